Context: an optimization exercise on an open-source flow, tuned for small area, a short achievable clock period and few clock cycles per item. The choices shown serve that exercise and are no tape-out recipe.
RTL that was checked went through simulation tests only; none was proved equivalent to the original.
Runs are listed by start time; runs that overlapped did not see each other's results, and the first one shown may already differ from the original design.
The series may have gaps, and a smaller design here may also do less where the tests do not look.
Function not checked in runs 3, 4, 18, 19, 24 and 25: the RTL went through the layout flow alone.
Power is estimated from default activity; no workload was simulated.

<file path="flow/design.v">
module pfc_pixel_encoder (
    input  wire        clk,
    input  wire        rst,         
    input  wire        in_valid,
    output wire        in_ready,
    input  wire [23:0] in_color,    
    input  wire [7:0]  in_bright,
    output wire        out_valid,
    input  wire        out_ready,
    output wire [7:0]  out_data,
    output wire        out_last     
);
    function [7:0] scale_lane;
        input [7:0] c;
        input [7:0] b;
        reg   [15:0] prod;
        reg   [15:0] quot;
        begin
            prod       = c * b;
            quot       = prod / 16'd255;
            scale_lane = quot[7:0];
        end
    endfunction
    function [7:0] encode_pair;
        input [1:0] pair;
        reg   [4:0] m0;
        reg   [4:0] m1;
        reg   [8:0] hi;
        begin
            m0          = pair[0] ? 5'b10000 : 5'b11110;
            m1          = pair[1] ? 5'b10000 : 5'b11110;
            hi          = {m0, 4'b0000};
            encode_pair = hi[7:0] | {4'b0000, m1[4:1]};
        end
    endfunction
    wire [23:0] scaled = {scale_lane(in_color[23:16], in_bright),
                          scale_lane(in_color[15:8],  in_bright),
                          scale_lane(in_color[7:0],   in_bright)};
    reg  [23:0] packed_q;    
    reg  [3:0]  byte_idx;    
    reg         full;        
    wire last_byte = (byte_idx == 4'd11);
    wire out_fire  = full & out_ready;
    wire in_fire   = in_valid & in_ready;
    assign in_ready  = ~full | (out_ready & last_byte);
    assign out_valid = full;
    assign out_last  = last_byte;
    reg [1:0] cur_pair;
    always @(*) begin
        case (byte_idx)
            4'd0:    cur_pair = packed_q[23:22];
            4'd1:    cur_pair = packed_q[21:20];
            4'd2:    cur_pair = packed_q[19:18];
            4'd3:    cur_pair = packed_q[17:16];
            4'd4:    cur_pair = packed_q[15:14];
            4'd5:    cur_pair = packed_q[13:12];
            4'd6:    cur_pair = packed_q[11:10];
            4'd7:    cur_pair = packed_q[9:8];
            4'd8:    cur_pair = packed_q[7:6];
            4'd9:    cur_pair = packed_q[5:4];
            4'd10:   cur_pair = packed_q[3:2];
            default: cur_pair = packed_q[1:0];
        endcase
    end
    assign out_data = encode_pair(cur_pair);
    always @(posedge clk) begin
        if (rst) begin
            full     <= 1'b0;
            byte_idx <= 4'd0;
            packed_q <= 24'd0;
        end else begin
            if (out_fire) begin
                if (last_byte) begin
                    full     <= 1'b0;
                    byte_idx <= 4'd0;
                end else begin
                    byte_idx <= byte_idx + 4'd1;
                end
            end
            if (in_fire) begin
                packed_q <= scaled;
                byte_idx <= 4'd0;
                full     <= 1'b1;
            end
        end
    end
endmodule
</file>
<file path="flow/run.sh">
#!/bin/bash
# synth_recipe.tcl (not shown) runs the flow's synth.tcl, then flattens the netlist and writes it again
# the make line also repeats each setting of config.mk as NAME=value (left out here)
make -C /OpenROAD-flow-scripts/flow DESIGN_CONFIG=/design/flow/config.mk WORK_HOME=/design/flow/orfs CLKGATE_MAP_FILE= SYNTH_SCRIPT=/design/flow/synth_recipe.tcl finish
</file>
<file path="flow/config.mk">
export PLATFORM = sky130hd
export DESIGN_NAME = pfc_pixel_encoder
export DESIGN_NICKNAME = pfc_pixel_encoder
export VERILOG_FILES = /design/flow/design.v
export SDC_FILE = /design/flow/constraint.sdc
export NUM_CORES = 4
export LEC_CHECK = 0
export CAP_MARGIN = 20
export CORE_MARGIN = 2
export CORE_UTILIZATION = 40
export SLEW_MARGIN = 20
</file>
<file path="flow/constraint.sdc">
create_clock -name core_clock -period 15.0 [get_ports {clk}]
set_input_delay 3.0000 -clock core_clock [delete_from_list [all_inputs] [get_ports {clk}]]
set_output_delay 3.0000 -clock core_clock [all_outputs]
set_load 0.01 [all_outputs]
</file>
==> impl_results.html, run 1 <==
<table>
<tr><th>Metric</th><th>Value</th></tr>
<tr><th colspan="2">Final layout</th></tr>
<tr><td>Ant diodes</td><td>0</td></tr>
<tr><td>Final net count</td><td>2100</td></tr>
<tr><td>Fin cells</td><td>2303</td></tr>
<tr><td>Fraction of layout cells with a size suffix above 1</td><td>0.0841</td></tr>
<tr><td>Final cell utilization of the core</td><td>0.429</td></tr>
<tr><td>Layout-stage area growth over the synthesis result</td><td>5.87%</td></tr>
<tr><td>Number of filler cells placed in the layout</td><td>3690</td></tr>
<tr><th colspan="2">Place</th></tr>
<tr><td>Estimated wirelength of the detail-placed design</td><td>31900 µm</td></tr>
<tr><td>PortBufs</td><td>44</td></tr>
<tr><td>Number of placed instances with taps included</td><td>2295</td></tr>
<tr><td>Final GP Congestion</td><td>0.961</td></tr>
<tr><td>Setup slack after placement</td><td>1.30 ns</td></tr>
<tr><th colspan="2">Global routing</th></tr>
<tr><td>Number of antenna violations at the first check in global routing</td><td>0</td></tr>
<tr><td>Maximum number of pins on one net before global-route repair</td><td>40</td></tr>
<tr><td>Wire length of the first global-routing pass</td><td>67300 µm</td></tr>
<tr><td>Tot GR Track Use</td><td>0.207</td></tr>
<tr><td>Total grt overflow</td><td>0</td></tr>
<tr><td>Number of global-route vias before repair</td><td>13600</td></tr>
<tr><th colspan="2">Synthesis</th></tr>
<tr><td>Most common flop cell mapped by yosys</td><td>dfxtp_1</td></tr>
<tr><td>Number of warnings reported in the yosys synthesis log</td><td>1</td></tr>
<tr><td>Syn_area_per_cell</td><td>7.76 µm²</td></tr>
<tr><td>Unique cell type count in the Yosys netlist</td><td>142</td></tr>
<tr><td>Dominant combinational cell family by area after synthesis</td><td>simple AND/OR/NAND/NOR gates</td></tr>
<tr><td>Multiplexer fraction of the synthesized cell area</td><td>0.0161</td></tr>
<tr><td>Simple-gate portion of the synthesized area</td><td>0.303</td></tr>
<tr><td>Total of flip-flops plus latches after synthesis</td><td>29</td></tr>
<tr><td>Synth Instances</td><td>1858</td></tr>
<tr><td>Adder-cell share of the synthesized area</td><td>0.252</td></tr>
<tr><td>Area share of xor/xnor cells in the synthesized design</td><td>0.0429</td></tr>
<tr><td>Post-Synthesis Cell Area</td><td>14400 µm²</td></tr>
<tr><td>Sequential fraction of the synthesis area</td><td>0.0403</td></tr>
<tr><td>Async set-or-reset flop fraction in the synthesized netlist</td><td>0</td></tr>
<tr><td>Compound-gate portion of the synthesized area</td><td>0.275</td></tr>
<tr><td>Number of flops mapped to enable cells by yosys</td><td>0</td></tr>
<tr><td>Syn_nets</td><td>2117</td></tr>
<tr><th colspan="2">Clocking</th></tr>
<tr><td>Clock buffer count from CTS</td><td>5</td></tr>
<tr><td>Register clock-pin slew on the reported worst setup and hold paths</td><td>0.05 ns</td></tr>
<tr><td>CTS H-tree depth</td><td>2</td></tr>
<tr><td>Count of hold-fix buffers inserted at cts</td><td>0</td></tr>
<tr><td>CTS Sinks</td><td>29</td></tr>
<tr><td>Root Buffer Master</td><td>clkbuf_16</td></tr>
<tr><td>Clock insertion delay at the later pin of the skew report</td><td>0.27 ns</td></tr>
<tr><td>Buffers inserted during post-CTS setup optimization</td><td>0</td></tr>
<tr><td>Post-cts resize count</td><td>0</td></tr>
<tr><td>CTS tree</td><td>built</td></tr>
<tr><td>Clock buffer depth</td><td>2</td></tr>
<tr><th colspan="2">Outcome</th></tr>
<tr><td>Run status</td><td>complete, no violations</td></tr>
<tr><th colspan="2">Timing</th></tr>
<tr><td>Worst path setup slack after routing</td><td>1.52 ns</td></tr>
<tr><td>Worst-Margin Slew</td><td>0.997 ns</td></tr>
<tr><td>Time the final worst path needs with I/O delays and setup</td><td>13.48 ns</td></tr>
<tr><td>Pins Over Slew Limit</td><td>0</td></tr>
<tr><td>Setup TNS after final layout</td><td>0 ns</td></tr>
<tr><td>Slew headroom</td><td>0.333</td></tr>
<tr><td>Final setup violating endpoints</td><td>0</td></tr>
<tr><td>RSZ-0062 raised after global routing</td><td>no</td></tr>
<tr><td>Max Freq</td><td>74.2 MHz</td></tr>
<tr><td>Final worst-path cycle share</td><td>0.899</td></tr>
<tr><td>Worst-case clock skew</td><td>0.00269 ns</td></tr>
<tr><td>Count of endpoints failing hold in the final timing report</td><td>0</td></tr>
<tr><th colspan="2">Worst setup path</th></tr>
<tr><td>CP Data Arrival Time</td><td>13.66 ns</td></tr>
<tr><td>Critical path buffer and inverter count</td><td>6</td></tr>
<tr><td>Critical Path Start Type</td><td>input port</td></tr>
<tr><td>Largest fanout on the critical path</td><td>24</td></tr>
<tr><td>CP Capture Type</td><td>flop</td></tr>
<tr><td>Cell class contributing the biggest share of worst-path delay</td><td>compound AO/OA/AOI/OAI gates</td></tr>
<tr><td>Required time of the critical path</td><td>15.19 ns</td></tr>
<tr><td>Category of the critical setup timing path</td><td>input port to flop</td></tr>
<tr><td>Slowest library cell on the worst path</td><td>clkdlybuf4s50_1</td></tr>
<tr><td>Stage delay of the slowest cell on the critical path</td><td>1.12 ns</td></tr>
<tr><th colspan="2">Floorplanning</th></tr>
<tr><td>Cell row count</td><td>69</td></tr>
<tr><td>Die extent in x</td><td>194 µm</td></tr>
<tr><td>Core area</td><td>35600 µm²</td></tr>
<tr><td>Initial cell density of the core</td><td>0.405</td></tr>
<tr><td>Area of the die</td><td>37600 µm²</td></tr>
<tr><td>Height of the chip</td><td>194 µm</td></tr>
<tr><td>I/O pins</td><td>47</td></tr>
<tr><th colspan="2">Routing</th></tr>
<tr><td>Detail Route Antenna Nets</td><td>0</td></tr>
<tr><td>DR DRC count</td><td>0</td></tr>
<tr><td>Wire length per cell</td><td>17.2 µm</td></tr>
<tr><td>Wirelength, routed</td><td>39500 µm</td></tr>
<tr><td>Vias</td><td>13800</td></tr>
<tr><td>Vias per cell</td><td>5.99</td></tr>
<tr><td>Number of DRC markers in iteration 0</td><td>977</td></tr>
<tr><td>Initial DRT Pass Iterations</td><td>6</td></tr>
<tr><th colspan="2">Hold path</th></tr>
<tr><td>Worst min-delay path category</td><td>flop to flop</td></tr>
<tr><th colspan="2">Job</th></tr>
<tr><td>Number of maximum-capacitance constraint violations</td><td>0</td></tr>
</table>
-- worst min-delay path: cells and delay by family (launching register included) --
kind	cells	cell delay (ns)
compound gates	1	0.05
flops	1	0.30
simple gates	1	0.05
-- cell type report --
cell class                      count  area (µm²)  area share
Multi-Input combinational cell   1588       12800       0.840
Inverter                          166         624      0.0409
Sequential cell                    29         581      0.0380
Tap cell                          461         577      0.0378
Timing Repair Buffer               51         493      0.0323
Clock buffer                        7         143     0.00934
Clock inverter                      1        30.0     0.00197
-- cell usage after synthesis, types with 8 or more instances --
| cell type | instances | area, µm² |
|---|---|---|
| a211o_1 | 11 | 96.3 |
| a211oi_1 | 35 | 263 |
| a21o_1 | 26 | 195 |
| a21oi_1 | 82 | 410 |
| a31o_2 | 10 | 87.6 |
| a31oi_1 | 15 | 93.8 |
| and2_1 | 191 | 1190 |
| and3_1 | 17 | 106 |
| and4_1 | 10 | 87.6 |
| buf_2 | 12 | 60.1 |
| buf_4 | 11 | 82.6 |
| clkbuf_1 | 41 | 154 |
| dfxtp_1 | 29 | 581 |
| fa_1 | 108 | 2160 |
| ha_1 | 115 | 1440 |
| inv_1 | 165 | 619 |
| mux2i_1 | 13 | 130 |
| nand2_1 | 138 | 518 |
| nand2b_1 | 10 | 62.6 |
| nand3_1 | 54 | 270 |
| nand4_1 | 19 | 119 |
| nor2_1 | 127 | 477 |
| nor2b_1 | 13 | 81.3 |
| nor3_1 | 71 | 355 |
| nor4_1 | 20 | 125 |
| o2111ai_1 | 12 | 105 |
| o211ai_1 | 22 | 165 |
| o21a_1 | 16 | 120 |
| o21ai_0 | 62 | 310 |
| o21ai_1 | 10 | 50.1 |
| o31a_1 | 8 | 70.1 |
| o31ai_1 | 11 | 82.6 |
| or2_2 | 13 | 81.3 |
| or3_1 | 23 | 144 |
| xnor2_1 | 42 | 368 |
| xor2_1 | 23 | 201 |
-- metrics by stage --
| step | hold slack, ns | area, µm² |
|---|---|---|
| after floorplan | 0.432 | 14400 |
| after global placement | 0.447 | 15100 |
| after detailed placement | 0.454 | 15100 |
| after CTS | 0.462 | 15300 |
| after global routing | 0.495 | 15300 |
| final | 0.456 | 15300 |
-- metal layers --
| metal | share of wire | wire (µm) | GRT usage |
|---|---|---|---|
| met1 | 0.45 | 17900 | 0.273 |
| met2 | 0.49 | 19500 | 0.373 |
| met3 | 0.038 | 1510 | 0.0134 |
| met4 | 0.017 | 661 | 0.0415 |
| met5 | 0 | 0 | 0 |
-- placed cells by master (no fill, tap or decap), types with 19 or more instances in the layout --
cell type	instances
a21o_1	26
dfxtp_1	29
xor2_1	23
o211ai_1	22
nor3_1	71
inv_1	165
a211oi_1	35
nor4_1	20
o21ai_0	62
a21oi_1	82
nand3_1	54
fa_1	108
or3_1	23
xnor2_1	42
ha_1	115
nor2_1	127
and2_1	191
nand4_1	19
clkdlybuf4s50_1	44
nand2_1	138
-- cell families (layout without fill, tap and decap cells) --
group,count (synthesis),after routing
and+or+nand+nor,781,781
muxes,21,21
AOI/OAI and AO/OA,490,490
adders and majority gates,226,226
other,2,2
DFF,29,29
buffers and inverters,241,225
xor gates and xnor gates,68,68
-- final timing paths --
check                                 from                        to  slack, ns  cells after the start
setup reg to reg  byte_idx[1]$_SDFFE_PP0P_  packed_q[8]$_SDFFE_PP0P_      12.32                     10
hold / removal    packed_q[6]$_SDFFE_PP0P_  packed_q[6]$_SDFFE_PP0P_       0.46                      2
setup / recovery              in_bright[2]  packed_q[0]$_SDFFE_PP0P_       1.52                     36
hold reg to reg   packed_q[6]$_SDFFE_PP0P_  packed_q[6]$_SDFFE_PP0P_       0.46                      2
-- sequential cells by signal, summed over array words and instances, names as in the netlist --
register  cells
full          1
packed_q     24
byte_idx      4
Testbench counts, summed over its fixed seeds: cycles 24,592, items 2,048.
Power of run 1 is not shown: default switching activity piles up to over one toggle a cycle in this logic, so the estimate is an artifact.
==> inputs of run 2 (changes only) <==
==> flow/design.v (replaced) <==
module pfc_pixel_encoder (
    input  wire        clk,
    input  wire        rst,         
    input  wire        in_valid,
    output wire        in_ready,
    input  wire [23:0] in_color,    
    input  wire [7:0]  in_bright,
    output wire        out_valid,
    input  wire        out_ready,
    output wire [7:0]  out_data,
    output wire        out_last     
);
    reg  [3:0]  fpos;       
    reg  [23:0] s_q;        
    reg  [7:0]  p_q;        
    reg  [7:0]  b_q;        
    reg  [1:0]  c_q;        
    reg  [1:0]  c11_q;      
    reg         cact;       
    reg         tk;         
    reg         ovalid;     
    reg         last_q;     
    reg         irdy;       
    wire shift = ovalid ? out_ready : ((fpos != 4'd0) | in_valid | tk);
    wire take  = irdy & in_valid;
    wire ld    = shift & in_valid & ((fpos == 4'd0) | (cact & (fpos != 4'd11)));
    reg [1:0] c_sel;
    always @(*) begin
        case (fpos)
            4'd0:    c_sel = in_color[17:16];
            4'd1:    c_sel = in_color[19:18];
            4'd2:    c_sel = in_color[21:20];
            4'd3:    c_sel = in_color[23:22];
            4'd4:    c_sel = in_color[9:8];
            4'd5:    c_sel = in_color[11:10];
            4'd6:    c_sel = in_color[13:12];
            4'd7:    c_sel = in_color[15:14];
            4'd8:    c_sel = in_color[1:0];
            4'd9:    c_sel = in_color[3:2];
            default: c_sel = in_color[5:4];
        endcase
    end
    wire       lane_start = (fpos == 4'd1) | (fpos == 4'd5) | (fpos == 4'd9);
    wire [1:0] cp   = (fpos == 4'd0) ? c11_q : c_q;
    wire [7:0] base = lane_start ? 8'd0 : p_q;
    wire [9:0] t    = {2'b00, base}
                    + (cp[0] ? {2'b00, b_q} : 10'd0)
                    + (cp[1] ? {1'b0, b_q, 1'b0} : 10'd0);
    wire [7:0] xl   = {s_q[1:0], s_q[3:2], s_q[5:4], s_q[7:6]};
    wire [8:0] sum  = {1'b0, p_q} + {1'b0, xl} + 9'd1;
    wire [7:0] q    = p_q + {7'd0, sum[8]};
    always @(posedge clk) begin
        if (rst) begin
            fpos   <= 4'd0;
            cact   <= 1'b0;
            tk     <= 1'b0;
            ovalid <= 1'b0;
            last_q <= 1'b1;
            irdy   <= 1'b0;
        end else begin
            if (shift) begin
                fpos   <= (fpos == 4'd11) ? 4'd0 : fpos + 4'd1;
                last_q <= (fpos == 4'd11);
                if (fpos == 4'd0) begin
                    ovalid <= tk;
                    tk     <= 1'b0;
                end
            end
            if (ld & (fpos == 4'd0))
                cact <= 1'b1;
            if (ld & (fpos == 4'd10))
                irdy <= 1'b1;
            if (take) begin
                cact <= 1'b0;
                tk   <= 1'b1;
                irdy <= 1'b0;
            end
        end
    end
    always @(posedge clk) begin
        if (ld) begin
            c_q <= c_sel;
            b_q <= in_bright;
        end
        if (take)
            c11_q <= in_color[7:6];
        if (shift) begin
            p_q <= t[9:2];
            if (lane_start)
                s_q <= {s_q[21:8], q, t[1:0]};
            else
                s_q <= {s_q[21:0], t[1:0]};
        end
    end
    assign in_ready  = irdy;
    assign out_valid = ovalid;
    assign out_last  = last_q;
    assign out_data  = {{3{~s_q[22]}}, 2'b01, {3{~s_q[23]}}};
endmodule
==> run 2 against run 1 <==
  * Still clean
  * Die area decreased by 78%
  * Worst setup slack improved by 8.9 ns
  * Synthesized area decreased by 79%
  * Non-clock buffer count decreased by 6
  * Register-to-register slack got worse by 1.3 ns
  * Via count decreased by 85%
  * Cell area decreased by 76%
  * Clock-buffer cell count decreased by 2
  * Global-route usage decreased by 7.1 points
  * Clock skew increased by 0.0050 ns
  * Critical path depth decreased by 30
  * Critical path type unchanged
  * Critical endpoint is now last_q$_SDFFE_PP1N_
==> impl_results.html, run 2 <==
<table>
<tr><th>Metric</th><th>Value</th></tr>
<tr><th colspan="2">Synthesis</th></tr>
<tr><td>Area share of the largest cell type after synthesis</td><td>0.432 (+0.282)</td></tr>
<tr><td>Most numerous cell in the Yosys netlist</td><td>edfxtp_1</td></tr>
<tr><td>Most common flop cell mapped by yosys</td><td>edfxtp_1</td></tr>
<tr><td>Number of flops mapped to enable cells by yosys</td><td>44 (+44)</td></tr>
<tr><td>Syn_nets</td><td>347 (-84%)</td></tr>
<tr><td>Unique cell type count in the Yosys netlist</td><td>42 (-70%)</td></tr>
<tr><td>Cell accounting for the most synthesized area</td><td>edfxtp_1</td></tr>
<tr><td>Synth Instances</td><td>281 (-85%)</td></tr>
<tr><td>Leading post-synthesis cells by cell area</td><td>edfxtp_1, ha_1, dfxtp_1, fa_1, nand2_1</td></tr>
<tr><td>Top cells by count, synth</td><td>edfxtp_1, nand2_1, ha_1</td></tr>
<tr><td>Post-Synthesis Cell Area</td><td>3060 µm² (-79%)</td></tr>
<tr><td>Number of warnings reported in the yosys synthesis log</td><td>1 (unchanged)</td></tr>
<tr><td>Async set-or-reset flop fraction in the synthesized netlist</td><td>0 (unchanged)</td></tr>
<tr><td>Total of flip-flops plus latches after synthesis</td><td>53 (+83%)</td></tr>
<tr><td>Syn_area_per_cell</td><td>10.9 µm² (+40%)</td></tr>
<tr><td>Sequential fraction of the synthesis area</td><td>0.491 (+0.451)</td></tr>
<tr><th colspan="2">Timing</th></tr>
<tr><td>Setup TNS after final layout</td><td>0 ns (unchanged)</td></tr>
<tr><td>Max Freq</td><td>219 MHz (+200%)</td></tr>
<tr><td>Worst-Margin Slew</td><td>0.641 ns (-0.357 ns)</td></tr>
<tr><td>RSZ-0062 raised after global routing</td><td>no</td></tr>
<tr><td>Final worst-path cycle share</td><td>0.304 (-0.594)</td></tr>
<tr><td>Count of endpoints failing hold in the final timing report</td><td>0 (unchanged)</td></tr>
<tr><td>Worst-case clock skew</td><td>0.00771 ns (+0.00502 ns)</td></tr>
<tr><td>Slew headroom</td><td>0.572 (+0.239)</td></tr>
<tr><td>Final setup violating endpoints</td><td>0 (unchanged)</td></tr>
<tr><td>Time the final worst path needs with I/O delays and setup</td><td>4.56 ns (-8.91 ns)</td></tr>
<tr><td>Pins Over Slew Limit</td><td>0 (unchanged)</td></tr>
<tr><th colspan="2">Worst setup path</th></tr>
<tr><td>Critical Path Start Type</td><td>input port</td></tr>
<tr><td>Critical path buffer and inverter count</td><td>2 (-4)</td></tr>
<tr><td>CP Data Arrival Time</td><td>4.77 ns (-8.89 ns)</td></tr>
<tr><td>Stage delay of the slowest cell on the critical path</td><td>0.46 ns (-0.66 ns)</td></tr>
<tr><td>Required time of the critical path</td><td>15.21 ns (+0.02 ns)</td></tr>
<tr><td>CP cell instances</td><td>clkdlybuf4s50_1 -&gt; nand2b_1 -&gt; a21boi_4 -&gt; buf_4 -&gt; and2b_1 -&gt; a311o_1</td></tr>
<tr><td>Largest fanout on the critical path</td><td>42 (+75%)</td></tr>
<tr><td>Slowest library cell on the worst path</td><td>clkdlybuf4s50_1</td></tr>
<tr><td>CP Capture Type</td><td>flop</td></tr>
<tr><td>Cell class contributing the biggest share of worst-path delay</td><td>buffers and inverters</td></tr>
<tr><td>Register-to-register setup slack</td><td>10.99 ns (-1.33 ns)</td></tr>
<tr><td>Category of the critical setup timing path</td><td>input port to flop</td></tr>
<tr><th colspan="2">Routing</th></tr>
<tr><td>Vias</td><td>2027 (-85%)</td></tr>
<tr><td>Wirelength, routed</td><td>5240 µm (-87%)</td></tr>
<tr><td>Wire length per cell</td><td>12.5 µm (-27%)</td></tr>
<tr><td>DR DRC count</td><td>0 (unchanged)</td></tr>
<tr><td>Vias per cell</td><td>4.85 (-19%)</td></tr>
<tr><td>Number of DRC markers in iteration 0</td><td>82 (-92%)</td></tr>
<tr><td>Detail Route Antenna Nets</td><td>0 (unchanged)</td></tr>
<tr><td>Initial DRT Pass Iterations</td><td>4 (-2)</td></tr>
<tr><th colspan="2">Final layout</th></tr>
<tr><td>Number of flip-flops under the largest register name</td><td>24 (unchanged)</td></tr>
<tr><td>Ant diodes</td><td>0 (unchanged)</td></tr>
<tr><td>Final cell utilization of the core</td><td>0.495 (+0.0659)</td></tr>
<tr><td>Final net count</td><td>384 (-82%)</td></tr>
<tr><td>Fraction of layout cells with a size suffix above 1</td><td>0.0502 (-0.0340)</td></tr>
<tr><td>Leading cell types in the layout, fill and taps excluded</td><td>edfxtp_1, clkdlybuf4s50_1, nand2_1</td></tr>
<tr><td>Layout-stage area growth over the synthesis result</td><td>18.7%</td></tr>
<tr><td>Register with the highest flop count</td><td>s_q</td></tr>
<tr><td>Top flop regs</td><td>s_q: 24 flops, b_q: 8 flops, p_q: 8 flops</td></tr>
<tr><th colspan="2">Global routing</th></tr>
<tr><td>Wire length of the first global-routing pass</td><td>9160 µm (-86%)</td></tr>
<tr><td>Number of antenna violations at the first check in global routing</td><td>0 (unchanged)</td></tr>
<tr><td>Total grt overflow</td><td>0 (unchanged)</td></tr>
<tr><td>Number of global-route vias before repair</td><td>1969 (-86%)</td></tr>
<tr><td>Tot GR Track Use</td><td>0.136 (-0.0711)</td></tr>
<tr><td>Met1 demand-to-capacity share in global routing</td><td>0.188 (-0.0850)</td></tr>
<tr><td>Met3 GRT Util</td><td>0.0249 (+0.0115)</td></tr>
<tr><td>Routing layer with the top usage in global route</td><td>met2</td></tr>
<tr><td>Met2 Use GR</td><td>0.215 (-0.158)</td></tr>
<tr><td>Maximum number of pins on one net before global-route repair</td><td>43 (+7.5%)</td></tr>
<tr><th colspan="2">Place</th></tr>
<tr><td>Final GP Congestion</td><td>0.817 (-15%)</td></tr>
<tr><td>Estimated wirelength of the detail-placed design</td><td>3960 µm (-88%)</td></tr>
<tr><td>PortBufs</td><td>44 (unchanged)</td></tr>
<tr><th colspan="2">Floorplanning</th></tr>
<tr><td>Cell row count</td><td>31 (-55%)</td></tr>
<tr><td>Height of the chip</td><td>91.4 µm (-53%)</td></tr>
<tr><td>Area of the die</td><td>8360 µm² (-78%)</td></tr>
<tr><td>Die extent in x</td><td>91.4 µm (-53%)</td></tr>
<tr><td>Core area</td><td>7330 µm² (-79%)</td></tr>
<tr><td>I/O pins</td><td>47 (unchanged)</td></tr>
<tr><td>Initial cell density of the core</td><td>0.417 (+0.0118)</td></tr>
<tr><th colspan="2">Clocking</th></tr>
<tr><td>Clock buffer count from CTS</td><td>5 (unchanged)</td></tr>
<tr><td>Clock insertion delay at the later pin of the skew report</td><td>0.31 ns (+0.04 ns)</td></tr>
<tr><td>Clock buffer depth</td><td>2 (unchanged)</td></tr>
<tr><td>Post-cts resize count</td><td>0 (unchanged)</td></tr>
<tr><td>Root Buffer Master</td><td>clkbuf_8</td></tr>
<tr><td>Buffers inserted during post-CTS setup optimization</td><td>0 (unchanged)</td></tr>
<tr><td>CTS H-tree depth</td><td>2 (unchanged)</td></tr>
<tr><td>CTS tree</td><td>built</td></tr>
<tr><td>Count of hold-fix buffers inserted at cts</td><td>0 (unchanged)</td></tr>
<tr><td>CTS Sinks</td><td>53 (+83%)</td></tr>
<tr><td>Register clock-pin slew on the reported worst setup and hold paths</td><td>0.10 ns (+0.05 ns)</td></tr>
<tr><th colspan="2">Hold path</th></tr>
<tr><td>Worst min-delay path category</td><td>flop to flop</td></tr>
<tr><th colspan="2">Outcome</th></tr>
<tr><td>Run status</td><td>complete, no violations</td></tr>
<tr><th colspan="2">Power</th></tr>
<tr><td>Power density of the placed cells</td><td>165 nW/µm²</td></tr>
<tr><td>Reported leakage power</td><td>1.47 nW</td></tr>
<tr><td>Worst voltage drop across the vdd grid</td><td>0.0651 mV</td></tr>
<tr><th colspan="2">Job</th></tr>
<tr><td>Number of maximum-capacitance constraint violations</td><td>0 (unchanged)</td></tr>
</table>
run 2: kinds of logic (layout without fill, tap and decap cells):
logic type	count (synthesis)	count (layout)	synth area share
multiplexers	5	5	0.0180
buffers and inverters	36	74	0.0589
adder cells (fa/ha/maj)	30	30	0.142
AO/OA/AOI/OAI	50	50	0.107
AND/OR/NAND/NOR	93	93	0.146
other	2	2	0.00246
XOR/XNOR	12	12	0.0344
flip-flops	53	53	0.491
run 2: metal layers:
layer | vias up | part of all wire | wire (µm)
met3 | 8 | 0.042 | 218
met5 | - | 0 | 0
met4 | 0 | 0.015 | 78
met2 | 43 | 0.47 | 2450
li1 | 1053 | - | -
met1 | 923 | 0.48 | 2500
run 2: stage by stage:
stage	setup slack [ns]	hold WS, ns	cells	total power (W)	area [µm²]
2_1_floorplan	11.01	0.400	281	0.000456	3060
3_3_place_gp	10.13	0.405	410	0.000518	3540
3_5_place_dp	10.09	0.406	410	0.000523	3540
4_1_cts	10.43	0.432	418	0.000608	3630
5_1_grt	10.34	0.437	418	0.000659	3630
6_report	10.44	0.429	418	0.000599	3630
run 2: path summary, 6_finish.rpt:
path                                            from             endpoint  depth (start not counted)
worst max-delay path                       out_ready  last_q$_SDFFE_PP1N_                          6
worst min register to register     s_q[16]$_DFFE_PN_    s_q[18]$_DFFE_PN_                          0
worst max register to register  fpos[0]$_SDFFE_PP0N_     p_q[5]$_DFFE_PN_                         14
worst min-delay path               s_q[16]$_DFFE_PN_    s_q[18]$_DFFE_PN_                          0
run 2: final cells by class:
class | count | area [µm²]
inverters | 21 | 78.8
flip-flops and latches | 53 | 1500
well taps | 99 | 124
fillers | 668 | 3700
clock inverters | 3 | 25.0
multi-input cells | 192 | 1380
clock buffers | 5 | 68.8
repair buffers | 45 | 448
run 2: power breakdown:
part | total [W] | switching, W | internal (W)
clock | 0.0000841 | 0.0000500 | 0.0000341
combinational | 0.000254 | 0.000134 | 0.000120
sequential | 0.000261 | 0.0000312 | 0.000230
Testbench counts for the RTL of run 2, summed over its fixed seeds: cycles 24,688, items 2,048.
==> inputs of run 3 (changes only) <==
--- a/flow/design.v
+++ b/flow/design.v
@@ -21,34 +21,35 @@
     reg         ovalid;     
     reg         last_q;     
     reg         irdy;       
-    wire shift = ovalid ? out_ready : ((fpos != 4'd0) | in_valid | tk);
+    wire [1:0] lane = fpos[3:2];
+    wire [1:0] step = fpos[1:0];
+    wire f0  = (fpos == 4'd0);
+    wire f10 = lane[1] & (step == 2'd2);
+    wire f11 = lane[1] & (step == 2'd3);
+    wire shift = ovalid ? out_ready : (~f0 | in_valid | tk);
     wire take  = irdy & in_valid;
-    wire ld    = shift & in_valid & ((fpos == 4'd0) | (cact & (fpos != 4'd11)));
-    reg [1:0] c_sel;
-    always @(*) begin
-        case (fpos)
-            4'd0:    c_sel = in_color[17:16];
-            4'd1:    c_sel = in_color[19:18];
-            4'd2:    c_sel = in_color[21:20];
-            4'd3:    c_sel = in_color[23:22];
-            4'd4:    c_sel = in_color[9:8];
-            4'd5:    c_sel = in_color[11:10];
-            4'd6:    c_sel = in_color[13:12];
-            4'd7:    c_sel = in_color[15:14];
-            4'd8:    c_sel = in_color[1:0];
-            4'd9:    c_sel = in_color[3:2];
-            default: c_sel = in_color[5:4];
-        endcase
-    end
-    wire       lane_start = (fpos == 4'd1) | (fpos == 4'd5) | (fpos == 4'd9);
-    wire [1:0] cp   = (fpos == 4'd0) ? c11_q : c_q;
+    wire ld    = shift & in_valid & (f0 | (cact & ~f11));
+    wire [7:0] c_lane = lane[1] ? in_color[7:0] : lane[0] ? in_color[15:8] : in_color[23:16];
+    wire [1:0] c_sel  = c_lane[2 * step +: 2];
+    wire       lane_start = (step == 2'd1);
+    wire [1:0] cp   = f0 ? c11_q : c_q;
     wire [7:0] base = lane_start ? 8'd0 : p_q;
     wire [9:0] t    = {2'b00, base}
                     + (cp[0] ? {2'b00, b_q} : 10'd0)
                     + (cp[1] ? {1'b0, b_q, 1'b0} : 10'd0);
     wire [7:0] xl   = {s_q[1:0], s_q[3:2], s_q[5:4], s_q[7:6]};
-    wire [8:0] sum  = {1'b0, p_q} + {1'b0, xl} + 9'd1;
-    wire [7:0] q    = p_q + {7'd0, sum[8]};
+    wire [8:0] cy;
+    wire [8:0] ones;
+    assign cy[0]   = 1'b1;
+    assign ones[0] = 1'b1;
+    genvar i;
+    generate
+        for (i = 0; i < 8; i = i + 1) begin : g_conv
+            assign cy[i+1]   = (p_q[i] & xl[i]) | ((p_q[i] | xl[i]) & cy[i]);
+            assign ones[i+1] = ones[i] & p_q[i];
+        end
+    endgenerate
+    wire [7:0] q = p_q ^ ({8{cy[8]}} & ones[7:0]);
     always @(posedge clk) begin
         if (rst) begin
             fpos   <= 4'd0;
@@ -59,16 +60,16 @@
             irdy   <= 1'b0;
         end else begin
             if (shift) begin
-                fpos   <= (fpos == 4'd11) ? 4'd0 : fpos + 4'd1;
-                last_q <= (fpos == 4'd11);
-                if (fpos == 4'd0) begin
+                fpos   <= f11 ? 4'd0 : fpos + 4'd1;
+                last_q <= f11;
+                if (f0) begin
                     ovalid <= tk;
                     tk     <= 1'b0;
                 end
             end
-            if (ld & (fpos == 4'd0))
+            if (ld & f0)
                 cact <= 1'b1;
-            if (ld & (fpos == 4'd10))
+            if (ld & f10)
                 irdy <= 1'b1;
             if (take) begin
                 cact <= 1'b0;
==> flow/flow/run.sh (new file) <==
#!/bin/bash
# Standard layout (standard.sh), with two changes:
#  - port buffers use the smallest buffer cell (buf_1) instead of the
#    resizer's default pick;
#  - timing repair aims for setup slack of 11.2 ns at the design's clock, so
#    that the achieved period (clock period less slack) is pushed down.
export BUFFER_PORTS_ARGS="-buffer_cell sky130_fd_sc_hd__buf_1"
export SETUP_SLACK_MARGIN=11.2
bash standard.sh > standard.log 2>&1
==> flow/standard.sh (new file) <==
#!/bin/bash
# synth_recipe.tcl (not shown) runs the flow's synth.tcl, then flattens the netlist and writes it again
# the make line also repeats each setting of config.mk as NAME=value (left out here)
make -C /OpenROAD-flow-scripts/flow DESIGN_CONFIG=/design/flow/config.mk WORK_HOME=/design/flow/orfs CLKGATE_MAP_FILE= SYNTH_SCRIPT=/design/flow/synth_recipe.tcl "${@:-finish}"
removed: flow/run.sh
==> run 3 against run 2 <==
  * Global-route usage down 0.48 points
  * Hold slack got worse by 0.0013 ns
  * Via count is 5.2% higher
  * Clock skew is 0.00097 ns higher
  * Clock-buffer cell count grew 2
  * Sequential power grew 6%
  * Synthesized area fell by 0.98%
  * Critical endpoint is now out_data[0]
  * Largest cell class unchanged
  * Highest routed layer unchanged
==> impl_results.html, run 3 <==
<table>
<tr><th>Metric</th><th>Value</th></tr>
<tr><th colspan="2">Outcome</th></tr>
<tr><td>Run status</td><td>complete, no violations</td></tr>
<tr><th colspan="2">Timing</th></tr>
<tr><td>Count of endpoints failing hold in the final timing report</td><td>0 (unchanged)</td></tr>
<tr><td>Final setup violating endpoints</td><td>0 (unchanged)</td></tr>
<tr><td>Time the final worst path needs with I/O delays and setup</td><td>3.89 ns (-0.673 ns)</td></tr>
<tr><td>Worst Hold Slack</td><td>0.428 ns (-0.00132 ns)</td></tr>
<tr><td>Max Freq</td><td>257 MHz (+17%)</td></tr>
<tr><td>Worst-Margin Slew</td><td>0.926 ns (+0.285 ns)</td></tr>
<tr><td>Slew headroom</td><td>0.375 (-0.198)</td></tr>
<tr><td>Final worst-path cycle share</td><td>0.259 (-0.0449)</td></tr>
<tr><td>Setup TNS after final layout</td><td>0 ns (unchanged)</td></tr>
<tr><td>Worst-case clock skew</td><td>0.00869 ns (+0.000974 ns)</td></tr>
<tr><td>Pins Over Slew Limit</td><td>0 (unchanged)</td></tr>
<tr><td>RSZ-0062 raised after global routing</td><td>yes</td></tr>
<tr><th colspan="2">Final layout</th></tr>
<tr><td>Most common cell after layout, fill and taps aside</td><td>edfxtp_1</td></tr>
<tr><td>Number of filler cells placed in the layout</td><td>703 (+5.2%)</td></tr>
<tr><td>Fraction of layout cells with a size suffix above 1</td><td>0.183 (+0.133)</td></tr>
<tr><td>Leading cell types in the layout, fill and taps excluded</td><td>edfxtp_1, nand2_1, buf_1</td></tr>
<tr><td>Register with the highest flop count</td><td>s_q</td></tr>
<tr><td>Layout-stage area growth over the synthesis result</td><td>17.7%</td></tr>
<tr><td>Fin cells</td><td>416 (-0.48%)</td></tr>
<tr><td>Total non-filler cell area in the finished layout</td><td>3560 µm² (-1.8%)</td></tr>
<tr><td>Top flop regs</td><td>s_q: 24 flops, b_q: 8 flops, p_q: 8 flops</td></tr>
<tr><td>Ant diodes</td><td>0 (unchanged)</td></tr>
<tr><td>Number of flip-flops under the largest register name</td><td>24 (unchanged)</td></tr>
<tr><td>Final net count</td><td>374 (-2.6%)</td></tr>
<tr><th colspan="2">Worst setup path</th></tr>
<tr><td>Category of the critical setup timing path</td><td>flop to primary output</td></tr>
<tr><td>Required time of the critical path</td><td>12.00 ns (-3.21 ns)</td></tr>
<tr><td>Stage delay of the slowest cell on the critical path</td><td>0.38 ns (-0.08 ns)</td></tr>
<tr><td>Largest fanout on the critical path</td><td>3 (-93%)</td></tr>
<tr><td>CP Data Arrival Time</td><td>0.89 ns (-3.88 ns)</td></tr>
<tr><td>Slowest library cell on the worst path</td><td>edfxtp_1</td></tr>
<tr><td>Critical path buffer and inverter count</td><td>2 (unchanged)</td></tr>
<tr><td>Critical Path Start Type</td><td>flop</td></tr>
<tr><td>Cell class contributing the biggest share of worst-path delay</td><td>flip-flops</td></tr>
<tr><td>CP cell instances</td><td>inv_2 -&gt; buf_6</td></tr>
<tr><td>CP Capture Type</td><td>primary output</td></tr>
<tr><th colspan="2">Global routing</th></tr>
<tr><td>Number of antenna violations at the first check in global routing</td><td>0 (unchanged)</td></tr>
<tr><td>Number of global-route vias before repair</td><td>1932 (-1.9%)</td></tr>
<tr><td>Wire length of the first global-routing pass</td><td>8820 µm (-3.7%)</td></tr>
<tr><td>Tot GR Track Use</td><td>0.131 (-0.00483)</td></tr>
<tr><td>Total grt overflow</td><td>0 (unchanged)</td></tr>
<tr><td>Maximum number of pins on one net before global-route repair</td><td>42 (-2.3%)</td></tr>
<tr><th colspan="2">Floorplanning</th></tr>
<tr><td>Die extent in x</td><td>91.0 µm (-0.47%)</td></tr>
<tr><td>I/O pins</td><td>47 (unchanged)</td></tr>
<tr><td>Height of the chip</td><td>91.0 µm (-0.47%)</td></tr>
<tr><td>Area of the die</td><td>8280 µm² (-0.94%)</td></tr>
<tr><td>Initial cell density of the core</td><td>0.415 (-0.00190)</td></tr>
<tr><td>Cell row count</td><td>31 (unchanged)</td></tr>
<tr><td>Core area</td><td>7290 µm² (-0.53%)</td></tr>
<tr><th colspan="2">Synthesis</th></tr>
<tr><td>Syn_nets</td><td>332 (-4.3%)</td></tr>
<tr><td>Total of flip-flops plus latches after synthesis</td><td>53 (unchanged)</td></tr>
<tr><td>Leading post-synthesis cells by cell area</td><td>edfxtp_1, dfxtp_1, ha_1, fa_1, nand2_1</td></tr>
<tr><td>Post-Synthesis Cell Area</td><td>3030 µm² (-0.98%)</td></tr>
<tr><td>Async set-or-reset flop fraction in the synthesized netlist</td><td>0 (unchanged)</td></tr>
<tr><td>Cell accounting for the most synthesized area</td><td>edfxtp_1</td></tr>
<tr><td>Area share of the largest cell type after synthesis</td><td>0.436 (+0.00429)</td></tr>
<tr><td>Most numerous cell in the Yosys netlist</td><td>edfxtp_1</td></tr>
<tr><td>Number of flops mapped to enable cells by yosys</td><td>44 (unchanged)</td></tr>
<tr><td>Number of warnings reported in the yosys synthesis log</td><td>1 (unchanged)</td></tr>
<tr><td>Sequential fraction of the synthesis area</td><td>0.496 (+0.00487)</td></tr>
<tr><td>Top cells by count, synth</td><td>edfxtp_1, nand2_1, inv_1</td></tr>
<tr><td>Most common flop cell mapped by yosys</td><td>edfxtp_1</td></tr>
<tr><td>Synth Instances</td><td>274 (-2.5%)</td></tr>
<tr><td>Unique cell type count in the Yosys netlist</td><td>52 (+24%)</td></tr>
<tr><td>Syn_area_per_cell</td><td>11.1 µm² (+1.5%)</td></tr>
<tr><th colspan="2">Clocking</th></tr>
<tr><td>Register clock-pin slew on the reported worst setup and hold paths</td><td>0.10 ns (about the same)</td></tr>
<tr><td>Clock insertion delay at the later pin of the skew report</td><td>0.31 ns (about the same)</td></tr>
<tr><td>CTS H-tree depth</td><td>2 (unchanged)</td></tr>
<tr><td>Clock buffer count from CTS</td><td>5 (unchanged)</td></tr>
<tr><td>CTS tree</td><td>built</td></tr>
<tr><td>Root Buffer Master</td><td>clkbuf_8</td></tr>
<tr><td>Clock buffer depth</td><td>2 (unchanged)</td></tr>
<tr><td>CTS Sinks</td><td>53 (unchanged)</td></tr>
<tr><th colspan="2">Power</th></tr>
<tr><td>Power density of the placed cells</td><td>176 nW/µm² (+6.4%)</td></tr>
<tr><td>Total power</td><td>0.000626 W (+4.5%)</td></tr>
<tr><td>Reported leakage power</td><td>1.42 nW (-3.4%)</td></tr>
<tr><td>Worst voltage drop across the vdd grid</td><td>0.0626 mV (-3.8%)</td></tr>
<tr><th colspan="2">Job</th></tr>
<tr><td>Number of maximum-capacitance constraint violations</td><td>0 (unchanged)</td></tr>
<tr><th colspan="2">Routing</th></tr>
<tr><td>Detail Route Antenna Nets</td><td>0 (unchanged)</td></tr>
<tr><td>Initial DRT Pass Iterations</td><td>5 (+1)</td></tr>
<tr><td>Number of DRC markers in iteration 0</td><td>137 (+67%)</td></tr>
<tr><td>Wirelength, routed</td><td>5590 µm (+6.7%)</td></tr>
<tr><td>Vias per cell</td><td>5.13 (+5.7%)</td></tr>
<tr><td>Vias</td><td>2132 (+5.2%)</td></tr>
<tr><td>Wire length per cell</td><td>13.4 µm (+7.2%)</td></tr>
<tr><td>DR DRC count</td><td>0 (unchanged)</td></tr>
<tr><th colspan="2">Place</th></tr>
<tr><td>Final GP Congestion</td><td>0.850 (+4.0%)</td></tr>
<tr><td>Number of placed instances with taps included</td><td>403 (-1.7%)</td></tr>
<tr><td>Estimated wirelength of the detail-placed design</td><td>3840 µm (-3.0%)</td></tr>
<tr><td>Post-detailed-placement cell area</td><td>3270 µm² (-7.5%)</td></tr>
<tr><td>PortBufs</td><td>44 (unchanged)</td></tr>
<tr><th colspan="2">Hold path</th></tr>
<tr><td>Worst min-delay path category</td><td>flop to flop</td></tr>
</table>
-- run 3: changes by cell type after synthesis, sizes merged, moves of 6 or more --
cell and change:
ha -8, nor2 +6, o21ai -8, mux4 +6
xor2 -6, a21oi +6
-- run 3: power breakdown --
part           switching (W)  leakage (nW)  internal [W]
combinational       0.000139         0.854      0.000126
clock              0.0000466        0.0488     0.0000377
sequential         0.0000454         0.515      0.000232
total               0.000231          1.42      0.000395
-- run 3: metal layers --
layer / part of all wire / global-route usage / up-vias / routed length (µm)
li1: - / - / 1063 / -
met1: 0.46 / 0.172 / 1004 / 2560
met2: 0.48 / 0.217 / 59 / 2700
met3: 0.047 / 0.0282 / 6 / 263
met4: 0.011 / 0.0442 / 0 / 64
met5: 0 / 0 / - / 0
-- run 3: path summary, 6_finish.rpt --
path                   startpoint           endpoint  slack (ns)  depth (start not counted)
max             s_q[23]$_DFFE_PN_        out_data[0]       11.11                          2
min             s_q[14]$_DFFE_PN_  s_q[16]$_DFFE_PN_        0.43                          0
max reg2reg  fpos[1]$_SDFFE_PP0N_   p_q[6]$_DFFE_PN_       11.28                         14
min reg2reg     s_q[14]$_DFFE_PN_  s_q[16]$_DFFE_PN_        0.43                          0
-- run 3: logic make-up after synthesis --
kind of cell	Yosys count	synth area share
simple gates	86	0.128
mux	12	0.0657
other cells	2	0.00248
flops	53	0.496
fa+ha+maj	22	0.111
compound gates	54	0.121
xor+xnor	7	0.0202
buf+inv	38	0.0562
-- run 3: cell type report --
cell class                 instances  area [µm²]  area share
multi-input combinational        183        1430       0.400
clock buffer                       7        86.3      0.0242
clock inverter                     1        6.26     0.00176
inverter                          23        87.6      0.0246
tap                               99         124      0.0347
sequential                        53        1510       0.425
timing repair buffer              50         322      0.0902
-- run 3: through the flow --
step / setup slack (ns) / util
floorplan: 10.65 / -
global placement: 10.66 / 0.449
detailed placement: 10.64 / 0.449
CTS: 11.11 / 0.468
global route: 11.07 / 0.489
finish: 11.11 / 0.489
-- run 3: worst register-to-register path, stage by stage, from the launching register on --
cell	delay, ns
dfxtp_2	0.42
inv_1	0.16
ha_1	0.20
and2_2	0.25
mux2_4	0.28
nand2_1	0.09
fa_1	0.59
inv_1	0.06
ha_1	0.28
a21o_1	0.18
a21oi_1	0.23
nor2b_1	0.08
o21a_1	0.19
o41a_1	0.33
xor2_1	0.15
-- run 3: timing repair --
item | 4_1_cts | 5_1_grt
setup buffers | 1 | 2
resized for setup | 20 | 22
pin swaps | 1 | 4
gates cloned | 0 | 2
endpoints found under the setup margin | 51 | 19
hold buffers | 0 | 0
endpoints found under the hold margin | 0 | 0
==> inputs of run 4 (changes only) <==
==> flow/flow/run.sh (replaced) <==
#!/bin/bash
# Standard layout (standard.sh), with two changes:
#  - port buffers use the smallest buffer cell (buf_1) instead of the
#    resizer's default pick;
#  - timing repair aims for setup slack of 11.6 ns at the design's clock, so
#    that the achieved period (clock period less slack) is pushed down.
export BUFFER_PORTS_ARGS="-buffer_cell sky130_fd_sc_hd__buf_1"
export SETUP_SLACK_MARGIN=11.6
bash standard.sh > standard.log 2>&1
==> run 4 against run 3 <==
  * Still clean on timing, DRC and antenna
  * Non-clock buffer count is 26 higher
  * Synthesized cell count is the same
  * Global-route usage grew 1.7 points
  * Hold slack worse by 0.0034 ns
  * Sequential cell count stayed put
  * Clock-buffer cell count decreased by 2
  * Clock power down 6.2%
  * Die area unchanged
  * Via count up 5.3%
  * Sequential power barely moved
  * First-iteration DRC count fell by 39%
  * Core utilization increased by 5.8 points
  * Critical path type unchanged
==> impl_results.html, run 4 <==
<table>
<tr><th>Metric</th><th>Value</th></tr>
<tr><th colspan="2">Floorplanning</th></tr>
<tr><td>Height of the chip</td><td>91.0 µm (unchanged)</td></tr>
<tr><td>Area of the die</td><td>8280 µm² (unchanged)</td></tr>
<tr><td>I/O pins</td><td>47 (unchanged)</td></tr>
<tr><td>Die extent in x</td><td>91.0 µm (unchanged)</td></tr>
<tr><td>Initial cell density of the core</td><td>0.415 (unchanged)</td></tr>
<tr><td>Cell row count</td><td>31 (unchanged)</td></tr>
<tr><td>Core area</td><td>7290 µm² (unchanged)</td></tr>
<tr><th colspan="2">Synthesis</th></tr>
<tr><td>Synth Instances</td><td>274 (unchanged)</td></tr>
<tr><td>Syn_nets</td><td>332 (unchanged)</td></tr>
<tr><td>Most common flop cell mapped by yosys</td><td>edfxtp_1</td></tr>
<tr><td>Cell accounting for the most synthesized area</td><td>edfxtp_1</td></tr>
<tr><td>Number of flops mapped to enable cells by yosys</td><td>44 (unchanged)</td></tr>
<tr><td>Post-Synthesis Cell Area</td><td>3030 µm² (unchanged)</td></tr>
<tr><td>Syn_area_per_cell</td><td>11.1 µm² (unchanged)</td></tr>
<tr><td>Sequential fraction of the synthesis area</td><td>0.496 (unchanged)</td></tr>
<tr><td>Unique cell type count in the Yosys netlist</td><td>52 (unchanged)</td></tr>
<tr><td>Async set-or-reset flop fraction in the synthesized netlist</td><td>0 (unchanged)</td></tr>
<tr><td>Leading post-synthesis cells by cell area</td><td>edfxtp_1, dfxtp_1, ha_1, fa_1, nand2_1</td></tr>
<tr><td>Most numerous cell in the Yosys netlist</td><td>edfxtp_1</td></tr>
<tr><td>Top cells by count, synth</td><td>edfxtp_1, nand2_1, inv_1</td></tr>
<tr><td>Number of warnings reported in the yosys synthesis log</td><td>1 (unchanged)</td></tr>
<tr><td>Area share of the largest cell type after synthesis</td><td>0.436 (unchanged)</td></tr>
<tr><td>Total of flip-flops plus latches after synthesis</td><td>53 (unchanged)</td></tr>
<tr><th colspan="2">Power</th></tr>
<tr><td>Worst voltage drop across the vdd grid</td><td>0.0839 mV (+34%)</td></tr>
<tr><td>Total power</td><td>0.000673 W (+7.5%)</td></tr>
<tr><td>Power density of the placed cells</td><td>169 nW/µm² (-3.9%)</td></tr>
<tr><td>Reported leakage power</td><td>1.61 nW (+13%)</td></tr>
<tr><th colspan="2">Global routing</th></tr>
<tr><td>Wire length of the first global-routing pass</td><td>9830 µm (+11%)</td></tr>
<tr><td>Number of antenna violations at the first check in global routing</td><td>0 (unchanged)</td></tr>
<tr><td>Number of global-route vias before repair</td><td>2103 (+8.9%)</td></tr>
<tr><td>Total grt overflow</td><td>0 (unchanged)</td></tr>
<tr><td>Tot GR Track Use</td><td>0.149 (+0.0173)</td></tr>
<tr><td>Maximum number of pins on one net before global-route repair</td><td>19 (-55%)</td></tr>
<tr><th colspan="2">Timing</th></tr>
<tr><td>RSZ-0062 raised after global routing</td><td>yes</td></tr>
<tr><td>Max Freq</td><td>259 MHz (+0.77%)</td></tr>
<tr><td>Slew headroom</td><td>0.380 (+0.00553)</td></tr>
<tr><td>Worst-Margin Slew</td><td>0.918 ns (-0.00818 ns)</td></tr>
<tr><td>Worst-case clock skew</td><td>0.0167 ns (+0.00797 ns)</td></tr>
<tr><td>Final setup violating endpoints</td><td>0 (unchanged)</td></tr>
<tr><td>Count of endpoints failing hold in the final timing report</td><td>0 (unchanged)</td></tr>
<tr><td>Time the final worst path needs with I/O delays and setup</td><td>3.86 ns (-0.0299 ns)</td></tr>
<tr><td>Setup TNS after final layout</td><td>0 ns (unchanged)</td></tr>
<tr><td>Pins Over Slew Limit</td><td>0 (unchanged)</td></tr>
<tr><td>Final worst-path cycle share</td><td>0.257 (-0.00199)</td></tr>
<tr><th colspan="2">Routing</th></tr>
<tr><td>Wire length per cell</td><td>14.1 µm (+5.1%)</td></tr>
<tr><td>Vias</td><td>2245 (+5.3%)</td></tr>
<tr><td>Detail Route Antenna Nets</td><td>0 (unchanged)</td></tr>
<tr><td>Number of DRC markers in iteration 0</td><td>83 (-39%)</td></tr>
<tr><td>DR DRC count</td><td>0 (unchanged)</td></tr>
<tr><td>Vias per cell</td><td>5.08 (-0.89%)</td></tr>
<tr><td>Initial DRT Pass Iterations</td><td>4 (-1)</td></tr>
<tr><td>Wirelength, routed</td><td>6240 µm (+12%)</td></tr>
<tr><th colspan="2">Clocking</th></tr>
<tr><td>CTS tree</td><td>built</td></tr>
<tr><td>Root Buffer Master</td><td>clkbuf_8</td></tr>
<tr><td>Count of hold-fix buffers inserted at cts</td><td>0 (unchanged)</td></tr>
<tr><td>CTS Sinks</td><td>53 (unchanged)</td></tr>
<tr><td>Register clock-pin slew on the reported worst setup and hold paths</td><td>0.08 ns (-0.02 ns)</td></tr>
<tr><td>Clock insertion delay at the later pin of the skew report</td><td>0.31 ns (about the same)</td></tr>
<tr><td>CTS H-tree depth</td><td>2 (unchanged)</td></tr>
<tr><td>Clock buffer depth</td><td>2 (unchanged)</td></tr>
<tr><td>Clock buffer count from CTS</td><td>5 (unchanged)</td></tr>
<tr><th colspan="2">Final layout</th></tr>
<tr><td>Leading cell types in the layout, fill and taps excluded</td><td>edfxtp_1, nand2_1, buf_1</td></tr>
<tr><td>Most common cell after layout, fill and taps aside</td><td>edfxtp_1</td></tr>
<tr><td>Fraction of layout cells with a size suffix above 1</td><td>0.292 (+0.109)</td></tr>
<tr><td>Number of flip-flops under the largest register name</td><td>24 (unchanged)</td></tr>
<tr><td>Ant diodes</td><td>0 (unchanged)</td></tr>
<tr><td>Storage cell area</td><td>1520 µm² (+0.25%)</td></tr>
<tr><td>Layout-stage area growth over the synthesis result</td><td>31.7%</td></tr>
<tr><td>Final cell utilization of the core</td><td>0.547 (+0.0580)</td></tr>
<tr><td>Final net count</td><td>400 (+7.0%)</td></tr>
<tr><td>Top flop regs</td><td>s_q: 24 flops, b_q: 8 flops, p_q: 8 flops</td></tr>
<tr><td>Register with the highest flop count</td><td>s_q</td></tr>
<tr><td>Number of filler cells placed in the layout</td><td>640 (-9.0%)</td></tr>
<tr><td>Fin cells</td><td>442 (+6.3%)</td></tr>
<tr><td>Area used by multi-input combinational logic</td><td>1490 µm² (+4.8%)</td></tr>
<tr><th colspan="2">Job</th></tr>
<tr><td>Number of maximum-capacitance constraint violations</td><td>0 (unchanged)</td></tr>
<tr><th colspan="2">Outcome</th></tr>
<tr><td>Run status</td><td>complete, no violations</td></tr>
<tr><th colspan="2">Hold path</th></tr>
<tr><td>Worst min-delay path category</td><td>flop to flop</td></tr>
<tr><th colspan="2">Worst setup path</th></tr>
<tr><td>Stage delay of the slowest cell on the critical path</td><td>0.38 ns (about the same)</td></tr>
<tr><td>Category of the critical setup timing path</td><td>flop to primary output</td></tr>
<tr><td>Required time of the critical path</td><td>12.00 ns (about the same)</td></tr>
<tr><td>Slowest library cell on the worst path</td><td>edfxtp_1</td></tr>
<tr><td>CP cell instances</td><td>inv_2 -&gt; buf_2</td></tr>
<tr><td>CP Capture Type</td><td>primary output</td></tr>
<tr><td>Critical path buffer and inverter count</td><td>2 (unchanged)</td></tr>
<tr><td>CP Data Arrival Time</td><td>0.86 ns (-0.03 ns)</td></tr>
<tr><td>Critical Path Start Type</td><td>flop</td></tr>
<tr><td>Largest fanout on the critical path</td><td>3 (unchanged)</td></tr>
<tr><td>Cell class contributing the biggest share of worst-path delay</td><td>flip-flops</td></tr>
<tr><th colspan="2">Place</th></tr>
<tr><td>Number of placed instances with taps included</td><td>403 (unchanged)</td></tr>
<tr><td>Estimated wirelength of the detail-placed design</td><td>3900 µm (+1.7%)</td></tr>
<tr><td>Final GP Congestion</td><td>0.811 (-4.6%)</td></tr>
<tr><td>PortBufs</td><td>44 (unchanged)</td></tr>
</table>
==> run 4: cell counts after synthesis <==
Identical to the previous run, type by type.
==> run 4: metal layers <==
layer | up-vias | routed length [µm] | part of all wire | global-route usage
met4 | 0 | 54 | 0.0087 | 0.0417
met3 | 4 | 191 | 0.031 | 0.0299
met2 | 51 | 3250 | 0.52 | 0.254
met5 | - | 0 | 0 | 0
li1 | 1118 | - | - | -
met1 | 1072 | 2750 | 0.44 | 0.192
==> run 4: area by class of cell <==
class | count | share of cell area
sequential | 53 | 0.381
tap | 99 | 0.0311
clock inverter | 3 | 0.00439
clock buffer | 5 | 0.0173
inverter | 23 | 0.0238
multi-input combinational | 183 | 0.375
timing repair buffer | 76 | 0.168
==> run 4: repair_timing <==
action,CTS,global route
pin swaps,6,11
endpoints found under the setup margin,64,64
setup buffers,18,7
gates cloned,6,0
gates resized for setup,46,28
==> run 4: cell families after synthesis <==
| group | after synthesis | share of synthesized area |
|---|---|---|
| fa+ha+maj | 22 | 0.111 |
| compound gates | 54 | 0.121 |
| simple gates | 86 | 0.128 |
| buf+inv | 38 | 0.0562 |
| mux | 12 | 0.0657 |
| flops | 53 | 0.496 |
| other cells | 2 | 0.00248 |
| xor+xnor | 7 | 0.0202 |
==> run 4: path summary, 6_finish.rpt <==
| kind | start | to | slack [ns] | cells past startpoint |
|---|---|---|---|---|
| min | s_q[16]$_DFFE_PN_ | s_q[18]$_DFFE_PN_ | 0.42 | 0 |
| min reg2reg | s_q[16]$_DFFE_PN_ | s_q[18]$_DFFE_PN_ | 0.42 | 0 |
| max | s_q[23]$_DFFE_PN_ | out_data[1] | 11.14 | 2 |
| max reg2reg | fpos[1]$_SDFFE_PP0N_ | p_q[6]$_DFFE_PN_ | 11.67 | 14 |
==> run 4: power breakdown <==
| part | switching [W] | total [W] | internal (W) | leakage, nW |
|---|---|---|---|---|
| clock network | 0.0000467 | 0.0000791 | 0.0000324 | 0.0455 |
| logic | 0.000158 | 0.000319 | 0.000161 | 1.05 |
| registers | 0.0000436 | 0.000275 | 0.000232 | 0.516 |
==> run 4: metrics by stage <==
step | area (µm²) | setup slack [ns] | hold slack, ns
after floorplan | 3110 | 10.65 | 0.400
after global placement | 3290 | 10.65 | 0.404
after detailed placement | 3290 | 10.59 | 0.407
after CTS | 3830 | 11.12 | 0.430
after global routing | 3990 | 11.08 | 0.434
final | 3990 | 11.14 | 0.425
==> inputs of run 5 (changes only) <==
--- a/flow/design.v
+++ b/flow/design.v
@@ -37,7 +37,7 @@
     wire [9:0] t    = {2'b00, base}
                     + (cp[0] ? {2'b00, b_q} : 10'd0)
                     + (cp[1] ? {1'b0, b_q, 1'b0} : 10'd0);
-    wire [7:0] xl   = {s_q[1:0], s_q[3:2], s_q[5:4], s_q[7:6]};
+    wire [7:0] xl   = ~{s_q[1:0], s_q[3:2], s_q[5:4], s_q[7:6]};
     wire [8:0] cy;
     wire [8:0] ones;
     assign cy[0]   = 1'b1;
@@ -88,13 +88,13 @@
         if (shift) begin
             p_q <= t[9:2];
             if (lane_start)
-                s_q <= {s_q[21:8], q, t[1:0]};
+                s_q <= {s_q[21:8], ~q, ~t[1:0]};
             else
-                s_q <= {s_q[21:0], t[1:0]};
+                s_q <= {s_q[21:0], ~t[1:0]};
         end
     end
     assign in_ready  = irdy;
     assign out_valid = ovalid;
     assign out_last  = last_q;
-    assign out_data  = {{3{~s_q[22]}}, 2'b01, {3{~s_q[23]}}};
+    assign out_data  = {{3{s_q[22]}}, 2'b01, {3{s_q[23]}}};
 endmodule
==> flow/flow/run.sh (replaced) <==
#!/bin/bash
export BUFFER_PORTS_ARGS="-buffer_cell sky130_fd_sc_hd__buf_1"
export SETUP_SLACK_MARGIN=11.3
bash standard.sh > standard.log 2>&1
==> run 5 against run 4 <==
  * Critical path depth is 1 lower
  * Total power is 5.9% lower
  * Still clean
  * Highest routed layer unchanged
  * Cell count down 4.3%
  * Combinational power is 13% lower
==> impl_results.html, run 5 <==
<table>
<tr><th>Metric</th><th>Value</th></tr>
<tr><th colspan="2">Final layout</th></tr>
<tr><td>Most common cell after layout, fill and taps aside</td><td>edfxtp_1</td></tr>
<tr><td>Layout-stage area growth over the synthesis result</td><td>18.5%</td></tr>
<tr><td>Fraction of layout cells with a size suffix above 1</td><td>0.191 (-0.100)</td></tr>
<tr><td>Ant diodes</td><td>0 (unchanged)</td></tr>
<tr><td>Final cell utilization of the core</td><td>0.493 (-0.0543)</td></tr>
<tr><td>Number of flip-flops under the largest register name</td><td>24 (unchanged)</td></tr>
<tr><td>Number of filler cells placed in the layout</td><td>672 (+5.0%)</td></tr>
<tr><td>Final net count</td><td>381 (-4.8%)</td></tr>
<tr><td>Leading cell types in the layout, fill and taps excluded</td><td>edfxtp_1, buf_1, nand2_1</td></tr>
<tr><td>Top flop regs</td><td>s_q: 24 flops, b_q: 8 flops, p_q: 8 flops</td></tr>
<tr><td>Register with the highest flop count</td><td>s_q</td></tr>
<tr><th colspan="2">Worst setup path</th></tr>
<tr><td>Critical Path Start Type</td><td>flop</td></tr>
<tr><td>Stage delay of the slowest cell on the critical path</td><td>0.41 ns (+0.03 ns)</td></tr>
<tr><td>CP Data Arrival Time</td><td>0.86 ns (about the same)</td></tr>
<tr><td>CP cell instances</td><td>buf_1</td></tr>
<tr><td>CP Capture Type</td><td>primary output</td></tr>
<tr><td>Critical path buffer and inverter count</td><td>1 (-1)</td></tr>
<tr><td>Slowest library cell on the worst path</td><td>edfxtp_1</td></tr>
<tr><td>Required time of the critical path</td><td>12.00 ns (about the same)</td></tr>
<tr><td>Category of the critical setup timing path</td><td>flop to primary output</td></tr>
<tr><td>Cell class contributing the biggest share of worst-path delay</td><td>flip-flops</td></tr>
<tr><td>Largest fanout on the critical path</td><td>3 (unchanged)</td></tr>
<tr><th colspan="2">Synthesis</th></tr>
<tr><td>Leading post-synthesis cells by cell area</td><td>edfxtp_1, dfxtp_1, ha_1, fa_1, nand2_1</td></tr>
<tr><td>Async set-or-reset flop fraction in the synthesized netlist</td><td>0 (unchanged)</td></tr>
<tr><td>Cell accounting for the most synthesized area</td><td>edfxtp_1</td></tr>
<tr><td>Syn_area_per_cell</td><td>11.2 µm² (+1.4%)</td></tr>
<tr><td>Area share of the largest cell type after synthesis</td><td>0.434 (-0.00269)</td></tr>
<tr><td>Sequential fraction of the synthesis area</td><td>0.493 (-0.00305)</td></tr>
<tr><td>Top cells by count, synth</td><td>edfxtp_1, nand2_1, inv_1</td></tr>
<tr><td>Unique cell type count in the Yosys netlist</td><td>47 (-9.6%)</td></tr>
<tr><td>Most common flop cell mapped by yosys</td><td>edfxtp_1</td></tr>
<tr><td>Synth Instances</td><td>272 (-0.73%)</td></tr>
<tr><td>Number of warnings reported in the yosys synthesis log</td><td>1 (unchanged)</td></tr>
<tr><td>Syn_nets</td><td>330 (-0.60%)</td></tr>
<tr><td>Number of flops mapped to enable cells by yosys</td><td>44 (unchanged)</td></tr>
<tr><td>Total of flip-flops plus latches after synthesis</td><td>53 (unchanged)</td></tr>
<tr><td>Post-Synthesis Cell Area</td><td>3050 µm² (+0.62%)</td></tr>
<tr><td>Most numerous cell in the Yosys netlist</td><td>edfxtp_1</td></tr>
<tr><th colspan="2">Timing</th></tr>
<tr><td>Time the final worst path needs with I/O delays and setup</td><td>3.86 ns (+0.00140 ns)</td></tr>
<tr><td>Worst-case clock skew</td><td>0.00730 ns (-0.00935 ns)</td></tr>
<tr><td>Max Freq</td><td>259 MHz (about the same)</td></tr>
<tr><td>RSZ-0062 raised after global routing</td><td>yes</td></tr>
<tr><td>Worst path setup slack after routing</td><td>11.14 ns (-0.00140 ns)</td></tr>
<tr><td>Pins Over Slew Limit</td><td>0 (unchanged)</td></tr>
<tr><td>Setup TNS after final layout</td><td>0 ns (unchanged)</td></tr>
<tr><td>Final worst-path cycle share</td><td>0.258 (about the same)</td></tr>
<tr><td>Count of endpoints failing hold in the final timing report</td><td>0 (unchanged)</td></tr>
<tr><td>Final setup violating endpoints</td><td>0 (unchanged)</td></tr>
<tr><th colspan="2">Power</th></tr>
<tr><td>Reported leakage power</td><td>1.48 nW (-7.9%)</td></tr>
<tr><td>Worst voltage drop across the vdd grid</td><td>0.0639 mV (-24%)</td></tr>
<tr><td>Power density of the placed cells</td><td>175 nW/µm² (+3.9%)</td></tr>
<tr><th colspan="2">Routing</th></tr>
<tr><td>Wire length per cell</td><td>12.8 µm (-9.1%)</td></tr>
<tr><td>Number of DRC markers in iteration 0</td><td>70 (-16%)</td></tr>
<tr><td>Initial DRT Pass Iterations</td><td>4 (unchanged)</td></tr>
<tr><td>Detail Route Antenna Nets</td><td>0 (unchanged)</td></tr>
<tr><td>Vias per cell</td><td>4.93 (-3.0%)</td></tr>
<tr><td>DR DRC count</td><td>0 (unchanged)</td></tr>
<tr><td>Wirelength, routed</td><td>5430 µm (-13%)</td></tr>
<tr><td>Vias</td><td>2085 (-7.1%)</td></tr>
<tr><th colspan="2">Global routing</th></tr>
<tr><td>Met2 Use GR</td><td>0.220 (-0.0340)</td></tr>
<tr><td>Maximum number of pins on one net before global-route repair</td><td>20 (+1)</td></tr>
<tr><td>Number of global-route vias before repair</td><td>1873 (-11%)</td></tr>
<tr><td>Met3 GRT Util</td><td>0.0249 (-0.00498)</td></tr>
<tr><td>Tot GR Track Use</td><td>0.131 (-0.0171)</td></tr>
<tr><td>Routing layer with the top usage in global route</td><td>met2</td></tr>
<tr><td>Total grt overflow</td><td>0 (unchanged)</td></tr>
<tr><td>Met1 demand-to-capacity share in global routing</td><td>0.176 (-0.0159)</td></tr>
<tr><td>Wire length of the first global-routing pass</td><td>8740 µm (-11%)</td></tr>
<tr><td>Number of antenna violations at the first check in global routing</td><td>0 (unchanged)</td></tr>
<tr><th colspan="2">Clocking</th></tr>
<tr><td>Clock insertion delay at the later pin of the skew report</td><td>0.31 ns (about the same)</td></tr>
<tr><td>Clock buffer depth</td><td>2 (unchanged)</td></tr>
<tr><td>Clock buffer count from CTS</td><td>5 (unchanged)</td></tr>
<tr><td>CTS tree</td><td>built</td></tr>
<tr><td>Register clock-pin slew on the reported worst setup and hold paths</td><td>0.10 ns (+0.02 ns)</td></tr>
<tr><td>Count of hold-fix buffers inserted at cts</td><td>0 (unchanged)</td></tr>
<tr><td>CTS H-tree depth</td><td>2 (unchanged)</td></tr>
<tr><td>Root Buffer Master</td><td>clkbuf_8</td></tr>
<tr><td>CTS Sinks</td><td>53 (unchanged)</td></tr>
<tr><th colspan="2">Place</th></tr>
<tr><td>Final GP Congestion</td><td>0.838 (+3.4%)</td></tr>
<tr><td>Estimated wirelength of the detail-placed design</td><td>3720 µm (-4.6%)</td></tr>
<tr><td>PortBufs</td><td>44 (unchanged)</td></tr>
<tr><td>Setup slack after placement</td><td>10.19 ns (-0.406 ns)</td></tr>
<tr><th colspan="2">Floorplanning</th></tr>
<tr><td>Core area</td><td>7330 µm² (+0.53%)</td></tr>
<tr><td>Height of the chip</td><td>91.3 µm (+0.30%)</td></tr>
<tr><td>Die extent in x</td><td>91.3 µm (+0.30%)</td></tr>
<tr><td>Initial cell density of the core</td><td>0.416 (about the same)</td></tr>
<tr><td>Area of the die</td><td>8330 µm² (+0.59%)</td></tr>
<tr><td>I/O pins</td><td>47 (unchanged)</td></tr>
<tr><td>Cell row count</td><td>31 (unchanged)</td></tr>
<tr><th colspan="2">Hold path</th></tr>
<tr><td>Worst min-delay path category</td><td>flop to flop</td></tr>
<tr><th colspan="2">Outcome</th></tr>
<tr><td>Run status</td><td>complete, no violations</td></tr>
<tr><th colspan="2">Job</th></tr>
<tr><td>Number of maximum-capacitance constraint violations</td><td>0 (unchanged)</td></tr>
</table>
run 5: final timing paths:
kind / slack [ns] / start / depth (start not counted) / endpoint
worst max register to register: 11.57 / fpos[0]$_SDFFE_PP0N_ / 16 / p_q[7]$_DFFE_PN_
worst max-delay path: 11.14 / s_q[23]$_DFFE_PN_ / 1 / out_data[1]
worst min register to register: 0.43 / s_q[21]$_DFFE_PN_ / 0 / s_q[23]$_DFFE_PN_
worst min-delay path: 0.43 / s_q[21]$_DFFE_PN_ / 0 / s_q[23]$_DFFE_PN_
run 5: power by group:
part / switching [W] / internal [W] / total, W
logic: 0.000146 / 0.000133 / 0.000278
clock network: 0.0000511 / 0.0000350 / 0.0000861
registers: 0.0000360 / 0.000233 / 0.000269
total: 0.000233 / 0.000400 / 0.000633
run 5: worst register-to-register path: stages (launching register included):
cell	delay, ns
dfxtp_4	0.37
inv_1	0.12
ha_1	0.17
and2_4	0.27
mux2_4	0.25
nand2_1	0.10
fa_1	0.53
inv_1	0.04
ha_1	0.20
inv_1	0.07
fa_1	0.19
inv_1	0.05
a21o_1	0.17
a21oi_1	0.22
o21bai_1	0.11
a21oi_1	0.22
o21ai_0	0.11
run 5: repair_timing:
| item | 4_1_cts | 5_1_grt |
|---|---|---|
| pin swaps | 4 | 3 |
| gates cloned | 2 | 0 |
| setup buffers | 9 | 4 |
| endpoints found under the setup margin | 52 | 44 |
| gates resized for setup | 25 | 14 |
run 5: cell families after synthesis:
logic type,after synthesis,synth area share
xor+xnor,9,0.0259
simple gates,76,0.113
mux,15,0.0674
fa+ha+maj,23,0.113
buf+inv,47,0.0694
flops,53,0.493
compound gates,47,0.116
other cells,2,0.00246
run 5: cell type report:
| class | count | area [µm²] | share of cell area |
|---|---|---|---|
| Sequential cell | 53 | 1520 | 0.420 |
| Multi-Input combinational cell | 174 | 1430 | 0.395 |
| Timing Repair Buffer | 57 | 323 | 0.0894 |
| Inverter | 32 | 124 | 0.0343 |
| Tap cell | 99 | 124 | 0.0343 |
| Clock buffer | 5 | 68.8 | 0.0191 |
| Clock inverter | 3 | 28.8 | 0.00797 |
run 5: per-layer routing:
layer,routed length (µm),vias up
met2,2620,46
met1,2590,989
met5,0,-
li1,-,1048
met4,31,0
met3,190,2
run 5: per-stage QoR:
step                total power [W]  area [µm²]  cells  hold slack (ns)
finish                     0.000633        3610    423            0.427
global route               0.000687        3610    423            0.446
CTS                        0.000632        3530    419            0.430
detailed placement         0.000531        3260    400            0.405
global placement           0.000526        3260    400            0.405
floorplan                  0.000482        3060    272            0.400
Testbench counts for the RTL of run 5, summed over its fixed seeds: cycles 24,688, items 2,048.
==> inputs of run 6 (changes only) <==
==> flow/flow/run.sh (replaced) <==
#!/bin/bash
export BUFFER_PORTS_ARGS="-buffer_cell sky130_fd_sc_hd__buf_1"
export SETUP_SLACK_MARGIN=10.9
bash standard.sh > standard.log 2>&1
==> run 6 against run 5 <==
  * Clock-buffer cell count up 1
  * Register-to-register slack worse by 0.40 ns
  * Total power down 1.2%
  * Via count down 2.5%
  * Worst setup slack worse by 0.11 ns
  * Cell area down 5.6%
  * Sequential share of layout area up 2.1 points
  * Still clean on timing, DRC and antenna
  * First-iteration DRC count up 53%
  * Largest power group is now registers
  * Fmax down 2.7%
  * Synthesized cell count unchanged
==> impl_results.html, run 6 <==
<table>
<tr><th>Metric</th><th>Value</th></tr>
<tr><th colspan="2">Outcome</th></tr>
<tr><td>Run status</td><td>complete, no violations</td></tr>
<tr><th colspan="2">Synthesis</th></tr>
<tr><td>Leading post-synthesis cells by cell area</td><td>edfxtp_1, dfxtp_1, ha_1, fa_1, nand2_1</td></tr>
<tr><td>Syn_nets</td><td>330 (unchanged)</td></tr>
<tr><td>Number of warnings reported in the yosys synthesis log</td><td>1 (unchanged)</td></tr>
<tr><td>Unique cell type count in the Yosys netlist</td><td>47 (unchanged)</td></tr>
<tr><td>Most numerous cell in the Yosys netlist</td><td>edfxtp_1</td></tr>
<tr><td>Top cells by count, synth</td><td>edfxtp_1, nand2_1, inv_1</td></tr>
<tr><td>Sequential fraction of the synthesis area</td><td>0.493 (unchanged)</td></tr>
<tr><td>Syn_area_per_cell</td><td>11.2 µm² (unchanged)</td></tr>
<tr><td>Async set-or-reset flop fraction in the synthesized netlist</td><td>0 (unchanged)</td></tr>
<tr><td>Most common flop cell mapped by yosys</td><td>edfxtp_1</td></tr>
<tr><td>Cell accounting for the most synthesized area</td><td>edfxtp_1</td></tr>
<tr><td>Total of flip-flops plus latches after synthesis</td><td>53 (unchanged)</td></tr>
<tr><td>Post-Synthesis Cell Area</td><td>3050 µm² (unchanged)</td></tr>
<tr><td>Number of flops mapped to enable cells by yosys</td><td>44 (unchanged)</td></tr>
<tr><td>Synth Instances</td><td>272 (unchanged)</td></tr>
<tr><td>Area share of the largest cell type after synthesis</td><td>0.434 (unchanged)</td></tr>
<tr><th colspan="2">Job</th></tr>
<tr><td>Number of maximum-capacitance constraint violations</td><td>0 (unchanged)</td></tr>
<tr><th colspan="2">Place</th></tr>
<tr><td>Estimated wirelength of the detail-placed design</td><td>3770 µm (+1.3%)</td></tr>
<tr><td>Post-detailed-placement cell area</td><td>3250 µm² (-0.23%)</td></tr>
<tr><td>Final GP Congestion</td><td>0.769 (-8.3%)</td></tr>
<tr><td>PortBufs</td><td>44 (unchanged)</td></tr>
<tr><th colspan="2">Final layout</th></tr>
<tr><td>Leading cell types in the layout, fill and taps excluded</td><td>edfxtp_1, buf_1, nand2_1</td></tr>
<tr><td>Number of flip-flops under the largest register name</td><td>24 (unchanged)</td></tr>
<tr><td>Fraction of layout cells with a size suffix above 1</td><td>0.0965 (-0.0949)</td></tr>
<tr><td>Final cell utilization of the core</td><td>0.465 (-0.0278)</td></tr>
<tr><td>Final net count</td><td>368 (-3.4%)</td></tr>
<tr><td>Ant diodes</td><td>0 (unchanged)</td></tr>
<tr><td>Register with the highest flop count</td><td>s_q</td></tr>
<tr><td>Layout-stage area growth over the synthesis result</td><td>11.8%</td></tr>
<tr><td>Top flop regs</td><td>s_q: 24 flops, b_q: 8 flops, p_q: 8 flops</td></tr>
<tr><td>Total non-filler cell area in the finished layout</td><td>3410 µm² (-5.6%)</td></tr>
<tr><th colspan="2">Floorplanning</th></tr>
<tr><td>Cell row count</td><td>31 (unchanged)</td></tr>
<tr><td>Initial cell density of the core</td><td>0.416 (unchanged)</td></tr>
<tr><td>Area of the die</td><td>8330 µm² (unchanged)</td></tr>
<tr><td>I/O pins</td><td>47 (unchanged)</td></tr>
<tr><td>Height of the chip</td><td>91.3 µm (unchanged)</td></tr>
<tr><td>Die extent in x</td><td>91.3 µm (unchanged)</td></tr>
<tr><td>Core area</td><td>7330 µm² (unchanged)</td></tr>
<tr><th colspan="2">Worst setup path</th></tr>
<tr><td>Critical Path Start Type</td><td>flop</td></tr>
<tr><td>CP Capture Type</td><td>primary output</td></tr>
<tr><td>Required time of the critical path</td><td>12.00 ns (about the same)</td></tr>
<tr><td>Slowest library cell on the worst path</td><td>dfxtp_1</td></tr>
<tr><td>Cell class contributing the biggest share of worst-path delay</td><td>flip-flops</td></tr>
<tr><td>Register-to-register setup slack</td><td>11.17 ns (-0.40 ns)</td></tr>
<tr><td>Category of the critical setup timing path</td><td>flop to primary output</td></tr>
<tr><td>Critical path origin</td><td>ovalid$_SDFFE_PP0P_</td></tr>
<tr><td>Path depth of the worst reg2reg path</td><td>16 (unchanged)</td></tr>
<tr><td>CP Data Arrival Time</td><td>0.97 ns (+0.11 ns)</td></tr>
<tr><td>Stage delay of the slowest cell on the critical path</td><td>0.48 ns (+0.07 ns)</td></tr>
<tr><td>Critical path buffer and inverter count</td><td>1 (unchanged)</td></tr>
<tr><td>Beginning of the worst register-to-register path</td><td>fpos[1]$_SDFFE_PP0N_</td></tr>
<tr><td>Largest fanout on the critical path</td><td>4 (+1)</td></tr>
<tr><td>CP cell instances</td><td>buf_1</td></tr>
<tr><td>Capturing point of the worst reg2reg path</td><td>p_q[7]$_DFFE_PN_</td></tr>
<tr><th colspan="2">Routing</th></tr>
<tr><td>DR DRC count</td><td>0 (unchanged)</td></tr>
<tr><td>Vias per cell</td><td>4.96 (+0.55%)</td></tr>
<tr><td>Vias</td><td>2032 (-2.5%)</td></tr>
<tr><td>Wire length per cell</td><td>13.1 µm (+2.4%)</td></tr>
<tr><td>Detail Route Antenna Nets</td><td>0 (unchanged)</td></tr>
<tr><td>Initial DRT Pass Iterations</td><td>4 (unchanged)</td></tr>
<tr><td>Wirelength, routed</td><td>5390 µm (-0.76%)</td></tr>
<tr><td>Number of DRC markers in iteration 0</td><td>107 (+53%)</td></tr>
<tr><th colspan="2">Timing</th></tr>
<tr><td>Worst-Margin Slew</td><td>0.606 ns</td></tr>
<tr><td>Count of endpoints failing hold in the final timing report</td><td>0 (unchanged)</td></tr>
<tr><td>Final setup violating endpoints</td><td>0 (unchanged)</td></tr>
<tr><td>Max Freq</td><td>252 MHz (-2.7%)</td></tr>
<tr><td>Pins Over Slew Limit</td><td>0 (unchanged)</td></tr>
<tr><td>Time the final worst path needs with I/O delays and setup</td><td>3.97 ns (+0.109 ns)</td></tr>
<tr><td>Worst-case clock skew</td><td>0.00568 ns (-0.00163 ns)</td></tr>
<tr><td>Final worst-path cycle share</td><td>0.265 (+0.00728)</td></tr>
<tr><td>RSZ-0062 raised after global routing</td><td>no</td></tr>
<tr><td>Slew headroom</td><td>0.595</td></tr>
<tr><td>Setup TNS after final layout</td><td>0 ns (unchanged)</td></tr>
<tr><th colspan="2">Power</th></tr>
<tr><td>Reported leakage power</td><td>1.35 nW (-8.8%)</td></tr>
<tr><td>Proportion of power drawn by the clock network</td><td>0.152 (+0.016)</td></tr>
<tr><td>Combinational fraction of design power</td><td>0.414 (-0.026)</td></tr>
<tr><td>Worst voltage drop across the vdd grid</td><td>0.0659 mV (+3.2%)</td></tr>
<tr><td>Psw</td><td>0.000225 W (-3.6%)</td></tr>
<tr><td>Power density of the placed cells</td><td>184 nW/µm² (+4.7%)</td></tr>
<tr><td>Sequential Power Share</td><td>0.434 (+0.010)</td></tr>
<tr><td>Switching share of power</td><td>0.359 (-0.00884)</td></tr>
<tr><td>Internal power</td><td>0.000401 W (+0.19%)</td></tr>
<tr><th colspan="2">Clocking</th></tr>
<tr><td>CTS H-tree depth</td><td>2 (unchanged)</td></tr>
<tr><td>Register clock-pin slew on the reported worst setup and hold paths</td><td>0.09 ns (about the same)</td></tr>
<tr><td>Clock buffer count from CTS</td><td>5 (unchanged)</td></tr>
<tr><td>Root Buffer Master</td><td>clkbuf_8</td></tr>
<tr><td>Clock insertion delay at the later pin of the skew report</td><td>0.31 ns (about the same)</td></tr>
<tr><td>CTS tree</td><td>built</td></tr>
<tr><td>CTS Sinks</td><td>53 (unchanged)</td></tr>
<tr><td>Clock buffer depth</td><td>2 (unchanged)</td></tr>
<tr><th colspan="2">Global routing</th></tr>
<tr><td>Maximum number of pins on one net before global-route repair</td><td>21 (+5.0%)</td></tr>
<tr><td>Wire length of the first global-routing pass</td><td>9180 µm (+5.1%)</td></tr>
<tr><td>Number of global-route vias before repair</td><td>2017 (+7.7%)</td></tr>
<tr><td>Number of antenna violations at the first check in global routing</td><td>0 (unchanged)</td></tr>
<tr><td>Total grt overflow</td><td>0 (unchanged)</td></tr>
<tr><td>Tot GR Track Use</td><td>0.137 (+0.00573)</td></tr>
<tr><th colspan="2">Hold path</th></tr>
<tr><td>Worst min-delay path startpoint</td><td>s_q[17]$_DFFE_PN_</td></tr>
<tr><td>Instance count along the most critical hold path</td><td>0 (unchanged)</td></tr>
<tr><td>Worst min-delay path category</td><td>flop to flop</td></tr>
<tr><td>Destination of the worst hold path</td><td>s_q[19]$_DFFE_PN_</td></tr>
</table>
==> run 6: metal layers <==
| layer | vias up | global-route usage | part of all wire |
|---|---|---|---|
| met5 | - | 0 | 0 |
| met4 | 0 | 0.0568 | 0.012 |
| met3 | 6 | 0.0241 | 0.042 |
| met2 | 45 | 0.227 | 0.48 |
| met1 | 960 | 0.178 | 0.46 |
| li1 | 1021 | - | - |
==> run 6: layout make-up <==
cell class              count  area [µm²]
flip-flops and latches     53        1510
clock inverters             2        33.8
clock buffers               6        72.6
fillers                   679        3920
well taps                  99         124
repair buffers             44         165
multi-input cells         174        1390
inverters                  32         120
==> run 6: worst max path at each step <==
stage	to	slack, ns	cells after the start
finish	out_valid	11.03	1
detailed placement	fpos[0]$_SDFFE_PP0N_	10.18	6
CTS	fpos[0]$_SDFFE_PP0N_	10.89	6
floorplan	fpos[0]$_SDFFE_PP0N_	10.63	5
global route	p_q[6]$_DFFE_PN_	10.92	13
global placement	fpos[0]$_SDFFE_PP0N_	10.27	6
==> run 6: what timing repair did <==
action / CTS / global route
endpoints found under the hold margin: 0 / 0
gates resized for setup: 3 / 4
hold buffers: 0 / 0
setup endpoints to repair: 40 / 24
cloned: 1 / 1
setup buffers: 0 / 0
pin swaps: 0 / 1
==> run 6: logic make-up after synthesis <==
| kind of cell | after synthesis | synth area share |
|---|---|---|
| buf+inv | 47 | 0.0694 |
| xor+xnor | 9 | 0.0259 |
| simple gates | 76 | 0.113 |
| other cells | 2 | 0.00246 |
| compound gates | 47 | 0.116 |
| mux | 15 | 0.0674 |
| flops | 53 | 0.493 |
| fa+ha+maj | 23 | 0.113 |
==> run 6: metrics by stage <==
stage | cells | hold slack, ns | worst slack, ns | total power (W)
finish | 410 | 0.427 | 11.03 | 0.000625
global route | 410 | 0.436 | 10.92 | 0.000685
CTS | 409 | 0.425 | 10.89 | 0.000630
detailed placement | 400 | 0.405 | 10.18 | 0.000532
global placement | 400 | 0.405 | 10.27 | 0.000523
floorplan | 272 | 0.400 | 10.63 | 0.000480
==> run 6: power by group through the flow <==
stage	sequential [W]	clock, W	combinational (W)
floorplan	0.000257	0	0.000223
global placement	0.000273	0	0.000251
detailed placement	0.000274	0	0.000258
CTS	0.000271	0.0000985	0.000260
global route	0.000278	0.000103	0.000304
finish	0.000272	0.0000952	0.000259
==> inputs of run 7 (changes only) <==
--- a/flow/design.v
+++ b/flow/design.v
@@ -11,7 +11,8 @@
     output wire        out_last     
 );
     reg  [3:0]  fpos;       
-    reg  [23:0] s_q;        
+    reg  [21:0] s_q;        
+    reg  [1:0]  top_n;      
     reg  [7:0]  p_q;        
     reg  [7:0]  b_q;        
     reg  [1:0]  c_q;        
@@ -19,6 +20,7 @@
     reg         cact;       
     reg         tk;         
     reg         ovalid;     
+    reg         ovalid_o;   
     reg         last_q;     
     reg         irdy;       
     wire [1:0] lane = fpos[3:2];
@@ -37,25 +39,23 @@
     wire [9:0] t    = {2'b00, base}
                     + (cp[0] ? {2'b00, b_q} : 10'd0)
                     + (cp[1] ? {1'b0, b_q, 1'b0} : 10'd0);
-    wire [7:0] xl   = ~{s_q[1:0], s_q[3:2], s_q[5:4], s_q[7:6]};
+    wire [7:0] xl   = {s_q[1:0], s_q[3:2], s_q[5:4], s_q[7:6]};
     wire [8:0] cy;
-    wire [8:0] ones;
-    assign cy[0]   = 1'b1;
-    assign ones[0] = 1'b1;
+    assign cy[0] = 1'b1;
     genvar i;
     generate
         for (i = 0; i < 8; i = i + 1) begin : g_conv
-            assign cy[i+1]   = (p_q[i] & xl[i]) | ((p_q[i] | xl[i]) & cy[i]);
-            assign ones[i+1] = ones[i] & p_q[i];
+            assign cy[i+1] = (p_q[i] ^ xl[i]) ? cy[i] : p_q[i];
         end
     endgenerate
-    wire [7:0] q = p_q ^ ({8{cy[8]}} & ones[7:0]);
+    wire [7:0] q = p_q + {7'd0, cy[8]};
     always @(posedge clk) begin
         if (rst) begin
             fpos   <= 4'd0;
             cact   <= 1'b0;
             tk     <= 1'b0;
             ovalid <= 1'b0;
+            ovalid_o <= 1'b0;
             last_q <= 1'b1;
             irdy   <= 1'b0;
         end else begin
@@ -64,6 +64,7 @@
                 last_q <= f11;
                 if (f0) begin
                     ovalid <= tk;
+                    ovalid_o <= tk;
                     tk     <= 1'b0;
                 end
             end
@@ -87,14 +88,15 @@
             c11_q <= in_color[7:6];
         if (shift) begin
             p_q <= t[9:2];
+            top_n <= ~s_q[21:20];
             if (lane_start)
-                s_q <= {s_q[21:8], ~q, ~t[1:0]};
+                s_q <= {s_q[19:8], q, t[1:0]};
             else
-                s_q <= {s_q[21:0], ~t[1:0]};
+                s_q <= {s_q[19:0], t[1:0]};
         end
     end
     assign in_ready  = irdy;
-    assign out_valid = ovalid;
+    assign out_valid = ovalid_o;
     assign out_last  = last_q;
-    assign out_data  = {{3{s_q[22]}}, 2'b01, {3{s_q[23]}}};
+    assign out_data  = {{3{top_n[0]}}, 2'b01, {3{top_n[1]}}};
 endmodule
==> flow/flow/run.sh (replaced) <==
#!/bin/bash
export BUFFER_PORTS_ARGS="-buffer_cell sky130_fd_sc_hd__buf_1"
bash standard.sh > standard.log 2>&1
==> run 7 against run 6 <==
  * Clock power decreased by 13%
  * Fmax decreased by 3.6%
  * Cell count decreased by 4.9%
  * Sequential power decreased by 3%
  * Sequential share of layout area increased by 1.8 points
  * Core utilization decreased by 1.0 points
  * Synthesized area decreased by 3.4%
  * Synthesized cell count decreased by 8.1%
==> impl_results.html, run 7 <==
<table>
<tr><th>Metric</th><th>Value</th></tr>
<tr><th colspan="2">Synthesis</th></tr>
<tr><td>Post-Synthesis Cell Area</td><td>2940 µm² (-3.4%)</td></tr>
<tr><td>Cell accounting for the most synthesized area</td><td>edfxtp_1</td></tr>
<tr><td>Number of flops mapped to enable cells by yosys</td><td>44 (unchanged)</td></tr>
<tr><td>Most common flop cell mapped by yosys</td><td>edfxtp_1</td></tr>
<tr><td>Sequential fraction of the synthesis area</td><td>0.510 (+0.0176)</td></tr>
<tr><td>Most numerous cell in the Yosys netlist</td><td>edfxtp_1</td></tr>
<tr><td>Leading post-synthesis cells by cell area</td><td>edfxtp_1, ha_1, dfxtp_1, fa_1, mux4_2</td></tr>
<tr><td>Top cells by count, synth</td><td>edfxtp_1, nor2_1, nand2_1</td></tr>
<tr><td>Unique cell type count in the Yosys netlist</td><td>44 (-6.4%)</td></tr>
<tr><td>Synth Instances</td><td>250 (-8.1%)</td></tr>
<tr><td>Number of warnings reported in the yosys synthesis log</td><td>1 (unchanged)</td></tr>
<tr><td>Total of flip-flops plus latches after synthesis</td><td>53 (unchanged)</td></tr>
<tr><td>Syn_area_per_cell</td><td>11.8 µm² (+5.0%)</td></tr>
<tr><td>Syn_nets</td><td>309 (-6.4%)</td></tr>
<tr><td>Area share of the largest cell type after synthesis</td><td>0.449 (+0.0155)</td></tr>
<tr><td>Async set-or-reset flop fraction in the synthesized netlist</td><td>0 (unchanged)</td></tr>
<tr><th colspan="2">Outcome</th></tr>
<tr><td>Run status</td><td>complete, no violations</td></tr>
<tr><th colspan="2">Floorplanning</th></tr>
<tr><td>Die extent in x</td><td>89.8 µm (-1.7%)</td></tr>
<tr><td>Area of the die</td><td>8060 µm² (-3.3%)</td></tr>
<tr><td>Height of the chip</td><td>89.8 µm (-1.7%)</td></tr>
<tr><td>Initial cell density of the core</td><td>0.410 (-0.00566)</td></tr>
<tr><td>Core area</td><td>7180 µm² (-2.1%)</td></tr>
<tr><td>Cell row count</td><td>31 (unchanged)</td></tr>
<tr><td>I/O pins</td><td>47 (unchanged)</td></tr>
<tr><th colspan="2">Clocking</th></tr>
<tr><td>Count of hold-fix buffers inserted at cts</td><td>0 (unchanged)</td></tr>
<tr><td>Clock buffer count from CTS</td><td>5 (unchanged)</td></tr>
<tr><td>CTS Sinks</td><td>53 (unchanged)</td></tr>
<tr><td>Root Buffer Master</td><td>clkbuf_8</td></tr>
<tr><td>Register clock-pin slew on the reported worst setup and hold paths</td><td>0.10 ns (about the same)</td></tr>
<tr><td>CTS tree</td><td>built</td></tr>
<tr><td>Clock insertion delay at the later pin of the skew report</td><td>0.30 ns (about the same)</td></tr>
<tr><td>CTS H-tree depth</td><td>2 (unchanged)</td></tr>
<tr><td>Buffers inserted during post-CTS setup optimization</td><td>0 (unchanged)</td></tr>
<tr><td>Post-cts resize count</td><td>0 (-3)</td></tr>
<tr><td>Clock buffer depth</td><td>2 (unchanged)</td></tr>
<tr><th colspan="2">Worst setup path</th></tr>
<tr><td>CP cell instances</td><td>buf_1 -&gt; nand2b_1 -&gt; a21boi_4 -&gt; buf_4 -&gt; nor2b_1 -&gt; a311o_1</td></tr>
<tr><td>Largest fanout on the critical path</td><td>40 (+36)</td></tr>
<tr><td>Category of the critical setup timing path</td><td>input port to flop</td></tr>
<tr><td>Stage delay of the slowest cell on the critical path</td><td>0.42 ns (-0.06 ns)</td></tr>
<tr><td>Critical path buffer and inverter count</td><td>2 (+1)</td></tr>
<tr><td>CP Data Arrival Time</td><td>4.33 ns (+3.36 ns)</td></tr>
<tr><td>Required time of the critical path</td><td>15.20 ns (+3.20 ns)</td></tr>
<tr><td>Cell class contributing the biggest share of worst-path delay</td><td>compound AO/OA/AOI/OAI gates</td></tr>
<tr><td>Critical Path Start Type</td><td>input port</td></tr>
<tr><td>Slowest library cell on the worst path</td><td>buf_4</td></tr>
<tr><td>CP Capture Type</td><td>flop</td></tr>
<tr><th colspan="2">Global routing</th></tr>
<tr><td>Total grt overflow</td><td>0 (unchanged)</td></tr>
<tr><td>Number of antenna violations at the first check in global routing</td><td>0 (unchanged)</td></tr>
<tr><td>Number of global-route vias before repair</td><td>1803 (-11%)</td></tr>
<tr><td>Tot GR Track Use</td><td>0.129 (-0.00810)</td></tr>
<tr><td>Wire length of the first global-routing pass</td><td>8420 µm (-8.2%)</td></tr>
<tr><td>Maximum number of pins on one net before global-route repair</td><td>41 (+95%)</td></tr>
<tr><th colspan="2">Routing</th></tr>
<tr><td>Detail Route Antenna Nets</td><td>0 (unchanged)</td></tr>
<tr><td>Wirelength, routed</td><td>4890 µm (-9.2%)</td></tr>
<tr><td>Wire length per cell</td><td>12.5 µm (-4.6%)</td></tr>
<tr><td>Initial DRT Pass Iterations</td><td>4 (unchanged)</td></tr>
<tr><td>Vias</td><td>1862 (-8.4%)</td></tr>
<tr><td>Vias per cell</td><td>4.77 (-3.7%)</td></tr>
<tr><td>DR DRC count</td><td>0 (unchanged)</td></tr>
<tr><td>Number of DRC markers in iteration 0</td><td>129 (+21%)</td></tr>
<tr><th colspan="2">Timing</th></tr>
<tr><td>Max Freq</td><td>243 MHz (-3.6%)</td></tr>
<tr><td>Time the final worst path needs with I/O delays and setup</td><td>4.12 ns (+0.149 ns)</td></tr>
<tr><td>Worst-case clock skew</td><td>0.00819 ns (+0.00252 ns)</td></tr>
<tr><td>Slew headroom</td><td>0.541 (-0.0542)</td></tr>
<tr><td>Final setup violating endpoints</td><td>0 (unchanged)</td></tr>
<tr><td>RSZ-0062 raised after global routing</td><td>no</td></tr>
<tr><td>Final worst-path cycle share</td><td>0.275 (+0.00994)</td></tr>
<tr><td>Count of endpoints failing hold in the final timing report</td><td>0 (unchanged)</td></tr>
<tr><td>Setup TNS after final layout</td><td>0 ns (unchanged)</td></tr>
<tr><td>Pins Over Slew Limit</td><td>0 (unchanged)</td></tr>
<tr><td>Worst-Margin Slew</td><td>0.689 ns (+0.0828 ns)</td></tr>
<tr><th colspan="2">Final layout</th></tr>
<tr><td>Register with the highest flop count</td><td>s_q</td></tr>
<tr><td>Number of filler cells placed in the layout</td><td>693 (+2.1%)</td></tr>
<tr><td>Storage cell area</td><td>1500 µm² (-0.25%)</td></tr>
<tr><td>Final net count</td><td>349 (-5.2%)</td></tr>
<tr><td>Final cell utilization of the core</td><td>0.455 (-0.0100)</td></tr>
<tr><td>Number of flip-flops under the largest register name</td><td>22 (-8.3%)</td></tr>
<tr><td>Leading cell types in the layout, fill and taps excluded</td><td>edfxtp_1, buf_1, nor2_1</td></tr>
<tr><td>Top flop regs</td><td>s_q: 22 flops, b_q: 8 flops, p_q: 8 flops</td></tr>
<tr><td>Area used by multi-input combinational logic</td><td>1290 µm² (-6.8%)</td></tr>
<tr><td>Ant diodes</td><td>0 (unchanged)</td></tr>
<tr><td>Layout-stage area growth over the synthesis result</td><td>10.9%</td></tr>
<tr><td>Fraction of layout cells with a size suffix above 1</td><td>0.0756 (-0.0209)</td></tr>
<tr><th colspan="2">Power</th></tr>
<tr><td>Power density of the placed cells</td><td>173 nW/µm² (-5.7%)</td></tr>
<tr><td>Worst voltage drop across the vdd grid</td><td>0.0746 mV (+13%)</td></tr>
<tr><td>Reported leakage power</td><td>1.24 nW (-7.9%)</td></tr>
<tr><th colspan="2">Job</th></tr>
<tr><td>Number of maximum-capacitance constraint violations</td><td>0 (unchanged)</td></tr>
<tr><th colspan="2">Place</th></tr>
<tr><td>Final GP Congestion</td><td>0.829 (+7.8%)</td></tr>
<tr><td>Estimated wirelength of the detail-placed design</td><td>3670 µm (-2.8%)</td></tr>
<tr><td>PortBufs</td><td>44 (unchanged)</td></tr>
<tr><th colspan="2">Hold path</th></tr>
<tr><td>Worst min-delay path category</td><td>flop to flop</td></tr>
</table>
run 7: cell count changes in the layout (fill, tap and decap cells not counted), moves of 5 or more:
cell / change
nand2_1: -14
inv_1: -11
nor2_1: +9
nand2b_1: +6
a21oi_1: +5
run 7: logic make-up (layout without fill, tap and decap cells):
| logic type | Yosys count | after routing | synth area share |
|---|---|---|---|
| other | 2 | 2 | 0.00255 |
| AND/OR/NAND/NOR | 74 | 74 | 0.122 |
| AO/OA/AOI/OAI | 42 | 42 | 0.0932 |
| multiplexers | 13 | 13 | 0.0715 |
| flip-flops | 53 | 53 | 0.510 |
| buffers and inverters | 33 | 74 | 0.0527 |
| adder cells (fa/ha/maj) | 23 | 23 | 0.118 |
| XOR/XNOR | 10 | 10 | 0.0298 |
run 7: stage by stage:
stage / cell area [µm²] / setup WS, ns / std cells / hold WS [ns] / total power [W]
finish: 3260 / 10.88 / 390 / 0.428 / 0.000565
global route: 3260 / 10.68 / 390 / 0.437 / 0.000617
CTS: 3260 / 10.88 / 390 / 0.431 / 0.000572
detailed placement: 3170 / 10.53 / 382 / 0.405 / 0.000486
global placement: 3170 / 10.60 / 382 / 0.404 / 0.000484
floorplan: 2940 / 10.19 / 250 / 0.400 / 0.000438
run 7: path summary, 6_finish.rpt:
kind                              from             endpoint  slack [ns]  depth (start not counted)
setup reg to reg  fpos[0]$_SDFFE_PP0N_     p_q[5]$_DFFE_PN_       11.07                         15
hold reg to reg      s_q[14]$_DFFE_PN_    s_q[16]$_DFFE_PN_        0.43                          0
setup / recovery             out_ready  last_q$_SDFFE_PP1N_       10.88                          6
hold / removal       s_q[14]$_DFFE_PN_    s_q[16]$_DFFE_PN_        0.43                          0
run 7: metal layers:
layer,GRT usage,wire [µm],vias to the layer above
li1,-,-,957
met1,0.192,2500,863
met4,0.0436,48,0
met2,0.188,2150,38
met5,0,0,-
met3,0.0277,193,4
run 7: final cells by class:
class / instances / area share
multi-input cells: 164 / 0.396
repair buffers: 45 / 0.0529
flip-flops and latches: 53 / 0.460
inverters: 21 / 0.0242
clock inverters: 3 / 0.00767
clock buffers: 5 / 0.0211
well taps: 99 / 0.0380
run 7: where the power goes:
group | switching (W) | internal (W)
combinational | 0.000114 | 0.000102
sequential | 0.0000372 | 0.000228
clock | 0.0000489 | 0.0000338
total | 0.000200 | 0.000364
Testbench counts for the RTL of run 7, summed over its fixed seeds: cycles 24,688, items 2,048.
==> inputs of run 8 (changes only) <==
==> flow/flow/run.sh (replaced) <==
#!/bin/bash
export BUFFER_PORTS_ARGS="-buffer_cell sky130_fd_sc_hd__buf_1"
export SETUP_SLACK_MARGIN=10.9
bash standard.sh > standard.log 2>&1
==> run 8 against run 7 <==
  * Clock power grew 1%
  * Sequential cell count unchanged
  * Cell area grew 0.61%
  * Non-clock buffer count increased by 1
  * Total power up 1.3%
  * Critical endpoint unchanged
  * Largest cell class unchanged
  * Largest power group unchanged
==> impl_results.html, run 8 <==
<table>
<tr><th>Metric</th><th>Value</th></tr>
<tr><th colspan="2">Place</th></tr>
<tr><td>Estimated wirelength of the detail-placed design</td><td>3920 µm (+6.9%)</td></tr>
<tr><td>Number of placed instances with taps included</td><td>382 (unchanged)</td></tr>
<tr><td>Post-detailed-placement cell area</td><td>3180 µm² (+0.24%)</td></tr>
<tr><td>Final GP Congestion</td><td>0.813 (-1.8%)</td></tr>
<tr><td>PortBufs</td><td>44 (unchanged)</td></tr>
<tr><th colspan="2">Clocking</th></tr>
<tr><td>Clock buffer depth</td><td>2 (unchanged)</td></tr>
<tr><td>Count of hold-fix buffers inserted at cts</td><td>0 (unchanged)</td></tr>
<tr><td>Register clock-pin slew on the reported worst setup and hold paths</td><td>0.10 ns (about the same)</td></tr>
<tr><td>Root Buffer Master</td><td>clkbuf_8</td></tr>
<tr><td>CTS Sinks</td><td>53 (unchanged)</td></tr>
<tr><td>Clock insertion delay at the later pin of the skew report</td><td>0.31 ns (about the same)</td></tr>
<tr><td>CTS H-tree depth</td><td>2 (unchanged)</td></tr>
<tr><td>CTS tree</td><td>built</td></tr>
<tr><td>Clock buffer count from CTS</td><td>5 (unchanged)</td></tr>
<tr><th colspan="2">Timing</th></tr>
<tr><td>RSZ-0062 raised after global routing</td><td>no</td></tr>
<tr><td>Slew headroom</td><td>0.548 (+0.00781)</td></tr>
<tr><td>Final setup violating endpoints</td><td>0 (unchanged)</td></tr>
<tr><td>Worst-case clock skew</td><td>0.00985 ns (+0.00166 ns)</td></tr>
<tr><td>Worst-Margin Slew</td><td>0.678 ns (-0.0117 ns)</td></tr>
<tr><td>Final worst-path cycle share</td><td>0.261 (-0.0140)</td></tr>
<tr><td>Max Freq</td><td>256 MHz (+5.4%)</td></tr>
<tr><td>Pins Over Slew Limit</td><td>0 (unchanged)</td></tr>
<tr><td>Setup TNS after final layout</td><td>0 ns (unchanged)</td></tr>
<tr><td>Time the final worst path needs with I/O delays and setup</td><td>3.91 ns (-0.210 ns)</td></tr>
<tr><td>Worst Hold Slack</td><td>0.433 ns (+0.00438 ns)</td></tr>
<tr><td>Count of endpoints failing hold in the final timing report</td><td>0 (unchanged)</td></tr>
<tr><th colspan="2">Worst setup path</th></tr>
<tr><td>Slowest library cell on the worst path</td><td>buf_6</td></tr>
<tr><td>Category of the critical setup timing path</td><td>input port to flop</td></tr>
<tr><td>Critical Path Start Type</td><td>input port</td></tr>
<tr><td>Required time of the critical path</td><td>15.20 ns (about the same)</td></tr>
<tr><td>CP cell instances</td><td>buf_1 -&gt; nor3_1 -&gt; a21boi_4 -&gt; buf_6 -&gt; nor2b_1 -&gt; a311o_1</td></tr>
<tr><td>CP Data Arrival Time</td><td>4.11 ns (-0.22 ns)</td></tr>
<tr><td>CP Capture Type</td><td>flop</td></tr>
<tr><td>Stage delay of the slowest cell on the critical path</td><td>0.32 ns (-0.10 ns)</td></tr>
<tr><td>Largest fanout on the critical path</td><td>40 (unchanged)</td></tr>
<tr><th colspan="2">Power</th></tr>
<tr><td>Combinational fraction of design power</td><td>0.390 (+0.006)</td></tr>
<tr><td>Worst voltage drop across the vdd grid</td><td>0.0692 mV (-7.2%)</td></tr>
<tr><td>Psw</td><td>0.000205 W (+2.5%)</td></tr>
<tr><td>Proportion of power drawn by the clock network</td><td>0.146 (about the same)</td></tr>
<tr><td>Internal power</td><td>0.000367 W (+0.68%)</td></tr>
<tr><td>Reported leakage power</td><td>1.25 nW (+0.97%)</td></tr>
<tr><td>Sequential Power Share</td><td>0.464 (-0.006)</td></tr>
<tr><td>Power density of the placed cells</td><td>174 nW/µm² (+0.70%)</td></tr>
<tr><td>Switching share of power</td><td>0.359 (+0.00402)</td></tr>
<tr><th colspan="2">Routing</th></tr>
<tr><td>Number of DRC markers in iteration 0</td><td>94 (-27%)</td></tr>
<tr><td>Wire length per cell</td><td>13.2 µm (+5.6%)</td></tr>
<tr><td>Vias per cell</td><td>5.00 (+4.7%)</td></tr>
<tr><td>Vias</td><td>1954 (+4.9%)</td></tr>
<tr><td>DR DRC count</td><td>0 (unchanged)</td></tr>
<tr><td>Wirelength, routed</td><td>5180 µm (+5.9%)</td></tr>
<tr><td>Initial DRT Pass Iterations</td><td>4 (unchanged)</td></tr>
<tr><td>Detail Route Antenna Nets</td><td>0 (unchanged)</td></tr>
<tr><th colspan="2">Final layout</th></tr>
<tr><td>Register with the highest flop count</td><td>s_q</td></tr>
<tr><td>Leading cell types in the layout, fill and taps excluded</td><td>edfxtp_1, buf_1, nor2_1</td></tr>
<tr><td>Top flop regs</td><td>s_q: 22 flops, b_q: 8 flops, p_q: 8 flops</td></tr>
<tr><td>Final cell utilization of the core</td><td>0.458 (+0.00279)</td></tr>
<tr><td>Layout-stage area growth over the synthesis result</td><td>11.6%</td></tr>
<tr><td>Fin cells</td><td>391 (+0.26%)</td></tr>
<tr><td>Ant diodes</td><td>0 (unchanged)</td></tr>
<tr><td>Final net count</td><td>350 (+0.29%)</td></tr>
<tr><td>Total non-filler cell area in the finished layout</td><td>3280 µm² (+0.61%)</td></tr>
<tr><td>Number of flip-flops under the largest register name</td><td>22 (unchanged)</td></tr>
<tr><td>Fraction of layout cells with a size suffix above 1</td><td>0.0856 (+0.0100)</td></tr>
<tr><th colspan="2">Hold path</th></tr>
<tr><td>Worst min-delay path category</td><td>flop to flop</td></tr>
<tr><th colspan="2">Global routing</th></tr>
<tr><td>Total grt overflow</td><td>0 (unchanged)</td></tr>
<tr><td>Maximum number of pins on one net before global-route repair</td><td>41 (unchanged)</td></tr>
<tr><td>Number of antenna violations at the first check in global routing</td><td>0 (unchanged)</td></tr>
<tr><td>Tot GR Track Use</td><td>0.135 (+0.00547)</td></tr>
<tr><td>Number of global-route vias before repair</td><td>1921 (+6.5%)</td></tr>
<tr><td>Wire length of the first global-routing pass</td><td>8860 µm (+5.2%)</td></tr>
<tr><th colspan="2">Synthesis</th></tr>
<tr><td>Compound-gate portion of the synthesized area</td><td>0.0932 (unchanged)</td></tr>
<tr><td>Post-Synthesis Cell Area</td><td>2940 µm² (unchanged)</td></tr>
<tr><td>Multiplexer fraction of the synthesized cell area</td><td>0.0715 (unchanged)</td></tr>
<tr><td>Sequential fraction of the synthesis area</td><td>0.510 (unchanged)</td></tr>
<tr><td>Unique cell type count in the Yosys netlist</td><td>44 (unchanged)</td></tr>
<tr><td>Total of flip-flops plus latches after synthesis</td><td>53 (unchanged)</td></tr>
<tr><td>Leading post-synthesis cells by cell area</td><td>edfxtp_1, ha_1, dfxtp_1, fa_1, mux4_2</td></tr>
<tr><td>Most common flop cell mapped by yosys</td><td>edfxtp_1</td></tr>
<tr><td>Dominant combinational cell family by area after synthesis</td><td>simple AND/OR/NAND/NOR gates</td></tr>
<tr><td>Adder-cell share of the synthesized area</td><td>0.118 (unchanged)</td></tr>
<tr><td>Simple-gate portion of the synthesized area</td><td>0.122 (unchanged)</td></tr>
<tr><td>Area share of xor/xnor cells in the synthesized design</td><td>0.0298 (unchanged)</td></tr>
<tr><td>Number of flops mapped to enable cells by yosys</td><td>44 (unchanged)</td></tr>
<tr><td>Most numerous cell in the Yosys netlist</td><td>edfxtp_1</td></tr>
<tr><td>Number of warnings reported in the yosys synthesis log</td><td>1 (unchanged)</td></tr>
<tr><td>Async set-or-reset flop fraction in the synthesized netlist</td><td>0 (unchanged)</td></tr>
<tr><td>Cell accounting for the most synthesized area</td><td>edfxtp_1</td></tr>
<tr><td>Synth Instances</td><td>250 (unchanged)</td></tr>
<tr><td>Syn_nets</td><td>309 (unchanged)</td></tr>
<tr><td>Area share of the largest cell type after synthesis</td><td>0.449 (unchanged)</td></tr>
<tr><td>Top cells by count, synth</td><td>edfxtp_1, nor2_1, nand2_1</td></tr>
<tr><td>Syn_area_per_cell</td><td>11.8 µm² (unchanged)</td></tr>
<tr><th colspan="2">Floorplanning</th></tr>
<tr><td>Die extent in x</td><td>89.8 µm (unchanged)</td></tr>
<tr><td>Area of the die</td><td>8060 µm² (unchanged)</td></tr>
<tr><td>Initial cell density of the core</td><td>0.410 (unchanged)</td></tr>
<tr><td>I/O pins</td><td>47 (unchanged)</td></tr>
<tr><td>Cell row count</td><td>31 (unchanged)</td></tr>
<tr><td>Height of the chip</td><td>89.8 µm (unchanged)</td></tr>
<tr><td>Core area</td><td>7180 µm² (unchanged)</td></tr>
<tr><th colspan="2">Job</th></tr>
<tr><td>Number of maximum-capacitance constraint violations</td><td>0 (unchanged)</td></tr>
<tr><th colspan="2">Outcome</th></tr>
<tr><td>Run status</td><td>complete, no violations</td></tr>
</table>
## run 8: cell counts after synthesis
No cell type changed its count.
## run 8: routing by layer
layer,GRT usage,part of all wire,vias up
met1,0.177,0.45,932
li1,-,-,959
met5,0,0,-
met4,0.0269,0.0019,0
met3,0.0293,0.055,2
met2,0.231,0.49,61
## run 8: layout make-up
cell class / instances / area (µm²)
Inverter: 21 / 78.8
Fill cell: 667 / 3890
Multi-Input combinational cell: 164 / 1300
Sequential cell: 53 / 1500
Clock buffer: 5 / 68.8
Timing Repair Buffer: 46 / 184
Tap cell: 99 / 124
Clock inverter: 3 / 25.0
## run 8: repair_timing
item                       CTS  global route
gates resized for setup      0             3
setup endpoints to repair    0             7
setup buffers                0             1
hold endpoints to repair     0             0
## run 8: cells by family after synthesis
kind of cell    Yosys count
simple gates             74
flops                    53
xor+xnor                 10
mux                      13
fa+ha+maj                23
compound gates           42
buf+inv                  33
other cells               2
## run 8: through the flow
| stage | total power [W] | setup slack (ns) |
|---|---|---|
| after detailed placement | 0.000493 | 10.65 |
| after global placement | 0.000485 | 10.70 |
| after floorplan | 0.000439 | 10.66 |
| final | 0.000572 | 11.09 |
| after CTS | 0.000578 | 10.91 |
| after global routing | 0.000620 | 10.93 |
## run 8: power by group through the flow
stage | combinational [W] | clock (W) | sequential (W)
2_1_floorplan | 0.000183 | 0 | 0.000256
3_3_place_gp | 0.000217 | 0 | 0.000269
3_5_place_dp | 0.000224 | 0 | 0.000270
4_1_cts | 0.000225 | 0.0000862 | 0.000266
5_1_grt | 0.000257 | 0.0000909 | 0.000273
6_report | 0.000223 | 0.0000836 | 0.000266
## run 8: path summary, 6_finish.rpt
path / from / end / slack (ns) / cells after the start
worst max register to register: fpos[1]$_SDFFE_PP0N_ / p_q[7]$_DFFE_PN_ / 11.18 / 15
worst min-delay path: s_q[18]$_DFFE_PN_ / s_q[20]$_DFFE_PN_ / 0.43 / 0
worst min register to register: s_q[18]$_DFFE_PN_ / s_q[20]$_DFFE_PN_ / 0.43 / 0
worst max-delay path: in_valid / last_q$_SDFFE_PP1N_ / 11.09 / 6
## run 8: critical path: cells and delay by family
family                 cells  cell delay, ns
buffers and inverters      2            0.48
AOI/OAI and AO/OA          2            0.43
and+or+nand+nor            2            0.18
==> inputs of run 9 (changes only) <==
==> flow/flow/run.sh (replaced) <==
#!/bin/bash
export BUFFER_PORTS_ARGS="-buffer_cell sky130_fd_sc_hd__buf_1"
export SETUP_SLACK_MARGIN=11.1
bash standard.sh > standard.log 2>&1
==> run 9 against run 8 <==
  * Hold slack worse by 0.0040 ns
  * Cell area is 1.4% higher
  * Sequential power is essentially flat
  * Routed wire length rose by 0.60%
  * Critical path type is now flop to primary output
==> impl_results.html, run 9 <==
<table>
<tr><th>Metric</th><th>Value</th></tr>
<tr><th colspan="2">Clocking</th></tr>
<tr><td>Clock insertion delay at the later pin of the skew report</td><td>0.31 ns (about the same)</td></tr>
<tr><td>CTS Sinks</td><td>53 (unchanged)</td></tr>
<tr><td>Register clock-pin slew on the reported worst setup and hold paths</td><td>0.10 ns (about the same)</td></tr>
<tr><td>CTS H-tree depth</td><td>2 (unchanged)</td></tr>
<tr><td>CTS tree</td><td>built</td></tr>
<tr><td>Clock buffer count from CTS</td><td>5 (unchanged)</td></tr>
<tr><td>Root Buffer Master</td><td>clkbuf_8</td></tr>
<tr><td>Clock buffer depth</td><td>2 (unchanged)</td></tr>
<tr><td>Count of hold-fix buffers inserted at cts</td><td>0 (unchanged)</td></tr>
<tr><th colspan="2">Worst setup path</th></tr>
<tr><td>Largest fanout on the critical path</td><td>4 (-90%)</td></tr>
<tr><td>CP Capture Type</td><td>primary output</td></tr>
<tr><td>CP cell instances</td><td>buf_1</td></tr>
<tr><td>Required time of the critical path</td><td>12.00 ns (-3.20 ns)</td></tr>
<tr><td>CP Data Arrival Time</td><td>0.87 ns (-3.24 ns)</td></tr>
<tr><td>Category of the critical setup timing path</td><td>flop to primary output</td></tr>
<tr><td>Slowest library cell on the worst path</td><td>dfxtp_2</td></tr>
<tr><td>Stage delay of the slowest cell on the critical path</td><td>0.40 ns (+0.08 ns)</td></tr>
<tr><td>Critical Path Start Type</td><td>flop</td></tr>
<tr><td>Critical path buffer and inverter count</td><td>1 (-1)</td></tr>
<tr><td>Cell class contributing the biggest share of worst-path delay</td><td>flip-flops</td></tr>
<tr><th colspan="2">Routing</th></tr>
<tr><td>Wire length per cell</td><td>13.3 µm (+0.34%)</td></tr>
<tr><td>Wirelength, routed</td><td>5210 µm (+0.60%)</td></tr>
<tr><td>DR DRC count</td><td>0 (unchanged)</td></tr>
<tr><td>Number of DRC markers in iteration 0</td><td>109 (+16%)</td></tr>
<tr><td>Vias per cell</td><td>5.00 (+0.10%)</td></tr>
<tr><td>Vias</td><td>1961 (+0.36%)</td></tr>
<tr><td>Detail Route Antenna Nets</td><td>0 (unchanged)</td></tr>
<tr><td>Initial DRT Pass Iterations</td><td>4 (unchanged)</td></tr>
<tr><th colspan="2">Synthesis</th></tr>
<tr><td>Area share of the largest cell type after synthesis</td><td>0.449 (unchanged)</td></tr>
<tr><td>Syn_area_per_cell</td><td>11.8 µm² (unchanged)</td></tr>
<tr><td>Number of warnings reported in the yosys synthesis log</td><td>1 (unchanged)</td></tr>
<tr><td>Most common flop cell mapped by yosys</td><td>edfxtp_1</td></tr>
<tr><td>Syn_nets</td><td>309 (unchanged)</td></tr>
<tr><td>Cell accounting for the most synthesized area</td><td>edfxtp_1</td></tr>
<tr><td>Number of flops mapped to enable cells by yosys</td><td>44 (unchanged)</td></tr>
<tr><td>Sequential fraction of the synthesis area</td><td>0.510 (unchanged)</td></tr>
<tr><td>Leading post-synthesis cells by cell area</td><td>edfxtp_1, ha_1, dfxtp_1, fa_1, mux4_2</td></tr>
<tr><td>Most numerous cell in the Yosys netlist</td><td>edfxtp_1</td></tr>
<tr><td>Synth Instances</td><td>250 (unchanged)</td></tr>
<tr><td>Total of flip-flops plus latches after synthesis</td><td>53 (unchanged)</td></tr>
<tr><td>Post-Synthesis Cell Area</td><td>2940 µm² (unchanged)</td></tr>
<tr><td>Top cells by count, synth</td><td>edfxtp_1, nor2_1, nand2_1</td></tr>
<tr><td>Async set-or-reset flop fraction in the synthesized netlist</td><td>0 (unchanged)</td></tr>
<tr><td>Unique cell type count in the Yosys netlist</td><td>44 (unchanged)</td></tr>
<tr><th colspan="2">Timing</th></tr>
<tr><td>Final worst-path cycle share</td><td>0.258 (-0.00284)</td></tr>
<tr><td>Time the final worst path needs with I/O delays and setup</td><td>3.87 ns (-0.0426 ns)</td></tr>
<tr><td>Final setup violating endpoints</td><td>0 (unchanged)</td></tr>
<tr><td>RSZ-0062 raised after global routing</td><td>yes</td></tr>
<tr><td>Pins Over Slew Limit</td><td>0 (unchanged)</td></tr>
<tr><td>Worst-Margin Slew</td><td>0.668 ns (-0.00974 ns)</td></tr>
<tr><td>Worst path setup slack after routing</td><td>11.13 ns (+0.0426 ns)</td></tr>
<tr><td>Setup TNS after final layout</td><td>0 ns (unchanged)</td></tr>
<tr><td>Count of endpoints failing hold in the final timing report</td><td>0 (unchanged)</td></tr>
<tr><td>Slew headroom</td><td>0.555 (+0.00649)</td></tr>
<tr><td>Max Freq</td><td>259 MHz (+1.1%)</td></tr>
<tr><td>Worst-case clock skew</td><td>0.0111 ns (+0.00120 ns)</td></tr>
<tr><th colspan="2">Job</th></tr>
<tr><td>Number of maximum-capacitance constraint violations</td><td>0 (unchanged)</td></tr>
<tr><th colspan="2">Power</th></tr>
<tr><td>Sequential Power Share</td><td>0.460 (-0.004)</td></tr>
<tr><td>Proportion of power drawn by the clock network</td><td>0.145 (about the same)</td></tr>
<tr><td>Power density of the placed cells</td><td>173 nW/µm² (-0.48%)</td></tr>
<tr><td>Worst voltage drop across the vdd grid</td><td>0.0693 mV (+0.12%)</td></tr>
<tr><td>Internal power</td><td>0.000371 W (+1.1%)</td></tr>
<tr><td>Combinational fraction of design power</td><td>0.395 (+0.005)</td></tr>
<tr><td>Switching share of power</td><td>0.358 (-0.00130)</td></tr>
<tr><td>Reported leakage power</td><td>1.29 nW (+2.6%)</td></tr>
<tr><td>Total power</td><td>0.000578 W (+0.92%)</td></tr>
<tr><td>Psw</td><td>0.000207 W (+0.55%)</td></tr>
<tr><th colspan="2">Final layout</th></tr>
<tr><td>Most common cell after layout, fill and taps aside</td><td>edfxtp_1</td></tr>
<tr><td>Number of flip-flops under the largest register name</td><td>22 (unchanged)</td></tr>
<tr><td>Layout-stage area growth over the synthesis result</td><td>13.2%</td></tr>
<tr><td>Top flop regs</td><td>s_q: 22 flops, b_q: 8 flops, p_q: 8 flops</td></tr>
<tr><td>Leading cell types in the layout, fill and taps excluded</td><td>edfxtp_1, buf_1, nor2_1</td></tr>
<tr><td>Final net count</td><td>351 (+0.29%)</td></tr>
<tr><td>Ant diodes</td><td>0 (unchanged)</td></tr>
<tr><td>Register with the highest flop count</td><td>s_q</td></tr>
<tr><td>Fraction of layout cells with a size suffix above 1</td><td>0.116 (+0.0304)</td></tr>
<tr><td>Total non-filler cell area in the finished layout</td><td>3330 µm² (+1.4%)</td></tr>
<tr><th colspan="2">Floorplanning</th></tr>
<tr><td>Height of the chip</td><td>89.8 µm (unchanged)</td></tr>
<tr><td>Cell row count</td><td>31 (unchanged)</td></tr>
<tr><td>Area of the die</td><td>8060 µm² (unchanged)</td></tr>
<tr><td>I/O pins</td><td>47 (unchanged)</td></tr>
<tr><td>Core area</td><td>7180 µm² (unchanged)</td></tr>
<tr><td>Die extent in x</td><td>89.8 µm (unchanged)</td></tr>
<tr><td>Initial cell density of the core</td><td>0.410 (unchanged)</td></tr>
<tr><th colspan="2">Global routing</th></tr>
<tr><td>Number of antenna violations at the first check in global routing</td><td>0 (unchanged)</td></tr>
<tr><td>Tot GR Track Use</td><td>0.134 (-0.000181)</td></tr>
<tr><td>Wire length of the first global-routing pass</td><td>8850 µm (-0.16%)</td></tr>
<tr><td>Maximum number of pins on one net before global-route repair</td><td>41 (unchanged)</td></tr>
<tr><td>Total grt overflow</td><td>0 (unchanged)</td></tr>
<tr><td>Number of global-route vias before repair</td><td>1929 (+0.42%)</td></tr>
<tr><th colspan="2">Hold path</th></tr>
<tr><td>Worst min-delay path category</td><td>flop to flop</td></tr>
<tr><th colspan="2">Place</th></tr>
<tr><td>Estimated wirelength of the detail-placed design</td><td>3920 µm (unchanged)</td></tr>
<tr><td>Post-detailed-placement cell area</td><td>3180 µm² (unchanged)</td></tr>
<tr><td>Final GP Congestion</td><td>0.813 (unchanged)</td></tr>
<tr><td>PortBufs</td><td>44 (unchanged)</td></tr>
<tr><td>Setup slack after placement</td><td>10.65 ns (unchanged)</td></tr>
<tr><th colspan="2">Outcome</th></tr>
<tr><td>Run status</td><td>complete, no violations</td></tr>
</table>
## run 9: layout make-up
class                           count  area (µm²)
Clock buffer                        5        68.8
Clock inverter                      3        25.0
Fill cell                         664        3850
Inverter                           21        78.8
Multi-Input combinational cell    164        1310
Sequential cell                    53        1500
Tap cell                           99         124
Timing Repair Buffer               47         223
## run 9: layer usage
layer	up-vias	part of all wire	track usage
li1	961	-	-
met1	943	0.46	0.176
met2	55	0.49	0.232
met3	2	0.050	0.0293
met4	0	0.0019	0.0269
met5	-	0	0
## run 9: kinds of logic (layout without fill, tap and decap cells)
group | count (synthesis) | after routing | synth area share
XOR/XNOR | 10 | 10 | 0.0298
adder cells (fa/ha/maj) | 23 | 23 | 0.118
AND/OR/NAND/NOR | 74 | 74 | 0.122
other | 2 | 2 | 0.00255
buffers and inverters | 33 | 76 | 0.0527
AO/OA/AOI/OAI | 42 | 42 | 0.0932
flip-flops | 53 | 53 | 0.510
multiplexers | 13 | 13 | 0.0715
## run 9: repair_timing
action	4_1_cts	5_1_grt
gates cloned	0	1
setup endpoints to repair	11	13
pin swaps	0	1
gates resized for setup	4	9
setup buffers	1	0
## run 9: per-stage QoR
stage,hold slack (ns),util,cells
global placement,0.407,0.443,382
detailed placement,0.406,0.443,382
CTS,0.431,0.458,391
global route,0.443,0.464,392
finish,0.429,0.464,392
floorplan,0.400,-,250
## run 9: worst paths after layout
path	to	start	depth (start not counted)	slack, ns
worst max-delay path	out_valid	ovalid$_SDFFE_PP0P_	1	11.13
worst min-delay path	s_q[20]$_DFFE_PN_	s_q[18]$_DFFE_PN_	0	0.43
worst max register to register	p_q[7]$_DFFE_PN_	fpos[1]$_SDFFE_PP0N_	15	11.32
worst min register to register	s_q[20]$_DFFE_PN_	s_q[18]$_DFFE_PN_	0	0.43
## run 9: power groups by stage
stage	sequential [W]	combinational (W)	clock [W]
after CTS	0.000266	0.000227	0.0000862
after floorplan	0.000256	0.000183	0
after detailed placement	0.000270	0.000224	0
after global routing	0.000272	0.000262	0.0000909
after global placement	0.000269	0.000217	0
final	0.000266	0.000228	0.0000838
==> inputs of run 10 (changes only) <==
==> flow/flow/run.sh (replaced) <==
#!/bin/bash
export BUFFER_PORTS_ARGS="-buffer_cell sky130_fd_sc_hd__buf_1"
export SETUP_SLACK_MARGIN=10.9
bash standard.sh > standard.log 2>&1
--- a/flow/config.mk
+++ b/flow/config.mk
@@ -8,4 +8,6 @@
 export CAP_MARGIN = 20
 export CORE_MARGIN = 2
 export CORE_UTILIZATION = 40
+export CTS_CLUSTER_DIAMETER = 500
+export CTS_CLUSTER_SIZE = 100
 export SLEW_MARGIN = 20
==> run 10 against run 9 <==
  * Global-route usage about the same
  * Non-clock buffer count is 1 lower
  * Fmax down 1.1%
  * Total power decreased by 0.91%
  * Clock skew decreased by 0.0012 ns
  * Via count is 0.36% lower
  * Worst setup slack worse by 0.043 ns
  * Largest power group unchanged
==> impl_results.html, run 10 <==
<table>
<tr><th>Metric</th><th>Value</th></tr>
<tr><th colspan="2">Outcome</th></tr>
<tr><td>Run status</td><td>complete, no violations</td></tr>
<tr><th colspan="2">Global routing</th></tr>
<tr><td>Wire length of the first global-routing pass</td><td>8860 µm (+0.16%)</td></tr>
<tr><td>Number of global-route vias before repair</td><td>1921 (-0.41%)</td></tr>
<tr><td>Number of antenna violations at the first check in global routing</td><td>0 (unchanged)</td></tr>
<tr><td>Total grt overflow</td><td>0 (unchanged)</td></tr>
<tr><td>Tot GR Track Use</td><td>0.135 (+0.000181)</td></tr>
<tr><td>Maximum number of pins on one net before global-route repair</td><td>41 (unchanged)</td></tr>
<tr><th colspan="2">Worst setup path</th></tr>
<tr><td>Stage delay of the slowest cell on the critical path</td><td>0.32 ns (-0.08 ns)</td></tr>
<tr><td>Cell class contributing the biggest share of worst-path delay</td><td>buffers and inverters</td></tr>
<tr><td>Category of the critical setup timing path</td><td>input port to flop</td></tr>
<tr><td>Path depth of the worst reg2reg path</td><td>15 (unchanged)</td></tr>
<tr><td>CP cell instances</td><td>buf_1 -&gt; nor3_1 -&gt; a21boi_4 -&gt; buf_6 -&gt; nor2b_1 -&gt; a311o_1</td></tr>
<tr><td>Critical path buffer and inverter count</td><td>2 (+1)</td></tr>
<tr><td>Largest fanout on the critical path</td><td>40 (+36)</td></tr>
<tr><td>Capturing point of the worst reg2reg path</td><td>p_q[7]$_DFFE_PN_</td></tr>
<tr><td>CP Capture Type</td><td>flop</td></tr>
<tr><td>CP Data Arrival Time</td><td>4.11 ns (+3.24 ns)</td></tr>
<tr><td>Required time of the critical path</td><td>15.20 ns (+3.20 ns)</td></tr>
<tr><td>Slowest library cell on the worst path</td><td>buf_6</td></tr>
<tr><td>Beginning of the worst register-to-register path</td><td>fpos[1]$_SDFFE_PP0N_</td></tr>
<tr><td>Critical Path Start Type</td><td>input port</td></tr>
<tr><td>Register-to-register setup slack</td><td>11.18 ns (-0.14 ns)</td></tr>
<tr><th colspan="2">Hold path</th></tr>
<tr><td>Worst min-delay path startpoint</td><td>s_q[18]$_DFFE_PN_</td></tr>
<tr><td>Destination of the worst hold path</td><td>s_q[20]$_DFFE_PN_</td></tr>
<tr><td>Instance count along the most critical hold path</td><td>0 (unchanged)</td></tr>
<tr><td>Worst min-delay path category</td><td>flop to flop</td></tr>
<tr><th colspan="2">Synthesis</th></tr>
<tr><td>Syn_area_per_cell</td><td>11.8 µm² (unchanged)</td></tr>
<tr><td>Synth Instances</td><td>250 (unchanged)</td></tr>
<tr><td>Number of flops mapped to enable cells by yosys</td><td>44 (unchanged)</td></tr>
<tr><td>Top cells by count, synth</td><td>edfxtp_1, nor2_1, nand2_1</td></tr>
<tr><td>Post-Synthesis Cell Area</td><td>2940 µm² (unchanged)</td></tr>
<tr><td>Async set-or-reset flop fraction in the synthesized netlist</td><td>0 (unchanged)</td></tr>
<tr><td>Syn_nets</td><td>309 (unchanged)</td></tr>
<tr><td>Leading post-synthesis cells by cell area</td><td>edfxtp_1, ha_1, dfxtp_1, fa_1, mux4_2</td></tr>
<tr><td>Unique cell type count in the Yosys netlist</td><td>44 (unchanged)</td></tr>
<tr><td>Most numerous cell in the Yosys netlist</td><td>edfxtp_1</td></tr>
<tr><td>Cell accounting for the most synthesized area</td><td>edfxtp_1</td></tr>
<tr><td>Number of warnings reported in the yosys synthesis log</td><td>1 (unchanged)</td></tr>
<tr><td>Sequential fraction of the synthesis area</td><td>0.510 (unchanged)</td></tr>
<tr><td>Total of flip-flops plus latches after synthesis</td><td>53 (unchanged)</td></tr>
<tr><td>Area share of the largest cell type after synthesis</td><td>0.449 (unchanged)</td></tr>
<tr><td>Most common flop cell mapped by yosys</td><td>edfxtp_1</td></tr>
<tr><th colspan="2">Clocking</th></tr>
<tr><td>Register clock-pin slew on the reported worst setup and hold paths</td><td>0.10 ns (about the same)</td></tr>
<tr><td>Clock buffer count from CTS</td><td>5 (unchanged)</td></tr>
<tr><td>CTS tree</td><td>built</td></tr>
<tr><td>CTS Sinks</td><td>53 (unchanged)</td></tr>
<tr><td>CTS H-tree depth</td><td>2 (unchanged)</td></tr>
<tr><td>Root Buffer Master</td><td>clkbuf_8</td></tr>
<tr><td>Clock insertion delay at the later pin of the skew report</td><td>0.31 ns (about the same)</td></tr>
<tr><td>Clock buffer depth</td><td>2 (unchanged)</td></tr>
<tr><th colspan="2">Routing</th></tr>
<tr><td>Vias</td><td>1954 (-0.36%)</td></tr>
<tr><td>Number of DRC markers in iteration 0</td><td>94 (-14%)</td></tr>
<tr><td>Vias per cell</td><td>5.00 (-0.10%)</td></tr>
<tr><td>Wire length per cell</td><td>13.2 µm (-0.34%)</td></tr>
<tr><td>DR DRC count</td><td>0 (unchanged)</td></tr>
<tr><td>Wirelength, routed</td><td>5180 µm (-0.60%)</td></tr>
<tr><td>Detail Route Antenna Nets</td><td>0 (unchanged)</td></tr>
<tr><td>Initial DRT Pass Iterations</td><td>4 (unchanged)</td></tr>
<tr><th colspan="2">Final layout</th></tr>
<tr><td>Top flop regs</td><td>s_q: 22 flops, b_q: 8 flops, p_q: 8 flops</td></tr>
<tr><td>Leading cell types in the layout, fill and taps excluded</td><td>edfxtp_1, buf_1, nor2_1</td></tr>
<tr><td>Layout-stage area growth over the synthesis result</td><td>11.6%</td></tr>
<tr><td>Fin cells</td><td>391 (-0.26%)</td></tr>
<tr><td>Ant diodes</td><td>0 (unchanged)</td></tr>
<tr><td>Fraction of layout cells with a size suffix above 1</td><td>0.0856 (-0.0304)</td></tr>
<tr><td>Final cell utilization of the core</td><td>0.458 (-0.00645)</td></tr>
<tr><td>Final net count</td><td>350 (-0.28%)</td></tr>
<tr><td>Number of flip-flops under the largest register name</td><td>22 (unchanged)</td></tr>
<tr><td>Register with the highest flop count</td><td>s_q</td></tr>
<tr><th colspan="2">Timing</th></tr>
<tr><td>Setup TNS after final layout</td><td>0 ns (unchanged)</td></tr>
<tr><td>Count of endpoints failing hold in the final timing report</td><td>0 (unchanged)</td></tr>
<tr><td>Worst path setup slack after routing</td><td>11.09 ns (-0.0426 ns)</td></tr>
<tr><td>Time the final worst path needs with I/O delays and setup</td><td>3.91 ns (+0.0426 ns)</td></tr>
<tr><td>RSZ-0062 raised after global routing</td><td>no</td></tr>
<tr><td>Slew headroom</td><td>0.548 (-0.00649)</td></tr>
<tr><td>Pins Over Slew Limit</td><td>0 (unchanged)</td></tr>
<tr><td>Worst-Margin Slew</td><td>0.678 ns (+0.00974 ns)</td></tr>
<tr><td>Worst-case clock skew</td><td>0.00985 ns (-0.00120 ns)</td></tr>
<tr><td>Final worst-path cycle share</td><td>0.261 (+0.00284)</td></tr>
<tr><td>Max Freq</td><td>256 MHz (-1.1%)</td></tr>
<tr><td>Final setup violating endpoints</td><td>0 (unchanged)</td></tr>
<tr><th colspan="2">Floorplanning</th></tr>
<tr><td>Initial cell density of the core</td><td>0.410 (unchanged)</td></tr>
<tr><td>Cell row count</td><td>31 (unchanged)</td></tr>
<tr><td>Area of the die</td><td>8060 µm² (unchanged)</td></tr>
<tr><td>Height of the chip</td><td>89.8 µm (unchanged)</td></tr>
<tr><td>Core area</td><td>7180 µm² (unchanged)</td></tr>
<tr><td>I/O pins</td><td>47 (unchanged)</td></tr>
<tr><td>Die extent in x</td><td>89.8 µm (unchanged)</td></tr>
<tr><th colspan="2">Power</th></tr>
<tr><td>Worst voltage drop across the vdd grid</td><td>0.0692 mV (-0.12%)</td></tr>
<tr><td>Reported leakage power</td><td>1.25 nW (-2.5%)</td></tr>
<tr><td>Power density of the placed cells</td><td>174 nW/µm² (+0.48%)</td></tr>
<tr><th colspan="2">Job</th></tr>
<tr><td>Number of maximum-capacitance constraint violations</td><td>0 (unchanged)</td></tr>
<tr><th colspan="2">Place</th></tr>
<tr><td>PortBufs</td><td>44 (unchanged)</td></tr>
<tr><td>Final GP Congestion</td><td>0.813 (unchanged)</td></tr>
<tr><td>Number of placed instances with taps included</td><td>382 (unchanged)</td></tr>
<tr><td>Estimated wirelength of the detail-placed design</td><td>3920 µm (unchanged)</td></tr>
<tr><td>Setup slack after placement</td><td>10.65 ns (unchanged)</td></tr>
</table>
## run 10: metal layers
| layer | routed length [µm] | vias up | global-route usage |
|---|---|---|---|
| met1 | 2340 | 932 | 0.177 |
| li1 | - | 959 | - |
| met3 | 283 | 2 | 0.0293 |
| met2 | 2540 | 61 | 0.231 |
| met4 | 10 | 0 | 0.0269 |
| met5 | 0 | - | 0 |
## run 10: where the power goes
part | leakage (nW) | switching [W] | internal, W
clock network | 0.0447 | 0.0000498 | 0.0000338
logic | 0.699 | 0.000118 | 0.000105
registers | 0.510 | 0.0000374 | 0.000228
## run 10: repair_timing
action	in CTS	in global routing
hold buffers	0	0
resized for setup	0	3
setup buffers	0	1
setup endpoints to repair	0	7
## run 10: metrics by stage
step | instance area, µm² | total power [W] | hold slack (ns)
6_report | 3280 | 0.000572 | 0.433
3_5_place_dp | 3180 | 0.000493 | 0.406
5_1_grt | 3280 | 0.000620 | 0.443
2_1_floorplan | 2960 | 0.000439 | 0.400
3_3_place_gp | 3180 | 0.000485 | 0.407
4_1_cts | 3270 | 0.000578 | 0.431
## run 10: worst max-delay path by stage
stage | startpoint | endpoint | cells past startpoint
floorplan | out_ready | last_q$_SDFFE_PP1N_ | 4
global placement | out_ready | last_q$_SDFFE_PP1N_ | 6
detailed placement | in_valid | last_q$_SDFFE_PP1N_ | 6
CTS | fpos[0]$_SDFFE_PP0N_ | p_q[7]$_DFFE_PN_ | 15
global route | in_valid | last_q$_SDFFE_PP1N_ | 6
finish | in_valid | last_q$_SDFFE_PP1N_ | 6
## run 10: layout make-up
| type | count | area, µm² |
|---|---|---|
| fillers | 667 | 3890 |
| well taps | 99 | 124 |
| flip-flops and latches | 53 | 1500 |
| multi-input cells | 164 | 1300 |
| clock inverters | 3 | 25.0 |
| clock buffers | 5 | 68.8 |
| repair buffers | 46 | 184 |
| inverters | 21 | 78.8 |
## run 10: logic make-up (layout without fill, tap and decap cells)
kind of cell             after synthesis  after routing  synth area share
multiplexers                          13             13            0.0715
adder cells (fa/ha/maj)               23             23             0.118
AND/OR/NAND/NOR                       74             74             0.122
AO/OA/AOI/OAI                         42             42            0.0932
buffers and inverters                 33             75            0.0527
XOR/XNOR                              10             10            0.0298
flip-flops                            53             53             0.510
other                                  2              2           0.00255
==> inputs of run 11 (changes only) <==
==> flow/flow/run.sh (replaced) <==
#!/bin/bash
export BUFFER_PORTS_ARGS="-buffer_cell sky130_fd_sc_hd__buf_1"
export SETUP_SLACK_MARGIN=10.9
export CTS_ARGS="-repair_clock_nets -sink_clustering_enable -sink_clustering_size 60 -sink_clustering_max_diameter 500 -dont_use_dummy_load -root_buf sky130_fd_sc_hd__clkbuf_16 -buf_list sky130_fd_sc_hd__clkbuf_16"
bash standard.sh > standard.log 2>&1
--- a/flow/config.mk
+++ b/flow/config.mk
@@ -8,6 +8,4 @@
 export CAP_MARGIN = 20
 export CORE_MARGIN = 2
 export CORE_UTILIZATION = 40
-export CTS_CLUSTER_DIAMETER = 500
-export CTS_CLUSTER_SIZE = 100
 export SLEW_MARGIN = 20
==> run 11 against run 10 <==
  * Clock skew increased by 0.0081 ns
  * Global-route usage decreased by 0.14 points
  * Sequential power about the same
  * Largest power group unchanged
  * Sequential share of layout area decreased by 0.53 points
  * Critical endpoint unchanged
  * Sequential cell count unchanged
  * Still clean on timing, DRC and antenna
  * Core utilization up 0.54 points
  * First-iteration DRC count up 16%
==> impl_results.html, run 11 <==
<table>
<tr><th>Metric</th><th>Value</th></tr>
<tr><th colspan="2">Synthesis</th></tr>
<tr><td>Area share of the largest cell type after synthesis</td><td>0.449 (unchanged)</td></tr>
<tr><td>Top cells by count, synth</td><td>edfxtp_1, nor2_1, nand2_1</td></tr>
<tr><td>Most numerous cell in the Yosys netlist</td><td>edfxtp_1</td></tr>
<tr><td>Unique cell type count in the Yosys netlist</td><td>44 (unchanged)</td></tr>
<tr><td>Number of warnings reported in the yosys synthesis log</td><td>1 (unchanged)</td></tr>
<tr><td>Syn_nets</td><td>309 (unchanged)</td></tr>
<tr><td>Total of flip-flops plus latches after synthesis</td><td>53 (unchanged)</td></tr>
<tr><td>Cell accounting for the most synthesized area</td><td>edfxtp_1</td></tr>
<tr><td>Most common flop cell mapped by yosys</td><td>edfxtp_1</td></tr>
<tr><td>Number of flops mapped to enable cells by yosys</td><td>44 (unchanged)</td></tr>
<tr><td>Sequential fraction of the synthesis area</td><td>0.510 (unchanged)</td></tr>
<tr><td>Post-Synthesis Cell Area</td><td>2940 µm² (unchanged)</td></tr>
<tr><td>Leading post-synthesis cells by cell area</td><td>edfxtp_1, ha_1, dfxtp_1, fa_1, mux4_2</td></tr>
<tr><td>Async set-or-reset flop fraction in the synthesized netlist</td><td>0 (unchanged)</td></tr>
<tr><td>Synth Instances</td><td>250 (unchanged)</td></tr>
<tr><td>Syn_area_per_cell</td><td>11.8 µm² (unchanged)</td></tr>
<tr><th colspan="2">Clocking</th></tr>
<tr><td>CTS Sinks</td><td>53 (unchanged)</td></tr>
<tr><td>Clock buffer depth</td><td>2 (unchanged)</td></tr>
<tr><td>CTS tree</td><td>built</td></tr>
<tr><td>CTS H-tree depth</td><td>2 (unchanged)</td></tr>
<tr><td>Clock insertion delay at the later pin of the skew report</td><td>0.29 ns (-0.02 ns)</td></tr>
<tr><td>Count of hold-fix buffers inserted at cts</td><td>0 (unchanged)</td></tr>
<tr><td>Clock buffer count from CTS</td><td>5 (unchanged)</td></tr>
<tr><td>Root Buffer Master</td><td>clkbuf_16</td></tr>
<tr><td>Register clock-pin slew on the reported worst setup and hold paths</td><td>0.07 ns (-0.03 ns)</td></tr>
<tr><th colspan="2">Timing</th></tr>
<tr><td>Setup TNS after final layout</td><td>0 ns (unchanged)</td></tr>
<tr><td>Time the final worst path needs with I/O delays and setup</td><td>3.94 ns (+0.0282 ns)</td></tr>
<tr><td>Final setup violating endpoints</td><td>0 (unchanged)</td></tr>
<tr><td>Worst path setup slack after routing</td><td>11.06 ns (-0.0282 ns)</td></tr>
<tr><td>Pins Over Slew Limit</td><td>0 (unchanged)</td></tr>
<tr><td>Worst-Margin Slew</td><td>0.676 ns (-0.00146 ns)</td></tr>
<tr><td>Final worst-path cycle share</td><td>0.263 (+0.00188)</td></tr>
<tr><td>RSZ-0062 raised after global routing</td><td>no</td></tr>
<tr><td>Max Freq</td><td>254 MHz (-0.72%)</td></tr>
<tr><td>Worst-case clock skew</td><td>0.0179 ns (+0.00806 ns)</td></tr>
<tr><td>Count of endpoints failing hold in the final timing report</td><td>0 (unchanged)</td></tr>
<tr><td>Slew headroom</td><td>0.549 (+0.000974)</td></tr>
<tr><th colspan="2">Worst setup path</th></tr>
<tr><td>Slowest library cell on the worst path</td><td>clkbuf_8</td></tr>
<tr><td>Largest fanout on the critical path</td><td>40 (unchanged)</td></tr>
<tr><td>Critical Path Start Type</td><td>input port</td></tr>
<tr><td>Stage delay of the slowest cell on the critical path</td><td>0.33 ns (about the same)</td></tr>
<tr><td>CP cell instances</td><td>buf_1 -&gt; nand2b_4 -&gt; a21boi_4 -&gt; clkbuf_8 -&gt; nor2b_1 -&gt; a311o_1</td></tr>
<tr><td>Required time of the critical path</td><td>15.17 ns (-0.03 ns)</td></tr>
<tr><td>Path depth of the worst reg2reg path</td><td>15 (unchanged)</td></tr>
<tr><td>Beginning of the worst register-to-register path</td><td>fpos[1]$_SDFFE_PP0N_</td></tr>
<tr><td>Register-to-register setup slack</td><td>11.21 ns (+0.03 ns)</td></tr>
<tr><td>CP Capture Type</td><td>flop</td></tr>
<tr><td>CP Data Arrival Time</td><td>4.11 ns (about the same)</td></tr>
<tr><td>Capturing point of the worst reg2reg path</td><td>p_q[7]$_DFFE_PN_</td></tr>
<tr><td>Category of the critical setup timing path</td><td>input port to flop</td></tr>
<tr><th colspan="2">Final layout</th></tr>
<tr><td>Register with the highest flop count</td><td>s_q</td></tr>
<tr><td>Number of flip-flops under the largest register name</td><td>22 (unchanged)</td></tr>
<tr><td>Leading cell types in the layout, fill and taps excluded</td><td>edfxtp_1, buf_1, nor2_1</td></tr>
<tr><td>Layout-stage area growth over the synthesis result</td><td>12.9%</td></tr>
<tr><td>Total non-filler cell area in the finished layout</td><td>3320 µm² (+1.2%)</td></tr>
<tr><td>Fraction of layout cells with a size suffix above 1</td><td>0.0796 (-0.00603)</td></tr>
<tr><td>Top flop regs</td><td>s_q: 22 flops, b_q: 8 flops, p_q: 8 flops</td></tr>
<tr><td>Final net count</td><td>350 (unchanged)</td></tr>
<tr><td>Ant diodes</td><td>0 (unchanged)</td></tr>
<tr><th colspan="2">Floorplanning</th></tr>
<tr><td>Height of the chip</td><td>89.8 µm (unchanged)</td></tr>
<tr><td>I/O pins</td><td>47 (unchanged)</td></tr>
<tr><td>Cell row count</td><td>31 (unchanged)</td></tr>
<tr><td>Core area</td><td>7180 µm² (unchanged)</td></tr>
<tr><td>Area of the die</td><td>8060 µm² (unchanged)</td></tr>
<tr><td>Initial cell density of the core</td><td>0.410 (unchanged)</td></tr>
<tr><td>Die extent in x</td><td>89.8 µm (unchanged)</td></tr>
<tr><th colspan="2">Routing</th></tr>
<tr><td>Wire length per cell</td><td>13.2 µm (about the same)</td></tr>
<tr><td>Vias</td><td>1967 (+0.67%)</td></tr>
<tr><td>Initial DRT Pass Iterations</td><td>4 (unchanged)</td></tr>
<tr><td>Number of DRC markers in iteration 0</td><td>109 (+16%)</td></tr>
<tr><td>DR DRC count</td><td>0 (unchanged)</td></tr>
<tr><td>Vias per cell</td><td>5.07 (+1.4%)</td></tr>
<tr><td>Detail Route Antenna Nets</td><td>0 (unchanged)</td></tr>
<tr><td>Wirelength, routed</td><td>5140 µm (-0.79%)</td></tr>
<tr><th colspan="2">Hold path</th></tr>
<tr><td>Worst min-delay path startpoint</td><td>s_q[18]$_DFFE_PN_</td></tr>
<tr><td>Instance count along the most critical hold path</td><td>0 (unchanged)</td></tr>
<tr><td>Worst min-delay path category</td><td>flop to flop</td></tr>
<tr><td>Destination of the worst hold path</td><td>s_q[20]$_DFFE_PN_</td></tr>
<tr><th colspan="2">Power</th></tr>
<tr><td>Worst voltage drop across the vdd grid</td><td>0.0697 mV (+0.66%)</td></tr>
<tr><td>Total power</td><td>0.000594 W (+3.8%)</td></tr>
<tr><td>Power density of the placed cells</td><td>179 nW/µm² (+2.5%)</td></tr>
<tr><td>Reported leakage power</td><td>1.28 nW (+1.7%)</td></tr>
<tr><th colspan="2">Place</th></tr>
<tr><td>Post-detailed-placement cell area</td><td>3180 µm² (unchanged)</td></tr>
<tr><td>Final GP Congestion</td><td>0.813 (unchanged)</td></tr>
<tr><td>Estimated wirelength of the detail-placed design</td><td>3920 µm (unchanged)</td></tr>
<tr><td>PortBufs</td><td>44 (unchanged)</td></tr>
<tr><td>Setup slack after placement</td><td>10.65 ns (unchanged)</td></tr>
<tr><th colspan="2">Global routing</th></tr>
<tr><td>Number of global-route vias before repair</td><td>1920 (-0.052%)</td></tr>
<tr><td>Maximum number of pins on one net before global-route repair</td><td>41 (unchanged)</td></tr>
<tr><td>Wire length of the first global-routing pass</td><td>8800 µm (-0.70%)</td></tr>
<tr><td>Number of antenna violations at the first check in global routing</td><td>0 (unchanged)</td></tr>
<tr><td>Tot GR Track Use</td><td>0.133 (-0.00145)</td></tr>
<tr><td>Met1 demand-to-capacity share in global routing</td><td>0.177 (-0.000551)</td></tr>
<tr><td>Met3 GRT Util</td><td>0.0344 (+0.00503)</td></tr>
<tr><td>Met2 Use GR</td><td>0.227 (-0.00379)</td></tr>
<tr><td>Routing layer with the top usage in global route</td><td>met2</td></tr>
<tr><td>Total grt overflow</td><td>0 (unchanged)</td></tr>
<tr><th colspan="2">Outcome</th></tr>
<tr><td>Run status</td><td>complete, no violations</td></tr>
<tr><th colspan="2">Job</th></tr>
<tr><td>Number of maximum-capacitance constraint violations</td><td>0 (unchanged)</td></tr>
</table>
==> run 11: worst max path at each step <==
| stage | slack, ns | cells after the start | from | endpoint |
|---|---|---|---|---|
| global placement | 10.70 | 6 | out_ready | last_q$_SDFFE_PP1N_ |
| detailed placement | 10.65 | 6 | in_valid | last_q$_SDFFE_PP1N_ |
| finish | 11.06 | 6 | out_ready | last_q$_SDFFE_PP1N_ |
| floorplan | 10.66 | 4 | out_ready | last_q$_SDFFE_PP1N_ |
| global route | 10.92 | 6 | in_valid | last_q$_SDFFE_PP1N_ |
| CTS | 10.92 | 15 | fpos[0]$_SDFFE_PP0N_ | p_q[7]$_DFFE_PN_ |
==> run 11: power by group <==
group / internal [W] / switching (W)
registers: 0.000229 / 0.0000376
logic: 0.000105 / 0.000118
clock network: 0.0000590 / 0.0000449
total: 0.000393 / 0.000201
==> run 11: cell families after synthesis <==
group	synth area share
buffers and inverters	0.0527
AND/OR/NAND/NOR	0.122
other	0.00255
XOR/XNOR	0.0298
multiplexers	0.0715
flip-flops	0.510
AO/OA/AOI/OAI	0.0932
adder cells (fa/ha/maj)	0.118
==> run 11: layer usage <==
layer  vias to the layer above  part of all wire  routed length, µm
met2                        59              0.48               2470
met1                       952              0.47               2400
li1                        956                 -                  -
met5                         -                 0                  0
met3                         0             0.052                266
met4                         0                 0                  0
==> run 11: per-stage QoR <==
stage	hold slack, ns	instances	utilization
global placement	0.407	382	0.443
global route	0.433	388	0.463
detailed placement	0.406	382	0.443
finish	0.424	388	0.463
floorplan	0.400	250	-
CTS	0.423	387	0.460
==> run 11: repair_timing <==
action,4_1_cts,5_1_grt
setup buffers,0,1
setup endpoints to repair,0,7
resized for setup,0,5
==> run 11: area by class of cell <==
cell class,count,area (µm²)
inverters,21,78.8
repair buffers,46,186
flip-flops and latches,53,1500
multi-input cells,164,1310
fillers,658,3850
well taps,99,124
clock buffers,5,125
==> run 11: critical path, delay by kind of cell <==
family,cells,cell delay [ns]
buffers and inverters,2,0.42
AO/OA/AOI/OAI,2,0.44
AND/OR/NAND/NOR,2,0.23
==> inputs of run 12 (changes only) <==
==> flow/flow/run.sh (replaced) <==
#!/bin/bash
export BUFFER_PORTS_ARGS="-buffer_cell sky130_fd_sc_hd__buf_1"
export SETUP_SLACK_MARGIN=10.9
export CTS_ARGS="-repair_clock_nets -dont_use_dummy_load"
bash standard.sh > standard.log 2>&1
==> run 12 against run 11 <==
  * Total power fell by 5.3%
  * Synthesized cell count did not move
  * First-iteration DRC count fell by 19%
  * Clock-buffer cell count did not move
  * Worst setup slack improved by 0.020 ns
  * Sequential power barely moved
  * Combinational power barely moved
  * Non-clock buffer count did not move
  * Via count did not move
  * Critical path depth fell by 1
  * Die area did not move
  * Critical path type unchanged
  * Critical endpoint unchanged
  * Largest cell class unchanged
  * Highest routed layer is now met4
==> impl_results.html, run 12 <==
<table>
<tr><th>Metric</th><th>Value</th></tr>
<tr><th colspan="2">Routing</th></tr>
<tr><td>Initial DRT Pass Iterations</td><td>4 (unchanged)</td></tr>
<tr><td>Vias per cell</td><td>5.07 (unchanged)</td></tr>
<tr><td>Vias</td><td>1967 (unchanged)</td></tr>
<tr><td>Wire length per cell</td><td>13.3 µm (+0.23%)</td></tr>
<tr><td>Detail Route Antenna Nets</td><td>0 (unchanged)</td></tr>
<tr><td>Wirelength, routed</td><td>5150 µm (+0.23%)</td></tr>
<tr><td>Number of DRC markers in iteration 0</td><td>88 (-19%)</td></tr>
<tr><td>DR DRC count</td><td>0 (unchanged)</td></tr>
<tr><th colspan="2">Floorplanning</th></tr>
<tr><td>I/O pins</td><td>47 (unchanged)</td></tr>
<tr><td>Die extent in x</td><td>89.8 µm (unchanged)</td></tr>
<tr><td>Core area</td><td>7180 µm² (unchanged)</td></tr>
<tr><td>Initial cell density of the core</td><td>0.410 (unchanged)</td></tr>
<tr><td>Cell row count</td><td>31 (unchanged)</td></tr>
<tr><td>Height of the chip</td><td>89.8 µm (unchanged)</td></tr>
<tr><td>Area of the die</td><td>8060 µm² (unchanged)</td></tr>
<tr><th colspan="2">Place</th></tr>
<tr><td>Estimated wirelength of the detail-placed design</td><td>3920 µm (unchanged)</td></tr>
<tr><td>Final GP Congestion</td><td>0.813 (unchanged)</td></tr>
<tr><td>Post-detailed-placement cell area</td><td>3180 µm² (unchanged)</td></tr>
<tr><td>Setup slack after placement</td><td>10.65 ns (unchanged)</td></tr>
<tr><td>PortBufs</td><td>44 (unchanged)</td></tr>
<tr><th colspan="2">Hold path</th></tr>
<tr><td>Worst min-delay path category</td><td>flop to flop</td></tr>
<tr><td>Worst min-delay path startpoint</td><td>s_q[18]$_DFFE_PN_</td></tr>
<tr><td>Destination of the worst hold path</td><td>s_q[20]$_DFFE_PN_</td></tr>
<tr><td>Instance count along the most critical hold path</td><td>0 (unchanged)</td></tr>
<tr><th colspan="2">Worst setup path</th></tr>
<tr><td>Path depth of the worst reg2reg path</td><td>15 (unchanged)</td></tr>
<tr><td>Required time of the critical path</td><td>15.19 ns (+0.02 ns)</td></tr>
<tr><td>Beginning of the worst register-to-register path</td><td>fpos[1]$_SDFFE_PP0N_</td></tr>
<tr><td>Critical Path Start Type</td><td>input port</td></tr>
<tr><td>Register-to-register setup slack</td><td>11.17 ns (-0.04 ns)</td></tr>
<tr><td>CP Capture Type</td><td>flop</td></tr>
<tr><td>Largest fanout on the critical path</td><td>40 (unchanged)</td></tr>
<tr><td>Slowest library cell on the worst path</td><td>a311o_1</td></tr>
<tr><td>CP Data Arrival Time</td><td>4.11 ns (about the same)</td></tr>
<tr><td>Capturing point of the worst reg2reg path</td><td>p_q[7]$_DFFE_PN_</td></tr>
<tr><td>Stage delay of the slowest cell on the critical path</td><td>0.38 ns (+0.05 ns)</td></tr>
<tr><td>Category of the critical setup timing path</td><td>input port to flop</td></tr>
<tr><td>CP cell instances</td><td>buf_1 -&gt; nor3_1 -&gt; a21boi_4 -&gt; buf_6 -&gt; a311o_1</td></tr>
<tr><th colspan="2">Synthesis</th></tr>
<tr><td>Synth Instances</td><td>250 (unchanged)</td></tr>
<tr><td>Total of flip-flops plus latches after synthesis</td><td>53 (unchanged)</td></tr>
<tr><td>Syn_area_per_cell</td><td>11.8 µm² (unchanged)</td></tr>
<tr><td>Area share of the largest cell type after synthesis</td><td>0.449 (unchanged)</td></tr>
<tr><td>Most common flop cell mapped by yosys</td><td>edfxtp_1</td></tr>
<tr><td>Most numerous cell in the Yosys netlist</td><td>edfxtp_1</td></tr>
<tr><td>Unique cell type count in the Yosys netlist</td><td>44 (unchanged)</td></tr>
<tr><td>Post-Synthesis Cell Area</td><td>2940 µm² (unchanged)</td></tr>
<tr><td>Leading post-synthesis cells by cell area</td><td>edfxtp_1, ha_1, dfxtp_1, fa_1, mux4_2</td></tr>
<tr><td>Number of warnings reported in the yosys synthesis log</td><td>1 (unchanged)</td></tr>
<tr><td>Sequential fraction of the synthesis area</td><td>0.510 (unchanged)</td></tr>
<tr><td>Number of flops mapped to enable cells by yosys</td><td>44 (unchanged)</td></tr>
<tr><td>Syn_nets</td><td>309 (unchanged)</td></tr>
<tr><td>Top cells by count, synth</td><td>edfxtp_1, nor2_1, nand2_1</td></tr>
<tr><td>Async set-or-reset flop fraction in the synthesized netlist</td><td>0 (unchanged)</td></tr>
<tr><td>Cell accounting for the most synthesized area</td><td>edfxtp_1</td></tr>
<tr><th colspan="2">Final layout</th></tr>
<tr><td>Ant diodes</td><td>0 (unchanged)</td></tr>
<tr><td>Top flop regs</td><td>s_q: 22 flops, b_q: 8 flops, p_q: 8 flops</td></tr>
<tr><td>Layout-stage area growth over the synthesis result</td><td>10.8%</td></tr>
<tr><td>Total non-filler cell area in the finished layout</td><td>3260 µm² (-1.9%)</td></tr>
<tr><td>Number of filler cells placed in the layout</td><td>667 (+1.4%)</td></tr>
<tr><td>Register with the highest flop count</td><td>s_q</td></tr>
<tr><td>Final net count</td><td>350 (unchanged)</td></tr>
<tr><td>Leading cell types in the layout, fill and taps excluded</td><td>edfxtp_1, buf_1, nor2_1</td></tr>
<tr><td>Fraction of layout cells with a size suffix above 1</td><td>0.0761 (-0.00346)</td></tr>
<tr><td>Number of flip-flops under the largest register name</td><td>22 (unchanged)</td></tr>
<tr><th colspan="2">Clocking</th></tr>
<tr><td>CTS Sinks</td><td>53 (unchanged)</td></tr>
<tr><td>Register clock-pin slew on the reported worst setup and hold paths</td><td>0.10 ns (+0.03 ns)</td></tr>
<tr><td>Clock buffer depth</td><td>2 (unchanged)</td></tr>
<tr><td>Clock insertion delay at the later pin of the skew report</td><td>0.30 ns (about the same)</td></tr>
<tr><td>CTS H-tree depth</td><td>2 (unchanged)</td></tr>
<tr><td>Clock buffer count from CTS</td><td>5 (unchanged)</td></tr>
<tr><td>CTS tree</td><td>built</td></tr>
<tr><td>Root Buffer Master</td><td>clkbuf_8</td></tr>
<tr><th colspan="2">Power</th></tr>
<tr><td>Power density of the placed cells</td><td>173 nW/µm² (-3.4%)</td></tr>
<tr><td>Reported leakage power</td><td>1.25 nW (-2.4%)</td></tr>
<tr><td>Worst voltage drop across the vdd grid</td><td>0.0655 mV (-6.1%)</td></tr>
<tr><th colspan="2">Global routing</th></tr>
<tr><td>Number of global-route vias before repair</td><td>1912 (-0.42%)</td></tr>
<tr><td>Number of antenna violations at the first check in global routing</td><td>0 (unchanged)</td></tr>
<tr><td>Maximum number of pins on one net before global-route repair</td><td>41 (unchanged)</td></tr>
<tr><td>Tot GR Track Use</td><td>0.133 (+0.000181)</td></tr>
<tr><td>Total grt overflow</td><td>0 (unchanged)</td></tr>
<tr><td>Wire length of the first global-routing pass</td><td>8830 µm (+0.32%)</td></tr>
<tr><th colspan="2">Timing</th></tr>
<tr><td>Max Freq</td><td>255 MHz (+0.52%)</td></tr>
<tr><td>Setup TNS after final layout</td><td>0 ns (unchanged)</td></tr>
<tr><td>Count of endpoints failing hold in the final timing report</td><td>0 (unchanged)</td></tr>
<tr><td>Final setup violating endpoints</td><td>0 (unchanged)</td></tr>
<tr><td>Worst-Margin Slew</td><td>0.687 ns (+0.0114 ns)</td></tr>
<tr><td>Worst path setup slack after routing</td><td>11.08 ns (+0.0203 ns)</td></tr>
<tr><td>Final worst-path cycle share</td><td>0.261 (-0.00135)</td></tr>
<tr><td>Worst-case clock skew</td><td>0.0259 ns (+0.00801 ns)</td></tr>
<tr><td>RSZ-0062 raised after global routing</td><td>no</td></tr>
<tr><td>Slew headroom</td><td>0.542 (-0.00758)</td></tr>
<tr><td>Time the final worst path needs with I/O delays and setup</td><td>3.92 ns (-0.0203 ns)</td></tr>
<tr><td>Pins Over Slew Limit</td><td>0 (unchanged)</td></tr>
<tr><th colspan="2">Job</th></tr>
<tr><td>Number of maximum-capacitance constraint violations</td><td>0 (unchanged)</td></tr>
<tr><th colspan="2">Outcome</th></tr>
<tr><td>Run status</td><td>complete, no violations</td></tr>
</table>
-- run 12: worst max path at each step --
| stage | from | end | cells past startpoint |
|---|---|---|---|
| 2_1_floorplan | out_ready | last_q$_SDFFE_PP1N_ | 4 |
| 3_3_place_gp | out_ready | last_q$_SDFFE_PP1N_ | 6 |
| 3_5_place_dp | in_valid | last_q$_SDFFE_PP1N_ | 6 |
| 4_1_cts | fpos[0]$_SDFFE_PP0N_ | p_q[7]$_DFFE_PN_ | 15 |
| 5_1_grt | in_valid | last_q$_SDFFE_PP1N_ | 6 |
| 6_report | in_valid | last_q$_SDFFE_PP1N_ | 5 |
-- run 12: per-layer routing --
layer | vias up | part of all wire | global-route usage
met5 | - | 0 | 0
met4 | 0 | 0.0056 | 0.0192
met3 | 5 | 0.063 | 0.0293
met2 | 64 | 0.48 | 0.230
met1 | 945 | 0.45 | 0.178
li1 | 953 | - | -
-- run 12: worst max-delay path, delay by kind of cell --
family                 cells  cell delay [ns]
AOI/OAI and AO/OA          2             0.47
buffers and inverters      2             0.34
and+or+nand+nor            1             0.28
-- run 12: repair_timing --
item,in CTS,in global routing
endpoints found under the setup margin,0,7
setup buffers,0,1
hold buffers,0,0
endpoints found under the hold margin,0,0
resized for setup,0,3
-- run 12: cell type report --
| class | instances | area (µm²) | area share |
|---|---|---|---|
| multi-input combinational | 164 | 1300 | 0.399 |
| sequential | 53 | 1500 | 0.461 |
| inverter | 21 | 78.8 | 0.0242 |
| tap | 99 | 124 | 0.0380 |
| clock buffer | 5 | 68.8 | 0.0211 |
| timing repair buffer | 46 | 184 | 0.0565 |
-- run 12: power by group --
group,switching (W),internal [W],total [W]
clock network,0.0000428,0.0000303,0.0000731
logic,0.000119,0.000105,0.000224
registers,0.0000373,0.000228,0.000266
-- run 12: logic make-up (layout without fill, tap and decap cells) --
| kind of cell | after synthesis | count (layout) | share of synthesized area |
|---|---|---|---|
| AOI/OAI and AO/OA | 42 | 42 | 0.0932 |
| xor gates and xnor gates | 10 | 10 | 0.0298 |
| adders and majority gates | 23 | 23 | 0.118 |
| buffers and inverters | 33 | 72 | 0.0527 |
| DFF | 53 | 53 | 0.510 |
| muxes | 13 | 13 | 0.0715 |
| other | 2 | 2 | 0.00255 |
| and+or+nand+nor | 74 | 74 | 0.122 |
-- run 12: per-stage QoR --
stage                     hold slack [ns]  total power (W)   util  instances
final                               0.432         0.000562  0.454        388
after CTS                           0.431         0.000566  0.452        387
after floorplan                     0.400         0.000439      -        250
after detailed placement            0.406         0.000493  0.443        382
after global placement              0.407         0.000485  0.443        382
after global routing                0.443         0.000609  0.454        388
==> inputs of run 13 (changes only) <==
--- a/flow/config.mk
+++ b/flow/config.mk
@@ -7,5 +7,6 @@
 export LEC_CHECK = 0
 export CAP_MARGIN = 20
 export CORE_MARGIN = 2
-export CORE_UTILIZATION = 40
+export CORE_UTILIZATION = 60
+export PLACE_DENSITY = 0.75
 export SLEW_MARGIN = 20
==> run 13 against run 12 <==
  * Register-to-register slack is essentially flat
  * Clock-buffer cell count is the same
  * Die area shrank 32%
  * Combinational power is essentially flat
  * Fmax shrank 1.6%
  * Cell area is essentially flat
  * Synthesized area is the same
  * Critical path depth shrank 4
  * Clock power shrank 3.3%
  * Sequential power is essentially flat
==> impl_results.html, run 13 <==
<table>
<tr><th>Metric</th><th>Value</th></tr>
<tr><th colspan="2">Outcome</th></tr>
<tr><td>Run status</td><td>complete, no violations</td></tr>
<tr><th colspan="2">Place</th></tr>
<tr><td>Setup slack after placement</td><td>10.24 ns (-0.415 ns)</td></tr>
<tr><td>Final GP Congestion</td><td>0.854 (+4.9%)</td></tr>
<tr><td>Number of placed instances with taps included</td><td>349 (-8.6%)</td></tr>
<tr><td>PortBufs</td><td>44 (unchanged)</td></tr>
<tr><td>Estimated wirelength of the detail-placed design</td><td>3730 µm (-4.9%)</td></tr>
<tr><th colspan="2">Timing</th></tr>
<tr><td>Final worst-path cycle share</td><td>0.266 (+0.00428)</td></tr>
<tr><td>Time the final worst path needs with I/O delays and setup</td><td>3.98 ns (+0.0642 ns)</td></tr>
<tr><td>Worst path setup slack after routing</td><td>11.02 ns (-0.0642 ns)</td></tr>
<tr><td>Slew headroom</td><td>0.563 (+0.0217)</td></tr>
<tr><td>Max Freq</td><td>251 MHz (-1.6%)</td></tr>
<tr><td>Worst Hold Slack</td><td>0.401 ns (-0.0310 ns)</td></tr>
<tr><td>Pins Over Slew Limit</td><td>0 (unchanged)</td></tr>
<tr><td>RSZ-0062 raised after global routing</td><td>no</td></tr>
<tr><td>Count of endpoints failing hold in the final timing report</td><td>0 (unchanged)</td></tr>
<tr><td>Worst-Margin Slew</td><td>0.655 ns (-0.0325 ns)</td></tr>
<tr><td>Setup TNS after final layout</td><td>0 ns (unchanged)</td></tr>
<tr><td>Final setup violating endpoints</td><td>0 (unchanged)</td></tr>
<tr><td>Worst-case clock skew</td><td>0.0175 ns (-0.00838 ns)</td></tr>
<tr><th colspan="2">Power</th></tr>
<tr><td>Power density of the placed cells</td><td>173 nW/µm² (about the same)</td></tr>
<tr><td>Worst voltage drop across the vdd grid</td><td>0.0863 mV (+32%)</td></tr>
<tr><td>Reported leakage power</td><td>1.26 nW (+1.5%)</td></tr>
<tr><th colspan="2">Synthesis</th></tr>
<tr><td>Syn_nets</td><td>309 (unchanged)</td></tr>
<tr><td>Most numerous cell in the Yosys netlist</td><td>edfxtp_1</td></tr>
<tr><td>Number of flops mapped to enable cells by yosys</td><td>44 (unchanged)</td></tr>
<tr><td>Post-Synthesis Cell Area</td><td>2940 µm² (unchanged)</td></tr>
<tr><td>Number of warnings reported in the yosys synthesis log</td><td>1 (unchanged)</td></tr>
<tr><td>Area share of the largest cell type after synthesis</td><td>0.449 (unchanged)</td></tr>
<tr><td>Total of flip-flops plus latches after synthesis</td><td>53 (unchanged)</td></tr>
<tr><td>Leading post-synthesis cells by cell area</td><td>edfxtp_1, ha_1, dfxtp_1, fa_1, mux4_2</td></tr>
<tr><td>Sequential fraction of the synthesis area</td><td>0.510 (unchanged)</td></tr>
<tr><td>Syn_area_per_cell</td><td>11.8 µm² (unchanged)</td></tr>
<tr><td>Synth Instances</td><td>250 (unchanged)</td></tr>
<tr><td>Most common flop cell mapped by yosys</td><td>edfxtp_1</td></tr>
<tr><td>Top cells by count, synth</td><td>edfxtp_1, nor2_1, nand2_1</td></tr>
<tr><td>Async set-or-reset flop fraction in the synthesized netlist</td><td>0 (unchanged)</td></tr>
<tr><td>Cell accounting for the most synthesized area</td><td>edfxtp_1</td></tr>
<tr><td>Unique cell type count in the Yosys netlist</td><td>44 (unchanged)</td></tr>
<tr><th colspan="2">Worst setup path</th></tr>
<tr><td>Category of the critical setup timing path</td><td>flop to primary output</td></tr>
<tr><td>Beginning of the worst register-to-register path</td><td>fpos[1]$_SDFFE_PP0N_</td></tr>
<tr><td>CP cell instances</td><td>buf_1</td></tr>
<tr><td>Register-to-register setup slack</td><td>11.18 ns (about the same)</td></tr>
<tr><td>Required time of the critical path</td><td>12.00 ns (-3.19 ns)</td></tr>
<tr><td>Capturing point of the worst reg2reg path</td><td>p_q[7]$_DFFE_PN_</td></tr>
<tr><td>Critical path origin</td><td>ovalid$_SDFFE_PP0P_</td></tr>
<tr><td>Critical path buffer and inverter count</td><td>1 (-1)</td></tr>
<tr><td>CP Data Arrival Time</td><td>0.98 ns (-3.13 ns)</td></tr>
<tr><td>Critical Path Start Type</td><td>flop</td></tr>
<tr><td>Path depth of the worst reg2reg path</td><td>15 (unchanged)</td></tr>
<tr><td>Number of gates on the worst path with buffers counted</td><td>1 (-4)</td></tr>
<tr><td>Stage delay of the slowest cell on the critical path</td><td>0.49 ns (+0.11 ns)</td></tr>
<tr><td>End point of the critical path</td><td>out_valid</td></tr>
<tr><td>Slowest library cell on the worst path</td><td>dfxtp_1</td></tr>
<tr><td>Cell class contributing the biggest share of worst-path delay</td><td>flip-flops</td></tr>
<tr><td>Largest fanout on the critical path</td><td>4 (-90%)</td></tr>
<tr><td>CP Capture Type</td><td>primary output</td></tr>
<tr><th colspan="2">Global routing</th></tr>
<tr><td>Total grt overflow</td><td>0 (unchanged)</td></tr>
<tr><td>Number of antenna violations at the first check in global routing</td><td>0 (unchanged)</td></tr>
<tr><td>Number of global-route vias before repair</td><td>1837 (-3.9%)</td></tr>
<tr><td>Wire length of the first global-routing pass</td><td>8220 µm (-6.9%)</td></tr>
<tr><td>Maximum number of pins on one net before global-route repair</td><td>23 (-44%)</td></tr>
<tr><td>Tot GR Track Use</td><td>0.199 (+0.0660)</td></tr>
<tr><th colspan="2">Hold path</th></tr>
<tr><td>Worst min-delay path category</td><td>flop to flop</td></tr>
<tr><th colspan="2">Final layout</th></tr>
<tr><td>Fraction of layout cells with a size suffix above 1</td><td>0.0859 (+0.00979)</td></tr>
<tr><td>Final net count</td><td>352 (+0.57%)</td></tr>
<tr><td>Ant diodes</td><td>0 (unchanged)</td></tr>
<tr><td>Number of filler cells placed in the layout</td><td>351 (-47%)</td></tr>
<tr><td>Top flop regs</td><td>s_q: 22 flops, b_q: 8 flops, p_q: 8 flops</td></tr>
<tr><td>Final cell utilization of the core</td><td>0.689 (+0.235)</td></tr>
<tr><td>Fin cells</td><td>358 (-7.7%)</td></tr>
<tr><td>Number of flip-flops under the largest register name</td><td>22 (unchanged)</td></tr>
<tr><td>Leading cell types in the layout, fill and taps excluded</td><td>edfxtp_1, buf_1, nor2_1</td></tr>
<tr><td>Register with the highest flop count</td><td>s_q</td></tr>
<tr><td>Layout-stage area growth over the synthesis result</td><td>10.7% (about the same)</td></tr>
<tr><th colspan="2">Routing</th></tr>
<tr><td>Wirelength, routed</td><td>5210 µm (+1.2%)</td></tr>
<tr><td>Vias per cell</td><td>5.49 (+8.2%)</td></tr>
<tr><td>Initial DRT Pass Iterations</td><td>4 (unchanged)</td></tr>
<tr><td>Vias</td><td>1964 (-0.15%)</td></tr>
<tr><td>Detail Route Antenna Nets</td><td>0 (unchanged)</td></tr>
<tr><td>DR DRC count</td><td>0 (unchanged)</td></tr>
<tr><td>Wire length per cell</td><td>14.6 µm (+9.7%)</td></tr>
<tr><td>Number of DRC markers in iteration 0</td><td>98 (+11%)</td></tr>
<tr><th colspan="2">Floorplanning</th></tr>
<tr><td>Initial cell density of the core</td><td>0.623 (+0.213)</td></tr>
<tr><td>Height of the chip</td><td>74.0 µm (-18%)</td></tr>
<tr><td>I/O pins</td><td>47 (unchanged)</td></tr>
<tr><td>Cell row count</td><td>25 (-19%)</td></tr>
<tr><td>Area of the die</td><td>5480 µm² (-32%)</td></tr>
<tr><td>Die extent in x</td><td>74.0 µm (-18%)</td></tr>
<tr><td>Core area</td><td>4720 µm² (-34%)</td></tr>
<tr><th colspan="2">Clocking</th></tr>
<tr><td>Clock buffer count from CTS</td><td>5 (unchanged)</td></tr>
<tr><td>CTS tree</td><td>built</td></tr>
<tr><td>CTS Sinks</td><td>53 (unchanged)</td></tr>
<tr><td>Register clock-pin slew on the reported worst setup and hold paths</td><td>0.09 ns (about the same)</td></tr>
<tr><td>CTS H-tree depth</td><td>2 (unchanged)</td></tr>
<tr><td>Clock insertion delay at the later pin of the skew report</td><td>0.30 ns (about the same)</td></tr>
<tr><td>Clock buffer depth</td><td>2 (unchanged)</td></tr>
<tr><td>Root Buffer Master</td><td>clkbuf_8</td></tr>
<tr><th colspan="2">Job</th></tr>
<tr><td>Number of maximum-capacitance constraint violations</td><td>0 (unchanged)</td></tr>
</table>
## run 13: changes by cell type in the layout (fill, tap and decap cells not counted), sizes merged
cell and delta:
a21boi +2
## run 13: routing by layer
| layer | vias to the layer above | track usage | part of all wire |
|---|---|---|---|
| met5 | - | 0 | 0 |
| met3 | 9 | 0.0501 | 0.061 |
| li1 | 965 | - | - |
| met1 | 925 | 0.265 | 0.45 |
| met4 | 0 | 0.0586 | 0.013 |
| met2 | 65 | 0.327 | 0.47 |
## run 13: area by class of cell
type,count,area [µm²],share of cell area
clock buffers,5,68.8,0.0211
inverters,21,78.8,0.0242
multi-input cells,166,1340,0.412
flip-flops and latches,53,1500,0.462
well taps,67,83.8,0.0257
repair buffers,46,180,0.0553
## run 13: what timing repair did
action / CTS / global route
pin swaps: 1 / 1
setup endpoints to repair: 37 / 7
setup buffers: 0 / 2
cloned: 1 / 1
hold buffers: 0 / 0
gates resized for setup: 2 / 2
## run 13: how the worst min path moves through the flow
| stage | to | cells after the start | slack, ns | from |
|---|---|---|---|---|
| after floorplan | s_q[10]$_DFFE_PN_ | 0 | 0.40 | s_q[8]$_DFFE_PN_ |
| after global placement | s_q[18]$_DFFE_PN_ | 0 | 0.40 | s_q[16]$_DFFE_PN_ |
| after detailed placement | s_q[13]$_DFFE_PN_ | 0 | 0.41 | s_q[11]$_DFFE_PN_ |
| after CTS | s_q[13]$_DFFE_PN_ | 0 | 0.41 | s_q[11]$_DFFE_PN_ |
| after global routing | s_q[13]$_DFFE_PN_ | 0 | 0.42 | s_q[11]$_DFFE_PN_ |
| final | s_q[13]$_DFFE_PN_ | 0 | 0.40 | s_q[11]$_DFFE_PN_ |
## run 13: power breakdown
part,total (W),switching [W],internal (W)
combinational,0.000225,0.000119,0.000106
sequential,0.000267,0.0000382,0.000229
clock,0.0000707,0.0000406,0.0000302
total,0.000562,0.000198,0.000365
## run 13: logic make-up (layout without fill, tap and decap cells)
| family | after synthesis | in the layout | share of synthesized area |
|---|---|---|---|
| muxes | 13 | 13 | 0.0715 |
| and+or+nand+nor | 74 | 74 | 0.122 |
| adders and majority gates | 23 | 23 | 0.118 |
| AOI/OAI and AO/OA | 42 | 44 | 0.0932 |
| other | 2 | 2 | 0.00255 |
| xor gates and xnor gates | 10 | 10 | 0.0298 |
| buffers and inverters | 33 | 72 | 0.0527 |
| DFF | 53 | 53 | 0.510 |
## run 13: stage by stage
| step | power, W | cell area (µm²) |
|---|---|---|
| after global routing | 0.000609 | 3260 |
| final | 0.000562 | 3260 |
| after detailed placement | 0.000487 | 3130 |
| after CTS | 0.000560 | 3220 |
| after global placement | 0.000480 | 3130 |
| after floorplan | 0.000439 | 2960 |
==> inputs of run 14 (changes only) <==
--- a/flow/config.mk
+++ b/flow/config.mk
@@ -7,6 +7,6 @@
 export LEC_CHECK = 0
 export CAP_MARGIN = 20
 export CORE_MARGIN = 2
-export CORE_UTILIZATION = 60
-export PLACE_DENSITY = 0.75
+export CORE_UTILIZATION = 70
+export PLACE_DENSITY = 0.85
 export SLEW_MARGIN = 20
==> run 14 against run 13 <==
  * Routed wire length increased by 13%
  * Register-to-register slack got worse by 0.03 ns
  * Sequential cell count unchanged
  * Sequential share of layout area increased by 0.053 points
  * Hold slack better by 0.023 ns
  * Synthesized area unchanged
  * Core utilization increased by 12 points
  * Clock power is 0.7% higher
  * Critical path depth rose by 6
  * Combinational power up 6%
  * Critical path type is now input port to flop
==> impl_results.html, run 14 <==
<table>
<tr><th>Metric</th><th>Value</th></tr>
<tr><th colspan="2">Outcome</th></tr>
<tr><td>Run status</td><td>complete, no violations</td></tr>
<tr><th colspan="2">Clocking</th></tr>
<tr><td>CTS tree</td><td>built</td></tr>
<tr><td>CTS Sinks</td><td>53 (unchanged)</td></tr>
<tr><td>CTS H-tree depth</td><td>2 (unchanged)</td></tr>
<tr><td>Clock buffer count from CTS</td><td>5 (unchanged)</td></tr>
<tr><td>Clock insertion delay at the later pin of the skew report</td><td>0.30 ns (about the same)</td></tr>
<tr><td>Root Buffer Master</td><td>clkbuf_8</td></tr>
<tr><td>Register clock-pin slew on the reported worst setup and hold paths</td><td>0.08 ns (about the same)</td></tr>
<tr><td>Clock buffer depth</td><td>2 (unchanged)</td></tr>
<tr><th colspan="2">Timing</th></tr>
<tr><td>Time the final worst path needs with I/O delays and setup</td><td>3.98 ns (+0.00180 ns)</td></tr>
<tr><td>Setup TNS after final layout</td><td>0 ns (unchanged)</td></tr>
<tr><td>Slew headroom</td><td>0.532 (-0.0312)</td></tr>
<tr><td>Count of endpoints failing hold in the final timing report</td><td>0 (unchanged)</td></tr>
<tr><td>Final setup violating endpoints</td><td>0 (unchanged)</td></tr>
<tr><td>RSZ-0062 raised after global routing</td><td>no</td></tr>
<tr><td>Final worst-path cycle share</td><td>0.266 (about the same)</td></tr>
<tr><td>Pins Over Slew Limit</td><td>0 (unchanged)</td></tr>
<tr><td>Worst path setup slack after routing</td><td>11.02 ns (-0.00180 ns)</td></tr>
<tr><td>Worst-Margin Slew</td><td>0.702 ns (+0.0468 ns)</td></tr>
<tr><td>Worst-case clock skew</td><td>0.00682 ns (-0.0107 ns)</td></tr>
<tr><td>Max Freq</td><td>251 MHz (about the same)</td></tr>
<tr><th colspan="2">Floorplanning</th></tr>
<tr><td>Die extent in x</td><td>68.8 µm (-7.0%)</td></tr>
<tr><td>I/O pins</td><td>47 (unchanged)</td></tr>
<tr><td>Core area</td><td>4030 µm² (-15%)</td></tr>
<tr><td>Cell row count</td><td>23 (-8.0%)</td></tr>
<tr><td>Area of the die</td><td>4740 µm² (-14%)</td></tr>
<tr><td>Height of the chip</td><td>68.8 µm (-7.0%)</td></tr>
<tr><td>Initial cell density of the core</td><td>0.730 (+0.107)</td></tr>
<tr><th colspan="2">Worst setup path</th></tr>
<tr><td>CP Capture Type</td><td>flop</td></tr>
<tr><td>Stage delay of the slowest cell on the critical path</td><td>0.35 ns (-0.14 ns)</td></tr>
<tr><td>Category of the critical setup timing path</td><td>input port to flop</td></tr>
<tr><td>CP cell instances</td><td>buf_1 -&gt; nor3_2 -&gt; a21boi_4 -&gt; buf_16 -&gt; nand2_1 -&gt; mux2i_1 -&gt; nor2_1</td></tr>
<tr><td>CP Data Arrival Time</td><td>4.17 ns (+3.19 ns)</td></tr>
<tr><td>Slowest library cell on the worst path</td><td>nor3_2</td></tr>
<tr><td>Largest fanout on the critical path</td><td>21 (+17)</td></tr>
<tr><td>Critical Path Start Type</td><td>input port</td></tr>
<tr><td>Required time of the critical path</td><td>15.18 ns (+3.18 ns)</td></tr>
<tr><th colspan="2">Synthesis</th></tr>
<tr><td>Compound-gate portion of the synthesized area</td><td>0.0932 (unchanged)</td></tr>
<tr><td>Unique cell type count in the Yosys netlist</td><td>44 (unchanged)</td></tr>
<tr><td>Area share of the largest cell type after synthesis</td><td>0.449 (unchanged)</td></tr>
<tr><td>Total of flip-flops plus latches after synthesis</td><td>53 (unchanged)</td></tr>
<tr><td>Top cells by count, synth</td><td>edfxtp_1, nor2_1, nand2_1</td></tr>
<tr><td>Adder-cell share of the synthesized area</td><td>0.118 (unchanged)</td></tr>
<tr><td>Async set-or-reset flop fraction in the synthesized netlist</td><td>0 (unchanged)</td></tr>
<tr><td>Dominant combinational cell family by area after synthesis</td><td>simple AND/OR/NAND/NOR gates</td></tr>
<tr><td>Post-Synthesis Cell Area</td><td>2940 µm² (unchanged)</td></tr>
<tr><td>Syn_nets</td><td>309 (unchanged)</td></tr>
<tr><td>Number of flops mapped to enable cells by yosys</td><td>44 (unchanged)</td></tr>
<tr><td>Multiplexer fraction of the synthesized cell area</td><td>0.0715 (unchanged)</td></tr>
<tr><td>Syn_area_per_cell</td><td>11.8 µm² (unchanged)</td></tr>
<tr><td>Simple-gate portion of the synthesized area</td><td>0.122 (unchanged)</td></tr>
<tr><td>Area share of xor/xnor cells in the synthesized design</td><td>0.0298 (unchanged)</td></tr>
<tr><td>Sequential fraction of the synthesis area</td><td>0.510 (unchanged)</td></tr>
<tr><td>Most numerous cell in the Yosys netlist</td><td>edfxtp_1</td></tr>
<tr><td>Most common flop cell mapped by yosys</td><td>edfxtp_1</td></tr>
<tr><td>Cell accounting for the most synthesized area</td><td>edfxtp_1</td></tr>
<tr><td>Number of warnings reported in the yosys synthesis log</td><td>1 (unchanged)</td></tr>
<tr><td>Leading post-synthesis cells by cell area</td><td>edfxtp_1, ha_1, dfxtp_1, fa_1, mux4_2</td></tr>
<tr><td>Synth Instances</td><td>250 (unchanged)</td></tr>
<tr><th colspan="2">Final layout</th></tr>
<tr><td>Number of flip-flops under the largest register name</td><td>22 (unchanged)</td></tr>
<tr><td>Fraction of layout cells with a size suffix above 1</td><td>0.0922 (+0.00624)</td></tr>
<tr><td>Final net count</td><td>354 (+0.57%)</td></tr>
<tr><td>Leading cell types in the layout, fill and taps excluded</td><td>edfxtp_1, buf_1, nor2_1</td></tr>
<tr><td>Top flop regs</td><td>s_q: 22 flops, b_q: 8 flops, p_q: 8 flops</td></tr>
<tr><td>Number of filler cells placed in the layout</td><td>241 (-31%)</td></tr>
<tr><td>Fin cells</td><td>343 (-4.2%)</td></tr>
<tr><td>Layout-stage area growth over the synthesis result</td><td>10.5%</td></tr>
<tr><td>Register with the highest flop count</td><td>s_q</td></tr>
<tr><td>Ant diodes</td><td>0 (unchanged)</td></tr>
<tr><th colspan="2">Routing</th></tr>
<tr><td>Wire length per cell</td><td>17.1 µm (+18%)</td></tr>
<tr><td>Number of DRC markers in iteration 0</td><td>184 (+88%)</td></tr>
<tr><td>Initial DRT Pass Iterations</td><td>4 (unchanged)</td></tr>
<tr><td>Vias</td><td>2076 (+5.7%)</td></tr>
<tr><td>DR DRC count</td><td>0 (unchanged)</td></tr>
<tr><td>Wirelength, routed</td><td>5880 µm (+13%)</td></tr>
<tr><td>Detail Route Antenna Nets</td><td>0 (unchanged)</td></tr>
<tr><td>Vias per cell</td><td>6.05 (+10%)</td></tr>
<tr><th colspan="2">Global routing</th></tr>
<tr><td>Number of antenna violations at the first check in global routing</td><td>0 (unchanged)</td></tr>
<tr><td>Tot GR Track Use</td><td>0.272 (+0.0722)</td></tr>
<tr><td>Total grt overflow</td><td>0 (unchanged)</td></tr>
<tr><td>Wire length of the first global-routing pass</td><td>9000 µm (+9.5%)</td></tr>
<tr><td>Maximum number of pins on one net before global-route repair</td><td>23 (unchanged)</td></tr>
<tr><td>Number of global-route vias before repair</td><td>1977 (+7.6%)</td></tr>
<tr><th colspan="2">Power</th></tr>
<tr><td>Worst voltage drop across the vdd grid</td><td>0.103 mV (+20%)</td></tr>
<tr><td>Reported leakage power</td><td>1.27 nW (+0.74%)</td></tr>
<tr><td>Power density of the placed cells</td><td>178 nW/µm² (+2.9%)</td></tr>
<tr><th colspan="2">Place</th></tr>
<tr><td>Final GP Congestion</td><td>0.834 (-2.3%)</td></tr>
<tr><td>Estimated wirelength of the detail-placed design</td><td>4330 µm (+16%)</td></tr>
<tr><td>Number of placed instances with taps included</td><td>333 (-4.6%)</td></tr>
<tr><td>PortBufs</td><td>44 (unchanged)</td></tr>
<tr><td>Setup slack after placement</td><td>10.40 ns (+0.163 ns)</td></tr>
<tr><th colspan="2">Hold path</th></tr>
<tr><td>Worst min-delay path category</td><td>flop to flop</td></tr>
<tr><th colspan="2">Job</th></tr>
<tr><td>Number of maximum-capacitance constraint violations</td><td>0 (unchanged)</td></tr>
</table>
-- run 14: changes by cell type in the layout (fill, tap and decap cells not counted), sizes merged --
cell    before  now
buf         46   49
a21boi       5    4
-- run 14: worst paths after layout --
kind / slack [ns] / endpoint / start / cells after the start
hold reg to reg: 0.42 / s_q[12]$_DFFE_PN_ / s_q[10]$_DFFE_PN_ / 0
hold / removal: 0.42 / s_q[12]$_DFFE_PN_ / s_q[10]$_DFFE_PN_ / 0
setup / recovery: 11.02 / fpos[2]$_SDFFE_PP0N_ / in_valid / 7
setup reg to reg: 11.15 / p_q[5]$_DFFE_PN_ / fpos[1]$_SDFFE_PP0N_ / 15
-- run 14: power by group --
part / total [W] / switching (W) / leakage (nW) / internal [W]
logic: 0.000238 / 0.000128 / 0.727 / 0.000109
clock network: 0.0000712 / 0.0000410 / 0.0359 / 0.0000302
registers: 0.000269 / 0.0000406 / 0.510 / 0.000229
total: 0.000578 / 0.000210 / 1.27 / 0.000368
-- run 14: cell type report --
class / instances / area (µm²) / area share
Sequential cell: 53 / 1500 / 0.462
Multi-Input combinational cell: 165 / 1320 / 0.405
Timing Repair Buffer: 49 / 223 / 0.0685
Inverter: 21 / 78.8 / 0.0242
Clock buffer: 5 / 68.8 / 0.0212
Tap cell: 50 / 62.6 / 0.0192
-- run 14: critical path: cells and delay by family --
| kind | cells | cell delay, ns |
|---|---|---|
| muxes | 1 | 0.21 |
| buffers and inverters | 2 | 0.31 |
| and+or+nand+nor | 3 | 0.48 |
| AOI/OAI and AO/OA | 1 | 0.15 |
-- run 14: logic make-up after synthesis --
kind of cell / count (synthesis)
xor gates and xnor gates: 10
and+or+nand+nor: 74
DFF: 53
adders and majority gates: 23
AOI/OAI and AO/OA: 42
buffers and inverters: 33
other: 2
muxes: 13
-- run 14: what timing repair did --
item	CTS	global route
cloned	1	0
hold buffers	0	0
gates resized for setup	1	1
setup endpoints to repair	20	5
setup buffers	0	4
pin swaps	0	1
-- run 14: per-layer routing --
metal / global-route usage / vias to the layer above / wire [µm]
met1: 0.344 / 983 / 2300
met2: 0.463 / 109 / 3070
met5: 0 / - / 0
li1: - / 966 / -
met4: 0.0956 / 0 / 126
met3: 0.0568 / 18 / 393
-- run 14: metrics by stage --
stage	util	total power, W	hold WS, ns	area (µm²)
2_1_floorplan	-	0.000439	0.400	2960
3_3_place_gp	0.771	0.000479	0.402	3110
3_5_place_dp	0.778	0.000500	0.409	3140
4_1_cts	0.799	0.000572	0.426	3220
5_1_grt	0.807	0.000619	0.435	3250
6_report	0.807	0.000578	0.424	3250
==> inputs of run 15 (changes only) <==
==> flow/flow/run.sh (replaced) <==
#!/bin/bash
export BUFFER_PORTS_ARGS="-buffer_cell sky130_fd_sc_hd__buf_1"
export SETUP_SLACK_MARGIN=10.9
export CTS_ARGS="-repair_clock_nets -dont_use_dummy_load -buf_list sky130_fd_sc_hd__clkbuf_4 -root_buf sky130_fd_sc_hd__clkbuf_8"
bash standard.sh > standard.log 2>&1
--- a/flow/config.mk
+++ b/flow/config.mk
@@ -7,6 +7,5 @@
 export LEC_CHECK = 0
 export CAP_MARGIN = 20
 export CORE_MARGIN = 2
-export CORE_UTILIZATION = 70
-export PLACE_DENSITY = 0.85
+export CORE_UTILIZATION = 40
 export SLEW_MARGIN = 20
==> run 15 against run 14 <==
  * Combinational power decreased by 6%
  * Synthesized cell count unchanged
  * Clock skew increased by 0.019 ns
  * Global-route usage decreased by 14 points
  * Total power decreased by 2.7%
  * Clock power increased by 3%
  * Cell area increased by 0.19%
  * Fmax increased by 1.7%
  * Via count decreased by 5.3%
  * Sequential power about the same
  * Critical path type unchanged
  * Largest cell class unchanged
==> impl_results.html, run 15 <==
<table>
<tr><th>Metric</th><th>Value</th></tr>
<tr><th colspan="2">Worst setup path</th></tr>
<tr><td>Register-to-register setup slack</td><td>11.17 ns (+0.02 ns)</td></tr>
<tr><td>Largest fanout on the critical path</td><td>40 (+90%)</td></tr>
<tr><td>Category of the critical setup timing path</td><td>input port to flop</td></tr>
<tr><td>Capturing point of the worst reg2reg path</td><td>p_q[7]$_DFFE_PN_</td></tr>
<tr><td>Critical Path Start Type</td><td>input port</td></tr>
<tr><td>CP Data Arrival Time</td><td>4.11 ns (-0.06 ns)</td></tr>
<tr><td>Beginning of the worst register-to-register path</td><td>fpos[1]$_SDFFE_PP0N_</td></tr>
<tr><td>Path depth of the worst reg2reg path</td><td>15 (unchanged)</td></tr>
<tr><td>Required time of the critical path</td><td>15.19 ns (about the same)</td></tr>
<tr><td>CP Capture Type</td><td>flop</td></tr>
<tr><th colspan="2">Synthesis</th></tr>
<tr><td>Syn_area_per_cell</td><td>11.8 µm² (unchanged)</td></tr>
<tr><td>Async set-or-reset flop fraction in the synthesized netlist</td><td>0 (unchanged)</td></tr>
<tr><td>Top cells by count, synth</td><td>edfxtp_1, nor2_1, nand2_1</td></tr>
<tr><td>Total of flip-flops plus latches after synthesis</td><td>53 (unchanged)</td></tr>
<tr><td>Area share of the largest cell type after synthesis</td><td>0.449 (unchanged)</td></tr>
<tr><td>Post-Synthesis Cell Area</td><td>2940 µm² (unchanged)</td></tr>
<tr><td>Sequential fraction of the synthesis area</td><td>0.510 (unchanged)</td></tr>
<tr><td>Most common flop cell mapped by yosys</td><td>edfxtp_1</td></tr>
<tr><td>Synth Instances</td><td>250 (unchanged)</td></tr>
<tr><td>Unique cell type count in the Yosys netlist</td><td>44 (unchanged)</td></tr>
<tr><td>Cell accounting for the most synthesized area</td><td>edfxtp_1</td></tr>
<tr><td>Number of warnings reported in the yosys synthesis log</td><td>1 (unchanged)</td></tr>
<tr><td>Number of flops mapped to enable cells by yosys</td><td>44 (unchanged)</td></tr>
<tr><td>Syn_nets</td><td>309 (unchanged)</td></tr>
<tr><td>Leading post-synthesis cells by cell area</td><td>edfxtp_1, ha_1, dfxtp_1, fa_1, mux4_2</td></tr>
<tr><td>Most numerous cell in the Yosys netlist</td><td>edfxtp_1</td></tr>
<tr><th colspan="2">Final layout</th></tr>
<tr><td>Final net count</td><td>350 (-1.1%)</td></tr>
<tr><td>Layout-stage area growth over the synthesis result</td><td>10.8%</td></tr>
<tr><td>Ant diodes</td><td>0 (unchanged)</td></tr>
<tr><td>Register with the highest flop count</td><td>s_q</td></tr>
<tr><td>Number of flip-flops under the largest register name</td><td>22 (unchanged)</td></tr>
<tr><td>Fraction of layout cells with a size suffix above 1</td><td>0.0761 (-0.0160)</td></tr>
<tr><td>Top flop regs</td><td>s_q: 22 flops, b_q: 8 flops, p_q: 8 flops</td></tr>
<tr><td>Leading cell types in the layout, fill and taps excluded</td><td>edfxtp_1, buf_1, nor2_1</td></tr>
<tr><th colspan="2">Floorplanning</th></tr>
<tr><td>Height of the chip</td><td>89.8 µm (+30%)</td></tr>
<tr><td>Core area</td><td>7180 µm² (+78%)</td></tr>
<tr><td>Cell row count</td><td>31 (+35%)</td></tr>
<tr><td>Die extent in x</td><td>89.8 µm (+30%)</td></tr>
<tr><td>I/O pins</td><td>47 (unchanged)</td></tr>
<tr><td>Initial cell density of the core</td><td>0.410 (-0.320)</td></tr>
<tr><td>Area of the die</td><td>8060 µm² (+70%)</td></tr>
<tr><th colspan="2">Clocking</th></tr>
<tr><td>Count of hold-fix buffers inserted at cts</td><td>0 (unchanged)</td></tr>
<tr><td>CTS H-tree depth</td><td>2 (unchanged)</td></tr>
<tr><td>CTS Sinks</td><td>53 (unchanged)</td></tr>
<tr><td>Root Buffer Master</td><td>clkbuf_8</td></tr>
<tr><td>Clock buffer count from CTS</td><td>5 (unchanged)</td></tr>
<tr><td>CTS tree</td><td>built</td></tr>
<tr><td>Register clock-pin slew on the reported worst setup and hold paths</td><td>0.10 ns (+0.02 ns)</td></tr>
<tr><td>Clock buffer depth</td><td>2 (unchanged)</td></tr>
<tr><td>Clock insertion delay at the later pin of the skew report</td><td>0.30 ns (about the same)</td></tr>
<tr><th colspan="2">Routing</th></tr>
<tr><td>Vias</td><td>1967 (-5.3%)</td></tr>
<tr><td>Number of DRC markers in iteration 0</td><td>88 (-52%)</td></tr>
<tr><td>Initial DRT Pass Iterations</td><td>4 (unchanged)</td></tr>
<tr><td>Vias per cell</td><td>5.07 (-16%)</td></tr>
<tr><td>DR DRC count</td><td>0 (unchanged)</td></tr>
<tr><td>Wirelength, routed</td><td>5150 µm (-12%)</td></tr>
<tr><td>Wire length per cell</td><td>13.3 µm (-23%)</td></tr>
<tr><td>Detail Route Antenna Nets</td><td>0 (unchanged)</td></tr>
<tr><th colspan="2">Hold path</th></tr>
<tr><td>Destination of the worst hold path</td><td>s_q[20]$_DFFE_PN_</td></tr>
<tr><td>Instance count along the most critical hold path</td><td>0 (unchanged)</td></tr>
<tr><td>Worst min-delay path category</td><td>flop to flop</td></tr>
<tr><td>Worst min-delay path startpoint</td><td>s_q[18]$_DFFE_PN_</td></tr>
<tr><th colspan="2">Timing</th></tr>
<tr><td>Worst-Margin Slew</td><td>0.687 ns (-0.0143 ns)</td></tr>
<tr><td>Final setup violating endpoints</td><td>0 (unchanged)</td></tr>
<tr><td>Pins Over Slew Limit</td><td>0 (unchanged)</td></tr>
<tr><td>Slew headroom</td><td>0.542 (+0.00956)</td></tr>
<tr><td>RSZ-0062 raised after global routing</td><td>no</td></tr>
<tr><td>Max Freq</td><td>255 MHz (+1.7%)</td></tr>
<tr><td>Final worst-path cycle share</td><td>0.261 (-0.00440)</td></tr>
<tr><td>Setup TNS after final layout</td><td>0 ns (unchanged)</td></tr>
<tr><td>Worst-case clock skew</td><td>0.0259 ns (+0.0191 ns)</td></tr>
<tr><td>Worst path setup slack after routing</td><td>11.08 ns (+0.0660 ns)</td></tr>
<tr><td>Count of endpoints failing hold in the final timing report</td><td>0 (unchanged)</td></tr>
<tr><td>Time the final worst path needs with I/O delays and setup</td><td>3.92 ns (-0.0660 ns)</td></tr>
<tr><th colspan="2">Place</th></tr>
<tr><td>PortBufs</td><td>44 (unchanged)</td></tr>
<tr><td>Setup slack after placement</td><td>10.65 ns (+0.253 ns)</td></tr>
<tr><td>Estimated wirelength of the detail-placed design</td><td>3920 µm (-9.3%)</td></tr>
<tr><td>Final GP Congestion</td><td>0.813 (-2.5%)</td></tr>
<tr><th colspan="2">Job</th></tr>
<tr><td>Number of maximum-capacitance constraint violations</td><td>0 (unchanged)</td></tr>
<tr><th colspan="2">Power</th></tr>
<tr><td>Power density of the placed cells</td><td>173 nW/µm² (-2.9%)</td></tr>
<tr><td>Worst voltage drop across the vdd grid</td><td>0.0655 mV (-37%)</td></tr>
<tr><td>Reported leakage power</td><td>1.25 nW (-2.2%)</td></tr>
<tr><th colspan="2">Global routing</th></tr>
<tr><td>Tot GR Track Use</td><td>0.133 (-0.138)</td></tr>
<tr><td>Number of global-route vias before repair</td><td>1912 (-3.3%)</td></tr>
<tr><td>Wire length of the first global-routing pass</td><td>8830 µm (-1.9%)</td></tr>
<tr><td>Number of antenna violations at the first check in global routing</td><td>0 (unchanged)</td></tr>
<tr><td>Maximum number of pins on one net before global-route repair</td><td>41 (+78%)</td></tr>
<tr><td>Total grt overflow</td><td>0 (unchanged)</td></tr>
<tr><th colspan="2">Outcome</th></tr>
<tr><td>Run status</td><td>complete, no violations</td></tr>
</table>
run 15: cell counts after synthesis:
Identical to the previous run, type by type.
run 15: through the flow:
| step | total power, W | instances | hold WS, ns | utilization | cell area [µm²] |
|---|---|---|---|---|---|
| 3_5_place_dp | 0.000493 | 382 | 0.406 | 0.443 | 3180 |
| 5_1_grt | 0.000609 | 388 | 0.443 | 0.454 | 3260 |
| 4_1_cts | 0.000566 | 387 | 0.431 | 0.452 | 3250 |
| 6_report | 0.000562 | 388 | 0.432 | 0.454 | 3260 |
| 2_1_floorplan | 0.000439 | 250 | 0.400 | - | 2960 |
| 3_3_place_gp | 0.000485 | 382 | 0.407 | 0.443 | 3180 |
run 15: kinds of logic after synthesis:
| logic type | share of synthesized area |
|---|---|
| AOI/OAI and AO/OA | 0.0932 |
| xor gates and xnor gates | 0.0298 |
| adders and majority gates | 0.118 |
| buffers and inverters | 0.0527 |
| DFF | 0.510 |
| muxes | 0.0715 |
| other | 0.00255 |
| and+or+nand+nor | 0.122 |
run 15: critical path: stages:
cell      delay (ns)
buf_1           0.12
nor3_1          0.28
a21boi_4        0.09
buf_6           0.22
a311o_1         0.38
run 15: area by class of cell:
type                    instances  area [µm²]
well taps                      99         124
inverters                      21        78.8
flip-flops and latches         53        1500
multi-input cells             164        1300
clock buffers                   5        68.8
repair buffers                 46         184
fillers                       667        3920
run 15: what timing repair did:
item	CTS	global route
resized for setup	0	3
setup buffers	0	1
setup endpoints to repair	0	7
run 15: per-layer routing:
layer / share of wire / GRT usage / up-vias
met3: 0.063 / 0.0293 / 5
met2: 0.48 / 0.230 / 64
met1: 0.45 / 0.178 / 945
li1: - / - / 953
met5: 0 / 0 / -
met4: 0.0056 / 0.0192 / 0
run 15: worst max path at each step:
stage	slack, ns	endpoint	start
after floorplan	10.66	last_q$_SDFFE_PP1N_	out_ready
after global placement	10.70	last_q$_SDFFE_PP1N_	out_ready
after detailed placement	10.65	last_q$_SDFFE_PP1N_	in_valid
after CTS	10.91	p_q[7]$_DFFE_PN_	fpos[0]$_SDFFE_PP0N_
after global routing	10.91	last_q$_SDFFE_PP1N_	in_valid
final	11.08	last_q$_SDFFE_PP1N_	in_valid
run 15: power breakdown:
part	switching, W	total (W)	internal (W)
registers	0.0000373	0.000266	0.000228
clock network	0.0000428	0.0000731	0.0000303
logic	0.000119	0.000224	0.000105
==> inputs of run 16 (changes only) <==
==> flow/flow/run.sh (replaced) <==
#!/bin/bash
export BUFFER_PORTS_ARGS="-buffer_cell sky130_fd_sc_hd__buf_1"
export SETUP_SLACK_MARGIN=10.7
export CTS_ARGS="-repair_clock_nets -dont_use_dummy_load"
bash standard.sh > standard.log 2>&1
==> run 16 against run 15 <==
  * Synthesized cell count unchanged
  * Critical endpoint unchanged
  * Fmax down 6.5%
  * Total power is 0.27% lower
  * Sequential power is essentially flat
  * Die area stayed put
  * Sequential cell count unchanged
  * Register-to-register slack worse by 0.04 ns
  * Via count down 3.2%
==> impl_results.html, run 16 <==
<table>
<tr><th>Metric</th><th>Value</th></tr>
<tr><th colspan="2">Synthesis</th></tr>
<tr><td>Syn_area_per_cell</td><td>11.8 µm² (unchanged)</td></tr>
<tr><td>Cell accounting for the most synthesized area</td><td>edfxtp_1</td></tr>
<tr><td>Syn_nets</td><td>309 (unchanged)</td></tr>
<tr><td>Most common flop cell mapped by yosys</td><td>edfxtp_1</td></tr>
<tr><td>Sequential fraction of the synthesis area</td><td>0.510 (unchanged)</td></tr>
<tr><td>Total of flip-flops plus latches after synthesis</td><td>53 (unchanged)</td></tr>
<tr><td>Async set-or-reset flop fraction in the synthesized netlist</td><td>0 (unchanged)</td></tr>
<tr><td>Synth Instances</td><td>250 (unchanged)</td></tr>
<tr><td>Number of flops mapped to enable cells by yosys</td><td>44 (unchanged)</td></tr>
<tr><td>Top cells by count, synth</td><td>edfxtp_1, nor2_1, nand2_1</td></tr>
<tr><td>Area share of the largest cell type after synthesis</td><td>0.449 (unchanged)</td></tr>
<tr><td>Number of warnings reported in the yosys synthesis log</td><td>1 (unchanged)</td></tr>
<tr><td>Post-Synthesis Cell Area</td><td>2940 µm² (unchanged)</td></tr>
<tr><td>Leading post-synthesis cells by cell area</td><td>edfxtp_1, ha_1, dfxtp_1, fa_1, mux4_2</td></tr>
<tr><td>Most numerous cell in the Yosys netlist</td><td>edfxtp_1</td></tr>
<tr><td>Unique cell type count in the Yosys netlist</td><td>44 (unchanged)</td></tr>
<tr><th colspan="2">Floorplanning</th></tr>
<tr><td>Area of the die</td><td>8060 µm² (unchanged)</td></tr>
<tr><td>Height of the chip</td><td>89.8 µm (unchanged)</td></tr>
<tr><td>Initial cell density of the core</td><td>0.410 (unchanged)</td></tr>
<tr><td>Cell row count</td><td>31 (unchanged)</td></tr>
<tr><td>I/O pins</td><td>47 (unchanged)</td></tr>
<tr><td>Core area</td><td>7180 µm² (unchanged)</td></tr>
<tr><td>Die extent in x</td><td>89.8 µm (unchanged)</td></tr>
<tr><th colspan="2">Final layout</th></tr>
<tr><td>Total non-filler cell area in the finished layout</td><td>3270 µm² (+0.46%)</td></tr>
<tr><td>Leading cell types in the layout, fill and taps excluded</td><td>edfxtp_1, buf_1, nor2_1</td></tr>
<tr><td>Register with the highest flop count</td><td>s_q</td></tr>
<tr><td>Final cell utilization of the core</td><td>0.456 (+0.00209)</td></tr>
<tr><td>Ant diodes</td><td>0 (unchanged)</td></tr>
<tr><td>Number of filler cells placed in the layout</td><td>683 (+2.4%)</td></tr>
<tr><td>Final net count</td><td>350 (unchanged)</td></tr>
<tr><td>Number of flip-flops under the largest register name</td><td>22 (unchanged)</td></tr>
<tr><td>Layout-stage area growth over the synthesis result</td><td>11.3%</td></tr>
<tr><td>Fin cells</td><td>388 (unchanged)</td></tr>
<tr><td>Top flop regs</td><td>s_q: 22 flops, b_q: 8 flops, p_q: 8 flops</td></tr>
<tr><td>Fraction of layout cells with a size suffix above 1</td><td>0.0727 (-0.00346)</td></tr>
<tr><th colspan="2">Timing</th></tr>
<tr><td>Final worst-path cycle share</td><td>0.279 (+0.0180)</td></tr>
<tr><td>Pins Over Slew Limit</td><td>0 (unchanged)</td></tr>
<tr><td>Count of endpoints failing hold in the final timing report</td><td>0 (unchanged)</td></tr>
<tr><td>Time the final worst path needs with I/O delays and setup</td><td>4.19 ns (+0.271 ns)</td></tr>
<tr><td>Worst Hold Slack</td><td>0.411 ns (-0.0211 ns)</td></tr>
<tr><td>RSZ-0062 raised after global routing</td><td>no</td></tr>
<tr><td>Setup TNS after final layout</td><td>0 ns (unchanged)</td></tr>
<tr><td>Slew headroom</td><td>0.567 (+0.0253)</td></tr>
<tr><td>Final setup violating endpoints</td><td>0 (unchanged)</td></tr>
<tr><td>Worst-case clock skew</td><td>0.0125 ns (-0.0134 ns)</td></tr>
<tr><td>Worst-Margin Slew</td><td>0.648 ns (-0.0396 ns)</td></tr>
<tr><td>Max Freq</td><td>239 MHz (-6.5%)</td></tr>
<tr><th colspan="2">Worst setup path</th></tr>
<tr><td>CP Data Arrival Time</td><td>4.39 ns (+0.28 ns)</td></tr>
<tr><td>Required time of the critical path</td><td>15.20 ns (about the same)</td></tr>
<tr><td>Category of the critical setup timing path</td><td>input port to flop</td></tr>
<tr><td>Critical Path Start Type</td><td>input port</td></tr>
<tr><td>CP Capture Type</td><td>flop</td></tr>
<tr><td>Largest fanout on the critical path</td><td>22 (-45%)</td></tr>
<tr><th colspan="2">Routing</th></tr>
<tr><td>Initial DRT Pass Iterations</td><td>4 (unchanged)</td></tr>
<tr><td>Vias per cell</td><td>4.91 (-3.2%)</td></tr>
<tr><td>Detail Route Antenna Nets</td><td>0 (unchanged)</td></tr>
<tr><td>DR DRC count</td><td>0 (unchanged)</td></tr>
<tr><td>Wirelength, routed</td><td>4930 µm (-4.3%)</td></tr>
<tr><td>Vias</td><td>1905 (-3.2%)</td></tr>
<tr><td>Wire length per cell</td><td>12.7 µm (-4.3%)</td></tr>
<tr><td>Number of DRC markers in iteration 0</td><td>66 (-25%)</td></tr>
<tr><th colspan="2">Global routing</th></tr>
<tr><td>Maximum number of pins on one net before global-route repair</td><td>23 (-44%)</td></tr>
<tr><td>Number of antenna violations at the first check in global routing</td><td>0 (unchanged)</td></tr>
<tr><td>Total grt overflow</td><td>0 (unchanged)</td></tr>
<tr><td>Tot GR Track Use</td><td>0.129 (-0.00391)</td></tr>
<tr><td>Number of global-route vias before repair</td><td>1888 (-1.3%)</td></tr>
<tr><td>Wire length of the first global-routing pass</td><td>8570 µm (-2.9%)</td></tr>
<tr><th colspan="2">Power</th></tr>
<tr><td>Worst voltage drop across the vdd grid</td><td>0.0721 mV (+10%)</td></tr>
<tr><td>Reported leakage power</td><td>1.25 nW (+0.49%)</td></tr>
<tr><td>Power density of the placed cells</td><td>171 nW/µm² (-0.73%)</td></tr>
<tr><th colspan="2">Hold path</th></tr>
<tr><td>Worst min-delay path category</td><td>flop to flop</td></tr>
<tr><th colspan="2">Clocking</th></tr>
<tr><td>Root Buffer Master</td><td>clkbuf_8</td></tr>
<tr><td>CTS Sinks</td><td>53 (unchanged)</td></tr>
<tr><td>Count of hold-fix buffers inserted at cts</td><td>0 (unchanged)</td></tr>
<tr><td>CTS tree</td><td>built</td></tr>
<tr><td>Buffers inserted during post-CTS setup optimization</td><td>0 (unchanged)</td></tr>
<tr><td>CTS H-tree depth</td><td>2 (unchanged)</td></tr>
<tr><td>Clock buffer depth</td><td>2 (unchanged)</td></tr>
<tr><td>Clock buffer count from CTS</td><td>5 (unchanged)</td></tr>
<tr><td>Register clock-pin slew on the reported worst setup and hold paths</td><td>0.09 ns (about the same)</td></tr>
<tr><td>Post-cts resize count</td><td>0 (unchanged)</td></tr>
<tr><td>Clock insertion delay at the later pin of the skew report</td><td>0.30 ns (about the same)</td></tr>
<tr><th colspan="2">Place</th></tr>
<tr><td>Number of placed instances with taps included</td><td>382 (unchanged)</td></tr>
<tr><td>Final GP Congestion</td><td>0.783 (-3.7%)</td></tr>
<tr><td>PortBufs</td><td>44 (unchanged)</td></tr>
<tr><td>Estimated wirelength of the detail-placed design</td><td>3760 µm (-4.1%)</td></tr>
<tr><td>Post-detailed-placement cell area</td><td>3200 µm² (+0.63%)</td></tr>
<tr><th colspan="2">Job</th></tr>
<tr><td>Number of maximum-capacitance constraint violations</td><td>0 (unchanged)</td></tr>
<tr><th colspan="2">Outcome</th></tr>
<tr><td>Run status</td><td>complete, no violations</td></tr>
</table>
-- run 16: cell count changes in the layout (fill, tap and decap cells not counted) --
cell	previous run	this run
dfxtp_1	8	9
dfxtp_2	1	0
a21boi_1	1	0
buf_6	1	0
buf_16	0	1
a21boi_0	1	2
-- run 16: per-layer routing --
metal	wire, µm	track usage	part of all wire	vias up
li1	-	-	-	952
met1	2360	0.172	0.48	886
met2	2280	0.215	0.46	59
met3	232	0.0285	0.047	8
met4	56	0.0359	0.011	0
met5	0	0	0	-
-- run 16: cells by family after synthesis --
kind of cell	after synthesis	synth area share
muxes	13	0.0715
DFF	53	0.510
other	2	0.00255
xor gates and xnor gates	10	0.0298
AOI/OAI and AO/OA	42	0.0932
buffers and inverters	33	0.0527
adders and majority gates	23	0.118
and+or+nand+nor	74	0.122
-- run 16: final timing paths --
kind / start / end / slack [ns] / cells after the start
worst max-delay path: in_valid / last_q$_SDFFE_PP1N_ / 10.81 / 6
worst min-delay path: s_q[10]$_DFFE_PN_ / s_q[12]$_DFFE_PN_ / 0.41 / 0
worst max register to register: fpos[0]$_SDFFE_PP0N_ / p_q[7]$_DFFE_PN_ / 11.13 / 15
worst min register to register: s_q[10]$_DFFE_PN_ / s_q[12]$_DFFE_PN_ / 0.41 / 0
-- run 16: layout make-up --
| class | instances | area [µm²] | share of cell area |
|---|---|---|---|
| Timing Repair Buffer | 46 | 200 | 0.0612 |
| Tap cell | 99 | 124 | 0.0378 |
| Multi-Input combinational cell | 164 | 1300 | 0.397 |
| Inverter | 21 | 78.8 | 0.0241 |
| Sequential cell | 53 | 1500 | 0.459 |
| Clock buffer | 5 | 68.8 | 0.0210 |
-- run 16: worst max-delay path, cell delays in order --
cell and delay, ns:
buf_1 0.17, nor3_1 0.10, a21boi_4 0.55, buf_16 0.24
nor2b_1 0.06, a311o_1 0.26
-- run 16: per-stage QoR --
stage,power [W],setup WS (ns)
3_3_place_gp,0.000483,10.30
6_report,0.000561,10.81
3_5_place_dp,0.000492,10.45
4_1_cts,0.000567,10.78
2_1_floorplan,0.000439,10.66
5_1_grt,0.000610,10.71
-- run 16: report_power, final --
| part | switching, W | total (W) | internal, W | leakage [nW] |
|---|---|---|---|---|
| Clock | 0.0000419 | 0.0000721 | 0.0000302 | 0.0359 |
| Combinational | 0.000117 | 0.000223 | 0.000106 | 0.706 |
| Sequential | 0.0000378 | 0.000266 | 0.000228 | 0.510 |
==> inputs of run 17 (changes only) <==
==> flow/flow/run.sh (replaced) <==
#!/bin/bash
export BUFFER_PORTS_ARGS="-buffer_cell sky130_fd_sc_hd__buf_1"
export SETUP_SLACK_MARGIN=11.0
export CTS_ARGS="-repair_clock_nets -dont_use_dummy_load"
bash standard.sh > standard.log 2>&1
==> run 17 against run 16 <==
  * Still clean on timing, DRC and antenna
  * Clock power up 1%
  * Sequential share of layout area up 0.056 points
  * Core utilization about the same
  * Critical path type is now flop to primary output
  * Critical endpoint is now out_valid
  * Highest routed layer unchanged
==> impl_results.html, run 17 <==
<table>
<tr><th>Metric</th><th>Value</th></tr>
<tr><th colspan="2">Timing</th></tr>
<tr><td>Worst-case clock skew</td><td>0.0259 ns (+0.0135 ns)</td></tr>
<tr><td>Slew headroom</td><td>0.542 (-0.0248)</td></tr>
<tr><td>Time the final worst path needs with I/O delays and setup</td><td>3.93 ns (-0.262 ns)</td></tr>
<tr><td>Final worst-path cycle share</td><td>0.262 (-0.0175)</td></tr>
<tr><td>RSZ-0062 raised after global routing</td><td>yes</td></tr>
<tr><td>Setup TNS after final layout</td><td>0 ns (unchanged)</td></tr>
<tr><td>Max Freq</td><td>255 MHz (+6.7%)</td></tr>
<tr><td>Count of endpoints failing hold in the final timing report</td><td>0 (unchanged)</td></tr>
<tr><td>Final setup violating endpoints</td><td>0 (unchanged)</td></tr>
<tr><td>Worst-Margin Slew</td><td>0.687 ns (+0.0389 ns)</td></tr>
<tr><td>Pins Over Slew Limit</td><td>0 (unchanged)</td></tr>
<tr><td>Worst Hold Slack</td><td>0.432 ns (+0.0211 ns)</td></tr>
<tr><th colspan="2">Hold path</th></tr>
<tr><td>Worst min-delay path category</td><td>flop to flop</td></tr>
<tr><td>Instance count along the most critical hold path</td><td>0 (unchanged)</td></tr>
<tr><td>Destination of the worst hold path</td><td>s_q[20]$_DFFE_PN_</td></tr>
<tr><td>Worst min-delay path startpoint</td><td>s_q[18]$_DFFE_PN_</td></tr>
<tr><th colspan="2">Worst setup path</th></tr>
<tr><td>Capturing point of the worst reg2reg path</td><td>p_q[7]$_DFFE_PN_</td></tr>
<tr><td>CP Capture Type</td><td>primary output</td></tr>
<tr><td>Required time of the critical path</td><td>12.00 ns (-3.20 ns)</td></tr>
<tr><td>Slowest library cell on the worst path</td><td>dfxtp_1</td></tr>
<tr><td>Cell class contributing the biggest share of worst-path delay</td><td>flip-flops</td></tr>
<tr><td>Critical Path Start Type</td><td>flop</td></tr>
<tr><td>Stage delay of the slowest cell on the critical path</td><td>0.45 ns (-0.10 ns)</td></tr>
<tr><td>Largest fanout on the critical path</td><td>4 (-82%)</td></tr>
<tr><td>Category of the critical setup timing path</td><td>flop to primary output</td></tr>
<tr><td>Critical path buffer and inverter count</td><td>1 (-1)</td></tr>
<tr><td>CP cell instances</td><td>buf_1</td></tr>
<tr><td>Path depth of the worst reg2reg path</td><td>15 (unchanged)</td></tr>
<tr><td>Critical path origin</td><td>ovalid$_SDFFE_PP0P_</td></tr>
<tr><td>Beginning of the worst register-to-register path</td><td>fpos[1]$_SDFFE_PP0N_</td></tr>
<tr><td>CP Data Arrival Time</td><td>0.93 ns (-3.46 ns)</td></tr>
<tr><td>Register-to-register setup slack</td><td>11.23 ns (+0.10 ns)</td></tr>
<tr><th colspan="2">Floorplanning</th></tr>
<tr><td>Cell row count</td><td>31 (unchanged)</td></tr>
<tr><td>Die extent in x</td><td>89.8 µm (unchanged)</td></tr>
<tr><td>I/O pins</td><td>47 (unchanged)</td></tr>
<tr><td>Core area</td><td>7180 µm² (unchanged)</td></tr>
<tr><td>Height of the chip</td><td>89.8 µm (unchanged)</td></tr>
<tr><td>Initial cell density of the core</td><td>0.410 (unchanged)</td></tr>
<tr><td>Area of the die</td><td>8060 µm² (unchanged)</td></tr>
<tr><th colspan="2">Routing</th></tr>
<tr><td>Detail Route Antenna Nets</td><td>0 (unchanged)</td></tr>
<tr><td>Wirelength, routed</td><td>5160 µm (+4.6%)</td></tr>
<tr><td>Vias per cell</td><td>5.06 (+3.0%)</td></tr>
<tr><td>Routed length on met3</td><td>292 µm (+26%)</td></tr>
<tr><td>Highest routed layer</td><td>met4</td></tr>
<tr><td>Wire length per cell</td><td>13.3 µm (+4.6%)</td></tr>
<tr><td>Vias</td><td>1962 (+3.0%)</td></tr>
<tr><td>Met2 wire length</td><td>2490 µm (+9.2%)</td></tr>
<tr><td>DR DRC count</td><td>0 (unchanged)</td></tr>
<tr><td>Initial DRT Pass Iterations</td><td>4 (unchanged)</td></tr>
<tr><td>Number of DRC markers in iteration 0</td><td>98 (+48%)</td></tr>
<tr><td>Length of routed wiring on met1</td><td>2350 µm (-0.63%)</td></tr>
<tr><th colspan="2">Global routing</th></tr>
<tr><td>Maximum number of pins on one net before global-route repair</td><td>41 (+78%)</td></tr>
<tr><td>Wire length of the first global-routing pass</td><td>8820 µm (+2.9%)</td></tr>
<tr><td>Number of antenna violations at the first check in global routing</td><td>0 (unchanged)</td></tr>
<tr><td>Total grt overflow</td><td>0 (unchanged)</td></tr>
<tr><td>Tot GR Track Use</td><td>0.133 (+0.00373)</td></tr>
<tr><td>Number of global-route vias before repair</td><td>1922 (+1.8%)</td></tr>
<tr><th colspan="2">Clocking</th></tr>
<tr><td>Clock insertion delay at the later pin of the skew report</td><td>0.30 ns (about the same)</td></tr>
<tr><td>Clock buffer depth</td><td>2 (unchanged)</td></tr>
<tr><td>CTS tree</td><td>built</td></tr>
<tr><td>Count of hold-fix buffers inserted at cts</td><td>0 (unchanged)</td></tr>
<tr><td>Register clock-pin slew on the reported worst setup and hold paths</td><td>0.10 ns (about the same)</td></tr>
<tr><td>Root Buffer Master</td><td>clkbuf_8</td></tr>
<tr><td>Clock buffer count from CTS</td><td>5 (unchanged)</td></tr>
<tr><td>CTS Sinks</td><td>53 (unchanged)</td></tr>
<tr><td>CTS H-tree depth</td><td>2 (unchanged)</td></tr>
<tr><th colspan="2">Final layout</th></tr>
<tr><td>Number of flip-flops under the largest register name</td><td>22 (unchanged)</td></tr>
<tr><td>Number of filler cells placed in the layout</td><td>668 (-2.2%)</td></tr>
<tr><td>Total non-filler cell area in the finished layout</td><td>3270 µm² (about the same)</td></tr>
<tr><td>Final net count</td><td>350 (unchanged)</td></tr>
<tr><td>Fin cells</td><td>388 (unchanged)</td></tr>
<tr><td>Top flop regs</td><td>s_q: 22 flops, b_q: 8 flops, p_q: 8 flops</td></tr>
<tr><td>Register with the highest flop count</td><td>s_q</td></tr>
<tr><td>Layout-stage area growth over the synthesis result</td><td>11.2% (about the same)</td></tr>
<tr><td>Fraction of layout cells with a size suffix above 1</td><td>0.0796 (+0.00692)</td></tr>
<tr><td>Storage cell area</td><td>1500 µm² (about the same)</td></tr>
<tr><td>Area used by multi-input combinational logic</td><td>1310 µm² (+0.38%)</td></tr>
<tr><td>Leading cell types in the layout, fill and taps excluded</td><td>edfxtp_1, buf_1, nor2_1</td></tr>
<tr><td>Ant diodes</td><td>0 (unchanged)</td></tr>
<tr><th colspan="2">Place</th></tr>
<tr><td>Post-detailed-placement cell area</td><td>3180 µm² (-0.63%)</td></tr>
<tr><td>Estimated wirelength of the detail-placed design</td><td>3920 µm (+4.3%)</td></tr>
<tr><td>Final GP Congestion</td><td>0.813 (+3.8%)</td></tr>
<tr><td>Number of placed instances with taps included</td><td>382 (unchanged)</td></tr>
<tr><td>PortBufs</td><td>44 (unchanged)</td></tr>
<tr><th colspan="2">Synthesis</th></tr>
<tr><td>Cell accounting for the most synthesized area</td><td>edfxtp_1</td></tr>
<tr><td>Synth Instances</td><td>250 (unchanged)</td></tr>
<tr><td>Syn_area_per_cell</td><td>11.8 µm² (unchanged)</td></tr>
<tr><td>Simple-gate portion of the synthesized area</td><td>0.122 (unchanged)</td></tr>
<tr><td>Number of flops mapped to enable cells by yosys</td><td>44 (unchanged)</td></tr>
<tr><td>Post-Synthesis Cell Area</td><td>2940 µm² (unchanged)</td></tr>
<tr><td>Dominant combinational cell family by area after synthesis</td><td>simple AND/OR/NAND/NOR gates</td></tr>
<tr><td>Number of warnings reported in the yosys synthesis log</td><td>1 (unchanged)</td></tr>
<tr><td>Sequential fraction of the synthesis area</td><td>0.510 (unchanged)</td></tr>
<tr><td>Total of flip-flops plus latches after synthesis</td><td>53 (unchanged)</td></tr>
<tr><td>Most common flop cell mapped by yosys</td><td>edfxtp_1</td></tr>
<tr><td>Syn_nets</td><td>309 (unchanged)</td></tr>
<tr><td>Most numerous cell in the Yosys netlist</td><td>edfxtp_1</td></tr>
<tr><td>Area share of xor/xnor cells in the synthesized design</td><td>0.0298 (unchanged)</td></tr>
<tr><td>Adder-cell share of the synthesized area</td><td>0.118 (unchanged)</td></tr>
<tr><td>Async set-or-reset flop fraction in the synthesized netlist</td><td>0 (unchanged)</td></tr>
<tr><td>Multiplexer fraction of the synthesized cell area</td><td>0.0715 (unchanged)</td></tr>
<tr><td>Area share of the largest cell type after synthesis</td><td>0.449 (unchanged)</td></tr>
<tr><td>Leading post-synthesis cells by cell area</td><td>edfxtp_1, ha_1, dfxtp_1, fa_1, mux4_2</td></tr>
<tr><td>Compound-gate portion of the synthesized area</td><td>0.0932 (unchanged)</td></tr>
<tr><td>Unique cell type count in the Yosys netlist</td><td>44 (unchanged)</td></tr>
<tr><td>Top cells by count, synth</td><td>edfxtp_1, nor2_1, nand2_1</td></tr>
<tr><th colspan="2">Power</th></tr>
<tr><td>Power density of the placed cells</td><td>172 nW/µm² (+0.45%)</td></tr>
<tr><td>Worst voltage drop across the vdd grid</td><td>0.0654 mV (-9.4%)</td></tr>
<tr><td>Sequential Power Share</td><td>0.471 (-0.003)</td></tr>
<tr><td>Psw</td><td>0.000199 W (+0.97%)</td></tr>
<tr><td>Proportion of power drawn by the clock network</td><td>0.129 (about the same)</td></tr>
<tr><td>Combinational fraction of design power</td><td>0.399 (+0.002)</td></tr>
<tr><td>Internal power</td><td>0.000365 W (+0.11%)</td></tr>
<tr><td>Switching share of power</td><td>0.353 (+0.00193)</td></tr>
<tr><td>Reported leakage power</td><td>1.25 nW (about the same)</td></tr>
<tr><th colspan="2">Outcome</th></tr>
<tr><td>Run status</td><td>complete, no violations</td></tr>
<tr><th colspan="2">Job</th></tr>
<tr><td>Number of maximum-capacitance constraint violations</td><td>0 (unchanged)</td></tr>
</table>
==> run 17: power groups by stage <==
stage	Sequential [W]	Clock [W]	Combinational, W
finish	0.000266	0.0000729	0.000225
global route	0.000273	0.0000792	0.000258
CTS	0.000266	0.0000745	0.000227
detailed placement	0.000270	0	0.000224
global placement	0.000269	0	0.000217
floorplan	0.000256	0	0.000183
==> run 17: logic make-up after synthesis <==
kind of cell | after synthesis
buffers and inverters | 33
and+or+nand+nor | 74
DFF | 53
AOI/OAI and AO/OA | 42
other | 2
adders and majority gates | 23
muxes | 13
xor gates and xnor gates | 10
==> run 17: layout make-up <==
| cell class | instances | share of cell area |
|---|---|---|
| multi-input cells | 164 | 0.399 |
| repair buffers | 46 | 0.0589 |
| clock buffers | 5 | 0.0210 |
| flip-flops and latches | 53 | 0.459 |
| well taps | 99 | 0.0379 |
| inverters | 21 | 0.0241 |
==> run 17: worst max path at each step <==
| stage | endpoint | slack, ns | depth (start not counted) |
|---|---|---|---|
| after floorplan | last_q$_SDFFE_PP1N_ | 10.66 | 4 |
| after global placement | last_q$_SDFFE_PP1N_ | 10.70 | 6 |
| after detailed placement | last_q$_SDFFE_PP1N_ | 10.65 | 6 |
| after CTS | p_q[7]$_DFFE_PN_ | 11.00 | 15 |
| after global routing | p_q[7]$_DFFE_PN_ | 10.99 | 15 |
| final | out_valid | 11.07 | 1 |
==> run 17: metrics by stage <==
step / power (W) / utilization / setup WS [ns]
floorplan: 0.000439 / - / 10.66
global placement: 0.000485 / 0.443 / 10.70
detailed placement: 0.000493 / 0.443 / 10.65
CTS: 0.000568 / 0.454 / 11.00
global route: 0.000610 / 0.456 / 10.99
finish: 0.000563 / 0.456 / 11.07
==> run 17: worst reg2reg max path, cell delays in order (launching register included) <==
cell and delay [ns]:
dfxtp_1 0.40, inv_1 0.22, ha_1 0.18, nor3b_4 0.24, mux2_2 0.43, nand2_1 0.13
fa_1 0.42, inv_1 0.07, ha_1 0.18, inv_1 0.06, fa_1 0.40, nor2b_1 0.14
o21ai_0 0.11, a21boi_1 0.27, o21ai_0 0.18, a21oi_1 0.17
==> run 17: timing repair <==
action | CTS | global route
resized for setup | 1 | 6
setup endpoints to repair | 4 | 7
setup buffers | 1 | 0
==> run 17: layer usage <==
layer  global-route usage  vias to the layer above
li1                     -                      953
met1                0.177                      941
met2                0.230                       63
met3               0.0293                        5
met4               0.0192                        0
met5                    0                        -
==> inputs of run 18 (changes only) <==
--- a/flow/design.v
+++ b/flow/design.v
@@ -34,11 +34,10 @@
     wire [7:0] c_lane = lane[1] ? in_color[7:0] : lane[0] ? in_color[15:8] : in_color[23:16];
     wire [1:0] c_sel  = c_lane[2 * step +: 2];
     wire       lane_start = (step == 2'd1);
-    wire [1:0] cp   = f0 ? c11_q : c_q;
     wire [7:0] base = lane_start ? 8'd0 : p_q;
     wire [9:0] t    = {2'b00, base}
-                    + (cp[0] ? {2'b00, b_q} : 10'd0)
-                    + (cp[1] ? {1'b0, b_q, 1'b0} : 10'd0);
+                    + (c_q[0] ? {2'b00, b_q} : 10'd0)
+                    + (c_q[1] ? {1'b0, b_q, 1'b0} : 10'd0);
     wire [7:0] xl   = {s_q[1:0], s_q[3:2], s_q[5:4], s_q[7:6]};
     wire [8:0] cy;
     assign cy[0] = 1'b1;
@@ -84,6 +83,8 @@
             c_q <= c_sel;
             b_q <= in_bright;
         end
+        if (shift & f11)
+            c_q <= take ? c_sel : c11_q;
         if (take)
             c11_q <= in_color[7:6];
         if (shift) begin
==> flow/flow/run.sh (replaced) <==
#!/bin/bash
export BUFFER_PORTS_ARGS="-buffer_cell sky130_fd_sc_hd__buf_1"
export SETUP_SLACK_MARGIN=10.9
export CTS_ARGS="-repair_clock_nets -dont_use_dummy_load"
bash standard.sh > standard.log 2>&1
==> run 18 against run 17 <==
  * Clock-buffer cell count unchanged
  * Routed wire length shrank 2.2%
  * Clock skew is 0.018 ns lower
  * Critical endpoint is now fpos[3]$_SDFFE_PP0N_
  * Highest routed layer unchanged
==> impl_results.html, run 18 <==
<table>
<tr><th>Metric</th><th>Value</th></tr>
<tr><th colspan="2">Outcome</th></tr>
<tr><td>Run status</td><td>complete, no violations</td></tr>
<tr><th colspan="2">Synthesis</th></tr>
<tr><td>Number of flops mapped to enable cells by yosys</td><td>44 (unchanged)</td></tr>
<tr><td>Unique cell type count in the Yosys netlist</td><td>47 (+6.8%)</td></tr>
<tr><td>Post-Synthesis Cell Area</td><td>3000 µm² (+2.0%)</td></tr>
<tr><td>Cell accounting for the most synthesized area</td><td>edfxtp_1</td></tr>
<tr><td>Most common flop cell mapped by yosys</td><td>edfxtp_1</td></tr>
<tr><td>Most numerous cell in the Yosys netlist</td><td>edfxtp_1</td></tr>
<tr><td>Sequential fraction of the synthesis area</td><td>0.500 (-0.0100)</td></tr>
<tr><td>Number of warnings reported in the yosys synthesis log</td><td>1 (unchanged)</td></tr>
<tr><td>Synth Instances</td><td>267 (+6.8%)</td></tr>
<tr><td>Syn_area_per_cell</td><td>11.2 µm² (-4.5%)</td></tr>
<tr><td>Area share of the largest cell type after synthesis</td><td>0.440 (-0.00880)</td></tr>
<tr><td>Total of flip-flops plus latches after synthesis</td><td>53 (unchanged)</td></tr>
<tr><td>Syn_nets</td><td>326 (+5.5%)</td></tr>
<tr><td>Top cells by count, synth</td><td>edfxtp_1, nand2_1, inv_1</td></tr>
<tr><td>Leading post-synthesis cells by cell area</td><td>edfxtp_1, ha_1, dfxtp_1, fa_1, nand2_1</td></tr>
<tr><td>Async set-or-reset flop fraction in the synthesized netlist</td><td>0 (unchanged)</td></tr>
<tr><th colspan="2">Hold path</th></tr>
<tr><td>Worst min-delay path category</td><td>flop to flop</td></tr>
<tr><th colspan="2">Final layout</th></tr>
<tr><td>Register with the highest flop count</td><td>s_q</td></tr>
<tr><td>Number of flip-flops under the largest register name</td><td>22 (unchanged)</td></tr>
<tr><td>Ant diodes</td><td>0 (unchanged)</td></tr>
<tr><td>Number of filler cells placed in the layout</td><td>695 (+4.0%)</td></tr>
<tr><td>Fin cells</td><td>400 (+3.1%)</td></tr>
<tr><td>Final net count</td><td>362 (+3.4%)</td></tr>
<tr><td>Fraction of layout cells with a size suffix above 1</td><td>0.0565 (-0.0231)</td></tr>
<tr><td>Leading cell types in the layout, fill and taps excluded</td><td>edfxtp_1, buf_1, nand2_1</td></tr>
<tr><td>Layout-stage area growth over the synthesis result</td><td>9.55%</td></tr>
<tr><td>Top flop regs</td><td>s_q: 22 flops, b_q: 8 flops, p_q: 8 flops</td></tr>
<tr><th colspan="2">Job</th></tr>
<tr><td>Number of maximum-capacitance constraint violations</td><td>0 (unchanged)</td></tr>
<tr><th colspan="2">Routing</th></tr>
<tr><td>Vias per cell</td><td>4.87 (-3.7%)</td></tr>
<tr><td>Wirelength, routed</td><td>5040 µm (-2.2%)</td></tr>
<tr><td>Detail Route Antenna Nets</td><td>0 (unchanged)</td></tr>
<tr><td>Number of DRC markers in iteration 0</td><td>64 (-35%)</td></tr>
<tr><td>Vias</td><td>1947 (-0.76%)</td></tr>
<tr><td>DR DRC count</td><td>0 (unchanged)</td></tr>
<tr><td>Initial DRT Pass Iterations</td><td>4 (unchanged)</td></tr>
<tr><td>Wire length per cell</td><td>12.6 µm (-5.1%)</td></tr>
<tr><th colspan="2">Clocking</th></tr>
<tr><td>Register clock-pin slew on the reported worst setup and hold paths</td><td>0.08 ns (-0.02 ns)</td></tr>
<tr><td>CTS Sinks</td><td>53 (unchanged)</td></tr>
<tr><td>CTS tree</td><td>built</td></tr>
<tr><td>CTS H-tree depth</td><td>2 (unchanged)</td></tr>
<tr><td>Clock insertion delay at the later pin of the skew report</td><td>0.30 ns (about the same)</td></tr>
<tr><td>Root Buffer Master</td><td>clkbuf_8</td></tr>
<tr><td>Clock buffer depth</td><td>2 (unchanged)</td></tr>
<tr><td>Clock buffer count from CTS</td><td>5 (unchanged)</td></tr>
<tr><th colspan="2">Global routing</th></tr>
<tr><td>Maximum number of pins on one net before global-route repair</td><td>38 (-7.3%)</td></tr>
<tr><td>Number of global-route vias before repair</td><td>1787 (-7.0%)</td></tr>
<tr><td>Number of antenna violations at the first check in global routing</td><td>0 (unchanged)</td></tr>
<tr><td>Tot GR Track Use</td><td>0.125 (-0.00821)</td></tr>
<tr><td>Wire length of the first global-routing pass</td><td>8220 µm (-6.7%)</td></tr>
<tr><td>Total grt overflow</td><td>0 (unchanged)</td></tr>
<tr><th colspan="2">Place</th></tr>
<tr><td>Setup slack after placement</td><td>10.57 ns (-0.0866 ns)</td></tr>
<tr><td>Number of placed instances with taps included</td><td>392 (+2.6%)</td></tr>
<tr><td>Estimated wirelength of the detail-placed design</td><td>3690 µm (-5.9%)</td></tr>
<tr><td>PortBufs</td><td>44 (unchanged)</td></tr>
<tr><td>Final GP Congestion</td><td>0.769 (-5.4%)</td></tr>
<tr><th colspan="2">Timing</th></tr>
<tr><td>Final setup violating endpoints</td><td>0 (unchanged)</td></tr>
<tr><td>Slew headroom</td><td>0.523 (-0.0190)</td></tr>
<tr><td>Pins Over Slew Limit</td><td>0 (unchanged)</td></tr>
<tr><td>Setup TNS after final layout</td><td>0 ns (unchanged)</td></tr>
<tr><td>Worst Hold Slack</td><td>0.426 ns (-0.00674 ns)</td></tr>
<tr><td>Worst path setup slack after routing</td><td>10.98 ns (-0.0913 ns)</td></tr>
<tr><td>Max Freq</td><td>249 MHz (-2.3%)</td></tr>
<tr><td>RSZ-0062 raised after global routing</td><td>no</td></tr>
<tr><td>Worst-Margin Slew</td><td>0.714 ns (+0.0275 ns)</td></tr>
<tr><td>Worst-case clock skew</td><td>0.00757 ns (-0.0184 ns)</td></tr>
<tr><td>Final worst-path cycle share</td><td>0.268 (+0.00609)</td></tr>
<tr><td>Time the final worst path needs with I/O delays and setup</td><td>4.02 ns (+0.0913 ns)</td></tr>
<tr><td>Count of endpoints failing hold in the final timing report</td><td>0 (unchanged)</td></tr>
<tr><th colspan="2">Power</th></tr>
<tr><td>Total power</td><td>0.000551 W (-2.2%)</td></tr>
<tr><td>Worst voltage drop across the vdd grid</td><td>0.0568 mV (-13%)</td></tr>
<tr><td>Power density of the placed cells</td><td>168 nW/µm² (-2.7%)</td></tr>
<tr><td>Reported leakage power</td><td>1.28 nW (+1.8%)</td></tr>
<tr><th colspan="2">Worst setup path</th></tr>
<tr><td>CP Data Arrival Time</td><td>4.23 ns (+3.30 ns)</td></tr>
<tr><td>Largest fanout on the critical path</td><td>37 (+33)</td></tr>
<tr><td>Critical Path Start Type</td><td>input port</td></tr>
<tr><td>CP Capture Type</td><td>flop</td></tr>
<tr><td>Category of the critical setup timing path</td><td>input port to flop</td></tr>
<tr><td>Required time of the critical path</td><td>15.21 ns (+3.21 ns)</td></tr>
<tr><td>Register-to-register setup slack</td><td>11.16 ns (-0.07 ns)</td></tr>
<tr><th colspan="2">Floorplanning</th></tr>
<tr><td>Initial cell density of the core</td><td>0.414 (+0.00372)</td></tr>
<tr><td>Core area</td><td>7250 µm² (+1.1%)</td></tr>
<tr><td>Height of the chip</td><td>90.6 µm (+0.95%)</td></tr>
<tr><td>Cell row count</td><td>31 (unchanged)</td></tr>
<tr><td>I/O pins</td><td>47 (unchanged)</td></tr>
<tr><td>Die extent in x</td><td>90.6 µm (+0.95%)</td></tr>
<tr><td>Area of the die</td><td>8210 µm² (+1.9%)</td></tr>
</table>
[run 18: cell types whose count changed in the layout (fill, tap and decap cells not counted), moves of 3 or more]
| cell | previous run | this run |
|---|---|---|
| a31oi_1 | 1 | 5 |
| mux2i_1 | 3 | 9 |
| mux4_2 | 6 | 0 |
| nand2_1 | 22 | 27 |
| nand3_1 | 4 | 8 |
| nor2_1 | 23 | 13 |
| xor2_1 | 4 | 7 |
[run 18: cell type report]
cell class / instances / area [µm²] / area share
Multi-Input combinational cell: 173 / 1310 / 0.400
Inverter: 23 / 91.3 / 0.0278
Clock buffer: 5 / 68.8 / 0.0209
Timing Repair Buffer: 47 / 188 / 0.0571
Tap cell: 99 / 124 / 0.0377
Sequential cell: 53 / 1500 / 0.457
[run 18: final timing paths]
check	startpoint	endpoint	depth (start not counted)
min	s_q[17]$_DFFE_PN_	s_q[19]$_DFFE_PN_	0
min reg2reg	s_q[17]$_DFFE_PN_	s_q[19]$_DFFE_PN_	0
max	out_ready	fpos[3]$_SDFFE_PP0N_	7
max reg2reg	fpos[0]$_SDFFE_PP0N_	p_q[6]$_DFFE_PN_	10
[run 18: kinds of logic (layout without fill, tap and decap cells)]
logic type	count (synthesis)	count (layout)	synth area share
simple gates	75	75	0.120
flops	53	53	0.500
compound gates	47	47	0.106
buf+inv	41	75	0.0625
fa+ha+maj	24	24	0.119
mux	13	13	0.0550
xor+xnor	12	12	0.0350
other cells	2	2	0.00250
[run 18: timing repair]
action                     in CTS  in global routing
setup endpoints to repair       0                  3
hold endpoints to repair        0                  0
resized for setup               0                  1
hold buffers                    0                  0
setup buffers                   0                  3
[run 18: per-stage QoR]
stage | instance area, µm² | util
5_1_grt | 3290 | 0.453
6_report | 3290 | 0.453
3_3_place_gp | 3190 | 0.440
4_1_cts | 3260 | 0.450
2_1_floorplan | 3000 | -
3_5_place_dp | 3190 | 0.440
[run 18: routing by layer]
layer	up-vias	share of wire	wire [µm]	global-route usage
met5	-	0	0	0
met4	0	0.014	72	0.0513
met3	7	0.041	209	0.0292
met2	40	0.46	2320	0.189
met1	896	0.48	2440	0.173
li1	1004	-	-	-
[run 18: power by group]
group          internal [W]  switching (W)
clock             0.0000302      0.0000424
sequential         0.000228      0.0000395
combinational     0.0000976       0.000113
total              0.000356       0.000195
[run 18: critical path, cell delays in order]
cell and delay [ns]:
buf_1 0.08, nand2b_1 0.19, o41ai_4 0.10, buf_4 0.17
inv_6 0.24, a41oi_1 0.16, a311oi_1 0.27
==> inputs of run 19 (changes only) <==
==> flow/flow/run.sh (replaced) <==
#!/bin/bash
export BUFFER_PORTS_ARGS="-buffer_cell sky130_fd_sc_hd__buf_1"
export SETUP_SLACK_MARGIN=11.1
export CTS_ARGS="-repair_clock_nets -dont_use_dummy_load"
bash standard.sh > standard.log 2>&1
==> run 19 against run 18 <==
  * Still clean
  * Clock skew up 0.017 ns
  * First-iteration DRC count rose by 110%
  * Clock power fell by 0.6%
  * Sequential cell count unchanged
  * Cell count unchanged
  * Worst setup slack better by 0.11 ns
  * Clock-buffer cell count did not move
  * Routed wire length did not move
  * Register-to-register slack improved by 0.22 ns
  * Hold slack worse by 0.026 ns
  * Critical endpoint is now c_q[1]$_DFFE_PP_
==> impl_results.html, run 19 <==
<table>
<tr><th>Metric</th><th>Value</th></tr>
<tr><th colspan="2">Outcome</th></tr>
<tr><td>Run status</td><td>complete, no violations</td></tr>
<tr><th colspan="2">Final layout</th></tr>
<tr><td>Total non-filler cell area in the finished layout</td><td>3330 µm² (+1.3%)</td></tr>
<tr><td>Layout-stage area growth over the synthesis result</td><td>11.0%</td></tr>
<tr><td>Ant diodes</td><td>0 (unchanged)</td></tr>
<tr><td>Leading cell types in the layout, fill and taps excluded</td><td>edfxtp_1, buf_1, nand2_1</td></tr>
<tr><td>Most common cell after layout, fill and taps aside</td><td>edfxtp_1</td></tr>
<tr><td>Final net count</td><td>362 (unchanged)</td></tr>
<tr><td>Number of flip-flops under the largest register name</td><td>22 (unchanged)</td></tr>
<tr><td>Register with the highest flop count</td><td>s_q</td></tr>
<tr><td>Top flop regs</td><td>s_q: 22 flops, b_q: 8 flops, p_q: 8 flops</td></tr>
<tr><td>Fraction of layout cells with a size suffix above 1</td><td>0.0864 (+0.0299)</td></tr>
<tr><th colspan="2">Routing</th></tr>
<tr><td>Detail Route Antenna Nets</td><td>0 (unchanged)</td></tr>
<tr><td>Wire length per cell</td><td>12.6 µm (unchanged)</td></tr>
<tr><td>Wirelength, routed</td><td>5040 µm (unchanged)</td></tr>
<tr><td>Number of DRC markers in iteration 0</td><td>137 (+110%)</td></tr>
<tr><td>Vias</td><td>1956 (+0.46%)</td></tr>
<tr><td>DR DRC count</td><td>0 (unchanged)</td></tr>
<tr><td>Vias per cell</td><td>4.89 (+0.46%)</td></tr>
<tr><td>Initial DRT Pass Iterations</td><td>5 (+1)</td></tr>
<tr><th colspan="2">Floorplanning</th></tr>
<tr><td>Cell row count</td><td>31 (unchanged)</td></tr>
<tr><td>I/O pins</td><td>47 (unchanged)</td></tr>
<tr><td>Area of the die</td><td>8210 µm² (unchanged)</td></tr>
<tr><td>Initial cell density of the core</td><td>0.414 (unchanged)</td></tr>
<tr><td>Die extent in x</td><td>90.6 µm (unchanged)</td></tr>
<tr><td>Height of the chip</td><td>90.6 µm (unchanged)</td></tr>
<tr><td>Core area</td><td>7250 µm² (unchanged)</td></tr>
<tr><th colspan="2">Timing</th></tr>
<tr><td>Setup TNS after final layout</td><td>0 ns (unchanged)</td></tr>
<tr><td>RSZ-0062 raised after global routing</td><td>yes</td></tr>
<tr><td>Final worst-path cycle share</td><td>0.260 (-0.00759)</td></tr>
<tr><td>Max Freq</td><td>256 MHz (+2.9%)</td></tr>
<tr><td>Pins Over Slew Limit</td><td>0 (unchanged)</td></tr>
<tr><td>Worst-Margin Slew</td><td>0.719 ns (+0.00422 ns)</td></tr>
<tr><td>Worst-case clock skew</td><td>0.0249 ns (+0.0173 ns)</td></tr>
<tr><td>Count of endpoints failing hold in the final timing report</td><td>0 (unchanged)</td></tr>
<tr><td>Slew headroom</td><td>0.520 (-0.00282)</td></tr>
<tr><td>Final setup violating endpoints</td><td>0 (unchanged)</td></tr>
<tr><td>Time the final worst path needs with I/O delays and setup</td><td>3.90 ns (-0.114 ns)</td></tr>
<tr><th colspan="2">Synthesis</th></tr>
<tr><td>Post-Synthesis Cell Area</td><td>3000 µm² (unchanged)</td></tr>
<tr><td>Unique cell type count in the Yosys netlist</td><td>47 (unchanged)</td></tr>
<tr><td>Dominant combinational cell family by area after synthesis</td><td>simple AND/OR/NAND/NOR gates</td></tr>
<tr><td>Most numerous cell in the Yosys netlist</td><td>edfxtp_1</td></tr>
<tr><td>Adder-cell share of the synthesized area</td><td>0.119 (unchanged)</td></tr>
<tr><td>Top cells by count, synth</td><td>edfxtp_1, nand2_1, inv_1</td></tr>
<tr><td>Leading post-synthesis cells by cell area</td><td>edfxtp_1, ha_1, dfxtp_1, fa_1, nand2_1</td></tr>
<tr><td>Syn_area_per_cell</td><td>11.2 µm² (unchanged)</td></tr>
<tr><td>Number of warnings reported in the yosys synthesis log</td><td>1 (unchanged)</td></tr>
<tr><td>Area share of the largest cell type after synthesis</td><td>0.440 (unchanged)</td></tr>
<tr><td>Multiplexer fraction of the synthesized cell area</td><td>0.0550 (unchanged)</td></tr>
<tr><td>Syn_nets</td><td>326 (unchanged)</td></tr>
<tr><td>Compound-gate portion of the synthesized area</td><td>0.106 (unchanged)</td></tr>
<tr><td>Synth Instances</td><td>267 (unchanged)</td></tr>
<tr><td>Number of flops mapped to enable cells by yosys</td><td>44 (unchanged)</td></tr>
<tr><td>Async set-or-reset flop fraction in the synthesized netlist</td><td>0 (unchanged)</td></tr>
<tr><td>Most common flop cell mapped by yosys</td><td>edfxtp_1</td></tr>
<tr><td>Simple-gate portion of the synthesized area</td><td>0.120 (unchanged)</td></tr>
<tr><td>Sequential fraction of the synthesis area</td><td>0.500 (unchanged)</td></tr>
<tr><td>Total of flip-flops plus latches after synthesis</td><td>53 (unchanged)</td></tr>
<tr><td>Cell accounting for the most synthesized area</td><td>edfxtp_1</td></tr>
<tr><td>Area share of xor/xnor cells in the synthesized design</td><td>0.0350 (unchanged)</td></tr>
<tr><th colspan="2">Clocking</th></tr>
<tr><td>Clock insertion delay at the later pin of the skew report</td><td>0.30 ns (about the same)</td></tr>
<tr><td>Count of hold-fix buffers inserted at cts</td><td>0 (unchanged)</td></tr>
<tr><td>Clock buffer count from CTS</td><td>5 (unchanged)</td></tr>
<tr><td>CTS Sinks</td><td>53 (unchanged)</td></tr>
<tr><td>CTS H-tree depth</td><td>2 (unchanged)</td></tr>
<tr><td>Register clock-pin slew on the reported worst setup and hold paths</td><td>0.10 ns (+0.02 ns)</td></tr>
<tr><td>Root Buffer Master</td><td>clkbuf_8</td></tr>
<tr><td>CTS tree</td><td>built</td></tr>
<tr><td>Clock buffer depth</td><td>2 (unchanged)</td></tr>
<tr><th colspan="2">Worst setup path</th></tr>
<tr><td>Category of the critical setup timing path</td><td>input port to flop</td></tr>
<tr><td>Critical Path Start Type</td><td>input port</td></tr>
<tr><td>Largest fanout on the critical path</td><td>1 (-97%)</td></tr>
<tr><td>Register-to-register setup slack</td><td>11.38 ns (+0.22 ns)</td></tr>
<tr><td>CP Data Arrival Time</td><td>3.95 ns (-0.28 ns)</td></tr>
<tr><td>Required time of the critical path</td><td>15.04 ns (-0.17 ns)</td></tr>
<tr><td>CP Capture Type</td><td>flop</td></tr>
<tr><th colspan="2">Global routing</th></tr>
<tr><td>Wire length of the first global-routing pass</td><td>8400 µm (+2.1%)</td></tr>
<tr><td>Number of antenna violations at the first check in global routing</td><td>0 (unchanged)</td></tr>
<tr><td>Number of global-route vias before repair</td><td>1857 (+3.9%)</td></tr>
<tr><td>Total grt overflow</td><td>0 (unchanged)</td></tr>
<tr><td>Tot GR Track Use</td><td>0.125 (about the same)</td></tr>
<tr><td>Maximum number of pins on one net before global-route repair</td><td>38 (unchanged)</td></tr>
<tr><th colspan="2">Hold path</th></tr>
<tr><td>Worst min-delay path category</td><td>flop to flop</td></tr>
<tr><th colspan="2">Place</th></tr>
<tr><td>Estimated wirelength of the detail-placed design</td><td>3690 µm (-0.12%)</td></tr>
<tr><td>Post-detailed-placement cell area</td><td>3200 µm² (+0.35%)</td></tr>
<tr><td>Final GP Congestion</td><td>0.813 (+5.7%)</td></tr>
<tr><td>PortBufs</td><td>44 (unchanged)</td></tr>
<tr><th colspan="2">Power</th></tr>
<tr><td>Reported leakage power</td><td>1.29 nW (+1.3%)</td></tr>
<tr><td>Power density of the placed cells</td><td>167 nW/µm² (-0.28%)</td></tr>
<tr><td>Worst voltage drop across the vdd grid</td><td>0.0561 mV (-1.2%)</td></tr>
<tr><th colspan="2">Job</th></tr>
<tr><td>Number of maximum-capacitance constraint violations</td><td>0 (unchanged)</td></tr>
</table>
==> run 19: cell counts after synthesis <==
No cell type changed its count.
==> run 19: kinds of logic (layout without fill, tap and decap cells) <==
kind of cell               count (synthesis)  count (layout)
muxes                                     13              13
other                                      2               2
AOI/OAI and AO/OA                         47              47
buffers and inverters                     41              75
DFF                                       53              53
adders and majority gates                 24              24
and+or+nand+nor                           75              75
xor gates and xnor gates                  12              12
==> run 19: worst max-delay path, cell delays in order <==
cell	delay, ns
buf_1	0.07
mux4_2	0.46
nor2_2	0.09
a211oi_1	0.05
a31oi_1	0.19
o21ai_1	0.08
==> run 19: layer usage <==
| metal | share of wire | global-route usage | wire length (µm) | vias to the layer above |
|---|---|---|---|---|
| met5 | 0 | 0 | 0 | - |
| met4 | 0.0044 | 0.0308 | 22 | 0 |
| met3 | 0.038 | 0.0267 | 193 | 2 |
| met2 | 0.47 | 0.205 | 2360 | 49 |
| met1 | 0.49 | 0.170 | 2470 | 902 |
| li1 | - | - | - | 1003 |
==> run 19: layout make-up <==
| type | instances | area [µm²] |
|---|---|---|
| Clock buffer | 5 | 68.8 |
| Fill cell | 700 | 3920 |
| Inverter | 23 | 113 |
| Multi-Input combinational cell | 173 | 1330 |
| Sequential cell | 53 | 1510 |
| Tap cell | 99 | 124 |
| Timing Repair Buffer | 46 | 183 |
| Timing Repair inverter | 1 | 8.76 |
==> run 19: stage by stage <==
stage / util / setup WS, ns / cells / power (W) / hold WS [ns]
after floorplan: - / 10.93 / 267 / 0.000437 / 0.400
after global placement: 0.442 / 10.69 / 392 / 0.000479 / 0.402
after detailed placement: 0.442 / 10.63 / 392 / 0.000484 / 0.405
after CTS: 0.455 / 11.07 / 398 / 0.000560 / 0.396
after global routing: 0.459 / 11.03 / 400 / 0.000605 / 0.432
final: 0.459 / 11.10 / 400 / 0.000557 / 0.399
==> run 19: worst paths after layout <==
path | start | depth (start not counted) | to
worst max-delay path | in_color[11] | 6 | c_q[1]$_DFFE_PP_
worst min-delay path | s_q[9]$_DFFE_PN_ | 0 | s_q[11]$_DFFE_PN_
worst max register to register | fpos[0]$_SDFFE_PP0N_ | 10 | p_q[6]$_DFFE_PN_
worst min register to register | s_q[9]$_DFFE_PN_ | 0 | s_q[11]$_DFFE_PN_
==> run 19: timing repair <==
| item | in CTS | in global routing |
|---|---|---|
| setup buffers | 1 | 1 |
| endpoints found under the setup margin | 5 | 12 |
| resized for setup | 3 | 6 |
| cloned | 0 | 1 |
| pin swaps | 3 | 1 |
==> run 19: power breakdown <==
part | internal (W) | switching [W]
Sequential | 0.000228 | 0.0000401
Clock | 0.0000302 | 0.0000420
Combinational | 0.000102 | 0.000114
==> inputs of run 20 (changes only) <==
--- a/flow/design.v
+++ b/flow/design.v
@@ -34,10 +34,11 @@
     wire [7:0] c_lane = lane[1] ? in_color[7:0] : lane[0] ? in_color[15:8] : in_color[23:16];
     wire [1:0] c_sel  = c_lane[2 * step +: 2];
     wire       lane_start = (step == 2'd1);
+    wire [1:0] cp   = f0 ? c11_q : c_q;
     wire [7:0] base = lane_start ? 8'd0 : p_q;
     wire [9:0] t    = {2'b00, base}
-                    + (c_q[0] ? {2'b00, b_q} : 10'd0)
-                    + (c_q[1] ? {1'b0, b_q, 1'b0} : 10'd0);
+                    + (cp[0] ? {2'b00, b_q} : 10'd0)
+                    + (cp[1] ? {1'b0, b_q, 1'b0} : 10'd0);
     wire [7:0] xl   = {s_q[1:0], s_q[3:2], s_q[5:4], s_q[7:6]};
     wire [8:0] cy;
     assign cy[0] = 1'b1;
@@ -83,8 +84,6 @@
             c_q <= c_sel;
             b_q <= in_bright;
         end
-        if (shift & f11)
-            c_q <= take ? c_sel : c11_q;
         if (take)
             c11_q <= in_color[7:6];
         if (shift) begin
==> flow/flow/run.sh (replaced) <==
#!/bin/bash
export BUFFER_PORTS_ARGS="-buffer_cell sky130_fd_sc_hd__buf_1"
export SETUP_SLACK_MARGIN=10.9
export CTS_ARGS="-repair_clock_nets -dont_use_dummy_load"
bash standard.sh > standard.log 2>&1
--- a/flow/config.mk
+++ b/flow/config.mk
@@ -8,4 +8,5 @@
 export CAP_MARGIN = 20
 export CORE_MARGIN = 2
 export CORE_UTILIZATION = 40
+export PLACE_DENSITY = 0.5
 export SLEW_MARGIN = 20
==> run 20 against run 19 <==
  * Still clean
  * Cell count fell by 3.0%
  * Register-to-register slack got worse by 0.03 ns
  * Routed wire length fell by 2.0%
  * Clock-buffer cell count did not move
  * Critical path depth fell by 1
  * Critical path type unchanged
  * Critical endpoint is now last_q$_SDFFE_PP1N_
  * Largest cell class unchanged
==> impl_results.html, run 20 <==
<table>
<tr><th>Metric</th><th>Value</th></tr>
<tr><th colspan="2">Clocking</th></tr>
<tr><td>CTS Sinks</td><td>53 (unchanged)</td></tr>
<tr><td>Count of hold-fix buffers inserted at cts</td><td>0 (unchanged)</td></tr>
<tr><td>Register clock-pin slew on the reported worst setup and hold paths</td><td>0.09 ns (about the same)</td></tr>
<tr><td>Clock buffer count from CTS</td><td>5 (unchanged)</td></tr>
<tr><td>Root Buffer Master</td><td>clkbuf_8</td></tr>
<tr><td>CTS H-tree depth</td><td>2 (unchanged)</td></tr>
<tr><td>Clock insertion delay at the later pin of the skew report</td><td>0.30 ns (about the same)</td></tr>
<tr><td>Clock buffer depth</td><td>2 (unchanged)</td></tr>
<tr><td>CTS tree</td><td>built</td></tr>
<tr><th colspan="2">Timing</th></tr>
<tr><td>Setup TNS after final layout</td><td>0 ns (unchanged)</td></tr>
<tr><td>Time the final worst path needs with I/O delays and setup</td><td>3.94 ns (+0.0318 ns)</td></tr>
<tr><td>Final setup violating endpoints</td><td>0 (unchanged)</td></tr>
<tr><td>Worst-Margin Slew</td><td>0.710 ns (-0.00859 ns)</td></tr>
<tr><td>Worst-case clock skew</td><td>0.0133 ns (-0.0115 ns)</td></tr>
<tr><td>Final worst-path cycle share</td><td>0.262 (+0.00212)</td></tr>
<tr><td>Slew headroom</td><td>0.527 (+0.00638)</td></tr>
<tr><td>RSZ-0062 raised after global routing</td><td>no</td></tr>
<tr><td>Pins Over Slew Limit</td><td>0 (unchanged)</td></tr>
<tr><td>Max Freq</td><td>254 MHz (-0.81%)</td></tr>
<tr><td>Count of endpoints failing hold in the final timing report</td><td>0 (unchanged)</td></tr>
<tr><th colspan="2">Floorplanning</th></tr>
<tr><td>Cell row count</td><td>31 (unchanged)</td></tr>
<tr><td>Core area</td><td>7180 µm² (-1.1%)</td></tr>
<tr><td>I/O pins</td><td>47 (unchanged)</td></tr>
<tr><td>Height of the chip</td><td>89.8 µm (-0.94%)</td></tr>
<tr><td>Initial cell density of the core</td><td>0.410 (-0.00372)</td></tr>
<tr><td>Area of the die</td><td>8060 µm² (-1.9%)</td></tr>
<tr><td>Die extent in x</td><td>89.8 µm (-0.94%)</td></tr>
<tr><th colspan="2">Synthesis</th></tr>
<tr><td>Post-Synthesis Cell Area</td><td>2940 µm² (-2.0%)</td></tr>
<tr><td>Leading post-synthesis cells by cell area</td><td>edfxtp_1, ha_1, dfxtp_1, fa_1, mux4_2</td></tr>
<tr><td>Unique cell type count in the Yosys netlist</td><td>44 (-6.4%)</td></tr>
<tr><td>Total of flip-flops plus latches after synthesis</td><td>53 (unchanged)</td></tr>
<tr><td>Syn_area_per_cell</td><td>11.8 µm² (+4.7%)</td></tr>
<tr><td>Area share of the largest cell type after synthesis</td><td>0.449 (+0.00880)</td></tr>
<tr><td>Most common flop cell mapped by yosys</td><td>edfxtp_1</td></tr>
<tr><td>Synth Instances</td><td>250 (-6.4%)</td></tr>
<tr><td>Cell accounting for the most synthesized area</td><td>edfxtp_1</td></tr>
<tr><td>Number of flops mapped to enable cells by yosys</td><td>44 (unchanged)</td></tr>
<tr><td>Syn_nets</td><td>309 (-5.2%)</td></tr>
<tr><td>Top cells by count, synth</td><td>edfxtp_1, nor2_1, nand2_1</td></tr>
<tr><td>Number of warnings reported in the yosys synthesis log</td><td>1 (unchanged)</td></tr>
<tr><td>Most numerous cell in the Yosys netlist</td><td>edfxtp_1</td></tr>
<tr><td>Sequential fraction of the synthesis area</td><td>0.510 (+0.0100)</td></tr>
<tr><td>Async set-or-reset flop fraction in the synthesized netlist</td><td>0 (unchanged)</td></tr>
<tr><th colspan="2">Worst setup path</th></tr>
<tr><td>Slowest library cell on the worst path</td><td>a311o_1</td></tr>
<tr><td>Capturing point of the worst reg2reg path</td><td>p_q[5]$_DFFE_PN_</td></tr>
<tr><td>Cell class contributing the biggest share of worst-path delay</td><td>compound AO/OA/AOI/OAI gates</td></tr>
<tr><td>Critical path buffer and inverter count</td><td>2 (+1)</td></tr>
<tr><td>Path depth of the worst reg2reg path</td><td>15 (+5)</td></tr>
<tr><td>Critical Path Start Type</td><td>input port</td></tr>
<tr><td>Largest fanout on the critical path</td><td>40 (+39)</td></tr>
<tr><td>Required time of the critical path</td><td>15.20 ns (+0.16 ns)</td></tr>
<tr><td>Register-to-register setup slack</td><td>11.35 ns (-0.03 ns)</td></tr>
<tr><td>CP Capture Type</td><td>flop</td></tr>
<tr><td>Category of the critical setup timing path</td><td>input port to flop</td></tr>
<tr><td>Stage delay of the slowest cell on the critical path</td><td>0.38 ns (-0.08 ns)</td></tr>
<tr><td>Beginning of the worst register-to-register path</td><td>fpos[1]$_SDFFE_PP0N_</td></tr>
<tr><td>CP cell instances</td><td>buf_1 -&gt; nor3_1 -&gt; a21boi_4 -&gt; buf_6 -&gt; a311o_1</td></tr>
<tr><td>CP Data Arrival Time</td><td>4.13 ns (+0.18 ns)</td></tr>
<tr><th colspan="2">Final layout</th></tr>
<tr><td>Number of filler cells placed in the layout</td><td>719 (+2.7%)</td></tr>
<tr><td>Number of flip-flops under the largest register name</td><td>22 (unchanged)</td></tr>
<tr><td>Final net count</td><td>350 (-3.3%)</td></tr>
<tr><td>Top flop regs</td><td>s_q: 22 flops, b_q: 8 flops, p_q: 8 flops</td></tr>
<tr><td>Ant diodes</td><td>0 (unchanged)</td></tr>
<tr><td>Fin cells</td><td>388 (-3.0%)</td></tr>
<tr><td>Leading cell types in the layout, fill and taps excluded</td><td>edfxtp_1, buf_1, nor2_1</td></tr>
<tr><td>Register with the highest flop count</td><td>s_q</td></tr>
<tr><td>Layout-stage area growth over the synthesis result</td><td>10.8%</td></tr>
<tr><td>Fraction of layout cells with a size suffix above 1</td><td>0.0761 (-0.0103)</td></tr>
<tr><th colspan="2">Global routing</th></tr>
<tr><td>Number of antenna violations at the first check in global routing</td><td>0 (unchanged)</td></tr>
<tr><td>Wire length of the first global-routing pass</td><td>8250 µm (-1.7%)</td></tr>
<tr><td>Tot GR Track Use</td><td>0.126 (+0.000587)</td></tr>
<tr><td>Number of global-route vias before repair</td><td>1791 (-3.6%)</td></tr>
<tr><td>Maximum number of pins on one net before global-route repair</td><td>41 (+7.9%)</td></tr>
<tr><td>Total grt overflow</td><td>0 (unchanged)</td></tr>
<tr><th colspan="2">Power</th></tr>
<tr><td>Worst voltage drop across the vdd grid</td><td>0.0507 mV (-9.7%)</td></tr>
<tr><td>Power density of the placed cells</td><td>171 nW/µm² (+2.2%)</td></tr>
<tr><td>Reported leakage power</td><td>1.25 nW (-3.6%)</td></tr>
<tr><th colspan="2">Hold path</th></tr>
<tr><td>Worst min-delay path startpoint</td><td>s_q[9]$_DFFE_PN_</td></tr>
<tr><td>Worst min-delay path category</td><td>flop to flop</td></tr>
<tr><td>Instance count along the most critical hold path</td><td>0 (unchanged)</td></tr>
<tr><td>Destination of the worst hold path</td><td>s_q[11]$_DFFE_PN_</td></tr>
<tr><th colspan="2">Routing</th></tr>
<tr><td>Wirelength, routed</td><td>4940 µm (-2.0%)</td></tr>
<tr><td>Wire length per cell</td><td>12.7 µm (+1.0%)</td></tr>
<tr><td>Number of DRC markers in iteration 0</td><td>71 (-48%)</td></tr>
<tr><td>Vias</td><td>1893 (-3.2%)</td></tr>
<tr><td>Initial DRT Pass Iterations</td><td>4 (-1)</td></tr>
<tr><td>DR DRC count</td><td>0 (unchanged)</td></tr>
<tr><td>Vias per cell</td><td>4.88 (-0.23%)</td></tr>
<tr><td>Detail Route Antenna Nets</td><td>0 (unchanged)</td></tr>
<tr><th colspan="2">Place</th></tr>
<tr><td>PortBufs</td><td>44 (unchanged)</td></tr>
<tr><td>Final GP Congestion</td><td>0.772 (-5.0%)</td></tr>
<tr><td>Estimated wirelength of the detail-placed design</td><td>3690 µm (+0.15%)</td></tr>
<tr><td>Number of placed instances with taps included</td><td>382 (-2.6%)</td></tr>
<tr><th colspan="2">Job</th></tr>
<tr><td>Number of maximum-capacitance constraint violations</td><td>0 (unchanged)</td></tr>
<tr><th colspan="2">Outcome</th></tr>
<tr><td>Run status</td><td>complete, no violations</td></tr>
</table>
-- run 20: worst register-to-register path: cells and delay by family (launching register included) --
kind	cells	cell delay (ns)
adder cells (fa/ha/maj)	4	1.17
AO/OA/AOI/OAI	4	0.68
AND/OR/NAND/NOR	3	0.48
multiplexers	1	0.44
flip-flops	1	0.40
buffers and inverters	3	0.34
-- run 20: per-layer routing --
layer,global-route usage,part of all wire
met1,0.172,0.52
met2,0.206,0.44
met3,0.0277,0.037
met4,0.0269,0.0077
met5,0,0
-- run 20: cell families (layout without fill, tap and decap cells) --
family | after synthesis | in the layout | share of synthesized area
other | 2 | 2 | 0.00255
buffers and inverters | 33 | 72 | 0.0527
multiplexers | 13 | 13 | 0.0715
AO/OA/AOI/OAI | 42 | 42 | 0.0932
adder cells (fa/ha/maj) | 23 | 23 | 0.118
flip-flops | 53 | 53 | 0.510
AND/OR/NAND/NOR | 74 | 74 | 0.122
XOR/XNOR | 10 | 10 | 0.0298
-- run 20: timing repair --
action,CTS,global route
setup endpoints to repair,0,5
setup buffers,0,1
resized for setup,0,3
-- run 20: power breakdown --
group | switching, W | internal (W)
clock network | 0.0000414 | 0.0000302
logic | 0.000113 | 0.000104
registers | 0.0000386 | 0.000228
-- run 20: how the worst max path moves through the flow --
stage | to | cells past startpoint | slack, ns | start
final | last_q$_SDFFE_PP1N_ | 5 | 11.06 | in_valid
after global routing | p_q[5]$_DFFE_PN_ | 15 | 10.96 | fpos[1]$_SDFFE_PP0N_
after CTS | p_q[5]$_DFFE_PN_ | 15 | 10.96 | fpos[0]$_SDFFE_PP0N_
after detailed placement | last_q$_SDFFE_PP1N_ | 6 | 10.64 | in_valid
after global placement | last_q$_SDFFE_PP1N_ | 6 | 10.69 | in_valid
after floorplan | last_q$_SDFFE_PP1N_ | 4 | 10.66 | out_ready
-- run 20: cell type report --
| cell class | count | area [µm²] | share of cell area |
|---|---|---|---|
| Sequential cell | 53 | 1500 | 0.461 |
| Multi-Input combinational cell | 164 | 1300 | 0.399 |
| Timing Repair Buffer | 46 | 184 | 0.0565 |
| Tap cell | 99 | 124 | 0.0380 |
| Inverter | 21 | 78.8 | 0.0242 |
| Clock buffer | 5 | 68.8 | 0.0211 |
-- run 20: through the flow --
stage	cell area (µm²)	hold slack [ns]	power, W	setup WS [ns]	utilization
final	3260	0.417	0.000556	11.06	0.454
after global routing	3260	0.418	0.000606	10.96	0.454
after CTS	3250	0.422	0.000563	10.96	0.452
after detailed placement	3180	0.405	0.000490	10.64	0.443
after global placement	3180	0.406	0.000488	10.69	0.443
after floorplan	2960	0.400	0.000439	10.66	-
Testbench counts for the RTL of run 20, summed over its fixed seeds: cycles 24,688, items 2,048.
==> inputs of run 21 (changes only) <==
--- a/flow/config.mk
+++ b/flow/config.mk
@@ -8,5 +8,5 @@
 export CAP_MARGIN = 20
 export CORE_MARGIN = 2
 export CORE_UTILIZATION = 40
-export PLACE_DENSITY = 0.5
+export GPL_TIMING_DRIVEN = 0
 export SLEW_MARGIN = 20
==> run 21 against run 20 <==
  * Total power rose by 1.9%
  * Die area did not move
  * Synthesized area did not move
  * Critical path type is now flop to primary output
  * Non-clock buffer count rose by 13
  * Clock-buffer cell count did not move
  * Combinational power rose by 7%
  * Largest cell class unchanged
  * Global-route usage rose by 0.20 points
==> impl_results.html, run 21 <==
<table>
<tr><th>Metric</th><th>Value</th></tr>
<tr><th colspan="2">Final layout</th></tr>
<tr><td>Ant diodes</td><td>0 (unchanged)</td></tr>
<tr><td>Fraction of layout cells with a size suffix above 1</td><td>0.109 (+0.0328)</td></tr>
<tr><td>Total non-filler cell area in the finished layout</td><td>3380 µm² (+3.6%)</td></tr>
<tr><td>Register with the highest flop count</td><td>s_q</td></tr>
<tr><td>Layout-stage area growth over the synthesis result</td><td>14.8%</td></tr>
<tr><td>Final net count</td><td>364 (+4.0%)</td></tr>
<tr><td>Top flop regs</td><td>s_q: 22 flops, b_q: 8 flops, p_q: 8 flops</td></tr>
<tr><td>Number of flip-flops under the largest register name</td><td>22 (unchanged)</td></tr>
<tr><td>Leading cell types in the layout, fill and taps excluded</td><td>buf_1, edfxtp_1, nor2_1</td></tr>
<tr><th colspan="2">Power</th></tr>
<tr><td>Total power</td><td>0.000567 W (+1.9%)</td></tr>
<tr><td>Power density of the placed cells</td><td>168 nW/µm² (-1.7%)</td></tr>
<tr><td>Worst voltage drop across the vdd grid</td><td>0.0568 mV (+12%)</td></tr>
<tr><td>Reported leakage power</td><td>1.31 nW (+5.4%)</td></tr>
<tr><th colspan="2">Global routing</th></tr>
<tr><td>Number of antenna violations at the first check in global routing</td><td>0 (unchanged)</td></tr>
<tr><td>Routing layer with the top usage in global route</td><td>met2</td></tr>
<tr><td>Total grt overflow</td><td>0 (unchanged)</td></tr>
<tr><td>Number of global-route vias before repair</td><td>1964 (+9.7%)</td></tr>
<tr><td>Maximum number of pins on one net before global-route repair</td><td>20 (-51%)</td></tr>
<tr><td>Tot GR Track Use</td><td>0.128 (+0.00199)</td></tr>
<tr><td>Met3 GRT Util</td><td>0.0285 (+0.000838)</td></tr>
<tr><td>Wire length of the first global-routing pass</td><td>8530 µm (+3.3%)</td></tr>
<tr><td>Met2 Use GR</td><td>0.220 (+0.0139)</td></tr>
<tr><td>Met1 demand-to-capacity share in global routing</td><td>0.170 (-0.00256)</td></tr>
<tr><th colspan="2">Clocking</th></tr>
<tr><td>CTS tree</td><td>built</td></tr>
<tr><td>CTS H-tree depth</td><td>2 (unchanged)</td></tr>
<tr><td>Root Buffer Master</td><td>clkbuf_8</td></tr>
<tr><td>Clock buffer depth</td><td>2 (unchanged)</td></tr>
<tr><td>CTS Sinks</td><td>53 (unchanged)</td></tr>
<tr><td>Clock buffer count from CTS</td><td>5 (unchanged)</td></tr>
<tr><td>Clock insertion delay at the later pin of the skew report</td><td>0.29 ns (about the same)</td></tr>
<tr><td>Register clock-pin slew on the reported worst setup and hold paths</td><td>0.09 ns (about the same)</td></tr>
<tr><td>Count of hold-fix buffers inserted at cts</td><td>0 (unchanged)</td></tr>
<tr><th colspan="2">Timing</th></tr>
<tr><td>Count of endpoints failing hold in the final timing report</td><td>0 (unchanged)</td></tr>
<tr><td>Setup TNS after final layout</td><td>0 ns (unchanged)</td></tr>
<tr><td>Pins Over Slew Limit</td><td>0 (unchanged)</td></tr>
<tr><td>Slew headroom</td><td>0.599 (+0.0722)</td></tr>
<tr><td>Worst path setup slack after routing</td><td>11.03 ns (-0.0303 ns)</td></tr>
<tr><td>RSZ-0062 raised after global routing</td><td>no</td></tr>
<tr><td>Worst-Margin Slew</td><td>0.598 ns (-0.112 ns)</td></tr>
<tr><td>Worst-case clock skew</td><td>0.0138 ns (+0.000489 ns)</td></tr>
<tr><td>Final setup violating endpoints</td><td>0 (unchanged)</td></tr>
<tr><td>Max Freq</td><td>252 MHz (-0.77%)</td></tr>
<tr><td>Time the final worst path needs with I/O delays and setup</td><td>3.97 ns (+0.0303 ns)</td></tr>
<tr><td>Final worst-path cycle share</td><td>0.264 (+0.00202)</td></tr>
<tr><th colspan="2">Worst setup path</th></tr>
<tr><td>Register-to-register setup slack</td><td>11.26 ns (-0.09 ns)</td></tr>
<tr><td>Path depth of the worst reg2reg path</td><td>16 (+1)</td></tr>
<tr><td>Slowest library cell on the worst path</td><td>edfxtp_1</td></tr>
<tr><td>Cell class contributing the biggest share of worst-path delay</td><td>flip-flops</td></tr>
<tr><td>Stage delay of the slowest cell on the critical path</td><td>0.41 ns (+0.03 ns)</td></tr>
<tr><td>CP cell instances</td><td>buf_4 -&gt; buf_1</td></tr>
<tr><td>Largest fanout on the critical path</td><td>3 (-93%)</td></tr>
<tr><td>CP Data Arrival Time</td><td>0.97 ns (-3.16 ns)</td></tr>
<tr><td>Critical path buffer and inverter count</td><td>2 (unchanged)</td></tr>
<tr><td>Category of the critical setup timing path</td><td>flop to primary output</td></tr>
<tr><td>Critical Path Start Type</td><td>flop</td></tr>
<tr><td>CP Capture Type</td><td>primary output</td></tr>
<tr><td>Number of gates on the worst path with buffers counted</td><td>2 (-3)</td></tr>
<tr><td>Critical path origin</td><td>top_n[1]$_DFFE_PN_</td></tr>
<tr><td>Required time of the critical path</td><td>12.00 ns (-3.20 ns)</td></tr>
<tr><td>Beginning of the worst register-to-register path</td><td>fpos[0]$_SDFFE_PP0N_</td></tr>
<tr><th colspan="2">Floorplanning</th></tr>
<tr><td>Die extent in x</td><td>89.8 µm (unchanged)</td></tr>
<tr><td>Height of the chip</td><td>89.8 µm (unchanged)</td></tr>
<tr><td>I/O pins</td><td>47 (unchanged)</td></tr>
<tr><td>Area of the die</td><td>8060 µm² (unchanged)</td></tr>
<tr><td>Core area</td><td>7180 µm² (unchanged)</td></tr>
<tr><td>Initial cell density of the core</td><td>0.410 (unchanged)</td></tr>
<tr><td>Cell row count</td><td>31 (unchanged)</td></tr>
<tr><th colspan="2">Place</th></tr>
<tr><td>Final GP Congestion</td><td>0.802 (+3.9%)</td></tr>
<tr><td>Setup slack after placement</td><td>10.54 ns (-0.0989 ns)</td></tr>
<tr><td>PortBufs</td><td>43 (-2.3%)</td></tr>
<tr><td>Post-detailed-placement cell area</td><td>3270 µm² (+2.9%)</td></tr>
<tr><td>Estimated wirelength of the detail-placed design</td><td>3680 µm (-0.33%)</td></tr>
<tr><th colspan="2">Routing</th></tr>
<tr><td>Initial DRT Pass Iterations</td><td>4 (unchanged)</td></tr>
<tr><td>Number of DRC markers in iteration 0</td><td>71 (unchanged)</td></tr>
<tr><td>Wirelength, routed</td><td>4810 µm (-2.6%)</td></tr>
<tr><td>Detail Route Antenna Nets</td><td>0 (unchanged)</td></tr>
<tr><td>Vias</td><td>1935 (+2.2%)</td></tr>
<tr><td>DR DRC count</td><td>0 (unchanged)</td></tr>
<tr><td>Vias per cell</td><td>4.81 (-1.3%)</td></tr>
<tr><td>Wire length per cell</td><td>12.0 µm (-6.0%)</td></tr>
<tr><th colspan="2">Synthesis</th></tr>
<tr><td>Number of warnings reported in the yosys synthesis log</td><td>1 (unchanged)</td></tr>
<tr><td>Leading post-synthesis cells by cell area</td><td>edfxtp_1, ha_1, dfxtp_1, fa_1, mux4_2</td></tr>
<tr><td>Number of flops mapped to enable cells by yosys</td><td>44 (unchanged)</td></tr>
<tr><td>Most numerous cell in the Yosys netlist</td><td>edfxtp_1</td></tr>
<tr><td>Synth Instances</td><td>250 (unchanged)</td></tr>
<tr><td>Unique cell type count in the Yosys netlist</td><td>44 (unchanged)</td></tr>
<tr><td>Syn_area_per_cell</td><td>11.8 µm² (unchanged)</td></tr>
<tr><td>Most common flop cell mapped by yosys</td><td>edfxtp_1</td></tr>
<tr><td>Cell accounting for the most synthesized area</td><td>edfxtp_1</td></tr>
<tr><td>Top cells by count, synth</td><td>edfxtp_1, nor2_1, nand2_1</td></tr>
<tr><td>Total of flip-flops plus latches after synthesis</td><td>53 (unchanged)</td></tr>
<tr><td>Syn_nets</td><td>309 (unchanged)</td></tr>
<tr><td>Area share of the largest cell type after synthesis</td><td>0.449 (unchanged)</td></tr>
<tr><td>Post-Synthesis Cell Area</td><td>2940 µm² (unchanged)</td></tr>
<tr><td>Async set-or-reset flop fraction in the synthesized netlist</td><td>0 (unchanged)</td></tr>
<tr><td>Sequential fraction of the synthesis area</td><td>0.510 (unchanged)</td></tr>
<tr><th colspan="2">Hold path</th></tr>
<tr><td>Worst min-delay path startpoint</td><td>s_q[12]$_DFFE_PN_</td></tr>
<tr><td>Instance count along the most critical hold path</td><td>0 (unchanged)</td></tr>
<tr><td>Worst min-delay path category</td><td>flop to flop</td></tr>
<tr><th colspan="2">Outcome</th></tr>
<tr><td>Run status</td><td>complete, no violations</td></tr>
<tr><th colspan="2">Job</th></tr>
<tr><td>Number of maximum-capacitance constraint violations</td><td>0 (unchanged)</td></tr>
</table>
run 21: cell counts after synthesis:
Identical to the previous run, type by type.
run 21: worst paths after layout:
kind / endpoint
max: out_data[1]
min: s_q[14]$_DFFE_PN_
max reg2reg: p_q[5]$_DFFE_PN_
min reg2reg: s_q[14]$_DFFE_PN_
run 21: worst reg2reg max path: stages (launching register included):
cell	delay [ns]
dfxtp_1	0.33
buf_2	0.20
inv_1	0.12
ha_1	0.15
nor3b_4	0.32
mux2_2	0.45
nand2_1	0.12
fa_1	0.42
inv_1	0.07
ha_1	0.17
inv_1	0.06
fa_1	0.41
nor2b_1	0.12
o21ai_0	0.10
a21boi_1	0.25
o21ai_0	0.15
a21oi_1	0.16
run 21: kinds of logic (layout without fill, tap and decap cells):
group                      after synthesis  in the layout  share of synthesized area
DFF                                     53             53                      0.510
xor gates and xnor gates                10             10                     0.0298
AOI/OAI and AO/OA                       42             43                     0.0932
other                                    2              2                    0.00255
adders and majority gates               23             23                      0.118
and+or+nand+nor                         74             74                      0.122
buffers and inverters                   33             85                     0.0527
muxes                                   13             13                     0.0715
run 21: power breakdown:
group / internal (W) / switching [W]
Clock: 0.0000302 / 0.0000404
Sequential: 0.000228 / 0.0000344
Combinational: 0.000113 / 0.000120
run 21: stage by stage:
step	hold slack, ns	utilization	cells
after floorplan	0.400	-	250
after global placement	0.406	0.452	392
after detailed placement	0.406	0.456	393
after CTS	0.411	0.467	399
after global routing	0.428	0.471	402
final	0.414	0.471	402
run 21: per-layer routing:
layer | vias up | wire length [µm]
li1 | 987 | -
met5 | - | 0
met2 | 50 | 2310
met1 | 898 | 2280
met3 | 0 | 223
met4 | 0 | 0
run 21: final cells by class:
cell class | instances | area [µm²]
well taps | 99 | 124
fillers | 680 | 3800
flip-flops and latches | 53 | 1500
plain buffers | 12 | 76.3
multi-input cells | 165 | 1320
clock buffers | 5 | 68.8
repair buffers | 47 | 211
inverters | 21 | 78.8
run 21: timing repair:
item / CTS / global route
pin swaps: 0 / 0
setup buffers: 0 / 3
endpoints found under the setup margin: 21 / 3
gates resized for setup: 1 / 1
gates cloned: 1 / 0
==> inputs of run 22 (changes only) <==
==> flow/flow/run.sh (replaced) <==
#!/bin/bash
export BUFFER_PORTS_ARGS="-buffer_cell sky130_fd_sc_hd__buf_1"
export SETUP_SLACK_MARGIN=10.9
export RECOVER_POWER=100
export CTS_ARGS="-repair_clock_nets -dont_use_dummy_load"
bash standard.sh > standard.log 2>&1
--- a/flow/config.mk
+++ b/flow/config.mk
@@ -8,5 +8,4 @@
 export CAP_MARGIN = 20
 export CORE_MARGIN = 2
 export CORE_UTILIZATION = 40
-export GPL_TIMING_DRIVEN = 0
 export SLEW_MARGIN = 20
==> run 22 against run 21 <==
  * The layout now fails its checks (capacitance limit, slew limit)
  * Synthesized area is the same
  * Clock skew grew 0.013 ns
  * Sequential power grew 2%
  * Combinational power shrank 6%
  * Clock-buffer cell count is the same
  * Clock power grew 2%
  * Cell area shrank 4.6%
==> impl_results.html, run 22 <==
<table>
<tr><th>Metric</th><th>Value</th></tr>
<tr><th colspan="2">Synthesis</th></tr>
<tr><td>Leading post-synthesis cells by cell area</td><td>edfxtp_1, ha_1, dfxtp_1, fa_1, mux4_2</td></tr>
<tr><td>Async set-or-reset flop fraction in the synthesized netlist</td><td>0 (unchanged)</td></tr>
<tr><td>Unique cell type count in the Yosys netlist</td><td>44 (unchanged)</td></tr>
<tr><td>Cell accounting for the most synthesized area</td><td>edfxtp_1</td></tr>
<tr><td>Total of flip-flops plus latches after synthesis</td><td>53 (unchanged)</td></tr>
<tr><td>Number of flops mapped to enable cells by yosys</td><td>44 (unchanged)</td></tr>
<tr><td>Number of warnings reported in the yosys synthesis log</td><td>1 (unchanged)</td></tr>
<tr><td>Top cells by count, synth</td><td>edfxtp_1, nor2_1, nand2_1</td></tr>
<tr><td>Syn_nets</td><td>309 (unchanged)</td></tr>
<tr><td>Area share of the largest cell type after synthesis</td><td>0.449 (unchanged)</td></tr>
<tr><td>Most common flop cell mapped by yosys</td><td>edfxtp_1</td></tr>
<tr><td>Most numerous cell in the Yosys netlist</td><td>edfxtp_1</td></tr>
<tr><td>Synth Instances</td><td>250 (unchanged)</td></tr>
<tr><td>Syn_area_per_cell</td><td>11.8 µm² (unchanged)</td></tr>
<tr><td>Post-Synthesis Cell Area</td><td>2940 µm² (unchanged)</td></tr>
<tr><td>Sequential fraction of the synthesis area</td><td>0.510 (unchanged)</td></tr>
<tr><th colspan="2">Timing</th></tr>
<tr><td>RSZ-0062 raised after global routing</td><td>no</td></tr>
<tr><td>Worst Hold Slack</td><td>0.432 ns (+0.0182 ns)</td></tr>
<tr><td>Max Freq</td><td>189 MHz (-25%)</td></tr>
<tr><td>Slew headroom</td><td>-0.364 (-0.963)</td></tr>
<tr><td>Worst-Margin Slew</td><td>2.05 ns (+1.45 ns)</td></tr>
<tr><td>Time the final worst path needs with I/O delays and setup</td><td>5.28 ns (+1.31 ns)</td></tr>
<tr><td>Count of endpoints failing hold in the final timing report</td><td>0 (unchanged)</td></tr>
<tr><td>Final worst-path cycle share</td><td>0.352 (+0.0875)</td></tr>
<tr><td>Final setup violating endpoints</td><td>0 (unchanged)</td></tr>
<tr><td>Worst-case clock skew</td><td>0.0268 ns (+0.0130 ns)</td></tr>
<tr><td>Pins Over Slew Limit</td><td>41 (+41)</td></tr>
<tr><td>Setup TNS after final layout</td><td>0 ns (unchanged)</td></tr>
<tr><th colspan="2">Worst setup path</th></tr>
<tr><td>Path depth of the worst reg2reg path</td><td>15 (-1)</td></tr>
<tr><td>Largest fanout on the critical path</td><td>40 (+37)</td></tr>
<tr><td>Register-to-register setup slack</td><td>10.77 ns (-0.49 ns)</td></tr>
<tr><td>CP Capture Type</td><td>flop</td></tr>
<tr><td>Category of the critical setup timing path</td><td>input port to flop</td></tr>
<tr><td>CP Data Arrival Time</td><td>5.45 ns (+4.48 ns)</td></tr>
<tr><td>Critical Path Start Type</td><td>input port</td></tr>
<tr><td>Required time of the critical path</td><td>15.17 ns (+3.17 ns)</td></tr>
<tr><td>Capturing point of the worst reg2reg path</td><td>p_q[7]$_DFFE_PN_</td></tr>
<tr><td>Beginning of the worst register-to-register path</td><td>fpos[1]$_SDFFE_PP0N_</td></tr>
<tr><th colspan="2">Global routing</th></tr>
<tr><td>Wire length of the first global-routing pass</td><td>8830 µm (+3.5%)</td></tr>
<tr><td>Number of global-route vias before repair</td><td>1912 (-2.6%)</td></tr>
<tr><td>Maximum number of pins on one net before global-route repair</td><td>41 (+110%)</td></tr>
<tr><td>Tot GR Track Use</td><td>0.133 (+0.00581)</td></tr>
<tr><td>Total grt overflow</td><td>0 (unchanged)</td></tr>
<tr><td>Number of antenna violations at the first check in global routing</td><td>0 (unchanged)</td></tr>
<tr><th colspan="2">Floorplanning</th></tr>
<tr><td>Die extent in x</td><td>89.8 µm (unchanged)</td></tr>
<tr><td>Cell row count</td><td>31 (unchanged)</td></tr>
<tr><td>Core area</td><td>7180 µm² (unchanged)</td></tr>
<tr><td>Height of the chip</td><td>89.8 µm (unchanged)</td></tr>
<tr><td>Area of the die</td><td>8060 µm² (unchanged)</td></tr>
<tr><td>Initial cell density of the core</td><td>0.410 (unchanged)</td></tr>
<tr><td>I/O pins</td><td>47 (unchanged)</td></tr>
<tr><th colspan="2">Clocking</th></tr>
<tr><td>Register clock-pin slew on the reported worst setup and hold paths</td><td>0.10 ns (about the same)</td></tr>
<tr><td>Clock buffer count from CTS</td><td>5 (unchanged)</td></tr>
<tr><td>Count of hold-fix buffers inserted at cts</td><td>0 (unchanged)</td></tr>
<tr><td>CTS Sinks</td><td>53 (unchanged)</td></tr>
<tr><td>Clock insertion delay at the later pin of the skew report</td><td>0.31 ns (+0.02 ns)</td></tr>
<tr><td>CTS tree</td><td>built</td></tr>
<tr><td>CTS H-tree depth</td><td>2 (unchanged)</td></tr>
<tr><td>Root Buffer Master</td><td>clkbuf_8</td></tr>
<tr><td>Clock buffer depth</td><td>2 (unchanged)</td></tr>
<tr><th colspan="2">Job</th></tr>
<tr><td>Number of maximum-capacitance constraint violations</td><td>1 (+1)</td></tr>
<tr><th colspan="2">Place</th></tr>
<tr><td>Final GP Congestion</td><td>0.813 (+1.4%)</td></tr>
<tr><td>Number of placed instances with taps included</td><td>382 (-2.8%)</td></tr>
<tr><td>Estimated wirelength of the detail-placed design</td><td>3920 µm (+6.5%)</td></tr>
<tr><td>PortBufs</td><td>44 (+2.3%)</td></tr>
<tr><th colspan="2">Hold path</th></tr>
<tr><td>Destination of the worst hold path</td><td>s_q[20]$_DFFE_PN_</td></tr>
<tr><td>Worst min-delay path startpoint</td><td>s_q[18]$_DFFE_PN_</td></tr>
<tr><td>Worst min-delay path category</td><td>flop to flop</td></tr>
<tr><td>Instance count along the most critical hold path</td><td>0 (unchanged)</td></tr>
<tr><th colspan="2">Final layout</th></tr>
<tr><td>Number of flip-flops under the largest register name</td><td>22 (unchanged)</td></tr>
<tr><td>Most common cell after layout, fill and taps aside</td><td>edfxtp_1</td></tr>
<tr><td>Number of filler cells placed in the layout</td><td>673 (-1.0%)</td></tr>
<tr><td>Final net count</td><td>350 (-3.8%)</td></tr>
<tr><td>Fraction of layout cells with a size suffix above 1</td><td>0.0588 (-0.0501)</td></tr>
<tr><td>Top flop regs</td><td>s_q: 22 flops, b_q: 8 flops, p_q: 8 flops</td></tr>
<tr><td>Layout-stage area growth over the synthesis result</td><td>9.49%</td></tr>
<tr><td>Final cell utilization of the core</td><td>0.449 (-0.0218)</td></tr>
<tr><td>Ant diodes</td><td>0 (unchanged)</td></tr>
<tr><td>Fin cells</td><td>388 (-3.5%)</td></tr>
<tr><td>Register with the highest flop count</td><td>s_q</td></tr>
<tr><td>Leading cell types in the layout, fill and taps excluded</td><td>edfxtp_1, buf_1, nor2_1</td></tr>
<tr><th colspan="2">Power</th></tr>
<tr><td>Worst voltage drop across the vdd grid</td><td>0.0652 mV (+15%)</td></tr>
<tr><td>Reported leakage power</td><td>1.22 nW (-7.1%)</td></tr>
<tr><td>Power density of the placed cells</td><td>174 nW/µm² (+3.5%)</td></tr>
<tr><th colspan="2">Routing</th></tr>
<tr><td>Number of DRC markers in iteration 0</td><td>90 (+27%)</td></tr>
<tr><td>Vias</td><td>1966 (+1.6%)</td></tr>
<tr><td>DR DRC count</td><td>0 (unchanged)</td></tr>
<tr><td>Detail Route Antenna Nets</td><td>0 (unchanged)</td></tr>
<tr><td>Wire length per cell</td><td>13.4 µm (+12%)</td></tr>
<tr><td>Vias per cell</td><td>5.07 (+5.3%)</td></tr>
<tr><td>Wirelength, routed</td><td>5200 µm (+8.1%)</td></tr>
<tr><td>Initial DRT Pass Iterations</td><td>4 (unchanged)</td></tr>
<tr><th colspan="2">Outcome</th></tr>
<tr><td>Checks failing in the layout checks</td><td>capacitance limit, slew limit</td></tr>
<tr><td>Run status</td><td>finished with violations</td></tr>
</table>
==> run 22: cell counts after synthesis <==
No cell type changed its count.
==> run 22: kinds of logic after synthesis <==
logic type,count (synthesis),share of synthesized area
and+or+nand+nor,74,0.122
DFF,53,0.510
AOI/OAI and AO/OA,42,0.0932
buffers and inverters,33,0.0527
adders and majority gates,23,0.118
muxes,13,0.0715
xor gates and xnor gates,10,0.0298
other,2,0.00255
==> run 22: worst max-delay path by stage <==
stage                         start              endpoint  cells past startpoint
2_1_floorplan             out_ready   last_q$_SDFFE_PP1N_                      4
3_3_place_gp              out_ready   last_q$_SDFFE_PP1N_                      6
3_5_place_dp               in_valid   last_q$_SDFFE_PP1N_                      6
4_1_cts        fpos[0]$_SDFFE_PP0N_      p_q[7]$_DFFE_PN_                     15
5_1_grt                   out_ready  fpos[2]$_SDFFE_PP0N_                      7
6_report                  out_ready  fpos[2]$_SDFFE_PP0N_                      7
==> run 22: worst max-delay path: stages <==
cell and delay [ns]:
buf_1 0.08, nand2b_1 0.20, a21boi_0 0.21, clkbuf_1 1.49, nand2_1 0.17, mux2i_1 0.23
nor2_1 0.05
==> run 22: what timing repair did <==
| item | 4_1_cts | 5_1_grt |
|---|---|---|
| resized for setup | 0 | 3 |
| setup endpoints to repair | 0 | 7 |
| setup buffers | 0 | 1 |
==> run 22: metal layers <==
| layer | track usage | routed length (µm) |
|---|---|---|
| met4 | 0.0192 | 29 |
| met3 | 0.0293 | 314 |
| met5 | 0 | 0 |
| met2 | 0.230 | 2480 |
| met1 | 0.178 | 2380 |
==> run 22: report_power, final <==
part / switching (W) / internal (W) / leakage (nW)
clock: 0.0000421 / 0.0000302 / 0.0359
sequential: 0.0000373 / 0.000229 / 0.510
combinational: 0.000118 / 0.000102 / 0.672
total: 0.000198 / 0.000362 / 1.22
==> run 22: metrics by stage <==
| step | total power [W] | area (µm²) | setup WS (ns) |
|---|---|---|---|
| floorplan | 0.000439 | 2960 | 10.66 |
| global placement | 0.000485 | 3180 | 10.70 |
| detailed placement | 0.000493 | 3180 | 10.65 |
| CTS | 0.000566 | 3250 | 10.91 |
| global route | 0.000606 | 3220 | 9.37 |
| finish | 0.000559 | 3220 | 9.72 |
==> run 22: area by class of cell <==
type / instances / area [µm²] / share of cell area
Clock buffer: 5 / 68.8 / 0.0214
Inverter: 21 / 78.8 / 0.0245
Multi-Input combinational cell: 164 / 1270 / 0.394
Sequential cell: 53 / 1500 / 0.467
Tap cell: 99 / 124 / 0.0385
Timing Repair Buffer: 46 / 176 / 0.0548
==> inputs of run 23 (changes only) <==
==> flow/flow/run.sh (replaced) <==
#!/bin/bash
export BUFFER_PORTS_ARGS="-buffer_cell sky130_fd_sc_hd__buf_1"
export SETUP_SLACK_MARGIN=11.1
export RECOVER_POWER=100
export CTS_ARGS="-repair_clock_nets -dont_use_dummy_load"
bash standard.sh > standard.log 2>&1
==> run 23 against run 22 <==
  * The run now finishes clean
  * Sequential share of layout area is 0.15 points lower
  * First-iteration DRC count is 18% higher
  * Routed wire length is 1.3% higher
  * Via count hardly changed
  * Critical path depth stayed put
  * Synthesized area stayed put
  * Total power hardly changed
  * Clock-buffer cell count stayed put
  * Cell area is 0.23% higher
  * Fmax is 13% higher
  * Clock power hardly changed
  * Highest routed layer unchanged
==> impl_results.html, run 23 <==
<table>
<tr><th>Metric</th><th>Value</th></tr>
<tr><th colspan="2">Synthesis</th></tr>
<tr><td>Synth Instances</td><td>250 (unchanged)</td></tr>
<tr><td>Top cells by count, synth</td><td>edfxtp_1, nor2_1, nand2_1</td></tr>
<tr><td>Cell accounting for the most synthesized area</td><td>edfxtp_1</td></tr>
<tr><td>Total of flip-flops plus latches after synthesis</td><td>53 (unchanged)</td></tr>
<tr><td>Async set-or-reset flop fraction in the synthesized netlist</td><td>0 (unchanged)</td></tr>
<tr><td>Unique cell type count in the Yosys netlist</td><td>44 (unchanged)</td></tr>
<tr><td>Syn_area_per_cell</td><td>11.8 µm² (unchanged)</td></tr>
<tr><td>Number of flops mapped to enable cells by yosys</td><td>44 (unchanged)</td></tr>
<tr><td>Most common flop cell mapped by yosys</td><td>edfxtp_1</td></tr>
<tr><td>Most numerous cell in the Yosys netlist</td><td>edfxtp_1</td></tr>
<tr><td>Number of warnings reported in the yosys synthesis log</td><td>1 (unchanged)</td></tr>
<tr><td>Post-Synthesis Cell Area</td><td>2940 µm² (unchanged)</td></tr>
<tr><td>Leading post-synthesis cells by cell area</td><td>edfxtp_1, ha_1, dfxtp_1, fa_1, mux4_2</td></tr>
<tr><td>Syn_nets</td><td>309 (unchanged)</td></tr>
<tr><td>Area share of the largest cell type after synthesis</td><td>0.449 (unchanged)</td></tr>
<tr><td>Sequential fraction of the synthesis area</td><td>0.510 (unchanged)</td></tr>
<tr><th colspan="2">Routing</th></tr>
<tr><td>Vias per cell</td><td>5.06 (-0.21%)</td></tr>
<tr><td>Wire length per cell</td><td>13.5 µm (+1.0%)</td></tr>
<tr><td>Number of DRC markers in iteration 0</td><td>106 (+18%)</td></tr>
<tr><td>Detail Route Antenna Nets</td><td>0 (unchanged)</td></tr>
<tr><td>Initial DRT Pass Iterations</td><td>4 (unchanged)</td></tr>
<tr><td>Vias</td><td>1967 (+0.051%)</td></tr>
<tr><td>Wirelength, routed</td><td>5270 µm (+1.3%)</td></tr>
<tr><td>DR DRC count</td><td>0 (unchanged)</td></tr>
<tr><th colspan="2">Worst setup path</th></tr>
<tr><td>Largest fanout on the critical path</td><td>20 (-50%)</td></tr>
<tr><td>Category of the critical setup timing path</td><td>input port to flop</td></tr>
<tr><td>CP Data Arrival Time</td><td>4.86 ns (-0.59 ns)</td></tr>
<tr><td>Required time of the critical path</td><td>15.18 ns (about the same)</td></tr>
<tr><td>CP Capture Type</td><td>flop</td></tr>
<tr><td>Critical Path Start Type</td><td>input port</td></tr>
<tr><th colspan="2">Clocking</th></tr>
<tr><td>CTS tree</td><td>built</td></tr>
<tr><td>Register clock-pin slew on the reported worst setup and hold paths</td><td>0.10 ns (about the same)</td></tr>
<tr><td>CTS H-tree depth</td><td>2 (unchanged)</td></tr>
<tr><td>Clock buffer depth</td><td>2 (unchanged)</td></tr>
<tr><td>Root Buffer Master</td><td>clkbuf_8</td></tr>
<tr><td>Clock buffer count from CTS</td><td>5 (unchanged)</td></tr>
<tr><td>Count of hold-fix buffers inserted at cts</td><td>0 (unchanged)</td></tr>
<tr><td>Clock insertion delay at the later pin of the skew report</td><td>0.31 ns (about the same)</td></tr>
<tr><td>CTS Sinks</td><td>53 (unchanged)</td></tr>
<tr><th colspan="2">Power</th></tr>
<tr><td>Reported leakage power</td><td>1.22 nW (+0.32%)</td></tr>
<tr><td>Worst voltage drop across the vdd grid</td><td>0.0652 mV (about the same)</td></tr>
<tr><td>Power density of the placed cells</td><td>173 nW/µm² (-0.22%)</td></tr>
<tr><th colspan="2">Timing</th></tr>
<tr><td>Worst path setup slack after routing</td><td>10.31 ns (+0.593 ns)</td></tr>
<tr><td>Setup TNS after final layout</td><td>0 ns (unchanged)</td></tr>
<tr><td>Max Freq</td><td>213 MHz (+13%)</td></tr>
<tr><td>Worst-Margin Slew</td><td>1.09 ns (-0.957 ns)</td></tr>
<tr><td>Count of endpoints failing hold in the final timing report</td><td>0 (unchanged)</td></tr>
<tr><td>Slew headroom</td><td>0.274 (+0.638)</td></tr>
<tr><td>Worst Hold Slack</td><td>0.429 ns (-0.00343 ns)</td></tr>
<tr><td>RSZ-0062 raised after global routing</td><td>yes</td></tr>
<tr><td>Pins Over Slew Limit</td><td>0 (-100%)</td></tr>
<tr><td>Time the final worst path needs with I/O delays and setup</td><td>4.69 ns (-0.593 ns)</td></tr>
<tr><td>Final setup violating endpoints</td><td>0 (unchanged)</td></tr>
<tr><td>Final worst-path cycle share</td><td>0.312 (-0.0395)</td></tr>
<tr><td>Worst-case clock skew</td><td>0.0270 ns (+0.000173 ns)</td></tr>
<tr><th colspan="2">Place</th></tr>
<tr><td>Final GP Congestion</td><td>0.813 (unchanged)</td></tr>
<tr><td>Setup slack after placement</td><td>10.65 ns (unchanged)</td></tr>
<tr><td>Number of placed instances with taps included</td><td>382 (unchanged)</td></tr>
<tr><td>PortBufs</td><td>44 (unchanged)</td></tr>
<tr><td>Estimated wirelength of the detail-placed design</td><td>3920 µm (unchanged)</td></tr>
<tr><td>Post-detailed-placement cell area</td><td>3180 µm² (unchanged)</td></tr>
<tr><th colspan="2">Final layout</th></tr>
<tr><td>Top flop regs</td><td>s_q: 22 flops, b_q: 8 flops, p_q: 8 flops</td></tr>
<tr><td>Fraction of layout cells with a size suffix above 1</td><td>0.0621 (+0.00325)</td></tr>
<tr><td>Fin cells</td><td>389 (+0.26%)</td></tr>
<tr><td>Most common cell after layout, fill and taps aside</td><td>edfxtp_1</td></tr>
<tr><td>Number of flip-flops under the largest register name</td><td>22 (unchanged)</td></tr>
<tr><td>Ant diodes</td><td>0 (unchanged)</td></tr>
<tr><td>Storage cell area</td><td>1500 µm² (about the same)</td></tr>
<tr><td>Area used by multi-input combinational logic</td><td>1270 µm² (+0.39%)</td></tr>
<tr><td>Register with the highest flop count</td><td>s_q</td></tr>
<tr><td>Total non-filler cell area in the finished layout</td><td>3230 µm² (+0.23%)</td></tr>
<tr><td>Leading cell types in the layout, fill and taps excluded</td><td>edfxtp_1, buf_1, nor2_1</td></tr>
<tr><td>Number of filler cells placed in the layout</td><td>674 (+0.15%)</td></tr>
<tr><td>Layout-stage area growth over the synthesis result</td><td>9.74%</td></tr>
<tr><td>Final net count</td><td>351 (+0.29%)</td></tr>
<tr><th colspan="2">Floorplanning</th></tr>
<tr><td>Die extent in x</td><td>89.8 µm (unchanged)</td></tr>
<tr><td>Height of the chip</td><td>89.8 µm (unchanged)</td></tr>
<tr><td>Core area</td><td>7180 µm² (unchanged)</td></tr>
<tr><td>I/O pins</td><td>47 (unchanged)</td></tr>
<tr><td>Cell row count</td><td>31 (unchanged)</td></tr>
<tr><td>Area of the die</td><td>8060 µm² (unchanged)</td></tr>
<tr><td>Initial cell density of the core</td><td>0.410 (unchanged)</td></tr>
<tr><th colspan="2">Global routing</th></tr>
<tr><td>Number of global-route vias before repair</td><td>1922 (+0.52%)</td></tr>
<tr><td>Wire length of the first global-routing pass</td><td>8820 µm (about the same)</td></tr>
<tr><td>Maximum number of pins on one net before global-route repair</td><td>41 (unchanged)</td></tr>
<tr><td>Tot GR Track Use</td><td>0.133 (-0.000181)</td></tr>
<tr><td>Number of antenna violations at the first check in global routing</td><td>0 (unchanged)</td></tr>
<tr><td>Total grt overflow</td><td>0 (unchanged)</td></tr>
<tr><th colspan="2">Job</th></tr>
<tr><td>Number of maximum-capacitance constraint violations</td><td>0 (-1)</td></tr>
<tr><th colspan="2">Outcome</th></tr>
<tr><td>Run status</td><td>complete, no violations</td></tr>
<tr><th colspan="2">Hold path</th></tr>
<tr><td>Worst min-delay path category</td><td>flop to flop</td></tr>
</table>
[run 23: cell counts after synthesis]
No cell type changed its count.
[run 23: worst max-delay path, stage by stage]
cell	delay, ns
buf_1	0.08
nand2b_1	0.20
a21boi_0	0.33
clkbuf_1	0.85
nand2_1	0.15
mux2i_1	0.20
nor2_1	0.06
[run 23: timing repair]
action / 4_1_cts / 5_1_grt
endpoints found under the setup margin: 24 / 14
endpoints found under the hold margin: 0 / 0
setup buffers: 1 / 0
cloned: 0 / 1
resized for setup: 4 / 9
[run 23: cells by family (layout without fill, tap and decap cells)]
group | Yosys count | in the layout | synth area share
xor gates and xnor gates | 10 | 10 | 0.0298
muxes | 13 | 13 | 0.0715
adders and majority gates | 23 | 23 | 0.118
and+or+nand+nor | 74 | 74 | 0.122
other | 2 | 2 | 0.00255
DFF | 53 | 53 | 0.510
buffers and inverters | 33 | 73 | 0.0527
AOI/OAI and AO/OA | 42 | 42 | 0.0932
[run 23: where the power goes]
group / total [W] / internal [W] / switching, W
clock network: 0.0000726 / 0.0000302 / 0.0000423
registers: 0.000266 / 0.000229 / 0.0000375
logic: 0.000221 / 0.000103 / 0.000118
[run 23: path summary, 6_finish.rpt]
path | start | endpoint | slack, ns | cells past startpoint
max reg2reg | fpos[0]$_SDFFE_PP0N_ | p_q[7]$_DFFE_PN_ | 10.90 | 15
min | s_q[18]$_DFFE_PN_ | s_q[20]$_DFFE_PN_ | 0.43 | 0
min reg2reg | s_q[18]$_DFFE_PN_ | s_q[20]$_DFFE_PN_ | 0.43 | 0
max | out_ready | fpos[2]$_SDFFE_PP0N_ | 10.31 | 7
[run 23: per-stage QoR]
step	total power [W]	util
2_1_floorplan	0.000439	-
3_3_place_gp	0.000485	0.443
3_5_place_dp	0.000493	0.443
4_1_cts	0.000568	0.455
5_1_grt	0.000606	0.450
6_report	0.000559	0.450
[run 23: final cells by class]
| cell class | count | share of cell area |
|---|---|---|
| sequential | 53 | 0.465 |
| multi-input combinational | 164 | 0.395 |
| timing repair buffer | 47 | 0.0558 |
| tap | 99 | 0.0384 |
| inverter | 21 | 0.0244 |
| clock buffer | 5 | 0.0213 |
[run 23: routing by layer]
layer | track usage | vias to the layer above | wire [µm] | share of wire
met5 | 0 | - | 0 | 0
met4 | 0.0192 | 0 | 29 | 0.0055
met3 | 0.0293 | 5 | 298 | 0.057
met2 | 0.230 | 57 | 2530 | 0.48
met1 | 0.177 | 951 | 2420 | 0.46
li1 | - | 954 | - | -
==> inputs of run 24 (changes only) <==
--- a/flow/design.v
+++ b/flow/design.v
@@ -96,7 +96,7 @@
         end
     end
     assign in_ready  = irdy;
-    assign out_valid = ovalid_o;
+    assign out_valid = ovalid;
     assign out_last  = last_q;
     assign out_data  = {{3{top_n[0]}}, 2'b01, {3{top_n[1]}}};
 endmodule
==> flow/flow/run.sh (replaced) <==
#!/bin/bash
export BUFFER_PORTS_ARGS="-buffer_cell sky130_fd_sc_hd__buf_1"
export SETUP_SLACK_MARGIN=10.9
export CTS_ARGS="-repair_clock_nets -dont_use_dummy_load"
bash standard.sh > standard.log 2>&1
==> run 24 against run 23 <==
  * Still clean
  * Sequential cell count did not move
  * Worst setup slack improved by 0.74 ns
  * Clock-buffer cell count did not move
  * Fmax rose by 19%
  * Routed wire length fell by 6.1%
  * Sequential power barely moved
  * Sequential share of layout area fell by 1.1 points
  * Hold slack got worse by 0.020 ns
  * Critical endpoint is now b_q[1]$_DFFE_PP_
  * Highest routed layer unchanged
==> impl_results.html, run 24 <==
<table>
<tr><th>Metric</th><th>Value</th></tr>
<tr><th colspan="2">Global routing</th></tr>
<tr><td>Total grt overflow</td><td>0 (unchanged)</td></tr>
<tr><td>Tot GR Track Use</td><td>0.129 (-0.00440)</td></tr>
<tr><td>Maximum number of pins on one net before global-route repair</td><td>42 (+2.4%)</td></tr>
<tr><td>Number of global-route vias before repair</td><td>1838 (-4.4%)</td></tr>
<tr><td>Wire length of the first global-routing pass</td><td>8530 µm (-3.3%)</td></tr>
<tr><td>Number of antenna violations at the first check in global routing</td><td>0 (unchanged)</td></tr>
<tr><th colspan="2">Routing</th></tr>
<tr><td>Vias</td><td>1922 (-2.3%)</td></tr>
<tr><td>Detail Route Antenna Nets</td><td>0 (unchanged)</td></tr>
<tr><td>Wire length per cell</td><td>12.6 µm (-7.1%)</td></tr>
<tr><td>Initial DRT Pass Iterations</td><td>4 (unchanged)</td></tr>
<tr><td>Vias per cell</td><td>4.89 (-3.3%)</td></tr>
<tr><td>Wirelength, routed</td><td>4950 µm (-6.1%)</td></tr>
<tr><td>Number of DRC markers in iteration 0</td><td>55 (-48%)</td></tr>
<tr><td>DR DRC count</td><td>0 (unchanged)</td></tr>
<tr><th colspan="2">Final layout</th></tr>
<tr><td>Ant diodes</td><td>0 (unchanged)</td></tr>
<tr><td>Number of flip-flops under the largest register name</td><td>22 (unchanged)</td></tr>
<tr><td>Leading cell types in the layout, fill and taps excluded</td><td>edfxtp_1, buf_1, nor2_1</td></tr>
<tr><td>Fin cells</td><td>393 (+1.0%)</td></tr>
<tr><td>Top flop regs</td><td>s_q: 22 flops, b_q: 8 flops, p_q: 8 flops</td></tr>
<tr><td>Final net count</td><td>355 (+1.1%)</td></tr>
<tr><td>Number of filler cells placed in the layout</td><td>691 (+2.5%)</td></tr>
<tr><td>Register with the highest flop count</td><td>s_q</td></tr>
<tr><td>Layout-stage area growth over the synthesis result</td><td>11.1%</td></tr>
<tr><td>Fraction of layout cells with a size suffix above 1</td><td>0.0748 (+0.0128)</td></tr>
<tr><th colspan="2">Worst setup path</th></tr>
<tr><td>Category of the critical setup timing path</td><td>input port to flop</td></tr>
<tr><td>Path depth of the worst reg2reg path</td><td>15 (unchanged)</td></tr>
<tr><td>Critical path origin</td><td>out_ready</td></tr>
<tr><td>CP Data Arrival Time</td><td>3.87 ns (-0.99 ns)</td></tr>
<tr><td>Beginning of the worst register-to-register path</td><td>fpos[1]$_SDFFE_PP0N_</td></tr>
<tr><td>CP Capture Type</td><td>flop</td></tr>
<tr><td>Required time of the critical path</td><td>14.93 ns (-0.25 ns)</td></tr>
<tr><td>Largest fanout on the critical path</td><td>10 (-50%)</td></tr>
<tr><td>Critical Path Start Type</td><td>input port</td></tr>
<tr><th colspan="2">Timing</th></tr>
<tr><td>Worst-case clock skew</td><td>0.0264 ns (-0.000552 ns)</td></tr>
<tr><td>Slew headroom</td><td>0.533 (+0.259)</td></tr>
<tr><td>Max Freq</td><td>254 MHz (+19%)</td></tr>
<tr><td>Time the final worst path needs with I/O delays and setup</td><td>3.94 ns (-0.742 ns)</td></tr>
<tr><td>Pins Over Slew Limit</td><td>0 (unchanged)</td></tr>
<tr><td>Setup TNS after final layout</td><td>0 ns (unchanged)</td></tr>
<tr><td>Count of endpoints failing hold in the final timing report</td><td>0 (unchanged)</td></tr>
<tr><td>Final setup violating endpoints</td><td>0 (unchanged)</td></tr>
<tr><td>Worst-Margin Slew</td><td>0.701 ns (-0.388 ns)</td></tr>
<tr><td>Final worst-path cycle share</td><td>0.263 (-0.0495)</td></tr>
<tr><td>RSZ-0062 raised after global routing</td><td>no</td></tr>
<tr><th colspan="2">Synthesis</th></tr>
<tr><td>Syn_area_per_cell</td><td>11.7 µm² (-0.75%)</td></tr>
<tr><td>Leading post-synthesis cells by cell area</td><td>edfxtp_1, ha_1, dfxtp_1, fa_1, mux4_1</td></tr>
<tr><td>Cell accounting for the most synthesized area</td><td>edfxtp_1</td></tr>
<tr><td>Most common flop cell mapped by yosys</td><td>edfxtp_1</td></tr>
<tr><td>Number of flops mapped to enable cells by yosys</td><td>44 (unchanged)</td></tr>
<tr><td>Syn_nets</td><td>314 (+1.6%)</td></tr>
<tr><td>Async set-or-reset flop fraction in the synthesized netlist</td><td>0 (unchanged)</td></tr>
<tr><td>Sequential fraction of the synthesis area</td><td>0.504 (-0.00622)</td></tr>
<tr><td>Number of warnings reported in the yosys synthesis log</td><td>1 (unchanged)</td></tr>
<tr><td>Post-Synthesis Cell Area</td><td>2980 µm² (+1.2%)</td></tr>
<tr><td>Total of flip-flops plus latches after synthesis</td><td>53 (unchanged)</td></tr>
<tr><td>Top cells by count, synth</td><td>edfxtp_1, nor2_1, inv_1</td></tr>
<tr><td>Unique cell type count in the Yosys netlist</td><td>46 (+4.5%)</td></tr>
<tr><td>Area share of the largest cell type after synthesis</td><td>0.444 (-0.00547)</td></tr>
<tr><td>Synth Instances</td><td>255 (+2.0%)</td></tr>
<tr><td>Most numerous cell in the Yosys netlist</td><td>edfxtp_1</td></tr>
<tr><th colspan="2">Clocking</th></tr>
<tr><td>CTS H-tree depth</td><td>2 (unchanged)</td></tr>
<tr><td>Clock buffer depth</td><td>2 (unchanged)</td></tr>
<tr><td>Register clock-pin slew on the reported worst setup and hold paths</td><td>0.10 ns (about the same)</td></tr>
<tr><td>CTS Sinks</td><td>53 (unchanged)</td></tr>
<tr><td>Count of hold-fix buffers inserted at cts</td><td>0 (unchanged)</td></tr>
<tr><td>Clock buffer count from CTS</td><td>5 (unchanged)</td></tr>
<tr><td>Clock insertion delay at the later pin of the skew report</td><td>0.31 ns (about the same)</td></tr>
<tr><td>CTS tree</td><td>built</td></tr>
<tr><td>Root Buffer Master</td><td>clkbuf_8</td></tr>
<tr><th colspan="2">Hold path</th></tr>
<tr><td>Worst min-delay path category</td><td>flop to flop</td></tr>
<tr><td>Worst min-delay path startpoint</td><td>s_q[13]$_DFFE_PN_</td></tr>
<tr><td>Instance count along the most critical hold path</td><td>0 (unchanged)</td></tr>
<tr><th colspan="2">Power</th></tr>
<tr><td>Reported leakage power</td><td>1.27 nW (+4.0%)</td></tr>
<tr><td>Worst voltage drop across the vdd grid</td><td>0.0601 mV (-7.8%)</td></tr>
<tr><td>Power density of the placed cells</td><td>170 nW/µm² (-2.1%)</td></tr>
<tr><td>Total power</td><td>0.000561 W (+0.24%)</td></tr>
<tr><th colspan="2">Job</th></tr>
<tr><td>Number of maximum-capacitance constraint violations</td><td>0 (unchanged)</td></tr>
<tr><th colspan="2">Floorplanning</th></tr>
<tr><td>Area of the die</td><td>8150 µm² (+1.2%)</td></tr>
<tr><td>I/O pins</td><td>47 (unchanged)</td></tr>
<tr><td>Initial cell density of the core</td><td>0.413 (+0.00283)</td></tr>
<tr><td>Height of the chip</td><td>90.3 µm (+0.58%)</td></tr>
<tr><td>Core area</td><td>7210 µm² (+0.54%)</td></tr>
<tr><td>Cell row count</td><td>31 (unchanged)</td></tr>
<tr><td>Die extent in x</td><td>90.3 µm (+0.58%)</td></tr>
<tr><th colspan="2">Place</th></tr>
<tr><td>Estimated wirelength of the detail-placed design</td><td>3700 µm (-5.6%)</td></tr>
<tr><td>Number of placed instances with taps included</td><td>387 (+1.3%)</td></tr>
<tr><td>PortBufs</td><td>44 (unchanged)</td></tr>
<tr><td>Final GP Congestion</td><td>0.869 (+6.9%)</td></tr>
<tr><th colspan="2">Outcome</th></tr>
<tr><td>Run status</td><td>complete, no violations</td></tr>
</table>
==> run 24: changes by cell type in the layout (fill, tap and decap cells not counted), moves of 2 or more <==
cell | before | now
mux4_1 | 0 | 4
inv_1 | 20 | 23
a21boi_0 | 3 | 1
a21oi_1 | 16 | 18
and2_2 | 0 | 2
buf_1 | 39 | 44
mux4_2 | 6 | 2
clkbuf_1 | 7 | 0
==> run 24: worst paths after layout <==
kind / end / slack, ns
min reg2reg: s_q[15]$_DFFE_PN_ / 0.41
min: s_q[15]$_DFFE_PN_ / 0.41
max reg2reg: p_q[5]$_DFFE_PN_ / 11.31
max: b_q[1]$_DFFE_PP_ / 11.06
==> run 24: cell type report <==
cell class	count	area [µm²]	area share
Clock buffer	5	68.8	0.0208
Inverter	23	86.3	0.0261
Multi-Input combinational cell	167	1340	0.406
Sequential cell	53	1500	0.454
Tap cell	99	124	0.0375
Timing Repair Buffer	46	184	0.0556
==> run 24: worst max-delay path, cell delays in order <==
cell	delay (ns)
buf_1	0.10
nand2b_4	0.15
nand2_1	0.11
a211oi_4	0.51
==> run 24: power by group <==
part / switching [W] / internal (W)
combinational: 0.000117 / 0.000105
sequential: 0.0000387 / 0.000229
clock: 0.0000413 / 0.0000302
total: 0.000197 / 0.000364
==> run 24: kinds of logic after synthesis <==
logic type	count (synthesis)	synth area share
buffers and inverters	35	0.0546
other	2	0.00252
adders and majority gates	23	0.117
muxes	12	0.0723
xor gates and xnor gates	10	0.0294
AOI/OAI and AO/OA	45	0.0987
and+or+nand+nor	75	0.121
DFF	53	0.504
==> run 24: per-layer routing <==
layer / share of wire / track usage / vias to the layer above
met5: 0 / 0 / -
met3: 0.047 / 0.0301 / 6
met2: 0.44 / 0.197 / 53
li1: - / - / 973
met1: 0.50 / 0.188 / 890
met4: 0.0077 / 0.0269 / 0
==> run 24: per-stage QoR <==
| stage | utilization | hold WS (ns) | setup slack, ns | area (µm²) |
|---|---|---|---|---|
| after detailed placement | 0.447 | 0.408 | 10.65 | 3230 |
| after floorplan | - | 0.400 | 10.64 | 3010 |
| after global routing | 0.458 | 0.425 | 10.96 | 3310 |
| after CTS | 0.457 | 0.407 | 10.95 | 3290 |
| after global placement | 0.447 | 0.406 | 10.70 | 3230 |
| final | 0.458 | 0.409 | 11.06 | 3310 |
==> run 24: what timing repair did <==
item / 4_1_cts / 5_1_grt
setup buffers: 0 / 1
gates resized for setup: 0 / 3
hold endpoints to repair: 0 / 0
setup endpoints to repair: 0 / 5
==> inputs of run 25 (changes only) <==
--- a/flow/design.v
+++ b/flow/design.v
@@ -96,7 +96,7 @@
         end
     end
     assign in_ready  = irdy;
-    assign out_valid = ovalid;
-    assign out_last  = last_q;
+    assign out_valid = ovalid_o;
+    assign out_last  = f0;
     assign out_data  = {{3{top_n[0]}}, 2'b01, {3{top_n[1]}}};
 endmodule
==> run 25 against run 24 <==
  * Sequential cell count shrank 1
  * Clock power about the same
  * Largest cell class unchanged
  * Non-clock buffer count increased by 6
  * Critical endpoint is now out_last
  * Total power is 1.1% higher
  * Still clean on timing, DRC and antenna
  * Core utilization increased by 0.72 points
  * Via count rose by 0.36%
==> impl_results.html, run 25 <==
<table>
<tr><th>Metric</th><th>Value</th></tr>
<tr><th colspan="2">Worst setup path</th></tr>
<tr><td>Largest fanout on the critical path</td><td>5 (-5)</td></tr>
<tr><td>Path depth of the worst reg2reg path</td><td>16 (+1)</td></tr>
<tr><td>CP Data Arrival Time</td><td>1.21 ns (-2.66 ns)</td></tr>
<tr><td>CP Capture Type</td><td>primary output</td></tr>
<tr><td>Beginning of the worst register-to-register path</td><td>fpos[0]$_SDFFE_PP0N_</td></tr>
<tr><td>Capturing point of the worst reg2reg path</td><td>p_q[7]$_DFFE_PN_</td></tr>
<tr><td>Critical path origin</td><td>fpos[0]$_SDFFE_PP0N_</td></tr>
<tr><td>Required time of the critical path</td><td>12.00 ns (-2.93 ns)</td></tr>
<tr><td>Critical Path Start Type</td><td>flop</td></tr>
<tr><td>Register-to-register setup slack</td><td>11.37 ns (+0.06 ns)</td></tr>
<tr><td>Category of the critical setup timing path</td><td>flop to primary output</td></tr>
<tr><th colspan="2">Routing</th></tr>
<tr><td>Detail Route Antenna Nets</td><td>0 (unchanged)</td></tr>
<tr><td>Initial DRT Pass Iterations</td><td>4 (unchanged)</td></tr>
<tr><td>Wire length per cell</td><td>12.8 µm (+1.6%)</td></tr>
<tr><td>Vias per cell</td><td>4.87 (-0.40%)</td></tr>
<tr><td>DR DRC count</td><td>0 (unchanged)</td></tr>
<tr><td>Vias</td><td>1929 (+0.36%)</td></tr>
<tr><td>Wirelength, routed</td><td>5060 µm (+2.4%)</td></tr>
<tr><td>Number of DRC markers in iteration 0</td><td>76 (+38%)</td></tr>
<tr><th colspan="2">Final layout</th></tr>
<tr><td>Layout-stage area growth over the synthesis result</td><td>14.4%</td></tr>
<tr><td>Total non-filler cell area in the finished layout</td><td>3340 µm² (+1.0%)</td></tr>
<tr><td>Storage cell area</td><td>1490 µm² (-0.83%)</td></tr>
<tr><td>Leading cell types in the layout, fill and taps excluded</td><td>edfxtp_1, buf_1, nor2_1</td></tr>
<tr><td>Final net count</td><td>358 (+0.85%)</td></tr>
<tr><td>Most common cell after layout, fill and taps aside</td><td>edfxtp_1</td></tr>
<tr><td>Fraction of layout cells with a size suffix above 1</td><td>0.118 (+0.0430)</td></tr>
<tr><td>Register with the highest flop count</td><td>s_q</td></tr>
<tr><td>Area used by multi-input combinational logic</td><td>1330 µm² (-0.93%)</td></tr>
<tr><td>Number of filler cells placed in the layout</td><td>698 (+1.0%)</td></tr>
<tr><td>Top flop regs</td><td>s_q: 22 flops, b_q: 8 flops, p_q: 8 flops</td></tr>
<tr><td>Number of flip-flops under the largest register name</td><td>22 (unchanged)</td></tr>
<tr><td>Final cell utilization of the core</td><td>0.466 (+0.00718)</td></tr>
<tr><td>Ant diodes</td><td>0 (unchanged)</td></tr>
<tr><th colspan="2">Floorplanning</th></tr>
<tr><td>Core area</td><td>7180 µm² (-0.54%)</td></tr>
<tr><td>Height of the chip</td><td>89.4 µm (-0.92%)</td></tr>
<tr><td>Initial cell density of the core</td><td>0.407 (-0.00579)</td></tr>
<tr><td>Die extent in x</td><td>89.4 µm (-0.92%)</td></tr>
<tr><td>Area of the die</td><td>8000 µm² (-1.8%)</td></tr>
<tr><td>Cell row count</td><td>31 (unchanged)</td></tr>
<tr><td>I/O pins</td><td>47 (unchanged)</td></tr>
<tr><th colspan="2">Clocking</th></tr>
<tr><td>Clock insertion delay at the later pin of the skew report</td><td>0.30 ns (about the same)</td></tr>
<tr><td>Clock buffer count from CTS</td><td>5 (unchanged)</td></tr>
<tr><td>Register clock-pin slew on the reported worst setup and hold paths</td><td>0.08 ns (-0.02 ns)</td></tr>
<tr><td>Root Buffer Master</td><td>clkbuf_8</td></tr>
<tr><td>CTS tree</td><td>built</td></tr>
<tr><td>CTS H-tree depth</td><td>2 (unchanged)</td></tr>
<tr><td>Clock buffer depth</td><td>2 (unchanged)</td></tr>
<tr><td>Count of hold-fix buffers inserted at cts</td><td>0 (unchanged)</td></tr>
<tr><td>CTS Sinks</td><td>52 (-1.9%)</td></tr>
<tr><th colspan="2">Timing</th></tr>
<tr><td>Time the final worst path needs with I/O delays and setup</td><td>4.21 ns (+0.270 ns)</td></tr>
<tr><td>Worst Hold Slack</td><td>0.412 ns (+0.00334 ns)</td></tr>
<tr><td>Slew headroom</td><td>0.551 (+0.0185)</td></tr>
<tr><td>Count of endpoints failing hold in the final timing report</td><td>0 (unchanged)</td></tr>
<tr><td>Worst-Margin Slew</td><td>0.673 ns (-0.0277 ns)</td></tr>
<tr><td>Final worst-path cycle share</td><td>0.281 (+0.0180)</td></tr>
<tr><td>Worst-case clock skew</td><td>0.0105 ns (-0.0159 ns)</td></tr>
<tr><td>Setup TNS after final layout</td><td>0 ns (unchanged)</td></tr>
<tr><td>Final setup violating endpoints</td><td>0 (unchanged)</td></tr>
<tr><td>RSZ-0062 raised after global routing</td><td>yes</td></tr>
<tr><td>Pins Over Slew Limit</td><td>0 (unchanged)</td></tr>
<tr><td>Max Freq</td><td>237 MHz (-6.4%)</td></tr>
<tr><th colspan="2">Power</th></tr>
<tr><td>Worst voltage drop across the vdd grid</td><td>0.0617 mV (+2.7%)</td></tr>
<tr><td>Reported leakage power</td><td>1.28 nW (+0.44%)</td></tr>
<tr><td>Power density of the placed cells</td><td>170 nW/µm² (about the same)</td></tr>
<tr><td>Total power</td><td>0.000567 W (+1.1%)</td></tr>
<tr><th colspan="2">Synthesis</th></tr>
<tr><td>Area share of the largest cell type after synthesis</td><td>0.452 (+0.00874)</td></tr>
<tr><td>Unique cell type count in the Yosys netlist</td><td>43 (-6.5%)</td></tr>
<tr><td>Cell accounting for the most synthesized area</td><td>edfxtp_1</td></tr>
<tr><td>Syn_nets</td><td>310 (-1.3%)</td></tr>
<tr><td>Sequential fraction of the synthesis area</td><td>0.507 (+0.00308)</td></tr>
<tr><td>Post-Synthesis Cell Area</td><td>2920 µm² (-1.9%)</td></tr>
<tr><td>Number of flops mapped to enable cells by yosys</td><td>44 (unchanged)</td></tr>
<tr><td>Total of flip-flops plus latches after synthesis</td><td>52 (-1.9%)</td></tr>
<tr><td>Synth Instances</td><td>251 (-1.6%)</td></tr>
<tr><td>Top cells by count, synth</td><td>edfxtp_1, nor2_1, inv_1, nand2_1</td></tr>
<tr><td>Most numerous cell in the Yosys netlist</td><td>edfxtp_1</td></tr>
<tr><td>Leading post-synthesis cells by cell area</td><td>edfxtp_1, ha_1, dfxtp_1, fa_1, mux4_2</td></tr>
<tr><td>Syn_area_per_cell</td><td>11.6 µm² (-0.37%)</td></tr>
<tr><td>Most common flop cell mapped by yosys</td><td>edfxtp_1</td></tr>
<tr><td>Async set-or-reset flop fraction in the synthesized netlist</td><td>0 (unchanged)</td></tr>
<tr><td>Number of warnings reported in the yosys synthesis log</td><td>1 (unchanged)</td></tr>
<tr><th colspan="2">Outcome</th></tr>
<tr><td>Run status</td><td>complete, no violations</td></tr>
<tr><th colspan="2">Hold path</th></tr>
<tr><td>Instance count along the most critical hold path</td><td>0 (unchanged)</td></tr>
<tr><td>Worst min-delay path category</td><td>flop to flop</td></tr>
<tr><td>Destination of the worst hold path</td><td>s_q[16]$_DFFE_PN_</td></tr>
<tr><td>Worst min-delay path startpoint</td><td>s_q[14]$_DFFE_PN_</td></tr>
<tr><th colspan="2">Place</th></tr>
<tr><td>Post-detailed-placement cell area</td><td>3150 µm² (-2.2%)</td></tr>
<tr><td>Final GP Congestion</td><td>0.871 (+0.22%)</td></tr>
<tr><td>Estimated wirelength of the detail-placed design</td><td>3620 µm (-2.2%)</td></tr>
<tr><td>PortBufs</td><td>44 (unchanged)</td></tr>
<tr><th colspan="2">Global routing</th></tr>
<tr><td>Maximum number of pins on one net before global-route repair</td><td>23 (-45%)</td></tr>
<tr><td>Number of antenna violations at the first check in global routing</td><td>0 (unchanged)</td></tr>
<tr><td>Total grt overflow</td><td>0 (unchanged)</td></tr>
<tr><td>Number of global-route vias before repair</td><td>1698 (-7.6%)</td></tr>
<tr><td>Tot GR Track Use</td><td>0.134 (+0.00538)</td></tr>
<tr><td>Wire length of the first global-routing pass</td><td>8110 µm (-4.9%)</td></tr>
<tr><th colspan="2">Job</th></tr>
<tr><td>Number of maximum-capacitance constraint violations</td><td>0 (unchanged)</td></tr>
</table>
## run 25: what timing repair did
action | 4_1_cts | 5_1_grt
pin swaps | 1 | 2
resized for setup | 5 | 10
endpoints found under the setup margin | 36 | 2
gates cloned | 1 | 0
setup buffers | 1 | 7
## run 25: metrics by stage
| step | cells | worst slack [ns] |
|---|---|---|
| floorplan | 251 | 10.83 |
| detailed placement | 382 | 10.27 |
| global placement | 382 | 10.31 |
| global route | 396 | 10.71 |
| finish | 396 | 10.79 |
| CTS | 389 | 10.65 |
## run 25: critical path, stage by stage (launching register included)
cell,delay [ns]
dfxtp_4,0.37
inv_4,0.07
ha_4,0.11
nor3b_4,0.20
buf_2,0.16
## run 25: how the worst max path moves through the flow
| stage | slack [ns] | cells past startpoint | endpoint |
|---|---|---|---|
| after floorplan | 10.83 | 5 | fpos[2]$_SDFFE_PP0N_ |
| after global placement | 10.31 | 6 | fpos[2]$_SDFFE_PP0N_ |
| after detailed placement | 10.27 | 6 | fpos[2]$_SDFFE_PP0N_ |
| after CTS | 10.65 | 4 | out_last |
| after global routing | 10.71 | 4 | out_last |
| final | 10.79 | 4 | out_last |
## run 25: final cells by class
cell class	count	share of cell area
Clock buffer	5	0.0206
Inverter	22	0.0270
Multi-Input combinational cell	166	0.398
Sequential cell	52	0.446
Tap cell	99	0.0371
Timing Repair Buffer	52	0.0715
## run 25: cell families after synthesis
kind of cell	after synthesis	synth area share
simple gates	76	0.123
flops	52	0.507
compound gates	41	0.0883
buf+inv	34	0.0548
fa+ha+maj	23	0.119
mux	13	0.0746
xor+xnor	10	0.0300
other cells	2	0.00257
## run 25: where the power goes
| group | leakage, nW | switching, W | total [W] | internal [W] |
|---|---|---|---|---|
| registers | 0.504 | 0.0000347 | 0.000260 | 0.000226 |
| logic | 0.737 | 0.000123 | 0.000235 | 0.000112 |
| clock network | 0.0359 | 0.0000411 | 0.0000713 | 0.0000302 |
## run 25: layer usage
metal	routed length, µm	share of wire	GRT usage	vias to the layer above
li1	-	-	-	968
met1	2500	0.49	0.200	917
met2	2350	0.46	0.200	41
met3	193	0.038	0.0305	3
met4	26	0.0051	0.0326	0
met5	0	0	0	-
==> inputs of run 26 (changes only) <==
--- a/flow/design.v
+++ b/flow/design.v
@@ -97,6 +97,6 @@
     end
     assign in_ready  = irdy;
     assign out_valid = ovalid_o;
-    assign out_last  = f0;
+    assign out_last  = last_q;
     assign out_data  = {{3{top_n[0]}}, 2'b01, {3{top_n[1]}}};
 endmodule
--- a/flow/config.mk
+++ b/flow/config.mk
@@ -5,7 +5,7 @@
 export SDC_FILE = /design/flow/constraint.sdc
 export NUM_CORES = 4
 export LEC_CHECK = 0
-export CAP_MARGIN = 20
+export CAP_MARGIN = 0
 export CORE_MARGIN = 2
 export CORE_UTILIZATION = 40
-export SLEW_MARGIN = 20
+export SLEW_MARGIN = 0
==> run 26 against run 25 <==
  * Still clean on timing, DRC and antenna
  * Sequential power grew 2%
  * Clock-buffer cell count is the same
  * Clock power grew 3%
  * Synthesized area grew 0.73%
  * Fmax grew 7.5%
  * Non-clock buffer count shrank 6
  * Cell count shrank 2.0%
  * Combinational power shrank 5%
  * Worst setup slack gained 0.30 ns
  * Sequential cell count grew 1
  * Cell area shrank 2.5%
  * Sequential share of layout area grew 1.5 points
==> impl_results.html, run 26 <==
<table>
<tr><th>Metric</th><th>Value</th></tr>
<tr><th colspan="2">Timing</th></tr>
<tr><td>Pins Over Slew Limit</td><td>0 (unchanged)</td></tr>
<tr><td>Worst-Margin Slew</td><td>0.687 ns (+0.0140 ns)</td></tr>
<tr><td>Final worst-path cycle share</td><td>0.261 (-0.0197)</td></tr>
<tr><td>RSZ-0062 raised after global routing</td><td>no</td></tr>
<tr><td>Worst-case clock skew</td><td>0.0259 ns (+0.0154 ns)</td></tr>
<tr><td>Worst Hold Slack</td><td>0.432 ns (+0.0202 ns)</td></tr>
<tr><td>Setup TNS after final layout</td><td>0 ns (unchanged)</td></tr>
<tr><td>Count of endpoints failing hold in the final timing report</td><td>0 (unchanged)</td></tr>
<tr><td>Time the final worst path needs with I/O delays and setup</td><td>3.92 ns (-0.296 ns)</td></tr>
<tr><td>Final setup violating endpoints</td><td>0 (unchanged)</td></tr>
<tr><td>Slew headroom</td><td>0.542 (-0.00931)</td></tr>
<tr><td>Max Freq</td><td>255 MHz (+7.5%)</td></tr>
<tr><th colspan="2">Global routing</th></tr>
<tr><td>Maximum number of pins on one net before global-route repair</td><td>41 (+78%)</td></tr>
<tr><td>Number of global-route vias before repair</td><td>1912 (+13%)</td></tr>
<tr><td>Total grt overflow</td><td>0 (unchanged)</td></tr>
<tr><td>Met3 GRT Util</td><td>0.0293 (-0.00113)</td></tr>
<tr><td>Met2 Use GR</td><td>0.230 (+0.0298)</td></tr>
<tr><td>Met1 demand-to-capacity share in global routing</td><td>0.178 (-0.0217)</td></tr>
<tr><td>Number of antenna violations at the first check in global routing</td><td>0 (unchanged)</td></tr>
<tr><td>Routing layer with the top usage in global route</td><td>met2</td></tr>
<tr><td>Tot GR Track Use</td><td>0.133 (-0.000804)</td></tr>
<tr><td>Wire length of the first global-routing pass</td><td>8830 µm (+8.8%)</td></tr>
<tr><th colspan="2">Power</th></tr>
<tr><td>Worst voltage drop across the vdd grid</td><td>0.0655 mV (+6.1%)</td></tr>
<tr><td>Reported leakage power</td><td>1.25 nW (-2.4%)</td></tr>
<tr><td>Power density of the placed cells</td><td>173 nW/µm² (+1.8%)</td></tr>
<tr><th colspan="2">Floorplanning</th></tr>
<tr><td>Area of the die</td><td>8060 µm² (+0.69%)</td></tr>
<tr><td>Height of the chip</td><td>89.8 µm (+0.35%)</td></tr>
<tr><td>Initial cell density of the core</td><td>0.410 (+0.00296)</td></tr>
<tr><td>Die extent in x</td><td>89.8 µm (+0.35%)</td></tr>
<tr><td>Cell row count</td><td>31 (unchanged)</td></tr>
<tr><td>I/O pins</td><td>47 (unchanged)</td></tr>
<tr><td>Core area</td><td>7180 µm² (unchanged)</td></tr>
<tr><th colspan="2">Worst setup path</th></tr>
<tr><td>Largest fanout on the critical path</td><td>40 (+35)</td></tr>
<tr><td>Required time of the critical path</td><td>15.19 ns (+3.19 ns)</td></tr>
<tr><td>Category of the critical setup timing path</td><td>input port to flop</td></tr>
<tr><td>CP cell instances</td><td>buf_1 -&gt; nor3_1 -&gt; a21boi_4 -&gt; buf_6 -&gt; a311o_1</td></tr>
<tr><td>CP Capture Type</td><td>flop</td></tr>
<tr><td>Critical path buffer and inverter count</td><td>2 (unchanged)</td></tr>
<tr><td>Path depth of the worst reg2reg path</td><td>15 (-1)</td></tr>
<tr><td>Stage delay of the slowest cell on the critical path</td><td>0.38 ns (about the same)</td></tr>
<tr><td>Cell class contributing the biggest share of worst-path delay</td><td>compound AO/OA/AOI/OAI gates</td></tr>
<tr><td>Number of gates on the worst path with buffers counted</td><td>5 (+1)</td></tr>
<tr><td>Critical Path Start Type</td><td>input port</td></tr>
<tr><td>CP Data Arrival Time</td><td>4.11 ns (+2.90 ns)</td></tr>
<tr><td>Slowest library cell on the worst path</td><td>a311o_1</td></tr>
<tr><th colspan="2">Place</th></tr>
<tr><td>Estimated wirelength of the detail-placed design</td><td>3920 µm (+8.3%)</td></tr>
<tr><td>Number of placed instances with taps included</td><td>382 (unchanged)</td></tr>
<tr><td>Final GP Congestion</td><td>0.813 (-6.6%)</td></tr>
<tr><td>PortBufs</td><td>44 (unchanged)</td></tr>
<tr><th colspan="2">Clocking</th></tr>
<tr><td>CTS H-tree depth</td><td>2 (unchanged)</td></tr>
<tr><td>Register clock-pin slew on the reported worst setup and hold paths</td><td>0.10 ns (+0.02 ns)</td></tr>
<tr><td>Clock buffer depth</td><td>2 (unchanged)</td></tr>
<tr><td>Root Buffer Master</td><td>clkbuf_8</td></tr>
<tr><td>Clock buffer count from CTS</td><td>5 (unchanged)</td></tr>
<tr><td>Count of hold-fix buffers inserted at cts</td><td>0 (unchanged)</td></tr>
<tr><td>CTS tree</td><td>built</td></tr>
<tr><td>Clock insertion delay at the later pin of the skew report</td><td>0.30 ns (about the same)</td></tr>
<tr><td>CTS Sinks</td><td>53 (+1.9%)</td></tr>
<tr><th colspan="2">Routing</th></tr>
<tr><td>Initial DRT Pass Iterations</td><td>4 (unchanged)</td></tr>
<tr><td>Number of DRC markers in iteration 0</td><td>88 (+16%)</td></tr>
<tr><td>Wirelength, routed</td><td>5150 µm (+1.7%)</td></tr>
<tr><td>DR DRC count</td><td>0 (unchanged)</td></tr>
<tr><td>Vias per cell</td><td>5.07 (+4.1%)</td></tr>
<tr><td>Wire length per cell</td><td>13.3 µm (+3.8%)</td></tr>
<tr><td>Vias</td><td>1967 (+2.0%)</td></tr>
<tr><td>Detail Route Antenna Nets</td><td>0 (unchanged)</td></tr>
<tr><th colspan="2">Synthesis</th></tr>
<tr><td>Cell accounting for the most synthesized area</td><td>edfxtp_1</td></tr>
<tr><td>Unique cell type count in the Yosys netlist</td><td>44 (+2.3%)</td></tr>
<tr><td>Syn_area_per_cell</td><td>11.8 µm² (+1.1%)</td></tr>
<tr><td>Most common flop cell mapped by yosys</td><td>edfxtp_1</td></tr>
<tr><td>Syn_nets</td><td>309 (-0.32%)</td></tr>
<tr><td>Sequential fraction of the synthesis area</td><td>0.510 (+0.00314)</td></tr>
<tr><td>Most numerous cell in the Yosys netlist</td><td>edfxtp_1</td></tr>
<tr><td>Synth Instances</td><td>250 (-0.40%)</td></tr>
<tr><td>Async set-or-reset flop fraction in the synthesized netlist</td><td>0 (unchanged)</td></tr>
<tr><td>Number of warnings reported in the yosys synthesis log</td><td>1 (unchanged)</td></tr>
<tr><td>Number of flops mapped to enable cells by yosys</td><td>44 (unchanged)</td></tr>
<tr><td>Total of flip-flops plus latches after synthesis</td><td>53 (+1.9%)</td></tr>
<tr><td>Top cells by count, synth</td><td>edfxtp_1, nor2_1, nand2_1</td></tr>
<tr><td>Leading post-synthesis cells by cell area</td><td>edfxtp_1, ha_1, dfxtp_1, fa_1, mux4_2</td></tr>
<tr><td>Post-Synthesis Cell Area</td><td>2940 µm² (+0.73%)</td></tr>
<tr><td>Area share of the largest cell type after synthesis</td><td>0.449 (-0.00327)</td></tr>
<tr><th colspan="2">Hold path</th></tr>
<tr><td>Instance count along the most critical hold path</td><td>0 (unchanged)</td></tr>
<tr><td>Worst min-delay path category</td><td>flop to flop</td></tr>
<tr><th colspan="2">Final layout</th></tr>
<tr><td>Final net count</td><td>350 (-2.2%)</td></tr>
<tr><td>Layout-stage area growth over the synthesis result</td><td>10.8%</td></tr>
<tr><td>Fin cells</td><td>388 (-2.0%)</td></tr>
<tr><td>Number of filler cells placed in the layout</td><td>667 (-4.4%)</td></tr>
<tr><td>Fraction of layout cells with a size suffix above 1</td><td>0.0761 (-0.0417)</td></tr>
<tr><td>Number of flip-flops under the largest register name</td><td>22 (unchanged)</td></tr>
<tr><td>Leading cell types in the layout, fill and taps excluded</td><td>edfxtp_1, buf_1, nor2_1</td></tr>
<tr><td>Ant diodes</td><td>0 (unchanged)</td></tr>
<tr><td>Top flop regs</td><td>s_q: 22 flops, b_q: 8 flops, p_q: 8 flops</td></tr>
<tr><td>Register with the highest flop count</td><td>s_q</td></tr>
<tr><th colspan="2">Job</th></tr>
<tr><td>Number of maximum-capacitance constraint violations</td><td>0 (unchanged)</td></tr>
<tr><th colspan="2">Outcome</th></tr>
<tr><td>Run status</td><td>complete, no violations</td></tr>
</table>
## run 26: report_power, final
group / total [W] / switching, W / internal, W / leakage (nW)
clock: 0.0000731 / 0.0000428 / 0.0000303 / 0.0359
sequential: 0.000266 / 0.0000373 / 0.000228 / 0.510
combinational: 0.000224 / 0.000119 / 0.000105 / 0.699
total: 0.000562 / 0.000199 / 0.000364 / 1.25
## run 26: kinds of logic (layout without fill, tap and decap cells)
kind of cell / Yosys count / count (layout) / synth area share
adders and majority gates: 23 / 23 / 0.118
buffers and inverters: 33 / 72 / 0.0527
xor gates and xnor gates: 10 / 10 / 0.0298
AOI/OAI and AO/OA: 42 / 42 / 0.0932
muxes: 13 / 13 / 0.0715
and+or+nand+nor: 74 / 74 / 0.122
DFF: 53 / 53 / 0.510
other: 2 / 2 / 0.00255
## run 26: cell type report
cell class | count | area (µm²) | area share
inverters | 21 | 78.8 | 0.0242
multi-input cells | 164 | 1300 | 0.399
repair buffers | 46 | 184 | 0.0565
well taps | 99 | 124 | 0.0380
clock buffers | 5 | 68.8 | 0.0211
flip-flops and latches | 53 | 1500 | 0.461
## run 26: worst register-to-register path: stages (launching register included)
cell and delay [ns]:
dfxtp_1 0.40, inv_1 0.22, ha_1 0.18, nor3b_4 0.28
mux2_2 0.44, nand2_1 0.13, fa_1 0.42, inv_1 0.07
ha_1 0.18, inv_1 0.06, fa_1 0.40, nor2b_1 0.14
o21ai_0 0.11, a21boi_1 0.27, o21ai_0 0.18, a21oi_1 0.17
## run 26: final timing paths
path	startpoint	end	slack (ns)
min reg2reg	s_q[18]$_DFFE_PN_	s_q[20]$_DFFE_PN_	0.43
max reg2reg	fpos[1]$_SDFFE_PP0N_	p_q[7]$_DFFE_PN_	11.17
min	s_q[18]$_DFFE_PN_	s_q[20]$_DFFE_PN_	0.43
max	in_valid	last_q$_SDFFE_PP1N_	11.08
## run 26: per-layer routing
layer | vias up | routed length [µm]
li1 | 953 | -
met1 | 945 | 2310
met2 | 64 | 2490
met3 | 5 | 322
met4 | 0 | 29
met5 | - | 0
## run 26: repair_timing
action / in CTS / in global routing
gates resized for setup: 0 / 3
setup buffers: 0 / 1
setup endpoints to repair: 0 / 7
hold endpoints to repair: 0 / 0
## run 26: per-stage QoR
stage	cell area, µm²	util	power, W	setup WS, ns
after floorplan	2960	-	0.000439	10.66
after global placement	3180	0.443	0.000485	10.70
final	3260	0.454	0.000562	11.08
after CTS	3250	0.452	0.000566	10.91
after global routing	3260	0.454	0.000609	10.91
after detailed placement	3180	0.443	0.000493	10.65
Testbench counts for the RTL of run 26, summed over its fixed seeds: cycles 24,688, items 2,048.
==> inputs of run 27 (changes only) <==
--- a/flow/config.mk
+++ b/flow/config.mk
@@ -5,7 +5,7 @@
 export SDC_FILE = /design/flow/constraint.sdc
 export NUM_CORES = 4
 export LEC_CHECK = 0
-export CAP_MARGIN = 0
+export CAP_MARGIN = 10
 export CORE_MARGIN = 2
 export CORE_UTILIZATION = 40
-export SLEW_MARGIN = 0
+export SLEW_MARGIN = 10
==> run 27 against run 26 <==
  * Still clean on timing, DRC and antenna
  * Synthesized area stayed put
  * Core utilization unchanged
  * Cell count unchanged
  * Via count is the same
  * Sequential power about the same
  * Clock skew did not move
  * Synthesized cell count unchanged
  * Fmax is the same
  * Register-to-register slack hardly changed
  * Critical endpoint unchanged
  * Largest power group unchanged
==> impl_results.html, run 27 <==
<table>
<tr><th>Metric</th><th>Value</th></tr>
<tr><th colspan="2">Timing</th></tr>
<tr><td>Worst-Margin Slew</td><td>0.687 ns (unchanged)</td></tr>
<tr><td>Final setup violating endpoints</td><td>0 (unchanged)</td></tr>
<tr><td>Count of endpoints failing hold in the final timing report</td><td>0 (unchanged)</td></tr>
<tr><td>Pins Over Slew Limit</td><td>0 (unchanged)</td></tr>
<tr><td>Time the final worst path needs with I/O delays and setup</td><td>3.92 ns (unchanged)</td></tr>
<tr><td>Worst path setup slack after routing</td><td>11.08 ns (unchanged)</td></tr>
<tr><td>Max Freq</td><td>255 MHz (unchanged)</td></tr>
<tr><td>Worst-case clock skew</td><td>0.0259 ns (unchanged)</td></tr>
<tr><td>RSZ-0062 raised after global routing</td><td>no</td></tr>
<tr><td>Final worst-path cycle share</td><td>0.261 (unchanged)</td></tr>
<tr><td>Setup TNS after final layout</td><td>0 ns (unchanged)</td></tr>
<tr><td>Slew headroom</td><td>0.542 (unchanged)</td></tr>
<tr><th colspan="2">Synthesis</th></tr>
<tr><td>Leading post-synthesis cells by cell area</td><td>edfxtp_1, ha_1, dfxtp_1, fa_1, mux4_2</td></tr>
<tr><td>Unique cell type count in the Yosys netlist</td><td>44 (unchanged)</td></tr>
<tr><td>Syn_nets</td><td>309 (unchanged)</td></tr>
<tr><td>Top cells by count, synth</td><td>edfxtp_1, nor2_1, nand2_1</td></tr>
<tr><td>Cell accounting for the most synthesized area</td><td>edfxtp_1</td></tr>
<tr><td>Post-Synthesis Cell Area</td><td>2940 µm² (unchanged)</td></tr>
<tr><td>Area share of the largest cell type after synthesis</td><td>0.449 (unchanged)</td></tr>
<tr><td>Async set-or-reset flop fraction in the synthesized netlist</td><td>0 (unchanged)</td></tr>
<tr><td>Sequential fraction of the synthesis area</td><td>0.510 (unchanged)</td></tr>
<tr><td>Most numerous cell in the Yosys netlist</td><td>edfxtp_1</td></tr>
<tr><td>Most common flop cell mapped by yosys</td><td>edfxtp_1</td></tr>
<tr><td>Number of warnings reported in the yosys synthesis log</td><td>1 (unchanged)</td></tr>
<tr><td>Synth Instances</td><td>250 (unchanged)</td></tr>
<tr><td>Total of flip-flops plus latches after synthesis</td><td>53 (unchanged)</td></tr>
<tr><td>Syn_area_per_cell</td><td>11.8 µm² (unchanged)</td></tr>
<tr><td>Number of flops mapped to enable cells by yosys</td><td>44 (unchanged)</td></tr>
<tr><th colspan="2">Routing</th></tr>
<tr><td>Wire length per cell</td><td>13.3 µm (unchanged)</td></tr>
<tr><td>Number of DRC markers in iteration 0</td><td>88 (unchanged)</td></tr>
<tr><td>Initial DRT Pass Iterations</td><td>4 (unchanged)</td></tr>
<tr><td>Vias</td><td>1967 (unchanged)</td></tr>
<tr><td>DR DRC count</td><td>0 (unchanged)</td></tr>
<tr><td>Detail Route Antenna Nets</td><td>0 (unchanged)</td></tr>
<tr><td>Wirelength, routed</td><td>5150 µm (unchanged)</td></tr>
<tr><td>Vias per cell</td><td>5.07 (unchanged)</td></tr>
<tr><th colspan="2">Final layout</th></tr>
<tr><td>Total non-filler cell area in the finished layout</td><td>3260 µm² (unchanged)</td></tr>
<tr><td>Storage cell area</td><td>1500 µm² (unchanged)</td></tr>
<tr><td>Final net count</td><td>350 (unchanged)</td></tr>
<tr><td>Ant diodes</td><td>0 (unchanged)</td></tr>
<tr><td>Top flop regs</td><td>s_q: 22 flops, b_q: 8 flops, p_q: 8 flops</td></tr>
<tr><td>Number of filler cells placed in the layout</td><td>667 (unchanged)</td></tr>
<tr><td>Fin cells</td><td>388 (unchanged)</td></tr>
<tr><td>Layout-stage area growth over the synthesis result</td><td>10.8% (unchanged)</td></tr>
<tr><td>Area used by multi-input combinational logic</td><td>1300 µm² (unchanged)</td></tr>
<tr><td>Fraction of layout cells with a size suffix above 1</td><td>0.0761 (unchanged)</td></tr>
<tr><td>Number of flip-flops under the largest register name</td><td>22 (unchanged)</td></tr>
<tr><td>Register with the highest flop count</td><td>s_q</td></tr>
<tr><td>Leading cell types in the layout, fill and taps excluded</td><td>edfxtp_1, buf_1, nor2_1</td></tr>
<tr><th colspan="2">Power</th></tr>
<tr><td>Worst voltage drop across the vdd grid</td><td>0.0655 mV (unchanged)</td></tr>
<tr><td>Power density of the placed cells</td><td>173 nW/µm² (unchanged)</td></tr>
<tr><td>Reported leakage power</td><td>1.25 nW (unchanged)</td></tr>
<tr><th colspan="2">Worst setup path</th></tr>
<tr><td>CP Data Arrival Time</td><td>4.11 ns (about the same)</td></tr>
<tr><td>Beginning of the worst register-to-register path</td><td>fpos[1]$_SDFFE_PP0N_</td></tr>
<tr><td>Path depth of the worst reg2reg path</td><td>15 (unchanged)</td></tr>
<tr><td>Category of the critical setup timing path</td><td>input port to flop</td></tr>
<tr><td>Largest fanout on the critical path</td><td>40 (unchanged)</td></tr>
<tr><td>Critical Path Start Type</td><td>input port</td></tr>
<tr><td>Required time of the critical path</td><td>15.19 ns (about the same)</td></tr>
<tr><td>Register-to-register setup slack</td><td>11.17 ns (about the same)</td></tr>
<tr><td>CP Capture Type</td><td>flop</td></tr>
<tr><td>Capturing point of the worst reg2reg path</td><td>p_q[7]$_DFFE_PN_</td></tr>
<tr><th colspan="2">Hold path</th></tr>
<tr><td>Instance count along the most critical hold path</td><td>0 (unchanged)</td></tr>
<tr><td>Worst min-delay path startpoint</td><td>s_q[18]$_DFFE_PN_</td></tr>
<tr><td>Destination of the worst hold path</td><td>s_q[20]$_DFFE_PN_</td></tr>
<tr><td>Worst min-delay path category</td><td>flop to flop</td></tr>
<tr><th colspan="2">Clocking</th></tr>
<tr><td>Root Buffer Master</td><td>clkbuf_8</td></tr>
<tr><td>Clock buffer depth</td><td>2 (unchanged)</td></tr>
<tr><td>CTS Sinks</td><td>53 (unchanged)</td></tr>
<tr><td>Register clock-pin slew on the reported worst setup and hold paths</td><td>0.10 ns (about the same)</td></tr>
<tr><td>Clock buffer count from CTS</td><td>5 (unchanged)</td></tr>
<tr><td>Clock insertion delay at the later pin of the skew report</td><td>0.30 ns (about the same)</td></tr>
<tr><td>CTS tree</td><td>built</td></tr>
<tr><td>CTS H-tree depth</td><td>2 (unchanged)</td></tr>
<tr><th colspan="2">Global routing</th></tr>
<tr><td>Total grt overflow</td><td>0 (unchanged)</td></tr>
<tr><td>Maximum number of pins on one net before global-route repair</td><td>41 (unchanged)</td></tr>
<tr><td>Number of antenna violations at the first check in global routing</td><td>0 (unchanged)</td></tr>
<tr><td>Tot GR Track Use</td><td>0.133 (unchanged)</td></tr>
<tr><td>Number of global-route vias before repair</td><td>1912 (unchanged)</td></tr>
<tr><td>Wire length of the first global-routing pass</td><td>8830 µm (unchanged)</td></tr>
<tr><th colspan="2">Place</th></tr>
<tr><td>Final GP Congestion</td><td>0.813 (unchanged)</td></tr>
<tr><td>Post-detailed-placement cell area</td><td>3180 µm² (unchanged)</td></tr>
<tr><td>Setup slack after placement</td><td>10.65 ns (unchanged)</td></tr>
<tr><td>PortBufs</td><td>44 (unchanged)</td></tr>
<tr><td>Estimated wirelength of the detail-placed design</td><td>3920 µm (unchanged)</td></tr>
<tr><td>Number of placed instances with taps included</td><td>382 (unchanged)</td></tr>
<tr><th colspan="2">Floorplanning</th></tr>
<tr><td>Initial cell density of the core</td><td>0.410 (unchanged)</td></tr>
<tr><td>Area of the die</td><td>8060 µm² (unchanged)</td></tr>
<tr><td>I/O pins</td><td>47 (unchanged)</td></tr>
<tr><td>Core area</td><td>7180 µm² (unchanged)</td></tr>
<tr><td>Height of the chip</td><td>89.8 µm (unchanged)</td></tr>
<tr><td>Die extent in x</td><td>89.8 µm (unchanged)</td></tr>
<tr><td>Cell row count</td><td>31 (unchanged)</td></tr>
<tr><th colspan="2">Job</th></tr>
<tr><td>Number of maximum-capacitance constraint violations</td><td>0 (unchanged)</td></tr>
<tr><th colspan="2">Outcome</th></tr>
<tr><td>Run status</td><td>complete, no violations</td></tr>
</table>
## run 27: cell counts in the layout (fill, tap and decap cells not counted)
Identical to the previous run, type by type.
## run 27: repair_timing
item,4_1_cts,5_1_grt
resized for setup,0,3
setup buffers,0,1
endpoints found under the setup margin,0,7
hold buffers,0,0
## run 27: kinds of logic after synthesis
family	Yosys count	synth area share
flip-flops	53	0.510
other	2	0.00255
AND/OR/NAND/NOR	74	0.122
multiplexers	13	0.0715
AO/OA/AOI/OAI	42	0.0932
XOR/XNOR	10	0.0298
buffers and inverters	33	0.0527
adder cells (fa/ha/maj)	23	0.118
## run 27: per-layer routing
layer | track usage | up-vias | routed length (µm)
met1 | 0.178 | 945 | 2310
met5 | 0 | - | 0
met4 | 0.0192 | 0 | 29
met3 | 0.0293 | 5 | 322
met2 | 0.230 | 64 | 2490
li1 | - | 953 | -
## run 27: area by class of cell
cell class / count / area share
inverter: 21 / 0.0242
sequential: 53 / 0.461
clock buffer: 5 / 0.0211
tap: 99 / 0.0380
multi-input combinational: 164 / 0.399
timing repair buffer: 46 / 0.0565
## run 27: worst max path at each step
stage | from | endpoint | slack (ns)
finish | in_valid | last_q$_SDFFE_PP1N_ | 11.08
global route | in_valid | last_q$_SDFFE_PP1N_ | 10.91
CTS | fpos[0]$_SDFFE_PP0N_ | p_q[7]$_DFFE_PN_ | 10.91
detailed placement | in_valid | last_q$_SDFFE_PP1N_ | 10.65
global placement | out_ready | last_q$_SDFFE_PP1N_ | 10.70
floorplan | out_ready | last_q$_SDFFE_PP1N_ | 10.66
## run 27: through the flow
stage	hold WS, ns	power (W)	util
floorplan	0.400	0.000439	-
global placement	0.407	0.000485	0.443
detailed placement	0.406	0.000493	0.443
CTS	0.431	0.000566	0.452
global route	0.443	0.000609	0.454
finish	0.432	0.000562	0.454
## run 27: report_power, final
part	leakage [nW]	switching (W)	internal (W)	total, W
clock network	0.0359	0.0000428	0.0000303	0.0000731
registers	0.510	0.0000373	0.000228	0.000266
logic	0.699	0.000119	0.000105	0.000224
## run 27: critical path, cell delays in order
cell,delay [ns]
buf_1,0.12
nor3_1,0.28
a21boi_4,0.09
buf_6,0.22
a311o_1,0.38

## afterwards: timing with drivers on the ports
The results above use ideal ports. As a check the final layouts listed here were re-extracted and re-timed, cells and wires unchanged.
Step 1, drivers: a clkbuf_16 drives clk and a buf_2 each remaining input, both assumed.
Step 2 moves the port delays by t, midway between the first and last clock arrival at a register: inputs arrive t later, outputs are due t later. That takes back most of the time a late clock gives input paths.
Three values: ideal, step 1, step 2; two values: the first two.
run | shift t [ns] | slack for setup (ns) | pins driven straight from the clock port
run 1 | 0.301 | 1.522 / 1.532 / 1.231 | 1
run 2 | 0.339 | 10.436 / 10.443 / 10.104 | 1
run 3 | 0.335 | 11.109 / 11.080 / 10.909 | 1
run 4 | 0.334 | 11.139 / 11.108 / 10.841 | 1
run 5 | 0.331 | 11.138 / 11.109 / 10.952 | 1
run 6 | 0.336 | 11.028 / 10.996 / 10.775 | 1
run 7 | 0.331 | 10.879 / 10.887 / 10.556 | 1
run 8 | 0.328 | 11.089 / 11.063 / 10.766 | 1
run 9 | 0.328 | 11.132 / 11.106 / 10.877 | 1
run 10 | 0.328 | 11.089 / 11.063 / 10.766 | 1
run 11 | 0.307 | 11.061 / 11.064 / 10.757 | 1
run 12 | 0.319 | 11.081 / 11.063 / 10.768 | 1
run 13 | 0.318 | 11.017 / 10.990 / 10.704 | 1
run 14 | 0.327 | 11.015 / 11.024 / 10.698 | 1
run 15 | 0.319 | 11.081 / 11.063 / 10.768 | 1
run 16 | 0.324 | 10.811 / 10.815 / 10.491 | 1
run 17 | 0.318 | 11.073 / 11.046 / 10.849 | 1
run 18 | 0.329 | 10.981 / 10.990 / 10.661 | 1
run 19 | 0.321 | 11.095 / 11.102 / 10.782 | 1
run 20 | 0.317 | 11.063 / 11.067 / 10.750 | 1
run 21 | 0.311 | 11.033 / 11.008 / 10.730 | 1
run 22 | 0.319 | 9.721 / 9.721 / 9.402 | 1
run 23 | 0.320 | 10.314 / 10.313 / 9.993 | 1
run 24 | 0.320 | 11.056 / 11.057 / 10.737 | 1
run 25 | 0.320 | 10.786 / 10.760 / 10.796 | 1
run 26 | 0.319 | 11.081 / 11.063 / 10.768 | 1
run 27 | 0.319 | 11.081 / 11.063 / 10.768 | 1
The setup slack of run 2, which loses most, moves by +0.007 ns with the drivers and by -0.332 ns with both steps.
